This is an optimization exercise on Yosys and OpenROAD, whose aim is small area, a short achievable clock period and few clock cycles, not a production implementation.
At most, simulation tests tie the RTL to the original design; equivalence was not proved.
The runs stand in the order in which they began. Some may have run side by side, so a run need not build on the results above it, and the first need not be the original design.
Some runs may be left out. An edit can pass the tests and still lose a function that they never use.
Function not checked in runs 7, 8, 11, 13, 14, 20, 21, 26 to 30, 32, 33, 37, 39, 40, 43, 44 and 47: the RTL went through the layout flow alone.

===== flow/run.sh =====
#!/bin/bash
# synth_recipe.tcl (not shown) runs the flow's synth.tcl, then flattens the netlist and writes it again
# the make line also repeats each setting of config.mk as NAME=value (left out here)
make -C /OpenROAD-flow-scripts/flow DESIGN_CONFIG=/design/flow/config.mk WORK_HOME=/design/flow/orfs CLKGATE_MAP_FILE= SYNTH_SCRIPT=/design/flow/synth_recipe.tcl finish

===== flow/config.mk =====
export PLATFORM = sky130hd
export DESIGN_NAME = phpb_serial
export DESIGN_NICKNAME = phpb_serial
export VERILOG_FILES = /design/flow/design.v
export SDC_FILE = /design/flow/constraint.sdc
export NUM_CORES = 4
export LEC_CHECK = 0
export CAP_MARGIN = 20
export CORE_MARGIN = 2
export CORE_UTILIZATION = 40
export SLEW_MARGIN = 20

===== flow/constraint.sdc =====
create_clock -name core_clock -period 6.0 [get_ports {clk}]
set_input_delay 1.2000 -clock core_clock [delete_from_list [all_inputs] [get_ports {clk}]]
set_output_delay 1.2000 -clock core_clock [all_outputs]
set_load 0.01 [all_outputs]

===== flow/design.v =====
module phpb_serial (
    input  wire        clk,
    input  wire        rst,             
    input  wire        cfg_guard_en,    
    input  wire [16:0] cfg_max_len,     
    input  wire        cfg_drop_zero,   
    input  wire        rx_in_valid,
    output wire        rx_in_ready,
    input  wire [7:0]  rx_in_data,
    input  wire        rx_in_last,      
    output wire        rx_out_valid,
    input  wire        rx_out_ready,
    output wire [7:0]  rx_out_data,
    output wire        rx_out_sop,
    output wire        rx_out_eop,
    output wire [47:0] rx_out_hdr,      
    output wire [16:0] rx_out_tlen,     
    input  wire        tx_in_valid,
    output wire        tx_in_ready,
    input  wire [7:0]  tx_in_data,
    output wire        tx_out_valid,
    input  wire        tx_out_ready,
    output wire [7:0]  tx_out_data,
    output reg  [15:0] cnt_rx_pkt,
    output reg  [15:0] cnt_malformed,
    output reg  [15:0] cnt_zero_drop
);
    reg       esc_pend;
    reg       xv;
    reg [7:0] xd;
    reg       xl;
    wire in_is_ff = (rx_in_data == 8'hFF);
    wire in_is_00 = (rx_in_data == 8'h00);
    wire pair_two = esc_pend && !in_is_ff && !in_is_00;   
    reg        tok_has;
    reg [7:0]  tok_data;
    reg        tok_last;
    always @(*) begin
        tok_has  = 1'b1;
        tok_data = rx_in_data;
        tok_last = rx_in_last;
        if (xv) begin
            tok_data = xd;
            tok_last = xl;
        end else if (!esc_pend) begin
            if (in_is_ff)
                tok_has = 1'b0;
        end else if (pair_two) begin
            tok_data = 8'hFF;
            tok_last = 1'b0;
        end
    end
    wire tok_valid = xv || rx_in_valid;
    wire tok_ready;
    wire tok_fire  = tok_valid && tok_ready;
    always @(posedge clk) begin
        if (rst) begin
            esc_pend <= 1'b0;
            xv       <= 1'b0;
            xd       <= 8'd0;
            xl       <= 1'b0;
        end else if (tok_fire) begin
            if (xv) begin
                xv <= 1'b0;
            end else begin
                if (pair_two) begin
                    xv <= 1'b1;
                    xd <= rx_in_data;
                    xl <= rx_in_last;
                end
                if (esc_pend)
                    esc_pend <= 1'b0;
                else if (in_is_ff)
                    esc_pend <= 1'b1;
            end
        end
    end
    assign rx_in_ready = tok_ready && !xv;
    localparam S_HDR     = 2'd0;    
    localparam S_EMITHDR = 2'd1;    
    localparam S_BODY    = 2'd2;    
    localparam S_DISCARD = 2'd3;    
    reg [1:0]  state;
    reg [2:0]  idx;          
    reg [47:0] hdr;
    reg [16:0] remain;       
    reg        drop;         
    reg        ov;
    reg [7:0]  od;
    reg        osop;
    reg        oeop;
    wire ofree = !ov || rx_out_ready;
    wire [16:0] tlen_now = {1'b0, hdr[15:8], tok_data} + 17'd7;    
    wire        too_long = cfg_guard_en && (tlen_now > cfg_max_len);
    wire        zero_now = cfg_drop_zero && (hdr[47:40] == 8'h00);
    assign tok_ready = (state == S_HDR) || (state == S_DISCARD) ||
                       ((state == S_BODY) && (!tok_has || drop || ofree));
    wire [7:0] hdr_byte = (idx == 3'd0) ? hdr[47:40] :
                          (idx == 3'd1) ? hdr[39:32] :
                          (idx == 3'd2) ? hdr[31:24] :
                          (idx == 3'd3) ? hdr[23:16] :
                          (idx == 3'd4) ? hdr[15:8]  : hdr[7:0];
    always @(posedge clk) begin
        if (rst) begin
            state         <= S_HDR;
            idx           <= 3'd0;
            hdr           <= 48'd0;
            remain        <= 17'd0;
            drop          <= 1'b0;
            ov            <= 1'b0;
            od            <= 8'd0;
            osop          <= 1'b0;
            oeop          <= 1'b0;
            cnt_rx_pkt    <= 16'd0;
            cnt_malformed <= 16'd0;
            cnt_zero_drop <= 16'd0;
        end else begin
            if (ov && rx_out_ready)
                ov <= 1'b0;
            case (state)
            S_HDR: begin
                if (tok_fire && tok_has) begin
                    case (idx)
                        3'd0: hdr[47:40] <= tok_data;
                        3'd1: hdr[39:32] <= tok_data;
                        3'd2: hdr[31:24] <= tok_data;
                        3'd3: hdr[23:16] <= tok_data;
                        3'd4: hdr[15:8]  <= tok_data;
                        default: hdr[7:0] <= tok_data;
                    endcase
                    if (idx == 3'd5) begin
                        idx <= 3'd0;
                        if (too_long) begin
                            if (cnt_malformed != 16'hFFFF)
                                cnt_malformed <= cnt_malformed + 16'd1;
                            if (!tok_last)
                                state <= S_DISCARD;
                        end else begin
                            remain <= tlen_now - 17'd6;
                            drop   <= zero_now;
                            state  <= zero_now ? S_BODY : S_EMITHDR;
                        end
                    end else begin
                        idx <= idx + 3'd1;
                    end
                end
            end
            S_EMITHDR: begin
                if (ofree) begin
                    ov   <= 1'b1;
                    od   <= hdr_byte;
                    osop <= (idx == 3'd0);
                    oeop <= 1'b0;
                    if (idx == 3'd5) begin
                        idx   <= 3'd0;
                        state <= S_BODY;
                    end else begin
                        idx <= idx + 3'd1;
                    end
                end
            end
            S_BODY: begin
                if (tok_fire && tok_has) begin
                    if (!drop) begin
                        ov   <= 1'b1;
                        od   <= tok_data;
                        osop <= 1'b0;
                        oeop <= (remain == 17'd1);
                    end
                    remain <= remain - 17'd1;
                    if (remain == 17'd1) begin
                        state <= S_HDR;
                        if (drop) begin
                            if (cnt_zero_drop != 16'hFFFF)
                                cnt_zero_drop <= cnt_zero_drop + 16'd1;
                        end else begin
                            if (cnt_rx_pkt != 16'hFFFF)
                                cnt_rx_pkt <= cnt_rx_pkt + 16'd1;
                        end
                    end
                end
            end
            default: begin    
                if (tok_fire && tok_last)
                    state <= S_HDR;
            end
            endcase
        end
    end
    assign rx_out_valid = ov;
    assign rx_out_data  = od;
    assign rx_out_sop   = osop;
    assign rx_out_eop   = oeop;
    assign rx_out_hdr   = hdr;
    assign rx_out_tlen  = {1'b0, hdr[15:0]} + 17'd7;
    reg       tov;
    reg [7:0] tod;
    reg       tpv;       
    reg [7:0] tpd;
    wire tofree = !tov || tx_out_ready;
    assign tx_in_ready = !tpv && tofree;
    always @(posedge clk) begin
        if (rst) begin
            tov <= 1'b0;
            tod <= 8'd0;
            tpv <= 1'b0;
            tpd <= 8'd0;
        end else begin
            if (tov && tx_out_ready)
                tov <= 1'b0;
            if (tpv) begin
                if (tofree) begin
                    tov <= 1'b1;
                    tod <= tpd;
                    tpv <= 1'b0;
                end
            end else if (tx_in_valid && tofree) begin
                tov <= 1'b1;
                if (tx_in_data == 8'hFF || tx_in_data == 8'h00) begin
                    tod <= 8'hFF;
                    tpv <= 1'b1;
                    tpd <= tx_in_data;
                end else begin
                    tod <= tx_in_data;
                end
            end
        end
    end
    assign tx_out_valid = tov;
    assign tx_out_data  = tod;
endmodule

==> run notes, run 1 <==
Netlist Area Pre-Place=9240 µm²; CP max-delay cell=or4_1; worst-skew pair later-pin latency=0.43 ns; DIE HEIGHT=between 150 and 200 µm; initial cell density of the core=0.408; critical path type=in -> reg; TritonCTS clock tree=built; total clock sinks=159; Area growth, synth to finish=30.9%; Post-CTS Hold Buffers=0; diode count=0; fraction of final layout cells with drive strength greater than 1=0.0877; most used cells in the layout excluding fill and tap cells=nor2_1 (188), clkdlybuf4s50_1 (175), dfxtp_1 (159); Slew Limit Fails=0; Non-Filler Cell Area, Final=around 12000 µm²; number of instances in the synthesized netlist=1173; critical path depth in cells=21; number of library cell types mapped by synthesis=76; gr usage total=0.234; register area share after synthesis=0.345; CP Max Fanout=11; standard cell area after detailed placement=11500 µm²; aggregate global routing overflow=0; NumNets Final=1427; buffer and inverter count on the worst path=5; Clock Tree Root=clkbuf_16; Fin Clk Skew=0.0113 ns; delay of the slowest cell on the worst path=0.49 ns; status=complete, no violations; # placed instances=1622; Worst Tran Pin Value=0.942 ns; critical-path cell list=clkdlybuf4s50_1 > or3_4 > o31ai_4 > o21ai_0 > o22a_1 > inv_1 > ha_1 > o21ai_1 > and4_1 > a2111oi_1 > a21o_1 > inv_1 > ha_1 > nand4_1 > or4_1 > o221ai_1 > buf_4 > a21oi_1 > buf_4 > a2111oi_0 > a2111oi_1; top achievable clock speed=177 MHz; clock-pin transition on the worst setup and hold timing paths=0.07 ns; number of CTS-inserted buffers=17; Final Hold Viols=0; via count of the first global-routing pass=8524; destination of the critical timing path=remain[9]$_SDFFE_PP0P_; worst reg2reg endpoint=remain[9]$_SDFFE_PP0P_; async set-reset flop share out of synthesis=0; Port Buf Inserts=176; Crit Reg-Reg Startpoint=xv$_SDFFE_PP0P_; WHS=0.450 ns; first-iteration detailed-routing DRC count=642; I/O pin cnt=177; post-synth top area share=0.345; required time at the endpoint of the critical path=6.27 ns; router iterations before antenna repair=5; top cells by area, synth=dfxtp_1 (34%), nor2_1 (7.6%), mux2i_1 (5.4%); Slew headroom=0.372; register-to-register setup slack=1.02 ns; half-perimeter wire length after detailed placement=21100 µm; maximum count of clock buffers along a single path=2; worst setup path start=rx_in_data[0]; Via Count=9108; R2R cell count=20; Final GP Congestion=0.906; leading area contributor after synthesis=dfxtp_1; area of the core region=22600 µm²; final critical-path share of the clock period=0.943; via/cell ratio=5.51; Setup crit end kind=register; fin cells=1654; DRC Markers=0; final critical delay including setup and external delays=5.66 ns; sort of element at the start of the critical path=input pin; Final setup viols=0; leading cell type in the layout, fill and taps excluded=nor2_1; nets in the synthesized netlist=between 1000 and 1500; setup repair after global routing missed its margin=no; flip-flop cell with the highest count after synthesis=dfxtp_1; cell class contributing the biggest share of worst-path delay=compound AO/OA/AOI/OAI gates; # rows=55; arrival time at the worst endpoint=slightly below 6 ns; count of state elements after synthesis=159; maximum number of pins on one net before global-route repair=89; total length of routed wires=28600 µm; initial antenna violation count=0; number of H-tree levels=4; Yosys warning count=1; width of the die=156 µm; worst hold path type=reg -> reg; wire length of the first global-routing pass=45500 µm; max_cap viols=0; die area=24300 µm²; number of enable-type register cells in the synthesized netlist=0; drt wl/cell=17.3 µm; Detail Route Antenna Nets=0; Synth Area per Inst=approximately 8 µm²
-- layer usage --
layer	wire length [µm]	part of all wire	global-route usage	up-vias
li1	-	-	-	4544
met1	13100	0.46	0.316	4279
met2	13400	0.47	0.383	242
met3	1480	0.052	0.0369	43
met4	629	0.022	0.0738	0
met5	0	0	0	-
-- cell type report --
class / count / area [µm²]
repair buffers: 222 / 2100
flip-flops and latches: 159 / 3180
clock inverters: 14 / 158
inverters: 53 / 199
well taps: 285 / 357
multi-input cells: 903 / 5660
fillers: 2204 / 10600
clock buffers: 18 / 429
-- worst reg2reg max path, stage by stage, from the launching register on --
cell,delay (ns)
dfxtp_1,0.66
inv_1,0.34
o21ai_0,0.20
o22a_1,0.18
inv_1,0.06
ha_1,0.18
o21ai_1,0.19
nor2_1,0.15
nor4b_4,0.33
xor2_1,0.26
ha_1,0.29
a211o_1,0.30
a21oi_1,0.19
o211a_1,0.17
a221oi_1,0.07
o221ai_1,0.21
buf_4,0.24
a21oi_1,0.09
buf_4,0.18
a2111oi_0,0.42
a2111oi_1,0.10
-- per-stage QoR --
step | setup slack [ns] | util | TNS (ns)
6_report | 0.344 | 0.534 | 0
4_1_cts | 0.335 | 0.533 | 0
5_1_grt | 0.0105 | 0.534 | 0
3_3_place_gp | -0.00191 | 0.507 | -0.00255
2_1_floorplan | 0.130 | - | 0
3_5_place_dp | -0.120 | 0.507 | -0.629
-- flip-flops by register name (all words and copies together), names as in the netlist --
signal         cells
tpd                8
ov                 1
xd                 8
xv                 1
cnt_zero_drop     16
state              2
tpv                1
esc_pend           1
hdr               48
xl                 1
remain            17
od                 8
osop               1
cnt_malformed     16
drop               1
oeop               1
cnt_rx_pkt        16
tod                8
idx                3
tov                1
-- how the worst min path moves through the flow --
stage                              from                   to  slack (ns)  cells after the start
global placement    tod[5]$_SDFFE_PP0P_  tod[5]$_SDFFE_PP0P_        0.44                      2
floorplan           tpd[0]$_SDFFE_PP0P_  tpd[0]$_SDFFE_PP0P_        0.44                      2
finish              tod[4]$_SDFFE_PP0P_  tod[4]$_SDFFE_PP0P_        0.45                      2
CTS                 tod[2]$_SDFFE_PP0P_  tod[2]$_SDFFE_PP0P_        0.45                      2
detailed placement  tod[2]$_SDFFE_PP0P_  tod[2]$_SDFFE_PP0P_        0.44                      2
global route        tod[2]$_SDFFE_PP0P_  tod[2]$_SDFFE_PP0P_        0.48                      2
-- cell usage after synthesis, types with 6 or more instances --
library cell / n
o211ai_1: 6
o21ai_1: 6
nand2_1: 99
nor4_1: 14
a211oi_1: 14
nor2b_1: 6
a21oi_1: 92
a221oi_1: 7
mux2_2: 13
or3_1: 21
inv_1: 52
xnor2_1: 36
xor2_1: 31
clkbuf_1: 50
nor3_1: 25
nor2_1: 188
nand2b_1: 15
and3_1: 14
nand4_1: 27
o221ai_1: 8
dfxtp_1: 159
o22ai_1: 6
nand3_1: 49
mux2i_1: 50
o21ai_0: 50
ha_1: 29
-- repair_timing --
item / CTS / global route
setup buffers: 0 / 0
setup endpoints to repair: 0 / 12
resized for setup: 0 / 5
-- logic make-up (layout without fill, tap and decap cells) --
| family | after synthesis | in the layout | synth area share |
|---|---|---|---|
| AOI/OAI and AO/OA | 256 | 256 | 0.184 |
| xor gates and xnor gates | 69 | 69 | 0.0671 |
| adders and majority gates | 29 | 29 | 0.0393 |
| buffers and inverters | 111 | 307 | 0.0466 |
| DFF | 159 | 159 | 0.345 |
| muxes | 63 | 63 | 0.0700 |
| and+or+nand+nor | 486 | 486 | 0.248 |
Testbench counts, summed over its fixed seeds: cycles 134,012.
Power of run 1 is not shown: the default activity estimate is doubtful for this run.
==> run 2: changes to the inputs <==
==> flow/design.v (replaced) <==
module phpb_serial (
    input  wire        clk,
    input  wire        rst,             
    input  wire        cfg_guard_en,    
    input  wire [16:0] cfg_max_len,     
    input  wire        cfg_drop_zero,   
    input  wire        rx_in_valid,
    output wire        rx_in_ready,
    input  wire [7:0]  rx_in_data,
    input  wire        rx_in_last,      
    output wire        rx_out_valid,
    input  wire        rx_out_ready,
    output wire [7:0]  rx_out_data,
    output wire        rx_out_sop,
    output wire        rx_out_eop,
    output wire [47:0] rx_out_hdr,      
    output wire [16:0] rx_out_tlen,     
    input  wire        tx_in_valid,
    output wire        tx_in_ready,
    input  wire [7:0]  tx_in_data,
    output wire        tx_out_valid,
    input  wire        tx_out_ready,
    output wire [7:0]  tx_out_data,
    output reg  [15:0] cnt_rx_pkt,
    output reg  [15:0] cnt_malformed,
    output reg  [15:0] cnt_zero_drop
);
    reg [15:0] m;           
    reg        g_never;     
    reg        g_always;    
    reg        dz;
    always @(posedge clk) begin
        m        <= cfg_max_len[15:0] - 16'd7;
        g_never  <= !cfg_guard_en || (cfg_max_len >= 17'd65542);
        g_always <= cfg_guard_en && (cfg_max_len < 17'd7);
        dz       <= cfg_drop_zero;
    end
    reg       rdy;
    reg       ib_v;
    reg [7:0] ib_d;
    reg       ib_l;
    reg       ib_ff;
    reg       ib_00;
    reg       ib_gt;        
    wire take = rx_in_valid && rdy;
    assign rx_in_ready = rdy;
    localparam S_HDR  = 2'd0;
    localparam S_BODY = 2'd1;
    localparam S_DISC = 2'd2;
    reg        pend;        
    reg [1:0]  st;
    reg        drop;
    reg [2:0]  hc;          
    reg [2:0]  cnt;         
    reg [2:0]  tot;         
    reg [47:0] sr;          
    reg        gth, eqh;    
    reg        zf;          
    reg [16:0] remain;      
    reg        ov, osop, oeop;
    reg [7:0]  od;
    reg        ev_pkt, ev_mal, ev_zero;
    wire other  = !ib_ff && !ib_00;
    wire absorb = !pend && ib_ff;           
    wire split  = pend && other;            
    wire [7:0] tdata = pend ? {8{!ib_00}} : ib_d;
    wire tlast  = ib_l && !split;
    wire tgt_lo = split ? (m[7:0] != 8'hFF) : ib_gt;
    wire too_long = g_always || (!g_never && (gth || (eqh && tgt_lo)));
    wire [7:0] top_byte = (tot == 3'd1) ? sr[7:0]   :
                          (tot == 3'd2) ? sr[15:8]  :
                          (tot == 3'd3) ? sr[23:16] :
                          (tot == 3'd4) ? sr[31:24] :
                          (tot == 3'd5) ? sr[39:32] : sr[47:40];
    wire [16:0] tlen_new = {1'b0, sr[7:0], tdata} + 17'd7;
    reg        acc;         
    reg        push;        
    reg        complete;    
    reg        hdr_ok;      
    reg        load;        
    reg        cons;        
    reg        n_pend, n_drop, n_ibv, n_ov;
    reg [1:0]  n_st;
    reg [2:0]  n_hc, n_cnt, n_tot;
    reg        body_end;
    reg        g_cons;      
    reg        n_other, n_ff, n_00;
    wire ofree = !ov || rx_out_ready;
    always @(*) begin
        acc      = 1'b0;
        push     = 1'b0;
        complete = 1'b0;
        hdr_ok   = 1'b0;
        body_end = 1'b0;
        n_st     = st;
        n_drop   = drop;
        n_hc     = hc;
        if (ib_v) begin
            if (absorb || st == S_DISC) begin
                acc = 1'b1;
            end else if (st == S_HDR) begin
                if (hc != 3'd5) begin
                    acc  = (tot != 3'd6);
                    push = acc;
                end else begin
                    acc  = (cnt == 3'd0) && !ov;
                    push = acc;
                    complete = acc;
                end
            end else begin  
                acc  = drop || ((tot != 3'd6) && !(ov && osop));
                push = acc && !drop;
            end
        end
        if (acc) begin
            if (st == S_DISC) begin
                if (tlast) n_st = S_HDR;
            end else if (st == S_HDR && !absorb) begin
                if (complete) begin
                    n_hc = 3'd0;
                    if (too_long) begin
                        n_st = tlast ? S_HDR : S_DISC;
                    end else begin
                        n_st   = S_BODY;
                        n_drop = dz && zf;
                        hdr_ok = !(dz && zf);
                    end
                end else begin
                    n_hc = hc + 3'd1;
                end
            end else if (st == S_BODY && !absorb) begin
                if (remain == 17'd7) begin
                    n_st = S_HDR;
                    body_end = 1'b1;
                end
            end
        end
        cons   = acc && !split;
        n_pend = acc ? absorb : pend;
        load = ofree && ((cnt != 3'd0) || hdr_ok);
        n_ov = ofree ? load : ov;
        if (complete) begin
            n_cnt = hdr_ok ? 3'd5 : 3'd0;
            n_tot = hdr_ok ? 3'd5 : 3'd0;
        end else begin
            n_cnt = cnt + {2'b00, push && st == S_BODY} - {2'b00, load};
            n_tot = tot + {2'b00, push} - {2'b00, load};
        end
        n_ibv = take || (ib_v && !cons);
        if (take) begin
            n_ff = (rx_in_data == 8'hFF);
            n_00 = (rx_in_data == 8'h00);
        end else begin
            n_ff = ib_ff;
            n_00 = ib_00;
        end
        n_other = !n_ff && !n_00;
        if (n_pend && n_other)
            g_cons = 1'b0;
        else if (n_st == S_DISC || (!n_pend && n_ff))
            g_cons = 1'b1;
        else if (n_st == S_HDR)
            g_cons = (n_hc != 3'd5) ? (n_tot != 3'd6) : ((n_cnt == 3'd0) && !n_ov);
        else
            g_cons = n_drop || ((n_tot != 3'd6) && !(n_ov && (ofree ? hdr_ok : osop)));
    end
    always @(posedge clk) begin
        if (take) begin
            ib_d  <= rx_in_data;
            ib_l  <= rx_in_last;
            ib_ff <= (rx_in_data == 8'hFF);
            ib_00 <= (rx_in_data == 8'h00);
            ib_gt <= (rx_in_data > m[7:0]);
        end
        if (push)
            sr <= {sr[39:0], tdata};
        if (acc && st == S_HDR && !absorb) begin
            if (hc == 3'd0) zf <= (tdata == 8'h00);
            if (hc == 3'd4) begin
                gth <= (tdata > m[15:8]);
                eqh <= (tdata == m[15:8]);
            end
        end
        if (complete)
            remain <= tlen_new;
        else if (acc && st == S_BODY && !absorb)
            remain <= remain - 17'd1;
        if (load) begin
            od   <= top_byte;
            osop <= hdr_ok;
            oeop <= (st != S_BODY) && (cnt == 3'd1);
        end
        if (rst) begin
            rdy     <= 1'b1;
            ib_v    <= 1'b0;
            pend    <= 1'b0;
            st      <= S_HDR;
            drop    <= 1'b0;
            hc      <= 3'd0;
            cnt     <= 3'd0;
            tot     <= 3'd0;
            ov      <= 1'b0;
            ev_pkt  <= 1'b0;
            ev_mal  <= 1'b0;
            ev_zero <= 1'b0;
        end else begin
            rdy     <= !n_ibv || g_cons;
            ib_v    <= n_ibv;
            pend    <= n_pend;
            st      <= n_st;
            drop    <= n_drop;
            hc      <= n_hc;
            cnt     <= n_cnt;
            tot     <= n_tot;
            ov      <= n_ov;
            ev_pkt  <= body_end && !drop;
            ev_mal  <= complete && too_long;
            ev_zero <= body_end && drop;
        end
    end
    always @(posedge clk) begin
        if (rst) begin
            cnt_rx_pkt    <= 16'd0;
            cnt_malformed <= 16'd0;
            cnt_zero_drop <= 16'd0;
        end else begin
            if (ev_pkt && cnt_rx_pkt != 16'hFFFF)
                cnt_rx_pkt <= cnt_rx_pkt + 16'd1;
            if (ev_mal && cnt_malformed != 16'hFFFF)
                cnt_malformed <= cnt_malformed + 16'd1;
            if (ev_zero && cnt_zero_drop != 16'hFFFF)
                cnt_zero_drop <= cnt_zero_drop + 16'd1;
        end
    end
    assign rx_out_valid = ov;
    assign rx_out_data  = od;
    assign rx_out_sop   = osop;
    assign rx_out_eop   = oeop;
    assign rx_out_hdr   = sr;
    assign rx_out_tlen  = remain;
    reg       trdy;
    reg       tov;
    reg [7:0] tod;
    reg       tpv, tpb;
    reg       sv;
    reg [7:0] sd;
    wire ttake  = tx_in_valid && trdy;
    wire tofree = !tov || tx_out_ready;
    wire in_sp  = (tx_in_data == 8'hFF) || (tx_in_data == 8'h00);
    wire sd_sp  = (sd == 8'hFF) || (sd == 8'h00);
    wire tdirect = tofree && !tpv && !sv;
    reg  n_sv;
    always @(*) begin
        n_sv = sv;
        if (tofree && !tpv && sv)
            n_sv = 1'b0;
        if (ttake && !tdirect)
            n_sv = 1'b1;
    end
    assign tx_in_ready = trdy;
    always @(posedge clk) begin
        if (tofree) begin
            if (tpv) begin
                tod <= {8{tpb}};
            end else if (sv) begin
                tod <= sd_sp ? 8'hFF : sd;
                tpb <= sd[0];
            end else if (ttake) begin
                tod <= in_sp ? 8'hFF : tx_in_data;
                tpb <= tx_in_data[0];
            end
        end
        if (ttake && !tdirect)
            sd <= tx_in_data;
        if (rst) begin
            trdy <= 1'b1;
            tov  <= 1'b0;
            tpv  <= 1'b0;
            sv   <= 1'b0;
        end else begin
            if (tofree) begin
                if (tpv) begin
                    tov <= 1'b1;
                    tpv <= 1'b0;
                end else if (sv) begin
                    tov <= 1'b1;
                    tpv <= sd_sp;
                end else if (ttake) begin
                    tov <= 1'b1;
                    tpv <= in_sp;
                end else begin
                    tov <= 1'b0;
                end
            end
            sv   <= n_sv;
            trdy <= !n_sv;
        end
    end
    assign tx_out_valid = tov;
    assign tx_out_data  = tod;
endmodule
==> run notes, run 2 <==
final critical-path share of the clock period=0.789; Final GP Congestion=0.873; critical path type=reg -> reg; Final setup viols=0; Setup crit end kind=register; Slew headroom=0.375; number of H-tree levels=4; leading area contributor after synthesis=edfxtp_1; diode count=0; post-synth top area share=0.334; number of CTS-inserted buffers=17; count of state elements after synthesis=197; setup repair after global routing missed its margin=no; post-CTS setup buffers=0; DIE HEIGHT=between 150 and 200 µm; area taken by flip-flops and latches=around 5000 µm²; maximum count of clock buffers along a single path=2; arrival time at the worst endpoint=roughly 5.1 ns; number of instances in the synthesized netlist=914; TritonCTS clock tree=built; router iterations before antenna repair=5; leading post-synthesis cells by instance count=edfxtp_1 (105), nor2_1 (104), dfxtp_1 (92); sort of element at the start of the critical path=register; first-iteration detailed-routing DRC count=381; required time at the endpoint of the critical path=6.34 ns; Port Buf Inserts=176; Top Registers=sr x48, remain x17; wire length of the first global-routing pass=between 30000 and 40000 µm; die area=24900 µm²; Final Hold Viols=0; gr usage total=0.181; total clock sinks=197; max_cap viols=0; Yosys warning count=1; post-CTS sizing=0; number of library cell types mapped by synthesis=74; DRC Markers=0; R2R cell count=19; maximum number of pins on one net before global-route repair=69; number of filler cells placed in the layout=roughly 2200; top cells by area, synth=edfxtp_1 (33%), dfxtp_1 (19%), nor2_1 (4.1%); CP Max Fanout=25; number of enable-type register cells in the synthesized netlist=about 110; NumNets Final=around 1200; via count of the first global-routing pass=roughly 7000; largest reg by FF count=sr; # rows=56; async set-reset flop share out of synthesis=0; most numerous cell in the Yosys netlist=edfxtp_1; register area share after synthesis=0.528; clock-pin transition on the worst setup and hold timing paths=roughly 0.070 ns; Worst Tran Pin Value=0.928 ns; initial cell density of the core=0.405; Area growth, synth to finish=28.3%; worst hold path type=reg -> reg; I/O pin cnt=177; drt wl/cell=about 16 µm; flip-flop cell with the highest count after synthesis=edfxtp_1; Fin Clk Skew=0.00949 ns; width of the die=158 µm; most used cells in the layout excluding fill and tap cells=clkdlybuf4s50_1 (175), edfxtp_1 (105), nor2_1 (104); final critical delay including setup and external delays=4.74 ns; nets in the synthesized netlist=989; fraction of final layout cells with drive strength greater than 1=0.0564; initial antenna violation count=0; combined area of the multi-input logic cells=4150 µm²; aggregate global routing overflow=0; count of cells along the worst hold path=1; total length of routed wires=22400 µm; setup TNS after final layout=0 ns; Post-CTS Hold Buffers=0; Via Count=7347; number of flip-flops in the largest register=48; via/cell ratio=roughly 5.2; status=complete, no violations; Netlist Area Pre-Place=about 9500 µm²; top achievable clock speed=211 MHz; area of the core region=23300 µm²; Detail Route Antenna Nets=0; worst-skew pair later-pin latency=about 0.43 ns; Synth Area per Inst=10.3 µm²; Slew Limit Fails=0; leading cell type in the layout, fill and taps excluded=clkdlybuf4s50_1; Clock Tree Root=clkbuf_16; half-perimeter wire length after detailed placement=16600 µm
==> run 2: worst paths after layout <==
| path | start | endpoint | slack, ns |
|---|---|---|---|
| hold / removal | drop$_SDFF_PP0_ | ev_pkt$_SDFF_PP0_ | 0.46 |
| setup reg to reg | pend$_SDFF_PP0_ | rdy$_SDFF_PP1_ | 1.26 |
| setup / recovery | pend$_SDFF_PP0_ | rdy$_SDFF_PP1_ | 1.26 |
| hold reg to reg | drop$_SDFF_PP0_ | ev_pkt$_SDFF_PP0_ | 0.46 |
==> run 2: final cells by class <==
type,count,area share
timing repair buffer,180,0.147
tap,319,0.0329
inverter,49,0.0152
clock buffer,17,0.0351
multi-input combinational,642,0.342
clock inverter,15,0.0153
sequential,197,0.412
==> run 2: per-layer routing <==
metal,GRT usage,share of wire,wire (µm),up-vias
li1,-,-,-,3634
met1,0.239,0.46,10300,3486
met2,0.299,0.47,10500,207
met3,0.0370,0.057,1290,20
met4,0.0537,0.013,282,0
met5,0,0,0,-
==> run 2: logic make-up (layout without fill, tap and decap cells) <==
kind of cell,count (synthesis),count (layout),share of synthesized area
flip-flops,197,197,0.528
multiplexers,9,9,0.00979
XOR/XNOR,76,76,0.0704
buffers and inverters,75,261,0.0328
adder cells (fa/ha/maj),33,33,0.0453
AND/OR/NAND/NOR,352,352,0.189
AO/OA/AOI/OAI,172,172,0.124
==> run 2: per-stage QoR <==
step	hold WS, ns	setup slack (ns)	utilization	instances	instance area, µm²
2_1_floorplan	0.412	1.49	-	914	9450
4_1_cts	0.468	1.30	0.520	1419	12100
5_1_grt	0.496	0.762	0.520	1419	12100
3_3_place_gp	0.462	1.45	0.493	1387	11500
6_report	0.464	1.26	0.520	1419	12100
3_5_place_dp	0.456	1.31	0.493	1387	11500
==> run 2: worst max-delay path: stages (launching register included) <==
cell	delay, ns
dfxtp_1	0.50
nand2b_1	0.32
nand3_2	0.21
or2_1	0.59
nor2_2	0.31
nand2_1	0.17
a21oi_1	0.17
buf_4	0.22
ha_1	0.25
inv_1	0.06
ha_1	0.13
inv_1	0.05
fa_1	0.37
xnor2_1	0.19
xnor2_1	0.11
nor3b_1	0.23
o211ai_1	0.12
o211ai_1	0.26
a221oi_2	0.08
o31ai_1	0.25
Testbench counts for the RTL of run 2, summed over its fixed seeds: cycles 123,313.
Power of run 2 is not shown: the default activity estimate is doubtful for this run.
==> run 3: changes to the inputs <==
--- a/flow/config.mk
+++ b/flow/config.mk
@@ -8,4 +8,5 @@
 export CAP_MARGIN = 20
 export CORE_MARGIN = 2
 export CORE_UTILIZATION = 40
+export SETUP_SLACK_MARGIN = 2.5
 export SLEW_MARGIN = 20
==> run notes, run 3 <==
top cells by area, synth=edfxtp_1 (33%), dfxtp_1 (19%), nor2_1 (4.1%); diode count=0; fin cells=1440; worst reg2reg endpoint=rdy$_SDFF_PP1_; leading post-synthesis cells by instance count=edfxtp_1 (105), nor2_1 (104), dfxtp_1 (92); Yosys warning count=1; via/cell ratio=5.12; fraction of final layout cells with drive strength greater than 1=0.0981; Worst Tran Pin Value=0.894 ns; combinational family with the most area after synthesis=simple AND/OR/NAND/NOR gates; flip-flop cell with the highest count after synthesis=edfxtp_1; setup TNS after final layout=0 ns; Final Hold Viols=0; Crit Reg-Reg Startpoint=pend$_SDFF_PP0_; worst hold path type=reg -> reg; simple-gate portion of the synthesized area=0.189; required time at the endpoint of the critical path=6.34 ns; DRC Markers=0; WHS=0.460 ns; nets in the synthesized netlist=between 900 and 1000; clock-pin transition on the worst setup and hold timing paths=0.07 ns; Synth Area per Inst=10.3 µm²; Setup crit end kind=register; worst setup margin=between 2 and 2.5 ns; Netlist Area Pre-Place=9450 µm²; fraction of synthesized cell area in xor and xnor cells=0.0704; Final GP Congestion=0.907; Via Count=between 7000 and 8000; number of instances in the synthesized netlist=914; worst-skew pair later-pin latency=0.44 ns; most used cells in the layout excluding fill and tap cells=clkdlybuf4s50_1 (175), edfxtp_1 (105), nor2_1 (104); status=complete, no violations; initial antenna violation count=0; Final setup viols=0; width of the die=between 150 and 200 µm; final critical delay including setup and external delays=3.59 ns; critical path type=in -> reg; register area share after synthesis=0.528; router iterations before antenna repair=7; Post-CTS Hold Buffers=0; die area=24900 µm²; area of the core region=23300 µm²; half-perimeter wire length after detailed placement=16600 µm; # rows=56; total clock sinks=197; number of enable-type register cells in the synthesized netlist=~110; drt wl/cell=16.0 µm; register-to-register setup slack=between 2 and 2.5 ns; first-iteration detailed-routing DRC count=roughly 340; final critical-path share of the clock period=0.599; Area growth, synth to finish=31.2%; async set-reset flop share out of synthesis=0; via count of the first global-routing pass=about 7000; destination of the critical timing path=rdy$_SDFF_PP1_; compound-gate portion of the synthesized area=0.124; DIE HEIGHT=158 µm; maximum count of clock buffers along a single path=2; R2R cell count=18; I/O pin cnt=between 150 and 200; arrival time at the worst endpoint=3.93 ns; sort of element at the start of the critical path=input pin; CP Max Fanout=3; Clock Tree Root=clkbuf_16; Top Registers=sr x48, remain x17; multiplexer area fraction after synthesis=0.00979; total length of routed wires=23000 µm; Slew headroom=0.403; largest reg by FF count=sr; initial cell density of the core=0.405; most numerous cell in the Yosys netlist=edfxtp_1; leading area contributor after synthesis=edfxtp_1; number of H-tree levels=4; adder-cell share of the synthesized area=0.0453; number of CTS-inserted buffers=17; # placed instances=1387; number of library cell types mapped by synthesis=74; Port Buf Inserts=176; count of state elements after synthesis=197; top achievable clock speed=278 MHz; setup repair after global routing missed its margin=yes; Detail Route Antenna Nets=0; post-placement worst setup slack=1.65 ns; number of flip-flops in the largest register=48; wire length of the first global-routing pass=roughly 37000 µm; TritonCTS clock tree=built; aggregate global routing overflow=0; maximum number of pins on one net before global-route repair=69; worst setup path start=rx_out_ready; Slew Limit Fails=0; gr usage total=0.187; Fin Clk Skew=0.0147 ns; post-synth top area share=0.334; max_cap viols=0; leading cell type in the layout, fill and taps excluded=clkdlybuf4s50_1; NumNets Final=1183
[run 3: cell families after synthesis]
logic type / Yosys count
mux: 9
simple gates: 352
compound gates: 172
xor+xnor: 76
fa+ha+maj: 33
flops: 197
buf+inv: 75
[run 3: critical path, stage by stage]
cell	delay (ns)
clkdlybuf4s50_1	0.49
nor2b_2	0.06
a21oi_4	0.17
ha_1	0.25
inv_1	0.06
ha_1	0.12
inv_1	0.05
fa_2	0.35
xnor2_2	0.16
xnor2_2	0.16
nor3b_2	0.20
o211ai_1	0.11
o211ai_1	0.25
a221oi_2	0.08
o31ai_1	0.23
[run 3: metal layers]
| layer | track usage | wire, µm | vias up |
|---|---|---|---|
| met3 | 0.0370 | 1130 | 18 |
| met2 | 0.311 | 11100 | 187 |
| met4 | 0.0563 | 229 | 0 |
| met1 | 0.247 | 10500 | 3480 |
| li1 | - | - | 3688 |
| met5 | 0 | 0 | - |
[run 3: area by class of cell]
| type | count | area [µm²] |
|---|---|---|
| Sequential cell | 197 | 5010 |
| Clock buffer | 20 | 467 |
| Multi-Input combinational cell | 644 | 4300 |
| Inverter | 49 | 184 |
| Clock inverter | 12 | 109 |
| Fill cell | 2144 | 10900 |
| Tap cell | 319 | 399 |
| Timing Repair Buffer | 199 | 1930 |
[run 3: through the flow]
stage,cell area (µm²),utilization
2_1_floorplan,9500,-
4_1_cts,12400,0.530
6_report,12400,0.531
3_5_place_dp,11600,0.496
5_1_grt,12400,0.531
3_3_place_gp,11600,0.496
[run 3: worst min-delay path by stage]
stage | depth (start not counted) | slack (ns) | end | start
floorplan | 1 | 0.41 | ev_pkt$_SDFF_PP0_ | drop$_SDFF_PP0_
global placement | 0 | 0.47 | sr[34]$_DFFE_PP_ | sr[26]$_DFFE_PP_
detailed placement | 1 | 0.46 | ev_pkt$_SDFF_PP0_ | drop$_SDFF_PP0_
CTS | 1 | 0.47 | ev_pkt$_SDFF_PP0_ | drop$_SDFF_PP0_
global route | 0 | 0.50 | sr[38]$_DFFE_PP_ | sr[30]$_DFFE_PP_
finish | 1 | 0.46 | ev_pkt$_SDFF_PP0_ | drop$_SDFF_PP0_
[run 3: timing repair]
action | 4_1_cts | 5_1_grt
endpoints found under the setup margin | 3 | 1
resized for setup | 23 | 5
setup buffers | 18 | 1
hold endpoints to repair | 0 | 0
pin swaps | 19 | 9
cloned | 2 | 0
Power of run 3 is not shown: the default activity estimate is doubtful for this run.
==> run 4: changes to the inputs <==
--- a/flow/config.mk
+++ b/flow/config.mk
@@ -8,5 +8,5 @@
 export CAP_MARGIN = 20
 export CORE_MARGIN = 2
 export CORE_UTILIZATION = 40
-export SETUP_SLACK_MARGIN = 2.5
+export SETUP_SLACK_MARGIN = 3.5
 export SLEW_MARGIN = 20
==> run notes, run 4 <==
critical path type=in -> reg; number of H-tree levels=4; required time at the endpoint of the critical path=6.35 ns; arrival time at the worst endpoint=approximately 4 ns; count of cells along the worst hold path=1; Slew Limit Fails=0; final critical-path share of the clock period=0.612; aggregate global routing overflow=0; Final Hold Viols=0; via count of the first global-routing pass=around 7300; die area=24900 µm²; total length of routed wires=23700 µm; Slew headroom=0.401; nets in the synthesized netlist=just under 1000; critical path depth in cells=16; maximum count of clock buffers along a single path=2; Final setup viols=0; leading area contributor after synthesis=edfxtp_1; area taken by flip-flops and latches=about 5000 µm²; Layout Utilization=0.538; most used cells in the layout excluding fill and tap cells=dlygate4sd2_1 (136), edfxtp_1 (105), nor2_1 (102); register area share after synthesis=0.528; most numerous cell in the Yosys netlist=edfxtp_1; wire length of the first global-routing pass=roughly 37000 µm; half-perimeter wire length after detailed placement=16600 µm; critical-path cell list=clkdlybuf4s50_1 > nor2b_2 > a21oi_4 > buf_4 > ha_1 > inv_2 > ha_4 > inv_1 > fa_2 > xnor2_2 > xnor2_2 > nor3b_2 > o211ai_1 > o211ai_1 > a221oi_2 > o31ai_1; NumNets Final=approximately 1200; initial antenna violation count=0; number of enable-type register cells in the synthesized netlist=between 100 and 150; Yosys warning count=1; drt wl/cell=16.2 µm; count of state elements after synthesis=197; Final GP Congestion=between 0.9 and 1; setup TNS after final layout=0 ns; post-synth top area share=0.334; gr usage total=0.191; router iterations before antenna repair=4; maximum number of pins on one net before global-route repair=69; standard cell area after detailed placement=11600 µm²; # rows=56; DIE HEIGHT=158 µm; largest reg by FF count=sr; combined area of the multi-input logic cells=4440 µm²; Netlist Area Pre-Place=9450 µm²; width of the die=between 150 and 200 µm; first-iteration detailed-routing DRC count=roughly 380; number of instances in the synthesized netlist=just over 900; delay of the slowest cell on the worst path=0.43 ns; leading post-synthesis cells by instance count=edfxtp_1 (105), nor2_1 (104), dfxtp_1 (92); sort of element at the start of the critical path=input pin; Area growth, synth to finish=32.9%; fraction of final layout cells with drive strength greater than 1=0.150; Worst Tran Pin Value=about 0.9 ns; Detail Route Antenna Nets=0; CP Max Fanout=3; max_cap viols=0; number of CTS-inserted buffers=17; flip-flop cell with the highest count after synthesis=edfxtp_1; R2R cell count=21; initial cell density of the core=0.405; setup repair after global routing missed its margin=yes; clock-pin transition on the worst setup and hold timing paths=approximately 0.07 ns; async set-reset flop share out of synthesis=0; Fin Clk Skew=0.0132 ns; number of filler cells placed in the layout=2200; Clock Tree Root=clkbuf_16; I/O pin cnt=177; buffer and inverter count on the worst path=4; number of library cell types mapped by synthesis=74; diode count=0; leading cell type in the layout, fill and taps excluded=dlygate4sd2_1; cell class contributing the biggest share of worst-path delay=adder cells; Post-CTS Hold Buffers=0; Top Registers=sr x48, remain x17; top achievable clock speed=272 MHz; CP max-delay cell=clkdlybuf4s50_1; Port Buf Inserts=176; Setup crit end kind=register; Synth Area per Inst=10.3 µm²; Non-Filler Cell Area, Final=between 10000 and 15000 µm²; area of the core region=23300 µm²; worst hold path type=reg -> reg; total clock sinks=197; number of flip-flops in the largest register=48; DRC Markers=0; final critical delay including setup and external delays=3.67 ns; via/cell ratio=just over 5; status=complete, no violations; Via Count=7538; worst-skew pair later-pin latency=0.43 ns; top cells by area, synth=edfxtp_1 (33%), dfxtp_1 (19%), nor2_1 (4.1%); TritonCTS clock tree=built
run 4: cell counts after synthesis:
No cell type changed its count.
run 4: layer usage:
layer / wire length (µm) / GRT usage / vias to the layer above / part of all wire
li1: - / - / 3738 / -
met3: 1150 / 0.0411 / 29 / 0.048
met2: 11400 / 0.314 / 202 / 0.48
met4: 410 / 0.0576 / 0 / 0.017
met1: 10800 / 0.252 / 3569 / 0.45
met5: 0 / 0 / - / 0
run 4: layout make-up:
class,instances,share of cell area
Clock inverter,12,0.00906
Multi-Input combinational cell,644,0.353
Timing Repair Buffer,222,0.155
Tap cell,319,0.0318
Sequential cell,197,0.401
Inverter,49,0.0146
Clock buffer,20,0.0357
run 4: worst paths after layout:
path               startpoint                end  slack (ns)
min reg2reg   drop$_SDFF_PP0_  ev_pkt$_SDFF_PP0_        0.46
max reg2reg  hc[1]$_SDFF_PP0_     rdy$_SDFF_PP1_        2.33
max              rx_out_ready     rdy$_SDFF_PP1_        2.33
min           drop$_SDFF_PP0_  ev_pkt$_SDFF_PP0_        0.46
run 4: cell families (layout without fill, tap and decap cells):
group                    after synthesis  after routing  synth area share
AO/OA/AOI/OAI                        172            172             0.124
XOR/XNOR                              76             76            0.0704
adder cells (fa/ha/maj)               33             33            0.0453
buffers and inverters                 75            303            0.0328
flip-flops                           197            197             0.528
multiplexers                           9              9           0.00979
AND/OR/NAND/NOR                      352            354             0.189
run 4: timing repair:
action / CTS / global route
cloned: 2 / 0
resized for setup: 184 / 27
setup endpoints to repair: 157 / 29
setup buffers: 35 / 7
pin swaps: 22 / 17
run 4: metrics by stage:
step	hold slack (ns)	worst slack (ns)	std cells
after global placement	0.454	1.70	1387
after global routing	0.483	2.11	1463
final	0.461	2.33	1463
after CTS	0.464	2.40	1456
after floorplan	0.412	2.26	914
after detailed placement	0.453	1.60	1387
Power of run 4 is not shown: the default activity estimate is doubtful for this run.
==> run 5: changes to the inputs <==
==> flow/design.v (replaced) <==
module phpb_serial (
    input  wire        clk,
    input  wire        rst,             
    input  wire        cfg_guard_en,    
    input  wire [16:0] cfg_max_len,     
    input  wire        cfg_drop_zero,   
    input  wire        rx_in_valid,
    output wire        rx_in_ready,
    input  wire [7:0]  rx_in_data,
    input  wire        rx_in_last,      
    output wire        rx_out_valid,
    input  wire        rx_out_ready,
    output wire [7:0]  rx_out_data,
    output wire        rx_out_sop,
    output wire        rx_out_eop,
    output wire [47:0] rx_out_hdr,      
    output wire [16:0] rx_out_tlen,     
    input  wire        tx_in_valid,
    output wire        tx_in_ready,
    input  wire [7:0]  tx_in_data,
    output wire        tx_out_valid,
    input  wire        tx_out_ready,
    output wire [7:0]  tx_out_data,
    output reg  [15:0] cnt_rx_pkt,
    output reg  [15:0] cnt_malformed,
    output reg  [15:0] cnt_zero_drop
);
    reg [15:0] m;           
    reg        g_never;     
    reg        g_always;    
    reg        dz;
    always @(posedge clk) begin
        m        <= cfg_max_len[15:0] - 16'd7;
        g_never  <= !cfg_guard_en || (cfg_max_len >= 17'd65542);
        g_always <= cfg_guard_en && (cfg_max_len < 17'd7);
        dz       <= cfg_drop_zero;
    end
    reg       rdy;
    reg       ib_v;
    reg [7:0] ib_d;
    reg       ib_l;
    reg       ib_ff;
    reg       ib_00;
    reg       ib_gt;        
    wire take = rx_in_valid && rdy;
    assign rx_in_ready = rdy;
    reg        pend;        
    reg        body;        
    reg        disc;        
    reg        drop;        
    reg [2:0]  hc;          
    reg [5:0]  tt;          
    reg [5:0]  ct;          
    reg [47:0] sr;          
    reg        tl_a, tl_b;  
    reg        zf;          
    reg [16:0] remain;      
    reg        rend;        
    reg        ov, osop, oeop;
    reg [7:0]  od;
    reg        ev_pkt, ev_mal, ev_zero;
    wire hdr = !body && !disc;
    wire other  = !ib_ff && !ib_00;
    wire absorb = !pend && ib_ff;           
    wire split  = pend && other;            
    wire [7:0] tdata = pend ? {8{!ib_00}} : ib_d;
    wire tlast  = ib_l && !split;
    wire tgt_lo = split ? (m[7:0] != 8'hFF) : ib_gt;
    wire too_long = tl_a || (tl_b && tgt_lo);
    wire [5:0] tsel = tt & ~{1'b0, tt[5:1]};
    wire [7:0] top_byte = ({8{tsel[0]}} & sr[7:0])   | ({8{tsel[1]}} & sr[15:8])  |
                          ({8{tsel[2]}} & sr[23:16]) | ({8{tsel[3]}} & sr[31:24]) |
                          ({8{tsel[4]}} & sr[39:32]) | ({8{tsel[5]}} & sr[47:40]);
    wire [16:0] tlen_new = {1'b0, sr[7:0], tdata} + 17'd7;
    wire hc5   = (hc == 3'd5);
    wire ofree = !ov || rx_out_ready;
    wire acc = ib_v && (absorb || disc ||
                        (hdr  && !tt[5] && (!hc5 || (!ct[0] && !ov))) ||
                        (body && (drop || (!tt[5] && !(ov && osop)))));
    wire tok      = acc && !absorb;             
    wire push     = tok && (hdr || (body && !drop));
    wire complete = tok && hdr && hc5;
    wire zdrop    = dz && zf;
    wire hdr_ok   = complete && !too_long && !zdrop;
    wire hdr_bad  = complete && too_long;
    wire btok     = tok && body;
    wire body_end = btok && rend;
    wire cons     = acc && !split;
    wire load     = ofree && (ct[0] || hdr_ok);
    wire bpush    = push && body;
    wire       n_pend = acc ? absorb : pend;
    wire       n_body = complete ? !too_long : (body && !body_end);
    wire       n_disc = complete ? (too_long && !tlast) : (disc && !(acc && tlast));
    wire       n_drop = complete ? zdrop : drop;
    wire [2:0] n_hc   = complete ? 3'd0 : ((tok && hdr) ? hc + 3'd1 : hc);
    wire       n_ov   = load || (ov && !rx_out_ready);
    wire       n_osop = load ? hdr_ok : osop;
    wire [5:0] n_tt   = (complete && !hdr_ok) ? 6'd0 :
                        (push && !load)      ? {tt[4:0], 1'b1} :
                        (load && !push)      ? {1'b0, tt[5:1]} : tt;
    wire [5:0] n_ct   = hdr_ok              ? 6'b011111 :
                        (bpush && !load)     ? {ct[4:0], 1'b1} :
                        (load && !bpush)     ? {1'b0, ct[5:1]} : ct;
    wire       n_ibv  = take || (ib_v && !cons);
    wire       n_ff   = take ? (rx_in_data == 8'hFF) : ib_ff;
    wire       n_00   = take ? (rx_in_data == 8'h00) : ib_00;
    wire       n_hdr  = !n_body && !n_disc;
    wire       n_hc5  = (n_hc == 3'd5);
    wire g_cons = !(n_pend && !n_ff && !n_00) &&
                  (n_disc || (!n_pend && n_ff) ||
                   (n_hdr  && !n_tt[5] && (!n_hc5 || (!n_ct[0] && !n_ov))) ||
                   (n_body && (n_drop || (!n_tt[5] && !(n_ov && n_osop)))));
    always @(posedge clk) begin
        if (take) begin
            ib_d  <= rx_in_data;
            ib_l  <= rx_in_last;
            ib_ff <= (rx_in_data == 8'hFF);
            ib_00 <= (rx_in_data == 8'h00);
            ib_gt <= (rx_in_data > m[7:0]);
        end
        if (push)
            sr <= {sr[39:0], tdata};
        if (tok && hdr) begin
            if (hc == 3'd0) zf <= (tdata == 8'h00);
            if (hc == 3'd4) begin
                tl_a <= g_always || (!g_never && (tdata > m[15:8]));
                tl_b <= !g_always && !g_never && (tdata == m[15:8]);
            end
        end
        if (complete) begin
            remain <= tlen_new;
            rend   <= (sr[7:0] == 8'h00) && (tdata == 8'h00);
        end else if (btok) begin
            remain <= remain - 17'd1;
            rend   <= (remain == 17'd8);
        end
        if (load) begin
            od   <= top_byte;
            osop <= hdr_ok;
            oeop <= !body && ct[0] && !ct[1];
        end
        if (rst) begin
            rdy     <= 1'b1;
            ib_v    <= 1'b0;
            pend    <= 1'b0;
            body    <= 1'b0;
            disc    <= 1'b0;
            drop    <= 1'b0;
            hc      <= 3'd0;
            tt      <= 6'd0;
            ct      <= 6'd0;
            ov      <= 1'b0;
            ev_pkt  <= 1'b0;
            ev_mal  <= 1'b0;
            ev_zero <= 1'b0;
        end else begin
            rdy     <= !n_ibv || g_cons;
            ib_v    <= n_ibv;
            pend    <= n_pend;
            body    <= n_body;
            disc    <= n_disc;
            drop    <= n_drop;
            hc      <= n_hc;
            tt      <= n_tt;
            ct      <= n_ct;
            ov      <= n_ov;
            ev_pkt  <= body_end && !drop;
            ev_mal  <= hdr_bad;
            ev_zero <= body_end && drop;
        end
    end
    always @(posedge clk) begin
        if (rst) begin
            cnt_rx_pkt    <= 16'd0;
            cnt_malformed <= 16'd0;
            cnt_zero_drop <= 16'd0;
        end else begin
            if (ev_pkt && cnt_rx_pkt != 16'hFFFF)
                cnt_rx_pkt <= cnt_rx_pkt + 16'd1;
            if (ev_mal && cnt_malformed != 16'hFFFF)
                cnt_malformed <= cnt_malformed + 16'd1;
            if (ev_zero && cnt_zero_drop != 16'hFFFF)
                cnt_zero_drop <= cnt_zero_drop + 16'd1;
        end
    end
    assign rx_out_valid = ov;
    assign rx_out_data  = od;
    assign rx_out_sop   = osop;
    assign rx_out_eop   = oeop;
    assign rx_out_hdr   = sr;
    assign rx_out_tlen  = remain;
    reg       trdy;
    reg       tov;
    reg [7:0] tod;
    reg       tpv, tpb;
    reg       sv;
    reg [7:0] sd;
    wire ttake  = tx_in_valid && trdy;
    wire tofree = !tov || tx_out_ready;
    wire in_sp  = (tx_in_data == 8'hFF) || (tx_in_data == 8'h00);
    wire sd_sp  = (sd == 8'hFF) || (sd == 8'h00);
    wire tdirect = tofree && !tpv && !sv;
    reg  n_sv;
    always @(*) begin
        n_sv = sv;
        if (tofree && !tpv && sv)
            n_sv = 1'b0;
        if (ttake && !tdirect)
            n_sv = 1'b1;
    end
    assign tx_in_ready = trdy;
    always @(posedge clk) begin
        if (tofree) begin
            if (tpv) begin
                tod <= {8{tpb}};
            end else if (sv) begin
                tod <= sd_sp ? 8'hFF : sd;
                tpb <= sd[0];
            end else if (ttake) begin
                tod <= in_sp ? 8'hFF : tx_in_data;
                tpb <= tx_in_data[0];
            end
        end
        if (ttake && !tdirect)
            sd <= tx_in_data;
        if (rst) begin
            trdy <= 1'b1;
            tov  <= 1'b0;
            tpv  <= 1'b0;
            sv   <= 1'b0;
        end else begin
            if (tofree) begin
                if (tpv) begin
                    tov <= 1'b1;
                    tpv <= 1'b0;
                end else if (sv) begin
                    tov <= 1'b1;
                    tpv <= sd_sp;
                end else if (ttake) begin
                    tov <= 1'b1;
                    tpv <= in_sp;
                end else begin
                    tov <= 1'b0;
                end
            end
            sv   <= n_sv;
            trdy <= !n_sv;
        end
    end
    assign tx_out_valid = tov;
    assign tx_out_data  = tod;
endmodule
==> run notes, run 5 <==
router iterations before antenna repair=6; width of the die=157 µm; Via Count=between 7000 and 8000; Area growth, synth to finish=34.2%; total length of routed wires=around 23000 µm; nets in the synthesized netlist=963; clock-pin transition on the worst setup and hold timing paths=0.06 ns; Netlist Area Pre-Place=roughly 9400 µm²; setup TNS after final layout=0 ns; register area share after synthesis=0.548; status=complete, no violations; number of instances in the synthesized netlist=roughly 890; fraction of final layout cells with drive strength greater than 1=0.138; Final setup viols=0; final critical delay including setup and external delays=2.55 ns; Final Hold Viols=0; CP max-delay cell=or4_4; Slew Limit Fails=0; Final GP Congestion=about 0.85; diode count=0; first-iteration detailed-routing DRC count=402; Yosys warning count=1; delay of the slowest cell on the worst path=roughly 0.50 ns; Worst Tran Pin Value=0.772 ns; leading cell type in the layout, fill and taps excluded=dlygate4sd2_1; number of CTS-inserted buffers=23; top cells by area, synth=edfxtp_1 (34%), dfxtp_1 (21%), xor2_1 (4.2%); half-perimeter wire length after detailed placement=16100 µm; Top Registers=sr x48, remain x17; I/O pin cnt=177; number of library cell types mapped by synthesis=60; initial antenna violation count=0; worst-skew pair later-pin latency=roughly 0.50 ns; Detail Route Antenna Nets=0; number of flip-flops in the largest register=48; wire length of the first global-routing pass=36900 µm; total clock sinks=204; largest reg by FF count=sr; number of filler cells placed in the layout=2189; die area=24700 µm²; maximum number of pins on one net before global-route repair=63; async set-reset flop share out of synthesis=0; number of H-tree levels=1; TritonCTS clock tree=built; worst hold path type=reg -> reg; count of state elements after synthesis=just over 200; Synth Area per Inst=10.5 µm²; via count of the first global-routing pass=7092; sort of element at the start of the critical path=register; arrival time at the worst endpoint=around 2.9 ns; Port Buf Inserts=roughly 180; setup repair after global routing missed its margin=yes; initial cell density of the core=0.403; via/cell ratio=5.20; final critical-path share of the clock period=0.425; post-synth top area share=0.336; top achievable clock speed=392 MHz; max_cap viols=0; leading post-synthesis cells by instance count=edfxtp_1 (105), dfxtp_1 (99), nor2_1 (88); Fin Clk Skew=about 0.012 ns; DRC Markers=0; most numerous cell in the Yosys netlist=edfxtp_1; leading area contributor after synthesis=edfxtp_1; Setup crit end kind=register; area of the core region=23300 µm²; gr usage total=0.184; Clock Tree Root=clkbuf_16; required time at the endpoint of the critical path=6.37 ns; # rows=56; DIE HEIGHT=157 µm; critical-path cell list=nand2b_4 > or4_4 > a31o_4 > o31a_4 > clkinvlp_4 > ha_4 > a21oi_2 > a31o_2 > o211ai_1 > o22ai_1; drt wl/cell=about 16 µm; aggregate global routing overflow=0; most used cells in the layout excluding fill and tap cells=dlygate4sd2_1 (132), edfxtp_1 (105), nor2_1 (86); maximum count of clock buffers along a single path=3; number of enable-type register cells in the synthesized netlist=105; flip-flop cell with the highest count after synthesis=edfxtp_1; Post-CTS Hold Buffers=0; CP Max Fanout=6; Slew headroom=0.485; NumNets Final=1182; critical path type=reg -> reg
run 5: changes by cell type after synthesis, sizes merged, moves of 7 or more:
cell | previous run | this run
a21o | 13 | 5
a21oi | 60 | 42
a22oi | 7 | 25
dfxtp | 92 | 99
nand2 | 81 | 69
nand3 | 20 | 38
nor2 | 107 | 88
nor2b | 20 | 10
run 5: repair_timing:
action	CTS	global route
setup endpoints to repair	234	45
gates resized for setup	179	35
gates cloned	0	1
endpoints found under the hold margin	0	0
pin swaps	8	11
setup buffers	31	10
run 5: through the flow:
step | setup slack (ns) | instances | hold slack [ns] | util | instance area (µm²)
finish | 3.45 | 1446 | 0.483 | 0.541 | 12600
CTS | 3.43 | 1435 | 0.476 | 0.531 | 12300
detailed placement | 2.45 | 1363 | 0.466 | 0.494 | 11500
floorplan | 3.44 | 892 | 0.442 | - | 9430
global placement | 2.51 | 1363 | 0.464 | 0.494 | 11500
global route | 3.39 | 1446 | 0.494 | 0.541 | 12600
run 5: worst paths after layout:
kind | from | to | slack (ns) | depth (start not counted)
max | ib_00$_DFF_P_ | rdy$_SDFF_PP1_ | 3.45 | 10
min | sr[32]$_DFFE_PP_ | sr[40]$_DFFE_PP_ | 0.48 | 0
max reg2reg | ib_00$_DFF_P_ | rdy$_SDFF_PP1_ | 3.45 | 10
min reg2reg | sr[32]$_DFFE_PP_ | sr[40]$_DFFE_PP_ | 0.48 | 0
run 5: area by class of cell:
class / count / area, µm² / area share
clock buffers: 32 / 641 / 0.0509
clock inverters: 9 / 42.5 / 0.00338
inverters: 46 / 181 / 0.0144
multi-input cells: 617 / 4220 / 0.336
flip-flops and latches: 204 / 5160 / 0.410
well taps: 319 / 399 / 0.0317
repair buffers: 219 / 1930 / 0.153
run 5: kinds of logic (layout without fill, tap and decap cells):
group,count (synthesis),in the layout,synth area share
fa+ha+maj,29,29,0.0387
flops,204,204,0.548
mux,16,16,0.0178
buf+inv,72,306,0.0298
compound gates,162,162,0.115
simple gates,333,334,0.179
xor+xnor,76,76,0.0718
run 5: routing by layer:
layer / wire length, µm / global-route usage / vias to the layer above / share of wire
met4: 381 / 0.0420 / 0 / 0.016
met3: 1370 / 0.0253 / 33 / 0.058
met1: 10700 / 0.253 / 3545 / 0.46
li1: - / - / 3705 / -
met5: 0 / 0 / - / 0
met2: 10900 / 0.309 / 237 / 0.47
run 5: worst max-delay path, delay by kind of cell, from the launching register on:
| family | cells | cell delay (ns) |
|---|---|---|
| buf+inv | 1 | 0.10 |
| compound gates | 6 | 1.17 |
| flops | 1 | 0.32 |
| simple gates | 2 | 0.64 |
| fa+ha+maj | 1 | 0.19 |
Testbench counts for the RTL of run 5, summed over its fixed seeds: cycles 123,313.
Power of run 5 is not shown: the default activity estimate is doubtful for this run.
==> run 6: changes to the inputs <==
--- a/flow/config.mk
+++ b/flow/config.mk
@@ -8,5 +8,6 @@
 export CAP_MARGIN = 20
 export CORE_MARGIN = 2
 export CORE_UTILIZATION = 40
+export CTS_BUF_LIST = sky130_fd_sc_hd__clkbuf_8
 export SETUP_SLACK_MARGIN = 3.5
 export SLEW_MARGIN = 20
==> run notes, run 6 <==
routed length on met2=about 11000 µm; DRC Markers=0; Final setup viols=0; final critical delay including setup and external delays=2.57 ns; post-synth top area share=0.336; number of flip-flops in the largest register=48; total length of routed wires=24000 µm; number of H-tree levels=2; gr usage total=0.190; register area share after synthesis=0.548; Setup crit end kind=register; Final GP Congestion=0.849; Via Count=between 7000 and 8000; Top Registers=sr x48, remain x17; half-perimeter wire length after detailed placement=16100 µm; combined area of the multi-input logic cells=4200 µm²; NumNets Final=1217; top achievable clock speed=389 MHz; number of instances in the synthesized netlist=about 890; total clock sinks=204; WHS=0.483 ns; maximum number of pins on one net before global-route repair=63; leading cell type in the layout, fill and taps excluded=dlygate4sd2_1; diode count=0; Yosys warning count=1; flip-flop cell with the highest count after synthesis=edfxtp_1; Slew Limit Fails=0; most used cells in the layout excluding fill and tap cells=dlygate4sd2_1 (113), edfxtp_1 (105), nor2_1 (86); required time at the endpoint of the critical path=6.39 ns; initial cell density of the core=0.403; area taken by flip-flops and latches=5160 µm²; arrival time at the worst endpoint=2.96 ns; TritonCTS clock tree=built; setup TNS after final layout=0 ns; worst-skew pair later-pin latency=0.54 ns; Slew headroom=0.482; die area=24700 µm²; wire length on met1=about 11000 µm; count of state elements after synthesis=204; width of the die=157 µm; Final Hold Viols=0; status=complete, no violations; Fin Clk Skew=0.0186 ns; critical path type=reg -> reg; setup repair after global routing missed its margin=yes; Detail Route Antenna Nets=0; via count of the first global-routing pass=7304; highest metal used=met4; # rows=56; maximum count of clock buffers along a single path=3; sort of element at the start of the critical path=register; router iterations before antenna repair=5; fraction of final layout cells with drive strength greater than 1=0.173; most numerous cell in the Yosys netlist=edfxtp_1; largest reg by FF count=sr; via/cell ratio=5.14; worst hold path type=reg -> reg; async set-reset flop share out of synthesis=0; number of enable-type register cells in the synthesized netlist=105; Met3 Routed Length=1450 µm; drt wl/cell=16.1 µm; CP Max Fanout=6; Netlist Area Pre-Place=9370 µm²; Clock Tree Root=clkbuf_8; leading post-synthesis cells by instance count=edfxtp_1 (105), dfxtp_1 (99), nor2_1 (88); area of the core region=23300 µm²; initial antenna violation count=0; final critical-path share of the clock period=0.429; Synth Area per Inst=approximately 11 µm²; Port Buf Inserts=176; Worst Tran Pin Value=about 0.78 ns; nets in the synthesized netlist=963; aggregate global routing overflow=0; Layout Utilization=0.551; leading area contributor after synthesis=edfxtp_1; clock-pin transition on the worst setup and hold timing paths=0.06 ns; max_cap viols=0; wire length of the first global-routing pass=37800 µm; Area growth, synth to finish=36.7%; top cells by area, synth=edfxtp_1 (34%), dfxtp_1 (21%), xor2_1 (4.2%); I/O pin cnt=around 180; first-iteration detailed-routing DRC count=352; number of CTS-inserted buffers=37; DIE HEIGHT=157 µm; number of library cell types mapped by synthesis=60; number of filler cells placed in the layout=2164
[run 6: timing repair]
action,in CTS,in global routing
hold buffers,0,0
cloned,1,0
pin swaps,11,7
gates resized for setup,194,40
setup buffers,43,19
endpoints found under the setup margin,233,64
endpoints found under the hold margin,0,0
[run 6: area by class of cell]
type	count	area share
well taps	319	0.0312
flip-flops and latches	204	0.403
multi-input cells	617	0.328
inverters	46	0.0139
clock inverters	19	0.00859
clock buffers	48	0.0516
repair buffers	240	0.164
[run 6: final timing paths]
path / cells after the start / start / to / slack, ns
hold / removal: 0 / sr[31]$_DFFE_PP_ / sr[39]$_DFFE_PP_ / 0.48
hold reg to reg: 0 / sr[31]$_DFFE_PP_ / sr[39]$_DFFE_PP_ / 0.48
setup / recovery: 11 / pend$_SDFF_PP0_ / rdy$_SDFF_PP1_ / 3.43
setup reg to reg: 11 / pend$_SDFF_PP0_ / rdy$_SDFF_PP1_ / 3.43
[run 6: cells by family (layout without fill, tap and decap cells)]
logic type               count (synthesis)  count (layout)  share of synthesized area
flip-flops                             204             204                      0.548
multiplexers                            16              16                     0.0178
adder cells (fa/ha/maj)                 29              29                     0.0387
buffers and inverters                   72             353                     0.0298
AO/OA/AOI/OAI                          162             162                      0.115
XOR/XNOR                                76              76                     0.0718
AND/OR/NAND/NOR                        333             334                      0.179
[run 6: metrics by stage]
stage / worst slack [ns] / std cells / instance area (µm²)
6_report: 3.43 / 1493 / 12800
5_1_grt: 3.36 / 1493 / 12800
4_1_cts: 3.42 / 1474 / 12500
3_5_place_dp: 2.45 / 1363 / 11500
3_3_place_gp: 2.51 / 1363 / 11500
2_1_floorplan: 3.44 / 892 / 9430
[run 6: routing by layer]
layer	GRT usage	vias up
li1	-	3781
met1	0.253	3613
met2	0.317	250
met3	0.0336	35
met4	0.0589	0
met5	0	-
[run 6: critical path, cell delays in order, from the launching register on]
cell	delay (ns)
dfxtp_4	0.36
buf_6	0.10
nand2b_4	0.05
or4_4	0.47
a31o_4	0.25
o31a_4	0.37
clkinvlp_4	0.10
ha_4	0.19
a21oi_2	0.08
a31o_2	0.20
o211ai_1	0.16
o22ai_1	0.11
Power of run 6 is not shown: the default activity estimate is doubtful for this run.
==> run 7: changes to the inputs <==
--- a/flow/design.v
+++ b/flow/design.v
@@ -48,7 +48,7 @@
     reg        body;        
     reg        disc;        
     reg        drop;        
-    reg [2:0]  hc;          
+    reg [5:0]  hh;          
     reg [5:0]  tt;          
     reg [5:0]  ct;          
     reg [47:0] sr;          
@@ -72,7 +72,7 @@
                           ({8{tsel[2]}} & sr[23:16]) | ({8{tsel[3]}} & sr[31:24]) |
                           ({8{tsel[4]}} & sr[39:32]) | ({8{tsel[5]}} & sr[47:40]);
     wire [16:0] tlen_new = {1'b0, sr[7:0], tdata} + 17'd7;
-    wire hc5   = (hc == 3'd5);
+    wire hc5   = hh[5];
     wire ofree = !ov || rx_out_ready;
     wire acc = ib_v && (absorb || disc ||
                         (hdr  && !tt[5] && (!hc5 || (!ct[0] && !ov))) ||
@@ -92,7 +92,7 @@
     wire       n_body = complete ? !too_long : (body && !body_end);
     wire       n_disc = complete ? (too_long && !tlast) : (disc && !(acc && tlast));
     wire       n_drop = complete ? zdrop : drop;
-    wire [2:0] n_hc   = complete ? 3'd0 : ((tok && hdr) ? hc + 3'd1 : hc);
+    wire [5:0] n_hh   = complete ? 6'b000001 : ((tok && hdr) ? {hh[4:0], 1'b0} : hh);
     wire       n_ov   = load || (ov && !rx_out_ready);
     wire       n_osop = load ? hdr_ok : osop;
     wire [5:0] n_tt   = (complete && !hdr_ok) ? 6'd0 :
@@ -105,7 +105,7 @@
     wire       n_ff   = take ? (rx_in_data == 8'hFF) : ib_ff;
     wire       n_00   = take ? (rx_in_data == 8'h00) : ib_00;
     wire       n_hdr  = !n_body && !n_disc;
-    wire       n_hc5  = (n_hc == 3'd5);
+    wire       n_hc5  = n_hh[5];
     wire g_cons = !(n_pend && !n_ff && !n_00) &&
                   (n_disc || (!n_pend && n_ff) ||
                    (n_hdr  && !n_tt[5] && (!n_hc5 || (!n_ct[0] && !n_ov))) ||
@@ -121,8 +121,8 @@
         if (push)
             sr <= {sr[39:0], tdata};
         if (tok && hdr) begin
-            if (hc == 3'd0) zf <= (tdata == 8'h00);
-            if (hc == 3'd4) begin
+            if (hh[0]) zf <= (tdata == 8'h00);
+            if (hh[4]) begin
                 tl_a <= g_always || (!g_never && (tdata > m[15:8]));
                 tl_b <= !g_always && !g_never && (tdata == m[15:8]);
             end
@@ -146,7 +146,7 @@
             body    <= 1'b0;
             disc    <= 1'b0;
             drop    <= 1'b0;
-            hc      <= 3'd0;
+            hh      <= 6'b000001;
             tt      <= 6'd0;
             ct      <= 6'd0;
             ov      <= 1'b0;
@@ -160,7 +160,7 @@
             body    <= n_body;
             disc    <= n_disc;
             drop    <= n_drop;
-            hc      <= n_hc;
+            hh      <= n_hh;
             tt      <= n_tt;
             ct      <= n_ct;
             ov      <= n_ov;
@@ -169,18 +169,19 @@
             ev_zero <= body_end && drop;
         end
     end
+    wire [15:0] cnt_cur = ({16{ev_pkt}}  & cnt_rx_pkt) |
+                          ({16{ev_mal}}  & cnt_malformed) |
+                          ({16{ev_zero}} & cnt_zero_drop);
+    wire [15:0] cnt_inc = cnt_cur + {15'd0, (cnt_cur != 16'hFFFF)};
     always @(posedge clk) begin
         if (rst) begin
             cnt_rx_pkt    <= 16'd0;
             cnt_malformed <= 16'd0;
             cnt_zero_drop <= 16'd0;
         end else begin
-            if (ev_pkt && cnt_rx_pkt != 16'hFFFF)
-                cnt_rx_pkt <= cnt_rx_pkt + 16'd1;
-            if (ev_mal && cnt_malformed != 16'hFFFF)
-                cnt_malformed <= cnt_malformed + 16'd1;
-            if (ev_zero && cnt_zero_drop != 16'hFFFF)
-                cnt_zero_drop <= cnt_zero_drop + 16'd1;
+            if (ev_pkt)  cnt_rx_pkt    <= cnt_inc;
+            if (ev_mal)  cnt_malformed <= cnt_inc;
+            if (ev_zero) cnt_zero_drop <= cnt_inc;
         end
     end
     assign rx_out_valid = ov;
==> flow/flow/run.sh (new file) <==
#!/bin/bash
# Standard layout, with the port buffers made from buf_2 cells instead of the
# resizer's default choice. Full tool output goes to flow_standard.log.
set -euo pipefail
export BUFFER_PORTS_ARGS="-buffer_cell sky130_fd_sc_hd__buf_2"
bash standard.sh > flow_standard.log 2>&1
==> flow/standard.sh (new file) <==
#!/bin/bash
# synth_recipe.tcl (not shown) runs the flow's synth.tcl, then flattens the netlist and writes it again
# the make line also repeats each setting of config.mk as NAME=value (left out here)
make -C /OpenROAD-flow-scripts/flow DESIGN_CONFIG=/design/flow/config.mk WORK_HOME=/design/flow/orfs CLKGATE_MAP_FILE= SYNTH_SCRIPT=/design/flow/synth_recipe.tcl "${@:-finish}"
--- a/flow/config.mk
+++ b/flow/config.mk
@@ -8,6 +8,5 @@
 export CAP_MARGIN = 20
 export CORE_MARGIN = 2
 export CORE_UTILIZATION = 40
-export CTS_BUF_LIST = sky130_fd_sc_hd__clkbuf_8
 export SETUP_SLACK_MARGIN = 3.5
 export SLEW_MARGIN = 20
removed: flow/run.sh
==> run notes, run 7 <==
most numerous cell in the Yosys netlist=edfxtp_1; most used cells in the layout excluding fill and tap cells=buf_2 (176), edfxtp_1 (105), dfxtp_1 (95); simple-gate portion of the synthesized area=0.164; largest reg by FF count=sr; nets in the synthesized netlist=about 950; number of enable-type register cells in the synthesized netlist=105; via count of the first global-routing pass=7456; Slew Limit Fails=0; arrival time at the worst endpoint=2.96 ns; Via Count=around 7700; Fin Clk Skew=about 0.0061 ns; setup TNS after final layout=0 ns; total clock sinks=207; critical path type=reg -> reg; Area growth, synth to finish=30.9%; Port Buf Inserts=176; area of the core region=23500 µm²; Slew headroom=0.441; DIE HEIGHT=159 µm; number of H-tree levels=1; gr usage total=0.190; flip-flop cell with the highest count after synthesis=edfxtp_1; clock-pin transition on the worst setup and hold timing paths=about 0.06 ns; die area=approximately 25000 µm²; Final Hold Viols=0; initial antenna violation count=0; required time at the endpoint of the critical path=6.38 ns; compound-gate portion of the synthesized area=0.128; Final GP Congestion=0.843; # rows=56; final critical delay including setup and external delays=2.58 ns; I/O pin cnt=approximately 180; async set-reset flop share out of synthesis=0; post-synth top area share=0.327; TritonCTS clock tree=built; Non-Filler Cell Area, Final=roughly 13000 µm²; maximum count of clock buffers along a single path=3; leading area contributor after synthesis=edfxtp_1; Post-CTS Hold Buffers=0; half-perimeter wire length after detailed placement=16200 µm; Yosys warning count=1; first-iteration detailed-routing DRC count=just under 500; setup repair after global routing missed its margin=yes; diode count=0; WHS=0.480 ns; number of instances in the synthesized netlist=just under 900; number of flip-flops in the largest register=48; worst setup margin=3.42 ns; leading post-synthesis cells by instance count=edfxtp_1 (105), dfxtp_1 (102), nor2_1 (87); Synth Area per Inst=10.9 µm²; number of CTS-inserted buffers=24; Top Registers=sr x48, remain x17; wire length of the first global-routing pass=39800 µm; CP Max Fanout=10; multiplexer area fraction after synthesis=0.0496; NumNets Final=1195; sort of element at the start of the critical path=register; count of state elements after synthesis=207; post-placement worst setup slack=2.72 ns; standard cell area after detailed placement=10900 µm²; register area share after synthesis=0.539; combinational family with the most area after synthesis=simple AND/OR/NAND/NOR gates; Detail Route Antenna Nets=0; fraction of final layout cells with drive strength greater than 1=0.328; total length of routed wires=24800 µm; top cells by area, synth=edfxtp_1 (33%), dfxtp_1 (21%), mux2i_1 (4.3%); adder-cell share of the synthesized area=0.0324; status=complete, no violations; via/cell ratio=5.26; initial cell density of the core=0.410; number of library cell types mapped by synthesis=73; aggregate global routing overflow=0; worst hold path type=reg -> reg; Netlist Area Pre-Place=9640 µm²; leading cell type in the layout, fill and taps excluded=buf_2; final critical-path share of the clock period=0.429; width of the die=159 µm; Final setup viols=0; DRC Markers=0; max_cap viols=0; Clock Tree Root=clkbuf_16; top achievable clock speed=388 MHz; drt wl/cell=approximately 17 µm; maximum number of pins on one net before global-route repair=44; Worst Tran Pin Value=0.837 ns; worst-skew pair later-pin latency=0.51 ns; router iterations before antenna repair=5; Setup crit end kind=register; fraction of synthesized cell area in xor and xnor cells=0.0524
-- run 7: timing repair --
item | 4_1_cts | 5_1_grt
pin swaps | 29 | 17
setup buffers | 55 | 17
cloned | 2 | 0
setup endpoints to repair | 116 | 53
resized for setup | 41 | 27
-- run 7: worst paths after layout --
check | startpoint | to | slack (ns) | depth (start not counted)
worst max-delay path | ev_mal$_SDFF_PP0_ | cnt_malformed[8]$_SDFFE_PP0P_ | 3.42 | 14
worst min-delay path | sr[25]$_DFFE_PP_ | sr[33]$_DFFE_PP_ | 0.48 | 0
worst max register to register | ev_mal$_SDFF_PP0_ | cnt_malformed[8]$_SDFFE_PP0P_ | 3.42 | 14
worst min register to register | sr[25]$_DFFE_PP_ | sr[33]$_DFFE_PP_ | 0.48 | 0
-- run 7: cell type report --
cell class,instances,area [µm²]
Fill cell,2124,10900
Sequential cell,207,5220
Multi-Input combinational cell,595,4510
Timing Repair Buffer,254,1560
Clock buffer,41,756
Tap cell,319,399
Inverter,46,179
Clock inverter,2,7.51
-- run 7: cells by family after synthesis --
logic type,Yosys count
fa+ha+maj,25
mux,47
xor+xnor,56
flops,207
buf+inv,81
compound gates,176
simple gates,290
-- run 7: routing by layer --
metal  wire length [µm]  track usage  up-vias
met5                  0            0        -
met4                391       0.0463        0
met3               1630       0.0372       35
met2              11200        0.296      266
met1              11600        0.272     3643
li1                   -            -     3750
-- run 7: metrics by stage --
stage / utilization / cells
detailed placement: 0.464 / 1347
global placement: 0.464 / 1347
floorplan: - / 882
global route: 0.536 / 1464
finish: 0.536 / 1464
CTS: 0.524 / 1447
-- run 7: critical path: stages (launching register included) --
cell      delay [ns]
dfxtp_4         0.37
buf_12          0.15
a222oi_1        0.33
buf_4           0.20
nor3_4          0.04
nand2_1         0.07
nor2_2          0.06
nand4_1         0.10
ha_2            0.19
buf_4           0.11
ha_4            0.13
nand2_2         0.06
or3_4           0.36
xnor2_4         0.16
o22ai_1         0.10
Power of run 7 is not shown: the default activity estimate is doubtful for this run.
==> run 8: changes to the inputs <==
--- a/flow/config.mk
+++ b/flow/config.mk
@@ -8,5 +8,7 @@
 export CAP_MARGIN = 20
 export CORE_MARGIN = 2
 export CORE_UTILIZATION = 40
+export CTS_CLUSTER_DIAMETER = 100
+export CTS_CLUSTER_SIZE = 50
 export SETUP_SLACK_MARGIN = 3.5
 export SLEW_MARGIN = 20
==> run notes, run 8 <==
Top Registers=sr x48, remain x17; WHS=0.488 ns; fraction of final layout cells with drive strength greater than 1=0.319; Final GP Congestion=0.843; Layout Utilization=0.517; area of the core region=about 24000 µm²; initial antenna violation count=0; first-iteration detailed-routing DRC count=475; most used cells in the layout excluding fill and tap cells=buf_2 (176), edfxtp_1 (105), dfxtp_1 (93); router iterations before antenna repair=6; arrival time at the worst endpoint=roughly 3.0 ns; die area=roughly 25000 µm²; Via Count=7514; sort of element at the start of the critical path=register; via count of the first global-routing pass=7102; Area growth, synth to finish=26.2%; number of H-tree levels=1; # rows=between 50 and 60; max_cap viols=0; leading post-synthesis cells by instance count=edfxtp_1 (105), dfxtp_1 (102), nor2_1 (87); count of cells along the worst hold path=2; Port Buf Inserts=176; final critical delay including setup and external delays=2.62 ns; Post-CTS Hold Buffers=0; status=complete, no violations; via/cell ratio=5.27; leading cell type in the layout, fill and taps excluded=buf_2; async set-reset flop share out of synthesis=0; drt wl/cell=16.8 µm; register area share after synthesis=0.539; Setup crit end kind=register; required time at the endpoint of the critical path=6.36 ns; Slew headroom=0.423; gr usage total=0.180; maximum number of pins on one net before global-route repair=44; Clock Tree Root=clkbuf_16; top cells by area, synth=edfxtp_1 (33%), dfxtp_1 (21%), mux2i_1 (4.3%); aggregate global routing overflow=0; NumNets Final=1169; post-synth top area share=0.327; Fin Clk Skew=0.0213 ns; Synth Area per Inst=10.9 µm²; maximum count of clock buffers along a single path=3; total clock sinks=207; leading area contributor after synthesis=edfxtp_1; count of state elements after synthesis=slightly above 200; # placed instances=1347; top achievable clock speed=around 380 MHz; width of the die=159 µm; Worst Tran Pin Value=approximately 0.86 ns; final critical-path share of the clock period=0.436; worst-skew pair later-pin latency=0.47 ns; Final setup viols=0; DRC Markers=0; most numerous cell in the Yosys netlist=edfxtp_1; number of enable-type register cells in the synthesized netlist=105; worst hold path type=reg -> reg; half-perimeter wire length after detailed placement=between 15000 and 20000 µm; number of flip-flops in the largest register=48; Yosys warning count=1; initial cell density of the core=0.410; clock-pin transition on the worst setup and hold timing paths=roughly 0.12 ns; Detail Route Antenna Nets=0; R2R cell count=14; nets in the synthesized netlist=between 900 and 1000; I/O pin cnt=roughly 180; flip-flop cell with the highest count after synthesis=edfxtp_1; total length of routed wires=24000 µm; largest reg by FF count=sr; wire length of the first global-routing pass=37900 µm; Netlist Area Pre-Place=9640 µm²; critical path type=reg -> reg; setup TNS after final layout=0 ns; number of library cell types mapped by synthesis=73; number of instances in the synthesized netlist=882; number of CTS-inserted buffers=11; DIE HEIGHT=~160 µm; diode count=0; Slew Limit Fails=0; setup repair after global routing missed its margin=yes; fin cells=between 1000 and 1500; TritonCTS clock tree=built; Final Hold Viols=0; CP Max Fanout=6
==> run 8: cell counts after synthesis <==
Identical to the previous run, type by type.
==> run 8: worst paths after layout <==
kind / slack [ns] / from / to
max: 3.38 / ev_zero$_SDFF_PP0_ / cnt_malformed[8]$_SDFFE_PP0P_
min: 0.49 / hh[0]$_SDFFE_PP1N_ / hh[0]$_SDFFE_PP1N_
max reg2reg: 3.38 / ev_zero$_SDFF_PP0_ / cnt_malformed[8]$_SDFFE_PP0P_
min reg2reg: 0.49 / hh[0]$_SDFFE_PP1N_ / hh[0]$_SDFFE_PP1N_
==> run 8: layout make-up <==
cell class                 count  area, µm²
clock buffer                  14        297
sequential                   207       5220
timing repair buffer         241       1510
tap                          319        399
clock inverter                 3       41.3
multi-input combinational    595       4530
inverter                      46        178
fill                        2184      11400
==> run 8: metal layers <==
metal | routed length, µm | track usage | part of all wire
met1 | 11400 | 0.266 | 0.48
met2 | 10800 | 0.279 | 0.45
met3 | 1460 | 0.0281 | 0.061
met4 | 308 | 0.0368 | 0.013
met5 | 0 | 0 | 0
==> run 8: per-stage QoR <==
step	worst slack [ns]	area (µm²)
floorplan	3.32	9790
global placement	2.79	10900
detailed placement	2.72	10900
CTS	3.50	11700
global route	3.19	12200
finish	3.38	12200
==> run 8: repair_timing <==
action | CTS | global route
gates cloned | 1 | 3
endpoints found under the setup margin | 104 | 41
setup buffers | 37 | 20
pin swaps | 16 | 29
resized for setup | 29 | 50
==> run 8: cell families after synthesis <==
logic type / synth area share
AOI/OAI and AO/OA: 0.128
adders and majority gates: 0.0324
buffers and inverters: 0.0352
and+or+nand+nor: 0.164
DFF: 0.539
muxes: 0.0496
xor gates and xnor gates: 0.0524
==> run 8: critical path, cell delays in order, from the launching register on <==
cell	delay, ns
dfxtp_4	0.40
buf_12	0.14
a222oi_1	0.38
buf_4	0.20
nor3_4	0.04
nand2_1	0.07
nor2_2	0.04
nand4_1	0.07
ha_2	0.20
buf_6	0.10
ha_4	0.14
nand2_2	0.08
or3_4	0.37
xnor2_4	0.17
o22ai_1	0.10
Power of run 8 is not shown: the default activity estimate is doubtful for this run.
==> run 9: changes to the inputs <==
==> flow/design.v: back to that of run 5 <==
==> flow/flow/run.sh (replaced) <==
#!/bin/bash
# Standard layout, with the port buffers made from buf_1 cells instead of the
# resizer's default choice. Full tool output goes to flow_standard.log.
set -euo pipefail
export BUFFER_PORTS_ARGS="-buffer_cell sky130_fd_sc_hd__buf_1"
bash standard.sh > flow_standard.log 2>&1
--- a/flow/config.mk
+++ b/flow/config.mk
@@ -8,7 +8,5 @@
 export CAP_MARGIN = 20
 export CORE_MARGIN = 2
 export CORE_UTILIZATION = 40
-export CTS_CLUSTER_DIAMETER = 100
-export CTS_CLUSTER_SIZE = 50
 export SETUP_SLACK_MARGIN = 3.5
 export SLEW_MARGIN = 20
==> run notes, run 9 <==
status=complete, no violations; diode count=0; via count of the first global-routing pass=6792; maximum number of pins on one net before global-route repair=63; gr usage total=0.175; leading post-synthesis cells by instance count=edfxtp_1 (105), dfxtp_1 (99), nor2_1 (88); leading cell type in the layout, fill and taps excluded=buf_1; first-iteration detailed-routing DRC count=488; post-synth top area share=0.336; # rows=56; Worst Tran Pin Value=between 0.7 and 0.8 ns; setup repair after global routing missed its margin=yes; Area growth, synth to finish=22.5%; register area share after synthesis=0.548; Port Buf Inserts=176; post-placement worst setup slack=2.76 ns; most numerous cell in the Yosys netlist=edfxtp_1; initial cell density of the core=0.403; TritonCTS clock tree=built; Slew headroom=0.497; I/O pin cnt=about 180; worst-skew pair later-pin latency=around 0.52 ns; aggregate global routing overflow=0; via/cell ratio=5.22; number of instances in the synthesized netlist=892; NumNets Final=1160; die area=24700 µm²; Detail Route Antenna Nets=0; width of the die=157 µm; top achievable clock speed=380 MHz; critical path type=reg -> reg; DIE HEIGHT=157 µm; number of flip-flops in the largest register=48; setup TNS after final layout=0 ns; Setup crit end kind=register; flip-flop cell with the highest count after synthesis=edfxtp_1; most used cells in the layout excluding fill and tap cells=buf_1 (175), edfxtp_1 (105), dfxtp_1 (91); sort of element at the start of the critical path=register; worst hold path type=reg -> reg; DRC Markers=0; Final GP Congestion=0.894; router iterations before antenna repair=5; number of CTS-inserted buffers=24; clock-pin transition on the worst setup and hold timing paths=0.06 ns; number of enable-type register cells in the synthesized netlist=105; max_cap viols=0; total clock sinks=between 200 and 250; Final Hold Viols=0; leading area contributor after synthesis=edfxtp_1; top cells by area, synth=edfxtp_1 (34%), dfxtp_1 (21%), xor2_1 (4.2%); Slew Limit Fails=0; CP Max Fanout=7; number of H-tree levels=1; half-perimeter wire length after detailed placement=~16000 µm; nets in the synthesized netlist=963; Synth Area per Inst=10.5 µm²; final critical delay including setup and external delays=around 2.6 ns; drt wl/cell=around 16 µm; number of library cell types mapped by synthesis=60; Yosys warning count=1; required time at the endpoint of the critical path=approximately 6.4 ns; worst setup margin=between 3 and 4 ns; Clock Tree Root=clkbuf_16; maximum count of clock buffers along a single path=3; total length of routed wires=22700 µm; count of state elements after synthesis=204; async set-reset flop share out of synthesis=0; largest reg by FF count=sr; number of filler cells placed in the layout=2247; Fin Clk Skew=roughly 0.016 ns; Final setup viols=0; area of the core region=about 23000 µm²; Top Registers=sr x48, remain x17; Netlist Area Pre-Place=9370 µm²; initial antenna violation count=0; Via Count=7441; wire length of the first global-routing pass=35200 µm; arrival time at the worst endpoint=3.01 ns; final critical-path share of the clock period=0.439; fraction of final layout cells with drive strength greater than 1=0.101
==> run 9: logic make-up after synthesis <==
| family | after synthesis | share of synthesized area |
|---|---|---|
| AOI/OAI and AO/OA | 162 | 0.115 |
| muxes | 16 | 0.0178 |
| xor gates and xnor gates | 76 | 0.0718 |
| DFF | 204 | 0.548 |
| and+or+nand+nor | 333 | 0.179 |
| adders and majority gates | 29 | 0.0387 |
| buffers and inverters | 72 | 0.0298 |
==> run 9: critical path, stage by stage, from the launching register on <==
cell and delay (ns):
dfxtp_4 0.34, nand2b_4 0.15, or4_4 0.51, a31o_4 0.29
o31a_4 0.38, clkinvlp_4 0.10, ha_4 0.18, mux2_2 0.35
mux2i_1 0.12, a21oi_1 0.07
==> run 9: final cells by class <==
| class | instances | area, µm² | area share |
|---|---|---|---|
| Clock inverter | 17 | 179 | 0.0156 |
| Tap cell | 319 | 399 | 0.0348 |
| Sequential cell | 204 | 5150 | 0.449 |
| Inverter | 46 | 179 | 0.0156 |
| Multi-Input combinational cell | 618 | 4160 | 0.362 |
| Clock buffer | 27 | 612 | 0.0533 |
| Timing Repair Buffer | 195 | 805 | 0.0701 |
==> run 9: what timing repair did <==
action                                  4_1_cts  5_1_grt
pin swaps                                     7       11
setup buffers                                 9        9
cloned                                        1        1
gates resized for setup                      21       18
hold buffers                                  0        0
endpoints found under the setup margin      101       39
==> run 9: metal layers <==
layer / vias up / routed length, µm / global-route usage
li1: 3662 / - / -
met5: - / 0 / 0
met3: 38 / 1360 / 0.0281
met1: 3501 / 10400 / 0.250
met4: 0 / 535 / 0.0437
met2: 240 / 10300 / 0.279
==> run 9: metrics by stage <==
step	utilization	area, µm²	hold slack [ns]	std cells
6_report	0.493	11500	0.482	1426
5_1_grt	0.493	11500	0.504	1426
4_1_cts	0.487	11300	0.483	1416
3_5_place_dp	0.446	10400	0.469	1362
3_3_place_gp	0.446	10400	0.459	1362
2_1_floorplan	-	9430	0.442	892
==> run 9: final timing paths <==
kind,start,endpoint,slack [ns],cells past startpoint
max,ib_00$_DFF_P_,ct[2]$_SDFFE_PP0P_,3.37,9
min,osop$_DFF_P_,osop$_DFF_P_,0.48,2
max reg2reg,ib_00$_DFF_P_,ct[2]$_SDFFE_PP0P_,3.37,9
min reg2reg,osop$_DFF_P_,osop$_DFF_P_,0.48,2
Testbench counts for the RTL of run 9, summed over its fixed seeds: cycles 123,313.
Power of run 9 is not shown: the default activity estimate is doubtful for this run.
==> run 10: changes to the inputs <==
==> flow/flow/run.sh (replaced) <==
#!/bin/bash
# Standard layout, with the port buffers made from buf_2 cells instead of the
# resizer's default choice. Full tool output goes to flow_standard.log.
set -euo pipefail
export BUFFER_PORTS_ARGS="-buffer_cell sky130_fd_sc_hd__buf_2"
bash standard.sh > flow_standard.log 2>&1
--- a/flow/config.mk
+++ b/flow/config.mk
@@ -7,6 +7,6 @@
 export LEC_CHECK = 0
 export CAP_MARGIN = 20
 export CORE_MARGIN = 2
-export CORE_UTILIZATION = 40
-export SETUP_SLACK_MARGIN = 3.5
+export CORE_UTILIZATION = 55
+export SETUP_SLACK_MARGIN = 3.8
 export SLEW_MARGIN = 20
==> run notes, run 10 <==
Final GP Congestion=roughly 0.84; Synth Area per Inst=10.5 µm²; async set-reset flop share out of synthesis=0; setup TNS after final layout=0 ns; setup repair after global routing missed its margin=yes; Slew Limit Fails=0; Area growth, synth to finish=39.8%; post-synth top area share=0.336; R2R cell count=9; simple-gate portion of the synthesized area=0.179; Worst Tran Pin Value=0.812 ns; Port Buf Inserts=between 150 and 200; max_cap viols=0; Final Hold Viols=0; final critical-path share of the clock period=0.429; Yosys warning count=1; critical path type=reg -> reg; gr usage total=0.261; number of filler cells placed in the layout=about 1100; maximum number of pins on one net before global-route repair=63; Detail Route Antenna Nets=0; status=complete, no violations; number of H-tree levels=1; via/cell ratio=5.64; CP Max Fanout=8; area of the core region=about 17000 µm²; router iterations before antenna repair=7; most numerous cell in the Yosys netlist=edfxtp_1; Clock Tree Root=clkbuf_16; I/O pin cnt=177; DRC Markers=0; Top Registers=sr x48, remain x17; sort of element at the start of the critical path=register; Fin Clk Skew=about 0.012 ns; total length of routed wires=25700 µm; TritonCTS clock tree=built; leading post-synthesis cells by instance count=edfxtp_1 (105), dfxtp_1 (99), nor2_1 (88); clock-pin transition on the worst setup and hold timing paths=around 0.060 ns; count of state elements after synthesis=204; Netlist Area Pre-Place=roughly 9400 µm²; top achievable clock speed=388 MHz; maximum count of clock buffers along a single path=3; initial cell density of the core=0.563; largest reg by FF count=sr; required time at the endpoint of the critical path=between 6 and 7 ns; compound-gate portion of the synthesized area=0.115; combined area of the multi-input logic cells=4430 µm²; worst-skew pair later-pin latency=~0.5 ns; diode count=0; number of flip-flops in the largest register=48; adder-cell share of the synthesized area=0.0387; Via Count=8228; fraction of synthesized cell area in xor and xnor cells=0.0718; Final setup viols=0; area taken by flip-flops and latches=5260 µm²; combinational family with the most area after synthesis=simple AND/OR/NAND/NOR gates; final critical delay including setup and external delays=2.57 ns; aggregate global routing overflow=0; half-perimeter wire length after detailed placement=14900 µm; number of CTS-inserted buffers=22; first-iteration detailed-routing DRC count=664; initial antenna violation count=0; NumNets Final=1293; # rows=47; leading cell type in the layout, fill and taps excluded=buf_2; register area share after synthesis=0.548; number of instances in the synthesized netlist=around 890; number of enable-type register cells in the synthesized netlist=105; wire length of the first global-routing pass=38000 µm; top cells by area, synth=edfxtp_1 (34%), dfxtp_1 (21%), xor2_1 (4.2%); width of the die=135 µm; number of library cell types mapped by synthesis=60; drt wl/cell=17.6 µm; flip-flop cell with the highest count after synthesis=edfxtp_1; total clock sinks=204; DIE HEIGHT=~130 µm; fraction of final layout cells with drive strength greater than 1=0.402; multiplexer area fraction after synthesis=0.0178; count of cells along the worst hold path=2; Slew headroom=0.457; die area=18100 µm²; leading area contributor after synthesis=edfxtp_1; Setup crit end kind=register; via count of the first global-routing pass=7532; arrival time at the worst endpoint=roughly 3 ns; nets in the synthesized netlist=963; most used cells in the layout excluding fill and tap cells=buf_2 (149), buf_4 (139), edfxtp_1 (105); worst hold path type=reg -> reg; Post-CTS Hold Buffers=0
[run 10: cell counts after synthesis]
No cell type changed its count.
[run 10: layer usage]
metal | up-vias | routed length [µm] | global-route usage
met5 | - | 0 | 0
met1 | 3924 | 10900 | 0.354
met4 | 0 | 760 | 0.0871
met2 | 334 | 12400 | 0.426
li1 | 3913 | - | -
met3 | 57 | 1600 | 0.0462
[run 10: timing repair]
action | CTS | global route
setup buffers | 113 | 40
cloned | 1 | 1
pin swaps | 25 | 26
setup endpoints to repair | 245 | 250
resized for setup | 119 | 70
[run 10: cells by family (layout without fill, tap and decap cells)]
family	Yosys count	count (layout)
XOR/XNOR	76	76
flip-flops	204	204
multiplexers	16	16
buffers and inverters	72	416
AO/OA/AOI/OAI	162	162
adder cells (fa/ha/maj)	29	29
AND/OR/NAND/NOR	333	335
[run 10: through the flow]
step / instance area, µm² / instances / setup WS, ns / hold slack, ns / utilization
3_3_place_gp: 10600 / 1263 / 2.85 / 0.459 / 0.635
3_5_place_dp: 10600 / 1263 / 2.79 / 0.464 / 0.635
6_report: 13100 / 1458 / 3.43 / 0.484 / 0.788
4_1_cts: 12400 / 1417 / 3.48 / 0.470 / 0.747
2_1_floorplan: 9510 / 892 / 3.44 / 0.442 / -
5_1_grt: 13100 / 1458 / 3.37 / 0.496 / 0.788
[run 10: worst paths after layout]
| kind | start | end | slack, ns |
|---|---|---|---|
| hold / removal | osop$_DFF_P_ | osop$_DFF_P_ | 0.48 |
| setup / recovery | ib_00$_DFF_P_ | rdy$_SDFF_PP1_ | 3.43 |
| hold reg to reg | osop$_DFF_P_ | osop$_DFF_P_ | 0.48 |
| setup reg to reg | ib_00$_DFF_P_ | rdy$_SDFF_PP1_ | 3.43 |
[run 10: cell type report]
type                            count  share of cell area
Sequential cell                   204               0.401
Multi-Input combinational cell    618               0.338
Timing Repair Buffer              330               0.173
Clock buffer                       38              0.0523
Tap cell                          220              0.0210
Inverter                           46              0.0140
Clock inverter                      2            0.000668
[run 10: critical path: stages, from the launching register on]
cell and delay [ns]:
dfxtp_2 0.32, nand2b_4 0.14, or4_4 0.52, a31o_4 0.25
buf_4 0.13, buf_4 0.15, or3_1 0.49, a21bo_2 0.24
o211ai_1 0.09, o22ai_1 0.10
Power of run 10 is not shown: the default activity estimate is doubtful for this run.
==> run 11: changes to the inputs <==
--- a/flow/design.v
+++ b/flow/design.v
@@ -49,9 +49,9 @@
     reg        disc;        
     reg        drop;        
     reg [2:0]  hc;          
-    reg [5:0]  tt;          
-    reg [5:0]  ct;          
-    reg [47:0] sr;          
+    reg [4:0]  tt;          
+    reg [4:0]  ct;          
+    reg [39:0] sr;          
     reg        tl_a, tl_b;  
     reg        zf;          
     reg [16:0] remain;      
@@ -67,16 +67,16 @@
     wire tlast  = ib_l && !split;
     wire tgt_lo = split ? (m[7:0] != 8'hFF) : ib_gt;
     wire too_long = tl_a || (tl_b && tgt_lo);
-    wire [5:0] tsel = tt & ~{1'b0, tt[5:1]};
+    wire [4:0] tsel = tt & ~{1'b0, tt[4:1]};
     wire [7:0] top_byte = ({8{tsel[0]}} & sr[7:0])   | ({8{tsel[1]}} & sr[15:8])  |
                           ({8{tsel[2]}} & sr[23:16]) | ({8{tsel[3]}} & sr[31:24]) |
-                          ({8{tsel[4]}} & sr[39:32]) | ({8{tsel[5]}} & sr[47:40]);
+                          ({8{tsel[4]}} & sr[39:32]);
     wire [16:0] tlen_new = {1'b0, sr[7:0], tdata} + 17'd7;
     wire hc5   = (hc == 3'd5);
     wire ofree = !ov || rx_out_ready;
     wire acc = ib_v && (absorb || disc ||
-                        (hdr  && !tt[5] && (!hc5 || (!ct[0] && !ov))) ||
-                        (body && (drop || (!tt[5] && !(ov && osop)))));
+                        (hdr  && (hc5 ? (!ct[0] && !ov) : !tt[4])) ||
+                        (body && (drop || (!tt[4] && !(ov && osop)))));
     wire tok      = acc && !absorb;             
     wire push     = tok && (hdr || (body && !drop));
     wire complete = tok && hdr && hc5;
@@ -95,12 +95,12 @@
     wire [2:0] n_hc   = complete ? 3'd0 : ((tok && hdr) ? hc + 3'd1 : hc);
     wire       n_ov   = load || (ov && !rx_out_ready);
     wire       n_osop = load ? hdr_ok : osop;
-    wire [5:0] n_tt   = (complete && !hdr_ok) ? 6'd0 :
-                        (push && !load)      ? {tt[4:0], 1'b1} :
-                        (load && !push)      ? {1'b0, tt[5:1]} : tt;
-    wire [5:0] n_ct   = hdr_ok              ? 6'b011111 :
-                        (bpush && !load)     ? {ct[4:0], 1'b1} :
-                        (load && !bpush)     ? {1'b0, ct[5:1]} : ct;
+    wire [4:0] n_tt   = (complete && !hdr_ok) ? 5'd0 :
+                        (push && !load)      ? {tt[3:0], 1'b1} :
+                        (load && !push)      ? {1'b0, tt[4:1]} : tt;
+    wire [4:0] n_ct   = hdr_ok              ? 5'b11111 :
+                        (bpush && !load)     ? {ct[3:0], 1'b1} :
+                        (load && !bpush)     ? {1'b0, ct[4:1]} : ct;
     wire       n_ibv  = take || (ib_v && !cons);
     wire       n_ff   = take ? (rx_in_data == 8'hFF) : ib_ff;
     wire       n_00   = take ? (rx_in_data == 8'h00) : ib_00;
@@ -108,8 +108,8 @@
     wire       n_hc5  = (n_hc == 3'd5);
     wire g_cons = !(n_pend && !n_ff && !n_00) &&
                   (n_disc || (!n_pend && n_ff) ||
-                   (n_hdr  && !n_tt[5] && (!n_hc5 || (!n_ct[0] && !n_ov))) ||
-                   (n_body && (n_drop || (!n_tt[5] && !(n_ov && n_osop)))));
+                   (n_hdr  && (n_hc5 ? (!n_ct[0] && !n_ov) : !n_tt[4])) ||
+                   (n_body && (n_drop || (!n_tt[4] && !(n_ov && n_osop)))));
     always @(posedge clk) begin
         if (take) begin
             ib_d  <= rx_in_data;
@@ -119,7 +119,7 @@
             ib_gt <= (rx_in_data > m[7:0]);
         end
         if (push)
-            sr <= {sr[39:0], tdata};
+            sr <= {sr[31:0], tdata};
         if (tok && hdr) begin
             if (hc == 3'd0) zf <= (tdata == 8'h00);
             if (hc == 3'd4) begin
@@ -147,8 +147,8 @@
             disc    <= 1'b0;
             drop    <= 1'b0;
             hc      <= 3'd0;
-            tt      <= 6'd0;
-            ct      <= 6'd0;
+            tt      <= 5'd0;
+            ct      <= 5'd0;
             ov      <= 1'b0;
             ev_pkt  <= 1'b0;
             ev_mal  <= 1'b0;
@@ -187,7 +187,7 @@
     assign rx_out_data  = od;
     assign rx_out_sop   = osop;
     assign rx_out_eop   = oeop;
-    assign rx_out_hdr   = sr;
+    assign rx_out_hdr   = {od, sr};    
     assign rx_out_tlen  = remain;
     reg       trdy;
     reg       tov;
--- a/flow/config.mk
+++ b/flow/config.mk
@@ -7,6 +7,6 @@
 export LEC_CHECK = 0
 export CAP_MARGIN = 20
 export CORE_MARGIN = 2
-export CORE_UTILIZATION = 55
-export SETUP_SLACK_MARGIN = 3.8
+export CORE_UTILIZATION = 40
+export SETUP_SLACK_MARGIN = 3.5
 export SLEW_MARGIN = 20
==> run notes, run 11 <==
width of the die=156 µm; DRC Markers=0; worst-skew pair later-pin latency=0.43 ns; initial cell density of the core=0.408; number of enable-type register cells in the synthesized netlist=97; post-synth top area share=0.316; largest reg by FF count=sr; clock-pin transition on the worst setup and hold timing paths=~0.08 ns; Clock Tree Root=clkbuf_16; status=complete, no violations; flip-flop cell with the highest count after synthesis=edfxtp_1; area of the core region=approximately 23000 µm²; R2R cell count=15; Yosys warning count=1; via count of the first global-routing pass=~6700; NumNets Final=1177; Synth Area per Inst=10.1 µm²; GR Layer Usage met3=0.0322; top cells by area, synth=edfxtp_1 (32%), dfxtp_1 (21%), nor2_1 (4.8%); number of library cell types mapped by synthesis=69; setup TNS after final layout=0 ns; Via Count=7300; fraction of final layout cells with drive strength greater than 1=0.269; capture endpoint of the worst hold path=sr[24]$_DFFE_PP_; maximum number of pins on one net before global-route repair=33; required time at the endpoint of the critical path=about 6.3 ns; Slew Limit Fails=0; via/cell ratio=5.20; initial antenna violation count=0; TritonCTS clock tree=built; leading area contributor after synthesis=edfxtp_1; gr usage total=0.178; # rows=55; final critical delay including setup and external delays=2.89 ns; HP Start=sr[16]$_DFFE_PP_; Post-CTS Hold Buffers=0; async set-reset flop share out of synthesis=0; Port Buf Inserts=176; sort of element at the start of the critical path=register; Slew headroom=0.512; worst setup margin=3.11 ns; Final Hold Viols=0; Top Registers=sr x40, remain x17; Fin Clk Skew=0.0158 ns; DIE HEIGHT=156 µm; worst hold path type=reg -> reg; arrival time at the worst endpoint=about 3.2 ns; Worst Tran Pin Value=0.724 ns; aggregate global routing overflow=0; met2 usage=0.299; die area=24300 µm²; number of instances in the synthesized netlist=915; max_cap viols=0; post-placement worst setup slack=1.88 ns; I/O pin cnt=177; drt wl/cell=around 15 µm; Netlist Area Pre-Place=9230 µm²; Crit Reg-Reg Startpoint=ib_00$_DFF_P_; Detail Route Antenna Nets=0; total length of routed wires=21700 µm; worst reg2reg endpoint=rdy$_SDFF_PP1_; WHS=0.489 ns; Setup crit end kind=register; register area share after synthesis=0.526; setup repair after global routing missed its margin=yes; half-perimeter wire length after detailed placement=roughly 16000 µm; diode count=0; CP Max Fanout=7; Layout Utilization=0.503; register-to-register setup slack=3.11 ns; most numerous cell in the Yosys netlist=nor2_1; maximum count of clock buffers along a single path=2; critical path type=reg -> reg; number of H-tree levels=4; nets in the synthesized netlist=approximately 1000; leading post-synthesis cells by instance count=nor2_1 (119), dfxtp_1 (97), edfxtp_1 (97); global route hottest layer=met2; wire length of the first global-routing pass=about 35000 µm; global-route met1 utilization=0.238; count of state elements after synthesis=~190; first-iteration detailed-routing DRC count=336; total clock sinks=194; number of flip-flops in the largest register=40; Final GP Congestion=about 0.81; number of CTS-inserted buffers=17; final critical-path share of the clock period=0.481; Final setup viols=0; count of cells along the worst hold path=0; Area growth, synth to finish=23.3%; router iterations before antenna repair=5; top achievable clock speed=roughly 350 MHz; most used cells in the layout excluding fill and tap cells=buf_2 (176), nor2_1 (115), edfxtp_1 (97); leading cell type in the layout, fill and taps excluded=buf_2
[run 11: how the worst max path moves through the flow]
stage / slack, ns / cells after the start / to / startpoint
4_1_cts: 3.04 / 17 / rdy$_SDFF_PP1_ / hc[1]$_SDFF_PP0_
5_1_grt: 2.95 / 15 / rdy$_SDFF_PP1_ / ib_00$_DFF_P_
6_report: 3.11 / 15 / rdy$_SDFF_PP1_ / ib_00$_DFF_P_
3_5_place_dp: 1.88 / 15 / rdy$_SDFF_PP1_ / hc[2]$_SDFF_PP0_
3_3_place_gp: 1.96 / 15 / rdy$_SDFF_PP1_ / hc[2]$_SDFF_PP0_
2_1_floorplan: 2.70 / 15 / rdy$_SDFF_PP1_ / hc[1]$_SDFF_PP0_
[run 11: cell type report]
| cell class | count | area, µm² |
|---|---|---|
| Clock buffer | 17 | 425 |
| Clock inverter | 15 | 156 |
| Fill cell | 2123 | 11300 |
| Inverter | 51 | 199 |
| Multi-Input combinational cell | 635 | 4260 |
| Sequential cell | 194 | 4870 |
| Tap cell | 285 | 357 |
| Timing Repair Buffer | 205 | 1100 |
| Timing Repair inverter | 2 | 12.5 |
[run 11: timing repair]
action / in CTS / in global routing
setup buffers: 13 / 13
endpoints found under the setup margin: 64 / 12
pin swaps: 11 / 15
cloned: 2 / 0
resized for setup: 18 / 25
[run 11: cells by family (layout without fill, tap and decap cells)]
| family | count (synthesis) | after routing | synth area share |
|---|---|---|---|
| and+or+nand+nor | 358 | 358 | 0.196 |
| buffers and inverters | 86 | 290 | 0.0393 |
| adders and majority gates | 29 | 29 | 0.0393 |
| AOI/OAI and AO/OA | 169 | 169 | 0.123 |
| xor gates and xnor gates | 73 | 73 | 0.0693 |
| muxes | 6 | 6 | 0.00651 |
| DFF | 194 | 194 | 0.526 |
[run 11: critical path: stages, from the launching register on]
cell	delay (ns)
dfxtp_1	0.37
nand2b_4	0.20
nor4_4	0.35
o21bai_4	0.14
nor2_4	0.16
nor2_4	0.05
nor2_4	0.13
inv_2	0.06
ha_4	0.15
nand2b_4	0.14
a2bb2oi_4	0.16
a21boi_2	0.17
o31ai_2	0.22
and3_1	0.22
o31ai_1	0.07
a21bo_1	0.19
[run 11: routing by layer]
metal  wire (µm)  up-vias
met5           0        -
met3         884       16
met4         205        0
met1       10200     3450
li1            -     3660
met2       10400      174
[run 11: through the flow]
| step | instances | instance area [µm²] |
|---|---|---|
| 6_report | 1404 | 11400 |
| 5_1_grt | 1404 | 11400 |
| 4_1_cts | 1391 | 11200 |
| 3_5_place_dp | 1344 | 10400 |
| 3_3_place_gp | 1344 | 10400 |
| 2_1_floorplan | 915 | 9340 |
Power of run 11 is not shown: the default activity estimate is doubtful for this run.
==> run 12: changes to the inputs <==
==> flow/design.v: back to that of run 5 <==
==> run notes, run 12 <==
Layout Utilization=0.508; clock-pin transition on the worst setup and hold timing paths=0.06 ns; required time at the endpoint of the critical path=around 6.4 ns; number of CTS-inserted buffers=23; maximum number of pins on one net before global-route repair=63; wire length of the first global-routing pass=35200 µm; first-iteration detailed-routing DRC count=436; cell class contributing the biggest share of worst-path delay=compound AO/OA/AOI/OAI gates; Port Buf Inserts=176; Top Registers=sr x48, remain x17; # rows=56; Worst Tran Pin Value=around 0.80 ns; max_cap viols=0; post-synth top area share=0.336; router iterations before antenna repair=6; DIE HEIGHT=157 µm; die area=24700 µm²; via count of the first global-routing pass=6855; status=complete, no violations; Final GP Congestion=0.862; register area share after synthesis=0.548; top achievable clock speed=approximately 400 MHz; largest reg by FF count=sr; Netlist Area Pre-Place=9370 µm²; top cells by area, synth=edfxtp_1 (34%), dfxtp_1 (21%), xor2_1 (4.2%); Fin Clk Skew=0.0140 ns; Slew Limit Fails=0; half-perimeter wire length after detailed placement=15700 µm; initial cell density of the core=0.403; Via Count=around 7500; Detail Route Antenna Nets=0; most numerous cell in the Yosys netlist=edfxtp_1; flip-flop cell with the highest count after synthesis=edfxtp_1; buffer and inverter count on the worst path=1; sort of element at the start of the critical path=register; number of enable-type register cells in the synthesized netlist=105; final critical delay including setup and external delays=approximately 2.6 ns; fraction of final layout cells with drive strength greater than 1=0.271; area of the core region=23300 µm²; most used cells in the layout excluding fill and tap cells=buf_2 (176), edfxtp_1 (105), dfxtp_1 (89); diode count=0; via/cell ratio=5.22; total length of routed wires=22800 µm; Final Hold Viols=0; Post-CTS Hold Buffers=0; drt wl/cell=15.9 µm; leading post-synthesis cells by instance count=edfxtp_1 (105), dfxtp_1 (99), nor2_1 (88); number of H-tree levels=1; gr usage total=0.175; Clock Tree Root=clkbuf_16; number of flip-flops in the largest register=48; delay of the slowest cell on the worst path=roughly 0.50 ns; number of instances in the synthesized netlist=approximately 890; Synth Area per Inst=10.5 µm²; DRC Markers=0; number of library cell types mapped by synthesis=60; async set-reset flop share out of synthesis=0; TritonCTS clock tree=built; Area growth, synth to finish=26.1%; total clock sinks=204; final critical-path share of the clock period=0.428; setup repair after global routing missed its margin=yes; NumNets Final=1169; Yosys warning count=1; critical path type=reg -> reg; width of the die=157 µm; setup TNS after final layout=0 ns; maximum count of clock buffers along a single path=3; CP Max Fanout=6; Final setup viols=0; initial antenna violation count=0; leading cell type in the layout, fill and taps excluded=buf_2; Setup crit end kind=register; CP max-delay cell=or4_4; worst-skew pair later-pin latency=0.51 ns; leading area contributor after synthesis=edfxtp_1; I/O pin cnt=177; nets in the synthesized netlist=roughly 960; worst hold path type=reg -> reg; critical-path cell list=nand2b_4 > or4_4 > a31o_4 > o31a_4 > clkinvlp_4 > ha_4 > mux2_4 > mux2i_1 > a21oi_1; Slew headroom=0.469; aggregate global routing overflow=0; arrival time at the worst endpoint=2.93 ns; count of state elements after synthesis=approximately 200
run 12: tightest hold or removal path, stage by stage (launching register included):
cell and delay (ns):
dfxtp_1 0.33, nand2_1 0.06, nand2_1 0.05
run 12: per-layer routing:
layer  track usage  vias up  wire length [µm]
met1         0.246     3544             10600
li1              -     3678                 -
met2         0.279      221             10300
met3        0.0273       37              1270
met4        0.0498        0               551
met5             0        -                 0
run 12: worst paths after layout:
path                               startpoint            endpoint  slack (ns)  cells after the start
worst max-delay path            ib_00$_DFF_P_  ct[2]$_SDFFE_PP0P_        3.43                      9
worst min register to register   osop$_DFF_P_        osop$_DFF_P_        0.48                      2
worst max register to register  ib_00$_DFF_P_  ct[2]$_SDFFE_PP0P_        3.43                      9
worst min-delay path             osop$_DFF_P_        osop$_DFF_P_        0.48                      2
run 12: repair_timing:
item | 4_1_cts | 5_1_grt
pin swaps | 10 | 17
gates resized for setup | 25 | 21
cloned | 0 | 2
setup buffers | 9 | 19
setup endpoints to repair | 99 | 42
run 12: cells by family after synthesis:
family                   count (synthesis)  share of synthesized area
AO/OA/AOI/OAI                          162                      0.115
XOR/XNOR                                76                     0.0718
adder cells (fa/ha/maj)                 29                     0.0387
buffers and inverters                   72                     0.0298
flip-flops                             204                      0.548
multiplexers                            16                     0.0178
AND/OR/NAND/NOR                        333                      0.179
run 12: final cells by class:
class / count / area [µm²]
clock buffer: 30 / 633
clock inverter: 12 / 190
fill: 2163 / 11400
inverter: 46 / 184
multi-input combinational: 618 / 4160
sequential: 204 / 5150
tap: 319 / 399
timing repair buffer: 205 / 1100
run 12: stage by stage:
stage                     hold WS, ns  setup slack, ns  instances  cell area (µm²)
after floorplan                 0.442             3.44        892             9430
after global placement          0.458             2.82       1362            10600
after detailed placement        0.459             2.72       1362            10600
after CTS                       0.479             3.45       1413            11600
after global routing            0.494             3.35       1434            11800
final                           0.475             3.43       1434            11800
Testbench counts for the RTL of run 12, summed over its fixed seeds: cycles 123,313.
Power of run 12 is not shown: the default activity estimate is doubtful for this run.
==> run 13: changes to the inputs <==
==> flow/design.v: back to that of run 11 <==
--- a/flow/config.mk
+++ b/flow/config.mk
@@ -5,6 +5,7 @@
 export SDC_FILE = /design/flow/constraint.sdc
 export NUM_CORES = 4
 export LEC_CHECK = 0
+export ABC_AREA = 1
 export CAP_MARGIN = 20
 export CORE_MARGIN = 2
 export CORE_UTILIZATION = 40
==> run notes, run 13 <==
status=complete, no violations; Area growth, synth to finish=24.0%; via count of the first global-routing pass=6949; Clock Tree Root=clkbuf_16; DRC Markers=0; number of flip-flops in the largest register=40; worst setup path start=hc[1]$_SDFF_PP0_; CP Max Fanout=4; Final GP Congestion=just over 0.8; cell class contributing the biggest share of worst-path delay=simple AND/OR/NAND/NOR gates; # rows=55; delay of the slowest cell on the worst path=0.33 ns; number of enable-type register cells in the synthesized netlist=97; Via Count=7696; largest reg by FF count=sr; Non-Filler Cell Area, Final=~11000 µm²; number of filler cells placed in the layout=2174; leading area contributor after synthesis=edfxtp_1; destination of the critical timing path=rdy$_SDFF_PP1_; Port Buf Inserts=~180; Setup crit end kind=register; combinational family with the most area after synthesis=simple AND/OR/NAND/NOR gates; critical path type=reg -> reg; leading post-synthesis cells by instance count=nand2_1 (169), inv_1 (147), nor2_1 (102); Netlist Area Pre-Place=9170 µm²; worst-skew pair later-pin latency=0.44 ns; initial antenna violation count=0; number of H-tree levels=4; Yosys warning count=1; Crit Reg-Reg Startpoint=hc[1]$_SDFF_PP0_; maximum number of pins on one net before global-route repair=39; CP max-delay cell=dfxtp_2; Final setup viols=0; TritonCTS clock tree=built; area of the core region=roughly 23000 µm²; setup TNS after final layout=0 ns; total clock sinks=194; Post-CTS Hold Buffers=0; critical path depth in cells=25; top achievable clock speed=approximately 380 MHz; fraction of final layout cells with drive strength greater than 1=0.244; final critical-path share of the clock period=0.441; fraction of synthesized cell area in xor and xnor cells=0.0306; clock-pin transition on the worst setup and hold timing paths=0.07 ns; first-iteration detailed-routing DRC count=473; Crit path top cell by count=nand2_1; Worst Tran Pin Value=0.805 ns; die area=approximately 24000 µm²; post-synth top area share=0.318; wire length of the first global-routing pass=roughly 35000 µm; Top Registers=sr x40, remain x17; total length of routed wires=approximately 22000 µm; width of the die=around 160 µm; aggregate global routing overflow=0; Detail Route Antenna Nets=0; multiplexer area fraction after synthesis=0.00109; worst reg2reg endpoint=rdy$_SDFF_PP1_; flip-flop cell with the highest count after synthesis=edfxtp_1; Synth Area per Inst=8.89 µm²; Slew headroom=0.463; I/O pin cnt=around 180; NumNets Final=1306; initial cell density of the core=0.406; half-perimeter wire length after detailed placement=16200 µm; final critical delay including setup and external delays=2.64 ns; setup repair after global routing missed its margin=yes; simple-gate portion of the synthesized area=0.208; via/cell ratio=5.02; leading cell type in the layout, fill and taps excluded=buf_2; most used cells in the layout excluding fill and tap cells=buf_2 (176), nand2_1 (161), inv_1 (137); count of state elements after synthesis=194; async set-reset flop share out of synthesis=0; max_cap viols=0; required time at the endpoint of the critical path=approximately 6.3 ns; most numerous cell in the Yosys netlist=nand2_1; arrival time at the worst endpoint=2.96 ns; R2R cell count=25; worst hold path type=reg -> reg; WHS=0.472 ns; register-to-register setup slack=3.36 ns; gr usage total=0.181; diode count=0; maximum count of clock buffers along a single path=2; Fin Clk Skew=0.0126 ns; DIE HEIGHT=155 µm; buffer and inverter count on the worst path=5; number of instances in the synthesized netlist=1032; adder-cell share of the synthesized area=0.0396; drt wl/cell=14.5 µm; Final Hold Viols=0; compound-gate portion of the synthesized area=0.118; nets in the synthesized netlist=1103; router iterations before antenna repair=5; register area share after synthesis=0.529; number of library cell types mapped by synthesis=54; number of CTS-inserted buffers=17; sort of element at the start of the critical path=register; Slew Limit Fails=0; standard cell area after detailed placement=between 10000 and 15000 µm²; top cells by area, synth=edfxtp_1 (32%), dfxtp_1 (21%), nand2_1 (6.9%)
## run 13: cell count changes in the layout (fill, tap and decap cells not counted), sizes merged, moves of 24 or more
cell	delta
nand2	+107
a22oi	-24
inv	+110
xor2	-24
nor3	+27
o21ai	+27
## run 13: how the worst min path moves through the flow
stage	cells after the start	end	slack, ns	from
global route	0	sr[38]$_DFFE_PP_	0.51	sr[30]$_DFFE_PP_
detailed placement	2	cnt_malformed[13]$_SDFFE_PP0P_	0.47	cnt_malformed[13]$_SDFFE_PP0P_
floorplan	2	ev_zero$_SDFF_PP0_	0.44	drop$_SDFF_PP0_
CTS	2	cnt_malformed[13]$_SDFFE_PP0P_	0.48	cnt_malformed[13]$_SDFFE_PP0P_
global placement	2	cnt_malformed[13]$_SDFFE_PP0P_	0.46	cnt_malformed[13]$_SDFFE_PP0P_
finish	2	cnt_malformed[13]$_SDFFE_PP0P_	0.47	cnt_malformed[13]$_SDFFE_PP0P_
## run 13: cell type report
type / instances / area, µm² / area share
inverter: 151 / 583 / 0.0513
sequential: 194 / 4860 / 0.428
multi-input combinational: 666 / 3840 / 0.337
timing repair inverter: 3 / 20.0 / 0.00176
timing repair buffer: 202 / 1080 / 0.0946
clock buffer: 18 / 429 / 0.0377
tap: 285 / 357 / 0.0314
clock inverter: 14 / 206 / 0.0182
## run 13: logic make-up (layout without fill, tap and decap cells)
| kind of cell | Yosys count | in the layout |
|---|---|---|
| and+or+nand+nor | 420 | 420 |
| DFF | 194 | 194 |
| AOI/OAI and AO/OA | 184 | 184 |
| buffers and inverters | 172 | 388 |
| xor gates and xnor gates | 32 | 32 |
| adders and majority gates | 29 | 29 |
| muxes | 1 | 1 |
## run 13: routing by layer
layer / vias up / track usage / part of all wire
met1: 3573 / 0.232 / 0.45
li1: 3934 / - / -
met3: 19 / 0.0323 / 0.039
met4: 0 / 0.0564 / 0.013
met5: - / 0 / 0
met2: 170 / 0.310 / 0.50
## run 13: tightest hold or removal path, stage by stage (launching register included)
cell and delay [ns]:
dfxtp_1 0.33, inv_1 0.05, a21oi_1 0.05
## run 13: timing repair
| action | CTS | global route |
|---|---|---|
| gates cloned | 3 | 0 |
| setup endpoints to repair | 76 | 83 |
| pin swaps | 2 | 14 |
| gates resized for setup | 9 | 41 |
| endpoints found under the hold margin | 0 | 0 |
| setup buffers | 3 | 22 |
## run 13: stage by stage
step / instances / utilization / worst slack (ns)
2_1_floorplan: 1032 / - / 2.90
3_3_place_gp: 1473 / 0.459 / 2.37
3_5_place_dp: 1473 / 0.459 / 2.31
4_1_cts: 1511 / 0.490 / 3.12
5_1_grt: 1533 / 0.504 / 3.16
6_report: 1533 / 0.504 / 3.36
Power of run 13 is not shown: the default activity estimate is doubtful for this run.
==> run 14: changes to the inputs <==
--- a/flow/design.v
+++ b/flow/design.v
@@ -36,26 +36,27 @@
         dz       <= cfg_drop_zero;
     end
     reg       rdy;
-    reg       ib_v;
-    reg [7:0] ib_d;
-    reg       ib_l;
-    reg       ib_ff;
-    reg       ib_00;
-    reg       ib_gt;        
-    wire take = rx_in_valid && rdy;
+    reg       ib_v, i2_v;
+    reg [7:0] ib_d, i2_d;
+    reg       ib_l, i2_l;
+    wire      ib_ff = (ib_d == 8'hFF);
+    wire      ib_00 = (ib_d == 8'h00);
+    reg       ib_gt, i2_gt;     
+    wire take  = rx_in_valid && rdy;
+    wire in_gt = (rx_in_data > m[7:0]);
     assign rx_in_ready = rdy;
     reg        pend;        
     reg        body;        
     reg        disc;        
     reg        drop;        
     reg [2:0]  hc;          
-    reg [4:0]  tt;          
-    reg [4:0]  ct;          
-    reg [39:0] sr;          
+    reg [5:0]  tt;          
+    reg [5:0]  ct;          
+    reg        sop_pend;    
+    reg [47:0] sr;          
     reg        tl_a, tl_b;  
     reg        zf;          
     reg [16:0] remain;      
-    reg        rend;        
     reg        ov, osop, oeop;
     reg [7:0]  od;
     reg        ev_pkt, ev_mal, ev_zero;
@@ -67,16 +68,16 @@
     wire tlast  = ib_l && !split;
     wire tgt_lo = split ? (m[7:0] != 8'hFF) : ib_gt;
     wire too_long = tl_a || (tl_b && tgt_lo);
-    wire [4:0] tsel = tt & ~{1'b0, tt[4:1]};
+    wire [5:0] tsel = tt & ~{1'b0, tt[5:1]};
     wire [7:0] top_byte = ({8{tsel[0]}} & sr[7:0])   | ({8{tsel[1]}} & sr[15:8])  |
                           ({8{tsel[2]}} & sr[23:16]) | ({8{tsel[3]}} & sr[31:24]) |
-                          ({8{tsel[4]}} & sr[39:32]);
+                          ({8{tsel[4]}} & sr[39:32]) | ({8{tsel[5]}} & sr[47:40]);
     wire [16:0] tlen_new = {1'b0, sr[7:0], tdata} + 17'd7;
     wire hc5   = (hc == 3'd5);
     wire ofree = !ov || rx_out_ready;
     wire acc = ib_v && (absorb || disc ||
-                        (hdr  && (hc5 ? (!ct[0] && !ov) : !tt[4])) ||
-                        (body && (drop || (!tt[4] && !(ov && osop)))));
+                        (hdr  && (hc5 ? !ct[0] : !tt[5])) ||
+                        (body && (drop || (!tt[5] && !(ov && osop && !rx_out_ready)))));
     wire tok      = acc && !absorb;             
     wire push     = tok && (hdr || (body && !drop));
     wire complete = tok && hdr && hc5;
@@ -84,7 +85,7 @@
     wire hdr_ok   = complete && !too_long && !zdrop;
     wire hdr_bad  = complete && too_long;
     wire btok     = tok && body;
-    wire body_end = btok && rend;
+    wire body_end = btok && (remain == 17'd7);
     wire cons     = acc && !split;
     wire load     = ofree && (ct[0] || hdr_ok);
     wire bpush    = push && body;
@@ -94,32 +95,34 @@
     wire       n_drop = complete ? zdrop : drop;
     wire [2:0] n_hc   = complete ? 3'd0 : ((tok && hdr) ? hc + 3'd1 : hc);
     wire       n_ov   = load || (ov && !rx_out_ready);
-    wire       n_osop = load ? hdr_ok : osop;
-    wire [4:0] n_tt   = (complete && !hdr_ok) ? 5'd0 :
-                        (push && !load)      ? {tt[3:0], 1'b1} :
-                        (load && !push)      ? {1'b0, tt[4:1]} : tt;
-    wire [4:0] n_ct   = hdr_ok              ? 5'b11111 :
-                        (bpush && !load)     ? {ct[3:0], 1'b1} :
-                        (load && !bpush)     ? {1'b0, ct[4:1]} : ct;
-    wire       n_ibv  = take || (ib_v && !cons);
-    wire       n_ff   = take ? (rx_in_data == 8'hFF) : ib_ff;
-    wire       n_00   = take ? (rx_in_data == 8'h00) : ib_00;
-    wire       n_hdr  = !n_body && !n_disc;
-    wire       n_hc5  = (n_hc == 3'd5);
-    wire g_cons = !(n_pend && !n_ff && !n_00) &&
-                  (n_disc || (!n_pend && n_ff) ||
-                   (n_hdr  && (n_hc5 ? (!n_ct[0] && !n_ov) : !n_tt[4])) ||
-                   (n_body && (n_drop || (!n_tt[4] && !(n_ov && n_osop)))));
-    always @(posedge clk) begin
-        if (take) begin
-            ib_d  <= rx_in_data;
-            ib_l  <= rx_in_last;
-            ib_ff <= (rx_in_data == 8'hFF);
-            ib_00 <= (rx_in_data == 8'h00);
-            ib_gt <= (rx_in_data > m[7:0]);
+    wire [5:0] n_tt   = (complete && !hdr_ok) ? 6'd0 :
+                        (push && !load)      ? {tt[4:0], 1'b1} :
+                        (load && !push)      ? {1'b0, tt[5:1]} : tt;
+    wire [5:0] n_ct   = hdr_ok              ? {!load, 5'b11111} :
+                        (bpush && !load)     ? {ct[4:0], 1'b1} :
+                        (load && !bpush)     ? {1'b0, ct[5:1]} : ct;
+    wire       n_sopp = load ? 1'b0 : (sop_pend || hdr_ok);
+    wire       ib_free = !ib_v || cons;
+    wire       n_ibv   = ib_free ? (i2_v || take) : 1'b1;
+    wire       n_i2v   = !ib_free && (i2_v || take);
+    always @(posedge clk) begin
+        if (ib_free) begin
+            if (i2_v) begin
+                ib_d  <= i2_d;
+                ib_l  <= i2_l;
+                ib_gt <= i2_gt;
+            end else if (take) begin
+                ib_d  <= rx_in_data;
+                ib_l  <= rx_in_last;
+                ib_gt <= in_gt;
+            end
+        end else if (take) begin
+            i2_d  <= rx_in_data;
+            i2_l  <= rx_in_last;
+            i2_gt <= in_gt;
         end
         if (push)
-            sr <= {sr[31:0], tdata};
+            sr <= {sr[39:0], tdata};
         if (tok && hdr) begin
             if (hc == 3'd0) zf <= (tdata == 8'h00);
             if (hc == 3'd4) begin
@@ -129,44 +132,46 @@
         end
         if (complete) begin
             remain <= tlen_new;
-            rend   <= (sr[7:0] == 8'h00) && (tdata == 8'h00);
         end else if (btok) begin
             remain <= remain - 17'd1;
-            rend   <= (remain == 17'd8);
         end
         if (load) begin
             od   <= top_byte;
-            osop <= hdr_ok;
+            osop <= hdr_ok || sop_pend;
             oeop <= !body && ct[0] && !ct[1];
         end
         if (rst) begin
-            rdy     <= 1'b1;
-            ib_v    <= 1'b0;
-            pend    <= 1'b0;
-            body    <= 1'b0;
-            disc    <= 1'b0;
-            drop    <= 1'b0;
-            hc      <= 3'd0;
-            tt      <= 5'd0;
-            ct      <= 5'd0;
-            ov      <= 1'b0;
-            ev_pkt  <= 1'b0;
-            ev_mal  <= 1'b0;
-            ev_zero <= 1'b0;
+            rdy      <= 1'b1;
+            ib_v     <= 1'b0;
+            i2_v     <= 1'b0;
+            pend     <= 1'b0;
+            body     <= 1'b0;
+            disc     <= 1'b0;
+            drop     <= 1'b0;
+            hc       <= 3'd0;
+            tt       <= 6'd0;
+            ct       <= 6'd0;
+            sop_pend <= 1'b0;
+            ov       <= 1'b0;
+            ev_pkt   <= 1'b0;
+            ev_mal   <= 1'b0;
+            ev_zero  <= 1'b0;
         end else begin
-            rdy     <= !n_ibv || g_cons;
-            ib_v    <= n_ibv;
-            pend    <= n_pend;
-            body    <= n_body;
-            disc    <= n_disc;
-            drop    <= n_drop;
-            hc      <= n_hc;
-            tt      <= n_tt;
-            ct      <= n_ct;
-            ov      <= n_ov;
-            ev_pkt  <= body_end && !drop;
-            ev_mal  <= hdr_bad;
-            ev_zero <= body_end && drop;
+            rdy      <= !n_i2v;
+            ib_v     <= n_ibv;
+            i2_v     <= n_i2v;
+            pend     <= n_pend;
+            body     <= n_body;
+            disc     <= n_disc;
+            drop     <= n_drop;
+            hc       <= n_hc;
+            tt       <= n_tt;
+            ct       <= n_ct;
+            sop_pend <= n_sopp;
+            ov       <= n_ov;
+            ev_pkt   <= body_end && !drop;
+            ev_mal   <= hdr_bad;
+            ev_zero  <= body_end && drop;
         end
     end
     always @(posedge clk) begin
@@ -187,7 +192,7 @@
     assign rx_out_data  = od;
     assign rx_out_sop   = osop;
     assign rx_out_eop   = oeop;
-    assign rx_out_hdr   = {od, sr};    
+    assign rx_out_hdr   = sr;
     assign rx_out_tlen  = remain;
     reg       trdy;
     reg       tov;
--- a/flow/config.mk
+++ b/flow/config.mk
@@ -5,7 +5,6 @@
 export SDC_FILE = /design/flow/constraint.sdc
 export NUM_CORES = 4
 export LEC_CHECK = 0
-export ABC_AREA = 1
 export CAP_MARGIN = 20
 export CORE_MARGIN = 2
 export CORE_UTILIZATION = 40
==> run notes, run 14 <==
status=complete, no violations; max_cap viols=0; I/O pin cnt=177; TritonCTS clock tree=built; final critical-path share of the clock period=0.469; router iterations before antenna repair=5; count of state elements after synthesis=213; Synth Area per Inst=between 10 and 15 µm²; area of the core region=24200 µm²; number of enable-type register cells in the synthesized netlist=approximately 120; drt wl/cell=16.0 µm; number of library cell types mapped by synthesis=58; register-to-register setup slack=3.19 ns; number of H-tree levels=1; aggregate global routing overflow=0; HP Start=sr[31]$_DFFE_PN_; worst setup path start=ib_d[3]$_DFFE_PP_; nets in the synthesized netlist=992; GR Layer Usage met3=0.0305; first-iteration detailed-routing DRC count=around 480; final critical delay including setup and external delays=around 2.8 ns; number of instances in the synthesized netlist=922; Final setup viols=0; Port Buf Inserts=176; total clock sinks=around 210; global-route met1 utilization=0.251; sort of element at the start of the critical path=register; required time at the endpoint of the critical path=6.39 ns; Setup crit end kind=register; # rows=57; worst-skew pair later-pin latency=0.52 ns; Final Hold Viols=0; width of the die=161 µm; critical-path cell list=or4_4 > o31ai_4 > buf_6 > nor3_4 > or3_4 > a21boi_4 > inv_2 > ha_4 > clkbuf_2 > a21oi_1 > nor2_1; die area=25800 µm²; area taken by flip-flops and latches=5420 µm²; Netlist Area Pre-Place=9800 µm²; delay of the slowest cell on the worst path=~0.59 ns; number of filler cells placed in the layout=2196; leading cell type in the layout, fill and taps excluded=buf_2; Slew headroom=0.402; Top Registers=sr x48, remain x17; combined area of the multi-input logic cells=4480 µm²; setup TNS after final layout=0 ns; CP Max Fanout=7; Fin Clk Skew=around 0.024 ns; Worst Tran Pin Value=around 0.9 ns; half-perimeter wire length after detailed placement=between 15000 and 20000 µm; DRC Markers=0; Detail Route Antenna Nets=0; leading area contributor after synthesis=edfxtp_1; Crit Reg-Reg Startpoint=ib_d[3]$_DFFE_PP_; leading post-synthesis cells by instance count=edfxtp_1 (115), nor2_1 (101), dfxtp_1 (98); via/cell ratio=5.22; Area growth, synth to finish=26.7%; flip-flop cell with the highest count after synthesis=edfxtp_1; Yosys warning count=1; Post-CTS Hold Buffers=0; Final GP Congestion=between 0.8 and 0.9; register area share after synthesis=0.552; critical path type=reg -> reg; maximum number of pins on one net before global-route repair=44; via count of the first global-routing pass=7257; Slew Limit Fails=0; number of flip-flops in the largest register=48; NumNets Final=~1200; global route hottest layer=met2; arrival time at the worst endpoint=3.20 ns; largest reg by FF count=sr; total length of routed wires=23500 µm; Clock Tree Root=clkbuf_16; setup repair after global routing missed its margin=yes; DIE HEIGHT=~160 µm; initial antenna violation count=0; clock-pin transition on the worst setup and hold timing paths=~0.06 ns; gr usage total=0.177; met2 usage=0.280; async set-reset flop share out of synthesis=0; wire length of the first global-routing pass=between 30000 and 40000 µm; Via Count=7703; initial cell density of the core=0.405; post-synth top area share=0.352; top cells by area, synth=edfxtp_1 (35%), dfxtp_1 (20%), xor2_1 (4.9%); CP max-delay cell=or4_4; worst hold path type=reg -> reg; number of CTS-inserted buffers=24; most used cells in the layout excluding fill and tap cells=buf_2 (176), edfxtp_1 (115), nor2_1 (100); diode count=0; maximum count of clock buffers along a single path=3; most numerous cell in the Yosys netlist=edfxtp_1; fraction of final layout cells with drive strength greater than 1=0.294; top achievable clock speed=356 MHz
[run 14: cell count changes after synthesis, moves of 20 or more]
cell      before  now
inv_1        147   36
nand2_1      169   72
xor2_1        22   55
o21ai_0       62   31
a22oi_1        1   24
clkbuf_1      11   31
[run 14: layout make-up]
class                   count  area share
flip-flops and latches    213       0.436
multi-input cells         642       0.361
repair buffers            215      0.0977
clock buffers              31      0.0538
well taps                 324      0.0326
inverters                  37      0.0112
clock inverters            13     0.00746
[run 14: stage by stage]
stage	setup slack, ns	hold slack [ns]	cell area, µm²	utilization	instances
2_1_floorplan	2.94	0.437	9930	-	922
3_3_place_gp	2.33	0.469	11100	0.458	1390
3_5_place_dp	2.27	0.465	11100	0.458	1390
4_1_cts	3.14	0.479	12100	0.500	1453
5_1_grt	3.08	0.496	12400	0.514	1475
6_report	3.19	0.474	12400	0.514	1475
[run 14: metal layers]
metal / wire, µm / part of all wire
met1: 10900 / 0.46
met2: 10900 / 0.46
met3: 1340 / 0.057
met4: 484 / 0.021
met5: 0 / 0
[run 14: what timing repair did]
item / 4_1_cts / 5_1_grt
cloned: 2 / 1
pin swaps: 11 / 26
setup endpoints to repair: 94 / 114
setup buffers: 17 / 21
resized for setup: 28 / 34
[run 14: worst paths after layout]
path / to / depth (start not counted)
hold / removal: sr[39]$_DFFE_PN_ / 0
setup reg to reg: tt[0]$_SDFFE_PP0P_ / 11
setup / recovery: tt[0]$_SDFFE_PP0P_ / 11
hold reg to reg: sr[39]$_DFFE_PN_ / 0
[run 14: critical path, delay by kind of cell, from the launching register on]
family,cells,cell delay [ns]
simple gates,4,1.07
compound gates,3,0.57
flops,1,0.40
buf+inv,3,0.37
fa+ha+maj,1,0.26
[run 14: cells by family (layout without fill, tap and decap cells)]
logic type / count (synthesis) / after routing / share of synthesized area
adders and majority gates: 28 / 28 / 0.0357
AOI/OAI and AO/OA: 152 / 152 / 0.103
muxes: 23 / 23 / 0.0253
xor gates and xnor gates: 83 / 83 / 0.0742
DFF: 213 / 213 / 0.552
buffers and inverters: 70 / 296 / 0.0283
and+or+nand+nor: 353 / 356 / 0.181
Power of run 14 is not shown: the default activity estimate is doubtful for this run.
==> run 15: changes to the inputs <==
--- a/flow/design.v
+++ b/flow/design.v
@@ -39,10 +39,12 @@
     reg       ib_v, i2_v;
     reg [7:0] ib_d, i2_d;
     reg       ib_l, i2_l;
-    wire      ib_ff = (ib_d == 8'hFF);
-    wire      ib_00 = (ib_d == 8'h00);
+    reg       ib_ff, i2_ff;
+    reg       ib_00, i2_00;
     reg       ib_gt, i2_gt;     
     wire take  = rx_in_valid && rdy;
+    wire in_ff = (rx_in_data == 8'hFF);
+    wire in_00 = (rx_in_data == 8'h00);
     wire in_gt = (rx_in_data > m[7:0]);
     assign rx_in_ready = rdy;
     reg        pend;        
@@ -57,6 +59,7 @@
     reg        tl_a, tl_b;  
     reg        zf;          
     reg [16:0] remain;      
+    reg        rend;        
     reg        ov, osop, oeop;
     reg [7:0]  od;
     reg        ev_pkt, ev_mal, ev_zero;
@@ -85,7 +88,7 @@
     wire hdr_ok   = complete && !too_long && !zdrop;
     wire hdr_bad  = complete && too_long;
     wire btok     = tok && body;
-    wire body_end = btok && (remain == 17'd7);
+    wire body_end = btok && rend;
     wire cons     = acc && !split;
     wire load     = ofree && (ct[0] || hdr_ok);
     wire bpush    = push && body;
@@ -110,15 +113,21 @@
             if (i2_v) begin
                 ib_d  <= i2_d;
                 ib_l  <= i2_l;
+                ib_ff <= i2_ff;
+                ib_00 <= i2_00;
                 ib_gt <= i2_gt;
             end else if (take) begin
                 ib_d  <= rx_in_data;
                 ib_l  <= rx_in_last;
+                ib_ff <= in_ff;
+                ib_00 <= in_00;
                 ib_gt <= in_gt;
             end
         end else if (take) begin
             i2_d  <= rx_in_data;
             i2_l  <= rx_in_last;
+            i2_ff <= in_ff;
+            i2_00 <= in_00;
             i2_gt <= in_gt;
         end
         if (push)
@@ -132,8 +141,10 @@
         end
         if (complete) begin
             remain <= tlen_new;
+            rend   <= (sr[7:0] == 8'h00) && (tdata == 8'h00);
         end else if (btok) begin
             remain <= remain - 17'd1;
+            rend   <= (remain == 17'd8);
         end
         if (load) begin
             od   <= top_byte;
--- a/flow/config.mk
+++ b/flow/config.mk
@@ -8,5 +8,5 @@
 export CAP_MARGIN = 20
 export CORE_MARGIN = 2
 export CORE_UTILIZATION = 40
-export SETUP_SLACK_MARGIN = 3.5
+export SETUP_SLACK_MARGIN = 3.3
 export SLEW_MARGIN = 20
==> run notes, run 15 <==
Port Buf Inserts=176; worst-skew pair later-pin latency=0.52 ns; count of state elements after synthesis=218; required time at the endpoint of the critical path=roughly 6.4 ns; async set-reset flop share out of synthesis=0; Final GP Congestion=0.858; post-synth top area share=0.353; clock-pin transition on the worst setup and hold timing paths=0.06 ns; leading post-synthesis cells by instance count=edfxtp_1 (120), dfxtp_1 (98), nor2_1 (75); total clock sinks=218; Yosys warning count=1; register area share after synthesis=0.545; gr usage total=0.176; Final Hold Viols=0; top achievable clock speed=386 MHz; via count of the first global-routing pass=7387; critical path type=reg -> reg; compound-gate portion of the synthesized area=0.131; wire length of the first global-routing pass=38700 µm; final critical-path share of the clock period=0.432; # placed instances=1427; most used cells in the layout excluding fill and tap cells=buf_2 (176), edfxtp_1 (120), dfxtp_1 (96); Crit Reg-Reg Startpoint=ib_00$_DFFE_PP_; HP Start=sr[30]$_DFFE_PN_; TritonCTS clock tree=built; number of flip-flops in the largest register=between 40 and 50; Slew headroom=0.509; capture endpoint of the worst hold path=sr[38]$_DFFE_PN_; leading cell type in the layout, fill and taps excluded=buf_2; maximum number of pins on one net before global-route repair=50; count of cells along the worst hold path=0; fin cells=1476; Top Registers=sr x48, remain x17; Slew Limit Fails=0; Via Count=between 7000 and 8000; number of filler cells placed in the layout=2392; area of the core region=25100 µm²; register-to-register setup slack=3.41 ns; via/cell ratio=5.34; setup TNS after final layout=0 ns; standard cell area after detailed placement=11400 µm²; status=complete, no violations; die area=26800 µm²; nets in the synthesized netlist=1020; fraction of final layout cells with drive strength greater than 1=0.234; CP Max Fanout=12; combinational family with the most area after synthesis=simple AND/OR/NAND/NOR gates; total length of routed wires=23800 µm; combined area of the multi-input logic cells=between 4000 and 5000 µm²; number of enable-type register cells in the synthesized netlist=120; diode count=0; Worst Tran Pin Value=0.734 ns; Area growth, synth to finish=20.6%; initial cell density of the core=0.406; leading area contributor after synthesis=edfxtp_1; fraction of synthesized cell area in xor and xnor cells=0.0575; area taken by flip-flops and latches=5570 µm²; setup repair after global routing missed its margin=yes; sort of element at the start of the critical path=register; DIE HEIGHT=about 160 µm; width of the die=164 µm; Netlist Area Pre-Place=10200 µm²; top cells by area, synth=edfxtp_1 (35%), dfxtp_1 (19%), xnor2_1 (3.5%); adder-cell share of the synthesized area=0.0353; Synth Area per Inst=10.7 µm²; I/O pin cnt=177; arrival time at the worst endpoint=2.99 ns; most numerous cell in the Yosys netlist=edfxtp_1; number of H-tree levels=1; Layout Utilization=0.490; Setup crit end kind=register; multiplexer area fraction after synthesis=0.0259; drt wl/cell=16.1 µm; simple-gate portion of the synthesized area=0.172; flip-flop cell with the highest count after synthesis=edfxtp_1; DRC Markers=0; Final setup viols=0; # rows=58; Fin Clk Skew=about 0.014 ns; number of library cell types mapped by synthesis=73; router iterations before antenna repair=5; max_cap viols=0; initial antenna violation count=0; worst hold path type=reg -> reg; final critical delay including setup and external delays=2.59 ns; Clock Tree Root=clkbuf_16; maximum count of clock buffers along a single path=3; Non-Filler Cell Area, Final=12300 µm²; R2R cell count=7; NumNets Final=1197; aggregate global routing overflow=0; number of instances in the synthesized netlist=950; worst reg2reg endpoint=tt[0]$_SDFFE_PP0P_; Detail Route Antenna Nets=0; half-perimeter wire length after detailed placement=17000 µm; number of CTS-inserted buffers=25; largest reg by FF count=sr; first-iteration detailed-routing DRC count=548
## run 15: stage by stage
stage               worst slack [ns]  hold slack (ns)
CTS                             3.37            0.481
global route                    3.28            0.488
finish                          3.41            0.479
global placement                2.72            0.465
detailed placement              2.69            0.466
floorplan                       3.06            0.443
## run 15: worst max-delay path by stage
stage,start,end,slack (ns),depth (start not counted)
floorplan,rx_out_ready,remain[0]$_DFFE_PP_,3.06,4
global placement,rx_out_ready,i2_d[5]$_DFFE_PP_,2.72,6
detailed placement,rx_out_ready,i2_d[5]$_DFFE_PP_,2.69,6
CTS,ib_00$_DFFE_PP_,tt[0]$_SDFFE_PP0P_,3.37,7
global route,pend$_SDFFE_PP0P_,tt[0]$_SDFFE_PP0P_,3.28,7
finish,ib_00$_DFFE_PP_,tt[0]$_SDFFE_PP0P_,3.41,7
## run 15: worst max-delay path, stage by stage (launching register included)
cell and delay [ns]:
edfxtp_1 0.49, or3b_1 0.46, a31oi_1 0.23, o21a_1 0.33, and3_1 0.25, o21ai_2 0.08
ha_4 0.30, o311a_1 0.34
## run 15: cell type report
cell class                      count  share of cell area
Inverter                           47              0.0143
Timing Repair Buffer              182              0.0752
Sequential cell                   218               0.452
Multi-Input combinational cell    653               0.360
Clock inverter                     16              0.0114
Tap cell                          330              0.0336
Clock buffer                       30              0.0532
## run 15: logic make-up after synthesis
family / Yosys count
flip-flops: 218
AND/OR/NAND/NOR: 335
AO/OA/AOI/OAI: 196
adder cells (fa/ha/maj): 29
XOR/XNOR: 67
buffers and inverters: 80
multiplexers: 25
## run 15: metal layers
metal	wire [µm]	global-route usage
met1	11300	0.257
met2	10700	0.273
met3	1550	0.0333
met4	269	0.0347
met5	0	0
## run 15: what timing repair did
action | 4_1_cts | 5_1_grt
pin swaps | 1 | 1
resized for setup | 7 | 8
hold buffers | 0 | 0
setup buffers | 2 | 0
cloned | 0 | 1
setup endpoints to repair | 50 | 50
Testbench counts for the RTL of run 15, summed over its fixed seeds: cycles 121,481.
Power of run 15 is not shown: the default activity estimate is doubtful for this run.
==> run 16: changes to the inputs <==
--- a/flow/config.mk
+++ b/flow/config.mk
@@ -8,5 +8,5 @@
 export CAP_MARGIN = 20
 export CORE_MARGIN = 2
 export CORE_UTILIZATION = 40
-export SETUP_SLACK_MARGIN = 3.3
+export SETUP_SLACK_MARGIN = 3.6
 export SLEW_MARGIN = 20
==> run notes, run 16 <==
area of the core region=25100 µm²; Post-CTS Hold Buffers=0; post-placement worst setup slack=2.81 ns; number of enable-type register cells in the synthesized netlist=120; I/O pin cnt=177; largest reg by FF count=sr; Via Count=about 8100; status=complete, no violations; NumNets Final=1237; post-synth top area share=0.353; worst setup margin=about 3.6 ns; die area=26800 µm²; most numerous cell in the Yosys netlist=edfxtp_1; Fin Clk Skew=0.0257 ns; diode count=0; DIE HEIGHT=164 µm; Worst Tran Pin Value=between 0.8 and 0.9 ns; critical path type=reg -> out; clock-pin transition on the worst setup and hold timing paths=0.06 ns; router iterations before antenna repair=5; buffer and inverter count on the worst path=1; top achievable clock speed=~420 MHz; Crit Reg-Reg Startpoint=ib_00$_DFFE_PP_; half-perimeter wire length after detailed placement=about 17000 µm; total clock sinks=between 200 and 250; number of instances in the synthesized netlist=950; number of flip-flops in the largest register=48; combined area of the multi-input logic cells=4570 µm²; count of state elements after synthesis=218; total length of routed wires=25100 µm; width of the die=164 µm; final critical delay including setup and external delays=2.39 ns; CP Max Fanout=5; DRC Markers=0; leading cell type in the layout, fill and taps excluded=buf_2; async set-reset flop share out of synthesis=0; register area share after synthesis=0.545; Detail Route Antenna Nets=0; Synth Area per Inst=10.7 µm²; number of CTS-inserted buffers=25; sort of element at the start of the critical path=register; CP max-delay cell=edfxtp_1; cell class contributing the biggest share of worst-path delay=flip-flops; leading post-synthesis cells by instance count=edfxtp_1 (120), dfxtp_1 (98), nor2_1 (75); number of filler cells placed in the layout=2340; critical-path cell list=buf_2; standard cell area after detailed placement=between 10000 and 15000 µm²; HP Start=sr[36]$_DFFE_PN_; Non-Filler Cell Area, Final=12700 µm²; Netlist Area Pre-Place=10200 µm²; drt wl/cell=16.6 µm; Final setup viols=0; Final GP Congestion=0.836; Slew headroom=0.418; via count of the first global-routing pass=7682; via/cell ratio=5.35; number of H-tree levels=1; arrival time at the worst endpoint=1.19 ns; Final Hold Viols=0; Area growth, synth to finish=24.9%; aggregate global routing overflow=0; initial antenna violation count=0; worst setup path start=remain[10]$_DFFE_PP_; area taken by flip-flops and latches=roughly 5600 µm²; required time at the endpoint of the critical path=4.80 ns; initial cell density of the core=0.406; worst hold path type=reg -> reg; # rows=58; Setup crit end kind=output port; first-iteration detailed-routing DRC count=between 500 and 600; top cells by area, synth=edfxtp_1 (35%), dfxtp_1 (19%), xnor2_1 (3.5%); Yosys warning count=1; setup repair after global routing missed its margin=yes; Slew Limit Fails=0; wire length of the first global-routing pass=39500 µm; fraction of final layout cells with drive strength greater than 1=0.272; Port Buf Inserts=176; Top Registers=sr x48, remain x17; leading area contributor after synthesis=edfxtp_1; most used cells in the layout excluding fill and tap cells=buf_2 (175), edfxtp_1 (120), dfxtp_1 (95); maximum number of pins on one net before global-route repair=46; nets in the synthesized netlist=1020; number of library cell types mapped by synthesis=between 70 and 80; worst-skew pair later-pin latency=around 0.54 ns; gr usage total=0.181; maximum count of clock buffers along a single path=3; final critical-path share of the clock period=0.398; TritonCTS clock tree=built; setup TNS after final layout=0 ns; max_cap viols=0; Clock Tree Root=clkbuf_16; flip-flop cell with the highest count after synthesis=edfxtp_1; delay of the slowest cell on the worst path=about 0.46 ns
-- run 16: final timing paths --
kind | depth (start not counted) | slack [ns] | end
hold / removal | 0 | 0.47 | sr[44]$_DFFE_PN_
hold reg to reg | 0 | 0.47 | sr[44]$_DFFE_PN_
setup reg to reg | 7 | 3.63 | tt[0]$_SDFFE_PP0P_
setup / recovery | 1 | 3.61 | rx_out_tlen[10]
-- run 16: layer usage --
metal,up-vias,wire [µm],GRT usage
met5,-,0,0
met4,0,524,0.0455
met3,41,1630,0.0369
met2,214,11600,0.293
met1,3874,11400,0.248
li1,3981,-,-
-- run 16: kinds of logic (layout without fill, tap and decap cells) --
family	after synthesis	count (layout)	synth area share
flops	218	218	0.545
buf+inv	80	313	0.0324
simple gates	335	338	0.172
mux	25	25	0.0259
xor+xnor	67	67	0.0575
fa+ha+maj	29	29	0.0353
compound gates	196	196	0.131
-- run 16: area by class of cell --
cell class                 count  area share
clock buffer                  38      0.0545
clock inverter                 8     0.00628
inverter                      47      0.0138
multi-input combinational    655       0.358
sequential                   218       0.437
tap                          330      0.0324
timing repair buffer         220      0.0975
-- run 16: repair_timing --
item,4_1_cts,5_1_grt
hold endpoints to repair,0,0
gates cloned,3,0
pin swaps,7,6
setup buffers,31,10
setup endpoints to repair,145,62
gates resized for setup,18,11
-- run 16: metrics by stage --
stage | util | instances | hold WS, ns
2_1_floorplan | - | 950 | 0.443
3_3_place_gp | 0.458 | 1426 | 0.462
3_5_place_dp | 0.458 | 1426 | 0.457
4_1_cts | 0.503 | 1506 | 0.473
5_1_grt | 0.508 | 1516 | 0.483
6_report | 0.508 | 1516 | 0.474
Power of run 16 is not shown: the default activity estimate is doubtful for this run.
==> run 17: changes to the inputs <==
--- a/flow/config.mk
+++ b/flow/config.mk
@@ -8,5 +8,5 @@
 export CAP_MARGIN = 20
 export CORE_MARGIN = 2
 export CORE_UTILIZATION = 40
-export SETUP_SLACK_MARGIN = 3.6
+export SETUP_SLACK_MARGIN = 3.5
 export SLEW_MARGIN = 20
==> run notes, run 17 <==
CP Max Fanout=6; final critical delay including setup and external delays=2.44 ns; Slew headroom=0.476; worst hold path type=reg -> reg; leading cell type in the layout, fill and taps excluded=buf_2; Synth Area per Inst=10.7 µm²; Final Hold Viols=0; number of flip-flops in the largest register=48; aggregate global routing overflow=0; GR Layer Usage met3=0.0341; Setup crit end kind=output port; critical-path cell list=buf_2; Via Count=7961; sort of element at the start of the critical path=register; leading post-synthesis cells by instance count=edfxtp_1 (120), dfxtp_1 (98), nor2_1 (75); via count of the first global-routing pass=7411; Fin Clk Skew=approximately 0.025 ns; largest reg by FF count=sr; Clock Tree Root=clkbuf_16; cell class contributing the biggest share of worst-path delay=flip-flops; Post-CTS Hold Buffers=0; number of enable-type register cells in the synthesized netlist=120; DRC Markers=0; fraction of final layout cells with drive strength greater than 1=0.247; worst-skew pair later-pin latency=0.53 ns; top cells by area, synth=edfxtp_1 (35%), dfxtp_1 (19%), xnor2_1 (3.5%); top achievable clock speed=a little over 400 MHz; DIE HEIGHT=about 160 µm; NumNets Final=1209; worst reg2reg endpoint=tt[3]$_SDFFE_PP0P_; diode count=0; register area share after synthesis=0.545; number of library cell types mapped by synthesis=73; total clock sinks=218; count of state elements after synthesis=218; Slew Limit Fails=0; Area growth, synth to finish=22.7%; number of H-tree levels=1; maximum number of pins on one net before global-route repair=50; area of the core region=25100 µm²; count of cells along the worst hold path=0; setup repair after global routing missed its margin=no; buffer and inverter count on the worst path=1; standard cell area after detailed placement=approximately 11000 µm²; global route hottest layer=met2; Yosys warning count=1; wire length of the first global-routing pass=38500 µm; initial cell density of the core=0.406; nets in the synthesized netlist=1020; capture endpoint of the worst hold path=sr[42]$_DFFE_PN_; met2 usage=0.270; Netlist Area Pre-Place=10200 µm²; Final setup viols=0; max_cap viols=0; first-iteration detailed-routing DRC count=527; number of instances in the synthesized netlist=950; Port Buf Inserts=176; clock-pin transition on the worst setup and hold timing paths=roughly 0.060 ns; total length of routed wires=24500 µm; status=complete, no violations; post-synth top area share=0.353; I/O pin cnt=177; most numerous cell in the Yosys netlist=edfxtp_1; flip-flop cell with the highest count after synthesis=edfxtp_1; final critical-path share of the clock period=0.407; arrival time at the worst endpoint=1.24 ns; Non-Filler Cell Area, Final=12500 µm²; register-to-register setup slack=3.63 ns; die area=26800 µm²; initial antenna violation count=0; critical path type=reg -> out; maximum count of clock buffers along a single path=3; drt wl/cell=16.4 µm; half-perimeter wire length after detailed placement=17300 µm; Detail Route Antenna Nets=0; R2R cell count=12; gr usage total=0.175; width of the die=164 µm; CP max-delay cell=edfxtp_1; Top Registers=sr x48, remain x17; async set-reset flop share out of synthesis=0; TritonCTS clock tree=built; setup TNS after final layout=0 ns; Final GP Congestion=around 0.84; most used cells in the layout excluding fill and tap cells=buf_2 (176), edfxtp_1 (120), dfxtp_1 (96); global-route met1 utilization=0.255; delay of the slowest cell on the worst path=0.52 ns; # rows=58; critical path depth in cells=1; via/cell ratio=5.35; leading area contributor after synthesis=edfxtp_1; number of CTS-inserted buffers=25; HP Start=sr[34]$_DFFE_PN_; Worst Tran Pin Value=0.784 ns; router iterations before antenna repair=7; Crit Reg-Reg Startpoint=hc[1]$_SDFFE_PP0P_; required time at the endpoint of the critical path=roughly 4.8 ns
-- run 17: cell count changes in the layout (fill, tap and decap cells not counted), sizes merged --
| cell | before | now |
|---|---|---|
| nand2 | 68 | 67 |
| clkbuf | 38 | 35 |
| bufinv | 1 | 4 |
| buf | 220 | 193 |
-- run 17: cells by family (layout without fill, tap and decap cells) --
kind of cell / after synthesis / after routing / synth area share
mux: 25 / 25 / 0.0259
buf+inv: 80 / 286 / 0.0324
simple gates: 335 / 337 / 0.172
fa+ha+maj: 29 / 29 / 0.0353
xor+xnor: 67 / 67 / 0.0575
flops: 218 / 218 / 0.545
compound gates: 196 / 196 / 0.131
-- run 17: how the worst max path moves through the flow --
| stage | slack (ns) | start | endpoint |
|---|---|---|---|
| after floorplan | 3.20 | rx_out_ready | tt[2]$_SDFFE_PP0P_ |
| after global placement | 2.86 | rx_out_ready | i2_d[0]$_DFFE_PP_ |
| after detailed placement | 2.85 | rx_out_ready | i2_d[7]$_DFFE_PP_ |
| after CTS | 3.50 | hc[1]$_SDFFE_PP0P_ | tt[0]$_SDFFE_PP0P_ |
| after global routing | 3.50 | rx_out_ready | rdy$_SDFF_PP1_ |
| final | 3.56 | sr[3]$_DFFE_PN_ | rx_out_hdr[3] |
-- run 17: routing by layer --
| metal | part of all wire | vias to the layer above |
|---|---|---|
| met4 | 0.017 | 0 |
| met3 | 0.069 | 30 |
| met2 | 0.44 | 241 |
| li1 | - | 3933 |
| met1 | 0.47 | 3757 |
| met5 | 0 | - |
-- run 17: cell type report --
type                            count  area [µm²]
Sequential cell                   218        5570
Multi-Input combinational cell    654        4480
Inverter                           47         176
Tap cell                          330         413
Clock buffer                       35         673
Clock inverter                     11         168
Timing Repair Buffer              193        1030
Fill cell                        2354       12600
-- run 17: timing repair --
item	CTS	global route
gates cloned	1	1
setup buffers	5	9
resized for setup	14	9
endpoints found under the hold margin	0	0
setup endpoints to repair	67	41
pin swaps	5	4
-- run 17: metrics by stage --
step	std cells	utilization	hold WS (ns)	worst slack, ns
after detailed placement	1426	0.456	0.466	2.85
final	1488	0.499	0.481	3.56
after global placement	1426	0.456	0.468	2.86
after floorplan	950	-	0.443	3.20
after CTS	1478	0.494	0.482	3.50
after global routing	1488	0.499	0.493	3.50
Power of run 17 is not shown: the default activity estimate is doubtful for this run.
==> run 18: changes to the inputs <==
--- a/flow/design.v
+++ b/flow/design.v
@@ -52,10 +52,9 @@
     reg        disc;        
     reg        drop;        
     reg [2:0]  hc;          
-    reg [5:0]  tt;          
-    reg [5:0]  ct;          
-    reg        sop_pend;    
-    reg [47:0] sr;          
+    reg [4:0]  tt;          
+    reg [4:0]  ct;          
+    reg [39:0] sr;          
     reg        tl_a, tl_b;  
     reg        zf;          
     reg [16:0] remain;      
@@ -71,16 +70,17 @@
     wire tlast  = ib_l && !split;
     wire tgt_lo = split ? (m[7:0] != 8'hFF) : ib_gt;
     wire too_long = tl_a || (tl_b && tgt_lo);
-    wire [5:0] tsel = tt & ~{1'b0, tt[5:1]};
+    wire [4:0] tsel = tt & ~{1'b0, tt[4:1]};
     wire [7:0] top_byte = ({8{tsel[0]}} & sr[7:0])   | ({8{tsel[1]}} & sr[15:8])  |
                           ({8{tsel[2]}} & sr[23:16]) | ({8{tsel[3]}} & sr[31:24]) |
-                          ({8{tsel[4]}} & sr[39:32]) | ({8{tsel[5]}} & sr[47:40]);
+                          ({8{tsel[4]}} & sr[39:32]);
     wire [16:0] tlen_new = {1'b0, sr[7:0], tdata} + 17'd7;
     wire hc5   = (hc == 3'd5);
     wire ofree = !ov || rx_out_ready;
+    wire room = !tt[4] || (ofree && ct[0]);
     wire acc = ib_v && (absorb || disc ||
-                        (hdr  && (hc5 ? !ct[0] : !tt[5])) ||
-                        (body && (drop || (!tt[5] && !(ov && osop && !rx_out_ready)))));
+                        (hdr  && (hc5 ? (!ct[0] && ofree) : room)) ||
+                        (body && (drop || ofree || (!tt[4] && !osop))));
     wire tok      = acc && !absorb;             
     wire push     = tok && (hdr || (body && !drop));
     wire complete = tok && hdr && hc5;
@@ -98,13 +98,12 @@
     wire       n_drop = complete ? zdrop : drop;
     wire [2:0] n_hc   = complete ? 3'd0 : ((tok && hdr) ? hc + 3'd1 : hc);
     wire       n_ov   = load || (ov && !rx_out_ready);
-    wire [5:0] n_tt   = (complete && !hdr_ok) ? 6'd0 :
-                        (push && !load)      ? {tt[4:0], 1'b1} :
-                        (load && !push)      ? {1'b0, tt[5:1]} : tt;
-    wire [5:0] n_ct   = hdr_ok              ? {!load, 5'b11111} :
-                        (bpush && !load)     ? {ct[4:0], 1'b1} :
-                        (load && !bpush)     ? {1'b0, ct[5:1]} : ct;
-    wire       n_sopp = load ? 1'b0 : (sop_pend || hdr_ok);
+    wire [4:0] n_tt   = (complete && !hdr_ok) ? 5'd0 :
+                        (push && !load)      ? {tt[3:0], 1'b1} :
+                        (load && !push)      ? {1'b0, tt[4:1]} : tt;
+    wire [4:0] n_ct   = hdr_ok              ? 5'b11111 :
+                        (bpush && !load)     ? {ct[3:0], 1'b1} :
+                        (load && !bpush)     ? {1'b0, ct[4:1]} : ct;
     wire       ib_free = !ib_v || cons;
     wire       n_ibv   = ib_free ? (i2_v || take) : 1'b1;
     wire       n_i2v   = !ib_free && (i2_v || take);
@@ -131,7 +130,7 @@
             i2_gt <= in_gt;
         end
         if (push)
-            sr <= {sr[39:0], tdata};
+            sr <= {sr[31:0], tdata};
         if (tok && hdr) begin
             if (hc == 3'd0) zf <= (tdata == 8'h00);
             if (hc == 3'd4) begin
@@ -148,7 +147,7 @@
         end
         if (load) begin
             od   <= top_byte;
-            osop <= hdr_ok || sop_pend;
+            osop <= hdr_ok;
             oeop <= !body && ct[0] && !ct[1];
         end
         if (rst) begin
@@ -160,9 +159,8 @@
             disc     <= 1'b0;
             drop     <= 1'b0;
             hc       <= 3'd0;
-            tt       <= 6'd0;
-            ct       <= 6'd0;
-            sop_pend <= 1'b0;
+            tt       <= 5'd0;
+            ct       <= 5'd0;
             ov       <= 1'b0;
             ev_pkt   <= 1'b0;
             ev_mal   <= 1'b0;
@@ -178,7 +176,6 @@
             hc       <= n_hc;
             tt       <= n_tt;
             ct       <= n_ct;
-            sop_pend <= n_sopp;
             ov       <= n_ov;
             ev_pkt   <= body_end && !drop;
             ev_mal   <= hdr_bad;
@@ -203,7 +200,7 @@
     assign rx_out_data  = od;
     assign rx_out_sop   = osop;
     assign rx_out_eop   = oeop;
-    assign rx_out_hdr   = sr;
+    assign rx_out_hdr   = {od, sr};    
     assign rx_out_tlen  = remain;
     reg       trdy;
     reg       tov;
==> run notes, run 18 <==
Slew Limit Fails=0; Worst Tran Pin Value=~0.8 ns; number of flip-flops in the largest register=40; status=complete, no violations; worst reg2reg endpoint=tt[0]$_SDFFE_PP0P_; maximum number of pins on one net before global-route repair=66; Crit Reg-Reg Startpoint=ib_00$_DFFE_PP_; gr usage total=0.179; leading post-synthesis cells by instance count=edfxtp_1 (112), dfxtp_1 (95), nor2_1 (75); register-to-register setup slack=3.66 ns; total length of routed wires=24000 µm; setup TNS after final layout=0 ns; TritonCTS clock tree=built; DRC Markers=0; async set-reset flop share out of synthesis=0; leading area contributor after synthesis=edfxtp_1; # rows=57; Final Hold Viols=0; top achievable clock speed=407 MHz; # placed instances=1400; Via Count=7733; worst hold path type=reg -> reg; worst setup margin=3.55 ns; final critical delay including setup and external delays=2.46 ns; aggregate global routing overflow=0; NumNets Final=1187; max_cap viols=0; Clock Tree Root=clkbuf_16; most used cells in the layout excluding fill and tap cells=buf_2 (176), edfxtp_1 (112), dfxtp_1 (91); largest reg by FF count=sr; Setup crit end kind=output port; nets in the synthesized netlist=1001; number of H-tree levels=1; total clock sinks=207; DIE HEIGHT=around 160 µm; Fin Clk Skew=between 0.008 and 0.009 ns; die area=25900 µm²; Final setup viols=0; leading cell type in the layout, fill and taps excluded=buf_2; register area share after synthesis=0.535; width of the die=161 µm; Slew headroom=0.448; maximum count of clock buffers along a single path=3; Layout Utilization=0.498; count of cells along the worst hold path=0; Top Registers=sr x40, remain x17; number of library cell types mapped by synthesis=78; Final GP Congestion=0.816; Post-CTS Hold Buffers=0; HP Start=sr[25]$_DFFE_PN_; buffer and inverter count on the worst path=1; post-placement worst setup slack=2.63 ns; initial cell density of the core=0.406; area of the core region=24200 µm²; Netlist Area Pre-Place=9840 µm²; worst-skew pair later-pin latency=just over 0.5 ns; arrival time at the worst endpoint=1.26 ns; half-perimeter wire length after detailed placement=17000 µm; setup repair after global routing missed its margin=no; R2R cell count=6; diode count=0; clock-pin transition on the worst setup and hold timing paths=0.06 ns; flip-flop cell with the highest count after synthesis=edfxtp_1; fin cells=1459; I/O pin cnt=177; post-synth top area share=0.342; Synth Area per Inst=between 10 and 15 µm²; most numerous cell in the Yosys netlist=edfxtp_1; Detail Route Antenna Nets=0; wire length of the first global-routing pass=38100 µm; initial antenna violation count=0; via/cell ratio=5.30; drt wl/cell=16.4 µm; critical path type=reg -> out; critical-path cell list=buf_2; cell class contributing the biggest share of worst-path delay=flip-flops; first-iteration detailed-routing DRC count=545; number of CTS-inserted buffers=24; count of state elements after synthesis=207; number of enable-type register cells in the synthesized netlist=between 100 and 150; fraction of final layout cells with drive strength greater than 1=0.248; sort of element at the start of the critical path=register; Yosys warning count=1; Port Buf Inserts=176; delay of the slowest cell on the worst path=0.54 ns; capture endpoint of the worst hold path=sr[33]$_DFFE_PN_; CP max-delay cell=edfxtp_1; number of instances in the synthesized netlist=slightly above 900; final critical-path share of the clock period=0.409; router iterations before antenna repair=7; top cells by area, synth=edfxtp_1 (34%), dfxtp_1 (19%), ha_1 (3.6%); required time at the endpoint of the critical path=4.80 ns; via count of the first global-routing pass=7306; Area growth, synth to finish=22.7%; CP Max Fanout=6
[run 18: per-layer routing]
metal / GRT usage / wire, µm / vias to the layer above
met4: 0.0479 / 420 / 0
met1: 0.236 / 10700 / 3697
li1: - / - / 3846
met5: 0 / 0 / -
met2: 0.309 / 11800 / 161
met3: 0.0266 / 1030 / 29
[run 18: layout make-up]
class                           count  area [µm²]
Clock inverter                     12        85.1
Inverter                           42         158
Clock buffer                       32         672
Tap cell                          324         405
Timing Repair Buffer              191        1060
Fill cell                        2276       12200
Sequential cell                   207        5270
Multi-Input combinational cell    651        4430
[run 18: through the flow]
stage	hold WS, ns	instance area, µm²
5_1_grt	0.501	12100
2_1_floorplan	0.458	9950
3_3_place_gp	0.459	11100
4_1_cts	0.473	12000
6_report	0.477	12100
3_5_place_dp	0.465	11100
[run 18: repair_timing]
item,4_1_cts,5_1_grt
pin swaps,4,6
endpoints found under the setup margin,34,34
setup buffers,7,5
resized for setup,10,9
hold endpoints to repair,0,0
gates cloned,3,0
[run 18: logic make-up (layout without fill, tap and decap cells)]
logic type	after synthesis	in the layout	share of synthesized area
and+or+nand+nor	358	360	0.196
adders and majority gates	29	29	0.0366
buffers and inverters	75	277	0.0325
xor gates and xnor gates	64	64	0.0569
AOI/OAI and AO/OA	181	181	0.124
DFF	207	207	0.535
muxes	17	17	0.0184
[run 18: worst max path at each step]
| stage | startpoint | to | slack (ns) | depth (start not counted) |
|---|---|---|---|---|
| 4_1_cts | rx_out_ready | tt[1]$_SDFFE_PP0P_ | 3.50 | 9 |
| 3_3_place_gp | rx_out_ready | od[5]$_DFFE_PP_ | 2.68 | 7 |
| 3_5_place_dp | rx_out_ready | od[5]$_DFFE_PP_ | 2.63 | 7 |
| 5_1_grt | rx_out_ready | i2_d[3]$_DFFE_PP_ | 3.50 | 6 |
| 6_report | sr[7]$_DFFE_PN_ | rx_out_hdr[7] | 3.55 | 1 |
| 2_1_floorplan | rx_out_ready | tt[2]$_SDFFE_PP0P_ | 3.09 | 9 |
Testbench counts for the RTL of run 18, summed over its fixed seeds: cycles 121,481.
Power of run 18 is not shown: the default activity estimate is doubtful for this run.
==> run 19: changes to the inputs <==
--- a/flow/config.mk
+++ b/flow/config.mk
@@ -8,5 +8,7 @@
 export CAP_MARGIN = 20
 export CORE_MARGIN = 2
 export CORE_UTILIZATION = 40
+export CTS_CLUSTER_DIAMETER = 50
+export CTS_CLUSTER_SIZE = 30
 export SETUP_SLACK_MARGIN = 3.5
 export SLEW_MARGIN = 20
==> run notes, run 19 <==
status=complete, no violations; # placed instances=1400; leading area contributor after synthesis=edfxtp_1; clock-pin transition on the worst setup and hold timing paths=roughly 0.070 ns; buffer and inverter count on the worst path=1; number of instances in the synthesized netlist=931; total clock sinks=roughly 210; NumNets Final=1204; initial cell density of the core=0.406; worst setup margin=3.53 ns; setup repair after global routing missed its margin=no; Fin Clk Skew=0.0214 ns; nets in the synthesized netlist=1001; Final Hold Viols=0; router iterations before antenna repair=5; largest reg by FF count=sr; Final GP Congestion=0.816; via/cell ratio=5.33; number of H-tree levels=1; top cells by area, synth=edfxtp_1 (34%), dfxtp_1 (19%), ha_1 (3.6%); Final setup viols=0; count of cells along the worst hold path=0; flip-flop cell with the highest count after synthesis=edfxtp_1; gr usage total=0.180; half-perimeter wire length after detailed placement=17000 µm; most numerous cell in the Yosys netlist=edfxtp_1; register area share after synthesis=0.535; register-to-register setup slack=3.62 ns; Port Buf Inserts=approximately 180; delay of the slowest cell on the worst path=0.53 ns; Post-CTS Hold Buffers=0; critical path type=reg -> out; width of the die=between 150 and 200 µm; final critical-path share of the clock period=0.411; worst hold path type=reg -> reg; most used cells in the layout excluding fill and tap cells=buf_2 (176), edfxtp_1 (112), dfxtp_1 (93); Clock Tree Root=clkbuf_16; leading post-synthesis cells by instance count=edfxtp_1 (112), dfxtp_1 (95), nor2_1 (75); DIE HEIGHT=161 µm; wire length of the first global-routing pass=38200 µm; Slew headroom=0.469; number of enable-type register cells in the synthesized netlist=112; drt wl/cell=16.4 µm; fin cells=roughly 1500; R2R cell count=6; Detail Route Antenna Nets=0; # rows=57; Slew Limit Fails=0; Synth Area per Inst=approximately 11 µm²; number of library cell types mapped by synthesis=78; arrival time at the worst endpoint=1.27 ns; initial antenna violation count=0; Worst Tran Pin Value=between 0.7 and 0.8 ns; area of the core region=24200 µm²; cell class contributing the biggest share of worst-path delay=flip-flops; I/O pin cnt=between 150 and 200; CP max-delay cell=edfxtp_1; required time at the endpoint of the critical path=approximately 4.8 ns; CP Max Fanout=6; max_cap viols=0; count of state elements after synthesis=207; Via Count=7886; critical path depth in cells=1; worst-skew pair later-pin latency=0.54 ns; destination of the critical timing path=rx_out_hdr[7]; number of flip-flops in the largest register=40; Netlist Area Pre-Place=roughly 9800 µm²; worst reg2reg endpoint=tt[0]$_SDFFE_PP0P_; post-placement worst setup slack=between 2 and 3 ns; Crit Reg-Reg Startpoint=tt[4]$_SDFFE_PP0P_; Area growth, synth to finish=26.4%; number of CTS-inserted buffers=28; Setup crit end kind=output port; maximum number of pins on one net before global-route repair=66; sort of element at the start of the critical path=register; critical-path cell list=buf_2; final critical delay including setup and external delays=2.47 ns; worst setup path start=sr[7]$_DFFE_PN_; DRC Markers=0; maximum count of clock buffers along a single path=3; via count of the first global-routing pass=7307; post-synth top area share=0.342; first-iteration detailed-routing DRC count=between 500 and 600; async set-reset flop share out of synthesis=0; leading cell type in the layout, fill and taps excluded=buf_2; diode count=0; top achievable clock speed=406 MHz; die area=25900 µm²; total length of routed wires=24300 µm; aggregate global routing overflow=0; fraction of final layout cells with drive strength greater than 1=0.266; Yosys warning count=1; TritonCTS clock tree=built; setup TNS after final layout=0 ns; Top Registers=sr x40, remain x17
## run 19: kinds of logic after synthesis
family | count (synthesis) | synth area share
multiplexers | 17 | 0.0184
AO/OA/AOI/OAI | 181 | 0.124
buffers and inverters | 75 | 0.0325
adder cells (fa/ha/maj) | 29 | 0.0366
XOR/XNOR | 64 | 0.0569
flip-flops | 207 | 0.535
AND/OR/NAND/NOR | 358 | 0.196
## run 19: area by class of cell
cell class                      count  area [µm²]
Clock inverter                     22         319
Timing Repair Buffer              204        1140
Multi-Input combinational cell    651        4420
Fill cell                        2226       11800
Sequential cell                   207        5270
Clock buffer                       30         729
Tap cell                          324         405
Inverter                           42         158
## run 19: how the worst min path moves through the flow
stage | startpoint | endpoint
after CTS | sr[16]$_DFFE_PN_ | sr[24]$_DFFE_PN_
after detailed placement | sr[25]$_DFFE_PN_ | sr[33]$_DFFE_PN_
after global placement | sr[25]$_DFFE_PN_ | sr[33]$_DFFE_PN_
final | sr[25]$_DFFE_PN_ | sr[33]$_DFFE_PN_
after global routing | sr[16]$_DFFE_PN_ | sr[24]$_DFFE_PN_
after floorplan | dz$_DFF_P_ | drop$_SDFFE_PP0N_
## run 19: layer usage
layer	GRT usage	vias to the layer above	routed length, µm	share of wire
li1	-	3889	-	-
met1	0.238	3774	10700	0.44
met2	0.308	194	11900	0.49
met3	0.0284	29	1290	0.053
met4	0.0479	0	423	0.017
met5	0	-	0	0
## run 19: through the flow
stage | hold WS [ns] | area [µm²] | util
CTS | 0.478 | 12300 | 0.507
detailed placement | 0.465 | 11100 | 0.457
global placement | 0.459 | 11100 | 0.457
global route | 0.495 | 12400 | 0.513
floorplan | 0.458 | 9950 | -
finish | 0.477 | 12400 | 0.513
## run 19: repair_timing
| action | CTS | global route |
|---|---|---|
| setup buffers | 7 | 18 |
| resized for setup | 10 | 5 |
| setup endpoints to repair | 35 | 27 |
| pin swaps | 5 | 4 |
| cloned | 3 | 0 |
| endpoints found under the hold margin | 0 | 0 |
Power of run 19 is not shown: the default activity estimate is doubtful for this run.
==> run 20: changes to the inputs <==
--- a/flow/design.v
+++ b/flow/design.v
@@ -25,16 +25,9 @@
     output reg  [15:0] cnt_malformed,
     output reg  [15:0] cnt_zero_drop
 );
-    reg [15:0] m;           
-    reg        g_never;     
-    reg        g_always;    
-    reg        dz;
-    always @(posedge clk) begin
-        m        <= cfg_max_len[15:0] - 16'd7;
-        g_never  <= !cfg_guard_en || (cfg_max_len >= 17'd65542);
-        g_always <= cfg_guard_en && (cfg_max_len < 17'd7);
-        dz       <= cfg_drop_zero;
-    end
+    wire [15:0] m        = cfg_max_len[15:0] - 16'd7;    
+    wire        g_never  = !cfg_guard_en || (cfg_max_len >= 17'd65542);
+    wire        g_always = cfg_guard_en && (cfg_max_len < 17'd7);
     reg       rdy;
     reg       ib_v, i2_v;
     reg [7:0] ib_d, i2_d;
@@ -58,10 +51,8 @@
     reg        tl_a, tl_b;  
     reg        zf;          
     reg [16:0] remain;      
-    reg        rend;        
     reg        ov, osop, oeop;
     reg [7:0]  od;
-    reg        ev_pkt, ev_mal, ev_zero;
     wire hdr = !body && !disc;
     wire other  = !ib_ff && !ib_00;
     wire absorb = !pend && ib_ff;           
@@ -84,11 +75,11 @@
     wire tok      = acc && !absorb;             
     wire push     = tok && (hdr || (body && !drop));
     wire complete = tok && hdr && hc5;
-    wire zdrop    = dz && zf;
+    wire zdrop    = zf;
     wire hdr_ok   = complete && !too_long && !zdrop;
     wire hdr_bad  = complete && too_long;
     wire btok     = tok && body;
-    wire body_end = btok && rend;
+    wire body_end = btok && (remain == 17'd7);
     wire cons     = acc && !split;
     wire load     = ofree && (ct[0] || hdr_ok);
     wire bpush    = push && body;
@@ -132,7 +123,7 @@
         if (push)
             sr <= {sr[31:0], tdata};
         if (tok && hdr) begin
-            if (hc == 3'd0) zf <= (tdata == 8'h00);
+            if (hc == 3'd0) zf <= cfg_drop_zero && (tdata == 8'h00);
             if (hc == 3'd4) begin
                 tl_a <= g_always || (!g_never && (tdata > m[15:8]));
                 tl_b <= !g_always && !g_never && (tdata == m[15:8]);
@@ -140,10 +131,8 @@
         end
         if (complete) begin
             remain <= tlen_new;
-            rend   <= (sr[7:0] == 8'h00) && (tdata == 8'h00);
         end else if (btok) begin
             remain <= remain - 17'd1;
-            rend   <= (remain == 17'd8);
         end
         if (load) begin
             od   <= top_byte;
@@ -162,9 +151,6 @@
             tt       <= 5'd0;
             ct       <= 5'd0;
             ov       <= 1'b0;
-            ev_pkt   <= 1'b0;
-            ev_mal   <= 1'b0;
-            ev_zero  <= 1'b0;
         end else begin
             rdy      <= !n_i2v;
             ib_v     <= n_ibv;
@@ -177,11 +163,11 @@
             tt       <= n_tt;
             ct       <= n_ct;
             ov       <= n_ov;
-            ev_pkt   <= body_end && !drop;
-            ev_mal   <= hdr_bad;
-            ev_zero  <= body_end && drop;
-        end
-    end
+        end
+    end
+    wire ev_pkt  = body_end && !drop;
+    wire ev_mal  = hdr_bad;
+    wire ev_zero = body_end && drop;
     always @(posedge clk) begin
         if (rst) begin
             cnt_rx_pkt    <= 16'd0;
--- a/flow/config.mk
+++ b/flow/config.mk
@@ -8,7 +8,5 @@
 export CAP_MARGIN = 20
 export CORE_MARGIN = 2
 export CORE_UTILIZATION = 40
-export CTS_CLUSTER_DIAMETER = 50
-export CTS_CLUSTER_SIZE = 30
 export SETUP_SLACK_MARGIN = 3.5
 export SLEW_MARGIN = 20
==> run notes, run 20 <==
status=complete, no violations; Crit Reg-Reg Startpoint=body$_SDFF_PP0_; half-perimeter wire length after detailed placement=15700 µm; # placed instances=roughly 1300; clock-pin transition on the worst setup and hold timing paths=0.08 ns; wire length on met1=around 11000 µm; register area share after synthesis=0.519; top achievable clock speed=284 MHz; DRC Markers=0; setup TNS after final layout=0 ns; leading post-synthesis cells by instance count=edfxtp_1 (111), nor2_1 (86), dfxtp_1 (73); Final setup viols=0; area of the core region=22600 µm²; Netlist Area Pre-Place=9230 µm²; arrival time at the worst endpoint=3.72 ns; async set-reset flop share out of synthesis=0; Slew headroom=0.474; fraction of final layout cells with drive strength greater than 1=0.346; critical-path cell list=buf_2 > or3_4 > or3_4 > or4_4 > nor3_4 > xnor2_1 > ha_1 > nand4_1 > or2_4 > o21ai_2 > a21oi_1 > o21a_1; routed length on met2=11600 µm; # rows=55; HP Start=sr[18]$_DFFE_PN_; Synth Area per Inst=10.3 µm²; count of state elements after synthesis=184; number of instances in the synthesized netlist=~900; aggregate global routing overflow=0; final critical delay including setup and external delays=between 3 and 4 ns; capture endpoint of the worst hold path=sr[26]$_DFFE_PN_; I/O pin cnt=177; nets in the synthesized netlist=967; Met3 Routed Length=1050 µm; total length of routed wires=23700 µm; register-to-register setup slack=3.19 ns; fin cells=~1400; CP Max Fanout=2; R2R cell count=11; number of enable-type register cells in the synthesized netlist=111; via count of the first global-routing pass=7142; maximum count of clock buffers along a single path=2; total clock sinks=184; highest metal used=met4; Top Registers=sr x40, remain x17; number of flip-flops in the largest register=40; diode count=0; number of library cell types mapped by synthesis=slightly above 60; number of H-tree levels=4; router iterations before antenna repair=5; Setup crit end kind=register; post-placement worst setup slack=1.76 ns; die area=24300 µm²; Clock Tree Root=clkbuf_16; Slew Limit Fails=0; count of cells along the worst hold path=0; sort of element at the start of the critical path=input pin; worst hold path type=reg -> reg; Crit path top cell by count=or3_4; NumNets Final=~1200; worst reg2reg endpoint=tt[1]$_SDFFE_PP0P_; width of the die=156 µm; number of CTS-inserted buffers=17; combined area of the multi-input logic cells=4740 µm²; delay of the slowest cell on the worst path=0.45 ns; max_cap viols=0; Final GP Congestion=~0.81; top cells by area, synth=edfxtp_1 (36%), dfxtp_1 (16%), ha_1 (4.1%); Area growth, synth to finish=31.7%; most numerous cell in the Yosys netlist=edfxtp_1; maximum number of pins on one net before global-route repair=42; DIE HEIGHT=156 µm; first-iteration detailed-routing DRC count=438; worst-skew pair later-pin latency=0.43 ns; required time at the endpoint of the critical path=a little over 6 ns; number of filler cells placed in the layout=2081; largest reg by FF count=sr; Detail Route Antenna Nets=0; final critical-path share of the clock period=0.588; Port Buf Inserts=between 150 and 200; worst setup margin=2.47 ns; gr usage total=0.188; Via Count=7689; setup repair after global routing missed its margin=yes; Final Hold Viols=0; leading area contributor after synthesis=edfxtp_1; critical path type=in -> reg; area taken by flip-flops and latches=4800 µm²; WHS=0.480 ns; flip-flop cell with the highest count after synthesis=edfxtp_1; post-synth top area share=0.361; Worst Tran Pin Value=0.789 ns; leading cell type in the layout, fill and taps excluded=buf_2; wire length of the first global-routing pass=36900 µm; drt wl/cell=16.9 µm; initial antenna violation count=0; Yosys warning count=1; most used cells in the layout excluding fill and tap cells=buf_2 (172), edfxtp_1 (111), nor2_1 (82); TritonCTS clock tree=built; initial cell density of the core=0.408; Fin Clk Skew=0.0145 ns; CP max-delay cell=or4_4; via/cell ratio=around 5.5
==> run 20: final cells by class <==
class                      instances  share of cell area
sequential                       184               0.395
tap                              285              0.0293
timing repair buffer             232               0.128
clock buffer                      17              0.0350
multi-input combinational        645               0.390
clock inverter                    15              0.0147
inverter                          27             0.00834
==> run 20: critical path: cells and delay by family <==
kind	cells	cell delay, ns
AO/OA/AOI/OAI	3	0.33
XOR/XNOR	1	0.09
adder cells (fa/ha/maj)	1	0.29
buffers and inverters	1	0.12
AND/OR/NAND/NOR	6	1.68
==> run 20: through the flow <==
step / util / area, µm²
floorplan: - / 9510
global placement: 0.464 / 10500
detailed placement: 0.464 / 10500
CTS: 0.515 / 11600
global route: 0.537 / 12200
finish: 0.537 / 12200
==> run 20: kinds of logic after synthesis <==
| logic type | Yosys count | synth area share |
|---|---|---|
| muxes | 18 | 0.0210 |
| and+or+nand+nor | 351 | 0.204 |
| DFF | 184 | 0.519 |
| adders and majority gates | 31 | 0.0418 |
| xor gates and xnor gates | 67 | 0.0636 |
| buffers and inverters | 69 | 0.0333 |
| AOI/OAI and AO/OA | 175 | 0.117 |
==> run 20: repair_timing <==
action	in CTS	in global routing
setup buffers	31	16
setup endpoints to repair	152	102
gates resized for setup	52	60
gates cloned	2	6
pin swaps	37	36
hold buffers	0	0
==> run 20: layer usage <==
layer / up-vias / track usage
met4: 0 / 0.0371
li1: 3753 / -
met5: - / 0
met1: 3746 / 0.259
met2: 180 / 0.315
met3: 10 / 0.0317
==> run 20: how the worst max path moves through the flow <==
stage	start	endpoint	slack (ns)
detailed placement	cfg_max_len[1]	tl_b$_DFFE_PP_	1.76
CTS	cfg_max_len[0]	tl_a$_DFFE_PP_	2.45
finish	cfg_max_len[7]	tl_a$_DFFE_PP_	2.47
global placement	cfg_max_len[1]	tl_a$_DFFE_PP_	1.85
global route	cfg_max_len[7]	tl_a$_DFFE_PP_	2.36
floorplan	cfg_max_len[0]	tl_a$_DFFE_PP_	2.13
Power of run 20 is not shown: the default activity estimate is doubtful for this run.
==> run 21: changes to the inputs <==
--- a/flow/design.v
+++ b/flow/design.v
@@ -25,9 +25,11 @@
     output reg  [15:0] cnt_malformed,
     output reg  [15:0] cnt_zero_drop
 );
-    wire [15:0] m        = cfg_max_len[15:0] - 16'd7;    
-    wire        g_never  = !cfg_guard_en || (cfg_max_len >= 17'd65542);
-    wire        g_always = cfg_guard_en && (cfg_max_len < 17'd7);
+    reg [15:0] m;           
+    wire       g_never  = !cfg_guard_en || (cfg_max_len >= 17'd65542);   
+    wire       g_always = cfg_guard_en && (cfg_max_len < 17'd7);         
+    always @(posedge clk)
+        m <= cfg_max_len[15:0] - 16'd7;
     reg       rdy;
     reg       ib_v, i2_v;
     reg [7:0] ib_d, i2_d;
@@ -53,6 +55,7 @@
     reg [16:0] remain;      
     reg        ov, osop, oeop;
     reg [7:0]  od;
+    reg        ev_pkt, ev_mal, ev_zero;
     wire hdr = !body && !disc;
     wire other  = !ib_ff && !ib_00;
     wire absorb = !pend && ib_ff;           
@@ -151,6 +154,9 @@
             tt       <= 5'd0;
             ct       <= 5'd0;
             ov       <= 1'b0;
+            ev_pkt   <= 1'b0;
+            ev_mal   <= 1'b0;
+            ev_zero  <= 1'b0;
         end else begin
             rdy      <= !n_i2v;
             ib_v     <= n_ibv;
@@ -163,11 +169,11 @@
             tt       <= n_tt;
             ct       <= n_ct;
             ov       <= n_ov;
-        end
-    end
-    wire ev_pkt  = body_end && !drop;
-    wire ev_mal  = hdr_bad;
-    wire ev_zero = body_end && drop;
+            ev_pkt   <= body_end && !drop;
+            ev_mal   <= hdr_bad;
+            ev_zero  <= body_end && drop;
+        end
+    end
     always @(posedge clk) begin
         if (rst) begin
             cnt_rx_pkt    <= 16'd0;
==> run notes, run 21 <==
CP max-delay cell=or4b_4; first-iteration detailed-routing DRC count=348; worst-skew pair later-pin latency=0.51 ns; critical-path cell list=buf_8 > or4b_4 > nor2_4 > nor3_4 > o21ai_2 > inv_2 > buf_4 > buf_4 > buf_4 > buf_4 > buf_4; Port Buf Inserts=176; max_cap viols=0; register area share after synthesis=0.534; worst setup margin=3.39 ns; Worst Tran Pin Value=a little over 0.9 ns; required time at the endpoint of the critical path=6.26 ns; multiplexer area fraction after synthesis=0.0273; Setup crit end kind=register; total clock sinks=roughly 200; Final Hold Viols=0; die area=around 25000 µm²; post-synth top area share=0.344; via count of the first global-routing pass=7054; Area growth, synth to finish=23.6%; TritonCTS clock tree=built; compound-gate portion of the synthesized area=0.105; wire length of the first global-routing pass=36400 µm; number of CTS-inserted buffers=24; clock-pin transition on the worst setup and hold timing paths=0.05 ns; aggregate global routing overflow=0; Synth Area per Inst=10.6 µm²; area of the core region=23600 µm²; final critical delay including setup and external delays=2.61 ns; maximum number of pins on one net before global-route repair=46; half-perimeter wire length after detailed placement=15900 µm; number of library cell types mapped by synthesis=72; standard cell area after detailed placement=between 10000 and 15000 µm²; Crit path top cell by count=buf_4; leading post-synthesis cells by instance count=edfxtp_1 (111), dfxtp_1 (92), nor2_1 (82); number of flip-flops in the largest register=40; Slew Limit Fails=0; nets in the synthesized netlist=989; Top Registers=sr x40, remain x17; leading area contributor after synthesis=edfxtp_1; Slew headroom=0.372; I/O pin cnt=around 180; gr usage total=0.171; fraction of synthesized cell area in xor and xnor cells=0.0660; status=complete, no violations; number of filler cells placed in the layout=2198; critical path type=in -> reg; most numerous cell in the Yosys netlist=edfxtp_1; most used cells in the layout excluding fill and tap cells=buf_2 (175), edfxtp_1 (111), dfxtp_1 (91); number of H-tree levels=1; arrival time at the worst endpoint=2.87 ns; # rows=56; Non-Filler Cell Area, Final=around 12000 µm²; CP Max Fanout=3; leading cell type in the layout, fill and taps excluded=buf_2; NumNets Final=between 1000 and 1500; initial antenna violation count=0; top cells by area, synth=edfxtp_1 (34%), dfxtp_1 (19%), xor2_1 (3.9%); Clock Tree Root=clkbuf_16; via/cell ratio=5.25; diode count=0; width of the die=160 µm; fraction of final layout cells with drive strength greater than 1=0.258; simple-gate portion of the synthesized area=0.195; router iterations before antenna repair=5; Netlist Area Pre-Place=9690 µm²; number of instances in the synthesized netlist=918; DIE HEIGHT=160 µm; maximum count of clock buffers along a single path=3; sort of element at the start of the critical path=input pin; setup repair after global routing missed its margin=yes; adder-cell share of the synthesized area=0.0385; Final setup viols=0; count of state elements after synthesis=around 200; Final GP Congestion=between 0.8 and 0.9; number of enable-type register cells in the synthesized netlist=between 100 and 150; drt wl/cell=between 15 and 20 µm; DRC Markers=0; final critical-path share of the clock period=0.435; Yosys warning count=1; total length of routed wires=22400 µm; post-placement worst setup slack=2.50 ns; combinational family with the most area after synthesis=simple AND/OR/NAND/NOR gates; async set-reset flop share out of synthesis=0; worst hold path type=reg -> reg; flip-flop cell with the highest count after synthesis=edfxtp_1; largest reg by FF count=sr; setup TNS after final layout=0 ns; Detail Route Antenna Nets=0; delay of the slowest cell on the worst path=slightly above 0.5 ns; Fin Clk Skew=~0.018 ns; top achievable clock speed=383 MHz; Via Count=7589; initial cell density of the core=0.410
-- run 21: layout make-up --
cell class | instances | area [µm²] | share of cell area
multi-input cells | 639 | 4380 | 0.366
clock inverters | 1 | 5.00 | 0.000418
repair buffers | 200 | 1110 | 0.0926
clock buffers | 43 | 747 | 0.0624
flip-flops and latches | 203 | 5180 | 0.433
inverters | 40 | 150 | 0.0125
well taps | 319 | 399 | 0.0333
-- run 21: repair_timing --
action	in CTS	in global routing
gates resized for setup	11	12
cloned	2	0
setup buffers	18	4
endpoints found under the setup margin	112	68
pin swaps	11	4
hold buffers	0	0
-- run 21: path summary, 6_finish.rpt --
check,from,endpoint,slack [ns],cells after the start
min reg2reg,ct[2]$_SDFFE_PP0P_,ct[2]$_SDFFE_PP0P_,0.47,2
max reg2reg,ib_ff$_DFFE_PP_,tt[0]$_SDFFE_PP0P_,3.54,8
max,rx_out_ready,osop$_DFFE_PP_,3.39,11
min,ct[2]$_SDFFE_PP0P_,ct[2]$_SDFFE_PP0P_,0.47,2
-- run 21: per-stage QoR --
stage / utilization / std cells / hold slack (ns)
after floorplan: - / 918 / 0.434
after global placement: 0.462 / 1377 / 0.461
after detailed placement: 0.462 / 1377 / 0.466
after CTS: 0.504 / 1441 / 0.474
after global routing: 0.507 / 1445 / 0.496
final: 0.507 / 1445 / 0.469
-- run 21: cells by family (layout without fill, tap and decap cells) --
group                    after synthesis  count (layout)
AND/OR/NAND/NOR                      354             356
flip-flops                           203             203
AO/OA/AOI/OAI                        155             155
multiplexers                          25              25
XOR/XNOR                              73              73
adder cells (fa/ha/maj)               30              30
buffers and inverters                 78             284
-- run 21: per-layer routing --
metal / vias up / wire length (µm) / global-route usage / share of wire
met3: 36 / 1140 / 0.0328 / 0.051
li1: 3763 / - / - / -
met4: 0 / 456 / 0.0446 / 0.020
met2: 199 / 10200 / 0.273 / 0.46
met5: - / 0 / 0 / 0
met1: 3591 / 10600 / 0.238 / 0.47
-- run 21: critical path: cells and delay by family --
family,cells,cell delay [ns]
compound gates,1,0.19
buf+inv,7,0.75
simple gates,3,0.72
Power of run 21 is not shown: the default activity estimate is doubtful for this run.
==> run 22: changes to the inputs <==
--- a/flow/design.v
+++ b/flow/design.v
@@ -26,10 +26,15 @@
     output reg  [15:0] cnt_zero_drop
 );
     reg [15:0] m;           
-    wire       g_never  = !cfg_guard_en || (cfg_max_len >= 17'd65542);   
-    wire       g_always = cfg_guard_en && (cfg_max_len < 17'd7);         
-    always @(posedge clk)
-        m <= cfg_max_len[15:0] - 16'd7;
+    reg        g_never;     
+    reg        g_always;    
+    reg        dz;
+    always @(posedge clk) begin
+        m        <= cfg_max_len[15:0] - 16'd7;
+        g_never  <= !cfg_guard_en || (cfg_max_len >= 17'd65542);
+        g_always <= cfg_guard_en && (cfg_max_len < 17'd7);
+        dz       <= cfg_drop_zero;
+    end
     reg       rdy;
     reg       ib_v, i2_v;
     reg [7:0] ib_d, i2_d;
@@ -53,6 +58,7 @@
     reg        tl_a, tl_b;  
     reg        zf;          
     reg [16:0] remain;      
+    reg        rend;        
     reg        ov, osop, oeop;
     reg [7:0]  od;
     reg        ev_pkt, ev_mal, ev_zero;
@@ -78,11 +84,11 @@
     wire tok      = acc && !absorb;             
     wire push     = tok && (hdr || (body && !drop));
     wire complete = tok && hdr && hc5;
-    wire zdrop    = zf;
+    wire zdrop    = dz && zf;
     wire hdr_ok   = complete && !too_long && !zdrop;
     wire hdr_bad  = complete && too_long;
     wire btok     = tok && body;
-    wire body_end = btok && (remain == 17'd7);
+    wire body_end = btok && rend;
     wire cons     = acc && !split;
     wire load     = ofree && (ct[0] || hdr_ok);
     wire bpush    = push && body;
@@ -126,7 +132,7 @@
         if (push)
             sr <= {sr[31:0], tdata};
         if (tok && hdr) begin
-            if (hc == 3'd0) zf <= cfg_drop_zero && (tdata == 8'h00);
+            if (hc == 3'd0) zf <= (tdata == 8'h00);
             if (hc == 3'd4) begin
                 tl_a <= g_always || (!g_never && (tdata > m[15:8]));
                 tl_b <= !g_always && !g_never && (tdata == m[15:8]);
@@ -134,8 +140,10 @@
         end
         if (complete) begin
             remain <= tlen_new;
+            rend   <= (sr[7:0] == 8'h00) && (tdata == 8'h00);
         end else if (btok) begin
             remain <= remain - 17'd1;
+            rend   <= (remain == 17'd8);
         end
         if (load) begin
             od   <= top_byte;
--- a/flow/config.mk
+++ b/flow/config.mk
@@ -8,5 +8,5 @@
 export CAP_MARGIN = 20
 export CORE_MARGIN = 2
 export CORE_UTILIZATION = 40
-export SETUP_SLACK_MARGIN = 3.5
+export SETUP_SLACK_MARGIN = 3.6
 export SLEW_MARGIN = 20
==> run notes, run 22 <==
wire length of the first global-routing pass=38900 µm; NumNets Final=about 1200; drt wl/cell=16.6 µm; maximum count of clock buffers along a single path=3; number of CTS-inserted buffers=25; number of flip-flops in the largest register=40; largest reg by FF count=sr; Final GP Congestion=0.845; Slew headroom=0.500; Top Registers=sr x40, remain x17; first-iteration detailed-routing DRC count=641; Fin Clk Skew=0.0152 ns; setup repair after global routing missed its margin=yes; compound-gate portion of the synthesized area=0.124; Synth Area per Inst=~11 µm²; Area growth, synth to finish=26.6%; number of H-tree levels=1; Netlist Area Pre-Place=9840 µm²; Detail Route Antenna Nets=0; CP max-delay cell=edfxtp_1; worst-skew pair later-pin latency=0.52 ns; multiplexer area fraction after synthesis=0.0184; Crit Reg-Reg Startpoint=ib_00$_DFFE_PP_; leading area contributor after synthesis=edfxtp_1; most used cells in the layout excluding fill and tap cells=buf_2 (175), edfxtp_1 (112), dfxtp_1 (85); worst hold path type=reg -> reg; post-placement worst setup slack=2.64 ns; nets in the synthesized netlist=1001; number of instances in the synthesized netlist=between 900 and 1000; R2R cell count=8; Non-Filler Cell Area, Final=12500 µm²; required time at the endpoint of the critical path=around 4.8 ns; Final Hold Viols=0; Port Buf Inserts=176; worst reg2reg endpoint=tt[3]$_SDFFE_PP0P_; sort of element at the start of the critical path=register; top cells by area, synth=edfxtp_1 (34%), dfxtp_1 (19%), ha_1 (3.6%); setup TNS after final layout=0 ns; flip-flop cell with the highest count after synthesis=edfxtp_1; clock-pin transition on the worst setup and hold timing paths=0.06 ns; via count of the first global-routing pass=about 7400; aggregate global routing overflow=0; register-to-register setup slack=3.66 ns; Final setup viols=0; Worst Tran Pin Value=0.748 ns; gr usage total=0.184; HP Start=sr[19]$_DFFE_PN_; Yosys warning count=1; final critical-path share of the clock period=0.397; combinational family with the most area after synthesis=simple AND/OR/NAND/NOR gates; leading cell type in the layout, fill and taps excluded=buf_2; capture endpoint of the worst hold path=sr[27]$_DFFE_PN_; area of the core region=24200 µm²; async set-reset flop share out of synthesis=0; max_cap viols=0; DIE HEIGHT=161 µm; half-perimeter wire length after detailed placement=between 15000 and 20000 µm; router iterations before antenna repair=5; fin cells=1487; most numerous cell in the Yosys netlist=edfxtp_1; # rows=57; DRC Markers=0; via/cell ratio=5.32; Slew Limit Fails=0; delay of the slowest cell on the worst path=0.47 ns; Setup crit end kind=output port; critical-path cell list=buf_2; Clock Tree Root=clkbuf_16; CP Max Fanout=2; number of library cell types mapped by synthesis=78; critical path depth in cells=1; arrival time at the worst endpoint=1.18 ns; count of state elements after synthesis=207; maximum number of pins on one net before global-route repair=65; number of enable-type register cells in the synthesized netlist=~110; cell class contributing the biggest share of worst-path delay=flip-flops; diode count=0; # placed instances=1400; status=complete, no violations; combined area of the multi-input logic cells=4500 µm²; area taken by flip-flops and latches=5280 µm²; critical path type=reg -> out; adder-cell share of the synthesized area=0.0366; total clock sinks=a little over 200; Via Count=7915; die area=between 20000 and 30000 µm²; initial cell density of the core=0.406; I/O pin cnt=177; simple-gate portion of the synthesized area=0.196; worst setup margin=3.62 ns; worst setup path start=remain[7]$_DFFE_PP_; register area share after synthesis=0.535; buffer and inverter count on the worst path=1; initial antenna violation count=0; total length of routed wires=approximately 25000 µm; fraction of final layout cells with drive strength greater than 1=0.280; fraction of synthesized cell area in xor and xnor cells=0.0569; post-synth top area share=0.342; Post-CTS Hold Buffers=0; width of the die=between 150 and 200 µm; count of cells along the worst hold path=0; top achievable clock speed=420 MHz; TritonCTS clock tree=built; standard cell area after detailed placement=11100 µm²; final critical delay including setup and external delays=about 2.4 ns; number of filler cells placed in the layout=2185; leading post-synthesis cells by instance count=edfxtp_1 (112), dfxtp_1 (95), nor2_1 (75)
[run 22: cell types whose count changed after synthesis, moves of 7 or more]
cell and change:
o21ai_0 +12, nor2_1 -7, xor2_1 -14, clkbuf_1 -7, a21oi_1 +8
[run 22: metrics by stage]
step / util / hold WS (ns)
floorplan: - / 0.458
global placement: 0.457 / 0.459
global route: 0.514 / 0.497
detailed placement: 0.457 / 0.463
finish: 0.514 / 0.472
CTS: 0.506 / 0.472
[run 22: worst max path at each step]
stage	slack [ns]	endpoint
2_1_floorplan	3.09	tt[2]$_SDFFE_PP0P_
3_3_place_gp	2.67	od[5]$_DFFE_PP_
3_5_place_dp	2.64	od[5]$_DFFE_PP_
4_1_cts	3.59	tt[3]$_SDFFE_PP0P_
5_1_grt	3.55	i2_ff$_DFFE_PP_
6_report	3.62	rx_out_tlen[7]
[run 22: cell families after synthesis]
group	count (synthesis)
and+or+nand+nor	358
DFF	207
AOI/OAI and AO/OA	181
buffers and inverters	75
xor gates and xnor gates	64
adders and majority gates	29
muxes	17
[run 22: final cells by class]
type	instances	share of cell area
Multi-Input combinational cell	652	0.361
Timing Repair Buffer	217	0.102
Tap cell	324	0.0325
Sequential cell	207	0.424
Clock inverter	20	0.0184
Clock buffer	25	0.0502
Inverter	42	0.0127
[run 22: timing repair]
action	CTS	global route
setup buffers	24	14
cloned	3	1
gates resized for setup	18	19
setup endpoints to repair	70	92
pin swaps	9	8
[run 22: per-layer routing]
| metal | track usage | part of all wire | wire length, µm |
|---|---|---|---|
| met5 | 0 | 0 | 0 |
| met4 | 0.0564 | 0.022 | 543 |
| met3 | 0.0354 | 0.065 | 1610 |
| met2 | 0.306 | 0.48 | 11900 |
| met1 | 0.244 | 0.43 | 10600 |
Testbench counts for the RTL of run 22, summed over its fixed seeds: cycles 121,481.
Power of run 22 is not shown: the default activity estimate is doubtful for this run.
==> run 23: changes to the inputs <==
--- a/flow/config.mk
+++ b/flow/config.mk
@@ -8,5 +8,7 @@
 export CAP_MARGIN = 20
 export CORE_MARGIN = 2
 export CORE_UTILIZATION = 40
-export SETUP_SLACK_MARGIN = 3.6
+export CTS_CLUSTER_DIAMETER = 75
+export CTS_CLUSTER_SIZE = 35
+export SETUP_SLACK_MARGIN = 3.5
 export SLEW_MARGIN = 20
==> run notes, run 23 <==
status=complete, no violations; Detail Route Antenna Nets=0; Final Hold Viols=0; I/O pin cnt=177; die area=25900 µm²; most numerous cell in the Yosys netlist=edfxtp_1; total clock sinks=207; Final setup viols=0; Slew headroom=0.461; aggregate global routing overflow=0; clock-pin transition on the worst setup and hold timing paths=0.10 ns; worst hold path type=reg -> reg; nets in the synthesized netlist=roughly 1000; final critical delay including setup and external delays=2.48 ns; compound-gate portion of the synthesized area=0.124; R2R cell count=10; Via Count=about 7800; flip-flop cell with the highest count after synthesis=edfxtp_1; DRC Markers=0; drt wl/cell=16.8 µm; simple-gate portion of the synthesized area=0.196; via/cell ratio=5.37; number of enable-type register cells in the synthesized netlist=112; TritonCTS clock tree=built; Yosys warning count=1; fraction of final layout cells with drive strength greater than 1=0.246; Netlist Area Pre-Place=9840 µm²; final critical-path share of the clock period=0.413; Setup crit end kind=register; CP Max Fanout=7; capture endpoint of the worst hold path=sr[32]$_DFFE_PN_; leading area contributor after synthesis=edfxtp_1; adder-cell share of the synthesized area=0.0366; number of filler cells placed in the layout=2263; setup TNS after final layout=0 ns; Worst Tran Pin Value=around 0.8 ns; initial antenna violation count=0; maximum count of clock buffers along a single path=3; top achievable clock speed=403 MHz; register-to-register setup slack=3.61 ns; post-synth top area share=0.342; largest reg by FF count=sr; required time at the endpoint of the critical path=6.24 ns; worst reg2reg endpoint=tt[3]$_SDFFE_PP0P_; combinational family with the most area after synthesis=simple AND/OR/NAND/NOR gates; top cells by area, synth=edfxtp_1 (34%), dfxtp_1 (19%), ha_1 (3.6%); diode count=0; most used cells in the layout excluding fill and tap cells=buf_2 (176), edfxtp_1 (112), dfxtp_1 (91); count of state elements after synthesis=about 210; Synth Area per Inst=10.6 µm²; maximum number of pins on one net before global-route repair=66; first-iteration detailed-routing DRC count=about 590; register area share after synthesis=0.535; Area growth, synth to finish=21.1%; wire length of the first global-routing pass=between 30000 and 40000 µm; width of the die=about 160 µm; number of library cell types mapped by synthesis=78; Slew Limit Fails=0; via count of the first global-routing pass=approximately 7200; leading post-synthesis cells by instance count=edfxtp_1 (112), dfxtp_1 (95), nor2_1 (75); Top Registers=sr x40, remain x17; fraction of synthesized cell area in xor and xnor cells=0.0569; total length of routed wires=24200 µm; leading cell type in the layout, fill and taps excluded=buf_2; async set-reset flop share out of synthesis=0; gr usage total=0.180; max_cap viols=0; area taken by flip-flops and latches=5270 µm²; initial cell density of the core=0.406; HP Start=sr[24]$_DFFE_PN_; router iterations before antenna repair=5; NumNets Final=1180; Fin Clk Skew=roughly 0.043 ns; DIE HEIGHT=between 150 and 200 µm; number of H-tree levels=1; Clock Tree Root=clkbuf_16; number of CTS-inserted buffers=15; critical path type=in -> reg; combined area of the multi-input logic cells=around 4500 µm²; number of flip-flops in the largest register=40; half-perimeter wire length after detailed placement=17000 µm; area of the core region=approximately 24000 µm²; count of cells along the worst hold path=0; arrival time at the worst endpoint=2.72 ns; Port Buf Inserts=176; worst-skew pair later-pin latency=0.51 ns; setup repair after global routing missed its margin=yes; Final GP Congestion=around 0.82; multiplexer area fraction after synthesis=0.0184; # rows=between 50 and 60; sort of element at the start of the critical path=input pin; Crit Reg-Reg Startpoint=tt[4]$_SDFFE_PP0P_; number of instances in the synthesized netlist=931
run 23: changes by cell type in the layout (fill, tap and decap cells not counted), sizes merged:
cell	change
bufinv	-5
inv	+5
buf	-25
clkinvlp	-1
clkinv	-8
clkbuf	-10
run 23: cell families after synthesis:
| family | after synthesis |
|---|---|
| AOI/OAI and AO/OA | 181 |
| xor gates and xnor gates | 64 |
| adders and majority gates | 29 |
| buffers and inverters | 75 |
| DFF | 207 |
| muxes | 17 |
| and+or+nand+nor | 358 |
run 23: layer usage:
metal	vias to the layer above	share of wire	global-route usage
met1	3764	0.45	0.239
li1	3807	-	-
met5	-	0	0
met4	0	0.023	0.0471
met3	36	0.038	0.0256
met2	149	0.49	0.309
run 23: final cells by class:
cell class,instances,area share
sequential,207,0.442
multi-input combinational,652,0.374
timing repair buffer,192,0.0892
tap,324,0.0340
clock buffer,15,0.0315
clock inverter,11,0.0155
inverter,42,0.0132
run 23: timing repair:
| item | in CTS | in global routing |
|---|---|---|
| resized for setup | 10 | 11 |
| pin swaps | 5 | 4 |
| hold endpoints to repair | 0 | 0 |
| hold buffers | 0 | 0 |
| setup endpoints to repair | 35 | 16 |
| setup buffers | 8 | 5 |
| cloned | 3 | 1 |
run 23: critical path, cell delays in order:
cell and delay (ns):
buf_2 0.11, nor2b_4 0.07, o211a_1 0.28, o41a_1 0.44, a21o_4 0.27, a21oi_4 0.19
buf_4 0.16
run 23: metrics by stage:
stage	hold slack, ns	cells	worst slack (ns)	util	area [µm²]
2_1_floorplan	0.458	931	3.09	-	9950
3_3_place_gp	0.459	1400	2.68	0.457	11100
3_5_place_dp	0.465	1400	2.63	0.457	11100
4_1_cts	0.488	1437	3.51	0.487	11800
5_1_grt	0.503	1443	3.48	0.491	11900
6_report	0.489	1443	3.52	0.491	11900
run 23: worst max path at each step:
stage / cells after the start / to / start / slack (ns)
finish: 7 / ib_l$_DFFE_PP_ / rx_out_ready / 3.52
global route: 10 / tt[2]$_SDFFE_PP0P_ / tt[4]$_SDFFE_PP0P_ / 3.48
CTS: 9 / tt[0]$_SDFFE_PP0P_ / rx_out_ready / 3.51
detailed placement: 7 / od[5]$_DFFE_PP_ / rx_out_ready / 2.63
global placement: 7 / od[5]$_DFFE_PP_ / rx_out_ready / 2.68
floorplan: 9 / tt[2]$_SDFFE_PP0P_ / rx_out_ready / 3.09
Power of run 23 is not shown: the default activity estimate is doubtful for this run.
==> run 24: changes to the inputs <==
--- a/flow/config.mk
+++ b/flow/config.mk
@@ -7,8 +7,7 @@
 export LEC_CHECK = 0
 export CAP_MARGIN = 20
 export CORE_MARGIN = 2
-export CORE_UTILIZATION = 40
-export CTS_CLUSTER_DIAMETER = 75
-export CTS_CLUSTER_SIZE = 35
+export CORE_UTILIZATION = 50
+export PLACE_DENSITY = 0.7
 export SETUP_SLACK_MARGIN = 3.5
 export SLEW_MARGIN = 20
==> run notes, run 24 <==
status=complete, no violations; # rows=51; arrival time at the worst endpoint=2.85 ns; Top Registers=sr x40, remain x17; drt wl/cell=approximately 16 µm; Final GP Congestion=0.846; Clock Tree Root=clkbuf_16; via count of the first global-routing pass=around 7100; TritonCTS clock tree=built; final critical delay including setup and external delays=2.45 ns; Slew Limit Fails=0; top cells by area, synth=edfxtp_1 (34%), dfxtp_1 (19%), ha_1 (3.6%); CP Max Fanout=10; NumNets Final=1187; worst-skew pair later-pin latency=0.51 ns; register area share after synthesis=0.535; number of instances in the synthesized netlist=931; nets in the synthesized netlist=1001; most used cells in the layout excluding fill and tap cells=buf_2 (176), edfxtp_1 (112), dfxtp_1 (93); Non-Filler Cell Area, Final=12000 µm²; width of the die=144 µm; most numerous cell in the Yosys netlist=edfxtp_1; leading post-synthesis cells by instance count=edfxtp_1 (112), dfxtp_1 (95), nor2_1 (75); total length of routed wires=22200 µm; Post-CTS Hold Buffers=0; count of state elements after synthesis=207; number of enable-type register cells in the synthesized netlist=112; post-synth top area share=0.342; first-iteration detailed-routing DRC count=439; number of H-tree levels=1; Slew headroom=0.525; Fin Clk Skew=0.0306 ns; critical path type=in -> reg; leading area contributor after synthesis=edfxtp_1; sort of element at the start of the critical path=input pin; Synth Area per Inst=10.6 µm²; Detail Route Antenna Nets=0; setup TNS after final layout=0 ns; half-perimeter wire length after detailed placement=15600 µm; Netlist Area Pre-Place=9840 µm²; Worst Tran Pin Value=0.707 ns; total clock sinks=between 200 and 250; via/cell ratio=5.55; Setup crit end kind=register; gr usage total=0.208; flip-flop cell with the highest count after synthesis=edfxtp_1; fraction of final layout cells with drive strength greater than 1=0.249; leading cell type in the layout, fill and taps excluded=buf_2; clock-pin transition on the worst setup and hold timing paths=roughly 0.06 ns; Port Buf Inserts=176; top achievable clock speed=about 400 MHz; async set-reset flop share out of synthesis=0; router iterations before antenna repair=5; initial antenna violation count=0; required time at the endpoint of the critical path=6.40 ns; Final Hold Viols=0; largest reg by FF count=sr; number of CTS-inserted buffers=23; aggregate global routing overflow=0; DIE HEIGHT=around 140 µm; standard cell area after detailed placement=11000 µm²; Yosys warning count=1; area of the core region=19400 µm²; max_cap viols=0; initial cell density of the core=0.507; I/O pin cnt=177; worst hold path type=reg -> reg; setup repair after global routing missed its margin=yes; maximum number of pins on one net before global-route repair=65; final critical-path share of the clock period=0.409; number of library cell types mapped by synthesis=78; maximum count of clock buffers along a single path=3; die area=around 21000 µm²; wire length of the first global-routing pass=35300 µm; Final setup viols=0; number of flip-flops in the largest register=40; DRC Markers=0; diode count=0; Via Count=7758; Area growth, synth to finish=21.7%
## run 24: cell counts after synthesis
No cell type changed its count.
## run 24: worst paths after layout
kind | to | startpoint | slack, ns | depth (start not counted)
max | tt[0]$_SDFFE_PP0P_ | rx_out_ready | 3.55 | 9
min | sr[38]$_DFFE_PN_ | sr[30]$_DFFE_PN_ | 0.48 | 0
max reg2reg | tt[0]$_SDFFE_PP0P_ | body$_SDFF_PP0_ | 3.61 | 8
min reg2reg | sr[38]$_DFFE_PN_ | sr[30]$_DFFE_PN_ | 0.48 | 0
## run 24: through the flow
stage,setup WS [ns],util,hold WS (ns),instances
5_1_grt,3.49,0.618,0.494,1399
4_1_cts,3.52,0.614,0.480,1391
3_3_place_gp,2.74,0.567,0.461,1341
6_report,3.55,0.618,0.477,1399
2_1_floorplan,3.09,-,0.458,931
3_5_place_dp,2.69,0.567,0.461,1341
## run 24: logic make-up after synthesis
family	synth area share
AND/OR/NAND/NOR	0.196
flip-flops	0.535
AO/OA/AOI/OAI	0.124
buffers and inverters	0.0325
XOR/XNOR	0.0569
adder cells (fa/ha/maj)	0.0366
multiplexers	0.0184
## run 24: layout make-up
| class | count | area (µm²) |
|---|---|---|
| clock inverters | 9 | 81.3 |
| clock buffers | 33 | 677 |
| multi-input cells | 651 | 4420 |
| repair buffers | 192 | 1050 |
| flip-flops and latches | 207 | 5270 |
| well taps | 265 | 332 |
| inverters | 42 | 158 |
| fillers | 1653 | 7410 |
## run 24: worst max-delay path: stages
cell	delay [ns]
buf_2	0.11
nand2b_4	0.17
nand2_4	0.08
a211oi_4	0.28
buf_12	0.14
nand4_4	0.08
a21o_1	0.23
ha_4	0.25
o311a_1	0.29
## run 24: repair_timing
item,CTS,global route
resized for setup,9,5
setup endpoints to repair,34,43
pin swaps,4,4
setup buffers,5,8
cloned,3,0
## run 24: per-layer routing
metal | GRT usage | share of wire
met1 | 0.290 | 0.46
met2 | 0.342 | 0.47
met3 | 0.0278 | 0.049
met4 | 0.0562 | 0.021
met5 | 0 | 0
Power of run 24 is not shown: the default activity estimate is doubtful for this run.
==> run 25: changes to the inputs <==
--- a/flow/config.mk
+++ b/flow/config.mk
@@ -5,9 +5,9 @@
 export SDC_FILE = /design/flow/constraint.sdc
 export NUM_CORES = 4
 export LEC_CHECK = 0
+export ABC_AREA = 1
 export CAP_MARGIN = 20
 export CORE_MARGIN = 2
-export CORE_UTILIZATION = 50
-export PLACE_DENSITY = 0.7
+export CORE_UTILIZATION = 40
 export SETUP_SLACK_MARGIN = 3.5
 export SLEW_MARGIN = 20
==> run notes, run 25 <==
worst-skew pair later-pin latency=0.52 ns; wire length of the first global-routing pass=about 37000 µm; multiplexer area fraction after synthesis=0.00102; router iterations before antenna repair=6; status=complete, no violations; width of the die=around 160 µm; async set-reset flop share out of synthesis=0; cell class contributing the biggest share of worst-path delay=simple AND/OR/NAND/NOR gates; first-iteration detailed-routing DRC count=517; Slew headroom=0.436; fraction of final layout cells with drive strength greater than 1=0.235; diode count=0; setup repair after global routing missed its margin=yes; gr usage total=0.173; critical-path cell list=buf_12 > inv_12 > nand2_8 > nand2_2 > nand2_1 > nand3_1 > nand2_2 > nand2_4 > a21oi_4 > nand2_2 > nor2_4 > clkinv_4 > nand2_8 > ha_4 > buf_6 > a211oi_2 > a211oi_1; register-to-register setup slack=3.54 ns; nets in the synthesized netlist=1152; delay of the slowest cell on the worst path=about 0.22 ns; simple-gate portion of the synthesized area=0.216; initial cell density of the core=0.405; R2R cell count=17; post-synth top area share=0.344; buffer and inverter count on the worst path=4; maximum count of clock buffers along a single path=3; leading cell type in the layout, fill and taps excluded=buf_2; Yosys warning count=1; NumNets Final=1356; TritonCTS clock tree=built; via count of the first global-routing pass=7518; Final Hold Viols=0; count of state elements after synthesis=207; top cells by area, synth=edfxtp_1 (34%), dfxtp_1 (19%), nand2_1 (6.6%); Fin Clk Skew=0.0145 ns; # rows=57; fraction of synthesized cell area in xor and xnor cells=0.0322; die area=25700 µm²; Crit path top cell by count=nand2_2; worst setup margin=3.46 ns; Post-CTS Hold Buffers=0; largest reg by FF count=sr; number of instances in the synthesized netlist=approximately 1100; leading area contributor after synthesis=edfxtp_1; final critical delay including setup and external delays=2.54 ns; arrival time at the worst endpoint=a little under 3 ns; setup TNS after final layout=0 ns; number of enable-type register cells in the synthesized netlist=112; register area share after synthesis=0.538; HP Start=cnt_malformed[15]$_SDFFE_PP0P_; most used cells in the layout excluding fill and tap cells=buf_2 (175), nand2_1 (169), inv_1 (140); capture endpoint of the worst hold path=cnt_malformed[15]$_SDFFE_PP0P_; Setup crit end kind=register; area of the core region=24200 µm²; DIE HEIGHT=around 160 µm; compound-gate portion of the synthesized area=0.106; total length of routed wires=about 23000 µm; number of H-tree levels=1; Synth Area per Inst=around 9 µm²; number of flip-flops in the largest register=40; flip-flop cell with the highest count after synthesis=edfxtp_1; number of library cell types mapped by synthesis=50; post-placement worst setup slack=2.20 ns; combinational family with the most area after synthesis=simple AND/OR/NAND/NOR gates; total clock sinks=a little over 200; via/cell ratio=4.94; maximum number of pins on one net before global-route repair=37; drt wl/cell=14.1 µm; Port Buf Inserts=176; initial antenna violation count=0; clock-pin transition on the worst setup and hold timing paths=0.06 ns; aggregate global routing overflow=0; Area growth, synth to finish=24.3%; required time at the endpoint of the critical path=~6.4 ns; Slew Limit Fails=0; adder-cell share of the synthesized area=0.0358; max_cap viols=0; top achievable clock speed=394 MHz; Clock Tree Root=clkbuf_16; critical path type=in -> reg; leading post-synthesis cells by instance count=nand2_1 (173), inv_1 (141), edfxtp_1 (112); Final GP Congestion=0.831; sort of element at the start of the critical path=input pin; Top Registers=sr x40, remain x17; final critical-path share of the clock period=0.423; half-perimeter wire length after detailed placement=16300 µm; Netlist Area Pre-Place=9780 µm²; count of cells along the worst hold path=2; CP Max Fanout=6; Worst Tran Pin Value=0.846 ns; Detail Route Antenna Nets=0; number of filler cells placed in the layout=2309; worst reg2reg endpoint=tt[2]$_SDFFE_PP0P_; DRC Markers=0; worst hold path type=reg -> reg; I/O pin cnt=177; CP max-delay cell=ha_4; number of CTS-inserted buffers=24; Crit Reg-Reg Startpoint=hc[1]$_SDFFE_PP0P_; Final setup viols=0; most numerous cell in the Yosys netlist=nand2_1; Via Count=8041
==> run 25: changes by cell type after synthesis, sizes merged, moves of 18 or more <==
cell	previous run	this run
nand2	65	184
inv	42	151
nor2	75	117
o21ai	46	71
xnor2	35	10
nand3	38	56
nor2b	18	0
==> run 25: worst max path at each step <==
stage	cells after the start	startpoint	slack [ns]	end
4_1_cts	17	rx_out_ready	3.50	tt[2]$_SDFFE_PP0P_
5_1_grt	17	hc[1]$_SDFFE_PP0P_	3.40	tt[2]$_SDFFE_PP0P_
3_5_place_dp	17	rx_out_ready	2.20	tt[0]$_SDFFE_PP0P_
6_report	17	rx_out_ready	3.46	tt[2]$_SDFFE_PP0P_
2_1_floorplan	17	rx_out_ready	2.89	tt[1]$_SDFFE_PP0P_
3_3_place_gp	17	rx_out_ready	2.27	tt[0]$_SDFFE_PP0P_
==> run 25: metrics by stage <==
stage,std cells,utilization,hold WS [ns],instance area [µm²]
2_1_floorplan,1082,-,0.457,9940
3_3_place_gp,1558,0.458,0.469,11100
3_5_place_dp,1558,0.458,0.469,11100
4_1_cts,1620,0.497,0.484,12000
5_1_grt,1628,0.503,0.489,12200
6_report,1628,0.503,0.481,12200
==> run 25: layout make-up <==
class                           count  area (µm²)  area share
Clock buffer                       37         711      0.0584
Clock inverter                      7        33.8     0.00278
Multi-Input combinational cell    701        4030       0.331
Inverter                          151         591      0.0486
Sequential cell                   207        5270       0.433
Timing Repair Buffer              201        1120      0.0921
Tap cell                          324         405      0.0333
==> run 25: tightest hold or removal path: cells and delay by family, from the launching register on <==
family / cells / cell delay (ns)
compound gates: 1 / 0.05
flops: 1 / 0.32
buf+inv: 1 / 0.06
==> run 25: kinds of logic after synthesis <==
group / Yosys count
flops: 207
compound gates: 178
mux: 1
fa+ha+maj: 28
simple gates: 455
buf+inv: 177
xor+xnor: 36
==> run 25: repair_timing <==
action / 4_1_cts / 5_1_grt
resized for setup: 16 / 14
setup endpoints to repair: 106 / 61
pin swaps: 6 / 8
setup buffers: 15 / 8
gates cloned: 3 / 0
==> run 25: routing by layer <==
metal	global-route usage	part of all wire	vias to the layer above
met5	0	0	-
met4	0.0516	0.023	0
met3	0.0307	0.058	38
met2	0.277	0.45	207
met1	0.242	0.47	3697
li1	-	-	4099
Power of run 25 is not shown: the default activity estimate is doubtful for this run.
==> run 26: changes to the inputs <==
--- a/flow/design.v
+++ b/flow/design.v
@@ -138,13 +138,11 @@
                 tl_b <= !g_always && !g_never && (tdata == m[15:8]);
             end
         end
-        if (complete) begin
-            remain <= tlen_new;
-            rend   <= (sr[7:0] == 8'h00) && (tdata == 8'h00);
-        end else if (btok) begin
-            remain <= remain - 17'd1;
-            rend   <= (remain == 17'd8);
-        end
+        remain <= complete ? tlen_new : remain - {16'd0, btok};
+        if (complete)
+            rend <= (sr[7:0] == 8'h00) && (tdata == 8'h00);
+        else if (btok)
+            rend <= (remain == 17'd8);
         if (load) begin
             od   <= top_byte;
             osop <= hdr_ok;
--- a/flow/config.mk
+++ b/flow/config.mk
@@ -5,7 +5,6 @@
 export SDC_FILE = /design/flow/constraint.sdc
 export NUM_CORES = 4
 export LEC_CHECK = 0
-export ABC_AREA = 1
 export CAP_MARGIN = 20
 export CORE_MARGIN = 2
 export CORE_UTILIZATION = 40
==> run notes, run 26 <==
Post-CTS Hold Buffers=0; Detail Route Antenna Nets=0; Slew Limit Fails=0; initial cell density of the core=0.403; top achievable clock speed=381 MHz; router iterations before antenna repair=5; count of state elements after synthesis=between 200 and 250; most numerous cell in the Yosys netlist=dfxtp_1; Netlist Area Pre-Place=9370 µm²; number of CTS-inserted buffers=23; number of H-tree levels=1; Port Buf Inserts=roughly 180; # rows=56; Layout Utilization=0.511; gr usage total=0.174; first-iteration detailed-routing DRC count=roughly 360; Final setup viols=0; Setup crit end kind=register; DIE HEIGHT=157 µm; width of the die=157 µm; maximum number of pins on one net before global-route repair=just under 50; fraction of final layout cells with drive strength greater than 1=0.275; TritonCTS clock tree=built; via count of the first global-routing pass=6786; leading post-synthesis cells by instance count=dfxtp_1 (112), nor2_1 (111), edfxtp_1 (95); Area growth, synth to finish=26.9%; via/cell ratio=approximately 5.1; diode count=0; largest reg by FF count=sr; DRC Markers=0; Final Hold Viols=0; maximum count of clock buffers along a single path=3; NumNets Final=1182; max_cap viols=0; Clock Tree Root=clkbuf_16; die area=24700 µm²; async set-reset flop share out of synthesis=0; number of instances in the synthesized netlist=916; post-placement worst setup slack=about 2.5 ns; status=complete, no violations; top cells by area, synth=edfxtp_1 (30%), dfxtp_1 (24%), xor2_1 (4.7%); flip-flop cell with the highest count after synthesis=dfxtp_1; I/O pin cnt=about 180; final critical-path share of the clock period=0.438; critical path type=reg -> reg; CP Max Fanout=10; worst hold path type=reg -> reg; Top Registers=sr x40, remain x17; total length of routed wires=22200 µm; drt wl/cell=between 15 and 20 µm; final critical delay including setup and external delays=2.63 ns; Final GP Congestion=approximately 0.82; Yosys warning count=1; fin cells=1448; aggregate global routing overflow=0; leading cell type in the layout, fill and taps excluded=buf_2; half-perimeter wire length after detailed placement=15800 µm; # placed instances=between 1000 and 1500; number of flip-flops in the largest register=40; number of library cell types mapped by synthesis=58; arrival time at the worst endpoint=3.03 ns; clock-pin transition on the worst setup and hold timing paths=0.06 ns; setup repair after global routing missed its margin=yes; R2R cell count=7; total clock sinks=207; Synth Area per Inst=approximately 10 µm²; wire length of the first global-routing pass=between 30000 and 40000 µm; sort of element at the start of the critical path=register; register area share after synthesis=0.544; area of the core region=23300 µm²; setup TNS after final layout=0 ns; nets in the synthesized netlist=986; worst-skew pair later-pin latency=0.51 ns; leading area contributor after synthesis=edfxtp_1; Via Count=7350; worst setup margin=approximately 3.4 ns; initial antenna violation count=0; Worst Tran Pin Value=approximately 0.99 ns; Slew headroom=0.331; count of cells along the worst hold path=0; most used cells in the layout excluding fill and tap cells=buf_2 (175), dfxtp_1 (109), nor2_1 (106); post-synth top area share=0.304; number of enable-type register cells in the synthesized netlist=between 90 and 100; required time at the endpoint of the critical path=6.41 ns; Fin Clk Skew=0.0220 ns
[run 26: kinds of logic (layout without fill, tap and decap cells)]
family                   count (synthesis)  count (layout)  synth area share
AO/OA/AOI/OAI                          145             145            0.0986
multiplexers                            20              20            0.0227
AND/OR/NAND/NOR                        356             356             0.188
flip-flops                             207             207             0.544
buffers and inverters                   82             295            0.0362
adder cells (fa/ha/maj)                 28              28            0.0374
XOR/XNOR                                78              78            0.0729
[run 26: worst max-delay path, cell delays in order (launching register included)]
cell	delay [ns]
edfxtp_1	0.38
nand2b_4	0.15
or4_4	0.51
a221o_1	0.35
or3_4	0.35
a21o_4	0.22
ha_4	0.27
o311a_1	0.28
[run 26: timing repair]
| item | CTS | global route |
|---|---|---|
| resized for setup | 24 | 21 |
| setup endpoints to repair | 72 | 62 |
| pin swaps | 12 | 9 |
| setup buffers | 16 | 13 |
| hold endpoints to repair | 0 | 0 |
[run 26: cell type report]
type                       count  area [µm²]
multi-input combinational    627        4270
inverter                      45         181
timing repair buffer         208        1150
sequential                   207        5100
clock buffer                  30         616
fill                        2197       11400
clock inverter                12         168
tap                          319         399
[run 26: stage by stage]
stage | cell area (µm²) | hold WS [ns]
4_1_cts | 11700 | 0.484
3_5_place_dp | 10700 | 0.466
2_1_floorplan | 9590 | 0.459
5_1_grt | 11900 | 0.491
3_3_place_gp | 10700 | 0.465
6_report | 11900 | 0.478
[run 26: layer usage]
metal / global-route usage / share of wire
met1: 0.242 / 0.47
met2: 0.279 / 0.46
met3: 0.0322 / 0.054
met4: 0.0463 / 0.016
met5: 0 / 0
[run 26: path summary, 6_finish.rpt]
path,endpoint,slack [ns],startpoint
min reg2reg,sr[29]$_DFFE_PP_,0.48,sr[21]$_DFFE_PP_
min,sr[29]$_DFFE_PP_,0.48,sr[21]$_DFFE_PP_
max,tt[0]$_SDFFE_PP0P_,3.37,ib_00$_DFFE_PP_
max reg2reg,tt[0]$_SDFFE_PP0P_,3.37,ib_00$_DFFE_PP_
Power of run 26 is not shown: the default activity estimate is doubtful for this run.
==> run 27: changes to the inputs <==
--- a/flow/design.v
+++ b/flow/design.v
@@ -75,6 +75,13 @@
                           ({8{tsel[2]}} & sr[23:16]) | ({8{tsel[3]}} & sr[31:24]) |
                           ({8{tsel[4]}} & sr[39:32]);
     wire [16:0] tlen_new = {1'b0, sr[7:0], tdata} + 17'd7;
+    reg  [16:0] rflip;
+    integer ri;
+    always @(*) begin
+        rflip[0] = 1'b1;
+        for (ri = 1; ri < 17; ri = ri + 1)
+            rflip[ri] = rflip[ri-1] && !remain[ri-1];
+    end
     wire hc5   = (hc == 3'd5);
     wire ofree = !ov || rx_out_ready;
     wire room = !tt[4] || (ofree && ct[0]);
@@ -138,7 +145,7 @@
                 tl_b <= !g_always && !g_never && (tdata == m[15:8]);
             end
         end
-        remain <= complete ? tlen_new : remain - {16'd0, btok};
+        remain <= complete ? tlen_new : (remain ^ ({17{btok}} & rflip));
         if (complete)
             rend <= (sr[7:0] == 8'h00) && (tdata == 8'h00);
         else if (btok)
==> run notes, run 27 <==
status=complete, no violations; Final setup viols=0; first-iteration detailed-routing DRC count=492; count of state elements after synthesis=207; area of the core region=between 20000 and 25000 µm²; buffer and inverter count on the worst path=2; Yosys warning count=1; max_cap viols=0; # rows=56; critical path type=in -> reg; width of the die=159 µm; router iterations before antenna repair=6; Slew headroom=0.371; final critical-path share of the clock period=0.416; die area=25300 µm²; Port Buf Inserts=about 180; setup TNS after final layout=0 ns; number of flip-flops in the largest register=40; Synth Area per Inst=10.2 µm²; Worst Tran Pin Value=0.935 ns; gr usage total=0.177; DIE HEIGHT=approximately 160 µm; wire length of the first global-routing pass=37500 µm; arrival time at the worst endpoint=2.71 ns; critical path depth in cells=7; largest reg by FF count=sr; Slew Limit Fails=0; via/cell ratio=5.34; setup repair after global routing missed its margin=yes; maximum number of pins on one net before global-route repair=76; final critical delay including setup and external delays=2.50 ns; Top Registers=sr x40, remain x17; aggregate global routing overflow=0; number of instances in the synthesized netlist=941; initial antenna violation count=0; worst-skew pair later-pin latency=~0.50 ns; maximum count of clock buffers along a single path=3; critical-path cell list=buf_6 > or4b_1 > nor2_2 > o311a_1 > o41ai_4 > nor2_4 > buf_12; initial cell density of the core=0.409; Netlist Area Pre-Place=9640 µm²; Area growth, synth to finish=23.7%; top achievable clock speed=roughly 400 MHz; sort of element at the start of the critical path=input pin; NumNets Final=between 1000 and 1500; Detail Route Antenna Nets=0; Setup crit end kind=register; delay of the slowest cell on the worst path=about 0.54 ns; fraction of final layout cells with drive strength greater than 1=0.246; clock-pin transition on the worst setup and hold timing paths=0.06 ns; Clock Tree Root=clkbuf_16; TritonCTS clock tree=built; worst setup path start=rx_out_ready; register area share after synthesis=0.529; Crit Reg-Reg Startpoint=ib_00$_DFFE_PP_; total clock sinks=about 210; number of enable-type register cells in the synthesized netlist=95; via count of the first global-routing pass=7202; most numerous cell in the Yosys netlist=dfxtp_1; cell class contributing the biggest share of worst-path delay=simple AND/OR/NAND/NOR gates; required time at the endpoint of the critical path=6.21 ns; leading cell type in the layout, fill and taps excluded=buf_2; flip-flop cell with the highest count after synthesis=dfxtp_1; number of H-tree levels=1; total length of routed wires=24000 µm; Fin Clk Skew=0.00994 ns; drt wl/cell=16.4 µm; leading area contributor after synthesis=edfxtp_1; CP max-delay cell=or4b_1; worst hold path type=reg -> reg; number of CTS-inserted buffers=23; async set-reset flop share out of synthesis=0; Via Count=7800; top cells by area, synth=edfxtp_1 (30%), dfxtp_1 (23%), xor2_1 (3.5%); register-to-register setup slack=3.64 ns; most used cells in the layout excluding fill and tap cells=buf_2 (175), dfxtp_1 (110), edfxtp_1 (95); number of filler cells placed in the layout=2164; post-synth top area share=0.296; leading post-synthesis cells by instance count=dfxtp_1 (112), edfxtp_1 (95), nor2_1 (79); count of cells along the worst hold path=0; diode count=0; R2R cell count=8; HP Start=sr[28]$_DFFE_PN_; number of library cell types mapped by synthesis=65; Final Hold Viols=0; nets in the synthesized netlist=1010; CP Max Fanout=12; DRC Markers=0; I/O pin cnt=177; Final GP Congestion=0.811; half-perimeter wire length after detailed placement=approximately 17000 µm
-- run 27: cell count changes after synthesis, moves of 7 or more --
cell     change
nand2_1     -19
or4_1        +7
a21oi_1     +10
o21ai_0     +10
nand3_1     +20
xor2_1      -11
nor2_1      -32
nor3_1      +13
-- run 27: cell families (layout without fill, tap and decap cells) --
family                     Yosys count  in the layout  synth area share
AOI/OAI and AO/OA                  181            181             0.120
xor gates and xnor gates            63             63            0.0573
adders and majority gates           28             28            0.0361
buffers and inverters               85            287            0.0370
DFF                                207            207             0.529
muxes                               23             23            0.0251
and+or+nand+nor                    354            354             0.196
-- run 27: final cells by class --
class,instances,area [µm²],share of cell area
flip-flops and latches,207,5100,0.428
multi-input cells,649,4410,0.370
repair buffers,202,1170,0.0979
clock buffers,31,626,0.0525
well taps,319,399,0.0335
inverters,44,165,0.0139
clock inverters,10,53.8,0.00451
-- run 27: repair_timing --
item | CTS | global route
endpoints found under the setup margin | 107 | 38
pin swaps | 6 | 12
hold buffers | 0 | 0
gates cloned | 1 | 1
gates resized for setup | 16 | 14
hold endpoints to repair | 0 | 0
setup buffers | 9 | 13
-- run 27: worst paths after layout --
kind / to
max: i2_d[3]$_DFFE_PP_
min: sr[36]$_DFFE_PN_
max reg2reg: tt[0]$_SDFFE_PP0P_
min reg2reg: sr[36]$_DFFE_PN_
-- run 27: metal layers --
layer,vias to the layer above,part of all wire,GRT usage
met1,3685,0.46,0.240
met2,218,0.47,0.293
li1,3863,-,-
met4,0,0.019,0.0450
met5,-,0,0
met3,34,0.057,0.0339
-- run 27: worst reg2reg max path, stage by stage (launching register included) --
cell and delay [ns]:
edfxtp_1 0.42, buf_4 0.16, nor3b_2 0.42, o21a_1 0.23
a21oi_4 0.09, a31oi_4 0.21, ha_4 0.25, buf_4 0.17
a2111oi_4 0.32
-- run 27: metrics by stage --
step           instance area (µm²)  utilization  instances  setup slack [ns]  hold WS, ns
6_report                     11900        0.506       1462              3.50        0.486
5_1_grt                      11900        0.506       1462              3.48        0.510
4_1_cts                      11700        0.499       1448              3.51        0.481
3_5_place_dp                 10900        0.462       1397              2.34        0.465
3_3_place_gp                 10900        0.462       1397              2.46        0.463
2_1_floorplan                 9800            -        941              2.80        0.458
Power of run 27 is not shown: the default activity estimate is doubtful for this run.
==> run 28: changes to the inputs <==
--- a/flow/design.v
+++ b/flow/design.v
@@ -25,16 +25,9 @@
     output reg  [15:0] cnt_malformed,
     output reg  [15:0] cnt_zero_drop
 );
-    reg [15:0] m;           
-    reg        g_never;     
-    reg        g_always;    
-    reg        dz;
-    always @(posedge clk) begin
-        m        <= cfg_max_len[15:0] - 16'd7;
-        g_never  <= !cfg_guard_en || (cfg_max_len >= 17'd65542);
-        g_always <= cfg_guard_en && (cfg_max_len < 17'd7);
-        dz       <= cfg_drop_zero;
-    end
+    wire       bw       = (cfg_max_len[7:0] < 8'd7);
+    wire       g_never  = !cfg_guard_en || (cfg_max_len >= 17'd65542);   
+    wire       g_always = cfg_guard_en && (cfg_max_len < 17'd7);         
     reg       rdy;
     reg       ib_v, i2_v;
     reg [7:0] ib_d, i2_d;
@@ -45,7 +38,7 @@
     wire take  = rx_in_valid && rdy;
     wire in_ff = (rx_in_data == 8'hFF);
     wire in_00 = (rx_in_data == 8'h00);
-    wire in_gt = (rx_in_data > m[7:0]);
+    wire in_gt = ({1'b0, rx_in_data} + 9'd7 > {bw, cfg_max_len[7:0]});
     assign rx_in_ready = rdy;
     reg        pend;        
     reg        body;        
@@ -68,20 +61,13 @@
     wire split  = pend && other;            
     wire [7:0] tdata = pend ? {8{!ib_00}} : ib_d;
     wire tlast  = ib_l && !split;
-    wire tgt_lo = split ? (m[7:0] != 8'hFF) : ib_gt;
+    wire tgt_lo = split ? (9'd262 > {bw, cfg_max_len[7:0]}) : ib_gt;    
     wire too_long = tl_a || (tl_b && tgt_lo);
     wire [4:0] tsel = tt & ~{1'b0, tt[4:1]};
     wire [7:0] top_byte = ({8{tsel[0]}} & sr[7:0])   | ({8{tsel[1]}} & sr[15:8])  |
                           ({8{tsel[2]}} & sr[23:16]) | ({8{tsel[3]}} & sr[31:24]) |
                           ({8{tsel[4]}} & sr[39:32]);
     wire [16:0] tlen_new = {1'b0, sr[7:0], tdata} + 17'd7;
-    reg  [16:0] rflip;
-    integer ri;
-    always @(*) begin
-        rflip[0] = 1'b1;
-        for (ri = 1; ri < 17; ri = ri + 1)
-            rflip[ri] = rflip[ri-1] && !remain[ri-1];
-    end
     wire hc5   = (hc == 3'd5);
     wire ofree = !ov || rx_out_ready;
     wire room = !tt[4] || (ofree && ct[0]);
@@ -91,7 +77,7 @@
     wire tok      = acc && !absorb;             
     wire push     = tok && (hdr || (body && !drop));
     wire complete = tok && hdr && hc5;
-    wire zdrop    = dz && zf;
+    wire zdrop    = zf;
     wire hdr_ok   = complete && !too_long && !zdrop;
     wire hdr_bad  = complete && too_long;
     wire btok     = tok && body;
@@ -139,17 +125,19 @@
         if (push)
             sr <= {sr[31:0], tdata};
         if (tok && hdr) begin
-            if (hc == 3'd0) zf <= (tdata == 8'h00);
+            if (hc == 3'd0) zf <= cfg_drop_zero && (tdata == 8'h00);
             if (hc == 3'd4) begin
-                tl_a <= g_always || (!g_never && (tdata > m[15:8]));
-                tl_b <= !g_always && !g_never && (tdata == m[15:8]);
-            end
-        end
-        remain <= complete ? tlen_new : (remain ^ ({17{btok}} & rflip));
-        if (complete)
-            rend <= (sr[7:0] == 8'h00) && (tdata == 8'h00);
-        else if (btok)
-            rend <= (remain == 17'd8);
+                tl_a <= g_always || (!g_never && ({1'b0, tdata} + {8'd0, bw} > cfg_max_len[16:8]));
+                tl_b <= !g_always && !g_never && ({1'b0, tdata} + {8'd0, bw} == cfg_max_len[16:8]);
+            end
+        end
+        if (complete) begin
+            remain <= tlen_new;
+            rend   <= (sr[7:0] == 8'h00) && (tdata == 8'h00);
+        end else if (btok) begin
+            remain <= remain - 17'd1;
+            rend   <= (remain == 17'd8);
+        end
         if (load) begin
             od   <= top_byte;
             osop <= hdr_ok;
==> run notes, run 28 <==
first-iteration detailed-routing DRC count=494; critical-path cell list=buf_8 > nor3_4 > nand2_1 > a21o_1 > inv_2 > ha_4 > ha_4 > and3_4 > xor2_2 > ha_1 > o21ai_2 > a21oi_1 > a221oi_2 > o22ai_1; initial cell density of the core=0.410; CP max-delay cell=ha_1; count of state elements after synthesis=188; Detail Route Antenna Nets=0; setup repair after global routing missed its margin=yes; worst hold path type=reg -> reg; Final GP Congestion=0.807; Final setup viols=0; Crit path top cell by count=ha_4; leading cell type in the layout, fill and taps excluded=buf_2; clock-pin transition on the worst setup and hold timing paths=0.08 ns; async set-reset flop share out of synthesis=0; most used cells in the layout excluding fill and tap cells=buf_2 (170), edfxtp_1 (112), nor2_1 (86); Synth Area per Inst=between 10 and 15 µm²; Via Count=7699; Final Hold Viols=0; Slew headroom=0.499; largest reg by FF count=sr; buffer and inverter count on the worst path=2; diode count=0; number of instances in the synthesized netlist=948; Netlist Area Pre-Place=slightly below 10000 µm²; most numerous cell in the Yosys netlist=edfxtp_1; wire length of the first global-routing pass=37300 µm; I/O pin cnt=~180; Area growth, synth to finish=25.7%; number of flip-flops in the largest register=40; post-synth top area share=0.349; max_cap viols=0; fraction of final layout cells with drive strength greater than 1=0.278; leading area contributor after synthesis=edfxtp_1; CP Max Fanout=3; register area share after synthesis=0.506; top cells by area, synth=edfxtp_1 (35%), dfxtp_1 (16%), xnor2_1 (4.2%); maximum number of pins on one net before global-route repair=42; sort of element at the start of the critical path=input pin; Yosys warning count=1; final critical delay including setup and external delays=3.11 ns; Clock Tree Root=clkbuf_16; critical path type=in -> reg; via/cell ratio=5.28; top achievable clock speed=322 MHz; gr usage total=0.180; required time at the endpoint of the critical path=6.17 ns; NumNets Final=1200; # rows=56; nets in the synthesized netlist=1022; Post-CTS Hold Buffers=0; area of the core region=23500 µm²; total length of routed wires=23100 µm; delay of the slowest cell on the worst path=approximately 0.27 ns; maximum count of clock buffers along a single path=2; half-perimeter wire length after detailed placement=16000 µm; number of CTS-inserted buffers=17; DIE HEIGHT=159 µm; setup TNS after final layout=0 ns; Setup crit end kind=register; leading post-synthesis cells by instance count=edfxtp_1 (112), nor2_1 (88), dfxtp_1 (76); router iterations before antenna repair=5; total clock sinks=188; via count of the first global-routing pass=7204; width of the die=between 150 and 200 µm; drt wl/cell=15.8 µm; number of library cell types mapped by synthesis=73; number of enable-type register cells in the synthesized netlist=112; Port Buf Inserts=between 150 and 200; worst-skew pair later-pin latency=0.43 ns; Worst Tran Pin Value=0.751 ns; final critical-path share of the clock period=0.518; Top Registers=sr x40, remain x17; Fin Clk Skew=0.0130 ns; arrival time at the worst endpoint=3.28 ns; Slew Limit Fails=0; aggregate global routing overflow=0; number of H-tree levels=4; status=complete, no violations; initial antenna violation count=0; TritonCTS clock tree=built; DRC Markers=0; flip-flop cell with the highest count after synthesis=edfxtp_1; cell class contributing the biggest share of worst-path delay=compound AO/OA/AOI/OAI gates; die area=between 20000 and 30000 µm²
-- run 28: through the flow --
stage / area [µm²] / setup slack [ns] / utilization / hold slack (ns) / instances
2_1_floorplan: 9860 / 2.72 / - / 0.471 / 948
3_3_place_gp: 10900 / 2.43 / 0.464 / 0.459 / 1399
3_5_place_dp: 10900 / 2.34 / 0.464 / 0.460 / 1399
4_1_cts: 12000 / 2.92 / 0.509 / 0.477 / 1454
5_1_grt: 12100 / 2.79 / 0.515 / 0.509 / 1458
6_report: 12100 / 2.89 / 0.515 / 0.475 / 1458
-- run 28: metal layers --
layer,vias up,wire length [µm],part of all wire,global-route usage
li1,3844,-,-,-
met5,-,0,0,0
met1,3661,11200,0.49,0.248
met4,0,261,0.011,0.0475
met2,175,10700,0.47,0.292
met3,19,861,0.037,0.0349
-- run 28: path summary, 6_finish.rpt --
kind | from | endpoint | slack (ns) | cells after the start
max | cfg_max_len[5] | tl_a$_DFFE_PP_ | 2.89 | 14
min | sr[24]$_DFFE_PP_ | sr[32]$_DFFE_PP_ | 0.48 | 0
max reg2reg | pend$_SDFFE_PP0P_ | tl_a$_DFFE_PP_ | 3.11 | 12
min reg2reg | sr[24]$_DFFE_PP_ | sr[32]$_DFFE_PP_ | 0.48 | 0
-- run 28: cell type report --
type                            instances  area, µm²
Fill cell                            2146      11400
Sequential cell                       188       4890
Multi-Input combinational cell        673       4810
Timing Repair Buffer                  203       1220
Clock buffer                           17        425
Tap cell                              319        399
Clock inverter                         15        199
Inverter                               43        179
-- run 28: repair_timing --
item,in CTS,in global routing
cloned,3,0
resized for setup,51,18
setup buffers,20,4
pin swaps,28,16
setup endpoints to repair,79,50
-- run 28: cell families (layout without fill, tap and decap cells) --
group           count (synthesis)  after routing  share of synthesized area
mux                            19             19                     0.0209
buf+inv                        89            278                     0.0394
simple gates                  366            368                      0.200
compound gates                179            179                      0.123
fa+ha+maj                      33             33                     0.0425
flops                         188            188                      0.506
xor+xnor                       74             74                     0.0672
Power of run 28 is not shown: the default activity estimate is doubtful for this run.
==> run 29: changes to the inputs <==
--- a/flow/design.v
+++ b/flow/design.v
@@ -61,6 +61,7 @@
     wire split  = pend && other;            
     wire [7:0] tdata = pend ? {8{!ib_00}} : ib_d;
     wire tlast  = ib_l && !split;
+    wire [8:0] tdata_p1 = {1'b0, tdata} + 9'd1;
     wire tgt_lo = split ? (9'd262 > {bw, cfg_max_len[7:0]}) : ib_gt;    
     wire too_long = tl_a || (tl_b && tgt_lo);
     wire [4:0] tsel = tt & ~{1'b0, tt[4:1]};
@@ -127,8 +128,10 @@
         if (tok && hdr) begin
             if (hc == 3'd0) zf <= cfg_drop_zero && (tdata == 8'h00);
             if (hc == 3'd4) begin
-                tl_a <= g_always || (!g_never && ({1'b0, tdata} + {8'd0, bw} > cfg_max_len[16:8]));
-                tl_b <= !g_always && !g_never && ({1'b0, tdata} + {8'd0, bw} == cfg_max_len[16:8]);
+                tl_a <= g_always || (!g_never && (bw ? ({1'b0, tdata} >= cfg_max_len[16:8])
+                                                     : ({1'b0, tdata} >  cfg_max_len[16:8])));
+                tl_b <= !g_always && !g_never && (bw ? (tdata_p1 == cfg_max_len[16:8])
+                                                     : ({1'b0, tdata} == cfg_max_len[16:8]));
             end
         end
         if (complete) begin
==> run notes, run 29 <==
status=complete, no violations; register area share after synthesis=0.518; fraction of synthesized cell area in xor and xnor cells=0.0799; fraction of final layout cells with drive strength greater than 1=0.264; setup repair after global routing missed its margin=yes; required time at the endpoint of the critical path=6.18 ns; Yosys warning count=1; die area=around 25000 µm²; number of library cell types mapped by synthesis=70; sort of element at the start of the critical path=input pin; flip-flop cell with the highest count after synthesis=edfxtp_1; Setup crit end kind=register; drt wl/cell=15.7 µm; width of the die=158 µm; initial antenna violation count=0; DRC Markers=0; Final GP Congestion=0.825; Area growth, synth to finish=22.8%; # rows=56; Detail Route Antenna Nets=0; critical path type=in -> reg; final critical-path share of the clock period=0.489; Top Registers=sr x40, remain x17; Via Count=7367; Worst Tran Pin Value=0.837 ns; Clock Tree Root=clkbuf_16; nets in the synthesized netlist=around 980; area of the core region=approximately 23000 µm²; Netlist Area Pre-Place=9430 µm²; TritonCTS clock tree=built; combinational family with the most area after synthesis=simple AND/OR/NAND/NOR gates; Synth Area per Inst=10.4 µm²; wire length of the first global-routing pass=35100 µm; most numerous cell in the Yosys netlist=edfxtp_1; first-iteration detailed-routing DRC count=351; total length of routed wires=~22000 µm; router iterations before antenna repair=5; setup TNS after final layout=0 ns; post-synth top area share=0.357; Slew headroom=0.442; half-perimeter wire length after detailed placement=~16000 µm; top achievable clock speed=341 MHz; Final setup viols=0; number of H-tree levels=4; diode count=0; final critical delay including setup and external delays=2.93 ns; async set-reset flop share out of synthesis=0; compound-gate portion of the synthesized area=0.102; count of state elements after synthesis=188; leading post-synthesis cells by instance count=edfxtp_1 (112), nor2_1 (90), dfxtp_1 (76); number of flip-flops in the largest register=40; max_cap viols=0; via/cell ratio=5.20; NumNets Final=1157; adder-cell share of the synthesized area=0.0409; gr usage total=0.179; aggregate global routing overflow=0; arrival time at the worst endpoint=3.11 ns; number of filler cells placed in the layout=2175; number of enable-type register cells in the synthesized netlist=112; worst hold path type=reg -> reg; leading cell type in the layout, fill and taps excluded=buf_2; DIE HEIGHT=158 µm; worst-skew pair later-pin latency=0.43 ns; Fin Clk Skew=0.0131 ns; number of instances in the synthesized netlist=910; simple-gate portion of the synthesized area=0.192; clock-pin transition on the worst setup and hold timing paths=0.07 ns; Port Buf Inserts=roughly 180; most used cells in the layout excluding fill and tap cells=buf_2 (173), edfxtp_1 (112), nor2_1 (87); CP Max Fanout=2; via count of the first global-routing pass=6802; initial cell density of the core=0.404; total clock sinks=~190; top cells by area, synth=edfxtp_1 (36%), dfxtp_1 (16%), xnor2_1 (4.6%); Post-CTS Hold Buffers=0; Slew Limit Fails=0; number of CTS-inserted buffers=17; maximum count of clock buffers along a single path=2; leading area contributor after synthesis=edfxtp_1; multiplexer area fraction after synthesis=0.0301; maximum number of pins on one net before global-route repair=38; Final Hold Viols=0; largest reg by FF count=sr; I/O pin cnt=177
[run 29: cell type report]
class	instances	area (µm²)	share of cell area
clock buffers	17	425	0.0367
clock inverters	15	133	0.0115
inverters	43	161	0.0139
multi-input cells	642	4450	0.385
flip-flops and latches	188	4890	0.422
well taps	319	399	0.0345
repair buffers	193	1120	0.0966
[run 29: worst paths after layout]
path	from	to	slack, ns	cells past startpoint
setup / recovery	rx_in_data[2]	ib_gt$_DFFE_PP_	3.07	11
setup reg to reg	tt[4]$_SDFFE_PP0P_	tt[1]$_SDFFE_PP0P_	3.35	12
hold / removal	sr[24]$_DFFE_PP_	sr[32]$_DFFE_PP_	0.48	0
hold reg to reg	sr[24]$_DFFE_PP_	sr[32]$_DFFE_PP_	0.48	0
[run 29: critical path, stage by stage]
cell	delay, ns
buf_8	0.10
or3_4	0.38
and3_4	0.16
buf_4	0.13
xor2_1	0.14
ha_1	0.30
nand4_1	0.10
nor3_1	0.18
a21oi_1	0.06
o21a_1	0.11
mux2_4	0.26
[run 29: kinds of logic after synthesis]
group / count (synthesis)
muxes: 27
xor gates and xnor gates: 86
buffers and inverters: 82
adders and majority gates: 31
and+or+nand+nor: 349
DFF: 188
AOI/OAI and AO/OA: 147
[run 29: repair_timing]
action,CTS,global route
gates cloned,3,1
setup buffers,6,5
endpoints found under the setup margin,112,53
gates resized for setup,28,6
pin swaps,10,9
[run 29: layer usage]
metal	wire length, µm	global-route usage
met5	0	0
met4	253	0.0511
met3	1220	0.0336
met2	9900	0.274
met1	10900	0.259
[run 29: through the flow]
stage	setup slack [ns]	cells	util	hold WS, ns	area, µm²
after floorplan	2.82	910	-	0.458	9640
after global placement	2.42	1370	0.460	0.465	10700
after detailed placement	2.35	1370	0.460	0.463	10700
after CTS	3.09	1411	0.492	0.481	11500
after global routing	2.97	1417	0.496	0.512	11600
final	3.07	1417	0.496	0.482	11600
Power of run 29 is not shown: the default activity estimate is doubtful for this run.
==> run 30: changes to the inputs <==
--- a/flow/design.v
+++ b/flow/design.v
@@ -26,6 +26,9 @@
     output reg  [15:0] cnt_zero_drop
 );
     wire       bw       = (cfg_max_len[7:0] < 8'd7);
+    reg  [7:0] m_lo;        
+    always @(posedge clk)
+        m_lo <= cfg_max_len[7:0] - 8'd7;
     wire       g_never  = !cfg_guard_en || (cfg_max_len >= 17'd65542);   
     wire       g_always = cfg_guard_en && (cfg_max_len < 17'd7);         
     reg       rdy;
@@ -38,7 +41,7 @@
     wire take  = rx_in_valid && rdy;
     wire in_ff = (rx_in_data == 8'hFF);
     wire in_00 = (rx_in_data == 8'h00);
-    wire in_gt = ({1'b0, rx_in_data} + 9'd7 > {bw, cfg_max_len[7:0]});
+    wire in_gt = (rx_in_data > m_lo);
     assign rx_in_ready = rdy;
     reg        pend;        
     reg        body;        
@@ -62,7 +65,7 @@
     wire [7:0] tdata = pend ? {8{!ib_00}} : ib_d;
     wire tlast  = ib_l && !split;
     wire [8:0] tdata_p1 = {1'b0, tdata} + 9'd1;
-    wire tgt_lo = split ? (9'd262 > {bw, cfg_max_len[7:0]}) : ib_gt;    
+    wire tgt_lo = split ? (m_lo != 8'hFF) : ib_gt;
     wire too_long = tl_a || (tl_b && tgt_lo);
     wire [4:0] tsel = tt & ~{1'b0, tt[4:1]};
     wire [7:0] top_byte = ({8{tsel[0]}} & sr[7:0])   | ({8{tsel[1]}} & sr[15:8])  |
==> run notes, run 30 <==
status=complete, no violations; setup repair after global routing missed its margin=yes; Netlist Area Pre-Place=9560 µm²; worst setup margin=3.26 ns; R2R cell count=11; number of library cell types mapped by synthesis=70; half-perimeter wire length after detailed placement=between 15000 and 20000 µm; max_cap viols=0; CP Max Fanout=12; capture endpoint of the worst hold path=sr[16]$_DFFE_PN_; Synth Area per Inst=10.3 µm²; leading cell type in the layout, fill and taps excluded=buf_2; Non-Filler Cell Area, Final=12000 µm²; standard cell area after detailed placement=10800 µm²; Worst Tran Pin Value=1.07 ns; drt wl/cell=16.0 µm; total clock sinks=196; delay of the slowest cell on the worst path=0.32 ns; initial antenna violation count=0; fraction of synthesized cell area in xor and xnor cells=0.0701; Via Count=7644; register-to-register setup slack=3.44 ns; most used cells in the layout excluding fill and tap cells=buf_2 (175), edfxtp_1 (112), nor2_1 (111); top achievable clock speed=365 MHz; compound-gate portion of the synthesized area=0.112; required time at the endpoint of the critical path=6.14 ns; post-placement worst setup slack=around 2.3 ns; largest reg by FF count=sr; fraction of final layout cells with drive strength greater than 1=0.274; most numerous cell in the Yosys netlist=nor2_1; Slew headroom=0.276; multiplexer area fraction after synthesis=0.0233; met2 usage=0.290; initial cell density of the core=0.407; post-synth top area share=0.352; flip-flop cell with the highest count after synthesis=edfxtp_1; arrival time at the worst endpoint=2.88 ns; GR Layer Usage met3=0.0264; leading area contributor after synthesis=edfxtp_1; via/cell ratio=5.24; aggregate global routing overflow=0; Final setup viols=0; Slew Limit Fails=0; HP Start=sr[8]$_DFFE_PN_; Detail Route Antenna Nets=0; worst reg2reg endpoint=tt[2]$_SDFFE_PP0P_; I/O pin cnt=177; fin cells=1458; area taken by flip-flops and latches=5050 µm²; Clock Tree Root=clkbuf_16; Crit path top cell by count=buf_6; number of flip-flops in the largest register=40; final critical delay including setup and external delays=2.74 ns; Setup crit end kind=register; register area share after synthesis=0.528; DIE HEIGHT=159 µm; count of cells along the worst hold path=0; top cells by area, synth=edfxtp_1 (35%), dfxtp_1 (18%), nor2_1 (4.6%); number of enable-type register cells in the synthesized netlist=112; router iterations before antenna repair=5; final critical-path share of the clock period=0.457; global-route met1 utilization=0.261; setup TNS after final layout=0 ns; via count of the first global-routing pass=7052; Yosys warning count=1; global route hottest layer=met2; first-iteration detailed-routing DRC count=approximately 420; total length of routed wires=23300 µm; critical path type=in -> reg; sort of element at the start of the critical path=input pin; Final Hold Viols=0; worst-skew pair later-pin latency=0.43 ns; wire length of the first global-routing pass=36200 µm; NumNets Final=1196; number of instances in the synthesized netlist=930; simple-gate portion of the synthesized area=0.195; count of state elements after synthesis=196; combined area of the multi-input logic cells=4560 µm²; # placed instances=1392; Crit Reg-Reg Startpoint=hc[0]$_SDFFE_PP0P_; nets in the synthesized netlist=1001; Final GP Congestion=a little under 0.9; adder-cell share of the synthesized area=0.0390; area of the core region=between 20000 and 25000 µm²; CP max-delay cell=a211oi_2; DRC Markers=0; # rows=56; width of the die=159 µm; Top Registers=sr x40, remain x17; leading post-synthesis cells by instance count=nor2_1 (116), edfxtp_1 (112), dfxtp_1 (84); number of CTS-inserted buffers=17; async set-reset flop share out of synthesis=0; maximum number of pins on one net before global-route repair=66; Area growth, synth to finish=25.2%; Port Buf Inserts=176; Fin Clk Skew=0.0138 ns; worst hold path type=reg -> reg; number of filler cells placed in the layout=roughly 2200; combinational family with the most area after synthesis=simple AND/OR/NAND/NOR gates; critical-path cell list=buf_6 > and2b_2 > o21ai_4 > a211oi_2 > o21bai_4 > buf_6 > buf_6 > a2bb2oi_4 > buf_4 > nor2_4 > buf_12; maximum count of clock buffers along a single path=2; TritonCTS clock tree=built; number of H-tree levels=4; gr usage total=0.183; Post-CTS Hold Buffers=0; clock-pin transition on the worst setup and hold timing paths=0.08 ns; die area=25200 µm²
==> run 30: timing repair <==
| action | CTS | global route |
|---|---|---|
| setup endpoints to repair | 78 | 98 |
| endpoints found under the hold margin | 0 | 0 |
| resized for setup | 27 | 27 |
| setup buffers | 17 | 12 |
| pin swaps | 4 | 10 |
| cloned | 3 | 1 |
==> run 30: cells by family (layout without fill, tap and decap cells) <==
| logic type | after synthesis | in the layout |
|---|---|---|
| other | 0 | 1 |
| buffers and inverters | 75 | 280 |
| DFF | 196 | 196 |
| adders and majority gates | 30 | 30 |
| AOI/OAI and AO/OA | 168 | 168 |
| and+or+nand+nor | 365 | 368 |
| muxes | 21 | 21 |
| xor gates and xnor gates | 75 | 75 |
==> run 30: how the worst max path moves through the flow <==
stage	start	to	slack, ns	cells after the start
after floorplan	rx_out_ready	tt[1]$_SDFFE_PP0P_	2.89	11
after global placement	rx_out_ready	od[4]$_DFFE_PP_	2.42	7
after detailed placement	rx_out_ready	od[4]$_DFFE_PP_	2.34	7
after CTS	rx_out_ready	ib_d[2]$_DFFE_PP_	3.32	10
after global routing	rx_out_ready	i2_d[6]$_DFFE_PP_	3.23	11
final	rx_out_ready	i2_d[6]$_DFFE_PP_	3.26	11
==> run 30: final cells by class <==
cell class | instances | area share
clock buffers | 20 | 0.0390
flip-flops and latches | 196 | 0.422
clock inverters | 12 | 0.00899
well taps | 319 | 0.0333
multi-input cells | 662 | 0.381
inverters | 41 | 0.0132
repair buffers | 207 | 0.103
diodes | 1 | 0.000209
==> run 30: critical path: cells and delay by family <==
family / cells / cell delay [ns]
and+or+nand+nor: 2 / 0.37
AOI/OAI and AO/OA: 4 / 0.66
buffers and inverters: 5 / 0.64
==> run 30: per-layer routing <==
metal,vias up,routed length [µm]
li1,3779,-
met1,3647,11200
met2,198,10700
met3,20,1110
met4,0,348
met5,-,0
==> run 30: stage by stage <==
stage,hold slack (ns),util
after floorplan,0.455,-
after global placement,0.472,0.460
after detailed placement,0.466,0.460
after CTS,0.484,0.500
after global routing,0.506,0.510
final,0.486,0.510
Power of run 30 is not shown: the default activity estimate is doubtful for this run.
==> run 31: changes to the inputs <==
--- a/flow/design.v
+++ b/flow/design.v
@@ -72,6 +72,13 @@
                           ({8{tsel[2]}} & sr[23:16]) | ({8{tsel[3]}} & sr[31:24]) |
                           ({8{tsel[4]}} & sr[39:32]);
     wire [16:0] tlen_new = {1'b0, sr[7:0], tdata} + 17'd7;
+    reg  [16:0] rflip;
+    integer ri;
+    always @(*) begin
+        rflip[0] = 1'b1;
+        for (ri = 1; ri < 17; ri = ri + 1)
+            rflip[ri] = rflip[ri-1] && !remain[ri-1];
+    end
     wire hc5   = (hc == 3'd5);
     wire ofree = !ov || rx_out_ready;
     wire room = !tt[4] || (ofree && ct[0]);
@@ -137,13 +144,11 @@
                                                      : ({1'b0, tdata} == cfg_max_len[16:8]));
             end
         end
-        if (complete) begin
-            remain <= tlen_new;
-            rend   <= (sr[7:0] == 8'h00) && (tdata == 8'h00);
-        end else if (btok) begin
-            remain <= remain - 17'd1;
-            rend   <= (remain == 17'd8);
-        end
+        remain <= complete ? tlen_new : (remain ^ ({17{btok}} & rflip));
+        if (complete)
+            rend <= (sr[7:0] == 8'h00) && (tdata == 8'h00);
+        else if (btok)
+            rend <= (remain == 17'd8);
         if (load) begin
             od   <= top_byte;
             osop <= hdr_ok;
==> run notes, run 31 <==
width of the die=155 µm; via/cell ratio=5.22; setup repair after global routing missed its margin=yes; Synth Area per Inst=10.2 µm²; met2 usage=0.286; arrival time at the worst endpoint=~2.9 ns; die area=24200 µm²; nets in the synthesized netlist=970; diode count=0; maximum number of pins on one net before global-route repair=53; status=complete, no violations; Slew Limit Fails=0; gr usage total=0.177; standard cell area after detailed placement=approximately 10000 µm²; Worst Tran Pin Value=0.769 ns; number of enable-type register cells in the synthesized netlist=95; number of instances in the synthesized netlist=900; I/O pin cnt=177; first-iteration detailed-routing DRC count=332; Non-Filler Cell Area, Final=around 11000 µm²; sort of element at the start of the critical path=input pin; required time at the endpoint of the critical path=approximately 6.3 ns; NumNets Final=between 1000 and 1500; worst-skew pair later-pin latency=0.45 ns; GR Layer Usage met3=0.0318; most used cells in the layout excluding fill and tap cells=buf_2 (174), dfxtp_1 (100), edfxtp_1 (95); Via Count=7176; critical path type=in -> reg; CP Max Fanout=7; drt wl/cell=15.6 µm; most numerous cell in the Yosys netlist=dfxtp_1; total clock sinks=a little under 200; DIE HEIGHT=155 µm; count of state elements after synthesis=around 200; number of CTS-inserted buffers=17; TritonCTS clock tree=built; clock-pin transition on the worst setup and hold timing paths=roughly 0.080 ns; half-perimeter wire length after detailed placement=about 15000 µm; number of flip-flops in the largest register=40; Fin Clk Skew=0.0141 ns; Final Hold Viols=0; Final setup viols=0; # placed instances=between 1000 and 1500; initial antenna violation count=0; DRC Markers=0; final critical-path share of the clock period=0.427; setup TNS after final layout=0 ns; Netlist Area Pre-Place=around 9200 µm²; Yosys warning count=1; Slew headroom=0.487; aggregate global routing overflow=0; number of library cell types mapped by synthesis=60; final critical delay including setup and external delays=2.56 ns; global route hottest layer=met2; global-route met1 utilization=0.242; async set-reset flop share out of synthesis=0; via count of the first global-routing pass=6834; largest reg by FF count=sr; initial cell density of the core=0.407; router iterations before antenna repair=4; Final GP Congestion=0.799; Area growth, synth to finish=23.3%; leading area contributor after synthesis=edfxtp_1; flip-flop cell with the highest count after synthesis=dfxtp_1; leading post-synthesis cells by instance count=dfxtp_1 (101), nor2_1 (96), edfxtp_1 (95); number of H-tree levels=4; Setup crit end kind=register; wire length of the first global-routing pass=34300 µm; maximum count of clock buffers along a single path=2; number of filler cells placed in the layout=around 2100; Detail Route Antenna Nets=0; fin cells=around 1400; Top Registers=sr x40, remain x17; worst hold path type=reg -> reg; top cells by area, synth=edfxtp_1 (31%), dfxtp_1 (22%), xnor2_1 (4.2%); register area share after synthesis=0.531; Port Buf Inserts=176; leading cell type in the layout, fill and taps excluded=buf_2; Clock Tree Root=clkbuf_16; max_cap viols=0; fraction of final layout cells with drive strength greater than 1=0.265; area of the core region=22600 µm²; total length of routed wires=about 21000 µm; post-synth top area share=0.311; top achievable clock speed=~390 MHz; # rows=55
run 31: worst paths after layout:
check	from	to	slack, ns	cells past startpoint
worst min-delay path	sr[21]$_DFFE_PN_	sr[29]$_DFFE_PN_	0.48	0
worst min register to register	sr[21]$_DFFE_PN_	sr[29]$_DFFE_PN_	0.48	0
worst max register to register	remain[4]$_DFF_P_	remain[15]$_DFF_P_	3.54	7
worst max-delay path	rx_out_ready	tt[3]$_SDFFE_PP0P_	3.44	11
run 31: cells by family after synthesis:
| family | after synthesis | synth area share |
|---|---|---|
| AND/OR/NAND/NOR | 339 | 0.186 |
| flip-flops | 196 | 0.531 |
| AO/OA/AOI/OAI | 157 | 0.107 |
| XOR/XNOR | 79 | 0.0754 |
| buffers and inverters | 79 | 0.0367 |
| adder cells (fa/ha/maj) | 29 | 0.0393 |
| multiplexers | 21 | 0.0244 |
run 31: area by class of cell:
| cell class | instances | area [µm²] | area share |
|---|---|---|---|
| multi-input combinational | 628 | 4260 | 0.377 |
| clock inverter | 15 | 213 | 0.0188 |
| clock buffer | 17 | 425 | 0.0376 |
| sequential | 196 | 4880 | 0.431 |
| tap | 285 | 357 | 0.0315 |
| inverter | 42 | 158 | 0.0139 |
| timing repair buffer | 191 | 1020 | 0.0903 |
run 31: stage by stage:
| step | setup slack, ns | hold slack (ns) | util |
|---|---|---|---|
| floorplan | 2.85 | 0.468 | - |
| global placement | 2.57 | 0.465 | 0.460 |
| global route | 3.36 | 0.502 | 0.501 |
| finish | 3.44 | 0.479 | 0.501 |
| CTS | 3.48 | 0.480 | 0.495 |
| detailed placement | 2.48 | 0.461 | 0.460 |
run 31: per-layer routing:
layer,up-vias,wire length [µm],share of wire
li1,3599,-,-
met1,3351,10300,0.48
met2,200,9770,0.46
met3,26,1020,0.048
met4,0,348,0.016
met5,-,0,0
run 31: repair_timing:
action,CTS,global route
resized for setup,21,23
hold buffers,0,0
setup buffers,5,9
pin swaps,4,17
setup endpoints to repair,74,65
cloned,2,1
run 31: worst max-delay path, cell delays in order:
cell and delay, ns:
buf_6 0.10, nand2b_4 0.14, o31a_1 0.33, o2111ai_4 0.28, or2_4 0.20, nand2b_4 0.07
ha_4 0.18, mux2i_1 0.15, nor2_1 0.07, a21oi_1 0.12, nor2_1 0.06
Testbench counts for the RTL of run 31, summed over its fixed seeds: cycles 121,481.
Power of run 31 is not shown: the default activity estimate is doubtful for this run.
==> run 32: changes to the inputs <==
--- a/flow/design.v
+++ b/flow/design.v
@@ -126,7 +126,8 @@
                 ib_00 <= in_00;
                 ib_gt <= in_gt;
             end
-        end else if (take) begin
+        end
+        if (!i2_v) begin
             i2_d  <= rx_in_data;
             i2_l  <= rx_in_last;
             i2_ff <= in_ff;
@@ -238,8 +239,8 @@
                 tpb <= tx_in_data[0];
             end
         end
-        if (ttake && !tdirect)
-            sd <= tx_in_data;
+        if (!sv)
+            sd <= tx_in_data;     
         if (rst) begin
             trdy <= 1'b1;
             tov  <= 1'b0;
==> run notes, run 32 <==
status=complete, no violations; Worst Tran Pin Value=1.03 ns; Slew Limit Fails=0; register area share after synthesis=0.522; number of CTS-inserted buffers=17; worst-skew pair later-pin latency=approximately 0.44 ns; TritonCTS clock tree=built; max_cap viols=0; flip-flop cell with the highest count after synthesis=dfxtp_1; Final Hold Viols=0; sort of element at the start of the critical path=input pin; most numerous cell in the Yosys netlist=nor2_1; nets in the synthesized netlist=around 1000; adder-cell share of the synthesized area=0.0386; total length of routed wires=22300 µm; via count of the first global-routing pass=6873; Port Buf Inserts=176; leading cell type in the layout, fill and taps excluded=buf_2; half-perimeter wire length after detailed placement=15800 µm; simple-gate portion of the synthesized area=0.194; number of library cell types mapped by synthesis=71; top achievable clock speed=378 MHz; Fin Clk Skew=0.0157 ns; Yosys warning count=1; leading post-synthesis cells by instance count=nor2_1 (123), dfxtp_1 (101), edfxtp_1 (95); router iterations before antenna repair=5; Via Count=7443; maximum number of pins on one net before global-route repair=41; drt wl/cell=15.5 µm; number of H-tree levels=4; wire length of the first global-routing pass=35300 µm; Netlist Area Pre-Place=about 9300 µm²; gr usage total=0.180; Layout Utilization=0.510; arrival time at the worst endpoint=2.96 ns; final critical-path share of the clock period=0.441; aggregate global routing overflow=0; Synth Area per Inst=10.1 µm²; highest metal used=met4; first-iteration detailed-routing DRC count=485; number of instances in the synthesized netlist=924; diode count=0; Final GP Congestion=approximately 0.81; setup TNS after final layout=0 ns; clock-pin transition on the worst setup and hold timing paths=0.08 ns; required time at the endpoint of the critical path=6.32 ns; fraction of synthesized cell area in xor and xnor cells=0.0784; worst hold path type=reg -> reg; Area growth, synth to finish=24.4%; area of the core region=between 20000 and 25000 µm²; NumNets Final=1178; critical path type=in -> reg; initial antenna violation count=0; number of enable-type register cells in the synthesized netlist=95; Final setup viols=0; leading area contributor after synthesis=edfxtp_1; count of state elements after synthesis=196; Met3 Routed Length=930 µm; top cells by area, synth=edfxtp_1 (31%), dfxtp_1 (22%), nor2_1 (4.9%); largest reg by FF count=sr; async set-reset flop share out of synthesis=0; Post-CTS Hold Buffers=0; compound-gate portion of the synthesized area=0.102; number of flip-flops in the largest register=40; fraction of final layout cells with drive strength greater than 1=0.267; wire length on met1=10600 µm; DIE HEIGHT=157 µm; Setup crit end kind=register; most used cells in the layout excluding fill and tap cells=buf_2 (176), nor2_1 (120), dfxtp_1 (100); die area=24600 µm²; maximum count of clock buffers along a single path=2; number of filler cells placed in the layout=roughly 2100; total clock sinks=196; CP Max Fanout=5; multiplexer area fraction after synthesis=0.0260; routed length on met2=10600 µm; via/cell ratio=5.19; post-synth top area share=0.306; Clock Tree Root=clkbuf_16; setup repair after global routing missed its margin=yes; initial cell density of the core=0.410; width of the die=157 µm; combinational family with the most area after synthesis=simple AND/OR/NAND/NOR gates; Detail Route Antenna Nets=0; final critical delay including setup and external delays=2.64 ns; Top Registers=sr x40, remain x17; Slew headroom=0.307; DRC Markers=0; I/O pin cnt=177; # rows=55
## run 32: cell count changes after synthesis, moves of 7 or more
cell,before,now
nor2_1,96,123
o22ai_1,10,2
nor4_1,9,16
inv_1,42,49
nand2_1,71,63
nor3_1,28,21
o21ai_0,40,30
## run 32: cell type report
type,count,area (µm²),area share
clock inverter,15,176,0.0152
inverter,50,190,0.0164
sequential,196,4880,0.420
tap,313,392,0.0337
clock buffer,17,425,0.0366
multi-input combinational,642,4390,0.378
timing repair buffer,201,1160,0.0997
## run 32: cells by family after synthesis
| family | Yosys count |
|---|---|
| mux | 23 |
| simple gates | 362 |
| compound gates | 146 |
| buf+inv | 86 |
| xor+xnor | 82 |
| flops | 196 |
| fa+ha+maj | 29 |
## run 32: per-layer routing
layer	up-vias	GRT usage
met2	168	0.294
li1	3695	-
met5	-	0
met3	14	0.0316
met1	3566	0.248
met4	0	0.0415
## run 32: timing repair
item,4_1_cts,5_1_grt
setup buffers,15,4
gates cloned,2,1
resized for setup,31,29
setup endpoints to repair,83,39
pin swaps,11,14
## run 32: worst paths after layout
kind                                           end  depth (start not counted)  slack, ns         startpoint
worst min register to register    sr[18]$_DFFE_PN_                          0       0.48   sr[10]$_DFFE_PN_
worst min-delay path              sr[18]$_DFFE_PN_                          0       0.48   sr[10]$_DFFE_PN_
worst max-delay path            tt[3]$_SDFFE_PP0P_                         12       3.36       rx_out_ready
worst max register to register  tt[3]$_SDFFE_PP0P_                         11       3.42  pend$_SDFFE_PP0P_
## run 32: worst max-delay path, cell delays in order
cell and delay, ns:
buf_8 0.10, or4b_4 0.53, o2111ai_4 0.21, inv_2 0.08, nand2_4 0.08, o21ai_4 0.06
buf_12 0.13, ha_4 0.17, mux2i_1 0.18, nor2_1 0.06, a21oi_1 0.11, nor2_1 0.05
## run 32: through the flow
step	hold WS, ns	setup slack, ns	cells	area, µm²
detailed placement	0.471	2.33	1380	10600
global route	0.501	3.27	1434	11600
CTS	0.480	3.39	1429	11400
finish	0.478	3.36	1434	11600
floorplan	0.459	2.72	924	9460
global placement	0.468	2.43	1380	10600
Power of run 32 is not shown: the default activity estimate is doubtful for this run.
==> run 33: changes to the inputs <==
--- a/flow/design.v
+++ b/flow/design.v
@@ -80,37 +80,93 @@
             rflip[ri] = rflip[ri-1] && !remain[ri-1];
     end
     wire hc5   = (hc == 3'd5);
-    wire ofree = !ov || rx_out_ready;
-    wire room = !tt[4] || (ofree && ct[0]);
-    wire acc = ib_v && (absorb || disc ||
-                        (hdr  && (hc5 ? (!ct[0] && ofree) : room)) ||
-                        (body && (drop || ofree || (!tt[4] && !osop))));
-    wire tok      = acc && !absorb;             
-    wire push     = tok && (hdr || (body && !drop));
-    wire complete = tok && hdr && hc5;
-    wire zdrop    = zf;
-    wire hdr_ok   = complete && !too_long && !zdrop;
-    wire hdr_bad  = complete && too_long;
-    wire btok     = tok && body;
-    wire body_end = btok && rend;
-    wire cons     = acc && !split;
-    wire load     = ofree && (ct[0] || hdr_ok);
-    wire bpush    = push && body;
-    wire       n_pend = acc ? absorb : pend;
-    wire       n_body = complete ? !too_long : (body && !body_end);
-    wire       n_disc = complete ? (too_long && !tlast) : (disc && !(acc && tlast));
-    wire       n_drop = complete ? zdrop : drop;
-    wire [2:0] n_hc   = complete ? 3'd0 : ((tok && hdr) ? hc + 3'd1 : hc);
-    wire       n_ov   = load || (ov && !rx_out_ready);
-    wire [4:0] n_tt   = (complete && !hdr_ok) ? 5'd0 :
-                        (push && !load)      ? {tt[3:0], 1'b1} :
-                        (load && !push)      ? {1'b0, tt[4:1]} : tt;
-    wire [4:0] n_ct   = hdr_ok              ? 5'b11111 :
-                        (bpush && !load)     ? {ct[3:0], 1'b1} :
-                        (load && !bpush)     ? {1'b0, ct[4:1]} : ct;
-    wire       ib_free = !ib_v || cons;
-    wire       n_ibv   = ib_free ? (i2_v || take) : 1'b1;
-    wire       n_i2v   = !ib_free && (i2_v || take);
+    wire ofree_r0 = !ov || 1'b0;
+    wire room_r0 = !tt[4] || (ofree_r0 && ct[0]);
+    wire acc_r0 = ib_v && (absorb || disc ||
+                        (hdr  && (hc5 ? (!ct[0] && ofree_r0) : room_r0)) ||
+                        (body && (drop || ofree_r0 || (!tt[4] && !osop))));
+    wire tok_r0      = acc_r0 && !absorb;             
+    wire push_r0     = tok_r0 && (hdr || (body && !drop));
+    wire complete_r0 = tok_r0 && hdr && hc5;
+    wire zdrop_r0    = zf;
+    wire hdr_ok_r0   = complete_r0 && !too_long && !zdrop_r0;
+    wire hdr_bad_r0  = complete_r0 && too_long;
+    wire btok_r0     = tok_r0 && body;
+    wire body_end_r0 = btok_r0 && rend;
+    wire cons_r0     = acc_r0 && !split;
+    wire load_r0     = ofree_r0 && (ct[0] || hdr_ok_r0);
+    wire bpush_r0    = push_r0 && body;
+    wire       n_pend_r0 = acc_r0 ? absorb : pend;
+    wire       n_body_r0 = complete_r0 ? !too_long : (body && !body_end_r0);
+    wire       n_disc_r0 = complete_r0 ? (too_long && !tlast) : (disc && !(acc_r0 && tlast));
+    wire       n_drop_r0 = complete_r0 ? zdrop_r0 : drop;
+    wire [2:0] n_hc_r0   = complete_r0 ? 3'd0 : ((tok_r0 && hdr) ? hc + 3'd1 : hc);
+    wire       n_ov_r0   = load_r0 || (ov && !1'b0);
+    wire [4:0] n_tt_r0   = (complete_r0 && !hdr_ok_r0) ? 5'd0 :
+                        (push_r0 && !load_r0)      ? {tt[3:0], 1'b1} :
+                        (load_r0 && !push_r0)      ? {1'b0, tt[4:1]} : tt;
+    wire [4:0] n_ct_r0   = hdr_ok_r0              ? 5'b11111 :
+                        (bpush_r0 && !load_r0)     ? {ct[3:0], 1'b1} :
+                        (load_r0 && !bpush_r0)     ? {1'b0, ct[4:1]} : ct;
+    wire       ib_free_r0 = !ib_v || cons_r0;
+    wire       n_ibv_r0   = ib_free_r0 ? (i2_v || take) : 1'b1;
+    wire       n_i2v_r0   = !ib_free_r0 && (i2_v || take);
+    wire ofree_r1 = !ov || 1'b1;
+    wire room_r1 = !tt[4] || (ofree_r1 && ct[0]);
+    wire acc_r1 = ib_v && (absorb || disc ||
+                        (hdr  && (hc5 ? (!ct[0] && ofree_r1) : room_r1)) ||
+                        (body && (drop || ofree_r1 || (!tt[4] && !osop))));
+    wire tok_r1      = acc_r1 && !absorb;             
+    wire push_r1     = tok_r1 && (hdr || (body && !drop));
+    wire complete_r1 = tok_r1 && hdr && hc5;
+    wire zdrop_r1    = zf;
+    wire hdr_ok_r1   = complete_r1 && !too_long && !zdrop_r1;
+    wire hdr_bad_r1  = complete_r1 && too_long;
+    wire btok_r1     = tok_r1 && body;
+    wire body_end_r1 = btok_r1 && rend;
+    wire cons_r1     = acc_r1 && !split;
+    wire load_r1     = ofree_r1 && (ct[0] || hdr_ok_r1);
+    wire bpush_r1    = push_r1 && body;
+    wire       n_pend_r1 = acc_r1 ? absorb : pend;
+    wire       n_body_r1 = complete_r1 ? !too_long : (body && !body_end_r1);
+    wire       n_disc_r1 = complete_r1 ? (too_long && !tlast) : (disc && !(acc_r1 && tlast));
+    wire       n_drop_r1 = complete_r1 ? zdrop_r1 : drop;
+    wire [2:0] n_hc_r1   = complete_r1 ? 3'd0 : ((tok_r1 && hdr) ? hc + 3'd1 : hc);
+    wire       n_ov_r1   = load_r1 || (ov && !1'b1);
+    wire [4:0] n_tt_r1   = (complete_r1 && !hdr_ok_r1) ? 5'd0 :
+                        (push_r1 && !load_r1)      ? {tt[3:0], 1'b1} :
+                        (load_r1 && !push_r1)      ? {1'b0, tt[4:1]} : tt;
+    wire [4:0] n_ct_r1   = hdr_ok_r1              ? 5'b11111 :
+                        (bpush_r1 && !load_r1)     ? {ct[3:0], 1'b1} :
+                        (load_r1 && !bpush_r1)     ? {1'b0, ct[4:1]} : ct;
+    wire       ib_free_r1 = !ib_v || cons_r1;
+    wire       n_ibv_r1   = ib_free_r1 ? (i2_v || take) : 1'b1;
+    wire       n_i2v_r1   = !ib_free_r1 && (i2_v || take);
+    wire  ofree = rx_out_ready ? ofree_r1 : ofree_r0;
+    wire  room = rx_out_ready ? room_r1 : room_r0;
+    wire  acc = rx_out_ready ? acc_r1 : acc_r0;
+    wire  tok = rx_out_ready ? tok_r1 : tok_r0;
+    wire  push = rx_out_ready ? push_r1 : push_r0;
+    wire  complete = rx_out_ready ? complete_r1 : complete_r0;
+    wire  zdrop = rx_out_ready ? zdrop_r1 : zdrop_r0;
+    wire  hdr_ok = rx_out_ready ? hdr_ok_r1 : hdr_ok_r0;
+    wire  hdr_bad = rx_out_ready ? hdr_bad_r1 : hdr_bad_r0;
+    wire  btok = rx_out_ready ? btok_r1 : btok_r0;
+    wire  body_end = rx_out_ready ? body_end_r1 : body_end_r0;
+    wire  cons = rx_out_ready ? cons_r1 : cons_r0;
+    wire  load = rx_out_ready ? load_r1 : load_r0;
+    wire  bpush = rx_out_ready ? bpush_r1 : bpush_r0;
+    wire  n_pend = rx_out_ready ? n_pend_r1 : n_pend_r0;
+    wire  n_body = rx_out_ready ? n_body_r1 : n_body_r0;
+    wire  n_disc = rx_out_ready ? n_disc_r1 : n_disc_r0;
+    wire  n_drop = rx_out_ready ? n_drop_r1 : n_drop_r0;
+    wire [2:0] n_hc = rx_out_ready ? n_hc_r1 : n_hc_r0;
+    wire  n_ov = rx_out_ready ? n_ov_r1 : n_ov_r0;
+    wire [4:0] n_tt = rx_out_ready ? n_tt_r1 : n_tt_r0;
+    wire [4:0] n_ct = rx_out_ready ? n_ct_r1 : n_ct_r0;
+    wire  ib_free = rx_out_ready ? ib_free_r1 : ib_free_r0;
+    wire  n_ibv = rx_out_ready ? n_ibv_r1 : n_ibv_r0;
+    wire  n_i2v = rx_out_ready ? n_i2v_r1 : n_i2v_r0;
     always @(posedge clk) begin
         if (ib_free) begin
             if (i2_v) begin
@@ -126,8 +182,7 @@
                 ib_00 <= in_00;
                 ib_gt <= in_gt;
             end
-        end
-        if (!i2_v) begin
+        end else if (take) begin
             i2_d  <= rx_in_data;
             i2_l  <= rx_in_last;
             i2_ff <= in_ff;
@@ -239,8 +294,8 @@
                 tpb <= tx_in_data[0];
             end
         end
-        if (!sv)
-            sd <= tx_in_data;     
+        if (ttake && !tdirect)
+            sd <= tx_in_data;
         if (rst) begin
             trdy <= 1'b1;
             tov  <= 1'b0;
==> run notes, run 33 <==
status=complete, no violations; Via Count=7761; worst hold path type=reg -> reg; worst setup margin=3.16 ns; post-placement worst setup slack=2.48 ns; Layout Utilization=0.512; total clock sinks=196; Detail Route Antenna Nets=0; wire length of the first global-routing pass=38100 µm; Synth Area per Inst=10.1 µm²; NumNets Final=1221; Netlist Area Pre-Place=9600 µm²; number of filler cells placed in the layout=around 2200; maximum count of clock buffers along a single path=2; critical path type=reg -> reg; arrival time at the worst endpoint=3.13 ns; Slew headroom=0.413; nets in the synthesized netlist=1025; setup TNS after final layout=0 ns; initial antenna violation count=0; number of library cell types mapped by synthesis=70; drt wl/cell=~16 µm; router iterations before antenna repair=6; fraction of final layout cells with drive strength greater than 1=0.292; flip-flop cell with the highest count after synthesis=dfxtp_1; width of the die=159 µm; required time at the endpoint of the critical path=6.29 ns; number of flip-flops in the largest register=40; maximum number of pins on one net before global-route repair=75; DRC Markers=0; # rows=56; gr usage total=0.185; max_cap viols=0; Final setup viols=0; leading area contributor after synthesis=edfxtp_1; final critical delay including setup and external delays=2.84 ns; post-synth top area share=0.297; total length of routed wires=23800 µm; Fin Clk Skew=0.0108 ns; register area share after synthesis=0.508; Final Hold Viols=0; Port Buf Inserts=between 150 and 200; TritonCTS clock tree=built; leading cell type in the layout, fill and taps excluded=buf_2; async set-reset flop share out of synthesis=0; Slew Limit Fails=0; worst-skew pair later-pin latency=0.43 ns; DIE HEIGHT=159 µm; leading post-synthesis cells by instance count=nor2_1 (123), dfxtp_1 (101), edfxtp_1 (95); diode count=0; half-perimeter wire length after detailed placement=16800 µm; CP Max Fanout=14; final critical-path share of the clock period=0.474; top cells by area, synth=edfxtp_1 (30%), dfxtp_1 (21%), nor2_1 (4.8%); number of instances in the synthesized netlist=952; via count of the first global-routing pass=slightly above 7000; largest reg by FF count=sr; Yosys warning count=1; number of enable-type register cells in the synthesized netlist=95; via/cell ratio=approximately 5.2; initial cell density of the core=0.408; number of H-tree levels=4; Worst Tran Pin Value=0.869 ns; number of CTS-inserted buffers=17; Area growth, synth to finish=25.6%; Post-CTS Hold Buffers=0; area of the core region=23500 µm²; setup repair after global routing missed its margin=yes; first-iteration detailed-routing DRC count=551; top achievable clock speed=roughly 350 MHz; aggregate global routing overflow=0; sort of element at the start of the critical path=register; count of state elements after synthesis=about 200; most used cells in the layout excluding fill and tap cells=buf_2 (174), nor2_1 (117), edfxtp_1 (95); die area=25200 µm²; clock-pin transition on the worst setup and hold timing paths=0.07 ns; Top Registers=sr x40, remain x17; Setup crit end kind=register; Final GP Congestion=0.845; most numerous cell in the Yosys netlist=nor2_1; I/O pin cnt=177; Clock Tree Root=clkbuf_16
==> run 33: cell count changes after synthesis, sizes merged, moves of 5 or more <==
cell / change
nor2b: -5
xor2: +7
xnor2: -6
o21ai: +13
buf: +6
or3: -7
a211oi: +5
o22ai: +7
clkbuf: -6
mux2i: +10
==> run 33: timing repair <==
action,in CTS,in global routing
pin swaps,10,13
endpoints found under the setup margin,106,105
setup buffers,19,16
resized for setup,42,34
==> run 33: worst paths after layout <==
check	start	slack, ns	cells past startpoint	to
setup / recovery	pend$_SDFFE_PP0P_	3.16	11	ct[2]$_SDFFE_PP0P_
hold / removal	hc[1]$_SDFFE_PP0P_	0.47	2	hc[1]$_SDFFE_PP0P_
setup reg to reg	pend$_SDFFE_PP0P_	3.16	11	ct[2]$_SDFFE_PP0P_
hold reg to reg	hc[1]$_SDFFE_PP0P_	0.47	2	hc[1]$_SDFFE_PP0P_
==> run 33: kinds of logic after synthesis <==
| family | Yosys count | share of synthesized area |
|---|---|---|
| muxes | 37 | 0.0404 |
| xor gates and xnor gates | 82 | 0.0748 |
| buffers and inverters | 84 | 0.0368 |
| AOI/OAI and AO/OA | 163 | 0.111 |
| adders and majority gates | 32 | 0.0415 |
| and+or+nand+nor | 358 | 0.187 |
| DFF | 196 | 0.508 |
==> run 33: metal layers <==
layer,track usage,part of all wire,vias to the layer above
met2,0.310,0.48,204
met5,0,0,-
li1,-,-,3842
met4,0.0554,0.012,0
met1,0.245,0.46,3693
met3,0.0350,0.047,22
==> run 33: critical path, stage by stage (launching register included) <==
cell and delay (ns):
dfxtp_4 0.51, nand2b_4 0.23, nand4_1 0.17, a41oi_2 0.26, a21oi_2 0.10, or2_4 0.26, ha_4 0.27, nor2_2 0.03
a221o_1 0.29, a31oi_4 0.29, mux2i_1 0.24, nor2_1 0.05
==> run 33: area by class of cell <==
type	count	area [µm²]	share of cell area
clock buffers	18	429	0.0356
clock inverters	14	143	0.0118
inverters	48	184	0.0153
multi-input cells	672	4810	0.399
flip-flops and latches	196	4890	0.405
well taps	319	399	0.0331
repair buffers	213	1200	0.0998
==> run 33: per-stage QoR <==
step | cell area (µm²) | cells | hold WS (ns)
final | 12100 | 1480 | 0.469
after global routing | 12100 | 1480 | 0.495
after CTS | 11800 | 1464 | 0.468
after detailed placement | 10900 | 1413 | 0.462
after global placement | 10900 | 1413 | 0.456
after floorplan | 9780 | 952 | 0.440
Power of run 33 is not shown: the default activity estimate is doubtful for this run.
==> run 34: changes to the inputs <==
==> flow/design.v: back to that of run 31 <==
--- a/flow/config.mk
+++ b/flow/config.mk
@@ -8,5 +8,5 @@
 export CAP_MARGIN = 20
 export CORE_MARGIN = 2
 export CORE_UTILIZATION = 40
-export SETUP_SLACK_MARGIN = 3.5
+export SETUP_SLACK_MARGIN = 3.6
 export SLEW_MARGIN = 20
==> run notes, run 34 <==
required time at the endpoint of the critical path=6.32 ns; Layout Utilization=0.513; Slew headroom=0.474; flip-flop cell with the highest count after synthesis=dfxtp_1; Setup crit end kind=register; sort of element at the start of the critical path=input pin; critical path type=in -> reg; worst hold path type=reg -> reg; Detail Route Antenna Nets=0; count of state elements after synthesis=196; clock-pin transition on the worst setup and hold timing paths=roughly 0.080 ns; Worst Tran Pin Value=0.790 ns; number of enable-type register cells in the synthesized netlist=between 90 and 100; Via Count=7220; initial cell density of the core=0.407; status=complete, no violations; arrival time at the worst endpoint=around 2.8 ns; nets in the synthesized netlist=just under 1000; area of the core region=22600 µm²; Port Buf Inserts=176; number of library cell types mapped by synthesis=60; Area growth, synth to finish=26.1%; max_cap viols=0; maximum number of pins on one net before global-route repair=52; most used cells in the layout excluding fill and tap cells=buf_2 (174), dfxtp_1 (98), edfxtp_1 (95); Netlist Area Pre-Place=9180 µm²; largest reg by FF count=sr; DRC Markers=0; post-synth top area share=0.311; setup TNS after final layout=0 ns; area taken by flip-flops and latches=4880 µm²; Final GP Congestion=0.809; number of H-tree levels=4; combined area of the multi-input logic cells=4360 µm²; worst-skew pair later-pin latency=0.43 ns; setup repair after global routing missed its margin=yes; Clock Tree Root=clkbuf_16; Yosys warning count=1; register area share after synthesis=0.531; most numerous cell in the Yosys netlist=dfxtp_1; number of flip-flops in the largest register=40; TritonCTS clock tree=built; Final Hold Viols=0; Slew Limit Fails=0; width of the die=155 µm; diode count=0; # rows=55; total clock sinks=196; number of CTS-inserted buffers=17; leading area contributor after synthesis=edfxtp_1; Top Registers=sr x40, remain x17; aggregate global routing overflow=0; drt wl/cell=15.6 µm; async set-reset flop share out of synthesis=0; Final setup viols=0; die area=24200 µm²; number of filler cells placed in the layout=~2100; top achievable clock speed=slightly above 400 MHz; CP Max Fanout=5; Synth Area per Inst=just over 10 µm²; half-perimeter wire length after detailed placement=15300 µm; leading post-synthesis cells by instance count=dfxtp_1 (101), nor2_1 (96), edfxtp_1 (95); wire length of the first global-routing pass=35000 µm; top cells by area, synth=edfxtp_1 (31%), dfxtp_1 (22%), xnor2_1 (4.2%); I/O pin cnt=177; router iterations before antenna repair=7; final critical delay including setup and external delays=between 2 and 2.5 ns; first-iteration detailed-routing DRC count=approximately 400; total length of routed wires=~22000 µm; via count of the first global-routing pass=between 6000 and 7000; leading cell type in the layout, fill and taps excluded=buf_2; initial antenna violation count=0; via/cell ratio=5.19; Fin Clk Skew=between 0.01 and 0.015 ns; final critical-path share of the clock period=0.413; NumNets Final=1164; maximum count of clock buffers along a single path=2; DIE HEIGHT=155 µm; fraction of final layout cells with drive strength greater than 1=0.298; number of instances in the synthesized netlist=900; gr usage total=0.181
-- run 34: changes by cell type in the layout (fill, tap and decap cells not counted), moves of 7 or more --
cell,change
buf_4,-8
mux2i_1,-12
nor2_1,-26
nor4_1,-7
xor2_1,-10
-- run 34: per-stage QoR --
stage	hold slack (ns)	cell area (µm²)	cells	setup slack, ns
floorplan	0.468	9370	900	2.85
global placement	0.463	10400	1325	2.60
detailed placement	0.463	10400	1325	2.51
CTS	0.483	11300	1374	3.54
global route	0.487	11600	1392	3.43
finish	0.476	11600	1392	3.52
-- run 34: kinds of logic after synthesis --
group                    synth area share
AND/OR/NAND/NOR                     0.186
flip-flops                          0.531
AO/OA/AOI/OAI                       0.107
XOR/XNOR                           0.0754
buffers and inverters              0.0367
adder cells (fa/ha/maj)            0.0393
multiplexers                       0.0244
-- run 34: area by class of cell --
cell class	count	area share
clock buffers	17	0.0368
clock inverters	15	0.0154
inverters	42	0.0136
multi-input cells	627	0.377
flip-flops and latches	196	0.422
well taps	285	0.0308
repair buffers	210	0.105
-- run 34: final timing paths --
| kind | from | endpoint | slack (ns) | cells after the start |
|---|---|---|---|---|
| setup / recovery | rx_out_ready | tt[3]$_SDFFE_PP0P_ | 3.52 | 11 |
| hold / removal | sr[10]$_DFFE_PN_ | sr[18]$_DFFE_PN_ | 0.48 | 0 |
| setup reg to reg | ib_ff$_DFFE_PP_ | tt[3]$_SDFFE_PP0P_ | 3.65 | 10 |
| hold reg to reg | sr[10]$_DFFE_PN_ | sr[18]$_DFFE_PN_ | 0.48 | 0 |
-- run 34: what timing repair did --
item,in CTS,in global routing
hold endpoints to repair,0,0
hold buffers,0,0
endpoints found under the setup margin,95,60
pin swaps,16,16
setup buffers,15,18
resized for setup,47,23
cloned,2,0
-- run 34: metal layers --
layer	share of wire	vias up	GRT usage	wire length, µm
met5	0	-	0	0
met3	0.036	15	0.0340	781
li1	-	3633	-	-
met1	0.50	3411	0.254	10900
met2	0.45	161	0.288	9860
met4	0.0087	0	0.0467	189
-- run 34: critical path, stage by stage --
cell       delay [ns]
buf_6            0.09
nand2b_4         0.13
o31a_1           0.29
o2111ai_4        0.25
or2_4            0.20
nand2b_4         0.08
ha_4             0.18
mux2i_1          0.15
nor2_1           0.06
a21oi_1          0.12
nor2_1           0.05
Testbench counts for the RTL of run 34, summed over its fixed seeds: cycles 121,481.
Power of run 34 is not shown: the default activity estimate is doubtful for this run.
==> run 35: changes to the inputs <==
--- a/flow/config.mk
+++ b/flow/config.mk
@@ -8,5 +8,5 @@
 export CAP_MARGIN = 20
 export CORE_MARGIN = 2
 export CORE_UTILIZATION = 40
-export SETUP_SLACK_MARGIN = 3.6
+export SETUP_SLACK_MARGIN = 3.7
 export SLEW_MARGIN = 20
==> run notes, run 35 <==
NumNets Final=1174; number of H-tree levels=4; Fin Clk Skew=0.0171 ns; Clock Tree Root=clkbuf_16; setup TNS after final layout=0 ns; GR Layer Usage met3=0.0379; via count of the first global-routing pass=7012; Via Count=7279; area of the core region=22600 µm²; top achievable clock speed=405 MHz; initial antenna violation count=0; largest reg by FF count=sr; final critical delay including setup and external delays=2.47 ns; leading cell type in the layout, fill and taps excluded=buf_2; Crit path top cell by count=nand2b_4; worst setup margin=3.53 ns; Area growth, synth to finish=28.9%; final critical-path share of the clock period=0.412; # placed instances=1325; post-placement worst setup slack=2.50 ns; Post-CTS Hold Buffers=0; met2 usage=0.293; async set-reset flop share out of synthesis=0; post-synth top area share=0.311; first-iteration detailed-routing DRC count=415; buffer and inverter count on the worst path=2; total length of routed wires=22100 µm; fin cells=1402; diode count=0; half-perimeter wire length after detailed placement=roughly 15000 µm; arrival time at the worst endpoint=2.80 ns; CP Max Fanout=6; Yosys warning count=1; width of the die=between 150 and 200 µm; status=complete, no violations; CP max-delay cell=o31a_1; number of library cell types mapped by synthesis=60; most numerous cell in the Yosys netlist=dfxtp_1; Worst Tran Pin Value=0.769 ns; critical-path cell list=buf_8 > nand2b_4 > o31a_1 > o2111ai_4 > or2_4 > nand2b_4 > ha_4 > buf_6 > a21oi_1 > nor2_1; leading post-synthesis cells by instance count=dfxtp_1 (101), nor2_1 (96), edfxtp_1 (95); router iterations before antenna repair=5; Final GP Congestion=between 0.8 and 0.9; global-route met1 utilization=0.249; TritonCTS clock tree=built; number of CTS-inserted buffers=17; fraction of final layout cells with drive strength greater than 1=0.318; Slew Limit Fails=0; DRC Markers=0; Slew headroom=0.486; max_cap viols=0; nets in the synthesized netlist=970; Detail Route Antenna Nets=0; register area share after synthesis=0.531; leading area contributor after synthesis=edfxtp_1; gr usage total=0.183; drt wl/cell=15.7 µm; flip-flop cell with the highest count after synthesis=dfxtp_1; worst hold path type=reg -> reg; Final setup viols=0; maximum count of clock buffers along a single path=2; initial cell density of the core=0.407; most used cells in the layout excluding fill and tap cells=buf_2 (171), edfxtp_1 (95), nor2_1 (90), dfxtp_1 (90), nand2_1 (69); worst-skew pair later-pin latency=0.44 ns; Netlist Area Pre-Place=~9000 µm²; setup repair after global routing missed its margin=yes; sort of element at the start of the critical path=input pin; die area=around 24000 µm²; number of flip-flops in the largest register=40; cell class contributing the biggest share of worst-path delay=compound AO/OA/AOI/OAI gates; count of state elements after synthesis=between 150 and 200; standard cell area after detailed placement=around 10000 µm²; Final Hold Viols=0; total clock sinks=between 150 and 200; maximum number of pins on one net before global-route repair=44; Setup crit end kind=register; wire length of the first global-routing pass=35400 µm; clock-pin transition on the worst setup and hold timing paths=about 0.090 ns; critical path type=in -> reg; DIE HEIGHT=155 µm; Synth Area per Inst=10.2 µm²; I/O pin cnt=177; via/cell ratio=5.19; required time at the endpoint of the critical path=between 6 and 7 ns; top cells by area, synth=edfxtp_1 (31%), dfxtp_1 (22%), xnor2_1 (4.2%); Top Registers=sr x40, remain x17; Non-Filler Cell Area, Final=11800 µm²; Port Buf Inserts=around 180; global route hottest layer=met2; # rows=55; delay of the slowest cell on the worst path=0.29 ns; number of instances in the synthesized netlist=900; aggregate global routing overflow=0; number of enable-type register cells in the synthesized netlist=95
-- run 35: cell counts after synthesis --
Identical to the previous run, type by type.
-- run 35: path summary, 6_finish.rpt --
kind	to	slack, ns	cells after the start	startpoint
setup / recovery	tt[1]$_SDFFE_PP0P_	3.53	10	rx_out_ready
hold / removal	sr[26]$_DFFE_PN_	0.49	0	sr[18]$_DFFE_PN_
setup reg to reg	tt[1]$_SDFFE_PP0P_	3.61	10	ib_ff$_DFFE_PP_
hold reg to reg	sr[26]$_DFFE_PN_	0.49	0	sr[18]$_DFFE_PN_
-- run 35: routing by layer --
metal,vias to the layer above,share of wire
li1,3647,-
met1,3454,0.47
met2,163,0.47
met3,15,0.043
met4,0,0.013
met5,-,0
-- run 35: worst register-to-register path, stage by stage (launching register included) --
cell and delay, ns:
edfxtp_1 0.51, nand2b_1 0.22, nand2_1 0.13, nor3_4 0.23
nor2b_4 0.39, nand2b_4 0.23, ha_4 0.16, mux2i_1 0.18
nor2_1 0.06, a21oi_1 0.13, nor2_1 0.05
-- run 35: what timing repair did --
item,in CTS,in global routing
gates resized for setup,76,43
gates cloned,3,1
setup endpoints to repair,117,113
pin swaps,22,31
setup buffers,34,7
-- run 35: stage by stage --
stage / util / hold WS [ns]
6_report: 0.524 / 0.486
5_1_grt: 0.524 / 0.498
4_1_cts: 0.515 / 0.488
3_5_place_dp: 0.461 / 0.467
3_3_place_gp: 0.461 / 0.467
2_1_floorplan: - / 0.468
-- run 35: cells by family after synthesis --
group | synth area share
simple gates | 0.186
flops | 0.531
compound gates | 0.107
mux | 0.0244
buf+inv | 0.0367
xor+xnor | 0.0754
fa+ha+maj | 0.0393
-- run 35: cell type report --
class                   count  area, µm²
clock buffers              17        425
clock inverters            15        191
fillers                  2063      10700
inverters                  42        160
multi-input cells         629       4480
flip-flops and latches    196       4890
well taps                 285        357
repair buffers            218       1310
Power of run 35 is not shown: the default activity estimate is doubtful for this run.
==> run 36: changes to the inputs <==
--- a/flow/config.mk
+++ b/flow/config.mk
@@ -7,6 +7,7 @@
 export LEC_CHECK = 0
 export CAP_MARGIN = 20
 export CORE_MARGIN = 2
-export CORE_UTILIZATION = 40
-export SETUP_SLACK_MARGIN = 3.7
+export CORE_UTILIZATION = 50
+export PLACE_DENSITY = 0.7
+export SETUP_SLACK_MARGIN = 3.6
 export SLEW_MARGIN = 20
==> run notes, run 36 <==
status=complete, no violations; critical path type=in -> reg; sort of element at the start of the critical path=input pin; via count of the first global-routing pass=6882; required time at the endpoint of the critical path=6.16 ns; top achievable clock speed=396 MHz; total length of routed wires=around 21000 µm; Netlist Area Pre-Place=9180 µm²; most used cells in the layout excluding fill and tap cells=buf_2 (174), dfxtp_1 (98), edfxtp_1 (95); leading cell type in the layout, fill and taps excluded=buf_2; Final Hold Viols=0; area of the core region=about 18000 µm²; aggregate global routing overflow=0; Detail Route Antenna Nets=0; leading post-synthesis cells by instance count=dfxtp_1 (101), nor2_1 (96), edfxtp_1 (95); worst-skew pair later-pin latency=0.43 ns; async set-reset flop share out of synthesis=0; Slew headroom=0.471; diode count=0; worst setup margin=3.48 ns; Final setup viols=0; standard cell area after detailed placement=10300 µm²; wire length on met1=9720 µm; number of library cell types mapped by synthesis=60; count of state elements after synthesis=196; post-synth top area share=0.311; Yosys warning count=1; DRC Markers=0; number of filler cells placed in the layout=1507; setup repair after global routing missed its margin=yes; number of H-tree levels=4; die area=19500 µm²; Clock Tree Root=clkbuf_16; initial cell density of the core=0.511; CP Max Fanout=6; WHS=around 0.48 ns; leading area contributor after synthesis=edfxtp_1; initial antenna violation count=0; clock-pin transition on the worst setup and hold timing paths=about 0.080 ns; arrival time at the worst endpoint=roughly 2.7 ns; max_cap viols=0; number of flip-flops in the largest register=40; number of CTS-inserted buffers=17; router iterations before antenna repair=5; final critical-path share of the clock period=0.421; Via Count=7348; Top Registers=sr x40, remain x17; highest metal used=met4; half-perimeter wire length after detailed placement=14500 µm; # rows=between 40 and 50; Final GP Congestion=0.844; final critical delay including setup and external delays=2.52 ns; worst hold path type=reg -> reg; largest reg by FF count=sr; most numerous cell in the Yosys netlist=dfxtp_1; gr usage total=0.215; first-iteration detailed-routing DRC count=337; register area share after synthesis=0.531; maximum count of clock buffers along a single path=2; nets in the synthesized netlist=970; I/O pin cnt=177; Synth Area per Inst=10.2 µm²; Fin Clk Skew=0.0137 ns; Met3 Routed Length=1000 µm; total clock sinks=196; flip-flop cell with the highest count after synthesis=dfxtp_1; wire length of the first global-routing pass=around 34000 µm; top cells by area, synth=edfxtp_1 (31%), dfxtp_1 (22%), xnor2_1 (4.2%); Non-Filler Cell Area, Final=11500 µm²; via/cell ratio=5.50; Slew Limit Fails=0; Area growth, synth to finish=25.1%; Worst Tran Pin Value=between 0.7 and 0.8 ns; setup TNS after final layout=0 ns; post-placement worst setup slack=2.51 ns; number of enable-type register cells in the synthesized netlist=95; Setup crit end kind=register; maximum number of pins on one net before global-route repair=40; number of instances in the synthesized netlist=900; fraction of final layout cells with drive strength greater than 1=0.290; NumNets Final=1163; drt wl/cell=16.0 µm; routed length on met2=10400 µm; Port Buf Inserts=around 180; width of the die=139 µm; DIE HEIGHT=roughly 140 µm; TritonCTS clock tree=built
## run 36: cell types whose count changed in the layout (fill, tap and decap cells not counted), moves of 5 or more
cell     change
buf_4        -7
o21ai_0     +18
buf_6        -5
o21ai_1     -18
dfxtp_2      -7
dfxtp_1      +8
## run 36: per-stage QoR
step,instances,utilization
3_5_place_dp,1269,0.575
5_1_grt,1335,0.639
2_1_floorplan,900,-
3_3_place_gp,1269,0.575
6_report,1335,0.639
4_1_cts,1316,0.625
## run 36: routing by layer
layer	global-route usage	vias up
li1	-	3617
met1	0.288	3517
met2	0.360	188
met3	0.0427	26
met4	0.0548	0
met5	0	-
## run 36: path summary, 6_finish.rpt
check / end / slack, ns / start / cells after the start
worst max-delay path: i2_gt$_DFFE_PP_ / 3.48 / rx_out_ready / 10
worst min-delay path: sr[33]$_DFFE_PN_ / 0.48 / sr[25]$_DFFE_PN_ / 0
worst max register to register: i2_gt$_DFFE_PP_ / 3.55 / tt[4]$_SDFFE_PP0P_ / 9
worst min register to register: sr[33]$_DFFE_PN_ / 0.48 / sr[25]$_DFFE_PN_ / 0
## run 36: cell families (layout without fill, tap and decap cells)
group	after synthesis	after routing	share of synthesized area
XOR/XNOR	79	79	0.0754
AO/OA/AOI/OAI	157	157	0.107
flip-flops	196	196	0.531
multiplexers	21	21	0.0244
buffers and inverters	79	281	0.0367
adder cells (fa/ha/maj)	29	29	0.0393
AND/OR/NAND/NOR	339	343	0.186
## run 36: worst max-delay path, cell delays in order
cell	delay [ns]
buf_8	0.10
nand2b_4	0.13
o31a_1	0.28
buf_4	0.15
nor3_4	0.15
o21ai_2	0.11
o21ai_2	0.10
nand2_2	0.11
nor2_4	0.17
clkbuf_16	0.18
## run 36: timing repair
action	CTS	global route
hold buffers	0	0
gates resized for setup	44	14
setup buffers	13	16
setup endpoints to repair	91	52
cloned	2	3
pin swaps	11	14
## run 36: final cells by class
class                           count  area (µm²)  area share
Clock buffer                       17         425      0.0371
Inverter                           42         158      0.0137
Multi-Input combinational cell    629        4340       0.378
Tap cell                          229         287      0.0250
Clock inverter                     15         184      0.0160
Timing Repair Buffer              207        1200       0.105
Sequential cell                   196        4880       0.425
Power of run 36 is not shown: the default activity estimate is doubtful for this run.
==> run 37: changes to the inputs <==
--- a/flow/design.v
+++ b/flow/design.v
@@ -54,7 +54,6 @@
     reg        tl_a, tl_b;  
     reg        zf;          
     reg [16:0] remain;      
-    reg        rend;        
     reg        ov, osop, oeop;
     reg [7:0]  od;
     reg        ev_pkt, ev_mal, ev_zero;
@@ -92,7 +91,7 @@
     wire hdr_ok   = complete && !too_long && !zdrop;
     wire hdr_bad  = complete && too_long;
     wire btok     = tok && body;
-    wire body_end = btok && rend;
+    wire body_end = btok && (remain == 17'd7);
     wire cons     = acc && !split;
     wire load     = ofree && (ct[0] || hdr_ok);
     wire bpush    = push && body;
@@ -145,10 +144,6 @@
             end
         end
         remain <= complete ? tlen_new : (remain ^ ({17{btok}} & rflip));
-        if (complete)
-            rend <= (sr[7:0] == 8'h00) && (tdata == 8'h00);
-        else if (btok)
-            rend <= (remain == 17'd8);
         if (load) begin
             od   <= top_byte;
             osop <= hdr_ok;
--- a/flow/config.mk
+++ b/flow/config.mk
@@ -7,7 +7,6 @@
 export LEC_CHECK = 0
 export CAP_MARGIN = 20
 export CORE_MARGIN = 2
-export CORE_UTILIZATION = 50
-export PLACE_DENSITY = 0.7
+export CORE_UTILIZATION = 40
 export SETUP_SLACK_MARGIN = 3.6
 export SLEW_MARGIN = 20
==> run notes, run 37 <==
number of flip-flops in the largest register=40; DRC Markers=0; width of the die=roughly 160 µm; final critical delay including setup and external delays=around 2.7 ns; Final setup viols=0; Final GP Congestion=0.800; total length of routed wires=about 23000 µm; I/O pin cnt=177; gr usage total=0.185; count of state elements after synthesis=195; routed length on met2=10600 µm; count of cells along the worst hold path=0; async set-reset flop share out of synthesis=0; Fin Clk Skew=approximately 0.015 ns; number of filler cells placed in the layout=2071; most numerous cell in the Yosys netlist=dfxtp_1; most used cells in the layout excluding fill and tap cells=buf_2 (173), dfxtp_1 (100), edfxtp_1 (94); leading cell type in the layout, fill and taps excluded=buf_2; setup repair after global routing missed its margin=yes; die area=24600 µm²; initial antenna violation count=0; # placed instances=1373; register-to-register setup slack=3.32 ns; maximum count of clock buffers along a single path=2; half-perimeter wire length after detailed placement=roughly 16000 µm; DIE HEIGHT=157 µm; number of instances in the synthesized netlist=919; sort of element at the start of the critical path=input pin; Detail Route Antenna Nets=0; Slew headroom=0.475; worst hold path type=reg -> reg; capture endpoint of the worst hold path=sr[20]$_DFFE_PN_; Met3 Routed Length=between 1000 and 1500 µm; top achievable clock speed=366 MHz; Setup crit end kind=register; worst-skew pair later-pin latency=0.43 ns; leading post-synthesis cells by instance count=dfxtp_1 (101), edfxtp_1 (94), nor2_1 (80); arrival time at the worst endpoint=3.05 ns; router iterations before antenna repair=5; CP max-delay cell=or3_4; max_cap viols=0; total clock sinks=195; leading area contributor after synthesis=edfxtp_1; area of the core region=approximately 23000 µm²; maximum number of pins on one net before global-route repair=68; number of H-tree levels=4; highest metal used=met4; critical-path cell list=buf_6 > and2b_4 > nor3_4 > buf_6 > nand2b_4 > or3_4 > a21oi_4 > inv_2 > ha_4 > mux2i_1 > nor2_1 > a21oi_1 > nor2_1; number of enable-type register cells in the synthesized netlist=94; wire length on met1=11100 µm; post-synth top area share=0.302; worst reg2reg endpoint=tt[2]$_SDFFE_PP0P_; status=complete, no violations; fin cells=~1400; first-iteration detailed-routing DRC count=411; Slew Limit Fails=0; number of CTS-inserted buffers=17; aggregate global routing overflow=0; setup TNS after final layout=0 ns; via count of the first global-routing pass=around 7100; Netlist Area Pre-Place=approximately 9300 µm²; wire length of the first global-routing pass=36500 µm; buffer and inverter count on the worst path=3; Worst Tran Pin Value=roughly 0.78 ns; Clock Tree Root=clkbuf_16; clock-pin transition on the worst setup and hold timing paths=0.09 ns; critical path type=in -> reg; diode count=0; worst setup margin=3.27 ns; HP Start=sr[12]$_DFFE_PN_; fraction of final layout cells with drive strength greater than 1=0.302; initial cell density of the core=0.410; WHS=0.483 ns; Port Buf Inserts=176; cell class contributing the biggest share of worst-path delay=simple AND/OR/NAND/NOR gates; CP Max Fanout=5; largest reg by FF count=sr; drt wl/cell=about 16 µm; Area growth, synth to finish=28.2%; nets in the synthesized netlist=990; # rows=55; NumNets Final=about 1200; flip-flop cell with the highest count after synthesis=dfxtp_1; number of library cell types mapped by synthesis=70; critical path depth in cells=13; final critical-path share of the clock period=0.455; Synth Area per Inst=10.2 µm²; register area share after synthesis=0.519; required time at the endpoint of the critical path=6.32 ns; via/cell ratio=about 5.2; Final Hold Viols=0; Yosys warning count=1; Via Count=7577; Crit Reg-Reg Startpoint=ib_00$_DFFE_PP_; post-placement worst setup slack=2.03 ns; TritonCTS clock tree=built; delay of the slowest cell on the worst path=0.39 ns; top cells by area, synth=edfxtp_1 (30%), dfxtp_1 (22%), ha_1 (3.9%); R2R cell count=11; Top Registers=sr x40, remain x17
## run 37: cell types whose count changed after synthesis, moves of 5 or more
cell / before / now
xor2_1: 35 / 30
o21ai_0: 40 / 47
nand4_1: 22 / 27
or3_1: 5 / 20
nor2_1: 96 / 80
or2_2: 2 / 7
## run 37: stage by stage
step / util / instance area [µm²]
finish: 0.525 / 12000
global route: 0.525 / 12000
CTS: 0.513 / 11700
detailed placement: 0.467 / 10600
global placement: 0.467 / 10600
floorplan: - / 9550
## run 37: logic make-up after synthesis
group	share of synthesized area
muxes	0.0229
DFF	0.519
buffers and inverters	0.0375
AOI/OAI and AO/OA	0.121
adders and majority gates	0.0400
xor gates and xnor gates	0.0681
and+or+nand+nor	0.191
## run 37: cell type report
cell class                 count  area (µm²)  area share
sequential                   195        4850       0.405
multi-input combinational    647        4550       0.381
timing repair buffer         218        1380       0.115
clock buffer                  17         425      0.0355
tap                          313         392      0.0327
clock inverter                15         201      0.0168
inverter                      41         166      0.0139
## run 37: layer usage
metal	global-route usage	vias up
li1	-	3752
met1	0.261	3599
met2	0.289	202
met3	0.0343	24
met4	0.0564	0
met5	0	-
## run 37: worst max-delay path by stage
stage	to	slack (ns)	start
after floorplan	tt[2]$_SDFFE_PP0P_	2.62	rx_out_ready
after global placement	tt[4]$_SDFFE_PP0P_	2.12	rx_out_ready
after detailed placement	tt[2]$_SDFFE_PP0P_	2.03	rx_out_ready
after CTS	tt[3]$_SDFFE_PP0P_	3.29	rx_out_ready
after global routing	tt[3]$_SDFFE_PP0P_	3.25	rx_out_ready
final	tt[2]$_SDFFE_PP0P_	3.27	rx_out_ready
## run 37: timing repair
action | CTS | global route
setup buffers | 20 | 14
resized for setup | 57 | 31
pin swaps | 27 | 22
hold endpoints to repair | 0 | 0
hold buffers | 0 | 0
cloned | 4 | 3
endpoints found under the setup margin | 112 | 94
Power of run 37 is not shown: the default activity estimate is doubtful for this run.
==> run 38: changes to the inputs <==
--- a/flow/design.v
+++ b/flow/design.v
@@ -54,6 +54,7 @@
     reg        tl_a, tl_b;  
     reg        zf;          
     reg [16:0] remain;      
+    reg        rend;        
     reg        ov, osop, oeop;
     reg [7:0]  od;
     reg        ev_pkt, ev_mal, ev_zero;
@@ -91,7 +92,7 @@
     wire hdr_ok   = complete && !too_long && !zdrop;
     wire hdr_bad  = complete && too_long;
     wire btok     = tok && body;
-    wire body_end = btok && (remain == 17'd7);
+    wire body_end = btok && rend;
     wire cons     = acc && !split;
     wire load     = ofree && (ct[0] || hdr_ok);
     wire bpush    = push && body;
@@ -144,6 +145,10 @@
             end
         end
         remain <= complete ? tlen_new : (remain ^ ({17{btok}} & rflip));
+        if (complete)
+            rend <= (sr[7:0] == 8'h00) && (tdata == 8'h00);
+        else if (btok)
+            rend <= (remain == 17'd8);
         if (load) begin
             od   <= top_byte;
             osop <= hdr_ok;
--- a/flow/config.mk
+++ b/flow/config.mk
@@ -8,5 +8,5 @@
 export CAP_MARGIN = 20
 export CORE_MARGIN = 2
 export CORE_UTILIZATION = 40
-export SETUP_SLACK_MARGIN = 3.6
+export SETUP_SLACK_MARGIN = 3.65
 export SLEW_MARGIN = 20
==> run notes, run 38 <==
combined area of the multi-input logic cells=4510 µm²; max_cap viols=0; area taken by flip-flops and latches=4880 µm²; maximum number of pins on one net before global-route repair=48; gr usage total=0.183; nets in the synthesized netlist=970; most used cells in the layout excluding fill and tap cells=buf_2 (173), dfxtp_1 (96), edfxtp_1 (95); Area growth, synth to finish=30.5%; register area share after synthesis=0.531; number of library cell types mapped by synthesis=60; Final setup viols=0; Synth Area per Inst=between 10 and 15 µm²; number of H-tree levels=4; # rows=55; die area=24200 µm²; status=complete, no violations; maximum count of clock buffers along a single path=2; width of the die=155 µm; Worst Tran Pin Value=0.752 ns; DIE HEIGHT=around 160 µm; post-synth top area share=0.311; total clock sinks=between 150 and 200; most numerous cell in the Yosys netlist=dfxtp_1; number of enable-type register cells in the synthesized netlist=95; worst hold path type=reg -> reg; diode count=0; top achievable clock speed=roughly 390 MHz; Fin Clk Skew=0.0157 ns; NumNets Final=1188; Slew headroom=0.498; clock-pin transition on the worst setup and hold timing paths=0.09 ns; count of state elements after synthesis=196; number of CTS-inserted buffers=17; Detail Route Antenna Nets=0; Port Buf Inserts=176; initial antenna violation count=1; required time at the endpoint of the critical path=~6.2 ns; leading cell type in the layout, fill and taps excluded=buf_2; leading post-synthesis cells by instance count=dfxtp_1 (101), nor2_1 (96), edfxtp_1 (95); leading area contributor after synthesis=edfxtp_1; Top Registers=sr x40, remain x17; half-perimeter wire length after detailed placement=about 15000 µm; R2R cell count=10; initial cell density of the core=0.407; sort of element at the start of the critical path=input pin; total length of routed wires=~23000 µm; final critical delay including setup and external delays=approximately 2.6 ns; Yosys warning count=1; worst setup margin=3.42 ns; via/cell ratio=5.23; Clock Tree Root=clkbuf_16; final critical-path share of the clock period=0.430; Slew Limit Fails=0; TritonCTS clock tree=built; Final Hold Viols=0; flip-flop cell with the highest count after synthesis=dfxtp_1; Post-CTS Hold Buffers=0; critical path type=in -> reg; WHS=0.484 ns; Netlist Area Pre-Place=9180 µm²; number of instances in the synthesized netlist=900; via count of the first global-routing pass=roughly 7000; number of flip-flops in the largest register=40; count of cells along the worst hold path=0; Setup crit end kind=register; I/O pin cnt=177; DRC Markers=0; top cells by area, synth=edfxtp_1 (31%), dfxtp_1 (22%), xnor2_1 (4.2%); largest reg by FF count=sr; aggregate global routing overflow=0; number of filler cells placed in the layout=2059; wire length of the first global-routing pass=35600 µm; first-iteration detailed-routing DRC count=348; post-placement worst setup slack=2.52 ns; CP Max Fanout=6; async set-reset flop share out of synthesis=0; router iterations before antenna repair=5; worst-skew pair later-pin latency=0.44 ns; area of the core region=22600 µm²; Via Count=7401; fraction of final layout cells with drive strength greater than 1=0.319; drt wl/cell=15.9 µm; setup TNS after final layout=0 ns; arrival time at the worst endpoint=roughly 2.7 ns; Final GP Congestion=between 0.8 and 0.9; setup repair after global routing missed its margin=yes
## run 38: cell types whose count changed after synthesis, sizes merged, moves of 5 or more
cell	before	now
or3	20	5
xor2	30	35
nor2	80	96
nor3	24	29
nand4	27	22
or2	7	2
o21ai	49	43
## run 38: through the flow
| stage | cells | utilization | area, µm² |
|---|---|---|---|
| 3_5_place_dp | 1325 | 0.461 | 10400 |
| 2_1_floorplan | 900 | - | 9370 |
| 4_1_cts | 1392 | 0.512 | 11600 |
| 3_3_place_gp | 1325 | 0.461 | 10400 |
| 6_report | 1416 | 0.530 | 12000 |
| 5_1_grt | 1416 | 0.530 | 12000 |
## run 38: logic make-up (layout without fill, tap and decap cells)
kind of cell | count (synthesis) | in the layout | synth area share
AND/OR/NAND/NOR | 339 | 345 | 0.186
multiplexers | 21 | 21 | 0.0244
adder cells (fa/ha/maj) | 29 | 29 | 0.0393
buffers and inverters | 79 | 304 | 0.0367
AO/OA/AOI/OAI | 157 | 157 | 0.107
flip-flops | 196 | 196 | 0.531
XOR/XNOR | 79 | 79 | 0.0754
## run 38: layout make-up
cell class / count / area share
inverter: 42 / 0.0134
clock inverter: 15 / 0.0161
clock buffer: 17 / 0.0355
timing repair buffer: 230 / 0.121
tap: 285 / 0.0298
sequential: 196 / 0.408
multi-input combinational: 631 / 0.377
## run 38: timing repair
| item | 4_1_cts | 5_1_grt |
|---|---|---|
| resized for setup | 59 | 51 |
| endpoints found under the setup margin | 104 | 107 |
| setup buffers | 31 | 20 |
| gates cloned | 4 | 4 |
| pin swaps | 20 | 30 |
## run 38: path summary, 6_finish.rpt
| kind | startpoint | endpoint | slack [ns] |
|---|---|---|---|
| setup reg to reg | tt[4]$_SDFFE_PP0P_ | i2_d[1]$_DFFE_PP_ | 3.57 |
| hold reg to reg | sr[12]$_DFFE_PN_ | sr[20]$_DFFE_PN_ | 0.48 |
| setup / recovery | rx_out_ready | i2_d[1]$_DFFE_PP_ | 3.42 |
| hold / removal | sr[12]$_DFFE_PN_ | sr[20]$_DFFE_PN_ | 0.48 |
## run 38: metal layers
metal	vias up	wire length, µm	track usage
met3	10	1010	0.0376
li1	3685	-	-
met1	3540	10600	0.247
met4	2	129	0.0428
met5	-	13	0
met2	164	10800	0.303
## run 38: critical path, stage by stage
cell      delay [ns]
buf_8           0.10
nand2b_4        0.13
o31a_1          0.31
buf_4           0.17
nor3_4          0.16
o21ai_2         0.11
o21ai_2         0.10
nand2_2         0.11
nor2_4          0.13
buf_6           0.12
buf_16          0.11
Testbench counts for the RTL of run 38, summed over its fixed seeds: cycles 121,481.
Power of run 38 is not shown: the default activity estimate is doubtful for this run.
==> run 39: changes to the inputs <==
--- a/flow/design.v
+++ b/flow/design.v
@@ -126,7 +126,8 @@
                 ib_00 <= in_00;
                 ib_gt <= in_gt;
             end
-        end else if (take) begin
+        end
+        if (!i2_v) begin
             i2_d  <= rx_in_data;
             i2_l  <= rx_in_last;
             i2_ff <= in_ff;
@@ -238,8 +239,8 @@
                 tpb <= tx_in_data[0];
             end
         end
-        if (ttake && !tdirect)
-            sd <= tx_in_data;
+        if (!sv)
+            sd <= tx_in_data;     
         if (rst) begin
             trdy <= 1'b1;
             tov  <= 1'b0;
--- a/flow/config.mk
+++ b/flow/config.mk
@@ -8,5 +8,5 @@
 export CAP_MARGIN = 20
 export CORE_MARGIN = 2
 export CORE_UTILIZATION = 40
-export SETUP_SLACK_MARGIN = 3.65
+export SETUP_SLACK_MARGIN = 3.6
 export SLEW_MARGIN = 20
==> run notes, run 39 <==
number of library cell types mapped by synthesis=71; Fin Clk Skew=0.0127 ns; arrival time at the worst endpoint=2.89 ns; Area growth, synth to finish=28.4%; Met3 Routed Length=873 µm; Setup crit end kind=register; CP max-delay cell=or4_4; die area=24600 µm²; critical path depth in cells=6; async set-reset flop share out of synthesis=0; setup repair after global routing missed its margin=yes; half-perimeter wire length after detailed placement=15700 µm; combined area of the multi-input logic cells=4480 µm²; gr usage total=0.182; most used cells in the layout excluding fill and tap cells=buf_2 (174), nor2_1 (118), dfxtp_1 (100); delay of the slowest cell on the worst path=0.53 ns; Via Count=7493; number of H-tree levels=4; wire length of the first global-routing pass=35700 µm; leading cell type in the layout, fill and taps excluded=buf_2; total clock sinks=196; flip-flop cell with the highest count after synthesis=dfxtp_1; worst-skew pair later-pin latency=roughly 0.43 ns; area of the core region=around 23000 µm²; total length of routed wires=between 20000 and 25000 µm; number of enable-type register cells in the synthesized netlist=95; fraction of final layout cells with drive strength greater than 1=0.295; highest metal used=met4; post-placement worst setup slack=2.44 ns; diode count=0; aggregate global routing overflow=0; area taken by flip-flops and latches=4880 µm²; number of flip-flops in the largest register=40; number of CTS-inserted buffers=17; via count of the first global-routing pass=6925; number of instances in the synthesized netlist=924; R2R cell count=11; DIE HEIGHT=157 µm; critical-path cell list=buf_6 > or4_4 > a211o_1 > nor4_1 > o2111ai_1 > a221oi_2; status=complete, no violations; NumNets Final=1203; Port Buf Inserts=176; fin cells=1459; most numerous cell in the Yosys netlist=nor2_1; Final setup viols=0; Final GP Congestion=0.803; CP Max Fanout=3; Slew Limit Fails=0; count of cells along the worst hold path=0; Final Hold Viols=0; count of state elements after synthesis=196; TritonCTS clock tree=built; worst setup margin=around 3.4 ns; post-synth top area share=0.306; top achievable clock speed=approximately 380 MHz; Post-CTS Hold Buffers=0; buffer and inverter count on the worst path=1; Worst Tran Pin Value=0.796 ns; nets in the synthesized netlist=994; maximum number of pins on one net before global-route repair=between 40 and 50; leading area contributor after synthesis=edfxtp_1; final critical-path share of the clock period=0.441; Detail Route Antenna Nets=0; initial cell density of the core=0.410; DRC Markers=0; leading post-synthesis cells by instance count=nor2_1 (123), dfxtp_1 (101), edfxtp_1 (95); required time at the endpoint of the critical path=6.24 ns; maximum count of clock buffers along a single path=2; width of the die=approximately 160 µm; router iterations before antenna repair=5; number of filler cells placed in the layout=slightly above 2000; clock-pin transition on the worst setup and hold timing paths=0.08 ns; final critical delay including setup and external delays=2.65 ns; Netlist Area Pre-Place=~9300 µm²; cell class contributing the biggest share of worst-path delay=simple AND/OR/NAND/NOR gates; Layout Utilization=0.526; drt wl/cell=15.5 µm; Slew headroom=0.469; Synth Area per Inst=10.1 µm²; Top Registers=sr x40, remain x17; # placed instances=1381; wire length on met1=about 11000 µm; I/O pin cnt=177; # rows=55; register area share after synthesis=0.522; critical path type=in -> reg; via/cell ratio=5.14; Clock Tree Root=clkbuf_16; setup TNS after final layout=0 ns; first-iteration detailed-routing DRC count=392; largest reg by FF count=sr; worst hold path type=reg -> reg; Yosys warning count=1; routed length on met2=about 11000 µm; max_cap viols=0; sort of element at the start of the critical path=input pin; top cells by area, synth=edfxtp_1 (31%), dfxtp_1 (22%), nor2_1 (4.9%); initial antenna violation count=0
[run 39: changes by cell type after synthesis, moves of 4 or more]
cell     before  now
a21oi_1      41   35
and4_1        8    2
inv_1        42   49
nand2_1      71   63
nor2_1       96  123
nor3_1       28   21
nor4_1        9   16
nor4b_1       0    4
o21ai_0      40   30
o22ai_1      10    2
o31ai_1       5   11
or3_1         5   10
[run 39: cell families after synthesis]
group | synth area share
AO/OA/AOI/OAI | 0.102
XOR/XNOR | 0.0784
adder cells (fa/ha/maj) | 0.0386
buffers and inverters | 0.0387
flip-flops | 0.522
multiplexers | 0.0260
AND/OR/NAND/NOR | 0.194
[run 39: timing repair]
action | 4_1_cts | 5_1_grt
gates resized for setup | 58 | 34
endpoints found under the setup margin | 93 | 99
setup buffers | 20 | 20
pin swaps | 21 | 16
gates cloned | 2 | 4
[run 39: stage by stage]
stage	cell area, µm²	hold WS, ns
2_1_floorplan	9470	0.459
4_1_cts	11600	0.483
3_3_place_gp	10600	0.467
3_5_place_dp	10600	0.465
6_report	12000	0.481
5_1_grt	12000	0.497
[run 39: worst reg2reg max path: stages, from the launching register on]
cell and delay [ns]:
dfxtp_4 0.44, or3b_4 0.40, or3_1 0.32, a31o_4 0.24, or3_4 0.39, inv_4 0.08
o21ai_4 0.07, ha_4 0.20, mux2i_2 0.17, nor2_1 0.07, a21oi_2 0.10, nor2_1 0.04
[run 39: cell type report]
class | instances | area share
Timing Repair Buffer | 226 | 0.120
Clock inverter | 15 | 0.0151
Clock buffer | 17 | 0.0355
Sequential cell | 196 | 0.407
Multi-Input combinational cell | 642 | 0.374
Inverter | 50 | 0.0161
Tap cell | 313 | 0.0327
[run 39: per-layer routing]
metal  GRT usage  vias to the layer above
li1            -                     3738
met1       0.252                     3569
met2       0.298                      176
met3      0.0343                       10
met4      0.0328                        0
met5           0                        -
[run 39: path summary, 6_finish.rpt]
check	start	slack, ns	end
max	cfg_max_len[6]	3.35	tl_b$_DFFE_PP_
min	sr[10]$_DFFE_PN_	0.48	sr[18]$_DFFE_PN_
min reg2reg	sr[10]$_DFFE_PN_	0.48	sr[18]$_DFFE_PN_
max reg2reg	pend$_SDFFE_PP0P_	3.39	tt[2]$_SDFFE_PP0P_
Power of run 39 is not shown: the default activity estimate is doubtful for this run.
==> run 40: changes to the inputs <==
--- a/flow/design.v
+++ b/flow/design.v
@@ -81,10 +81,11 @@
     end
     wire hc5   = (hc == 3'd5);
     wire ofree = !ov || rx_out_ready;
-    wire room = !tt[4] || (ofree && ct[0]);
-    wire acc = ib_v && (absorb || disc ||
-                        (hdr  && (hc5 ? (!ct[0] && ofree) : room)) ||
-                        (body && (drop || ofree || (!tt[4] && !osop))));
+    wire acc0 = ib_v && (absorb || disc ||
+                         (hdr  && (hc5 ? (!ct[0] && !ov) : (!tt[4] || (!ov && ct[0])))) ||
+                         (body && (drop || !ov || (!tt[4] && !osop))));
+    wire acc1 = ib_v && !absorb && ((hdr && (hc5 ? !ct[0] : ct[0])) || body);
+    wire acc  = acc0 || (rx_out_ready && acc1);
     wire tok      = acc && !absorb;             
     wire push     = tok && (hdr || (body && !drop));
     wire complete = tok && hdr && hc5;
@@ -126,8 +127,7 @@
                 ib_00 <= in_00;
                 ib_gt <= in_gt;
             end
-        end
-        if (!i2_v) begin
+        end else if (take) begin
             i2_d  <= rx_in_data;
             i2_l  <= rx_in_last;
             i2_ff <= in_ff;
@@ -239,8 +239,8 @@
                 tpb <= tx_in_data[0];
             end
         end
-        if (!sv)
-            sd <= tx_in_data;     
+        if (ttake && !tdirect)
+            sd <= tx_in_data;
         if (rst) begin
             trdy <= 1'b1;
             tov  <= 1'b0;
==> run notes, run 40 <==
CP Max Fanout=6; Via Count=about 7600; flip-flop cell with the highest count after synthesis=dfxtp_1; Netlist Area Pre-Place=about 9400 µm²; Detail Route Antenna Nets=0; half-perimeter wire length after detailed placement=16000 µm; number of library cell types mapped by synthesis=61; die area=24600 µm²; delay of the slowest cell on the worst path=0.22 ns; DIE HEIGHT=~160 µm; arrival time at the worst endpoint=2.68 ns; GR Layer Usage met3=0.0402; number of CTS-inserted buffers=17; global-route met1 utilization=0.246; top achievable clock speed=398 MHz; number of instances in the synthesized netlist=about 940; aggregate global routing overflow=0; via/cell ratio=5.12; Port Buf Inserts=176; sort of element at the start of the critical path=input pin; final critical delay including setup and external delays=2.52 ns; router iterations before antenna repair=5; post-synth top area share=0.305; setup repair after global routing missed its margin=yes; total length of routed wires=23500 µm; via count of the first global-routing pass=7004; worst-skew pair later-pin latency=roughly 0.45 ns; register area share after synthesis=0.521; drt wl/cell=around 16 µm; Final setup viols=0; initial antenna violation count=2; width of the die=between 150 and 200 µm; count of state elements after synthesis=196; gr usage total=0.186; combinational family with the most area after synthesis=simple AND/OR/NAND/NOR gates; TritonCTS clock tree=built; adder-cell share of the synthesized area=0.0374; leading cell type in the layout, fill and taps excluded=buf_2; first-iteration detailed-routing DRC count=488; Final GP Congestion=0.821; I/O pin cnt=177; # rows=55; met2 usage=0.309; fraction of synthesized cell area in xor and xnor cells=0.0711; most used cells in the layout excluding fill and tap cells=buf_2 (175), nor2_1 (98), dfxtp_1 (98); number of flip-flops in the largest register=40; maximum number of pins on one net before global-route repair=41; critical path type=in -> reg; top cells by area, synth=edfxtp_1 (30%), dfxtp_1 (22%), xor2_1 (4.4%); multiplexer area fraction after synthesis=0.0218; total clock sinks=196; Post-CTS Hold Buffers=0; fraction of final layout cells with drive strength greater than 1=0.298; area of the core region=between 20000 and 25000 µm²; leading area contributor after synthesis=edfxtp_1; CP max-delay cell=nor2b_4; wire length of the first global-routing pass=36100 µm; maximum count of clock buffers along a single path=2; Area growth, synth to finish=28.8%; leading post-synthesis cells by instance count=dfxtp_1 (101), nor2_1 (100), edfxtp_1 (95); # placed instances=1392; Yosys warning count=1; DRC Markers=0; critical-path cell list=buf_8 > nor2b_4 > o21ai_2 > a21oi_2 > o211ai_1 > a21oi_1 > o21ai_2 > nor2_4 > buf_12 > buf_16; final critical-path share of the clock period=0.419; WHS=0.489 ns; Worst Tran Pin Value=between 0.7 and 0.8 ns; most numerous cell in the Yosys netlist=dfxtp_1; Non-Filler Cell Area, Final=approximately 12000 µm²; clock-pin transition on the worst setup and hold timing paths=~0.080 ns; Fin Clk Skew=0.0143 ns; required time at the endpoint of the critical path=between 6 and 7 ns; worst hold path type=reg -> reg; number of filler cells placed in the layout=2033; setup TNS after final layout=0 ns; Slew headroom=0.506; async set-reset flop share out of synthesis=0; Synth Area per Inst=9.95 µm²; number of enable-type register cells in the synthesized netlist=95; largest reg by FF count=sr; Top Registers=sr x40, remain x17; simple-gate portion of the synthesized area=0.201; global route hottest layer=met2; Final Hold Viols=0; status=complete, no violations; Slew Limit Fails=0; standard cell area after detailed placement=10600 µm²; NumNets Final=1234; compound-gate portion of the synthesized area=0.112; Clock Tree Root=clkbuf_16; max_cap viols=0; nets in the synthesized netlist=1011; Setup crit end kind=register; number of H-tree levels=4; fin cells=1492; Crit path top cell by count=o21ai_2; initial cell density of the core=0.411
-- run 40: final timing paths --
kind | from | to | slack (ns) | cells after the start
max reg2reg | ib_00$_DFFE_PP_ | tl_b$_DFFE_PP_ | 3.50 | 10
max | rx_out_ready | i2_d[1]$_DFFE_PP_ | 3.48 | 10
min | sr[20]$_DFFE_PN_ | sr[28]$_DFFE_PN_ | 0.49 | 0
min reg2reg | sr[20]$_DFFE_PN_ | sr[28]$_DFFE_PN_ | 0.49 | 0
-- run 40: timing repair --
action / 4_1_cts / 5_1_grt
setup endpoints to repair: 97 / 78
pin swaps: 24 / 10
gates cloned: 5 / 0
setup buffers: 46 / 15
resized for setup: 46 / 18
-- run 40: area by class of cell --
cell class / count / area, µm² / area share
diodes: 2 / 5.00 / 0.000415
clock buffers: 17 / 425 / 0.0353
clock inverters: 15 / 206 / 0.0171
inverters: 40 / 153 / 0.0127
multi-input cells: 669 / 4510 / 0.374
flip-flops and latches: 196 / 4880 / 0.405
well taps: 313 / 392 / 0.0325
repair buffers: 240 / 1480 / 0.123
-- run 40: worst max-delay path, delay by kind of cell --
kind / cells / cell delay, ns
and+or+nand+nor: 2 / 0.37
AOI/OAI and AO/OA: 5 / 0.77
buffers and inverters: 3 / 0.32
-- run 40: stage by stage --
stage	setup WS, ns	utilization
after floorplan	2.80	-
after global placement	2.56	0.466
after detailed placement	2.44	0.466
after CTS	3.48	0.521
after global routing	3.39	0.529
final	3.48	0.529
-- run 40: logic make-up after synthesis --
kind of cell / count (synthesis)
simple gates: 373
flops: 196
buf+inv: 80
xor+xnor: 76
compound gates: 169
fa+ha+maj: 28
mux: 19
-- run 40: per-layer routing --
layer	part of all wire	routed length [µm]	up-vias
met1	0.46	10700	3595
li1	-	-	3823
met3	0.051	1190	17
met2	0.48	11300	201
met5	0	0	-
met4	0.011	250	0
Power of run 40 is not shown: the default activity estimate is doubtful for this run.
==> run 41: changes to the inputs <==
--- a/flow/design.v
+++ b/flow/design.v
@@ -81,11 +81,10 @@
     end
     wire hc5   = (hc == 3'd5);
     wire ofree = !ov || rx_out_ready;
-    wire acc0 = ib_v && (absorb || disc ||
-                         (hdr  && (hc5 ? (!ct[0] && !ov) : (!tt[4] || (!ov && ct[0])))) ||
-                         (body && (drop || !ov || (!tt[4] && !osop))));
-    wire acc1 = ib_v && !absorb && ((hdr && (hc5 ? !ct[0] : ct[0])) || body);
-    wire acc  = acc0 || (rx_out_ready && acc1);
+    wire room = !tt[4] || (ofree && ct[0]);
+    wire acc = ib_v && (absorb || disc ||
+                        (hdr  && (hc5 ? (!ct[0] && ofree) : room)) ||
+                        (body && (drop || ofree || (!tt[4] && !osop))));
     wire tok      = acc && !absorb;             
     wire push     = tok && (hdr || (body && !drop));
     wire complete = tok && hdr && hc5;
--- a/flow/config.mk
+++ b/flow/config.mk
@@ -5,8 +5,8 @@
 export SDC_FILE = /design/flow/constraint.sdc
 export NUM_CORES = 4
 export LEC_CHECK = 0
-export CAP_MARGIN = 20
+export CAP_MARGIN = 10
 export CORE_MARGIN = 2
 export CORE_UTILIZATION = 40
 export SETUP_SLACK_MARGIN = 3.6
-export SLEW_MARGIN = 20
+export SLEW_MARGIN = 10
==> run notes, run 41 <==
status=complete, no violations; initial antenna violation count=0; Fin Clk Skew=0.0143 ns; required time at the endpoint of the critical path=6.32 ns; final critical delay including setup and external delays=2.48 ns; capture endpoint of the worst hold path=sr[18]$_DFFE_PN_; number of CTS-inserted buffers=17; Netlist Area Pre-Place=9180 µm²; Area growth, synth to finish=26.1%; Setup crit end kind=register; aggregate global routing overflow=0; delay of the slowest cell on the worst path=about 0.29 ns; register-to-register setup slack=3.65 ns; number of flip-flops in the largest register=40; area taken by flip-flops and latches=4880 µm²; simple-gate portion of the synthesized area=0.186; adder-cell share of the synthesized area=0.0393; Via Count=~7200; fraction of final layout cells with drive strength greater than 1=0.298; initial cell density of the core=0.407; combinational family with the most area after synthesis=simple AND/OR/NAND/NOR gates; TritonCTS clock tree=built; HP Start=sr[10]$_DFFE_PN_; setup repair after global routing missed its margin=yes; total clock sinks=between 150 and 200; count of state elements after synthesis=196; sort of element at the start of the critical path=input pin; leading area contributor after synthesis=edfxtp_1; critical path depth in cells=11; buffer and inverter count on the worst path=1; maximum count of clock buffers along a single path=2; Final GP Congestion=roughly 0.81; number of H-tree levels=4; first-iteration detailed-routing DRC count=about 400; via count of the first global-routing pass=6804; half-perimeter wire length after detailed placement=15300 µm; diode count=0; post-synth top area share=0.311; gr usage total=0.181; CP Max Fanout=5; DRC Markers=0; top cells by area, synth=edfxtp_1 (31%), dfxtp_1 (22%), xnor2_1 (4.2%); # rows=55; max_cap viols=0; cell class contributing the biggest share of worst-path delay=compound AO/OA/AOI/OAI gates; setup TNS after final layout=0 ns; number of enable-type register cells in the synthesized netlist=95; final critical-path share of the clock period=0.413; leading cell type in the layout, fill and taps excluded=buf_2; Synth Area per Inst=10.2 µm²; compound-gate portion of the synthesized area=0.107; number of instances in the synthesized netlist=900; most used cells in the layout excluding fill and tap cells=buf_2 (174), dfxtp_1 (98), edfxtp_1 (95); Slew headroom=0.474; number of filler cells placed in the layout=between 2000 and 2500; clock-pin transition on the worst setup and hold timing paths=around 0.080 ns; arrival time at the worst endpoint=~2.8 ns; via/cell ratio=5.19; largest reg by FF count=sr; register area share after synthesis=0.531; worst-skew pair later-pin latency=0.43 ns; Final setup viols=0; combined area of the multi-input logic cells=4360 µm²; critical path type=in -> reg; top achievable clock speed=404 MHz; maximum number of pins on one net before global-route repair=52; worst hold path type=reg -> reg; die area=between 20000 and 25000 µm²; DIE HEIGHT=155 µm; CP max-delay cell=o31a_1; Detail Route Antenna Nets=0; drt wl/cell=15.6 µm; async set-reset flop share out of synthesis=0; leading post-synthesis cells by instance count=dfxtp_1 (101), nor2_1 (96), edfxtp_1 (95); nets in the synthesized netlist=a little under 1000; Crit Reg-Reg Startpoint=ib_ff$_DFFE_PP_; area of the core region=22600 µm²; R2R cell count=10; fraction of synthesized cell area in xor and xnor cells=0.0754; most numerous cell in the Yosys netlist=dfxtp_1; router iterations before antenna repair=7; flip-flop cell with the highest count after synthesis=dfxtp_1; wire length of the first global-routing pass=35000 µm; multiplexer area fraction after synthesis=0.0244; width of the die=155 µm; Final Hold Viols=0; I/O pin cnt=between 150 and 200; Port Buf Inserts=176; worst reg2reg endpoint=tt[3]$_SDFFE_PP0P_; critical-path cell list=buf_6 > nand2b_4 > o31a_1 > o2111ai_4 > or2_4 > nand2b_4 > ha_4 > mux2i_1 > nor2_1 > a21oi_1 > nor2_1; Clock Tree Root=clkbuf_16; Worst Tran Pin Value=0.790 ns; count of cells along the worst hold path=0; NumNets Final=1164; Slew Limit Fails=0; Top Registers=sr x40, remain x17; number of library cell types mapped by synthesis=60; Yosys warning count=1; total length of routed wires=about 22000 µm
==> run 41: area by class of cell <==
type | instances | share of cell area
clock buffer | 17 | 0.0368
clock inverter | 15 | 0.0154
sequential | 196 | 0.422
timing repair buffer | 210 | 0.105
inverter | 42 | 0.0136
multi-input combinational | 627 | 0.377
tap | 285 | 0.0308
==> run 41: logic make-up after synthesis <==
family | after synthesis
and+or+nand+nor | 339
AOI/OAI and AO/OA | 157
muxes | 21
DFF | 196
adders and majority gates | 29
xor gates and xnor gates | 79
buffers and inverters | 79
==> run 41: through the flow <==
step | cell area, µm² | setup WS (ns) | hold WS, ns | instances | utilization
finish | 11600 | 3.52 | 0.476 | 1392 | 0.513
global route | 11600 | 3.43 | 0.487 | 1392 | 0.513
CTS | 11300 | 3.54 | 0.483 | 1374 | 0.502
detailed placement | 10400 | 2.51 | 0.463 | 1325 | 0.461
global placement | 10400 | 2.60 | 0.463 | 1325 | 0.461
floorplan | 9370 | 2.85 | 0.468 | 900 | -
==> run 41: timing repair <==
item | CTS | global route
hold buffers | 0 | 0
pin swaps | 16 | 16
cloned | 2 | 0
resized for setup | 47 | 23
hold endpoints to repair | 0 | 0
setup buffers | 15 | 18
endpoints found under the setup margin | 95 | 60
==> run 41: worst register-to-register path, stage by stage (launching register included) <==
cell and delay, ns:
edfxtp_1 0.48, nand2b_1 0.23, nand2_1 0.13, nor3_4 0.24, nand2_4 0.20, nor3_4 0.26
o21ai_2 0.11, ha_4 0.28, buf_6 0.13, a21oi_1 0.12, nor2_1 0.05
==> run 41: worst max-delay path by stage <==
stage / startpoint / endpoint / slack, ns
floorplan: rx_out_ready / tt[2]$_SDFFE_PP0P_ / 2.85
global placement: rx_out_ready / tt[3]$_SDFFE_PP0P_ / 2.60
detailed placement: rx_out_ready / od[1]$_DFFE_PP_ / 2.51
CTS: rx_in_data[1] / ib_gt$_DFFE_PP_ / 3.54
global route: rx_out_ready / tt[2]$_SDFFE_PP0P_ / 3.43
finish: rx_out_ready / tt[3]$_SDFFE_PP0P_ / 3.52
==> run 41: metal layers <==
| metal | up-vias | GRT usage | part of all wire |
|---|---|---|---|
| li1 | 3633 | - | - |
| met1 | 3411 | 0.254 | 0.50 |
| met2 | 161 | 0.288 | 0.45 |
| met3 | 15 | 0.0340 | 0.036 |
| met4 | 0 | 0.0467 | 0.0087 |
| met5 | - | 0 | 0 |
Testbench counts for the RTL of run 41, summed over its fixed seeds: cycles 121,481.
Power of run 41 is not shown: the default activity estimate is doubtful for this run.
==> run 42: changes to the inputs <==
--- a/flow/config.mk
+++ b/flow/config.mk
@@ -5,8 +5,9 @@
 export SDC_FILE = /design/flow/constraint.sdc
 export NUM_CORES = 4
 export LEC_CHECK = 0
-export CAP_MARGIN = 10
+export CAP_MARGIN = 20
 export CORE_MARGIN = 2
 export CORE_UTILIZATION = 40
 export SETUP_SLACK_MARGIN = 3.6
-export SLEW_MARGIN = 10
+export SLEW_MARGIN = 20
+export TNS_END_PERCENT = 100
==> run notes, run 42 <==
Via Count=7220; Post-CTS Hold Buffers=0; Yosys warning count=1; gr usage total=0.181; initial cell density of the core=0.407; initial antenna violation count=0; Synth Area per Inst=just over 10 µm²; diode count=0; # rows=55; Final setup viols=0; total length of routed wires=21700 µm; register-to-register setup slack=3.65 ns; final critical delay including setup and external delays=2.48 ns; worst hold path type=reg -> reg; area of the core region=22600 µm²; sort of element at the start of the critical path=input pin; Final Hold Viols=0; TritonCTS clock tree=built; post-synth top area share=0.311; largest reg by FF count=sr; number of H-tree levels=4; status=complete, no violations; critical path type=in -> reg; Slew headroom=0.474; router iterations before antenna repair=7; maximum number of pins on one net before global-route repair=52; most used cells in the layout excluding fill and tap cells=buf_2 (174), dfxtp_1 (98), edfxtp_1 (95); number of instances in the synthesized netlist=900; leading area contributor after synthesis=edfxtp_1; async set-reset flop share out of synthesis=0; nets in the synthesized netlist=970; CP Max Fanout=5; Clock Tree Root=clkbuf_16; register area share after synthesis=0.531; Worst Tran Pin Value=0.790 ns; top cells by area, synth=edfxtp_1 (31%), dfxtp_1 (22%), xnor2_1 (4.2%); number of flip-flops in the largest register=40; setup repair after global routing missed its margin=yes; Netlist Area Pre-Place=9180 µm²; arrival time at the worst endpoint=2.79 ns; worst setup path start=rx_out_ready; wire length of the first global-routing pass=35000 µm; most numerous cell in the Yosys netlist=dfxtp_1; count of state elements after synthesis=196; destination of the critical timing path=tt[3]$_SDFFE_PP0P_; R2R cell count=10; leading post-synthesis cells by instance count=dfxtp_1 (101), nor2_1 (96), edfxtp_1 (95); worst-skew pair later-pin latency=approximately 0.43 ns; die area=roughly 24000 µm²; aggregate global routing overflow=0; DRC Markers=0; Setup crit end kind=register; first-iteration detailed-routing DRC count=402; Detail Route Antenna Nets=0; total clock sinks=approximately 200; Port Buf Inserts=between 150 and 200; required time at the endpoint of the critical path=6.32 ns; NumNets Final=between 1000 and 1500; number of library cell types mapped by synthesis=60; final critical-path share of the clock period=0.413; fraction of final layout cells with drive strength greater than 1=0.298; Top Registers=sr x40, remain x17; via/cell ratio=between 5 and 6; number of CTS-inserted buffers=17; Area growth, synth to finish=26.1%; top achievable clock speed=between 400 and 500 MHz; I/O pin cnt=approximately 180; setup TNS after final layout=0 ns; clock-pin transition on the worst setup and hold timing paths=approximately 0.080 ns; via count of the first global-routing pass=6804; drt wl/cell=15.6 µm; worst reg2reg endpoint=tt[3]$_SDFFE_PP0P_; Final GP Congestion=approximately 0.8; width of the die=roughly 160 µm; leading cell type in the layout, fill and taps excluded=buf_2; number of enable-type register cells in the synthesized netlist=95; Crit Reg-Reg Startpoint=ib_ff$_DFFE_PP_; Slew Limit Fails=0; DIE HEIGHT=155 µm; Fin Clk Skew=0.0143 ns; maximum count of clock buffers along a single path=2; max_cap viols=0; flip-flop cell with the highest count after synthesis=dfxtp_1; half-perimeter wire length after detailed placement=15300 µm
==> run 42: cell counts in the layout (fill, tap and decap cells not counted) <==
No cell type changed its count.
==> run 42: timing repair <==
action	in CTS	in global routing
setup endpoints to repair	95	60
pin swaps	16	16
gates resized for setup	47	23
cloned	2	0
setup buffers	15	18
==> run 42: logic make-up after synthesis <==
| logic type | count (synthesis) | share of synthesized area |
|---|---|---|
| AO/OA/AOI/OAI | 157 | 0.107 |
| XOR/XNOR | 79 | 0.0754 |
| adder cells (fa/ha/maj) | 29 | 0.0393 |
| buffers and inverters | 79 | 0.0367 |
| flip-flops | 196 | 0.531 |
| multiplexers | 21 | 0.0244 |
| AND/OR/NAND/NOR | 339 | 0.186 |
==> run 42: worst max-delay path, stage by stage <==
cell and delay (ns):
buf_6 0.09, nand2b_4 0.13, o31a_1 0.29, o2111ai_4 0.25, or2_4 0.20, nand2b_4 0.08, ha_4 0.18, mux2i_1 0.15
nor2_1 0.06, a21oi_1 0.12, nor2_1 0.05
==> run 42: worst min path at each step <==
stage	start	to	slack (ns)	cells after the start
5_1_grt	sr[10]$_DFFE_PN_	sr[18]$_DFFE_PN_	0.49	0
3_5_place_dp	sr[10]$_DFFE_PN_	sr[18]$_DFFE_PN_	0.46	0
6_report	sr[10]$_DFFE_PN_	sr[18]$_DFFE_PN_	0.48	0
4_1_cts	sr[10]$_DFFE_PN_	sr[18]$_DFFE_PN_	0.48	0
2_1_floorplan	tt[0]$_SDFFE_PP0P_	tt[0]$_SDFFE_PP0P_	0.47	2
3_3_place_gp	sr[18]$_DFFE_PN_	sr[26]$_DFFE_PN_	0.46	0
==> run 42: per-stage QoR <==
stage          area, µm²   util  instances  hold WS, ns  worst slack [ns]
2_1_floorplan       9370      -        900        0.468              2.85
3_3_place_gp       10400  0.461       1325        0.463              2.60
3_5_place_dp       10400  0.461       1325        0.463              2.51
4_1_cts            11300  0.502       1374        0.483              3.54
5_1_grt            11600  0.513       1392        0.487              3.43
6_report           11600  0.513       1392        0.476              3.52
==> run 42: final cells by class <==
cell class	count	area [µm²]
Fill cell	2082	11000
Inverter	42	158
Tap cell	285	357
Clock inverter	15	178
Timing Repair Buffer	210	1220
Sequential cell	196	4880
Clock buffer	17	425
Multi-Input combinational cell	627	4360
==> run 42: metal layers <==
metal  vias up  global-route usage  part of all wire  wire length (µm)
met5         -                   0                 0                 0
met4         0              0.0467            0.0087               189
met2       161               0.288              0.45              9860
met3        15              0.0340             0.036               781
met1      3411               0.254              0.50             10900
li1       3633                   -                 -                 -
Power of run 42 is not shown: the default activity estimate is doubtful for this run.
==> run 43: changes to the inputs <==
--- a/flow/design.v
+++ b/flow/design.v
@@ -81,10 +81,11 @@
     end
     wire hc5   = (hc == 3'd5);
     wire ofree = !ov || rx_out_ready;
-    wire room = !tt[4] || (ofree && ct[0]);
-    wire acc = ib_v && (absorb || disc ||
-                        (hdr  && (hc5 ? (!ct[0] && ofree) : room)) ||
-                        (body && (drop || ofree || (!tt[4] && !osop))));
+    wire acc0 = ib_v && (absorb || disc ||
+                         (hdr  && (hc5 ? (!ct[0] && !ov) : (!tt[4] || (!ov && ct[0])))) ||
+                         (body && (drop || !ov || (!tt[4] && !osop))));
+    wire acc1 = ib_v && !absorb && ((hdr && (hc5 ? !ct[0] : ct[0])) || body);
+    wire acc  = acc0 || (rx_out_ready && acc1);
     wire tok      = acc && !absorb;             
     wire push     = tok && (hdr || (body && !drop));
     wire complete = tok && hdr && hc5;
@@ -126,7 +127,8 @@
                 ib_00 <= in_00;
                 ib_gt <= in_gt;
             end
-        end else if (take) begin
+        end
+        if (!i2_v) begin
             i2_d  <= rx_in_data;
             i2_l  <= rx_in_last;
             i2_ff <= in_ff;
--- a/flow/config.mk
+++ b/flow/config.mk
@@ -8,6 +8,5 @@
 export CAP_MARGIN = 20
 export CORE_MARGIN = 2
 export CORE_UTILIZATION = 40
-export SETUP_SLACK_MARGIN = 3.6
+export SETUP_SLACK_MARGIN = 3.5
 export SLEW_MARGIN = 20
-export TNS_END_PERCENT = 100
==> run notes, run 43 <==
R2R cell count=8; number of enable-type register cells in the synthesized netlist=95; via/cell ratio=5.18; Final setup viols=0; Detail Route Antenna Nets=0; count of state elements after synthesis=around 200; maximum number of pins on one net before global-route repair=39; router iterations before antenna repair=7; most numerous cell in the Yosys netlist=dfxtp_1; width of the die=157 µm; largest reg by FF count=sr; Final Hold Viols=0; number of instances in the synthesized netlist=between 900 and 1000; critical path depth in cells=8; Post-CTS Hold Buffers=0; NumNets Final=1176; Yosys warning count=1; # placed instances=1383; required time at the endpoint of the critical path=roughly 6.3 ns; post-synth top area share=0.303; critical path type=in -> reg; total clock sinks=between 150 and 200; most used cells in the layout excluding fill and tap cells=buf_2 (176), dfxtp_1 (100), edfxtp_1 (95); TritonCTS clock tree=built; Worst Tran Pin Value=approximately 0.79 ns; worst-skew pair later-pin latency=between 0.4 and 0.5 ns; buffer and inverter count on the worst path=1; gr usage total=0.177; Area growth, synth to finish=23.5%; maximum count of clock buffers along a single path=2; initial antenna violation count=0; arrival time at the worst endpoint=2.80 ns; sort of element at the start of the critical path=input pin; final critical-path share of the clock period=0.423; half-perimeter wire length after detailed placement=about 16000 µm; die area=24800 µm²; Via Count=~7400; number of flip-flops in the largest register=40; Final GP Congestion=0.805; first-iteration detailed-routing DRC count=approximately 430; total length of routed wires=about 22000 µm; Crit Reg-Reg Startpoint=ib_00$_DFFE_PP_; leading cell type in the layout, fill and taps excluded=buf_2; DIE HEIGHT=157 µm; post-placement worst setup slack=2.11 ns; register area share after synthesis=0.518; Setup crit end kind=register; nets in the synthesized netlist=997; worst setup path start=cfg_max_len[1]; Slew headroom=0.458; CP Max Fanout=4; setup repair after global routing missed its margin=yes; worst hold path type=reg -> reg; routed length on met2=10200 µm; clock-pin transition on the worst setup and hold timing paths=0.09 ns; Netlist Area Pre-Place=9420 µm²; final critical delay including setup and external delays=between 2 and 3 ns; critical-path cell list=buf_2 > ha_4 > a21oi_4 > nand3b_1 > or4_4 > a211oi_2 > o2111ai_1 > a21oi_2; CP max-delay cell=or4_4; DRC Markers=0; leading area contributor after synthesis=edfxtp_1; # rows=56; WHS=0.473 ns; cell class contributing the biggest share of worst-path delay=simple AND/OR/NAND/NOR gates; number of library cell types mapped by synthesis=72; setup TNS after final layout=0 ns; top cells by area, synth=edfxtp_1 (30%), dfxtp_1 (21%), xor2_1 (4.5%); diode count=0; number of CTS-inserted buffers=17; area of the core region=about 23000 µm²; delay of the slowest cell on the worst path=between 0.5 and 0.6 ns; aggregate global routing overflow=0; fraction of final layout cells with drive strength greater than 1=0.268; async set-reset flop share out of synthesis=0; wire length on met1=10700 µm; Top Registers=sr x40, remain x17; destination of the critical timing path=tl_b$_DFFE_PP_; fin cells=1438; number of H-tree levels=4; register-to-register setup slack=~3.6 ns; highest metal used=met4; I/O pin cnt=177; leading post-synthesis cells by instance count=dfxtp_1 (101), edfxtp_1 (95), nor2_1 (94); Fin Clk Skew=0.0158 ns; max_cap viols=0; worst setup margin=3.46 ns; worst reg2reg endpoint=tl_b$_DFFE_PP_; top achievable clock speed=around 390 MHz; Synth Area per Inst=10.2 µm²; Met3 Routed Length=1250 µm; Port Buf Inserts=around 180; flip-flop cell with the highest count after synthesis=dfxtp_1; Slew Limit Fails=0; via count of the first global-routing pass=6793; drt wl/cell=15.5 µm; initial cell density of the core=0.405; Clock Tree Root=clkbuf_16; status=complete, no violations; wire length of the first global-routing pass=35000 µm
==> run 43: layout make-up <==
| cell class | count | area [µm²] |
|---|---|---|
| fill | 2222 | 11600 |
| clock buffer | 17 | 425 |
| tap | 319 | 399 |
| clock inverter | 15 | 186 |
| inverter | 43 | 161 |
| timing repair buffer | 201 | 1140 |
| multi-input combinational | 647 | 4440 |
| sequential | 196 | 4880 |
==> run 43: routing by layer <==
layer / up-vias / global-route usage
met3: 20 / 0.0339
li1: 3730 / -
met4: 0 / 0.0437
met5: - / 0
met2: 204 / 0.279
met1: 3489 / 0.252
==> run 43: logic make-up after synthesis <==
| group | count (synthesis) | synth area share |
|---|---|---|
| simple gates | 350 | 0.195 |
| flops | 196 | 0.518 |
| compound gates | 167 | 0.113 |
| buf+inv | 85 | 0.0379 |
| xor+xnor | 77 | 0.0731 |
| fa+ha+maj | 29 | 0.0383 |
| mux | 23 | 0.0259 |
==> run 43: worst min-delay path by stage <==
stage                           start                end  slack [ns]  cells past startpoint
finish               sr[24]$_DFFE_PN_   sr[32]$_DFFE_PN_        0.47                      0
global route         sr[22]$_DFFE_PN_   sr[30]$_DFFE_PN_        0.50                      0
CTS                  sr[24]$_DFFE_PN_   sr[32]$_DFFE_PN_        0.48                      0
detailed placement   sr[10]$_DFFE_PN_   sr[18]$_DFFE_PN_        0.46                      0
global placement     sr[10]$_DFFE_PN_   sr[18]$_DFFE_PN_        0.46                      0
floorplan           drop$_SDFFE_PP0N_  drop$_SDFFE_PP0N_        0.45                      2
==> run 43: worst reg2reg max path, stage by stage, from the launching register on <==
cell and delay (ns):
edfxtp_1 0.48, nand2_1 0.17, o21ai_0 0.16, ha_1 0.35, xor2_1 0.17, or4_4 0.42, a211oi_2 0.15, o2111ai_1 0.14
a21oi_2 0.20
==> run 43: through the flow <==
stage | instance area, µm² | util
final | 11600 | 0.500
after global routing | 11600 | 0.500
after CTS | 11500 | 0.494
after detailed placement | 10600 | 0.458
after global placement | 10600 | 0.458
after floorplan | 9560 | -
==> run 43: what timing repair did <==
action / CTS / global route
setup endpoints to repair: 73 / 24
setup buffers: 11 / 9
resized for setup: 23 / 15
hold endpoints to repair: 0 / 0
cloned: 3 / 0
pin swaps: 10 / 11
Power of run 43 is not shown: the default activity estimate is doubtful for this run.
==> run 44: changes to the inputs <==
--- a/flow/config.mk
+++ b/flow/config.mk
@@ -8,5 +8,5 @@
 export CAP_MARGIN = 20
 export CORE_MARGIN = 2
 export CORE_UTILIZATION = 40
-export SETUP_SLACK_MARGIN = 3.5
+export SETUP_SLACK_MARGIN = 3.6
 export SLEW_MARGIN = 20
==> run notes, run 44 <==
status=complete, no violations; Via Count=7464; setup repair after global routing missed its margin=yes; total length of routed wires=22700 µm; HP Start=sr[24]$_DFFE_PN_; drt wl/cell=15.7 µm; via/cell ratio=just over 5; Synth Area per Inst=10.2 µm²; Slew Limit Fails=0; number of enable-type register cells in the synthesized netlist=95; sort of element at the start of the critical path=input pin; router iterations before antenna repair=5; number of flip-flops in the largest register=40; leading area contributor after synthesis=edfxtp_1; nets in the synthesized netlist=997; critical-path cell list=buf_8 > ha_4 > a21oi_4 > nand3b_1 > or4_4 > a211oi_2 > o2111ai_1 > a21oi_1; Final GP Congestion=0.788; worst reg2reg endpoint=tl_b$_DFFE_PP_; Area growth, synth to finish=26.1%; setup TNS after final layout=0 ns; Top Registers=sr x40, remain x17; via count of the first global-routing pass=7011; # placed instances=1383; Setup crit end kind=register; aggregate global routing overflow=0; # rows=56; gr usage total=0.182; maximum count of clock buffers along a single path=2; half-perimeter wire length after detailed placement=between 15000 and 20000 µm; wire length of the first global-routing pass=36000 µm; Post-CTS Hold Buffers=0; flip-flop cell with the highest count after synthesis=dfxtp_1; top achievable clock speed=between 400 and 500 MHz; post-synth top area share=0.303; R2R cell count=8; critical path type=in -> reg; DIE HEIGHT=157 µm; Clock Tree Root=clkbuf_16; DRC Markers=0; delay of the slowest cell on the worst path=0.53 ns; worst hold path type=reg -> reg; TritonCTS clock tree=built; Fin Clk Skew=between 0.015 and 0.02 ns; required time at the endpoint of the critical path=roughly 6.3 ns; width of the die=157 µm; most used cells in the layout excluding fill and tap cells=buf_2 (173), dfxtp_1 (100), edfxtp_1 (95); Detail Route Antenna Nets=0; number of filler cells placed in the layout=approximately 2200; CP max-delay cell=or4_4; clock-pin transition on the worst setup and hold timing paths=~0.1 ns; Crit Reg-Reg Startpoint=ib_00$_DFFE_PP_; capture endpoint of the worst hold path=sr[32]$_DFFE_PN_; leading cell type in the layout, fill and taps excluded=buf_2; initial antenna violation count=0; most numerous cell in the Yosys netlist=dfxtp_1; async set-reset flop share out of synthesis=0; count of state elements after synthesis=196; Yosys warning count=1; fin cells=approximately 1500; diode count=0; leading post-synthesis cells by instance count=dfxtp_1 (101), edfxtp_1 (95), nor2_1 (94); top cells by area, synth=edfxtp_1 (30%), dfxtp_1 (21%), xor2_1 (4.5%); number of CTS-inserted buffers=17; number of H-tree levels=4; maximum number of pins on one net before global-route repair=41; area taken by flip-flops and latches=4880 µm²; I/O pin cnt=roughly 180; Netlist Area Pre-Place=between 9000 and 10000 µm²; CP Max Fanout=3; fraction of final layout cells with drive strength greater than 1=0.288; number of instances in the synthesized netlist=927; final critical delay including setup and external delays=2.48 ns; worst-skew pair later-pin latency=approximately 0.44 ns; final critical-path share of the clock period=0.413; arrival time at the worst endpoint=roughly 2.8 ns; total clock sinks=around 200; first-iteration detailed-routing DRC count=402; Final setup viols=0; register area share after synthesis=0.518; NumNets Final=1189; Port Buf Inserts=176; area of the core region=~23000 µm²; count of cells along the worst hold path=0; combined area of the multi-input logic cells=4530 µm²; Worst Tran Pin Value=0.802 ns; Slew headroom=0.460; largest reg by FF count=sr; initial cell density of the core=0.405; Final Hold Viols=0; WHS=0.471 ns; die area=24800 µm²; number of library cell types mapped by synthesis=72; max_cap viols=0; register-to-register setup slack=3.62 ns
==> run 44: cell type report <==
type | instances | share of cell area
clock inverters | 15 | 0.0182
flip-flops and latches | 196 | 0.411
clock buffers | 17 | 0.0358
multi-input cells | 648 | 0.381
inverters | 43 | 0.0138
well taps | 319 | 0.0336
repair buffers | 213 | 0.107
==> run 44: cell families (layout without fill, tap and decap cells) <==
kind of cell | Yosys count | count (layout) | share of synthesized area
simple gates | 350 | 352 | 0.195
buf+inv | 85 | 288 | 0.0379
mux | 23 | 23 | 0.0259
compound gates | 167 | 167 | 0.113
xor+xnor | 77 | 77 | 0.0731
flops | 196 | 196 | 0.518
fa+ha+maj | 29 | 29 | 0.0383
==> run 44: worst max-delay path by stage <==
stage | start | to | slack, ns | depth (start not counted)
after global routing | cfg_max_len[0] | tl_b$_DFFE_PP_ | 3.50 | 8
after floorplan | rx_out_ready | tt[1]$_SDFFE_PP0P_ | 2.83 | 11
after detailed placement | rx_out_ready | tt[2]$_SDFFE_PP0P_ | 2.06 | 12
after global placement | rx_out_ready | tt[3]$_SDFFE_PP0P_ | 2.15 | 12
after CTS | cfg_max_len[0] | tl_b$_DFFE_PP_ | 3.51 | 8
final | cfg_max_len[0] | tl_b$_DFFE_PP_ | 3.52 | 8
==> run 44: critical path: cells and delay by family <==
family                     cells  cell delay (ns)
AOI/OAI and AO/OA              4             0.61
and+or+nand+nor                2             0.67
buffers and inverters          1             0.10
adders and majority gates      1             0.16
==> run 44: stage by stage <==
stage	area [µm²]	utilization	worst slack [ns]
6_report	11900	0.511	3.52
5_1_grt	11900	0.511	3.50
4_1_cts	11700	0.502	3.51
3_5_place_dp	10700	0.458	2.06
3_3_place_gp	10700	0.458	2.15
2_1_floorplan	9570	-	2.83
==> run 44: metal layers <==
| layer | up-vias | part of all wire | GRT usage |
|---|---|---|---|
| li1 | 3749 | - | - |
| met1 | 3523 | 0.48 | 0.253 |
| met2 | 174 | 0.47 | 0.291 |
| met3 | 18 | 0.048 | 0.0366 |
| met4 | 0 | 0.011 | 0.0489 |
| met5 | - | 0 | 0 |
==> run 44: timing repair <==
item                                    in CTS  in global routing
pin swaps                                   12                 16
endpoints found under the setup margin      97                 30
setup buffers                               20                 12
endpoints found under the hold margin        0                  0
cloned                                       4                  0
gates resized for setup                     41                 30
Power of run 44 is not shown: the default activity estimate is doubtful for this run.
==> run 45: changes to the inputs <==
--- a/flow/design.v
+++ b/flow/design.v
@@ -81,11 +81,10 @@
     end
     wire hc5   = (hc == 3'd5);
     wire ofree = !ov || rx_out_ready;
-    wire acc0 = ib_v && (absorb || disc ||
-                         (hdr  && (hc5 ? (!ct[0] && !ov) : (!tt[4] || (!ov && ct[0])))) ||
-                         (body && (drop || !ov || (!tt[4] && !osop))));
-    wire acc1 = ib_v && !absorb && ((hdr && (hc5 ? !ct[0] : ct[0])) || body);
-    wire acc  = acc0 || (rx_out_ready && acc1);
+    wire room = !tt[4] || (ofree && ct[0]);
+    wire acc = ib_v && (absorb || disc ||
+                        (hdr  && (hc5 ? (!ct[0] && ofree) : room)) ||
+                        (body && (drop || ofree || (!tt[4] && !osop))));
     wire tok      = acc && !absorb;             
     wire push     = tok && (hdr || (body && !drop));
     wire complete = tok && hdr && hc5;
@@ -127,8 +126,7 @@
                 ib_00 <= in_00;
                 ib_gt <= in_gt;
             end
-        end
-        if (!i2_v) begin
+        end else if (take) begin
             i2_d  <= rx_in_data;
             i2_l  <= rx_in_last;
             i2_ff <= in_ff;
==> flow/flow/run.sh (replaced) <==
#!/bin/bash
# Standard layout, with the port buffers made from buf_1 cells instead of the
# resizer's default choice. Full tool output goes to flow_standard.log.
set -euo pipefail
export BUFFER_PORTS_ARGS="-buffer_cell sky130_fd_sc_hd__buf_1"
bash standard.sh > flow_standard.log 2>&1
==> run notes, run 45 <==
initial antenna violation count=0; cell class contributing the biggest share of worst-path delay=compound AO/OA/AOI/OAI gates; count of state elements after synthesis=roughly 200; initial cell density of the core=0.407; Final Hold Viols=0; number of enable-type register cells in the synthesized netlist=95; arrival time at the worst endpoint=around 2.9 ns; nets in the synthesized netlist=970; Synth Area per Inst=10.2 µm²; most used cells in the layout excluding fill and tap cells=buf_1 (169), dfxtp_1 (98), edfxtp_1 (95); CP Max Fanout=6; via/cell ratio=approximately 5.2; max_cap viols=0; status=complete, no violations; number of flip-flops in the largest register=40; drt wl/cell=15.6 µm; worst setup margin=3.45 ns; area of the core region=approximately 23000 µm²; buffer and inverter count on the worst path=1; Final setup viols=0; die area=24200 µm²; NumNets Final=between 1000 and 1500; fraction of final layout cells with drive strength greater than 1=0.151; post-synth top area share=0.311; final critical delay including setup and external delays=2.55 ns; flip-flop cell with the highest count after synthesis=dfxtp_1; Clock Tree Root=clkbuf_16; TritonCTS clock tree=built; number of H-tree levels=4; Yosys warning count=1; leading post-synthesis cells by instance count=dfxtp_1 (101), nor2_1 (96), edfxtp_1 (95); total clock sinks=196; width of the die=155 µm; CP max-delay cell=o31a_1; required time at the endpoint of the critical path=roughly 6.3 ns; DRC Markers=0; first-iteration detailed-routing DRC count=470; Top Registers=sr x40, remain x17; top achievable clock speed=393 MHz; number of filler cells placed in the layout=2069; I/O pin cnt=about 180; Area growth, synth to finish=25.7%; half-perimeter wire length after detailed placement=15200 µm; Slew Limit Fails=0; diode count=0; Slew headroom=0.506; top cells by area, synth=edfxtp_1 (31%), dfxtp_1 (22%), xnor2_1 (4.2%); total length of routed wires=21900 µm; number of library cell types mapped by synthesis=60; DIE HEIGHT=155 µm; via count of the first global-routing pass=6900; Netlist Area Pre-Place=9180 µm²; Via Count=7296; delay of the slowest cell on the worst path=a little under 0.3 ns; final critical-path share of the clock period=0.424; wire length of the first global-routing pass=roughly 35000 µm; Final GP Congestion=a little over 0.8; leading cell type in the layout, fill and taps excluded=buf_1; aggregate global routing overflow=0; most numerous cell in the Yosys netlist=dfxtp_1; critical-path cell list=buf_6 > nand2b_4 > o31a_1 > o2111ai_4 > or2_4 > nand2b_4 > ha_4 > mux2i_1 > nor2_1 > a21oi_2 > nor2_1; clock-pin transition on the worst setup and hold timing paths=0.09 ns; Setup crit end kind=register; number of instances in the synthesized netlist=900; sort of element at the start of the critical path=input pin; # rows=55; setup repair after global routing missed its margin=yes; setup TNS after final layout=0 ns; register area share after synthesis=0.531; Fin Clk Skew=approximately 0.02 ns; number of CTS-inserted buffers=17; router iterations before antenna repair=4; async set-reset flop share out of synthesis=0; maximum number of pins on one net before global-route repair=48; worst-skew pair later-pin latency=0.43 ns; WHS=0.492 ns; Port Buf Inserts=roughly 180; worst hold path type=reg -> reg; post-placement worst setup slack=between 2 and 2.5 ns; leading area contributor after synthesis=edfxtp_1; gr usage total=0.180; Detail Route Antenna Nets=0; largest reg by FF count=sr; critical path type=in -> reg; Worst Tran Pin Value=0.740 ns; maximum count of clock buffers along a single path=2
## run 45: through the flow
stage,area [µm²],cells,util
after floorplan,9370,900,-
after global placement,10200,1325,0.451
after detailed placement,10200,1325,0.451
after CTS,11200,1377,0.495
after global routing,11500,1402,0.511
final,11500,1402,0.511
## run 45: cells by family after synthesis
logic type | after synthesis | share of synthesized area
adders and majority gates | 29 | 0.0393
buffers and inverters | 79 | 0.0367
xor gates and xnor gates | 79 | 0.0754
AOI/OAI and AO/OA | 157 | 0.107
DFF | 196 | 0.531
muxes | 21 | 0.0244
and+or+nand+nor | 339 | 0.186
## run 45: worst register-to-register path, delay by kind of cell, from the launching register on
family	cells	cell delay [ns]
AND/OR/NAND/NOR	7	1.34
AO/OA/AOI/OAI	1	0.11
adder cells (fa/ha/maj)	1	0.17
multiplexers	1	0.19
flip-flops	1	0.51
## run 45: what timing repair did
item | 4_1_cts | 5_1_grt
endpoints found under the setup margin | 95 | 92
setup buffers | 17 | 22
hold buffers | 0 | 0
pin swaps | 15 | 16
cloned | 3 | 3
resized for setup | 45 | 35
## run 45: per-layer routing
layer  vias to the layer above  global-route usage  share of wire
met5                         -                   0              0
met4                         0              0.0502          0.012
met3                        16              0.0312          0.042
met2                       173               0.282           0.46
met1                      3450               0.259           0.49
li1                       3657                   -              -
## run 45: final timing paths
| check | startpoint | endpoint | slack [ns] | depth (start not counted) |
|---|---|---|---|---|
| max | rx_out_ready | tt[1]$_SDFFE_PP0P_ | 3.45 | 11 |
| min | sr[10]$_DFFE_PN_ | sr[18]$_DFFE_PN_ | 0.49 | 0 |
| max reg2reg | ib_ff$_DFFE_PP_ | tt[1]$_SDFFE_PP0P_ | 3.57 | 10 |
| min reg2reg | sr[10]$_DFFE_PN_ | sr[18]$_DFFE_PN_ | 0.49 | 0 |
## run 45: layout make-up
cell class	count	area, µm²	area share
multi-input cells	631	4430	0.384
flip-flops and latches	196	4880	0.423
clock inverters	15	213	0.0184
repair buffers	216	1070	0.0930
clock buffers	17	425	0.0369
inverters	42	161	0.0140
well taps	285	357	0.0309
Testbench counts for the RTL of run 45, summed over its fixed seeds: cycles 121,481.
Power of run 45 is not shown: the default activity estimate is doubtful for this run.
==> run 46: changes to the inputs <==
--- a/flow/config.mk
+++ b/flow/config.mk
@@ -8,5 +8,5 @@
 export CAP_MARGIN = 20
 export CORE_MARGIN = 2
 export CORE_UTILIZATION = 40
-export SETUP_SLACK_MARGIN = 3.6
+export SETUP_SLACK_MARGIN = 3.5
 export SLEW_MARGIN = 20
==> run notes, run 46 <==
status=complete, no violations; sort of element at the start of the critical path=input pin; number of instances in the synthesized netlist=900; most numerous cell in the Yosys netlist=dfxtp_1; Synth Area per Inst=slightly above 10 µm²; # rows=55; number of flip-flops in the largest register=40; width of the die=between 150 and 200 µm; fraction of final layout cells with drive strength greater than 1=0.117; # placed instances=1325; drt wl/cell=15.5 µm; final critical-path share of the clock period=0.425; Final setup viols=0; Clock Tree Root=clkbuf_16; area of the core region=22600 µm²; Fin Clk Skew=0.0165 ns; nets in the synthesized netlist=970; number of enable-type register cells in the synthesized netlist=95; async set-reset flop share out of synthesis=0; TritonCTS clock tree=built; setup TNS after final layout=0 ns; Worst Tran Pin Value=0.811 ns; Netlist Area Pre-Place=9180 µm²; combined area of the multi-input logic cells=4280 µm²; worst hold path type=reg -> reg; I/O pin cnt=177; Via Count=between 7000 and 8000; DIE HEIGHT=between 150 and 200 µm; leading area contributor after synthesis=edfxtp_1; wire length of the first global-routing pass=~34000 µm; die area=24200 µm²; worst-skew pair later-pin latency=around 0.44 ns; total length of routed wires=approximately 21000 µm; DRC Markers=0; final critical delay including setup and external delays=2.55 ns; maximum count of clock buffers along a single path=2; leading cell type in the layout, fill and taps excluded=buf_1; total clock sinks=~200; flip-flop cell with the highest count after synthesis=dfxtp_1; aggregate global routing overflow=0; top cells by area, synth=edfxtp_1 (31%), dfxtp_1 (22%), xnor2_1 (4.2%); maximum number of pins on one net before global-route repair=47; Final GP Congestion=just over 0.8; post-synth top area share=0.311; CP Max Fanout=20; Layout Utilization=0.495; first-iteration detailed-routing DRC count=417; Final Hold Viols=0; area taken by flip-flops and latches=roughly 5000 µm²; number of library cell types mapped by synthesis=60; via/cell ratio=5.23; leading post-synthesis cells by instance count=dfxtp_1 (101), nor2_1 (96), edfxtp_1 (95); Setup crit end kind=register; Slew Limit Fails=0; top achievable clock speed=392 MHz; number of CTS-inserted buffers=17; Yosys warning count=1; half-perimeter wire length after detailed placement=between 15000 and 20000 µm; Slew headroom=0.459; fin cells=1383; Port Buf Inserts=176; NumNets Final=between 1000 and 1500; gr usage total=0.176; initial antenna violation count=2; arrival time at the worst endpoint=between 2 and 3 ns; router iterations before antenna repair=4; critical path type=in -> reg; Detail Route Antenna Nets=0; max_cap viols=0; clock-pin transition on the worst setup and hold timing paths=0.08 ns; Area growth, synth to finish=21.8%; required time at the endpoint of the critical path=6.11 ns; most used cells in the layout excluding fill and tap cells=buf_1 (170), dfxtp_1 (100), edfxtp_1 (95); setup repair after global routing missed its margin=yes; largest reg by FF count=sr; Top Registers=sr x40, remain x17; initial cell density of the core=0.407; Post-CTS Hold Buffers=0; count of state elements after synthesis=196; register-to-register setup slack=~3.6 ns; via count of the first global-routing pass=6654; number of H-tree levels=4; number of filler cells placed in the layout=between 2000 and 2500; register area share after synthesis=0.531
[run 46: final cells by class]
| class | count | share of cell area |
|---|---|---|
| Timing Repair Buffer | 199 | 0.0789 |
| Sequential cell | 196 | 0.436 |
| Multi-Input combinational cell | 627 | 0.383 |
| Clock inverter | 15 | 0.0173 |
| Clock buffer | 17 | 0.0380 |
| Inverter | 42 | 0.0144 |
| Tap cell | 285 | 0.0319 |
| Antenna cell | 2 | 0.000448 |
[run 46: worst paths after layout]
kind | start | to | cells after the start
setup / recovery | rx_out_ready | sr[6]$_DFFE_PN_ | 8
hold reg to reg | sr[13]$_DFFE_PN_ | sr[21]$_DFFE_PN_ | 0
hold / removal | sr[13]$_DFFE_PN_ | sr[21]$_DFFE_PN_ | 0
setup reg to reg | pend$_SDFFE_PP0P_ | tl_a$_DFFE_PP_ | 9
[run 46: through the flow]
step | instance area [µm²] | setup slack (ns) | hold slack (ns)
2_1_floorplan | 9340 | 2.85 | 0.468
4_1_cts | 10900 | 3.51 | 0.486
6_report | 11200 | 3.45 | 0.484
3_3_place_gp | 10200 | 2.56 | 0.465
5_1_grt | 11200 | 3.37 | 0.499
3_5_place_dp | 10200 | 2.42 | 0.466
[run 46: what timing repair did]
| item | CTS | global route |
|---|---|---|
| endpoints found under the setup margin | 76 | 47 |
| gates resized for setup | 21 | 33 |
| pin swaps | 4 | 17 |
| cloned | 2 | 0 |
| setup buffers | 7 | 15 |
[run 46: critical path: stages]
cell,delay (ns)
buf_1,0.10
nand2b_4,0.15
o31a_1,0.19
o2111ai_4,0.17
or2_4,0.29
buf_4,0.14
buf_4,0.16
nand2b_4,0.26
[run 46: cells by family (layout without fill, tap and decap cells)]
logic type,count (synthesis),in the layout,synth area share
and+or+nand+nor,339,341,0.186
DFF,196,196,0.531
AOI/OAI and AO/OA,157,157,0.107
xor gates and xnor gates,79,79,0.0754
buffers and inverters,79,273,0.0367
adders and majority gates,29,29,0.0393
muxes,21,21,0.0244
other,0,2,0
[run 46: routing by layer]
metal / track usage / share of wire / vias up
li1: - / - / 3612
met1: 0.243 / 0.48 / 3417
met2: 0.281 / 0.46 / 182
met3: 0.0373 / 0.051 / 23
met4: 0.0476 / 0.013 / 0
met5: 0 / 0 / -
Power of run 46 is not shown: the default activity estimate is doubtful for this run.
==> run 47: changes to the inputs <==
--- a/flow/design.v
+++ b/flow/design.v
@@ -31,8 +31,8 @@
         m_lo <= cfg_max_len[7:0] - 8'd7;
     wire       g_never  = !cfg_guard_en || (cfg_max_len >= 17'd65542);   
     wire       g_always = cfg_guard_en && (cfg_max_len < 17'd7);         
-    reg       rdy;
     reg       ib_v, i2_v;
+    wire      rdy = !i2_v;
     reg [7:0] ib_d, i2_d;
     reg       ib_l, i2_l;
     reg       ib_ff, i2_ff;
@@ -155,7 +155,6 @@
             oeop <= !body && ct[0] && !ct[1];
         end
         if (rst) begin
-            rdy      <= 1'b1;
             ib_v     <= 1'b0;
             i2_v     <= 1'b0;
             pend     <= 1'b0;
@@ -170,7 +169,6 @@
             ev_mal   <= 1'b0;
             ev_zero  <= 1'b0;
         end else begin
-            rdy      <= !n_i2v;
             ib_v     <= n_ibv;
             i2_v     <= n_i2v;
             pend     <= n_pend;
@@ -206,7 +204,7 @@
     assign rx_out_eop   = oeop;
     assign rx_out_hdr   = {od, sr};    
     assign rx_out_tlen  = remain;
-    reg       trdy;
+    wire      trdy;
     reg       tov;
     reg [7:0] tod;
     reg       tpv, tpb;
@@ -225,6 +223,7 @@
         if (ttake && !tdirect)
             n_sv = 1'b1;
     end
+    assign trdy = !sv;
     assign tx_in_ready = trdy;
     always @(posedge clk) begin
         if (tofree) begin
@@ -241,7 +240,6 @@
         if (ttake && !tdirect)
             sd <= tx_in_data;
         if (rst) begin
-            trdy <= 1'b1;
             tov  <= 1'b0;
             tpv  <= 1'b0;
             sv   <= 1'b0;
@@ -261,7 +259,6 @@
                 end
             end
             sv   <= n_sv;
-            trdy <= !n_sv;
         end
     end
     assign tx_out_valid = tov;
==> run notes, run 47 <==
area of the core region=22800 µm²; Fin Clk Skew=0.0131 ns; HP Start=sr[23]$_DFFE_PN_; R2R cell count=12; number of flip-flops in the largest register=40; global route hottest layer=met2; total length of routed wires=22900 µm; top achievable clock speed=374 MHz; Netlist Area Pre-Place=9330 µm²; global-route met1 utilization=0.254; wire length of the first global-routing pass=approximately 36000 µm; register-to-register setup slack=3.46 ns; count of state elements after synthesis=194; nets in the synthesized netlist=between 900 and 1000; GR Layer Usage met3=0.0357; # placed instances=between 1000 and 1500; leading post-synthesis cells by instance count=nor2_1 (105), dfxtp_1 (99), edfxtp_1 (95); total clock sinks=194; post-placement worst setup slack=about 2.4 ns; die area=24600 µm²; arrival time at the worst endpoint=2.83 ns; Port Buf Inserts=176; required time at the endpoint of the critical path=between 6 and 7 ns; number of library cell types mapped by synthesis=66; worst hold path type=reg -> reg; worst setup margin=~3.3 ns; via count of the first global-routing pass=6837; Final Hold Viols=0; Final GP Congestion=0.798; half-perimeter wire length after detailed placement=around 16000 µm; capture endpoint of the worst hold path=sr[31]$_DFFE_PN_; Setup crit end kind=register; # rows=55; top cells by area, synth=edfxtp_1 (31%), dfxtp_1 (21%), nor2_1 (4.2%); sort of element at the start of the critical path=input pin; met2 usage=0.293; fin cells=about 1400; Worst Tran Pin Value=0.786 ns; maximum count of clock buffers along a single path=2; DRC Markers=0; initial cell density of the core=0.410; width of the die=157 µm; number of CTS-inserted buffers=17; clock-pin transition on the worst setup and hold timing paths=0.08 ns; gr usage total=0.184; TritonCTS clock tree=built; leading area contributor after synthesis=edfxtp_1; maximum number of pins on one net before global-route repair=71; number of enable-type register cells in the synthesized netlist=95; initial antenna violation count=0; via/cell ratio=between 5 and 6; most used cells in the layout excluding fill and tap cells=buf_1 (171), nor2_1 (103), dfxtp_1 (97); Crit Reg-Reg Startpoint=ib_ff$_DFFE_PP_; worst-skew pair later-pin latency=0.44 ns; count of cells along the worst hold path=0; NumNets Final=1169; DIE HEIGHT=between 150 and 200 µm; Final setup viols=0; largest reg by FF count=sr; Clock Tree Root=clkbuf_16; Synth Area per Inst=10.2 µm²; Yosys warning count=1; fraction of final layout cells with drive strength greater than 1=0.125; final critical-path share of the clock period=0.445; number of instances in the synthesized netlist=between 900 and 1000; final critical delay including setup and external delays=approximately 2.7 ns; drt wl/cell=around 16 µm; diode count=0; CP Max Fanout=6; number of H-tree levels=4; first-iteration detailed-routing DRC count=453; max_cap viols=0; Area growth, synth to finish=23.7%; critical path type=in -> reg; Detail Route Antenna Nets=0; I/O pin cnt=about 180; Slew headroom=0.469; post-synth top area share=0.306; status=complete, no violations; setup repair after global routing missed its margin=yes; async set-reset flop share out of synthesis=0; router iterations before antenna repair=5; Top Registers=sr x40, remain x17; Via Count=7462; setup TNS after final layout=0 ns; flip-flop cell with the highest count after synthesis=dfxtp_1; Slew Limit Fails=0; most numerous cell in the Yosys netlist=nor2_1; leading cell type in the layout, fill and taps excluded=buf_1; worst reg2reg endpoint=tt[3]$_SDFFE_PP0P_; aggregate global routing overflow=0; register area share after synthesis=0.518
==> run 47: cell count changes in the layout (fill, tap and decap cells not counted), moves of 6 or more <==
cell and change:
nor4_1 +6, nand2_1 -12, nand4_1 +6, inv_1 -8, nand3_1 -13, o21ai_0 -9, nor2_1 +11
==> run 47: logic make-up (layout without fill, tap and decap cells) <==
logic type,Yosys count,count (layout),share of synthesized area
and+or+nand+nor,368,368,0.206
DFF,194,194,0.518
AOI/OAI and AO/OA,150,151,0.106
xor gates and xnor gates,78,78,0.0732
buffers and inverters,72,271,0.0339
adders and majority gates,28,28,0.0375
muxes,22,22,0.0249
==> run 47: cell type report <==
class	instances	area (µm²)
clock buffer	17	425
clock inverter	15	208
fill	2139	11200
inverter	34	133
multi-input combinational	647	4520
sequential	194	4840
tap	313	392
timing repair buffer	205	1020
==> run 47: worst max-delay path, stage by stage <==
cell	delay (ns)
buf_8	0.10
or4b_4	0.51
or3_4	0.38
a21oi_4	0.16
o21ai_4	0.09
nor3b_4	0.23
buf_6	0.16
==> run 47: repair_timing <==
item | in CTS | in global routing
setup endpoints to repair | 101 | 57
setup buffers | 13 | 9
pin swaps | 14 | 11
resized for setup | 39 | 25
endpoints found under the hold margin | 0 | 0
hold buffers | 0 | 0
cloned | 3 | 1
==> run 47: how the worst max path moves through the flow <==
| stage | from | endpoint | slack, ns | depth (start not counted) |
|---|---|---|---|---|
| floorplan | rx_out_ready | tt[2]$_SDFFE_PP0P_ | 2.70 | 11 |
| global placement | rx_out_ready | tt[3]$_SDFFE_PP0P_ | 2.42 | 11 |
| detailed placement | rx_out_ready | tt[1]$_SDFFE_PP0P_ | 2.37 | 11 |
| CTS | rx_out_ready | i2_d[5]$_DFFE_PP_ | 3.33 | 7 |
| global route | rx_out_ready | tt[3]$_SDFFE_PP0P_ | 3.27 | 11 |
| finish | rx_out_ready | i2_d[5]$_DFFE_PP_ | 3.33 | 7 |
==> run 47: per-stage QoR <==
stage / hold slack [ns] / cell area (µm²) / util
6_report: 0.481 / 11500 / 0.507
5_1_grt: 0.500 / 11500 / 0.507
4_1_cts: 0.484 / 11400 / 0.499
3_5_place_dp: 0.462 / 10400 / 0.456
3_3_place_gp: 0.473 / 10400 / 0.456
2_1_floorplan: 0.467 / 9510 / -
==> run 47: routing by layer <==
layer,share of wire,wire (µm)
met3,0.053,1210
met5,0,0
met2,0.46,10600
met1,0.47,10800
met4,0.013,308
Power of run 47 is not shown: the default activity estimate is doubtful for this run.

[re-timing with driven ports]
No port has a modelled driver above. Below, the same layouts with a new extraction and two added sets of constraints. Step 1 assumes that a clkbuf_16 drives the clock port and a buf_2 every other input. Step 2 adds t to the input delays and takes it off the output delays; t is the mean of the earliest and latest rising clock arrival at the registers after step 1. Input paths then give back, and output paths get back, about the clock's delay inside the block. a / b / c = no drivers / after step 1 / after step 2; a / b = the first two.
run	t, ns	setup slack, ns	latest minus earliest clock arrival (ns)
run 1	0.472	0.344 / 0.370 / -0.102	0.012 / 0.011
run 2	0.474	1.264 / 1.264 / 1.264	0.011 / 0.011
run 3	0.476	2.407 / 2.399 / 1.924	0.015 / 0.015
run 4	0.476	2.330 / 2.330 / 1.862	0.013 / 0.013
run 5	0.545	3.451 / 3.451 / 2.955	0.013 / 0.014
run 6	0.568	3.427 / 3.427 / 2.958	0.025 / 0.026
run 7	0.546	3.424 / 3.424 / 3.022	0.011 / 0.011
run 8	0.506	3.382 / 3.382 / 3.131	0.022 / 0.021
run 9	0.565	3.366 / 3.366 / 2.997	0.016 / 0.016
run 10	0.547	3.426 / 3.426 / 3.154	0.013 / 0.014
run 11	0.472	3.115 / 3.115 / 2.675	0.016 / 0.016
run 12	0.554	3.434 / 3.434 / 3.018	0.014 / 0.014
run 13	0.476	3.356 / 3.356 / 3.082	0.015 / 0.015
run 14	0.554	3.189 / 3.189 / 3.004	0.025 / 0.025
run 15	0.557	3.408 / 3.408 / 2.861	0.015 / 0.014
run 16	0.570	3.611 / 3.567 / 3.082	0.029 / 0.028
run 17	0.560	3.556 / 3.510 / 3.019	0.028 / 0.029
run 18	0.554	3.545 / 3.496 / 3.024	0.009 / 0.009
run 19	0.577	3.535 / 3.486 / 2.959	0.023 / 0.022
run 20	0.470	2.473 / 2.480 / 2.011	0.015 / 0.015
run 21	0.552	3.391 / 3.383 / 2.832	0.018 / 0.017
run 22	0.561	3.621 / 3.573 / 3.040	0.015 / 0.016
run 23	0.540	3.520 / 3.486 / 2.957	0.044 / 0.044
run 24	0.540	3.549 / 3.515 / 3.003	0.031 / 0.031
run 25	0.561	3.461 / 3.418 / 2.857	0.014 / 0.014
run 26	0.551	3.373 / 3.357 / 2.805	0.023 / 0.023
run 27	0.543	3.503 / 3.501 / 2.958	0.010 / 0.010
run 28	0.471	2.893 / 2.903 / 2.432	0.013 / 0.013
run 29	0.471	3.065 / 3.076 / 2.605	0.015 / 0.015
run 30	0.467	3.259 / 3.241 / 2.775	0.015 / 0.015
run 31	0.483	3.438 / 3.416 / 2.932	0.014 / 0.015
run 32	0.470	3.356 / 3.345 / 2.875	0.017 / 0.017
run 33	0.476	3.157 / 3.157 / 3.031	0.011 / 0.011
run 34	0.468	3.523 / 3.508 / 3.040	0.016 / 0.016
run 35	0.481	3.529 / 3.519 / 3.038	0.017 / 0.017
run 36	0.469	3.476 / 3.456 / 2.987	0.015 / 0.015
run 37	0.471	3.270 / 3.241 / 2.770	0.016 / 0.016
run 38	0.471	3.420 / 3.389 / 2.918	0.016 / 0.016
run 39	0.473	3.352 / 3.353 / 2.880	0.013 / 0.013
run 40	0.481	3.484 / 3.463 / 2.982	0.015 / 0.015
run 41	0.468	3.523 / 3.508 / 3.040	0.016 / 0.016
run 42	0.468	3.523 / 3.508 / 3.040	0.016 / 0.016
run 43	0.474	3.465 / 3.491 / 3.017	0.016 / 0.016
run 44	0.478	3.519 / 3.525 / 3.047	0.019 / 0.019
run 45	0.467	3.455 / 3.446 / 2.980	0.019 / 0.019
run 46	0.472	3.450 / 3.409 / 2.937	0.016 / 0.016
run 47	0.471	3.327 / 3.311 / 2.841	0.013 / 0.013
Met with ideal ports but missed after step 2: setup timing in run 1. For run 25, which loses most, drivers alone change the setup slack by -0.043 ns; drivers and shift together by -0.604 ns.
